This design comes from an exercise in tuning for small area, a short achievable clock period and few clock cycles per item on the open sky130 flow, not from production work.
Where RTL was checked, it was by simulation tests only, not by an equivalence proof against the original.
The runs stand in the order in which they began. Some may have run side by side, so a run need not build on the results above it, and the first need not be the original design.
The series may have gaps, and a smaller design here may also do less where the tests do not look.
Function not checked in runs 5 to 12, 16 to 18, 22, 23, 25 to 28 and 34 to 37: the RTL went through the layout flow alone.

[flow/run.sh]
#!/bin/bash
# synth_recipe.tcl (not shown) runs the flow's synth.tcl, then flattens the netlist and writes it again
# the make line also repeats each setting of config.mk as NAME=value (left out here)
make -C /OpenROAD-flow-scripts/flow DESIGN_CONFIG=/design/flow/config.mk WORK_HOME=/design/flow/orfs CLKGATE_MAP_FILE= SYNTH_SCRIPT=/design/flow/synth_recipe.tcl finish
[flow/config.mk]
export PLATFORM = sky130hd
export DESIGN_NAME = rtp_h264_depkt
export DESIGN_NICKNAME = rtp_h264_depkt
export VERILOG_FILES = /design/flow/design.v
export SDC_FILE = /design/flow/constraint.sdc
export NUM_CORES = 4
export LEC_CHECK = 0
export CAP_MARGIN = 20
export CORE_MARGIN = 2
export CORE_UTILIZATION = 40
export SLEW_MARGIN = 20
[flow/constraint.sdc]
create_clock -name core_clock -period 5.0 [get_ports {clk}]
set_input_delay 1.0000 -clock core_clock [delete_from_list [all_inputs] [get_ports {clk}]]
set_output_delay 1.0000 -clock core_clock [all_outputs]
set_load 0.01 [all_outputs]
[flow/design.v]
module rtp_h264_depkt (
    input  wire       clk,
    input  wire       rst,
    input  wire       cfg_strict_f,
    input  wire       cfg_zero_byte,
    input  wire       in_valid,
    output wire       in_ready,
    input  wire [7:0] in_data,
    input  wire       in_last,
    output reg        out_valid,
    input  wire       out_ready,
    output reg  [7:0] out_data,
    output reg        res_valid,
    output reg  [2:0] res_cause,
    output reg  [4:0] res_flags
);
    localparam [2:0] C_OK         = 3'd0;
    localparam [2:0] C_SHORT      = 3'd1;
    localparam [2:0] C_FBIT       = 3'd2;
    localparam [2:0] C_TRUNC_DON  = 3'd3;
    localparam [2:0] C_TRUNC_SIZE = 3'd4;
    localparam [2:0] C_TRUNC_EXTRA= 3'd5;
    localparam [2:0] C_ZERO_SIZE  = 3'd6;
    localparam [2:0] C_TRUNC_UNIT = 3'd7;
    localparam [3:0] S_IDLE    = 4'd0;    
    localparam [3:0] S_SINGLE  = 4'd1;    
    localparam [3:0] S_FU_HDR  = 4'd2;    
    localparam [3:0] S_FU_DON  = 4'd3;    
    localparam [3:0] S_FU_DATA = 4'd4;    
    localparam [3:0] S_AG_DON  = 4'd5;    
    localparam [3:0] S_AG_SZ0  = 4'd6;    
    localparam [3:0] S_AG_SZ1  = 4'd7;    
    localparam [3:0] S_AG_EXT  = 4'd8;    
    localparam [3:0] S_AG_UNIT = 4'd9;    
    localparam [3:0] S_DRAIN   = 4'd10;   
    localparam [3:0] S_RES     = 4'd11;   
    reg  [3:0]  state;
    reg  [1:0]  pos;         
    reg  [7:5]  hdr0;        
    reg         fu_b;        
    reg  [2:0]  xtra;        
    reg         dcnt;        
    reg  [2:0]  xcnt;        
    reg  [7:0]  sz_hi;       
    reg  [15:0] size;        
    reg  [15:0] remain;      
    reg         ufirst;      
    reg         ufbit;       
    reg  [2:0]  err;         
    reg  [4:0]  sflags;      
    reg  [2:0]  pre_idx;     
    reg  [2:0]  rcause;      
    reg  [4:0]  rflags;
    function [4:0] classify(input [7:0] h);
        case (h[4:0])
            5'd1: classify = 5'b01000;    
            5'd5: classify = 5'b10000;    
            5'd6: classify = 5'b00100;    
            5'd7: classify = 5'b00001;    
            5'd8: classify = 5'b00010;    
            default: classify = 5'b00000;
        endcase
    endfunction
    function zero_byte_applies(input [7:0] h, input zb);
        zero_byte_applies = zb && (h[4:0] == 5'd6 || h[4:0] == 5'd7 || h[4:0] == 5'd8);
    endfunction
    wire [4:0] t0 = in_data[4:0];
    wire       can_emit = !out_valid || out_ready;
    wire [7:0] fu_hdr = {hdr0[7:5], in_data[4:0]};
    reg       need_pre;
    reg [2:0] pre_len;
    always @(*) begin
        need_pre = 1'b0;
        pre_len  = 3'd3;
        case (state)
            S_IDLE: if (t0 >= 5'd1 && t0 <= 5'd23) begin
                need_pre = 1'b1;
                pre_len  = zero_byte_applies(in_data, cfg_zero_byte) ? 3'd4 : 3'd3;
            end
            S_FU_HDR: if (in_data[7]) begin
                need_pre = 1'b1;
                pre_len  = 3'd3;
            end
            S_AG_UNIT: if (ufirst) begin
                need_pre = 1'b1;
                pre_len  = zero_byte_applies(in_data, cfg_zero_byte) ? 3'd4 : 3'd3;
            end
            default: ;
        endcase
    end
    wire pre_busy = in_valid && need_pre && (pre_idx != pre_len);
    reg emit_byte;
    always @(*) begin
        case (state)
            S_IDLE:    emit_byte = need_pre;
            S_SINGLE:  emit_byte = 1'b1;
            S_FU_HDR:  emit_byte = in_data[7];
            S_FU_DATA: emit_byte = 1'b1;
            S_AG_UNIT: emit_byte = 1'b1;
            default:   emit_byte = 1'b0;
        endcase
    end
    assign in_ready = (state != S_RES) && !pre_busy && (!emit_byte || can_emit);
    wire take = in_valid && in_ready;
    reg [2:0] end_cause;
    always @(*) begin
        end_cause = C_OK;
        case (state)
            S_FU_DON:  end_cause = dcnt ? C_OK : C_TRUNC_DON;
            S_AG_SZ0:  end_cause = C_TRUNC_SIZE;
            S_AG_SZ1:  end_cause = (xtra != 3'd0) ? C_TRUNC_EXTRA :
                                   ({sz_hi, in_data} == 16'd0) ? C_ZERO_SIZE : C_TRUNC_UNIT;
            S_AG_EXT:  end_cause = (xcnt != xtra - 3'd1) ? C_TRUNC_EXTRA :
                                   (size == 16'd0) ? C_ZERO_SIZE : C_TRUNC_UNIT;
            S_AG_UNIT: end_cause = (remain != 16'd1) ? C_TRUNC_UNIT :
                                   (ufirst ? (cfg_strict_f && in_data[7]) : ufbit) ? C_FBIT : C_OK;
            default:   end_cause = err;
        endcase
        if (state == S_IDLE || pos < 2'd2)
            end_cause = C_SHORT;
        else if (cfg_strict_f && hdr0[7])
            end_cause = C_FBIT;
    end
    reg [4:0] flags_now;
    always @(*) begin
        flags_now = sflags;
        if (state == S_AG_UNIT && ufirst)
            flags_now = sflags | classify(in_data);
    end
    always @(posedge clk) begin
        if (rst) begin
            state     <= S_IDLE;
            out_valid <= 1'b0;
            res_valid <= 1'b0;
            pre_idx   <= 3'd0;
        end else begin
            res_valid <= 1'b0;
            if (out_ready)
                out_valid <= 1'b0;
            if (pre_busy && can_emit) begin
                out_valid <= 1'b1;
                out_data  <= (pre_idx == pre_len - 3'd1) ? 8'h01 : 8'h00;
                pre_idx   <= pre_idx + 3'd1;
            end
            if (take) begin
                pre_idx <= 3'd0;
                if (emit_byte) begin
                    out_valid <= 1'b1;
                    out_data  <= (state == S_FU_HDR) ? fu_hdr : in_data;
                end
                if (pos != 2'd3)
                    pos <= pos + 2'd1;
                case (state)
                    S_IDLE: begin
                        hdr0   <= in_data[7:5];
                        pos    <= 2'd1;
                        err    <= C_OK;
                        sflags <= 5'd0;
                        fu_b   <= (t0 == 5'd29);
                        dcnt   <= 1'b0;
                        xtra   <= (t0 == 5'd26) ? 3'd3 : (t0 == 5'd27) ? 3'd4 : 3'd0;
                        if (t0 >= 5'd1 && t0 <= 5'd23) begin
                            sflags <= classify(in_data);
                            state  <= S_SINGLE;
                        end else if (t0 == 5'd24)
                            state <= S_AG_SZ0;
                        else if (t0 >= 5'd25 && t0 <= 5'd27)
                            state <= S_AG_DON;
                        else if (t0 == 5'd28 || t0 == 5'd29)
                            state <= S_FU_HDR;
                        else
                            state <= S_DRAIN;      
                    end
                    S_FU_HDR: begin
                        if (in_data[7])
                            sflags <= classify(fu_hdr);
                        state <= fu_b ? S_FU_DON : S_FU_DATA;
                    end
                    S_FU_DON: begin
                        dcnt <= 1'b1;
                        if (dcnt)
                            state <= S_FU_DATA;
                    end
                    S_AG_DON: begin
                        dcnt <= 1'b1;
                        if (dcnt)
                            state <= S_AG_SZ0;
                    end
                    S_AG_SZ0: begin
                        sz_hi <= in_data;
                        state <= S_AG_SZ1;
                    end
                    S_AG_SZ1: begin
                        size   <= {sz_hi, in_data};
                        remain <= {sz_hi, in_data};
                        ufirst <= 1'b1;
                        xcnt   <= 3'd0;
                        if (xtra != 3'd0)
                            state <= S_AG_EXT;
                        else if ({sz_hi, in_data} == 16'd0) begin
                            err   <= C_ZERO_SIZE;
                            state <= S_DRAIN;
                        end else
                            state <= S_AG_UNIT;
                    end
                    S_AG_EXT: begin
                        xcnt <= xcnt + 3'd1;
                        if (xcnt == xtra - 3'd1) begin
                            if (size == 16'd0) begin
                                err   <= C_ZERO_SIZE;
                                state <= S_DRAIN;
                            end else
                                state <= S_AG_UNIT;
                        end
                    end
                    S_AG_UNIT: begin
                        sflags <= flags_now;
                        ufirst <= 1'b0;
                        if (ufirst)
                            ufbit <= cfg_strict_f && in_data[7];
                        remain <= remain - 16'd1;
                        if (remain == 16'd1) begin
                            if (ufirst ? (cfg_strict_f && in_data[7]) : ufbit) begin
                                err   <= C_FBIT;
                                state <= S_DRAIN;
                            end else
                                state <= S_AG_SZ0;
                        end
                    end
                    default: ;
                endcase
                if (in_last) begin
                    rcause <= end_cause;
                    rflags <= (end_cause == C_OK) ? flags_now : 5'd0;
                    state  <= S_RES;
                end
            end
            if (state == S_RES && can_emit) begin
                res_valid <= 1'b1;
                res_cause <= rcause;
                res_flags <= rflags;
                state     <= S_IDLE;
            end
        end
    end
endmodule
==> qor.log, run 1 <==
[worst_hold_path] worst hold-check path type register to register
[synth] adder-cell share of the synthesized area 1.542%
[global_route] global-route wire length before repair 18,210 microns
[clocking] number of hold buffers added after CTS 0
[global_route] overflow left after global routing 0
[clocking] root buf cell clkbuf_16
[clocking] clock-pin slew of the registers on the worst-case setup and hold paths 0.07 ns
[sta] final hold violation count 0
[synth] synthesized-area fraction occupied by and/or/nand/nor cells 18.92%
[global_route] global routing usage summed across all routing layers 18.43%
[synth] largest cells by area after synthesis edfxtp_1 52%, dfxtp_1 3.7%, nor2_1 3.0%
[floorplan] number of ports placed on the die boundary 34
[synth] Seq/Total Area, Yosys 56.13%
[sta] shortest period the worst path allows 4.394 ns
[synth] main combinational cell family by area after synthesis simple AND/OR/NAND/NOR gates
[clocking] number of instances resized during post-cts repair 0
[detailed_routing] drt wl/cell 18.46 microns
[clocking] setup fix buffers added after clock tree synthesis 0
[synth] portion of synthesized cell area occupied by the leading cell type 52.43%
[synth] fraction of the mapped netlist area in compound gates 13.52%
[floorplan] starting density of the core 40.70%
[floorplan] die boundary width 114.3 microns
[floorplan] die area 0.01307 sq mm
[cells_and_area] layout cell share with drive strength beyond 1 11.21%
[critical_path] critical path launch point type input pin
[synth] fraction of registers with async set or reset after synthesis 0%
[placed_design] worst setup slack after placement 0.5790 ns
[placed_design] total half-perimeter wirelength after legalization and detailed placement 8377 microns
[clocking] TritonCTS Buffers 9
[floorplan] site row count 40
[detailed_routing] antenna-violating nets left 0
[floorplan] die span in y 114.3 microns
[clocking] worst skew pair latency 0.35 ns
[synth] Syn Inst Count 427
[detailed_routing] first-pass iteration count of the detailed router 5
[sta] setup TNS 0 ns
[synth] Yosys top cell by area edfxtp_1
[critical_path] worst endpoint required time 4.00 ns
[sta] maximum clock frequency 227.6 MHz
[synth] Synthesized Nets 448
[detailed_routing] detailed-route wire length 11,440 microns
[global_route] largest net degree at the start of global routing 35
[synth] #FFs+latches synth 94
[critical_path] worst-path cell with the longest stage delay or4_4
[critical_path] critical path type input pin to primary output
[placed_design] routability congestion estimate from global placement 0.8825
[critical_path] sequence of cells on the critical path clkdlybuf4s50_1 > or4_4 > o211ai_4 > a21oi_2 > o211ai_4 > and3_1 > clkdlybuf4s50_1
[global_route] vias in the first global route 3,373
[run] Max-cap violations 0
[cells_and_area] number of diodes 0
[sta] Period Utilization, post-route 87.89%
[detailed_routing] routed vias 3,562
[critical_path] Worst Path Max Fanout 5
[critical_path] largest stage delay on the critical path 0.58 ns
[synth] EDFF count, synth 85
[synth] multiplexer fraction of the synthesized cell area 2.878%
[placed_design] number of input and output port buffers inserted 33
[floorplan] core region area 0.01196 sq mm
[sta] Final Max Tran Viols 0
[clocking] total number of clock tree sinks 94
[synth] Yosys warning count 1
[detailed_routing] drt first-iter violations 372
[critical_path] critical path endpoint category primary output
[sta] Worst slew margin 52.70%
[detailed_routing] DRC violation count after routing 0
[global_route] antenna violations before repair 0
[synth] cell area after technology mapping 0.004868 sq mm
[clocking] depth of the CTS H-tree 3
[synth] average instance area after synthesis 11.40 sq um
[critical_path] arrival time at the worst endpoint 3.39 ns
[sta] Clock Skews 0.008636 ns
[clocking] CTS tree done
[sta] final worst setup slack 0.6056 ns
[status] run status no timing/DRC/antenna violations
[clocking] largest buffer count on any clock path 2
[detailed_routing] number of vias per cell 5.745
[synth] unique cell type count in the Yosys netlist 71
[synth] predominant post-synthesis flop cell edfxtp_1
[sta] number of endpoints failing setup at the final stage 0
[cells_and_area] area added between synthesis and finish 17.19%
[cells_and_area] total number of nets in the final design 489
[synth] post-synthesis share of cell area spent on xor and xnor gates 3.418%
[sta] unrepaired setup endpoints after global routing no
[sta] transition at the pin with the smallest max-transition slack 0.7086 ns
## critical path: cells and delay by family
kind,cells,cell delay (ns)
buffers and inverters,2,1.00
AND/OR/NAND/NOR,2,0.76
AO/OA/AOI/OAI,3,0.64
## cell families after synthesis
family,after synthesis
compound gates,87
mux,13
xor+xnor,19
buf+inv,41
flops,94
fa+ha+maj,6
simple gates,167
## cells in the final DEF (no fill, tap or decap), types with 3 or more instances in the layout
cell type        synthesis  final
ha_1                     6      6
xnor2_1                  6      6
o22ai_1                  4      4
a31oi_1                  8      8
and3_1                   5      5
xor2_1                  13     13
clkbuf_16                0      9
mux2i_1                 11     11
nor2b_1                  8      8
o21ai_0                 22     22
a21oi_1                 18     18
nor2_1                  39     39
dfxtp_1                  9      9
nor3_1                  15     15
edfxtp_1                85     85
nand3b_1                 3      3
nor4_1                  12     12
clkdlybuf4s50_1          0     33
nand4_1                  7      7
or3_1                    3      3
buf_4                    2     17
o221a_1                  3      3
nor4b_1                  3      3
inv_1                   20     20
nand3_1                 12     12
nand2_1                 37     37
and2_1                   5      5
## metrics by stage
step	utilization (%)	hold slack, ns	area (sq um)	instances
2_1_floorplan	-	0.4003	4868	427
3_3_place_gp	45.26	0.4013	5414	604
3_5_place_dp	45.26	0.4045	5414	604
4_1_cts	47.70	0.4210	5705	620
5_1_grt	47.70	0.4291	5705	620
6_report	47.70	0.4198	5705	620
## cell usage after synthesis, types with 6 or more instances
cell type / number
nand4_1: 7
edfxtp_1: 85
o21ai_0: 22
clkbuf_1: 12
mux2i_1: 11
nor2b_1: 8
a31oi_1: 8
nor4_1: 12
ha_1: 6
a21oi_1: 18
xnor2_1: 6
nor2_1: 39
xor2_1: 13
nand3_1: 12
inv_1: 20
dfxtp_1: 9
nand2_1: 37
nor3_1: 15
## sequential cells by signal, summed over array words and instances (netlist names)
signal and cells:
xcnt 3, xtra 2, out_data 8, res_flags 5, ufbit 1, ufirst 1
rcause 3, size 16, out_valid 1, sz_hi 8, err 2, pos 2
remain 16, rflags 5, fu_b 1, res_cause 3, dcnt 1, state 4
res_valid 1, hdr0 3, pre_idx 3, sflags 5
## final cells by class
cell class              instances  area (sq um)
repair buffers                 50         457.9
clock inverters                 7         66.31
fillers                      1072          6256
clock buffers                   9         225.2
well taps                     147         183.9
inverters                      21         78.83
flip-flops and latches         94          2733
multi-input cells             292          1961
## per-layer routing
| layer | vias up | GRT usage (%) | wire [microns] |
|---|---|---|---|
| met5 | - | 0 | 0 |
| met4 | 0 | 6.911 | 207 |
| met3 | 21 | 3.759 | 542 |
| met2 | 123 | 28.25 | 5291 |
| met1 | 1713 | 25.91 | 5403 |
| li1 | 1705 | - | - |
## worst paths after layout
path,slack (ns),cells past startpoint,endpoint,startpoint
max reg2reg,1.71,8,sflags[0],state[0]
min reg2reg,0.42,0,res_cause[2],rcause[2]
min,0.42,0,res_cause[2],rcause[2]
max,0.61,7,in_ready,in_data[4]
Testbench counts, summed over its fixed seeds: cycles 183,437, in bytes 177,094.
Power of run 1 is not shown: the default activity estimate is doubtful for this run.
==> run 2: changes to the inputs <==
==> flow/design.v (replaced) <==
module rtp_h264_depkt (
    input  wire       clk,
    input  wire       rst,
    input  wire       cfg_strict_f,
    input  wire       cfg_zero_byte,
    input  wire       in_valid,
    output wire       in_ready,
    input  wire [7:0] in_data,
    input  wire       in_last,
    output wire       out_valid,
    input  wire       out_ready,
    output wire [7:0] out_data,
    output wire       res_valid,
    output reg  [2:0] res_cause,
    output wire [4:0] res_flags
);
    localparam [2:0] C_OK         = 3'd0;
    localparam [2:0] C_SHORT      = 3'd1;
    localparam [2:0] C_FBIT       = 3'd2;
    localparam [2:0] C_TRUNC_DON  = 3'd3;
    localparam [2:0] C_TRUNC_SIZE = 3'd4;
    localparam [2:0] C_TRUNC_EXTRA= 3'd5;
    localparam [2:0] C_ZERO_SIZE  = 3'd6;
    localparam [2:0] C_TRUNC_UNIT = 3'd7;
    localparam [3:0] S_IDLE    = 4'd0;    
    localparam [3:0] S_COPY    = 4'd1;    
    localparam [3:0] S_FUA_HDR = 4'd2;    
    localparam [3:0] S_FUB_HDR = 4'd3;    
    localparam [3:0] S_FUB_D0  = 4'd4;    
    localparam [3:0] S_FUB_D1  = 4'd5;    
    localparam [3:0] S_AG_D0   = 4'd6;    
    localparam [3:0] S_AG_D1   = 4'd7;    
    localparam [3:0] S_SZ0     = 4'd8;    
    localparam [3:0] S_SZ1     = 4'd9;    
    localparam [3:0] S_EXT     = 4'd10;   
    localparam [3:0] S_UHDR    = 4'd11;   
    localparam [3:0] S_UNIT    = 4'd12;   
    localparam [3:0] S_UNIT_F  = 4'd13;   
    localparam [3:0] S_DRAIN   = 4'd14;   
    reg  [3:0]  state;
    reg         first;       
    reg  [7:5]  hdr0;        
    reg         mtap;        
    reg         m24;         
    reg  [1:0]  cnt;         
    reg  [1:0]  pidx;        
    reg         pdone;       
    reg  [15:0] remain;      
    reg  [4:0]  sflags;      
    function [4:0] classify(input [4:0] ty);
        case (ty)
            5'd1: classify = 5'b01000;
            5'd5: classify = 5'b10000;
            5'd6: classify = 5'b00100;
            5'd7: classify = 5'b00001;
            5'd8: classify = 5'b00010;
            default: classify = 5'b00000;
        endcase
    endfunction
    wire [4:0] t0 = in_data[4:0];
    wire t_single = (t0 != 5'd0) && (t0 <= 5'd23);
    wire zb_type  = (t0 == 5'd6) || (t0 == 5'd7) || (t0 == 5'd8);
    reg need_pre;
    always @(*) begin
        case (state)
            S_IDLE:    need_pre = t_single;
            S_FUA_HDR,
            S_FUB_HDR: need_pre = in_data[7];
            S_UHDR:    need_pre = 1'b1;
            default:   need_pre = 1'b0;
        endcase
    end
    wire zb_app   = cfg_zero_byte && zb_type && (state != S_FUA_HDR) && (state != S_FUB_HDR);
    wire pre      = need_pre && !pdone;
    wire pre_last = (pidx == 2'd3) || (pidx == 2'd2 && !zb_app);
    reg emit;
    always @(*) begin
        case (state)
            S_COPY, S_UNIT, S_UNIT_F, S_SZ0, S_SZ1: emit = 1'b1;
            default: emit = need_pre;
        endcase
    end
    assign in_ready  = !pre && (!emit || out_ready);
    assign out_valid = in_valid && (pre || emit);
    wire   take      = in_valid && in_ready;
    wire   zero_out  = pre ? !pre_last : (state == S_SZ0 || state == S_SZ1);
    assign out_data  = (pre || zero_out) ? {7'd0, !zero_out} :
                       (state == S_FUA_HDR || state == S_FUB_HDR) ? {hdr0, in_data[4:0]} :
                       in_data;
    wire sz_zero  = ({remain[15:8], in_data} == 16'd0);
    wire rem_zero = (remain == 16'd0);
    wire rem_one  = (remain == 16'd1);
    wire uf       = cfg_strict_f && in_data[7];
    always @(*) begin
        case (state)
            S_FUB_D0: res_cause = C_TRUNC_DON;
            S_SZ0:    res_cause = C_TRUNC_SIZE;
            S_SZ1:    res_cause = mtap ? C_TRUNC_EXTRA : sz_zero ? C_ZERO_SIZE : C_TRUNC_UNIT;
            S_EXT:    res_cause = (cnt != 2'd3) ? C_TRUNC_EXTRA : rem_zero ? C_ZERO_SIZE : C_TRUNC_UNIT;
            S_UHDR:   res_cause = !rem_one ? C_TRUNC_UNIT : uf ? C_FBIT : C_OK;
            S_UNIT:   res_cause = !rem_one ? C_TRUNC_UNIT : C_OK;
            S_UNIT_F: res_cause = !rem_one ? C_TRUNC_UNIT : C_FBIT;
            S_DRAIN:  res_cause = {cnt[0], cnt[0] | cnt[1], 1'b0};
            default:  res_cause = C_OK;
        endcase
        if (state == S_IDLE || first)
            res_cause = C_SHORT;
    end
    assign res_valid = take && in_last;
    assign res_flags = (res_cause == C_OK) ?
                       (sflags | ((state == S_UHDR) ? classify(t0) : 5'd0)) : 5'd0;
    always @(posedge clk) begin
        if (rst) begin
            state <= S_IDLE;
            pidx  <= 2'd0;
            pdone <= 1'b0;
        end else begin
            if (in_valid && pre && out_ready) begin
                pidx <= pidx + 2'd1;
                if (pre_last)
                    pdone <= 1'b1;
            end
            if (take) begin
                pdone <= 1'b0;
                pidx  <= 2'd0;
                first <= 1'b0;
                case (state)
                    S_IDLE: begin
                        first  <= 1'b1;
                        hdr0   <= in_data[7:5];
                        mtap   <= (t0 == 5'd26) || (t0 == 5'd27);
                        m24    <= (t0 == 5'd27);
                        sflags <= classify(t0);
                        cnt    <= 2'd0;
                        if (cfg_strict_f && in_data[7]) begin
                            cnt   <= 2'd2;
                            state <= S_DRAIN;
                        end else if (t_single)
                            state <= S_COPY;
                        else if (t0 == 5'd24)
                            state <= S_SZ0;
                        else if (t0 == 5'd25 || t0 == 5'd26 || t0 == 5'd27)
                            state <= S_AG_D0;
                        else if (t0 == 5'd28)
                            state <= S_FUA_HDR;
                        else if (t0 == 5'd29)
                            state <= S_FUB_HDR;
                        else
                            state <= S_DRAIN;
                    end
                    S_FUA_HDR: begin
                        sflags <= in_data[7] ? classify(t0) : 5'd0;
                        state  <= S_COPY;
                    end
                    S_FUB_HDR: begin
                        sflags <= in_data[7] ? classify(t0) : 5'd0;
                        state  <= S_FUB_D0;
                    end
                    S_FUB_D0: state <= S_FUB_D1;
                    S_FUB_D1: state <= S_COPY;
                    S_AG_D0:  state <= S_AG_D1;
                    S_AG_D1:  state <= S_SZ0;
                    S_SZ0: begin
                        remain[15:8] <= in_data;
                        pidx  <= 2'd1;
                        state <= S_SZ1;
                    end
                    S_SZ1: begin
                        remain[7:0] <= in_data;
                        pidx  <= 2'd2;
                        cnt   <= m24 ? 2'd0 : 2'd1;
                        if (mtap)
                            state <= S_EXT;
                        else if (sz_zero) begin
                            cnt   <= 2'd1;
                            state <= S_DRAIN;
                        end else
                            state <= S_UHDR;
                    end
                    S_EXT: begin
                        cnt  <= cnt + 2'd1;
                        pidx <= 2'd2;
                        if (cnt == 2'd3) begin
                            if (rem_zero) begin
                                cnt   <= 2'd1;
                                state <= S_DRAIN;
                            end else
                                state <= S_UHDR;
                        end
                    end
                    S_UHDR, S_UNIT, S_UNIT_F: begin
                        remain <= remain - 16'd1;
                        if (state == S_UHDR)
                            sflags <= sflags | classify(t0);
                        if (rem_one) begin
                            if ((state == S_UHDR) ? uf : (state == S_UNIT_F)) begin
                                cnt   <= 2'd2;
                                state <= S_DRAIN;
                            end else
                                state <= S_SZ0;
                        end else if (state == S_UHDR)
                            state <= uf ? S_UNIT_F : S_UNIT;
                    end
                    default: ;
                endcase
                if (in_last) begin
                    state <= S_IDLE;
                    pidx  <= 2'd0;
                end
            end
        end
    end
endmodule
==> qor.log, run 2 <==
[synth] cell area after technology mapping 0.002895 sq mm [-41%]
[critical_path] worst-path cell with the longest stage delay clkdlybuf4s50_1
[clocking] number of hold buffers added after CTS 0 [unchanged]
[synth] Seq/Total Area, Yosys 34.92% [-21 points]
[synth] Yosys warning count 1 [unchanged]
[clocking] CTS tree done
[cells_and_area] number of diodes 0 [unchanged]
[cells_and_area] Filler Cells Inserted 711 [-34%]
[cells_and_area] total area of multi-input combinational cells 0.001705 sq mm [-13%]
[critical_path] FF-to-FF path depth 8 [unchanged]
[sta] unrepaired setup endpoints after global routing no
[synth] EDFF count, synth 29 [-66%]
[synth] fraction of registers with async set or reset after synthesis 0% [unchanged]
[detailed_routing] detailed-route wire length 8360 microns [-27%]
[cells_and_area] area taken by flip-flops and latches 0.001011 sq mm [-63%]
[sta] worst hold slack 0.5529 ns [+0.1330 ns]
[detailed_routing] drt first-iter violations 388 [+4.3%]
[sta] Final Max Tran Viols 0 [unchanged]
[critical_path] register-to-register setup slack 1.60 ns [-0.11 ns]
[critical_path] critical path's most frequent cell clkdlybuf4s50_1
[cells_and_area] total number of nets in the final design 399 [-18%]
[clocking] root buf cell clkbuf_8
[synth] largest cells by area after synthesis edfxtp_1 30%, a21oi_1 7.3%, nor2_1 5.4%
[synth] most frequent cells after synthesis 42 x a21oi_1, 42 x nor2_1, 29 x edfxtp_1
[cells_and_area] area added between synthesis and finish 18.80%
[cells_and_area] number of flip-flops under the largest register name 16
[cells_and_area] top register by number of flip-flops remain
[synth] Synthesized Nets 366 [-18%]
[synth] predominant post-synthesis flop cell edfxtp_1
[clocking] depth of the CTS H-tree 2 [-1]
[sta] setup TNS 0 ns [unchanged]
[sta] final hold violation count 0 [unchanged]
[critical_path] critical path endpoint category primary output
[critical_path] arrival time at the worst endpoint 3.88 ns [+0.49 ns]
[sta] shortest period the worst path allows 4.884 ns [+0.4897 ns]
[sta] Period Utilization, post-route 97.68% [+9.8 points]
[clocking] TritonCTS Buffers 5 [-4]
[synth] #FFs+latches synth 36 [-62%]
[detailed_routing] drt wl/cell 17.53 microns [-5.0%]
[critical_path] critical path launch point type input pin
[synth] average instance area after synthesis 8.417 sq um [-26%]
[critical_path] timing startpoint of the critical path in_data[0]
[critical_path] worst endpoint required time 4.00 ns [about the same]
[clocking] setup fix buffers added after clock tree synthesis 0 [unchanged]
[floorplan] die boundary width 89.08 microns [-22%]
[sta] maximum clock frequency 204.7 MHz [-10%]
[critical_path] sequence of cells on the critical path clkdlybuf4s50_1 > or3_4 > or4_4 > o311a_1 > nor3b_2 > nand4_2 > nor2_1 > clkdlybuf4s50_1
[sta] Worst slew margin 46.61% [-6.1 points]
[floorplan] die area 0.007934 sq mm [-39%]
[global_route] global routing usage summed across all routing layers 21.91% [+3.5 points]
[worst_hold_path] worst hold-check path type register to register
[critical_path] Worst R2R Start state[3]
[sta] Clock Skews 0.008058 ns [-0.0005780 ns]
[detailed_routing] routed vias 2,851 [-20%]
[detailed_routing] antenna-violating nets left 0 [unchanged]
[detailed_routing] number of vias per cell 5.977 [+4.0%]
[detailed_routing] DRC violation count after routing 0 [unchanged]
[synth] Syn Inst Count 344 [-19%]
[cells_and_area] Top Registers remain (16), sflags (5), state (4)
[critical_path] Setup crit end res_flags[1]
[synth] portion of synthesized cell area occupied by the leading cell type 30.08% [-22 points]
[clocking] largest buffer count on any clock path 2 [unchanged]
[global_route] vias in the first global route 2,565 [-24%]
[critical_path] endpoint of the worst register-to-register path remain[7]
[placed_design] total half-perimeter wirelength after legalization and detailed placement 6143 microns [-27%]
[floorplan] starting density of the core 40.57% [-0.13 points]
[critical_path] critical path type input pin to primary output
[status] run status no timing/DRC/antenna violations
[floorplan] core region area 0.007137 sq mm [-40%]
[synth] Yosys top cell by area edfxtp_1
[synth] unique cell type count in the Yosys netlist 69 [-2.8%]
[floorplan] number of ports placed on the die boundary 34 [unchanged]
[cells_and_area] most frequent standard cell in the layout excluding fill and tap cells a21oi_1
[global_route] overflow left after global routing 0 [unchanged]
[sta] number of endpoints failing setup at the final stage 0 [unchanged]
[placed_design] routability congestion estimate from global placement 0.9410 [+6.6%]
[clocking] clock-pin slew of the registers on the worst-case setup and hold paths 0.07 ns [about the same]
[floorplan] die span in y 89.08 microns [-22%]
[global_route] antenna violations before repair 0 [unchanged]
[sta] transition at the pin with the smallest max-transition slack 0.8009 ns [+0.09233 ns]
[clocking] total number of clock tree sinks 36 [-62%]
[run] Max-cap violations 0 [unchanged]
[critical_path] largest stage delay on the critical path 0.56 ns [-0.02 ns]
[cells_and_area] layout cell share with drive strength beyond 1 10.05% [-1.2 points]
[detailed_routing] first-pass iteration count of the detailed router 5 [unchanged]
[cells_and_area] leading cell types in the layout, fill and taps excluded 42 x a21oi_1, 41 x nor2_1, 33 x clkdlybuf4s50_1
[global_route] global-route wire length before repair 13,300 microns [-27%]
[floorplan] site row count 31 [-23%]
[global_route] largest net degree at the start of global routing 33 [-5.7%]
[clocking] worst skew pair latency 0.29 ns [-0.06 ns]
[critical_path] Worst Path Max Fanout 5 [unchanged]
[placed_design] number of input and output port buffers inserted 33 [unchanged]
[clocking] number of instances resized during post-cts repair 0 [unchanged]
-- run 2: through the flow --
step	util (%)	instance area [sq um]	instances	worst slack, ns
after floorplan	-	2895	344	1.131
after global placement	46.60	3326	469	0.1943
after detailed placement	46.60	3326	469	0.1286
after CTS	48.16	3437	477	0.1133
after global routing	48.19	3440	477	0.01079
final	48.19	3440	477	0.1159
-- run 2: how the worst min path moves through the flow --
stage	start	endpoint	slack, ns	cells after the start
floorplan	pdone	pdone	0.50	2
global placement	pdone	pdone	0.52	2
detailed placement	pdone	pdone	0.53	2
CTS	pdone	pdone	0.54	2
global route	pdone	pdone	0.58	2
finish	pdone	pdone	0.55	2
-- run 2: kinds of logic after synthesis --
kind of cell | count (synthesis) | share of synthesized area [%]
AO/OA/AOI/OAI | 117 | 25.84
XOR/XNOR | 15 | 4.538
adder cells (fa/ha/maj) | 7 | 3.025
buffers and inverters | 35 | 6.266
flip-flops | 36 | 34.92
multiplexers | 1 | 0.3457
AND/OR/NAND/NOR | 133 | 25.06
-- run 2: layer usage --
layer	wire (microns)	up-vias	GRT usage, %
met1	3956	1343	33.20
met3	585	12	3.601
met5	0	-	0
met2	3668	144	31.95
li1	-	1352	-
met4	150	0	6.649
-- run 2: worst max-delay path: cells and delay by family --
kind	cells	cell delay, ns
simple gates	5	1.54
buf+inv	2	1.01
compound gates	1	0.32
-- run 2: layout make-up --
type	instances	area share (%)
multi-input combinational	273	49.58
sequential	36	29.39
timing repair buffer	47	12.66
tap	99	3.601
clock buffer	5	2.001
inverter	14	1.528
clock inverter	3	1.237
Testbench counts for the RTL of run 2, summed over its fixed seeds: cycles 180,219, in bytes 177,094.
Power of run 2 is not shown: the default activity estimate is doubtful for this run.
==> run 3: changes to the inputs <==
--- a/flow/config.mk
+++ b/flow/config.mk
@@ -9,3 +9,4 @@
 export CORE_MARGIN = 2
 export CORE_UTILIZATION = 40
+export SETUP_SLACK_MARGIN = 2.0
 export SLEW_MARGIN = 20
==> qor.log, run 3 <==
[critical_path] worst endpoint required time 4.00 ns [about the same]
[critical_path] endpoint of the worst register-to-register path sflags[3]
[clocking] number of hold buffers added after CTS 0 [unchanged]
[global_route] overflow left after global routing 0 [unchanged]
[sta] Worst slew margin 59.70% [+13 points]
[worst_hold_path] worst hold-check path type register to register
[critical_path] Worst Path Max Fanout 5 [unchanged]
[synth] fraction of the mapped netlist area in compound gates 25.84% [unchanged]
[synth] unique cell type count in the Yosys netlist 69 [unchanged]
[clocking] worst skew pair latency 0.29 ns [about the same]
[sta] final hold violation count 0 [unchanged]
[critical_path] arrival time at the worst endpoint 3.10 ns [-0.78 ns]
[cells_and_area] number of flip-flops under the largest register name 16 [unchanged]
[cells_and_area] leading cell types in the layout, fill and taps excluded 38 x buf_4, 36 x a21oi_1, 34 x nor2_1
[cells_and_area] Filler Cells Inserted 616 [-13%]
[synth] post-synthesis share of cell area spent on xor and xnor gates 4.538% [unchanged]
[critical_path] FF-to-FF path depth 9 [+1]
[placed_design] routability congestion estimate from global placement 0.9906 [+5.3%]
[status] run status no timing/DRC/antenna violations
[critical_path] critical path launch point type input pin
[sta] number of endpoints failing setup at the final stage 0 [unchanged]
[synth] synthesized-area fraction occupied by and/or/nand/nor cells 25.06% [unchanged]
[sta] transition at the pin with the smallest max-transition slack 0.6009 ns [-0.1999 ns]
[cells_and_area] total area of multi-input combinational cells 0.001968 sq mm [+15%]
[global_route] vias in the first global route 2,936 [+14%]
[sta] setup TNS 0 ns [unchanged]
[detailed_routing] first-pass iteration count of the detailed router 6 [+1]
[critical_path] critical path endpoint category primary output
[global_route] global-route wire length before repair 14,840 microns [+12%]
[global_route] global routing usage summed across all routing layers 24.56% [+2.6 points]
[run] Max-cap violations 0 [unchanged]
[cells_and_area] number of diodes 0 [unchanged]
[global_route] antenna violations before repair 0 [unchanged]
[synth] Yosys top cell by area edfxtp_1
[critical_path] top cell family by delay on the critical path simple AND/OR/NAND/NOR gates
[synth] Yosys warning count 1 [unchanged]
[sta] Clock Skews 0.01048 ns [+0.002424 ns]
[synth] multiplexer fraction of the synthesized cell area 0.3457% [unchanged]
[floorplan] site row count 31 [unchanged]
[floorplan] number of ports placed on the die boundary 34 [unchanged]
[placed_design] total half-perimeter wirelength after legalization and detailed placement 6136 microns [-0.12%]
[cells_and_area] area taken by flip-flops and latches 0.001023 sq mm [+1.2%]
[synth] predominant post-synthesis flop cell edfxtp_1
[clocking] clock-pin slew of the registers on the worst-case setup and hold paths 0.07 ns [about the same]
[detailed_routing] routed vias 3,159 [+11%]
[synth] portion of synthesized cell area occupied by the leading cell type 30.08% [unchanged]
[floorplan] starting density of the core 40.57% [unchanged]
[synth] cell area after technology mapping 0.002895 sq mm [unchanged]
[detailed_routing] drt first-iter violations 430 [+11%]
[synth] adder-cell share of the synthesized area 3.025% [unchanged]
[synth] #FFs+latches synth 36 [unchanged]
[synth] main combinational cell family by area after synthesis compound AO/OA/AOI/OAI gates
[critical_path] register-to-register setup slack 2.32 ns [+0.72 ns]
[detailed_routing] detailed-route wire length 9720 microns [+16%]
[clocking] TritonCTS Buffers 5 [unchanged]
[cells_and_area] most frequent standard cell in the layout excluding fill and tap cells buf_4
[synth] Synthesized Nets 366 [unchanged]
[global_route] largest net degree at the start of global routing 28 [-15%]
[worst_hold_path] beginning of the worst hold path pdone
[synth] Seq/Total Area, Yosys 34.92% [unchanged]
[placed_design] number of input and output port buffers inserted 33 [unchanged]
[critical_path] Worst R2R Start state[3]
[detailed_routing] DRC violation count after routing 0 [unchanged]
[floorplan] die span in y 89.08 microns [unchanged]
[sta] unrepaired setup endpoints after global routing yes
[critical_path] critical path's most frequent cell buf_6
[worst_hold_path] worst hold stages 2 [unchanged]
[cells_and_area] area added between synthesis and finish 41.88%
[synth] EDFF count, synth 29 [unchanged]
[synth] fraction of registers with async set or reset after synthesis 0% [unchanged]
[sta] shortest period the worst path allows 4.104 ns [-0.7804 ns]
[clocking] depth of the CTS H-tree 2 [unchanged]
[cells_and_area] total number of nets in the final design 444 [+11%]
[synth] most frequent cells after synthesis 42 x a21oi_1, 42 x nor2_1, 29 x edfxtp_1
[detailed_routing] antenna-violating nets left 0 [unchanged]
[worst_hold_path] Hold Crit Endpoint pdone
[synth] largest cells by area after synthesis edfxtp_1 30%, a21oi_1 7.3%, nor2_1 5.4%
[critical_path] sequence of cells on the critical path buf_6 > or3_4 > or4_4 > o311a_4 > nor3b_4 > nand4_4 > buf_6 > nor2_4 > buf_2
[synth] average instance area after synthesis 8.417 sq um [unchanged]
[cells_and_area] top register by number of flip-flops remain
[floorplan] die boundary width 89.08 microns [unchanged]
[clocking] total number of clock tree sinks 36 [unchanged]
[synth] Syn Inst Count 344 [unchanged]
[sta] Final Max Tran Viols 0 [unchanged]
[critical_path] worst-path cell with the longest stage delay or4_4
[critical_path] critical path type input pin to primary output
[sta] Period Utilization, post-route 82.07% [-16 points]
[critical_path] count of buffering cells on the critical path with inverters included 3 [+1]
[detailed_routing] number of vias per cell 6.052 [+1.3%]
[cells_and_area] Top Registers remain (16), sflags (5), state (4)
[detailed_routing] drt wl/cell 18.62 microns [+6.2%]
[clocking] CTS tree done
[cells_and_area] layout cell share with drive strength beyond 1 34.04% [+24 points]
[critical_path] largest stage delay on the critical path 0.51 ns [-0.05 ns]
[clocking] root buf cell clkbuf_8
[floorplan] die area 0.007934 sq mm [unchanged]
[clocking] largest buffer count on any clock path 2 [unchanged]
[floorplan] core region area 0.007137 sq mm [unchanged]
[sta] maximum clock frequency 243.7 MHz [+19%]
## run 3: final cells by class
class / instances / area share, %
repair buffers: 92 / 20.26
multi-input cells: 273 / 47.91
well taps: 99 / 3.016
inverters: 14 / 1.279
clock buffers: 6 / 1.767
flip-flops and latches: 36 / 24.92
clock inverters: 2 / 0.8529
## run 3: timing repair
action,CTS,global route
setup endpoints to repair,49,45
setup buffers,37,6
gates cloned,1,0
resized for setup,162,28
pin swaps,26,11
## run 3: kinds of logic after synthesis
group	count (synthesis)
multiplexers	1
AO/OA/AOI/OAI	117
AND/OR/NAND/NOR	133
XOR/XNOR	15
adder cells (fa/ha/maj)	7
flip-flops	36
buffers and inverters	35
## run 3: worst max path at each step
| stage | start | to | slack [ns] | depth (start not counted) |
|---|---|---|---|---|
| detailed placement | in_data[0] | res_flags[2] | 0.1 | 8 |
| finish | in_data[1] | res_flags[0] | 0.90 | 9 |
| global placement | in_data[0] | res_flags[3] | 0.17 | 8 |
| floorplan | in_data[1] | res_flags[0] | 1.13 | 7 |
| CTS | in_data[7] | res_flags[3] | 0.74 | 9 |
| global route | in_data[7] | res_flags[0] | 0.82 | 9 |
## run 3: worst register-to-register path: cells and delay by family, from the launching register on
family	cells	cell delay [ns]
compound gates	3	0.76
buf+inv	3	0.70
flops	1	0.48
mux	1	0.27
simple gates	2	0.20
## run 3: stage by stage
stage	area [sq um]	worst slack (ns)	util (%)	hold slack, ns	instances
3_5_place_dp	3381	0.09718	47.37	0.5146	470
3_3_place_gp	3381	0.1664	47.37	0.5212	470
2_1_floorplan	2947	1.134	-	0.4967	344
4_1_cts	3981	0.7370	55.79	0.5492	516
6_report	4108	0.8963	57.56	0.5903	522
5_1_grt	4108	0.8244	57.56	0.6233	522
## run 3: metal layers
metal / GRT usage, % / routed length [microns] / part of all wire [%]
met3: 4.524 / 795 / 8.2
met5: 0 / 0 / 0
met4: 8.141 / 198 / 2.0
met2: 38.87 / 4551 / 47
met1: 34.04 / 4174 / 43
Power of run 3 is not shown: the default activity estimate is doubtful for this run.
==> run 4: changes to the inputs <==
--- a/flow/config.mk
+++ b/flow/config.mk
@@ -9,4 +9,4 @@
 export CORE_MARGIN = 2
 export CORE_UTILIZATION = 40
-export SETUP_SLACK_MARGIN = 2.0
+export SETUP_SLACK_MARGIN = 2.4
 export SLEW_MARGIN = 20
==> qor.log, run 4 <==
[status] run status no timing/DRC/antenna violations
[global_route] antenna violations before repair 0 [unchanged]
[cells_and_area] most frequent standard cell in the layout excluding fill and tap cells buf_6
[global_route] vias in the first global route 2,999 [+2.1%]
[sta] maximum clock frequency 243.9 MHz [about the same]
[floorplan] number of ports placed on the die boundary 34 [unchanged]
[placed_design] number of input and output port buffers inserted 33 [unchanged]
[cells_and_area] number of diodes 0 [unchanged]
[critical_path] critical path launch point type input pin
[global_route] overflow left after global routing 0 [unchanged]
[synth] fraction of registers with async set or reset after synthesis 0% [unchanged]
[clocking] worst skew pair latency 0.30 ns [about the same]
[sta] setup TNS 0 ns [unchanged]
[cells_and_area] leading cell types in the layout, fill and taps excluded 47 x buf_6, 42 x buf_4, 35 x nor2_1
[critical_path] endpoint of the worst register-to-register path remain[6]
[critical_path] sequence of cells on the critical path buf_8 > or3_4 > or4_4 > o311a_4 > nor3b_4 > nand4_4 > buf_6 > nor2_4 > buf_6
[detailed_routing] antenna-violating nets left 0 [unchanged]
[global_route] global routing usage summed across all routing layers 25.59% [+1.0 points]
[detailed_routing] routed vias 3,378 [+6.9%]
[worst_hold_path] worst hold-check path type register to register
[synth] average instance area after synthesis 8.417 sq um [unchanged]
[detailed_routing] drt first-iter violations 454 [+5.6%]
[detailed_routing] DRC violation count after routing 0 [unchanged]
[cells_and_area] Top Registers remain (16), sflags (5), state (4)
[critical_path] Worst Path Max Fanout 3 [-2]
[synth] Yosys top cell by area edfxtp_1
[clocking] largest buffer count on any clock path 2 [unchanged]
[synth] largest cells by area after synthesis edfxtp_1 30%, a21oi_1 7.3%, nor2_1 5.4%
[cells_and_area] area added between synthesis and finish 55.62%
[synth] EDFF count, synth 29 [unchanged]
[synth] Syn Inst Count 344 [unchanged]
[worst_hold_path] Hold Crit Endpoint pidx[0]
[synth] Synthesized Nets 366 [unchanged]
[critical_path] worst endpoint required time 4.00 ns [about the same]
[critical_path] FF-to-FF path depth 11 [+2]
[cells_and_area] total number of nets in the final design 467 [+5.2%]
[sta] transition at the pin with the smallest max-transition slack 0.7461 ns [+0.1452 ns]
[sta] unrepaired setup endpoints after global routing yes
[critical_path] Worst R2R Start state[0]
[critical_path] register-to-register setup slack 2.27 ns [-0.05 ns]
[detailed_routing] drt wl/cell 19.66 microns [+5.6%]
[synth] cell area after technology mapping 0.002895 sq mm [unchanged]
[sta] Period Utilization, post-route 82.00% [about the same]
[clocking] clock-pin slew of the registers on the worst-case setup and hold paths 0.07 ns [about the same]
[placed_design] routability congestion estimate from global placement 1.023 [+3.3%]
[sta] shortest period the worst path allows 4.100 ns [-0.003731 ns]
[floorplan] die area 0.007934 sq mm [unchanged]
[synth] unique cell type count in the Yosys netlist 69 [unchanged]
[worst_hold_path] worst hold stages 2 [unchanged]
[clocking] number of hold buffers added after CTS 0 [unchanged]
[critical_path] largest stage delay on the critical path 0.51 ns [about the same]
[detailed_routing] number of vias per cell 6.198 [+2.4%]
[critical_path] critical path type input pin to primary output
[detailed_routing] first-pass iteration count of the detailed router 6 [unchanged]
[cells_and_area] top register by number of flip-flops remain
[global_route] largest net degree at the start of global routing 30 [+7.1%]
[sta] Clock Skews 0.006570 ns [-0.003912 ns]
[clocking] TritonCTS Buffers 5 [unchanged]
[floorplan] die boundary width 89.08 microns [unchanged]
[clocking] root buf cell clkbuf_8
[sta] Final Max Tran Viols 0 [unchanged]
[run] Max-cap violations 0 [unchanged]
[worst_hold_path] beginning of the worst hold path pidx[0]
[critical_path] critical path's most frequent cell buf_6
[floorplan] core region area 0.007137 sq mm [unchanged]
[clocking] depth of the CTS H-tree 2 [unchanged]
[synth] portion of synthesized cell area occupied by the leading cell type 30.08% [unchanged]
[synth] Seq/Total Area, Yosys 34.92% [unchanged]
[floorplan] site row count 31 [unchanged]
[clocking] total number of clock tree sinks 36 [unchanged]
[global_route] global-route wire length before repair 15,300 microns [+3.1%]
[synth] #FFs+latches synth 36 [unchanged]
[critical_path] arrival time at the worst endpoint 3.10 ns [about the same]
[sta] Worst slew margin 49.96% [-9.7 points]
[synth] most frequent cells after synthesis 42 x a21oi_1, 42 x nor2_1, 29 x edfxtp_1
[sta] final hold violation count 0 [unchanged]
[critical_path] critical path endpoint category primary output
[synth] predominant post-synthesis flop cell edfxtp_1
[sta] number of endpoints failing setup at the final stage 0 [unchanged]
[cells_and_area] layout cell share with drive strength beyond 1 42.15% [+8.1 points]
[floorplan] die span in y 89.08 microns [unchanged]
[critical_path] worst-path cell with the longest stage delay or4_4
[floorplan] starting density of the core 40.57% [unchanged]
[cells_and_area] number of flip-flops under the largest register name 16 [unchanged]
[detailed_routing] detailed-route wire length 10,710 microns [+10%]
[clocking] CTS tree done
[placed_design] total half-perimeter wirelength after legalization and detailed placement 6218 microns [+1.3%]
[synth] Yosys warning count 1 [unchanged]
## run 4: cell types whose count changed in the layout (fill, tap and decap cells not counted), sizes merged
| cell | before | now |
|---|---|---|
| clkinvlp | 0 | 1 |
| buf | 81 | 107 |
| dlygate4sd2 | 3 | 0 |
| clkbuf | 7 | 5 |
| clkdlybuf4s15 | 0 | 1 |
## run 4: routing by layer
metal	track usage [%]	up-vias	part of all wire [%]
met5	0	-	0
met4	8.277	0	3.2
met3	4.063	46	7.8
met2	41.79	211	47
met1	34.82	1633	42
li1	-	1488	-
## run 4: repair_timing
action | 4_1_cts | 5_1_grt
pin swaps | 35 | 32
endpoints found under the setup margin | 56 | 55
endpoints found under the hold margin | 0 | 0
setup buffers | 53 | 16
gates resized for setup | 200 | 40
gates cloned | 1 | 0
## run 4: cell type report
type / count / area (sq um)
clock buffers: 5 / 68.82
inverters: 14 / 52.55
flip-flops and latches: 36 / 1026
repair buffers: 115 / 1101
well taps: 99 / 123.9
multi-input cells: 273 / 2091
clock inverters: 3 / 42.54
fillers: 579 / 2631
## run 4: worst max-delay path by stage
stage	startpoint	endpoint	slack, ns	cells past startpoint
after floorplan	in_data[1]	res_flags[0]	1.13	7
after global routing	in_data[0]	res_flags[4]	0.87	9
after CTS	in_data[7]	res_flags[4]	0.77	9
after global placement	in_data[0]	res_flags[4]	0.16	8
final	in_data[0]	res_flags[4]	0.90	9
after detailed placement	in_data[0]	res_flags[4]	0.08	8
## run 4: worst max-delay path: cells and delay by family
kind	cells	cell delay, ns
AOI/OAI and AO/OA	1	0.33
buffers and inverters	3	0.38
and+or+nand+nor	5	1.40
## run 4: cells by family after synthesis
family / share of synthesized area [%]
multiplexers: 0.3457
flip-flops: 34.92
XOR/XNOR: 4.538
adder cells (fa/ha/maj): 3.025
AND/OR/NAND/NOR: 25.06
AO/OA/AOI/OAI: 25.84
buffers and inverters: 6.266
## run 4: through the flow
| stage | instance area (sq um) | hold WS, ns | setup slack [ns] | cells | utilization [%] |
|---|---|---|---|---|---|
| finish | 4506 | 0.5830 | 0.9000 | 545 | 63.13 |
| detailed placement | 3385 | 0.5268 | 0.08276 | 467 | 47.42 |
| CTS | 4188 | 0.5521 | 0.7676 | 529 | 58.68 |
| global placement | 3385 | 0.5198 | 0.1571 | 467 | 47.42 |
| global route | 4506 | 0.6157 | 0.8668 | 545 | 63.13 |
| floorplan | 2973 | 0.4967 | 1.134 | 344 | - |
Power of run 4 is not shown: the default activity estimate is doubtful for this run.
==> run 5: changes to the inputs <==
==> flow/design.v (replaced) <==
module rtp_h264_depkt (
    input  wire       clk,
    input  wire       rst,
    input  wire       cfg_strict_f,
    input  wire       cfg_zero_byte,
    input  wire       in_valid,
    output wire       in_ready,
    input  wire [7:0] in_data,
    input  wire       in_last,
    output wire       out_valid,
    input  wire       out_ready,
    output wire [7:0] out_data,
    output wire       res_valid,
    output wire [2:0] res_cause,
    output wire [4:0] res_flags
);
    localparam [2:0] C_OK         = 3'd0;
    localparam [2:0] C_SHORT      = 3'd1;
    localparam [2:0] C_FBIT       = 3'd2;
    localparam [2:0] C_TRUNC_DON  = 3'd3;
    localparam [2:0] C_TRUNC_SIZE = 3'd4;
    localparam [2:0] C_TRUNC_EXTRA= 3'd5;
    localparam [2:0] C_ZERO_SIZE  = 3'd6;
    localparam [2:0] C_TRUNC_UNIT = 3'd7;
    localparam [3:0] S_COPY    = 4'b1000;   
    localparam [3:0] S_UNIT    = 4'b1001;   
    localparam [3:0] S_UNIT_F  = 4'b1011;   
    localparam [3:0] S_SZ0     = 4'b1100;   
    localparam [3:0] S_SZ1     = 4'b1101;   
    localparam [3:0] S_IDLE    = 4'b0100;   
    localparam [3:0] S_FU_HDR  = 4'b0101;   
    localparam [3:0] S_UHDR    = 4'b0110;   
    localparam [3:0] S_FUB_DON = 4'b0000;   
    localparam [3:0] S_AG_DON  = 4'b0001;   
    localparam [3:0] S_EXT     = 4'b0010;   
    localparam [3:0] S_DRAIN   = 4'b0011;   
    reg  [3:0]  state;
    reg         first;       
    reg  [7:5]  hdr0;        
    reg         mtap;        
    reg         m24;         
    reg  [1:0]  cnt;         
    reg  [1:0]  pidx;        
    reg         pdone;       
    reg  [15:0] remain;      
    reg  [4:0]  sflags;      
    function [4:0] classify(input [4:0] ty);
        case (ty)
            5'd1: classify = 5'b01000;
            5'd5: classify = 5'b10000;
            5'd6: classify = 5'b00100;
            5'd7: classify = 5'b00001;
            5'd8: classify = 5'b00010;
            default: classify = 5'b00000;
        endcase
    endfunction
    wire st_emit  = state[3];
    wire st_pre   = !state[3] && state[2];
    wire st_idle  = (state == S_IDLE);
    wire st_fuh   = (state == S_FU_HDR);
    wire st_uhdr  = (state == S_UHDR);
    wire st_sz    = state[3] && state[2];
    wire st_sz0   = (state == S_SZ0);
    wire st_sz1   = (state == S_SZ1);
    wire st_unit  = (state == S_UNIT);
    wire st_unitf = (state == S_UNIT_F);
    wire st_ext   = (state == S_EXT);
    wire st_drain = (state == S_DRAIN);
    wire st_copy  = (state == S_COPY);
    wire st_fbdon = (state == S_FUB_DON);
    wire st_agdon = (state == S_AG_DON);
    wire rem_hi0  = (remain[15:8] == 8'd0);
    wire rem_z1   = (remain[15:1] == 15'd0);
    wire rem_one  = rem_z1 && remain[0];
    wire rem_zero = rem_z1 && !remain[0];
    wire [4:0] t0 = in_data[4:0];
    wire t_single = (t0 != 5'd0) && !(t0[4] && t0[3]);
    wire zb_type  = (t0 == 5'd6) || (t0 == 5'd7) || (t0 == 5'd8);
    wire uf       = cfg_strict_f && in_data[7];
    wire need_pre = st_pre && (st_idle ? t_single : st_fuh ? in_data[7] : 1'b1);
    wire pre      = need_pre && !pdone;
    wire zb_app   = cfg_zero_byte && zb_type && !st_fuh;
    wire pre_last = (pidx == 2'd3) || (pidx == 2'd2 && !zb_app);
    assign in_ready  = need_pre ? (pdone && out_ready) : (!st_emit || out_ready);
    assign out_valid = in_valid && (need_pre || st_emit);
    wire   take      = in_valid && in_ready;
    wire o_code = st_pre && !pdone;
    wire o_zero = o_code || st_sz;
    wire o_hdr  = st_fuh && pdone;
    assign out_data[7:5] = o_zero ? 3'd0 : o_hdr ? hdr0 : in_data[7:5];
    assign out_data[4:1] = o_zero ? 4'd0 : in_data[4:1];
    assign out_data[0]   = o_code ? pre_last : !st_sz && in_data[0];
    wire short = st_idle || first;
    wire ok_r  = !short && (st_copy || (st_fbdon && cnt[0]) || st_agdon ||
                            (st_unit && rem_one) || (st_drain && cnt == 2'd0));
    wire ok_u  = !short && st_uhdr && rem_one;
    wire ok    = ok_r || (ok_u && !uf);
    wire sz1_s = !short && st_sz1 && !mtap;
    wire sz_z  = rem_hi0 && (in_data == 8'd0);
    reg [2:0] cause_r;       
    always @(*) begin
        cause_r = C_OK;
        if (short)
            cause_r = C_SHORT;
        else if (st_fbdon)
            cause_r = cnt[0] ? C_OK : C_TRUNC_DON;
        else if (st_sz0)
            cause_r = C_TRUNC_SIZE;
        else if (st_sz1)
            cause_r = mtap ? C_TRUNC_EXTRA : C_ZERO_SIZE;
        else if (st_ext)
            cause_r = (cnt != 2'd3) ? C_TRUNC_EXTRA : rem_zero ? C_ZERO_SIZE : C_TRUNC_UNIT;
        else if (st_uhdr || st_unit)
            cause_r = rem_one ? C_OK : C_TRUNC_UNIT;
        else if (st_unitf)
            cause_r = rem_one ? C_FBIT : C_TRUNC_UNIT;
        else if (st_drain)
            cause_r = {cnt[0], cnt[0] | cnt[1], 1'b0};
    end
    assign res_cause[2] = cause_r[2];
    assign res_cause[1] = cause_r[1] || (ok_u && uf);
    assign res_cause[0] = cause_r[0] || (sz1_s && !sz_z);
    assign res_valid    = take && in_last;
    assign res_flags    = ({5{ok_r}} & sflags) |
                          ({5{ok_u && !uf}} & (sflags | classify(t0)));
    always @(posedge clk) begin
        if (rst) begin
            state <= S_IDLE;
            pidx  <= 2'd0;
            pdone <= 1'b0;
        end else begin
            if (in_valid && pre && out_ready) begin
                pidx <= pidx + 2'd1;
                if (pre_last)
                    pdone <= 1'b1;
            end
            if (take) begin
                pdone <= 1'b0;
                pidx  <= 2'd0;
                first <= 1'b0;
                case (state)
                    S_IDLE: begin
                        first  <= 1'b1;
                        hdr0   <= in_data[7:5];
                        mtap   <= (t0 == 5'd26) || (t0 == 5'd27);
                        m24    <= (t0 == 5'd27) || (t0 == 5'd29);
                        sflags <= classify(t0);
                        cnt    <= 2'd0;
                        if (uf) begin
                            cnt   <= 2'd2;
                            state <= S_DRAIN;
                        end else if (t_single)
                            state <= S_COPY;
                        else if (t0 == 5'd24)
                            state <= S_SZ0;
                        else if (t0 == 5'd25 || t0 == 5'd26 || t0 == 5'd27)
                            state <= S_AG_DON;
                        else if (t0 == 5'd28 || t0 == 5'd29)
                            state <= S_FU_HDR;
                        else
                            state <= S_DRAIN;
                    end
                    S_FU_HDR: begin
                        sflags <= in_data[7] ? classify(t0) : 5'd0;
                        state  <= m24 ? S_FUB_DON : S_COPY;
                    end
                    S_FUB_DON: begin
                        cnt <= 2'd1;
                        if (cnt[0])
                            state <= S_COPY;
                    end
                    S_AG_DON: begin
                        cnt <= 2'd1;
                        if (cnt[0])
                            state <= S_SZ0;
                    end
                    S_SZ0: begin
                        remain[15:8] <= in_data;
                        pidx  <= 2'd1;
                        state <= S_SZ1;
                    end
                    S_SZ1: begin
                        remain[7:0] <= in_data;
                        pidx  <= 2'd2;
                        cnt   <= m24 ? 2'd0 : 2'd1;
                        if (mtap)
                            state <= S_EXT;
                        else if (sz_z) begin
                            cnt   <= 2'd1;
                            state <= S_DRAIN;
                        end else
                            state <= S_UHDR;
                    end
                    S_EXT: begin
                        cnt  <= cnt + 2'd1;
                        pidx <= 2'd2;
                        if (cnt == 2'd3) begin
                            if (rem_zero) begin
                                cnt   <= 2'd1;
                                state <= S_DRAIN;
                            end else
                                state <= S_UHDR;
                        end
                    end
                    S_UHDR, S_UNIT, S_UNIT_F: begin
                        remain <= remain - 16'd1;
                        if (state == S_UHDR)
                            sflags <= sflags | classify(t0);
                        if (rem_one) begin
                            if (st_uhdr ? uf : st_unitf) begin
                                cnt   <= 2'd2;
                                state <= S_DRAIN;
                            end else
                                state <= S_SZ0;
                        end else if (st_uhdr)
                            state <= uf ? S_UNIT_F : S_UNIT;
                    end
                    default: ;
                endcase
                if (in_last) begin
                    state <= S_IDLE;
                    pidx  <= 2'd0;
                end
            end
        end
    end
endmodule
--- a/flow/config.mk
+++ b/flow/config.mk
@@ -9,4 +9,4 @@
 export CORE_MARGIN = 2
 export CORE_UTILIZATION = 40
-export SETUP_SLACK_MARGIN = 2.4
+export SETUP_SLACK_MARGIN = 2.2
 export SLEW_MARGIN = 20
==> qor.log, run 5 <==
[sta] setup TNS 0 ns [unchanged]
[floorplan] site row count 31 [unchanged]
[synth] largest cells by area after synthesis edfxtp_1 30%, a21oi_1 7.3%, nor2_1 4.9%
[clocking] TritonCTS Buffers 5 [unchanged]
[clocking] number of hold buffers added after CTS 0 [unchanged]
[detailed_routing] first-pass iteration count of the detailed router 5 [-1]
[cells_and_area] Top Registers remain (16), sflags (5), state (4)
[sta] final hold violation count 0 [unchanged]
[floorplan] starting density of the core 40.59% [about the same]
[synth] Seq/Total Area, Yosys 34.90% [about the same]
[sta] transition at the pin with the smallest max-transition slack 0.8936 ns [+0.1475 ns]
[global_route] overflow left after global routing 0 [unchanged]
[detailed_routing] routed vias 3,046 [-9.8%]
[clocking] root buf cell clkbuf_8
[synth] multiplexer fraction of the synthesized cell area 1.425% [+1.1 points]
[placed_design] total half-perimeter wirelength after legalization and detailed placement 6348 microns [+2.1%]
[synth] top-count cell post-synth a21oi_1
[cells_and_area] top register by number of flip-flops remain
[sta] shortest period the worst path allows 3.736 ns [-0.3644 ns]
[cells_and_area] area taken by flip-flops and latches 0.001020 sq mm [-0.61%]
[critical_path] arrival time at the worst endpoint 2.74 ns [-0.36 ns]
[synth] synthesized-area fraction occupied by and/or/nand/nor cells 25.18% [+0.12 points]
[synth] most frequent cells after synthesis 42 x a21oi_1, 38 x nor2_1, 29 x edfxtp_1
[synth] Yosys top cell by area edfxtp_1
[synth] predominant post-synthesis flop cell edfxtp_1
[critical_path] critical path launch point type register
[synth] cell area after technology mapping 0.002897 sq mm [about the same]
[floorplan] die area 0.007938 sq mm [about the same]
[critical_path] register-to-register setup slack 2.21 ns [-0.06 ns]
[synth] EDFF count, synth 29 [unchanged]
[global_route] vias in the first global route 2,865 [-4.5%]
[sta] Period Utilization, post-route 74.71% [-7.3 points]
[global_route] antenna violations before repair 0 [unchanged]
[critical_path] worst endpoint required time 4.00 ns [about the same]
[cells_and_area] number of diodes 0 [unchanged]
[cells_and_area] total area of multi-input combinational cells 0.002026 sq mm [-3.1%]
[placed_design] routability congestion estimate from global placement 0.9102 [-11%]
[detailed_routing] drt first-iter violations 273 [-40%]
[placed_design] number of input and output port buffers inserted 33 [unchanged]
[critical_path] critical path endpoint category primary output
[floorplan] die span in y 89.10 microns [about the same]
[global_route] global-route wire length before repair 15,170 microns [-0.86%]
[synth] average instance area after synthesis 8.136 sq um [-3.3%]
[sta] number of endpoints failing setup at the final stage 0 [unchanged]
[detailed_routing] DRC violation count after routing 0 [unchanged]
[clocking] worst skew pair latency 0.31 ns [about the same]
[floorplan] core region area 0.007137 sq mm [unchanged]
[clocking] depth of the CTS H-tree 2 [unchanged]
[synth] unique cell type count in the Yosys netlist 66 [-4.3%]
[sta] worst hold slack 0.6227 ns [+0.03974 ns]
[cells_and_area] Filler Cells Inserted 675 [+17%]
[sta] unrepaired setup endpoints after global routing yes
[global_route] global routing usage summed across all routing layers 25.44% [-0.15 points]
[synth] adder-cell share of the synthesized area 2.505% [-0.52 points]
[sta] maximum clock frequency 267.7 MHz [+9.8%]
[cells_and_area] area added between synthesis and finish 40.22%
[synth] portion of synthesized cell area occupied by the leading cell type 30.06% [about the same]
[floorplan] die boundary width 89.10 microns [about the same]
[cells_and_area] leading cell types in the layout, fill and taps excluded 39 x buf_4, 37 x a21oi_1, 36 x nor2_1
[cells_and_area] total number of nets in the final design 442 [-5.4%]
[cells_and_area] layout cell share with drive strength beyond 1 31.68% [-10 points]
[cells_and_area] most frequent standard cell in the layout excluding fill and tap cells buf_4
[synth] Syn Inst Count 356 [+3.5%]
[detailed_routing] antenna-violating nets left 0 [unchanged]
[synth] #FFs+latches synth 36 [unchanged]
[synth] main combinational cell family by area after synthesis compound AO/OA/AOI/OAI gates
[sta] Clock Skews 0.01120 ns [+0.004628 ns]
[global_route] largest net degree at the start of global routing 36 [+20%]
[worst_hold_path] worst hold-check path type register to register
[synth] Yosys warning count 1 [unchanged]
[cells_and_area] number of flip-flops under the largest register name 16 [unchanged]
[clocking] CTS tree done
[status] run status no timing/DRC/antenna violations
[critical_path] Worst R2R Start remain[7]
[clocking] largest buffer count on any clock path 2 [unchanged]
[synth] post-synthesis share of cell area spent on xor and xnor gates 4.233% [-0.30 points]
[run] Max-cap violations 0 [unchanged]
[clocking] clock-pin slew of the registers on the worst-case setup and hold paths 0.09 ns [+0.02 ns]
[critical_path] Worst Path Max Fanout 4 [+1]
[detailed_routing] drt wl/cell 18.84 microns [-4.2%]
[synth] fraction of the mapped netlist area in compound gates 26.22% [+0.38 points]
[sta] Worst slew margin 39.88% [-10 points]
[synth] Synthesized Nets 376 [+2.7%]
[critical_path] timing startpoint of the critical path remain[7]
[worst_hold_path] beginning of the worst hold path sflags[0]
[sta] Final Max Tran Viols 0 [unchanged]
[detailed_routing] detailed-route wire length 9832 microns [-8.2%]
[clocking] total number of clock tree sinks 36 [unchanged]
[detailed_routing] number of vias per cell 5.835 [-5.9%]
[critical_path] critical path type register to primary output
[floorplan] number of ports placed on the die boundary 34 [unchanged]
[synth] fraction of registers with async set or reset after synthesis 0% [unchanged]
[run 5: cell types whose count changed in the layout (fill, tap and decap cells not counted), moves of 4 or more]
cell and change:
buf_6 -35, dlygate4sd2_1 +7, inv_1 +5, nand3_1 +6, nand4_1 -5, nor2_4 -4
nor3_1 +5, o21a_1 +8
[run 5: final cells by class]
| cell class | count | area share [%] |
|---|---|---|
| timing repair buffer | 82 | 17.38 |
| inverter | 19 | 1.848 |
| tap | 99 | 3.050 |
| clock buffer | 5 | 1.694 |
| sequential | 36 | 25.11 |
| clock inverter | 3 | 1.047 |
| multi-input combinational | 278 | 49.88 |
[run 5: stage by stage]
| stage | setup WS (ns) | utilization (%) | area (sq um) | std cells |
|---|---|---|---|---|
| final | 1.264 | 56.91 | 4061 | 522 |
| after global routing | 1.183 | 56.91 | 4061 | 522 |
| after CTS | 1.261 | 55.17 | 3938 | 512 |
| after detailed placement | 0.7290 | 48.07 | 3431 | 471 |
| after global placement | 0.7626 | 48.07 | 3431 | 471 |
| after floorplan | 1.853 | - | 3053 | 356 |
[run 5: critical path, cell delays in order (launching register included)]
cell,delay [ns]
edfxtp_1,0.41
or3_4,0.40
or4b_4,0.57
buf_6,0.14
or2_4,0.25
o32a_4,0.32
a211oi_4,0.18
buf_2,0.15
[run 5: logic make-up after synthesis]
| logic type | Yosys count |
|---|---|
| mux | 4 |
| flops | 36 |
| simple gates | 139 |
| xor+xnor | 14 |
| compound gates | 115 |
| fa+ha+maj | 6 |
| buf+inv | 42 |
[run 5: timing repair]
item,in CTS,in global routing
pin swaps,22,15
setup buffers,33,10
endpoints found under the setup margin,52,50
gates cloned,0,0
resized for setup,139,23
[run 5: per-layer routing]
metal	vias up	wire length [microns]	global-route usage (%)
met2	131	4632	40.00
met3	22	659	3.878
met5	-	0	0
met4	0	233	8.955
met1	1446	4307	35.64
li1	1447	-	-
[run 5: worst paths after layout]
| check | to | cells past startpoint |
|---|---|---|
| max | res_cause[1] | 7 |
| min | sflags[0] | 2 |
| max reg2reg | cnt[1] | 8 |
| min reg2reg | sflags[0] | 2 |
Power of run 5 is not shown: the default activity estimate is doubtful for this run.
==> run 6: changes to the inputs <==
--- a/flow/design.v
+++ b/flow/design.v
@@ -23,12 +23,12 @@
     localparam [2:0] C_ZERO_SIZE  = 3'd6;
     localparam [2:0] C_TRUNC_UNIT = 3'd7;
-    localparam [3:0] S_COPY    = 4'b1000;   
-    localparam [3:0] S_UNIT    = 4'b1001;   
-    localparam [3:0] S_UNIT_F  = 4'b1011;   
+    localparam [3:0] S_IDLE    = 4'b1000;   
+    localparam [3:0] S_FU_HDR  = 4'b1001;   
+    localparam [3:0] S_COPY    = 4'b1010;   
     localparam [3:0] S_SZ0     = 4'b1100;   
     localparam [3:0] S_SZ1     = 4'b1101;   
-    localparam [3:0] S_IDLE    = 4'b0100;   
-    localparam [3:0] S_FU_HDR  = 4'b0101;   
-    localparam [3:0] S_UHDR    = 4'b0110;   
+    localparam [3:0] S_UNIT    = 4'b1110;   
+    localparam [3:0] S_UNIT_F  = 4'b1111;   
+    localparam [3:0] S_UHDR    = 4'b0100;   
     localparam [3:0] S_FUB_DON = 4'b0000;   
     localparam [3:0] S_AG_DON  = 4'b0001;   
@@ -37,10 +37,9 @@
     reg  [3:0]  state;
     reg         first;       
-    reg  [7:5]  hdr0;        
+    reg  [7:0]  hdr;         
     reg         mtap;        
     reg         m24;         
     reg  [1:0]  cnt;         
-    reg  [1:0]  pidx;        
-    reg         pdone;       
+    reg  [2:0]  pc;          
     reg  [15:0] remain;      
     reg  [4:0]  sflags;      
@@ -56,9 +55,8 @@
     endfunction
     wire st_emit  = state[3];
-    wire st_pre   = !state[3] && state[2];
     wire st_idle  = (state == S_IDLE);
     wire st_fuh   = (state == S_FU_HDR);
     wire st_uhdr  = (state == S_UHDR);
-    wire st_sz    = state[3] && state[2];
+    wire st_sz    = (state[3:1] == 3'b110);
     wire st_sz0   = (state == S_SZ0);
     wire st_sz1   = (state == S_SZ1);
@@ -70,4 +68,6 @@
     wire st_fbdon = (state == S_FUB_DON);
     wire st_agdon = (state == S_AG_DON);
+    wire pend     = (pc != 3'd0) && !st_uhdr;    
+    wire u_go     = pc[1];                       
     wire rem_hi0  = (remain[15:8] == 8'd0);
     wire rem_z1   = (remain[15:1] == 15'd0);
@@ -77,23 +77,22 @@
     wire t_single = (t0 != 5'd0) && !(t0[4] && t0[3]);
     wire zb_type  = (t0 == 5'd6) || (t0 == 5'd7) || (t0 == 5'd8);
+    wire zb_app   = cfg_zero_byte && zb_type;
     wire uf       = cfg_strict_f && in_data[7];
-    wire need_pre = st_pre && (st_idle ? t_single : st_fuh ? in_data[7] : 1'b1);
-    wire pre      = need_pre && !pdone;
-    wire zb_app   = cfg_zero_byte && zb_type && !st_fuh;
-    wire pre_last = (pidx == 2'd3) || (pidx == 2'd2 && !zb_app);
-    assign in_ready  = need_pre ? (pdone && out_ready) : (!st_emit || out_ready);
-    assign out_valid = in_valid && (need_pre || st_emit);
+    assign in_ready  = !pend && (st_emit ? out_ready : st_uhdr ? (u_go && out_ready) : 1'b1);
     wire   take      = in_valid && in_ready;
-    wire o_code = st_pre && !pdone;
-    wire o_zero = o_code || st_sz;
-    wire o_hdr  = st_fuh && pdone;
-    assign out_data[7:5] = o_zero ? 3'd0 : o_hdr ? hdr0 : in_data[7:5];
-    assign out_data[4:1] = o_zero ? 4'd0 : in_data[4:1];
-    assign out_data[0]   = o_code ? pre_last : !st_sz && in_data[0];
+    wire   emit_in   = (st_emit && !st_idle && !st_fuh) || st_uhdr ||
+                       (st_idle && t_single) || (st_fuh && in_data[7]);
+    assign out_valid = pend || (in_valid && emit_in);
+    wire o_zero = !pend && (st_idle || st_fuh || st_sz);
+    wire o_ucod = !pend && st_uhdr && !u_go;
+    wire o_pass = !pend && !o_zero && !o_ucod;
+    wire p_hdr  = pend && (pc == 3'd1);
+    assign out_data[7:1] = ({7{o_pass}} & in_data[7:1]) | ({7{p_hdr}} & hdr[7:1]);
+    assign out_data[0]   = (o_pass && in_data[0]) || (p_hdr && hdr[0]) ||
+                           (pend && pc == 3'd2) || (o_ucod && !(zb_app && !pc[0]));
     wire short = st_idle || first;
     wire ok_r  = !short && (st_copy || (st_fbdon && cnt[0]) || st_agdon ||
                             (st_unit && rem_one) || (st_drain && cnt == 2'd0));
     wire ok_u  = !short && st_uhdr && rem_one;
-    wire ok    = ok_r || (ok_u && !uf);
     wire sz1_s = !short && st_sz1 && !mtap;
     wire sz_z  = rem_hi0 && (in_data == 8'd0);
@@ -125,32 +124,44 @@
                           ({5{ok_u && !uf}} & (sflags | classify(t0)));
     always @(posedge clk) begin
+        if (st_idle) begin
+            hdr    <= in_data;
+            mtap   <= (t0 == 5'd26) || (t0 == 5'd27);
+            m24    <= (t0 == 5'd27) || (t0 == 5'd29);
+            sflags <= classify(t0);
+        end
+        if (st_fuh) begin
+            hdr[4:0] <= t0;
+            sflags   <= in_data[7] ? classify(t0) : 5'd0;
+        end
+        if (st_uhdr && in_valid)
+            sflags <= sflags | classify(t0);
+        if (st_sz0)
+            remain[15:8] <= in_data;
+        if (st_sz1)
+            remain[7:0] <= in_data;
+        if ((st_uhdr || st_unit || st_unitf) && take)
+            remain <= remain - 16'd1;
+    end
+    always @(posedge clk) begin
         if (rst) begin
             state <= S_IDLE;
-            pidx  <= 2'd0;
-            pdone <= 1'b0;
+            pc    <= 3'd0;
         end else begin
-            if (in_valid && pre && out_ready) begin
-                pidx <= pidx + 2'd1;
-                if (pre_last)
-                    pdone <= 1'b1;
-            end
+            if (pend && out_ready)
+                pc <= pc - 3'd1;
+            if (st_uhdr && in_valid && !u_go && out_ready)
+                pc <= (zb_app && !pc[0]) ? 3'd1 : 3'd2;
             if (take) begin
-                pdone <= 1'b0;
-                pidx  <= 2'd0;
-                first <= 1'b0;
+                first <= st_idle;
                 case (state)
                     S_IDLE: begin
-                        first  <= 1'b1;
-                        hdr0   <= in_data[7:5];
-                        mtap   <= (t0 == 5'd26) || (t0 == 5'd27);
-                        m24    <= (t0 == 5'd27) || (t0 == 5'd29);
-                        sflags <= classify(t0);
-                        cnt    <= 2'd0;
+                        cnt <= 2'd0;
                         if (uf) begin
                             cnt   <= 2'd2;
                             state <= S_DRAIN;
-                        end else if (t_single)
+                        end else if (t_single) begin
+                            pc    <= zb_app ? 3'd4 : 3'd3;
                             state <= S_COPY;
-                        else if (t0 == 5'd24)
+                        end else if (t0 == 5'd24)
                             state <= S_SZ0;
                         else if (t0 == 5'd25 || t0 == 5'd26 || t0 == 5'd27)
@@ -162,6 +173,7 @@
                     end
                     S_FU_HDR: begin
-                        sflags <= in_data[7] ? classify(t0) : 5'd0;
-                        state  <= m24 ? S_FUB_DON : S_COPY;
+                        if (in_data[7])
+                            pc <= 3'd3;
+                        state <= m24 ? S_FUB_DON : S_COPY;
                     end
                     S_FUB_DON: begin
@@ -175,13 +187,8 @@
                             state <= S_SZ0;
                     end
-                    S_SZ0: begin
-                        remain[15:8] <= in_data;
-                        pidx  <= 2'd1;
+                    S_SZ0:
                         state <= S_SZ1;
-                    end
                     S_SZ1: begin
-                        remain[7:0] <= in_data;
-                        pidx  <= 2'd2;
-                        cnt   <= m24 ? 2'd0 : 2'd1;
+                        cnt <= m24 ? 2'd0 : 2'd1;
                         if (mtap)
                             state <= S_EXT;
@@ -193,6 +200,5 @@
                     end
                     S_EXT: begin
-                        cnt  <= cnt + 2'd1;
-                        pidx <= 2'd2;
+                        cnt <= cnt + 2'd1;
                         if (cnt == 2'd3) begin
                             if (rem_zero) begin
@@ -204,7 +210,5 @@
                     end
                     S_UHDR, S_UNIT, S_UNIT_F: begin
-                        remain <= remain - 16'd1;
-                        if (state == S_UHDR)
-                            sflags <= sflags | classify(t0);
+                        pc <= 3'd0;
                         if (rem_one) begin
                             if (st_uhdr ? uf : st_unitf) begin
@@ -220,5 +224,5 @@
                 if (in_last) begin
                     state <= S_IDLE;
-                    pidx  <= 2'd0;
+                    pc    <= 3'd0;
                 end
             end
==> qor.log, run 6 <==
[cells_and_area] most frequent standard cell in the layout excluding fill and tap cells nor2_1
[synth] portion of synthesized cell area occupied by the leading cell type 30.99% [+0.93 points]
[synth] Synthesized Nets 408 [+8.5%]
[floorplan] die span in y 94.75 microns [+6.3%]
[sta] transition at the pin with the smallest max-transition slack 0.9480 ns [+0.05434 ns]
[cells_and_area] Top Registers remain (16), hdr (8), sflags (5)
[global_route] largest net degree at the start of global routing 26 [-28%]
[run] Max-cap violations 0 [unchanged]
[sta] setup TNS 0 ns [unchanged]
[synth] average instance area after synthesis 8.535 sq um [+4.9%]
[clocking] total number of clock tree sinks 41 [+14%]
[critical_path] count of buffering cells on the critical path with inverters included 1 [-1]
[sta] Worst slew margin 36.32% [-3.6 points]
[synth] predominant post-synthesis flop cell edfxtp_1
[critical_path] register-to-register setup slack 2.23 ns [+0.02 ns]
[sta] Clock Skews 0.005668 ns [-0.005531 ns]
[cells_and_area] leading cell types in the layout, fill and taps excluded 38 x nor2_1, 37 x buf_4, 34 x edfxtp_1
[synth] #FFs+latches synth 41 [+14%]
[global_route] global-route wire length before repair 16,670 microns [+9.9%]
[detailed_routing] antenna-violating nets left 0 [unchanged]
[synth] most frequent cells after synthesis 40 x nor2_1, 34 x edfxtp_1, 34 x nand2_1
[floorplan] die boundary width 94.75 microns [+6.3%]
[floorplan] die area 0.008978 sq mm [+13%]
[clocking] clock-pin slew of the registers on the worst-case setup and hold paths 0.09 ns [about the same]
[sta] maximum clock frequency 279.6 MHz [+4.5%]
[global_route] antenna violations before repair 0 [unchanged]
[cells_and_area] final standard cell area without fillers 0.004338 sq mm [+6.8%]
[synth] top-count cell post-synth nor2_1
[sta] unrepaired setup endpoints after global routing yes
[clocking] depth of the CTS H-tree 2 [unchanged]
[global_route] GR met1 Demand/Resource 31.94% [-3.7 points]
[critical_path] critical path endpoint category primary output
[sta] Period Utilization, post-route 71.52% [-3.2 points]
[detailed_routing] detailed-route wire length 10,520 microns [+7.0%]
[global_route] vias in the first global route 3,217 [+12%]
[clocking] TritonCTS Buffers 5 [unchanged]
[critical_path] largest stage delay on the critical path 0.49 ns [-0.08 ns]
[detailed_routing] drt wl/cell 18.99 microns [+0.85%]
[detailed_routing] first-pass iteration count of the detailed router 6 [+1]
[global_route] Global Route met3 Usage 4.469% [+0.59 points]
[critical_path] worst-path cell with the longest stage delay or4_4
[detailed_routing] DRC violation count after routing 0 [unchanged]
[floorplan] core region area 0.008093 sq mm [+13%]
[floorplan] site row count 33 [+6.5%]
[detailed_routing] routed vias 3,327 [+9.2%]
[cells_and_area] area taken by flip-flops and latches 0.001176 sq mm [+15%]
[status] run status no timing/DRC/antenna violations
[cells_and_area] layout cell share with drive strength beyond 1 32.29% [+0.62 points]
[global_route] overflow left after global routing 0 [unchanged]
[floorplan] number of ports placed on the die boundary 34 [unchanged]
[global_route] peak-usage layer in the global routing report met2
[sta] number of endpoints failing setup at the final stage 0 [unchanged]
[cells_and_area] number of flip-flops under the largest register name 16 [unchanged]
[cells_and_area] Filler Cells Inserted 776 [+15%]
[clocking] CTS tree done
[global_route] met2 track utilization from global routing 38.95% [-1.1 points]
[critical_path] critical path launch point type register
[cells_and_area] number of diodes 0 [unchanged]
[clocking] root buf cell clkbuf_8
[sta] shortest period the worst path allows 3.576 ns [-0.1595 ns]
[synth] EDFF count, synth 34 [+17%]
[placed_design] routability congestion estimate from global placement 0.9290 [+2.1%]
[worst_hold_path] worst hold-check path type register to register
[cells_and_area] total number of nets in the final design 470 [+6.3%]
[synth] Yosys warning count 1 [unchanged]
[detailed_routing] number of vias per cell 6.005 [+2.9%]
[cells_and_area] total area of multi-input combinational cells 0.002180 sq mm [+7.6%]
[critical_path] arrival time at the worst endpoint 2.58 ns [-0.16 ns]
[critical_path] critical path type register to primary output
[sta] Final Max Tran Viols 0 [unchanged]
[critical_path] worst endpoint required time 4.00 ns [about the same]
[synth] fraction of registers with async set or reset after synthesis 0% [unchanged]
[detailed_routing] drt first-iter violations 216 [-21%]
[cells_and_area] area added between synthesis and finish 31.67%
[synth] Syn Inst Count 386 [+8.4%]
[cells_and_area] top register by number of flip-flops remain
[clocking] number of hold buffers added after CTS 0 [unchanged]
[clocking] worst skew pair latency 0.31 ns [about the same]
[placed_design] placed standard-cell area 0.003742 sq mm [+9.1%]
[critical_path] top cell family by delay on the critical path simple AND/OR/NAND/NOR gates
[synth] largest cells by area after synthesis edfxtp_1 31%, nor2_1 4.6%, dfxtp_1 4.3%
[placed_design] total half-perimeter wirelength after legalization and detailed placement 6911 microns [+8.9%]
[clocking] largest buffer count on any clock path 2 [unchanged]
[sta] final hold violation count 0 [unchanged]
[placed_design] number of input and output port buffers inserted 33 [unchanged]
[synth] Seq/Total Area, Yosys 35.24% [+0.34 points]
[global_route] global routing usage summed across all routing layers 24.32% [-1.1 points]
[synth] Yosys top cell by area edfxtp_1
[critical_path] sequence of cells on the critical path or3_4 > nor4_4 > nand2_4 > or4_4 > o31ai_4 > a22o_1 > buf_2
[floorplan] starting density of the core 40.71% [+0.12 points]
[synth] cell area after technology mapping 0.003294 sq mm [+14%]
[critical_path] Worst Path Max Fanout 5 [+1]
[synth] unique cell type count in the Yosys netlist 61 [-7.6%]
run 6: cell count changes in the layout (fill, tap and decap cells not counted), moves of 4 or more:
cell,change
a21oi_1,-17
buf_2,+12
mux2_2,+12
a22o_1,+11
nand2_1,+8
o21a_1,-7
xor2_1,+7
edfxtp_1,+5
nand2b_1,-5
xnor2_1,-5
o21ai_0,+4
o22ai_1,+4
or4_4,+4
run 6: cells by family after synthesis:
family / count (synthesis) / synth area share (%)
AND/OR/NAND/NOR: 161 / 26.40
AO/OA/AOI/OAI: 103 / 21.04
flip-flops: 41 / 35.24
XOR/XNOR: 16 / 4.254
adder cells (fa/ha/maj): 7 / 2.658
multiplexers: 15 / 5.013
buffers and inverters: 43 / 5.393
run 6: area by class of cell:
| class | instances | area share [%] |
|---|---|---|
| Sequential cell | 41 | 27.11 |
| Tap cell | 105 | 3.029 |
| Clock inverter | 3 | 0.9518 |
| Multi-Input combinational cell | 302 | 50.25 |
| Timing Repair Buffer | 83 | 15.78 |
| Clock buffer | 5 | 1.586 |
| Inverter | 15 | 1.298 |
run 6: stage by stage:
stage	std cells	hold slack [ns]	utilization, %	setup WS, ns
after global placement	502	0.5757	46.24	0.6627
final	554	0.6066	53.60	1.424
after CTS	552	0.6021	53.14	1.227
after global routing	554	0.6614	53.60	1.356
after detailed placement	502	0.5757	46.24	0.6113
after floorplan	386	0.5540	-	1.759
run 6: what timing repair did:
action | 4_1_cts | 5_1_grt
pin swaps | 23 | 7
endpoints found under the setup margin | 57 | 28
gates resized for setup | 170 | 10
cloned | 1 | 0
setup buffers | 41 | 2
run 6: per-layer routing:
layer  part of all wire, %  up-vias
li1                      -     1566
met4                   3.6        0
met1                    43     1605
met3                   5.5       34
met2                    48      122
met5                     0        -
run 6: path summary, 6_finish.rpt:
kind / startpoint / end / cells past startpoint
worst max-delay path: remain[7] / res_flags[3] / 7
worst max register to register: state[0] / remain[2] / 11
worst min register to register: sflags[2] / sflags[2] / 2
worst min-delay path: sflags[2] / sflags[2] / 2
run 6: worst register-to-register path, cell delays in order (launching register included):
cell	delay, ns
dfxtp_4	0.37
buf_6	0.12
or4b_4	0.55
nor2_4	0.12
buf_4	0.12
buf_6	0.08
buf_6	0.10
nor4_4	0.04
buf_4	0.14
buf_4	0.14
nand2_2	0.35
mux2_2	0.40
Power of run 6 is not shown: the default activity estimate is doubtful for this run.
==> run 7: changes to the inputs <==
==> flow/design.v (replaced) <==
module rtp_h264_depkt (
    input  wire       clk,
    input  wire       rst,
    input  wire       cfg_strict_f,
    input  wire       cfg_zero_byte,
    input  wire       in_valid,
    output wire       in_ready,
    input  wire [7:0] in_data,
    input  wire       in_last,
    output wire       out_valid,
    input  wire       out_ready,
    output wire [7:0] out_data,
    output wire       res_valid,
    output wire [2:0] res_cause,
    output wire [4:0] res_flags
);
    localparam [2:0] C_OK         = 3'd0;
    localparam [2:0] C_SHORT      = 3'd1;
    localparam [2:0] C_FBIT       = 3'd2;
    localparam [2:0] C_TRUNC_DON  = 3'd3;
    localparam [2:0] C_TRUNC_SIZE = 3'd4;
    localparam [2:0] C_TRUNC_EXTRA= 3'd5;
    localparam [2:0] C_ZERO_SIZE  = 3'd6;
    localparam [2:0] C_TRUNC_UNIT = 3'd7;
    localparam [3:0] S_IDLE    = 4'd0;    
    localparam [3:0] S_FU_HDR  = 4'd1;    
    localparam [3:0] S_COPY    = 4'd2;    
    localparam [3:0] S_SZ0     = 4'd3;    
    localparam [3:0] S_SZ1     = 4'd4;    
    localparam [3:0] S_UNIT    = 4'd5;    
    localparam [3:0] S_UNIT_F  = 4'd6;    
    localparam [3:0] S_UHDR    = 4'd7;    
    localparam [3:0] S_FUB_DON = 4'd8;    
    localparam [3:0] S_AG_DON  = 4'd9;    
    localparam [3:0] S_EXT     = 4'd10;   
    localparam [3:0] S_DRAIN   = 4'd11;   
    reg  [3:0]  state;
    reg         first;       
    reg  [7:0]  hdr;         
    reg         mtap;        
    reg         m24;         
    reg  [1:0]  cnt;         
    reg  [2:0]  pc;          
    reg  [15:0] remain;      
    reg         rem1;        
    reg         rem0;        
    reg         hi0;         
    reg  [4:0]  sflags;      
    reg         d_rdy;       
    reg         d_rdyo;      
    reg         d_pend;      
    reg         d_emit;      
    reg         d_idle;      
    reg         d_fuh;       
    reg         d_pass;      
    reg         d_phdr;      
    reg         d_one;       
    reg         d_ucn;       
    reg         d_okr;       
    reg         d_oku;       
    reg         d_sz1;       
    reg  [2:0]  d_cause;     
    function [4:0] classify(input [4:0] ty);
        case (ty)
            5'd1: classify = 5'b01000;
            5'd5: classify = 5'b10000;
            5'd6: classify = 5'b00100;
            5'd7: classify = 5'b00001;
            5'd8: classify = 5'b00010;
            default: classify = 5'b00000;
        endcase
    endfunction
    wire [4:0] t0 = in_data[4:0];
    wire t_single = (t0 != 5'd0) && !(t0[4] && t0[3]);
    wire zb_app   = cfg_zero_byte && ((t0 == 5'd6) || (t0 == 5'd7) || (t0 == 5'd8));
    wire uf       = cfg_strict_f && in_data[7];
    wire d_zero   = (in_data == 8'd0);
    wire sz_z     = hi0 && d_zero;
    assign in_ready  = d_rdy || (d_rdyo && out_ready);
    wire   take      = in_valid && in_ready;
    assign out_valid = d_pend || (in_valid && (d_emit || (d_idle && t_single) ||
                                               (d_fuh && in_data[7])));
    assign out_data[7:1] = ({7{d_pass}} & in_data[7:1]) | ({7{d_phdr}} & hdr[7:1]);
    assign out_data[0]   = (d_pass && in_data[0]) || (d_phdr && hdr[0]) || d_one ||
                           (d_ucn && !zb_app);
    assign res_valid    = take && in_last;
    assign res_cause[2] = d_cause[2];
    assign res_cause[1] = d_cause[1] || (d_oku && uf);
    assign res_cause[0] = d_cause[0] || (d_sz1 && !sz_z);
    assign res_flags    = ({5{d_okr}} & sflags) |
                          ({5{d_oku && !uf}} & (sflags | classify(t0)));
    wire st_idle = (state == S_IDLE);
    wire st_fuh  = (state == S_FU_HDR);
    wire st_uhdr = (state == S_UHDR);
    wire st_body = (state == S_UHDR) || (state == S_UNIT) || (state == S_UNIT_F);
    always @(posedge clk) begin
        if (st_idle) begin
            hdr    <= in_data;
            mtap   <= (t0 == 5'd26) || (t0 == 5'd27);
            m24    <= (t0 == 5'd27) || (t0 == 5'd29);
            sflags <= classify(t0);
        end
        if (st_fuh) begin
            hdr[4:0] <= t0;
            sflags   <= in_data[7] ? classify(t0) : 5'd0;
        end
        if (st_uhdr && in_valid)
            sflags <= sflags | classify(t0);
        if (state == S_SZ0) begin
            remain[15:8] <= in_data;
            hi0          <= d_zero;
        end
        if (state == S_SZ1) begin
            remain[7:0] <= in_data;
            rem1 <= hi0 && (in_data == 8'd1);
            rem0 <= sz_z;
        end
        if (st_body && take) begin
            remain <= remain - 16'd1;
            rem1   <= (remain == 16'd2);
            rem0   <= rem1;
        end
    end
    reg [3:0] n_state;
    reg [2:0] n_pc;
    reg [1:0] n_cnt;
    reg       n_first;
    always @(*) begin
        n_state = state;
        n_pc    = pc;
        n_cnt   = cnt;
        n_first = first;
        if (d_pend && out_ready)
            n_pc = pc - 3'd1;
        if (st_uhdr && in_valid && !pc[1] && out_ready)
            n_pc = (zb_app && !pc[0]) ? 3'd1 : 3'd2;
        if (take) begin
            n_first = st_idle;
            case (state)
                S_IDLE: begin
                    n_cnt = 2'd0;
                    if (uf) begin
                        n_cnt   = 2'd2;
                        n_state = S_DRAIN;
                    end else if (t_single) begin
                        n_pc    = zb_app ? 3'd4 : 3'd3;
                        n_state = S_COPY;
                    end else if (t0 == 5'd24)
                        n_state = S_SZ0;
                    else if (t0 == 5'd25 || t0 == 5'd26 || t0 == 5'd27)
                        n_state = S_AG_DON;
                    else if (t0 == 5'd28 || t0 == 5'd29)
                        n_state = S_FU_HDR;
                    else
                        n_state = S_DRAIN;
                end
                S_FU_HDR: begin
                    if (in_data[7])
                        n_pc = 3'd3;
                    n_state = m24 ? S_FUB_DON : S_COPY;
                end
                S_FUB_DON: begin
                    n_cnt = 2'd1;
                    if (cnt[0])
                        n_state = S_COPY;
                end
                S_AG_DON: begin
                    n_cnt = 2'd1;
                    if (cnt[0])
                        n_state = S_SZ0;
                end
                S_SZ0:
                    n_state = S_SZ1;
                S_SZ1: begin
                    n_cnt = m24 ? 2'd0 : 2'd1;
                    if (mtap)
                        n_state = S_EXT;
                    else if (sz_z) begin
                        n_cnt   = 2'd1;
                        n_state = S_DRAIN;
                    end else
                        n_state = S_UHDR;
                end
                S_EXT: begin
                    n_cnt = cnt + 2'd1;
                    if (cnt == 2'd3) begin
                        if (rem0) begin
                            n_cnt   = 2'd1;
                            n_state = S_DRAIN;
                        end else
                            n_state = S_UHDR;
                    end
                end
                S_UHDR, S_UNIT, S_UNIT_F: begin
                    n_pc = 3'd0;
                    if (rem1) begin
                        if (st_uhdr ? uf : (state == S_UNIT_F)) begin
                            n_cnt   = 2'd2;
                            n_state = S_DRAIN;
                        end else
                            n_state = S_SZ0;
                    end else if (st_uhdr)
                        n_state = uf ? S_UNIT_F : S_UNIT;
                end
                default: ;
            endcase
            if (in_last) begin
                n_state = S_IDLE;
                n_pc    = 3'd0;
            end
        end
        if (rst) begin
            n_state = S_IDLE;
            n_pc    = 3'd0;
        end
    end
    reg n_rem1, n_rem0;
    always @(*) begin
        n_rem1 = rem1;
        n_rem0 = rem0;
        if (state == S_SZ1) begin
            n_rem1 = hi0 && (in_data == 8'd1);
            n_rem0 = sz_z;
        end
        if (st_body && take) begin
            n_rem1 = (remain == 16'd2);
            n_rem0 = rem1;
        end
    end
    wire n_uhdr  = (n_state == S_UHDR);
    wire n_pend  = (n_pc != 3'd0) && !n_uhdr;
    wire n_emitg = (n_state == S_IDLE) || (n_state == S_FU_HDR) || (n_state == S_COPY) ||
                   (n_state == S_SZ0) || (n_state == S_SZ1) || (n_state == S_UNIT) ||
                   (n_state == S_UNIT_F);
    wire n_short = (n_state == S_IDLE) || n_first;
    reg [2:0] n_cause;
    always @(*) begin
        case (n_state)
            S_FUB_DON: n_cause = n_cnt[0] ? C_OK : C_TRUNC_DON;
            S_SZ0:     n_cause = C_TRUNC_SIZE;
            S_SZ1:     n_cause = mtap ? C_TRUNC_EXTRA : C_ZERO_SIZE;
            S_EXT:     n_cause = (n_cnt != 2'd3) ? C_TRUNC_EXTRA :
                                 n_rem0 ? C_ZERO_SIZE : C_TRUNC_UNIT;
            S_UHDR,
            S_UNIT:    n_cause = n_rem1 ? C_OK : C_TRUNC_UNIT;
            S_UNIT_F:  n_cause = n_rem1 ? C_FBIT : C_TRUNC_UNIT;
            S_DRAIN:   n_cause = {n_cnt[0], n_cnt[0] | n_cnt[1], 1'b0};
            default:   n_cause = C_OK;
        endcase
        if (n_short)
            n_cause = C_SHORT;
    end
    always @(posedge clk) begin
        state  <= n_state;
        pc     <= n_pc;
        cnt    <= n_cnt;
        first  <= n_first;
        d_rdy  <= !n_pend && !n_emitg && !n_uhdr;
        d_rdyo <= !n_pend && (n_emitg || (n_uhdr && n_pc[1]));
        d_pend <= n_pend;
        d_emit <= !n_pend && ((n_emitg && n_state != S_IDLE && n_state != S_FU_HDR) || n_uhdr);
        d_idle <= !n_pend && (n_state == S_IDLE);
        d_fuh  <= !n_pend && (n_state == S_FU_HDR);
        d_pass <= !n_pend && (n_state == S_COPY || n_state == S_UNIT ||
                              n_state == S_UNIT_F || (n_uhdr && n_pc[1]));
        d_phdr <= n_pend && (n_pc == 3'd1);
        d_one  <= (n_pend && n_pc == 3'd2) || (n_uhdr && !n_pc[1] && n_pc[0]);
        d_ucn  <= n_uhdr && !n_pc[1] && !n_pc[0];
        d_okr  <= !n_short && ((n_state == S_COPY) || (n_state == S_FUB_DON && n_cnt[0]) ||
                               (n_state == S_AG_DON) || (n_state == S_UNIT && n_rem1) ||
                               (n_state == S_DRAIN && n_cnt == 2'd0));
        d_oku  <= !n_short && n_uhdr && n_rem1;
        d_sz1  <= !n_short && (n_state == S_SZ1) && !mtap;
        d_cause <= n_cause;
    end
endmodule
--- a/flow/config.mk
+++ b/flow/config.mk
@@ -9,4 +9,4 @@
 export CORE_MARGIN = 2
 export CORE_UTILIZATION = 40
-export SETUP_SLACK_MARGIN = 2.2
+export SETUP_SLACK_MARGIN = 2.3
 export SLEW_MARGIN = 20
==> qor.log, run 7 <==
[floorplan] number of ports placed on the die boundary 34 [unchanged]
[synth] Yosys top cell by area edfxtp_1
[placed_design] total half-perimeter wirelength after legalization and detailed placement 7594 microns [+9.9%]
[sta] Period Utilization, post-route 62.27% [-9.3 points]
[synth] Syn Inst Count 438 [+13%]
[global_route] overflow left after global routing 0 [unchanged]
[synth] cell area after technology mapping 0.003829 sq mm [+16%]
[clocking] depth of the CTS H-tree 3 [+1]
[floorplan] starting density of the core 41.24% [+0.53 points]
[global_route] vias in the first global route 3,787 [+18%]
[clocking] number of hold buffers added after CTS 0 [unchanged]
[synth] most frequent cells after synthesis 47 x nand2_1, 37 x nor2_1, 32 x edfxtp_1
[cells_and_area] non-filler instance count after layout 672 [+21%]
[floorplan] die boundary width 101.8 microns [+7.5%]
[sta] Final Max Tran Viols 0 [unchanged]
[clocking] worst skew pair latency 0.35 ns [+0.04 ns]
[clocking] clock-pin slew of the registers on the worst-case setup and hold paths 0.08 ns [about the same]
[placed_design] DP Cell Count 576 [+15%]
[synth] fraction of the mapped netlist area in compound gates 23.53% [+2.5 points]
[clocking] largest buffer count on any clock path 2 [unchanged]
[synth] main combinational cell family by area after synthesis simple AND/OR/NAND/NOR gates
[sta] number of endpoints failing setup at the final stage 0 [unchanged]
[run] Max-cap violations 0 [unchanged]
[sta] maximum clock frequency 321.2 MHz [+15%]
[synth] multiplexer fraction of the synthesized cell area 0.5882% [-4.4 points]
[synth] average instance area after synthesis 8.741 sq um [+2.4%]
[synth] largest cells by area after synthesis edfxtp_1 25%, dfxtp_1 15%, nand2_1 4.6%
[cells_and_area] leading cell types in the layout, fill and taps excluded 55 x buf_4, 39 x nand2_1, 34 x nor2_1
[synth] EDFF count, synth 32 [-5.9%]
[clocking] root buf cell clkbuf_8
[synth] unique cell type count in the Yosys netlist 73 [+20%]
[cells_and_area] Top Registers remain (16), hdr (8), sflags (5)
[clocking] total number of clock tree sinks 60 [+46%]
[synth] Yosys warning count 1 [unchanged]
[detailed_routing] detailed-route wire length 12,900 microns [+23%]
[synth] post-synthesis share of cell area spent on xor and xnor gates 3.203% [-1.1 points]
[synth] synthesized-area fraction occupied by and/or/nand/nor cells 25.52% [-0.87 points]
[cells_and_area] most frequent standard cell in the layout excluding fill and tap cells buf_4
[synth] #FFs+latches synth 60 [+46%]
[global_route] largest net degree at the start of global routing 25 [-3.8%]
[cells_and_area] number of diodes 0 [unchanged]
[cells_and_area] layout cell share with drive strength beyond 1 40.70% [+8.4 points]
[critical_path] Worst Path Max Fanout 5 [unchanged]
[synth] Synthesized Nets 457 [+12%]
[detailed_routing] DRC violation count after routing 0 [unchanged]
[critical_path] critical path launch point type input pin
[detailed_routing] antenna-violating nets left 0 [unchanged]
[cells_and_area] total number of nets in the final design 557 [+19%]
[detailed_routing] routed vias 3,989 [+20%]
[floorplan] die area 0.01037 sq mm [+16%]
[global_route] antenna violations before repair 0 [unchanged]
[cells_and_area] area added between synthesis and finish 46.08%
[synth] adder-cell share of the synthesized area 1.307% [-1.4 points]
[sta] setup TNS 0 ns [unchanged]
[synth] portion of synthesized cell area occupied by the leading cell type 25.10% [-5.9 points]
[sta] final hold violation count 0 [unchanged]
[cells_and_area] top register by number of flip-flops remain
[critical_path] arrival time at the worst endpoint 3.41 ns [+0.83 ns]
[worst_hold_path] worst hold-check path type register to register
[synth] Seq/Total Area, Yosys 39.74% [+4.5 points]
[detailed_routing] drt wl/cell 19.20 microns [+1.1%]
[synth] top-count cell post-synth nand2_1
[sta] Worst slew margin 47.69% [+11 points]
[floorplan] site row count 35 [+6.1%]
[status] run status no timing/DRC/antenna violations
[sta] final worst setup slack 1.887 ns [+0.4628 ns]
[synth] fraction of registers with async set or reset after synthesis 0% [unchanged]
[critical_path] critical path type input pin to register
[sta] unrepaired setup endpoints after global routing yes
[clocking] TritonCTS Buffers 9 [+4]
[placed_design] number of input and output port buffers inserted 33 [unchanged]
[detailed_routing] first-pass iteration count of the detailed router 6 [unchanged]
[sta] shortest period the worst path allows 3.113 ns [-0.4628 ns]
[floorplan] core region area 0.009284 sq mm [+15%]
[sta] Clock Skews 0.01561 ns [+0.009945 ns]
[clocking] CTS tree done
[critical_path] critical path endpoint category register
[global_route] global routing usage summed across all routing layers 23.75% [-0.57 points]
[placed_design] routability congestion estimate from global placement 0.8622 [-7.2%]
[placed_design] worst setup slack after placement 0.7558 ns [+0.1445 ns]
[cells_and_area] number of flip-flops under the largest register name 16 [unchanged]
[detailed_routing] drt first-iter violations 377 [+75%]
[global_route] global-route wire length before repair 18,960 microns [+14%]
[detailed_routing] number of vias per cell 5.936 [-1.2%]
[critical_path] worst endpoint required time 5.29 ns [+1.29 ns]
[floorplan] die span in y 101.8 microns [+7.5%]
[synth] predominant post-synthesis flop cell edfxtp_1
[sta] transition at the pin with the smallest max-transition slack 0.7794 ns [-0.1685 ns]
run 7: path summary, 6_finish.rpt:
path | from | end | depth (start not counted) | slack [ns]
worst max-delay path | in_data[1] | d_pass | 13 | 1.89
worst min-delay path | first | first | 2 | 0.55
worst min register to register | first | first | 2 | 0.55
worst max register to register | state[3] | d_pass | 8 | 2.14
run 7: through the flow:
step | util, % | area (sq um) | hold WS (ns)
6_report | 60.24 | 5593 | 0.5480
2_1_floorplan | - | 3911 | 0.4300
3_3_place_gp | 45.86 | 4258 | 0.4645
4_1_cts | 53.95 | 5009 | 0.4915
5_1_grt | 60.24 | 5593 | 0.5879
3_5_place_dp | 45.86 | 4258 | 0.4743
run 7: kinds of logic after synthesis:
group / after synthesis
compound gates: 125
xor+xnor: 14
flops: 60
mux: 2
simple gates: 184
buf+inv: 49
fa+ha+maj: 4
run 7: critical path: stages:
cell and delay, ns:
buf_6 0.09, buf_6 0.12, buf_6 0.12, nor4b_4 0.29
buf_4 0.16, o21ai_2 0.05, buf_4 0.13, o211ai_1 0.21
a31o_2 0.19, o22ai_2 0.08, or3_4 0.36, or4_4 0.49
nand3_2 0.10
run 7: final cells by class:
cell class | instances | area [sq um]
fillers | 750 | 3691
well taps | 129 | 161.4
clock inverters | 2 | 11.26
repair buffers | 118 | 1062
clock buffers | 14 | 203.9
inverters | 20 | 91.34
multi-input cells | 329 | 2526
flip-flops and latches | 60 | 1536
run 7: metal layers:
| metal | routed length (microns) | global-route usage, % |
|---|---|---|
| met1 | 5387 | 31.72 |
| met2 | 6315 | 37.55 |
| met3 | 848 | 3.762 |
| met4 | 351 | 11.79 |
| met5 | 0 | 0 |
run 7: what timing repair did:
| item | CTS | global route |
|---|---|---|
| setup buffers | 54 | 25 |
| resized for setup | 167 | 94 |
| cloned | 0 | 1 |
| endpoints found under the hold margin | 0 | 0 |
| endpoints found under the setup margin | 57 | 31 |
| pin swaps | 28 | 39 |
Power of run 7 is not shown: the default activity estimate is doubtful for this run.
==> run 8: changes to the inputs <==
==> flow/design.v: back to that of run 5 <==
--- a/flow/config.mk
+++ b/flow/config.mk
@@ -9,4 +9,4 @@
 export CORE_MARGIN = 2
 export CORE_UTILIZATION = 40
-export SETUP_SLACK_MARGIN = 2.3
+export SETUP_SLACK_MARGIN = 1.6
 export SLEW_MARGIN = 20
==> qor.log, run 8 <==
[clocking] total number of clock tree sinks 36 [-40%]
[clocking] CTS tree done
[synth] Synthesized Nets 376 [-18%]
[placed_design] total half-perimeter wirelength after legalization and detailed placement 6367 microns [-16%]
[detailed_routing] drt first-iter violations 333 [-12%]
[critical_path] Setup crit end res_flags[3]
[run] Max-cap violations 0 [unchanged]
[cells_and_area] area added between synthesis and finish 31.49%
[sta] Clock Skews 0.009105 ns [-0.006508 ns]
[detailed_routing] routed vias 3,071 [-23%]
[cells_and_area] number of diodes 0 [unchanged]
[worst_hold_path] worst hold-check path type register to register
[clocking] root buf cell clkbuf_8
[sta] maximum clock frequency 265.6 MHz [-17%]
[sta] unrepaired setup endpoints after global routing yes
[critical_path] critical path launch point type register
[cells_and_area] layout cell share with drive strength beyond 1 24.11% [-17 points]
[detailed_routing] drt wl/cell 18.15 microns [-5.5%]
[synth] Yosys warning count 1 [unchanged]
[critical_path] worst endpoint required time 4.00 ns [-1.29 ns]
[sta] final worst setup slack 1.234 ns [-0.6523 ns]
[critical_path] timing startpoint of the critical path remain[6]
[synth] predominant post-synthesis flop cell edfxtp_1
[placed_design] number of input and output port buffers inserted 33 [unchanged]
[floorplan] starting density of the core 40.59% [-0.65 points]
[clocking] clock-pin slew of the registers on the worst-case setup and hold paths 0.08 ns [about the same]
[sta] final hold violation count 0 [unchanged]
[global_route] largest net degree at the start of global routing 37 [+48%]
[critical_path] FF-to-FF path depth 18 [+10]
[cells_and_area] leading cell types in the layout, fill and taps excluded 41 x buf_4, 38 x a21oi_1, 35 x nor2_1
[floorplan] number of ports placed on the die boundary 34 [unchanged]
[sta] Period Utilization, post-route 75.31% [+13 points]
[sta] number of endpoints failing setup at the final stage 0 [unchanged]
[synth] #FFs+latches synth 36 [-40%]
[critical_path] Worst Path Max Fanout 6 [+1]
[sta] setup TNS 0 ns [unchanged]
[floorplan] die span in y 89.10 microns [-13%]
[detailed_routing] first-pass iteration count of the detailed router 5 [-1]
[sta] shortest period the worst path allows 3.766 ns [+0.6523 ns]
[cells_and_area] Filler Cells Inserted 685 [-8.7%]
[global_route] overflow left after global routing 0 [unchanged]
[synth] cell area after technology mapping 0.002897 sq mm [-24%]
[synth] EDFF count, synth 29 [-9.4%]
[synth] Seq/Total Area, Yosys 34.90% [-4.8 points]
[synth] average instance area after synthesis 8.136 sq um [-6.9%]
[clocking] TritonCTS Buffers 5 [-4]
[detailed_routing] DRC violation count after routing 0 [unchanged]
[global_route] vias in the first global route 2,879 [-24%]
[cells_and_area] total number of nets in the final design 438 [-21%]
[floorplan] core region area 0.007137 sq mm [-23%]
[detailed_routing] antenna-violating nets left 0 [unchanged]
[floorplan] die area 0.007938 sq mm [-23%]
[floorplan] die boundary width 89.10 microns [-13%]
[sta] Final Max Tran Viols 0 [unchanged]
[placed_design] routability congestion estimate from global placement 0.9091 [+5.4%]
[placed_design] worst setup slack after placement 0.7354 ns [-0.02043 ns]
[detailed_routing] detailed-route wire length 9401 microns [-27%]
[global_route] antenna violations before repair 0 [unchanged]
[critical_path] endpoint of the worst register-to-register path cnt[0]
[synth] top-count cell post-synth a21oi_1
[floorplan] site row count 31 [-11%]
[clocking] depth of the CTS H-tree 2 [-1]
[synth] most frequent cells after synthesis 42 x a21oi_1, 38 x nor2_1, 29 x edfxtp_1
[cells_and_area] number of flip-flops under the largest register name 16 [unchanged]
[clocking] worst skew pair latency 0.30 ns [-0.05 ns]
[critical_path] arrival time at the worst endpoint 2.77 ns [-0.64 ns]
[placed_design] DP Cell Count 475 [-18%]
[critical_path] register-to-register setup slack 1.40 ns [-0.74 ns]
[critical_path] critical path endpoint category primary output
[sta] Worst slew margin 31.49% [-16 points]
[detailed_routing] number of vias per cell 5.929 [-0.13%]
[clocking] largest buffer count on any clock path 2 [unchanged]
[cells_and_area] most frequent standard cell in the layout excluding fill and tap cells buf_4
[global_route] global routing usage summed across all routing layers 24.38% [+0.62 points]
[cells_and_area] Top Registers remain (16), sflags (5), state (4)
[synth] portion of synthesized cell area occupied by the leading cell type 30.06% [+5.0 points]
[sta] transition at the pin with the smallest max-transition slack 1.002 ns [+0.2222 ns]
[synth] largest cells by area after synthesis edfxtp_1 30%, a21oi_1 7.3%, nor2_1 4.9%
[cells_and_area] non-filler instance count after layout 518 [-23%]
[synth] fraction of registers with async set or reset after synthesis 0% [unchanged]
[cells_and_area] top register by number of flip-flops remain
[critical_path] critical path type register to primary output
[synth] Syn Inst Count 356 [-19%]
[synth] unique cell type count in the Yosys netlist 66 [-9.6%]
[global_route] global-route wire length before repair 14,840 microns [-22%]
[status] run status no timing/DRC/antenna violations
[critical_path] Worst R2R Start remain[6]
[synth] Yosys top cell by area edfxtp_1
run 8: kinds of logic after synthesis:
group                      Yosys count  synth area share [%]
buffers and inverters               42                 5.529
adders and majority gates            6                 2.505
xor gates and xnor gates            14                 4.233
and+or+nand+nor                    139                 25.18
muxes                                4                 1.425
DFF                                 36                 34.90
AOI/OAI and AO/OA                  115                 26.22
run 8: worst min path at each step:
stage,from,end,slack [ns],depth (start not counted)
detailed placement,sflags[2],sflags[2],0.61,2
global placement,sflags[2],sflags[2],0.61,2
floorplan,sflags[0],sflags[0],0.55,2
CTS,sflags[2],sflags[2],0.63,2
finish,sflags[0],sflags[0],0.63,2
global route,sflags[0],sflags[0],0.66,2
run 8: what timing repair did:
item                                    in CTS  in global routing
setup buffers                               30                  5
pin swaps                                   18                 10
endpoints found under the setup margin      36                 16
gates resized for setup                     98                 15
hold buffers                                 0                  0
run 8: cell type report:
class	count	area (sq um)	area share, %
Clock buffer	6	72.57	1.905
Clock inverter	2	11.26	0.2957
Inverter	19	71.32	1.873
Multi-Input combinational cell	278	1864	48.95
Sequential cell	36	1011	26.54
Tap cell	99	123.9	3.252
Timing Repair Buffer	78	654.4	17.18
run 8: stage by stage:
| step | hold slack (ns) | util, % | cell area, sq um |
|---|---|---|---|
| 6_report | 0.6267 | 53.37 | 3809 |
| 5_1_grt | 0.6582 | 53.37 | 3809 |
| 4_1_cts | 0.6348 | 52.17 | 3724 |
| 3_5_place_dp | 0.6148 | 46.76 | 3337 |
| 3_3_place_gp | 0.6063 | 46.76 | 3337 |
| 2_1_floorplan | 0.5496 | - | 2897 |
run 8: routing by layer:
metal	routed length, microns	GRT usage, %	vias to the layer above
li1	-	-	1443
met3	664	4.340	27
met5	0	0	-
met2	4302	38.79	157
met4	273	8.412	0
met1	4160	33.43	1444
run 8: worst max-delay path: stages (launching register included):
cell	delay (ns)
edfxtp_1	0.42
or3_4	0.45
or4b_4	0.55
nor3_4	0.18
mux2i_2	0.14
o31ai_2	0.22
buf_4	0.15
buf_6	0.10
o21a_1	0.13
buf_2	0.14
Power of run 8 is not shown: the default activity estimate is doubtful for this run.
==> run 9: changes to the inputs <==
==> flow/design.v: back to that of run 6 <==
==> qor.log, run 9 <==
[floorplan] site row count 33 [+6.5%]
[floorplan] starting density of the core 40.71% [+0.12 points]
[placed_design] total half-perimeter wirelength after legalization and detailed placement 6971 microns [+9.5%]
[global_route] overflow left after global routing 0 [unchanged]
[sta] shortest period the worst path allows 3.690 ns [-0.07597 ns]
[cells_and_area] final standard cell area without fillers 0.004212 sq mm [+11%]
[cells_and_area] number of flip-flops under the largest register name 16 [unchanged]
[cells_and_area] top register by number of flip-flops remain
[sta] maximum clock frequency 271.0 MHz [+2.1%]
[critical_path] critical path's most frequent cell or4_4
[clocking] depth of the CTS H-tree 2 [unchanged]
[placed_design] number of input and output port buffers inserted 33 [unchanged]
[global_route] antenna violations before repair 0 [unchanged]
[sta] final hold violation count 0 [unchanged]
[cells_and_area] utilization of the core after routing 52.04% [-1.3 points]
[worst_hold_path] worst hold-check path type register to register
[critical_path] critical path launch point type register
[cells_and_area] number of diodes 0 [unchanged]
[critical_path] count of buffering cells on the critical path with inverters included 1 [-2]
[sta] number of endpoints failing setup at the final stage 0 [unchanged]
[sta] transition at the pin with the smallest max-transition slack 1.012 ns [+0.01068 ns]
[detailed_routing] drt first-iter violations 238 [-29%]
[floorplan] die span in y 94.75 microns [+6.3%]
[critical_path] sequence of cells on the critical path or4_4 > nor4_4 > nand2_4 > or4_4 > o31ai_4 > a22o_1 > buf_2
[floorplan] number of ports placed on the die boundary 34 [unchanged]
[synth] unique cell type count in the Yosys netlist 61 [-7.6%]
[sta] worst hold slack 0.6110 ns [-0.01567 ns]
[synth] Yosys top cell by area edfxtp_1
[critical_path] Worst R2R Start state[3]
[synth] most frequent cells after synthesis 40 x nor2_1, 34 x edfxtp_1, 34 x nand2_1
[cells_and_area] area taken by flip-flops and latches 0.001174 sq mm [+16%]
[synth] fraction of registers with async set or reset after synthesis 0% [unchanged]
[critical_path] register-to-register setup slack 1.83 ns [+0.43 ns]
[synth] Syn Inst Count 386 [+8.4%]
[critical_path] critical path type register to primary output
[detailed_routing] antenna-violating nets left 0 [unchanged]
[floorplan] die boundary width 94.75 microns [+6.3%]
[floorplan] core region area 0.008093 sq mm [+13%]
[global_route] largest net degree at the start of global routing 26 [-30%]
[cells_and_area] area added between synthesis and finish 27.84%
[clocking] root buf cell clkbuf_8
[clocking] total number of clock tree sinks 41 [+14%]
[global_route] global routing usage summed across all routing layers 22.37% [-2.0 points]
[critical_path] top cell family by delay on the critical path simple AND/OR/NAND/NOR gates
[cells_and_area] total area of multi-input combinational cells 0.002155 sq mm [+16%]
[cells_and_area] Filler Cells Inserted 782 [+14%]
[detailed_routing] drt wl/cell 18.37 microns [+1.2%]
[detailed_routing] routed vias 3,283 [+6.9%]
[clocking] number of hold buffers added after CTS 0 [unchanged]
[synth] portion of synthesized cell area occupied by the leading cell type 30.99% [+0.93 points]
[critical_path] arrival time at the worst endpoint 2.69 ns [-0.08 ns]
[detailed_routing] DRC violation count after routing 0 [unchanged]
[cells_and_area] layout cell share with drive strength beyond 1 26.48% [+2.4 points]
[detailed_routing] number of vias per cell 6.046 [+2.0%]
[global_route] vias in the first global route 2,959 [+2.8%]
[sta] Worst slew margin 31.99% [+0.50 points]
[synth] Yosys warning count 1 [unchanged]
[critical_path] timing startpoint of the critical path remain[13]
[detailed_routing] first-pass iteration count of the detailed router 7 [+2]
[floorplan] die area 0.008978 sq mm [+13%]
[synth] #FFs+latches synth 41 [+14%]
[critical_path] Setup crit end res_flags[2]
[placed_design] placed standard-cell area 0.003717 sq mm [+11%]
[placed_design] routability congestion estimate from global placement 0.8861 [-2.5%]
[cells_and_area] total number of nets in the final design 459 [+4.8%]
[critical_path] critical path endpoint category primary output
[clocking] CTS tree done
[sta] unrepaired setup endpoints after global routing yes
[critical_path] worst-path cell with the longest stage delay or4_4
[clocking] TritonCTS Buffers 5 [unchanged]
[critical_path] FF-to-FF path depth 14 [-4]
[synth] Seq/Total Area, Yosys 35.24% [+0.34 points]
[critical_path] endpoint of the worst register-to-register path remain[7]
[synth] largest cells by area after synthesis edfxtp_1 31%, nor2_1 4.6%, dfxtp_1 4.3%
[clocking] worst skew pair latency 0.31 ns [about the same]
[sta] Period Utilization, post-route 73.79% [-1.5 points]
[critical_path] Levels on crit path 7 [-2]
[clocking] largest buffer count on any clock path 2 [unchanged]
[sta] Clock Skews 0.004786 ns [-0.004319 ns]
[detailed_routing] detailed-route wire length 9974 microns [+6.1%]
[synth] Synthesized Nets 408 [+8.5%]
[global_route] global-route wire length before repair 15,570 microns [+5.0%]
[synth] average instance area after synthesis 8.535 sq um [+4.9%]
[cells_and_area] leading cell types in the layout, fill and taps excluded 39 x nor2_1, 34 x edfxtp_1, 33 x buf_4
[sta] Final Max Tran Viols 0 [unchanged]
[critical_path] Worst Path Max Fanout 5 [-1]
[cells_and_area] most frequent standard cell in the layout excluding fill and tap cells nor2_1
[clocking] clock-pin slew of the registers on the worst-case setup and hold paths 0.08 ns [about the same]
[synth] cell area after technology mapping 0.003294 sq mm [+14%]
[run] Max-cap violations 0 [unchanged]
[sta] setup TNS 0 ns [unchanged]
[critical_path] largest stage delay on the critical path 0.57 ns [+0.02 ns]
[status] run status no timing/DRC/antenna violations
[synth] predominant post-synthesis flop cell edfxtp_1
[synth] top-count cell post-synth nor2_1
[critical_path] worst endpoint required time 4.00 ns [about the same]
[synth] EDFF count, synth 34 [+17%]
[cells_and_area] Top Registers remain (16), hdr (8), sflags (5)
==> run 9: changes by cell type after synthesis, moves of 5 or more <==
cell	previous run	this run
o21ai_0	22	28
buf_1	0	5
or4_1	0	6
nand2_1	23	34
xor2_1	4	11
a22o_1	0	11
xnor2_1	10	5
a21oi_1	42	22
mux2_2	1	12
nand2b_1	10	3
o21a_1	9	2
edfxtp_1	29	34
==> run 9: how the worst min path moves through the flow <==
stage	start	end	slack [ns]	cells after the start
after floorplan	sflags[2]	sflags[2]	0.55	2
after global placement	sflags[2]	sflags[2]	0.60	2
after detailed placement	sflags[2]	sflags[2]	0.58	2
after CTS	sflags[2]	sflags[2]	0.60	2
after global routing	sflags[2]	sflags[2]	0.64	2
final	sflags[2]	sflags[2]	0.61	2
==> run 9: metal layers <==
| metal | track usage, % | part of all wire (%) | vias to the layer above | wire length [microns] |
|---|---|---|---|---|
| met5 | 0 | 0 | - | 0 |
| met2 | 36.82 | 47 | 131 | 4677 |
| met4 | 7.971 | 2.8 | 0 | 276 |
| met3 | 2.953 | 5.1 | 27 | 507 |
| li1 | - | - | 1548 | - |
| met1 | 30.12 | 45 | 1577 | 4512 |
==> run 9: layout make-up <==
| cell class | count | share of cell area [%] |
|---|---|---|
| Clock buffer | 5 | 1.634 |
| Clock inverter | 3 | 0.4159 |
| Inverter | 15 | 1.337 |
| Multi-Input combinational cell | 302 | 51.16 |
| Sequential cell | 41 | 27.87 |
| Tap cell | 105 | 3.119 |
| Timing Repair Buffer | 72 | 14.47 |
==> run 9: worst min-delay path, cell delays in order (launching register included) <==
cell and delay (ns):
edfxtp_1 0.35, o21ai_0 0.09, nand2_1 0.07
==> run 9: through the flow <==
stage,setup slack [ns],instances
after floorplan,1.693,386
after global placement,0.6784,507
after global routing,1.256,543
after CTS,1.340,535
after detailed placement,0.6617,507
final,1.310,543
==> run 9: what timing repair did <==
action / 4_1_cts / 5_1_grt
setup buffers: 20 / 8
pin swaps: 13 / 5
setup endpoints to repair: 27 / 42
resized for setup: 95 / 28
==> run 9: cells by family after synthesis <==
logic type	synth area share, %
mux	5.013
buf+inv	5.393
xor+xnor	4.254
simple gates	26.40
compound gates	21.04
flops	35.24
fa+ha+maj	2.658
Power of run 9 is not shown: the default activity estimate is doubtful for this run.
==> run 10: changes to the inputs <==
--- a/flow/design.v
+++ b/flow/design.v
@@ -41,6 +41,11 @@
     reg         m24;         
     reg  [1:0]  cnt;         
-    reg  [2:0]  pc;          
+    reg         ow_z2, ow_z1, ow_01, ow_h;
+    reg         u_z3;        
+    reg         u_go;        
     reg  [15:0] remain;      
+    reg         rem1;        
+    reg         sz0;         
+    reg         hi0;         
     reg  [4:0]  sflags;      
     function [4:0] classify(input [4:0] ty);
@@ -68,10 +73,7 @@
     wire st_fbdon = (state == S_FUB_DON);
     wire st_agdon = (state == S_AG_DON);
-    wire pend     = (pc != 3'd0) && !st_uhdr;    
-    wire u_go     = pc[1];                       
-    wire rem_hi0  = (remain[15:8] == 8'd0);
-    wire rem_z1   = (remain[15:1] == 15'd0);
-    wire rem_one  = rem_z1 && remain[0];
-    wire rem_zero = rem_z1 && !remain[0];
+    wire pend     = ow_h;                        
+    wire rem_one  = rem1;
+    wire rem_zero = sz0;
     wire [4:0] t0 = in_data[4:0];
     wire t_single = (t0 != 5'd0) && !(t0[4] && t0[3]);
@@ -87,8 +89,8 @@
     wire o_ucod = !pend && st_uhdr && !u_go;
     wire o_pass = !pend && !o_zero && !o_ucod;
-    wire p_hdr  = pend && (pc == 3'd1);
+    wire p_hdr  = ow_h && !ow_01;
     assign out_data[7:1] = ({7{o_pass}} & in_data[7:1]) | ({7{p_hdr}} & hdr[7:1]);
     assign out_data[0]   = (o_pass && in_data[0]) || (p_hdr && hdr[0]) ||
-                           (pend && pc == 3'd2) || (o_ucod && !(zb_app && !pc[0]));
+                           (ow_01 && !ow_z1) || (o_ucod && !(zb_app && !u_z3));
     wire short = st_idle || first;
     wire ok_r  = !short && (st_copy || (st_fbdon && cnt[0]) || st_agdon ||
@@ -96,5 +98,5 @@
     wire ok_u  = !short && st_uhdr && rem_one;
     wire sz1_s = !short && st_sz1 && !mtap;
-    wire sz_z  = rem_hi0 && (in_data == 8'd0);
+    wire sz_z  = hi0 && (in_data == 8'd0);
     reg [2:0] cause_r;       
     always @(*) begin
@@ -136,20 +138,33 @@
         if (st_uhdr && in_valid)
             sflags <= sflags | classify(t0);
-        if (st_sz0)
+        if (st_sz0) begin
             remain[15:8] <= in_data;
-        if (st_sz1)
+            hi0          <= (in_data == 8'd0);
+        end
+        if (st_sz1) begin
             remain[7:0] <= in_data;
-        if ((st_uhdr || st_unit || st_unitf) && take)
+            rem1        <= hi0 && (in_data == 8'd1);
+            sz0         <= sz_z;
+        end
+        if ((st_uhdr || st_unit || st_unitf) && take) begin
             remain <= remain - 16'd1;
+            rem1   <= (remain == 16'd2);
+        end
     end
     always @(posedge clk) begin
         if (rst) begin
             state <= S_IDLE;
-            pc    <= 3'd0;
+            {ow_z2, ow_z1, ow_01, ow_h} <= 4'b0000;
+            u_z3  <= 1'b0;
+            u_go  <= 1'b0;
         end else begin
             if (pend && out_ready)
-                pc <= pc - 3'd1;
-            if (st_uhdr && in_valid && !u_go && out_ready)
-                pc <= (zb_app && !pc[0]) ? 3'd1 : 3'd2;
+                {ow_z2, ow_z1, ow_01, ow_h} <= {1'b0, ow_z2, ow_z1, ow_01};
+            if (st_uhdr && in_valid && !u_go && out_ready) begin
+                if (zb_app && !u_z3)
+                    u_z3 <= 1'b1;
+                else
+                    u_go <= 1'b1;
+            end
             if (take) begin
                 first <= st_idle;
@@ -161,5 +176,5 @@
                             state <= S_DRAIN;
                         end else if (t_single) begin
-                            pc    <= zb_app ? 3'd4 : 3'd3;
+                            {ow_z2, ow_z1, ow_01, ow_h} <= {zb_app, 3'b111};
                             state <= S_COPY;
                         end else if (t0 == 5'd24)
@@ -174,5 +189,5 @@
                     S_FU_HDR: begin
                         if (in_data[7])
-                            pc <= 3'd3;
+                            {ow_z2, ow_z1, ow_01, ow_h} <= 4'b0111;
                         state <= m24 ? S_FUB_DON : S_COPY;
                     end
@@ -210,5 +225,6 @@
                     end
                     S_UHDR, S_UNIT, S_UNIT_F: begin
-                        pc <= 3'd0;
+                        u_z3 <= 1'b0;
+                        u_go <= 1'b0;
                         if (rem_one) begin
                             if (st_uhdr ? uf : st_unitf) begin
@@ -224,5 +240,7 @@
                 if (in_last) begin
                     state <= S_IDLE;
-                    pc    <= 3'd0;
+                    {ow_z2, ow_z1, ow_01, ow_h} <= 4'b0000;
+                    u_z3  <= 1'b0;
+                    u_go  <= 1'b0;
                 end
             end
==> qor.log, run 10 <==
[status] run status no timing/DRC/antenna violations
[cells_and_area] total number of nets in the final design 454 [-1.1%]
[synth] Seq/Total Area, Yosys 38.59% [+3.3 points]
[global_route] global-route wire length before repair 16,000 microns [+2.7%]
[floorplan] core region area 0.008217 sq mm [+1.5%]
[sta] shortest period the worst path allows 3.505 ns [-0.1846 ns]
[detailed_routing] DRC violation count after routing 0 [unchanged]
[clocking] depth of the CTS H-tree 2 [unchanged]
[critical_path] worst endpoint required time 4.00 ns [about the same]
[placed_design] total half-perimeter wirelength after legalization and detailed placement 7180 microns [+3.0%]
[synth] predominant post-synthesis flop cell edfxtp_1
[synth] portion of synthesized cell area occupied by the leading cell type 32.70% [+1.7 points]
[global_route] global routing usage summed across all routing layers 23.08% [+0.71 points]
[cells_and_area] top register by number of flip-flops remain
[placed_design] worst setup slack after placement 0.6678 ns [+0.006107 ns]
[sta] Clock Skews 0.009029 ns [+0.004243 ns]
[run] Max-cap violations 0 [unchanged]
[synth] EDFF count, synth 37 [+8.8%]
[global_route] GR met1 Demand/Resource 33.30% [+3.2 points]
[global_route] overflow left after global routing 0 [unchanged]
[detailed_routing] number of vias per cell 6.098 [+0.86%]
[cells_and_area] area added between synthesis and finish 21.58%
[worst_hold_path] worst hold-check path type register to register
[detailed_routing] detailed-route wire length 10,390 microns [+4.1%]
[clocking] CTS tree done
[placed_design] number of input and output port buffers inserted 33 [unchanged]
[floorplan] starting density of the core 41.36% [+0.65 points]
[detailed_routing] antenna-violating nets left 0 [unchanged]
[critical_path] critical path type input pin to primary output
[sta] number of endpoints failing setup at the final stage 0 [unchanged]
[sta] unrepaired setup endpoints after global routing yes
[critical_path] register-to-register setup slack 2.60 ns [+0.77 ns]
[global_route] antenna violations before repair 0 [unchanged]
[synth] Synthesized Nets 419 [+2.7%]
[floorplan] die span in y 96.17 microns [+1.5%]
[clocking] worst skew pair latency 0.31 ns [about the same]
[critical_path] arrival time at the worst endpoint 2.50 ns [-0.19 ns]
[sta] Period Utilization, post-route 70.10% [-3.7 points]
[sta] Final Max Tran Viols 0 [unchanged]
[detailed_routing] drt first-iter violations 197 [-17%]
[sta] final hold violation count 0 [unchanged]
[floorplan] number of ports placed on the die boundary 34 [unchanged]
[clocking] root buf cell clkbuf_8
[synth] fraction of registers with async set or reset after synthesis 0% [unchanged]
[cells_and_area] layout cell share with drive strength beyond 1 17.66% [-8.8 points]
[global_route] Global Route met3 Usage 4.464% [+1.5 points]
[cells_and_area] leading cell types in the layout, fill and taps excluded 38 x nor2_1, 37 x edfxtp_1, 32 x a21oi_1
[detailed_routing] routed vias 3,299 [+0.49%]
[floorplan] die boundary width 96.17 microns [+1.5%]
[synth] largest cells by area after synthesis edfxtp_1 33%, dfxtp_1 5.9%, a21oi_1 4.9%
[synth] cell area after technology mapping 0.003398 sq mm [+3.2%]
[cells_and_area] most frequent standard cell in the layout excluding fill and tap cells nor2_1
[clocking] TritonCTS Buffers 5 [unchanged]
[sta] Worst slew margin 34.23% [+2.2 points]
[synth] Yosys top cell by area edfxtp_1
[floorplan] site row count 33 [unchanged]
[cells_and_area] number of flip-flops under the largest register name 16 [unchanged]
[clocking] clock-pin slew of the registers on the worst-case setup and hold paths 0.09 ns [about the same]
[sta] final worst setup slack 1.495 ns [+0.1846 ns]
[critical_path] critical path launch point type input pin
[sta] transition at the pin with the smallest max-transition slack 0.9790 ns [-0.03332 ns]
[placed_design] routability congestion estimate from global placement 0.9253 [+4.4%]
[sta] maximum clock frequency 285.3 MHz [+5.3%]
[detailed_routing] drt wl/cell 19.20 microns [+4.5%]
[synth] Syn Inst Count 400 [+3.6%]
[synth] average instance area after synthesis 8.496 sq um [-0.46%]
[synth] Yosys warning count 1 [unchanged]
[sta] setup TNS 0 ns [unchanged]
[global_route] peak-usage layer in the global routing report met2
[cells_and_area] number of diodes 0 [unchanged]
[floorplan] die area 0.009249 sq mm [+3.0%]
[synth] #FFs+latches synth 47 [+15%]
[synth] most frequent cells after synthesis 44 x nor2_1, 37 x edfxtp_1, 33 x a21oi_1
[synth] unique cell type count in the Yosys netlist 66 [+8.2%]
[critical_path] critical path endpoint category primary output
[global_route] vias in the first global route 2,992 [+1.1%]
[clocking] largest buffer count on any clock path 2 [unchanged]
[cells_and_area] Top Registers remain (16), hdr (8), sflags (5)
[global_route] largest net degree at the start of global routing 25 [-3.8%]
[synth] top-count cell post-synth nor2_1
[detailed_routing] first-pass iteration count of the detailed router 5 [-2]
[critical_path] Worst Path Max Fanout 6 [+1]
[clocking] total number of clock tree sinks 47 [+15%]
[global_route] met2 track utilization from global routing 33.91% [-2.9 points]
-- run 10: metrics by stage --
| step | hold slack (ns) | instances | cell area [sq um] | utilization [%] |
|---|---|---|---|---|
| floorplan | 0.4783 | 400 | 3398 | - |
| global placement | 0.5059 | 516 | 3791 | 46.14 |
| detailed placement | 0.5147 | 516 | 3791 | 46.14 |
| CTS | 0.5318 | 537 | 4088 | 49.75 |
| global route | 0.5572 | 541 | 4131 | 50.28 |
| finish | 0.5263 | 541 | 4131 | 50.28 |
-- run 10: critical path, stage by stage --
cell and delay (ns):
clkdlybuf4s50_1 0.52, nand2_1 0.20, o2bb2ai_1 0.23, clkdlybuf4s50_1 0.56
-- run 10: final cells by class --
cell class | instances | area, sq um
Inverter | 19 | 82.58
Clock inverter | 3 | 42.54
Multi-Input combinational cell | 306 | 2009
Timing Repair Buffer | 56 | 470.5
Fill cell | 792 | 4085
Clock buffer | 5 | 68.82
Sequential cell | 47 | 1326
Tap cell | 105 | 131.4
-- run 10: logic make-up after synthesis --
family / after synthesis / synth area share, %
simple gates: 168 / 25.55
compound gates: 107 / 21.32
flops: 47 / 38.59
buf+inv: 47 / 5.449
xor+xnor: 15 / 3.866
fa+ha+maj: 4 / 1.473
mux: 12 / 3.755
-- run 10: timing repair --
item                       CTS  global route
hold buffers                 0             0
gates resized for setup     81             7
setup buffers               13             4
pin swaps                    5             1
cloned                       0             0
setup endpoints to repair   19            15
-- run 10: path summary, 6_finish.rpt --
| path | from | to | cells after the start |
|---|---|---|---|
| setup / recovery | cfg_strict_f | res_cause[1] | 4 |
| hold / removal | ow_z2 | ow_z1 | 2 |
| setup reg to reg | remain[0] | remain[14] | 7 |
| hold reg to reg | ow_z2 | ow_z1 | 2 |
-- run 10: metal layers --
metal | up-vias | wire [microns]
met1 | 1559 | 4839
met4 | 0 | 265
met5 | - | 0
met2 | 162 | 4522
li1 | 1556 | -
met3 | 22 | 758
Power of run 10 is not shown: the default activity estimate is doubtful for this run.
==> run 11: changes to the inputs <==
--- a/flow/config.mk
+++ b/flow/config.mk
@@ -9,4 +9,4 @@
 export CORE_MARGIN = 2
 export CORE_UTILIZATION = 40
-export SETUP_SLACK_MARGIN = 1.6
+export SETUP_SLACK_MARGIN = 2.0
 export SLEW_MARGIN = 20
==> qor.log, run 11 <==
[critical_path] critical path type input pin to primary output
[synth] Seq/Total Area, Yosys 38.59% [unchanged]
[global_route] overflow left after global routing 0 [unchanged]
[cells_and_area] number of diodes 0 [unchanged]
[clocking] root buf cell clkbuf_8
[clocking] CTS tree done
[cells_and_area] leading cell types in the layout, fill and taps excluded 45 x buf_4, 37 x edfxtp_1, 36 x nor2_1
[run] Max-cap violations 0 [unchanged]
[detailed_routing] number of vias per cell 6.041 [-0.93%]
[cells_and_area] area added between synthesis and finish 39.21%
[clocking] TritonCTS Buffers 5 [unchanged]
[sta] Period Utilization, post-route 65.66% [-4.4 points]
[synth] portion of synthesized cell area occupied by the leading cell type 32.70% [unchanged]
[critical_path] worst-path cell with the longest stage delay o211ai_1
[sta] final hold violation count 0 [unchanged]
[cells_and_area] total area of multi-input combinational cells 0.002198 sq mm [+9.4%]
[global_route] largest net degree at the start of global routing 23 [-8.0%]
[floorplan] number of ports placed on the die boundary 34 [unchanged]
[placed_design] routability congestion estimate from global placement 0.9401 [+1.6%]
[cells_and_area] top register by number of flip-flops remain
[critical_path] sequence of cells on the critical path buf_6 > buf_6 > buf_12 > and3b_1 > o211ai_1 > nor2_1 > o31ai_2 > buf_2
[critical_path] critical path's most frequent cell buf_6
[global_route] global routing usage summed across all routing layers 23.78% [+0.70 points]
[cells_and_area] Top Registers remain (16), hdr (8), sflags (5)
[worst_hold_path] worst hold stages 2 [unchanged]
[placed_design] total half-perimeter wirelength after legalization and detailed placement 6895 microns [-4.0%]
[cells_and_area] most frequent standard cell in the layout excluding fill and tap cells buf_4
[detailed_routing] drt wl/cell 19.04 microns [-0.82%]
[detailed_routing] first-pass iteration count of the detailed router 6 [+1]
[synth] most frequent cells after synthesis 44 x nor2_1, 37 x edfxtp_1, 33 x a21oi_1
[critical_path] worst endpoint required time 4.00 ns [about the same]
[global_route] met2 track utilization from global routing 38.48% [+4.6 points]
[clocking] number of hold buffers added after CTS 0 [unchanged]
[floorplan] site row count 33 [unchanged]
[clocking] largest buffer count on any clock path 2 [unchanged]
[global_route] GR met1 Demand/Resource 33.43% [+0.13 points]
[floorplan] core region area 0.008217 sq mm [unchanged]
[synth] top-count cell post-synth nor2_1
[worst_hold_path] worst hold-check path type register to register
[clocking] worst skew pair latency 0.32 ns [about the same]
[clocking] total number of clock tree sinks 47 [unchanged]
[synth] Yosys top cell by area edfxtp_1
[status] run status no timing/DRC/antenna violations
[synth] average instance area after synthesis 8.496 sq um [unchanged]
[placed_design] placed standard-cell area 0.003806 sq mm [+0.40%]
[critical_path] FF-to-FF path depth 5 [-2]
[synth] fraction of registers with async set or reset after synthesis 0% [unchanged]
[clocking] depth of the CTS H-tree 2 [unchanged]
[synth] predominant post-synthesis flop cell edfxtp_1
[sta] setup TNS 0 ns [unchanged]
[sta] transition at the pin with the smallest max-transition slack 0.9054 ns [-0.07369 ns]
[critical_path] critical path endpoint category primary output
[critical_path] Worst R2R Start state[0]
[synth] cell area after technology mapping 0.003398 sq mm [unchanged]
[detailed_routing] DRC violation count after routing 0 [unchanged]
[global_route] vias in the first global route 3,278 [+9.6%]
[critical_path] arrival time at the worst endpoint 2.28 ns [-0.22 ns]
[detailed_routing] antenna-violating nets left 0 [unchanged]
[critical_path] timing startpoint of the critical path in_data[1]
[worst_hold_path] beginning of the worst hold path ow_z2
[sta] shortest period the worst path allows 3.283 ns [-0.2220 ns]
[global_route] Global Route met3 Usage 2.897% [-1.6 points]
[synth] Syn Inst Count 400 [unchanged]
[cells_and_area] total number of nets in the final design 499 [+9.9%]
[critical_path] Worst Path Max Fanout 4 [-2]
[critical_path] critical path launch point type input pin
[placed_design] number of input and output port buffers inserted 33 [unchanged]
[synth] Yosys warning count 1 [unchanged]
[cells_and_area] final standard cell area without fillers 0.004731 sq mm [+15%]
[synth] Synthesized Nets 419 [unchanged]
[global_route] antenna violations before repair 0 [unchanged]
[sta] Worst slew margin 39.09% [+4.9 points]
[clocking] clock-pin slew of the registers on the worst-case setup and hold paths 0.09 ns [about the same]
[sta] unrepaired setup endpoints after global routing yes
[sta] Final Max Tran Viols 0 [unchanged]
[synth] unique cell type count in the Yosys netlist 66 [unchanged]
[sta] Clock Skews 0.01286 ns [+0.003832 ns]
[global_route] peak-usage layer in the global routing report met2
[synth] EDFF count, synth 37 [unchanged]
[cells_and_area] layout cell share with drive strength beyond 1 34.30% [+17 points]
[sta] maximum clock frequency 304.6 MHz [+6.8%]
[synth] #FFs+latches synth 47 [unchanged]
[detailed_routing] drt first-iter violations 350 [+78%]
[sta] number of endpoints failing setup at the final stage 0 [unchanged]
[floorplan] die span in y 96.17 microns [unchanged]
[cells_and_area] number of flip-flops under the largest register name 16 [unchanged]
[critical_path] largest stage delay on the critical path 0.27 ns [-0.29 ns]
[detailed_routing] routed vias 3,540 [+7.3%]
[floorplan] die area 0.009249 sq mm [unchanged]
[synth] largest cells by area after synthesis edfxtp_1 33%, dfxtp_1 5.9%, a21oi_1 4.9%
[detailed_routing] detailed-route wire length 11,160 microns [+7.4%]
[global_route] global-route wire length before repair 16,860 microns [+5.4%]
[cells_and_area] Filler Cells Inserted 714 [-9.8%]
[cells_and_area] area taken by flip-flops and latches 0.001326 sq mm [unchanged]
[floorplan] die boundary width 96.17 microns [unchanged]
[floorplan] starting density of the core 41.36% [unchanged]
## run 11: cell count changes in the layout (fill, tap and decap cells not counted), moves of 5 or more
| cell | previous run | this run |
|---|---|---|
| buf_4 | 25 | 45 |
| buf_6 | 1 | 25 |
| nor2_4 | 3 | 8 |
| buf_2 | 4 | 11 |
| clkdlybuf4s50_1 | 14 | 2 |
| nand2_1 | 29 | 24 |
## run 11: path summary, 6_finish.rpt
path	endpoint	slack, ns
hold reg to reg	ow_z1	0.52
hold / removal	ow_z1	0.52
setup / recovery	out_data[0]	1.72
setup reg to reg	remain[10]	2.29
## run 11: what timing repair did
item / CTS / global route
pin swaps: 20 / 22
gates cloned: 0 / 0
setup buffers: 44 / 18
gates resized for setup: 156 / 52
endpoints found under the setup margin: 43 / 18
## run 11: cell type report
type | instances | area share (%)
Inverter | 19 | 1.746
Timing Repair Buffer | 101 | 18.54
Clock buffer | 5 | 1.455
Sequential cell | 47 | 28.03
Tap cell | 105 | 2.777
Multi-Input combinational cell | 306 | 46.47
Clock inverter | 3 | 0.9786
## run 11: cells by family after synthesis
family,count (synthesis),synth area share (%)
and+or+nand+nor,168,25.55
AOI/OAI and AO/OA,107,21.32
buffers and inverters,47,5.449
DFF,47,38.59
xor gates and xnor gates,15,3.866
muxes,12,3.755
adders and majority gates,4,1.473
## run 11: critical path: cells and delay by family
| family | cells | cell delay, ns |
|---|---|---|
| buffers and inverters | 4 | 0.49 |
| AOI/OAI and AO/OA | 2 | 0.51 |
| and+or+nand+nor | 2 | 0.29 |
## run 11: per-layer routing
layer  routed length [microns]  up-vias
met5                         0        -
met4                       199        0
met3                       843       25
met2                      5226      192
met1                      4887     1684
li1                          -     1639
## run 11: per-stage QoR
stage	util (%)	setup slack, ns	std cells	hold WS [ns]
2_1_floorplan	-	1.900	400	0.4783
3_3_place_gp	46.32	0.6861	516	0.5169
3_5_place_dp	46.32	0.6562	516	0.5239
4_1_cts	53.98	1.703	568	0.5212
5_1_grt	57.58	1.658	586	0.5417
6_report	57.58	1.717	586	0.5249
Power of run 11 is not shown: the default activity estimate is doubtful for this run.
==> run 12: changes to the inputs <==
==> flow/design.v (replaced) <==
module rtp_h264_depkt (
    input  wire       clk,
    input  wire       rst,
    input  wire       cfg_strict_f,
    input  wire       cfg_zero_byte,
    input  wire       in_valid,
    output wire       in_ready,
    input  wire [7:0] in_data,
    input  wire       in_last,
    output reg        out_valid,
    input  wire       out_ready,
    output reg  [7:0] out_data,
    output wire       res_valid,
    output reg  [2:0] res_cause,
    output reg  [4:0] res_flags
);
    localparam [2:0] C_OK         = 3'd0;
    localparam [2:0] C_SHORT      = 3'd1;
    localparam [2:0] C_FBIT       = 3'd2;
    localparam [2:0] C_TRUNC_DON  = 3'd3;
    localparam [2:0] C_TRUNC_SIZE = 3'd4;
    localparam [2:0] C_TRUNC_EXTRA= 3'd5;
    localparam [2:0] C_ZERO_SIZE  = 3'd6;
    localparam [2:0] C_TRUNC_UNIT = 3'd7;
    localparam [3:0] S_IDLE    = 4'd0;    
    localparam [3:0] S_FU_HDR  = 4'd1;    
    localparam [3:0] S_COPY    = 4'd2;    
    localparam [3:0] S_SZ0     = 4'd3;    
    localparam [3:0] S_SZ1     = 4'd4;    
    localparam [3:0] S_UHDR    = 4'd5;    
    localparam [3:0] S_UNIT    = 4'd6;    
    localparam [3:0] S_UNIT_F  = 4'd7;    
    localparam [3:0] S_FUB_DON = 4'd8;    
    localparam [3:0] S_AG_DON  = 4'd9;    
    localparam [3:0] S_EXT     = 4'd10;   
    localparam [3:0] S_DRAIN   = 4'd11;   
    reg  [3:0]  state;
    reg         first;       
    reg  [7:0]  hdr;         
    reg         mtap;        
    reg         m24;         
    reg  [1:0]  cnt;         
    reg         ow_z2, ow_z1, ow_01, ow_h;
    reg  [15:0] remain;      
    reg         rem1;        
    reg         szz;         
    reg         hi0;         
    reg  [4:0]  sflags;      
    reg         res_pend;    
    function [4:0] classify(input [4:0] ty);
        case (ty)
            5'd1: classify = 5'b01000;
            5'd5: classify = 5'b10000;
            5'd6: classify = 5'b00100;
            5'd7: classify = 5'b00001;
            5'd8: classify = 5'b00010;
            default: classify = 5'b00000;
        endcase
    endfunction
    wire [4:0] t0 = in_data[4:0];
    wire t_single = (t0 != 5'd0) && !(t0[4] && t0[3]);
    wire zb_app   = cfg_zero_byte && ((t0 == 5'd6) || (t0 == 5'd7) || (t0 == 5'd8));
    wire uf       = cfg_strict_f && in_data[7];
    wire d_zero   = (in_data == 8'd0);
    wire sz_z     = hi0 && d_zero;
    wire st_idle  = (state == S_IDLE);
    wire st_uhdr  = (state == S_UHDR);
    wire o_free   = !out_valid || out_ready;    
    assign in_ready  = !ow_h && o_free;
    wire   take      = in_valid && in_ready;
    assign res_valid = res_pend && !ow_h && o_free;
    reg       push;
    reg [7:0] push_val;
    always @(*) begin
        push     = 1'b0;
        push_val = in_data;
        case (state)
            S_IDLE:   begin push = t_single;   push_val = 8'h00; end
            S_FU_HDR: begin push = in_data[7]; push_val = 8'h00; end
            S_SZ0, S_SZ1: begin push = 1'b1;   push_val = 8'h00; end
            S_UHDR:   begin push = 1'b1;       push_val = {7'd0, !zb_app}; end
            S_COPY, S_UNIT, S_UNIT_F: push = 1'b1;
            default: ;
        endcase
    end
    reg [2:0] cause;
    always @(*) begin
        case (state)
            S_FUB_DON: cause = cnt[0] ? C_OK : C_TRUNC_DON;
            S_SZ0:     cause = C_TRUNC_SIZE;
            S_SZ1:     cause = mtap ? C_TRUNC_EXTRA : sz_z ? C_ZERO_SIZE : C_TRUNC_UNIT;
            S_EXT:     cause = (cnt != 2'd3) ? C_TRUNC_EXTRA : szz ? C_ZERO_SIZE : C_TRUNC_UNIT;
            S_UHDR:    cause = !rem1 ? C_TRUNC_UNIT : uf ? C_FBIT : C_OK;
            S_UNIT:    cause = !rem1 ? C_TRUNC_UNIT : C_OK;
            S_UNIT_F:  cause = !rem1 ? C_TRUNC_UNIT : C_FBIT;
            S_DRAIN:   cause = {cnt[0], cnt[0] | cnt[1], 1'b0};
            default:   cause = C_OK;
        endcase
        if (st_idle || first)
            cause = C_SHORT;
    end
    wire [4:0] flags_now = st_uhdr ? (sflags | classify(t0)) : sflags;
    always @(posedge clk) begin
        if (ow_h && o_free)
            out_data <= (ow_z1 || ow_z2) ? 8'h00 : ow_01 ? 8'h01 : hdr;
        else if (take && push)
            out_data <= push_val;
        if (take) begin
            if (st_idle) begin
                hdr    <= in_data;
                mtap   <= (t0 == 5'd26) || (t0 == 5'd27);
                m24    <= (t0 == 5'd27) || (t0 == 5'd29);
                sflags <= classify(t0);
            end
            if (state == S_FU_HDR) begin
                hdr[4:0] <= t0;
                sflags   <= in_data[7] ? classify(t0) : 5'd0;
            end
            if (st_uhdr) begin
                hdr    <= in_data;
                sflags <= flags_now;
            end
            if (state == S_SZ0) begin
                remain[15:8] <= in_data;
                hi0          <= d_zero;
            end
            if (state == S_SZ1) begin
                remain[7:0] <= in_data;
                rem1        <= hi0 && (in_data == 8'd1);
                szz         <= sz_z;
            end
            if (st_uhdr || state == S_UNIT || state == S_UNIT_F) begin
                remain <= remain - 16'd1;
                rem1   <= (remain == 16'd2);
            end
            if (in_last) begin
                res_cause <= cause;
                res_flags <= (cause == C_OK) ? flags_now : 5'd0;
            end
        end
    end
    always @(posedge clk) begin
        if (rst) begin
            state     <= S_IDLE;
            out_valid <= 1'b0;
            res_pend  <= 1'b0;
            {ow_z2, ow_z1, ow_01, ow_h} <= 4'b0000;
        end else begin
            if (out_ready)
                out_valid <= 1'b0;
            if (res_valid)
                res_pend <= 1'b0;
            if (ow_h && o_free) begin
                out_valid <= 1'b1;
                {ow_z2, ow_z1, ow_01, ow_h} <= {1'b0, ow_z2, ow_z1, ow_01};
            end
            if (take) begin
                if (push)
                    out_valid <= 1'b1;
                first <= st_idle;
                case (state)
                    S_IDLE: begin
                        cnt <= 2'd0;
                        if (uf) begin
                            cnt   <= 2'd2;
                            state <= S_DRAIN;
                        end else if (t_single) begin
                            {ow_z2, ow_z1, ow_01, ow_h} <= {zb_app, 3'b111};
                            state <= S_COPY;
                        end else if (t0 == 5'd24)
                            state <= S_SZ0;
                        else if (t0 == 5'd25 || t0 == 5'd26 || t0 == 5'd27)
                            state <= S_AG_DON;
                        else if (t0 == 5'd28 || t0 == 5'd29)
                            state <= S_FU_HDR;
                        else
                            state <= S_DRAIN;
                    end
                    S_FU_HDR: begin
                        if (in_data[7])
                            {ow_z2, ow_z1, ow_01, ow_h} <= 4'b0111;
                        state <= m24 ? S_FUB_DON : S_COPY;
                    end
                    S_FUB_DON: begin
                        cnt <= 2'd1;
                        if (cnt[0])
                            state <= S_COPY;
                    end
                    S_AG_DON: begin
                        cnt <= 2'd1;
                        if (cnt[0])
                            state <= S_SZ0;
                    end
                    S_SZ0:
                        state <= S_SZ1;
                    S_SZ1: begin
                        cnt <= m24 ? 2'd0 : 2'd1;
                        if (mtap)
                            state <= S_EXT;
                        else if (sz_z) begin
                            cnt   <= 2'd1;
                            state <= S_DRAIN;
                        end else
                            state <= S_UHDR;
                    end
                    S_EXT: begin
                        cnt <= cnt + 2'd1;
                        if (cnt == 2'd3) begin
                            if (szz) begin
                                cnt   <= 2'd1;
                                state <= S_DRAIN;
                            end else
                                state <= S_UHDR;
                        end
                    end
                    S_UHDR, S_UNIT, S_UNIT_F: begin
                        if (st_uhdr)
                            {ow_z2, ow_z1, ow_01, ow_h} <= {2'b00, zb_app, 1'b1};
                        if (rem1) begin
                            if (st_uhdr ? uf : (state == S_UNIT_F)) begin
                                cnt   <= 2'd2;
                                state <= S_DRAIN;
                            end else
                                state <= S_SZ0;
                        end else if (st_uhdr)
                            state <= uf ? S_UNIT_F : S_UNIT;
                    end
                    default: ;
                endcase
                if (in_last) begin
                    state    <= S_IDLE;
                    res_pend <= 1'b1;
                end
            end
        end
    end
endmodule
--- a/flow/config.mk
+++ b/flow/config.mk
@@ -9,4 +9,4 @@
 export CORE_MARGIN = 2
 export CORE_UTILIZATION = 40
-export SETUP_SLACK_MARGIN = 2.0
+export SETUP_SLACK_MARGIN = 2.4
 export SLEW_MARGIN = 20
==> qor.log, run 12 <==
[status] run status no timing/DRC/antenna violations
[critical_path] register-to-register setup slack 2.60 ns [+0.31 ns]
[critical_path] endpoint of the worst register-to-register path res_flags[2]
[global_route] largest net degree at the start of global routing 27 [+17%]
[detailed_routing] first-pass iteration count of the detailed router 5 [-1]
[cells_and_area] area added between synthesis and finish 19.42%
[clocking] depth of the CTS H-tree 3 [+1]
[sta] shortest period the worst path allows 2.572 ns [-0.7113 ns]
[sta] setup TNS 0 ns [unchanged]
[cells_and_area] layout cell share with drive strength beyond 1 14.95% [-19 points]
[placed_design] routability congestion estimate from global placement 0.8754 [-6.9%]
[synth] #FFs+latches synth 63 [+34%]
[critical_path] critical path type input pin to primary output
[detailed_routing] routed vias 3,145 [-11%]
[floorplan] die area 0.01012 sq mm [+9.4%]
[sta] Clock Skews 0.01057 ns [-0.002287 ns]
[sta] transition at the pin with the smallest max-transition slack 0.8471 ns [-0.05829 ns]
[cells_and_area] top register by number of flip-flops remain
[cells_and_area] leading cell types in the layout, fill and taps excluded 53 x edfxtp_1, 39 x a21oi_1, 36 x nor2_1
[clocking] total number of clock tree sinks 63 [+34%]
[floorplan] die boundary width 100.6 microns [+4.6%]
[critical_path] arrival time at the worst endpoint 1.57 ns [-0.71 ns]
[global_route] overflow left after global routing 0 [unchanged]
[synth] Syn Inst Count 388 [-3.0%]
[sta] Period Utilization, post-route 51.43% [-14 points]
[global_route] vias in the first global route 2,992 [-8.7%]
[cells_and_area] number of flip-flops under the largest register name 16 [unchanged]
[critical_path] worst endpoint required time 4.00 ns [about the same]
[synth] Yosys top cell by area edfxtp_1
[detailed_routing] detailed-route wire length 9603 microns [-14%]
[synth] cell area after technology mapping 0.003731 sq mm [+9.8%]
[critical_path] Worst Path Max Fanout 3 [-1]
[critical_path] timing startpoint of the critical path out_ready
[global_route] global-route wire length before repair 15,500 microns [-8.1%]
[clocking] largest buffer count on any clock path 2 [unchanged]
[critical_path] Worst R2R Start state[1]
[synth] fraction of registers with async set or reset after synthesis 0% [unchanged]
[sta] maximum clock frequency 388.9 MHz [+28%]
[cells_and_area] number of diodes 0 [unchanged]
[sta] unrepaired setup endpoints after global routing yes
[synth] most frequent cells after synthesis 53 x edfxtp_1, 40 x a21oi_1, 38 x nor2_1
[global_route] antenna violations before repair 0 [unchanged]
[detailed_routing] number of vias per cell 5.835 [-3.4%]
[synth] Seq/Total Area, Yosys 48.02% [+9.4 points]
[sta] number of endpoints failing setup at the final stage 0 [unchanged]
[placed_design] total half-perimeter wirelength after legalization and detailed placement 6698 microns [-2.8%]
[floorplan] die span in y 100.6 microns [+4.6%]
[clocking] CTS tree done
[cells_and_area] total number of nets in the final design 442 [-11%]
[detailed_routing] drt first-iter violations 348 [-0.57%]
[clocking] number of hold buffers added after CTS 0 [unchanged]
[synth] top-count cell post-synth edfxtp_1
[cells_and_area] utilization of the core after routing 48.68% [-8.9 points]
[synth] unique cell type count in the Yosys netlist 64 [-3.0%]
[floorplan] site row count 35 [+6.1%]
[critical_path] Setup crit end res_valid
[cells_and_area] final standard cell area without fillers 0.004456 sq mm [-5.8%]
[placed_design] number of input and output port buffers inserted 33 [unchanged]
[critical_path] FF-to-FF path depth 5 [unchanged]
[placed_design] worst setup slack after placement 1.569 ns [+0.9129 ns]
[cells_and_area] most frequent standard cell in the layout excluding fill and tap cells edfxtp_1
[cells_and_area] Top Registers remain (16), hdr (8), out_data (8)
[sta] final hold violation count 0 [unchanged]
[sta] final worst setup slack 2.428 ns [+0.7113 ns]
[floorplan] number of ports placed on the die boundary 34 [unchanged]
[synth] Yosys warning count 1 [unchanged]
[clocking] root buf cell clkbuf_8
[global_route] global routing usage summed across all routing layers 19.76% [-4.0 points]
[floorplan] core region area 0.009153 sq mm [+11%]
[sta] Final Max Tran Viols 0 [unchanged]
[placed_design] placed standard-cell area 0.004126 sq mm [+8.4%]
[detailed_routing] DRC violation count after routing 0 [unchanged]
[synth] average instance area after synthesis 9.616 sq um [+13%]
[run] Max-cap violations 0 [unchanged]
[synth] portion of synthesized cell area occupied by the leading cell type 42.66% [+10 points]
[worst_hold_path] worst hold-check path type register to register
[clocking] TritonCTS Buffers 9 [+4]
[sta] Worst slew margin 43.45% [+4.4 points]
[critical_path] critical path launch point type input pin
[floorplan] starting density of the core 40.77% [-0.59 points]
[clocking] worst skew pair latency 0.36 ns [+0.04 ns]
[synth] EDFF count, synth 53 [+43%]
[clocking] clock-pin slew of the registers on the worst-case setup and hold paths 0.07 ns [-0.02 ns]
[detailed_routing] antenna-violating nets left 0 [unchanged]
[synth] predominant post-synthesis flop cell edfxtp_1
[critical_path] critical path endpoint category primary output
[detailed_routing] drt wl/cell 17.82 microns [-6.4%]
[synth] largest cells by area after synthesis edfxtp_1 43%, a21oi_1 5.4%, dfxtp_1 5.4%
[synth] Synthesized Nets 407 [-2.9%]
## run 12: worst min-delay path by stage
stage,start,slack [ns],end,depth (start not counted)
6_report,res_pend,0.49,res_pend,2
5_1_grt,res_pend,0.52,res_pend,2
4_1_cts,res_pend,0.49,res_pend,2
3_5_place_dp,res_pend,0.48,res_pend,2
3_3_place_gp,res_pend,0.48,res_pend,2
2_1_floorplan,res_pend,0.45,res_pend,2
## run 12: kinds of logic (layout without fill, tap and decap cells)
logic type,after synthesis,in the layout,synth area share [%]
AND/OR/NAND/NOR,156,156,23.47
AO/OA/AOI/OAI,106,106,17.54
flip-flops,63,63,48.02
buffers and inverters,39,79,4.728
XOR/XNOR,14,14,3.286
adder cells (fa/ha/maj),5,5,1.610
multiplexers,5,5,1.341
## run 12: layout make-up
cell class	count	area (sq um)
clock inverter	7	48.80
clock buffer	9	123.9
multi-input combinational	286	1888
sequential	63	1793
fill	870	4697
tap	111	138.9
inverter	18	67.56
timing repair buffer	45	395.4
## run 12: routing by layer
metal / track usage (%) / vias up / share of wire, %
met3: 4.508 / 17 / 4.1
met2: 30.00 / 85 / 47
li1: - / 1522 / -
met5: 0 / - / 0
met4: 8.430 / 0 / 2.0
met1: 27.09 / 1521 / 47
## run 12: timing repair
item,in CTS,in global routing
setup buffers,7,1
pin swaps,5,2
setup endpoints to repair,44,69
gates resized for setup,33,17
## run 12: per-stage QoR
| stage | cells | hold slack, ns |
|---|---|---|
| finish | 539 | 0.4929 |
| global route | 539 | 0.5235 |
| CTS | 538 | 0.4856 |
| detailed placement | 515 | 0.4751 |
| global placement | 515 | 0.4763 |
| floorplan | 388 | 0.4495 |
## run 12: critical path, stage by stage
cell and delay, ns:
buf_2 0.12, nand2b_4 0.15, and3_1 0.17, buf_2 0.13
Power of run 12 is not shown: the default activity estimate is doubtful for this run.
==> run 13: changes to the inputs <==
--- a/flow/design.v
+++ b/flow/design.v
@@ -101,41 +101,39 @@
     end
     wire [4:0] flags_now = st_uhdr ? (sflags | classify(t0)) : sflags;
+    wire in_body = st_uhdr || state == S_UNIT || state == S_UNIT_F;
     always @(posedge clk) begin
-        if (ow_h && o_free)
-            out_data <= (ow_z1 || ow_z2) ? 8'h00 : ow_01 ? 8'h01 : hdr;
-        else if (take && push)
-            out_data <= push_val;
-        if (take) begin
-            if (st_idle) begin
-                hdr    <= in_data;
-                mtap   <= (t0 == 5'd26) || (t0 == 5'd27);
-                m24    <= (t0 == 5'd27) || (t0 == 5'd29);
-                sflags <= classify(t0);
-            end
-            if (state == S_FU_HDR) begin
-                hdr[4:0] <= t0;
-                sflags   <= in_data[7] ? classify(t0) : 5'd0;
-            end
-            if (st_uhdr) begin
-                hdr    <= in_data;
+        if (o_free)
+            out_data <= ow_h ? ((ow_z1 || ow_z2) ? 8'h00 : ow_01 ? 8'h01 : hdr) : push_val;
+        if (st_idle && !ow_h) begin
+            hdr    <= in_data;
+            mtap   <= (t0 == 5'd26) || (t0 == 5'd27);
+            m24    <= (t0 == 5'd27) || (t0 == 5'd29);
+            sflags <= classify(t0);
+        end
+        if (state == S_FU_HDR) begin
+            hdr[4:0] <= t0;
+            sflags   <= in_data[7] ? classify(t0) : 5'd0;
+        end
+        if (st_uhdr) begin
+            hdr <= in_data;
+            if (in_valid)
                 sflags <= flags_now;
-            end
-            if (state == S_SZ0) begin
-                remain[15:8] <= in_data;
-                hi0          <= d_zero;
-            end
-            if (state == S_SZ1) begin
-                remain[7:0] <= in_data;
-                rem1        <= hi0 && (in_data == 8'd1);
-                szz         <= sz_z;
-            end
-            if (st_uhdr || state == S_UNIT || state == S_UNIT_F) begin
-                remain <= remain - 16'd1;
-                rem1   <= (remain == 16'd2);
-            end
-            if (in_last) begin
-                res_cause <= cause;
-                res_flags <= (cause == C_OK) ? flags_now : 5'd0;
-            end
+        end
+        if (state == S_SZ0) begin
+            remain[15:8] <= in_data;
+            hi0          <= d_zero;
+        end
+        if (state == S_SZ1) begin
+            remain[7:0] <= in_data;
+            rem1        <= hi0 && (in_data == 8'd1);
+            szz         <= sz_z;
+        end
+        if (in_body && take) begin
+            remain <= remain - 16'd1;
+            rem1   <= (remain == 16'd2);
+        end
+        if (take && in_last) begin
+            res_cause <= cause;
+            res_flags <= (cause == C_OK) ? flags_now : 5'd0;
         end
     end
--- a/flow/config.mk
+++ b/flow/config.mk
@@ -9,4 +9,4 @@
 export CORE_MARGIN = 2
 export CORE_UTILIZATION = 40
-export SETUP_SLACK_MARGIN = 2.4
+export SETUP_SLACK_MARGIN = 2.5
 export SLEW_MARGIN = 20
==> qor.log, run 13 <==
[placed_design] placed standard-cell area 0.004084 sq mm [-1.0%]
[synth] fraction of registers with async set or reset after synthesis 0% [unchanged]
[cells_and_area] number of diodes 0 [unchanged]
[detailed_routing] DRC violation count after routing 0 [unchanged]
[cells_and_area] Filler Cells Inserted 861 [-1.0%]
[sta] Period Utilization, post-route 51.27% [-0.17 points]
[synth] Syn Inst Count 368 [-5.2%]
[cells_and_area] area taken by flip-flops and latches 0.001742 sq mm [-2.9%]
[clocking] total number of clock tree sinks 63 [unchanged]
[floorplan] starting density of the core 40.75% [about the same]
[sta] final worst setup slack 2.437 ns [+0.008340 ns]
[critical_path] endpoint of the worst register-to-register path remain[5]
[sta] final hold violation count 0 [unchanged]
[critical_path] critical path endpoint category primary output
[synth] fraction of the mapped netlist area in compound gates 19.89% [+2.4 points]
[critical_path] worst endpoint required time 4.00 ns [about the same]
[floorplan] site row count 35 [unchanged]
[critical_path] FF-to-FF path depth 4 [-1]
[synth] EDFF count, synth 48 [-9.4%]
[global_route] antenna violations before repair 0 [unchanged]
[cells_and_area] total area of multi-input combinational cells 0.001851 sq mm [-2.0%]
[sta] number of endpoints failing setup at the final stage 0 [unchanged]
[global_route] global-route wire length before repair 14,890 microns [-3.9%]
[status] run status no timing/DRC/antenna violations
[detailed_routing] number of vias per cell 5.753 [-1.4%]
[floorplan] number of ports placed on the die boundary 34 [unchanged]
[clocking] depth of the CTS H-tree 3 [unchanged]
[floorplan] core region area 0.009153 sq mm [unchanged]
[critical_path] Worst R2R Start state[0]
[synth] #FFs+latches synth 63 [unchanged]
[clocking] root buf cell clkbuf_8
[critical_path] register-to-register setup slack 2.62 ns [+0.02 ns]
[synth] Seq/Total Area, Yosys 46.70% [-1.3 points]
[global_route] overflow left after global routing 0 [unchanged]
[synth] top-count cell post-synth edfxtp_1
[placed_design] total half-perimeter wirelength after legalization and detailed placement 6524 microns [-2.6%]
[synth] Yosys top cell by area edfxtp_1
[global_route] vias in the first global route 2,897 [-3.2%]
[placed_design] routability congestion estimate from global placement 0.8554 [-2.3%]
[cells_and_area] area added between synthesis and finish 18.45%
[synth] unique cell type count in the Yosys netlist 72 [+13%]
[cells_and_area] most frequent standard cell in the layout excluding fill and tap cells edfxtp_1
[cells_and_area] leading cell types in the layout, fill and taps excluded 48 x edfxtp_1, 33 x a21oi_1, 30 x nand2_1
[critical_path] arrival time at the worst endpoint 1.56 ns [about the same]
[synth] largest cells by area after synthesis edfxtp_1 39%, dfxtp_1 8.1%, a21oi_1 4.4%
[sta] Final Max Tran Viols 0 [unchanged]
[critical_path] Setup crit end res_valid
[clocking] worst skew pair latency 0.35 ns [about the same]
[clocking] clock-pin slew of the registers on the worst-case setup and hold paths 0.08 ns [about the same]
[worst_hold_path] worst hold-check path type register to register
[cells_and_area] final standard cell area without fillers 0.004418 sq mm [-0.84%]
[synth] multiplexer fraction of the synthesized cell area 1.208% [-0.13 points]
[sta] setup TNS 0 ns [unchanged]
[synth] cell area after technology mapping 0.003730 sq mm [about the same]
[floorplan] die span in y 100.6 microns [about the same]
[synth] most frequent cells after synthesis 48 x edfxtp_1, 33 x a21oi_1, 30 x nand2_1
[cells_and_area] total number of nets in the final design 421 [-4.8%]
[sta] Clock Skews 0.01374 ns [+0.003163 ns]
[sta] shortest period the worst path allows 2.563 ns [-0.008340 ns]
[cells_and_area] number of flip-flops under the largest register name 16 [unchanged]
[cells_and_area] layout cell share with drive strength beyond 1 16.95% [+2.0 points]
[placed_design] worst setup slack after placement 1.553 ns [-0.01652 ns]
[cells_and_area] top register by number of flip-flops remain
[placed_design] number of input and output port buffers inserted 33 [unchanged]
[critical_path] Worst Path Max Fanout 2 [-1]
[detailed_routing] first-pass iteration count of the detailed router 4 [-1]
[sta] unrepaired setup endpoints after global routing yes
[synth] synthesized-area fraction occupied by and/or/nand/nor cells 22.11% [-1.4 points]
[critical_path] critical path type input pin to primary output
[synth] main combinational cell family by area after synthesis simple AND/OR/NAND/NOR gates
[detailed_routing] drt first-iter violations 248 [-29%]
[clocking] CTS tree done
[floorplan] die boundary width 100.6 microns [about the same]
[detailed_routing] antenna-violating nets left 0 [unchanged]
[synth] portion of synthesized cell area occupied by the leading cell type 38.64% [-4.0 points]
[synth] predominant post-synthesis flop cell edfxtp_1
[critical_path] critical path launch point type input pin
[detailed_routing] detailed-route wire length 9142 microns [-4.8%]
[floorplan] die area 0.01011 sq mm [about the same]
[synth] post-synthesis share of cell area spent on xor and xnor gates 3.287% [about the same]
[clocking] TritonCTS Buffers 9 [unchanged]
[detailed_routing] drt wl/cell 17.65 microns [-0.94%]
[run] Max-cap violations 0 [unchanged]
[sta] transition at the pin with the smallest max-transition slack 0.7890 ns [-0.05809 ns]
[sta] Worst slew margin 47.33% [+3.9 points]
[critical_path] timing startpoint of the critical path out_ready
[cells_and_area] Top Registers remain (16), hdr (8), out_data (8)
[detailed_routing] routed vias 2,980 [-5.2%]
[synth] Synthesized Nets 387 [-4.9%]
[global_route] largest net degree at the start of global routing 30 [+11%]
[synth] Yosys warning count 1 [unchanged]
[synth] average instance area after synthesis 10.14 sq um [+5.4%]
[sta] maximum clock frequency 390.1 MHz [+0.33%]
[synth] adder-cell share of the synthesized area 1.342% [-0.27 points]
[global_route] global routing usage summed across all routing layers 19.06% [-0.70 points]
[clocking] largest buffer count on any clock path 2 [unchanged]
==> run 13: per-layer routing <==
layer / vias up / global-route usage, % / share of wire [%]
met3: 17 / 3.745 / 3.6
met4: 0 / 7.587 / 2.2
met5: - / 0 / 0
li1: 1453 / - / -
met1: 1439 / 26.42 / 47
met2: 71 / 29.43 / 47
==> run 13: area by class of cell <==
class,count,share of cell area (%)
well taps,111,3.144
flip-flops and latches,63,39.42
clock inverters,7,2.322
clock buffers,9,2.804
repair buffers,40,8.751
multi-input cells,269,41.89
inverters,19,1.671
==> run 13: what timing repair did <==
action | 4_1_cts | 5_1_grt
cloned | 0 | 1
endpoints found under the setup margin | 50 | 30
pin swaps | 1 | 4
setup buffers | 4 | 1
resized for setup | 32 | 9
hold buffers | 0 | 0
==> run 13: metrics by stage <==
stage / hold WS (ns) / std cells / util [%]
floorplan: 0.4256 / 368 / -
global placement: 0.4513 / 496 / 44.62
detailed placement: 0.4569 / 496 / 44.62
CTS: 0.4743 / 516 / 47.78
global route: 0.4924 / 518 / 48.27
finish: 0.4734 / 518 / 48.27
==> run 13: cell families after synthesis <==
group / count (synthesis)
XOR/XNOR: 14
buffers and inverters: 37
multiplexers: 4
adder cells (fa/ha/maj): 4
flip-flops: 63
AND/OR/NAND/NOR: 139
AO/OA/AOI/OAI: 107
==> run 13: worst max-delay path, cell delays in order <==
cell and delay (ns):
buf_6 0.09, nor2b_4 0.14, inv_4 0.04, and3_4 0.17, buf_6 0.11
==> run 13: how the worst min path moves through the flow <==
stage                          from         to  slack (ns)  cells past startpoint
after global routing      sflags[3]  sflags[3]        0.49                      2
after floorplan           sflags[0]  sflags[0]        0.43                      2
after detailed placement  sflags[2]  sflags[2]        0.46                      1
after global placement    sflags[2]  sflags[2]        0.45                      1
final                     sflags[4]  sflags[4]        0.47                      2
after CTS                 sflags[4]  sflags[4]        0.47                      2
Testbench counts for the RTL of run 13, summed over its fixed seeds: cycles 180,227, in bytes 177,094.
Power of run 13 is not shown: the default activity estimate is doubtful for this run.
==> run 14: changes to the inputs <==
--- a/flow/design.v
+++ b/flow/design.v
@@ -13,5 +13,5 @@
     output wire       res_valid,
     output reg  [2:0] res_cause,
-    output reg  [4:0] res_flags
+    output wire [4:0] res_flags
 );
     localparam [2:0] C_OK         = 3'd0;
@@ -43,9 +43,7 @@
     reg         ow_z2, ow_z1, ow_01, ow_h;
     reg  [15:0] remain;      
-    reg         rem1;        
-    reg         szz;         
-    reg         hi0;         
     reg  [4:0]  sflags;      
     reg         res_pend;    
+    reg         res_ok;      
     function [4:0] classify(input [4:0] ty);
         case (ty)
@@ -63,11 +61,17 @@
     wire uf       = cfg_strict_f && in_data[7];
     wire d_zero   = (in_data == 8'd0);
+    wire hi0      = (remain[15:8] == 8'd0);
+    wire rem1     = (remain == 16'd1);
+    wire szz      = (remain == 16'd0);
     wire sz_z     = hi0 && d_zero;
     wire st_idle  = (state == S_IDLE);
     wire st_uhdr  = (state == S_UHDR);
     wire o_free   = !out_valid || out_ready;    
-    assign in_ready  = !ow_h && o_free;
+    wire   rdy_r     = !ow_h;
+    wire   res_r     = res_pend && !ow_h;
+    assign in_ready  = (rdy_r && !out_valid) || (rdy_r && out_ready);
     wire   take      = in_valid && in_ready;
-    assign res_valid = res_pend && !ow_h && o_free;
+    assign res_valid = (res_r && !out_valid) || (res_r && out_ready);
+    assign res_flags = res_ok ? sflags : 5'd0;
     reg       push;
     reg [7:0] push_val;
@@ -109,6 +113,7 @@
             mtap   <= (t0 == 5'd26) || (t0 == 5'd27);
             m24    <= (t0 == 5'd27) || (t0 == 5'd29);
+        end
+        if (st_idle && take)
             sflags <= classify(t0);
-        end
         if (state == S_FU_HDR) begin
             hdr[4:0] <= t0;
@@ -120,20 +125,13 @@
                 sflags <= flags_now;
         end
-        if (state == S_SZ0) begin
+        if (state == S_SZ0)
             remain[15:8] <= in_data;
-            hi0          <= d_zero;
-        end
-        if (state == S_SZ1) begin
+        if (state == S_SZ1)
             remain[7:0] <= in_data;
-            rem1        <= hi0 && (in_data == 8'd1);
-            szz         <= sz_z;
-        end
-        if (in_body && take) begin
+        if (in_body && take)
             remain <= remain - 16'd1;
-            rem1   <= (remain == 16'd2);
-        end
         if (take && in_last) begin
             res_cause <= cause;
-            res_flags <= (cause == C_OK) ? flags_now : 5'd0;
+            res_ok    <= (cause == C_OK);
         end
     end
--- a/flow/config.mk
+++ b/flow/config.mk
@@ -9,4 +9,6 @@
 export CORE_MARGIN = 2
 export CORE_UTILIZATION = 40
+export CTS_CLUSTER_DIAMETER = 100
+export CTS_CLUSTER_SIZE = 40
 export SETUP_SLACK_MARGIN = 2.5
 export SLEW_MARGIN = 20
==> qor.log, run 14 <==
[cells_and_area] layout cell share with drive strength beyond 1 11.95% [-5.0 points]
[clocking] depth of the CTS H-tree 2 [-1]
[detailed_routing] DRC violation count after routing 0 [unchanged]
[synth] Seq/Total Area, Yosys 45.57% [-1.1 points]
[synth] Synthesized Nets 377 [-2.6%]
[worst_hold_path] worst hold stages 2 [unchanged]
[critical_path] largest stage delay on the critical path 0.29 ns [+0.12 ns]
[floorplan] die boundary width 95.66 microns [-4.9%]
[synth] EDFF count, synth 41 [-15%]
[synth] average instance area after synthesis 9.414 sq um [-7.1%]
[critical_path] critical path's most frequent cell buf_6
[detailed_routing] routed vias 2,890 [-3.0%]
[clocking] number of hold buffers added after CTS 0 [unchanged]
[synth] fraction of registers with async set or reset after synthesis 0% [unchanged]
[synth] #FFs+latches synth 56 [-11%]
[cells_and_area] Top Registers remain (16), hdr (8), out_data (8)
[sta] final hold violation count 0 [unchanged]
[critical_path] critical path launch point type input pin
[clocking] total number of clock tree sinks 56 [-11%]
[synth] top-count cell post-synth edfxtp_1
[clocking] CTS tree done
[status] run status no timing/DRC/antenna violations
[floorplan] die span in y 95.66 microns [-4.9%]
[worst_hold_path] beginning of the worst hold path sflags[2]
[floorplan] die area 0.009151 sq mm [-9.5%]
[cells_and_area] area added between synthesis and finish 16.90%
[critical_path] worst-path cell with the longest stage delay and2b_4
[worst_hold_path] worst hold-check path type register to register
[detailed_routing] first-pass iteration count of the detailed router 5 [+1]
[sta] shortest period the worst path allows 2.679 ns [+0.1161 ns]
[placed_design] routability congestion estimate from global placement 0.9029 [+5.6%]
[synth] portion of synthesized cell area occupied by the leading cell type 36.63% [-2.0 points]
[critical_path] FF-to-FF path depth 5 [+1]
[sta] Final Max Tran Viols 0 [unchanged]
[placed_design] number of input and output port buffers inserted 33 [unchanged]
[synth] cell area after technology mapping 0.003361 sq mm [-9.9%]
[cells_and_area] number of diodes 0 [unchanged]
[sta] Worst slew margin 41.20% [-6.1 points]
[clocking] TritonCTS Buffers 5 [-4]
[clocking] clock-pin slew of the registers on the worst-case setup and hold paths 0.11 ns [+0.03 ns]
[cells_and_area] number of flip-flops under the largest register name 16 [unchanged]
[sta] maximum clock frequency 373.2 MHz [-4.3%]
[critical_path] Worst R2R Start state[0]
[synth] Yosys top cell by area edfxtp_1
[clocking] largest buffer count on any clock path 2 [unchanged]
[detailed_routing] drt first-iter violations 148 [-40%]
[global_route] largest net degree at the start of global routing 30 [unchanged]
[global_route] global routing usage summed across all routing layers 18.45% [-0.61 points]
[critical_path] sequence of cells on the critical path buf_6 > and2b_4 > inv_6 > and3_4 > buf_6
[critical_path] arrival time at the worst endpoint 1.68 ns [+0.12 ns]
[critical_path] worst endpoint required time 4.00 ns [about the same]
[synth] main combinational cell family by area after synthesis simple AND/OR/NAND/NOR gates
[clocking] worst skew pair latency 0.31 ns [-0.04 ns]
[floorplan] site row count 33 [-5.7%]
[sta] Period Utilization, post-route 53.59% [+2.3 points]
[synth] post-synthesis share of cell area spent on xor and xnor gates 3.388% [+0.10 points]
[global_route] vias in the first global route 2,588 [-11%]
[placed_design] placed standard-cell area 0.003730 sq mm [-8.7%]
[synth] Yosys warning count 1 [unchanged]
[cells_and_area] total number of nets in the final design 404 [-4.0%]
[synth] Syn Inst Count 357 [-3.0%]
[cells_and_area] Filler Cells Inserted 753 [-13%]
[floorplan] core region area 0.008175 sq mm [-11%]
[placed_design] total half-perimeter wirelength after legalization and detailed placement 6062 microns [-7.1%]
[sta] setup TNS 0 ns [unchanged]
[worst_hold_path] Hold Crit Endpoint sflags[2]
[clocking] root buf cell clkbuf_8
[critical_path] critical path endpoint category primary output
[floorplan] starting density of the core 41.11% [+0.36 points]
[cells_and_area] most frequent standard cell in the layout excluding fill and tap cells edfxtp_1
[global_route] antenna violations before repair 0 [unchanged]
[synth] synthesized-area fraction occupied by and/or/nand/nor cells 22.56% [+0.45 points]
[cells_and_area] utilization of the core after routing 48.06% [-0.21 points]
[synth] multiplexer fraction of the synthesized cell area 0.5957% [-0.61 points]
[detailed_routing] number of vias per cell 5.898 [+2.5%]
[sta] worst hold slack 0.4784 ns [+0.005036 ns]
[detailed_routing] drt wl/cell 16.85 microns [-4.5%]
[global_route] global-route wire length before repair 13,050 microns [-12%]
[sta] unrepaired setup endpoints after global routing yes
[detailed_routing] detailed-route wire length 8256 microns [-9.7%]
[cells_and_area] top register by number of flip-flops remain
[floorplan] number of ports placed on the die boundary 34 [unchanged]
[sta] transition at the pin with the smallest max-transition slack 0.8807 ns [+0.09176 ns]
[critical_path] endpoint of the worst register-to-register path state[1]
[global_route] overflow left after global routing 0 [unchanged]
[synth] fraction of the mapped netlist area in compound gates 21.11% [+1.2 points]
[synth] largest cells by area after synthesis edfxtp_1 37%, dfxtp_1 8.9%, nor2_1 4.5%
[synth] most frequent cells after synthesis 41 x edfxtp_1, 40 x nor2_1, 33 x nand2_1
[cells_and_area] leading cell types in the layout, fill and taps excluded 41 x edfxtp_1, 38 x nor2_1, 33 x nand2_1
[synth] adder-cell share of the synthesized area 1.862% [+0.52 points]
[synth] predominant post-synthesis flop cell edfxtp_1
[synth] unique cell type count in the Yosys netlist 61 [-15%]
[critical_path] register-to-register setup slack 2.58 ns [-0.04 ns]
[cells_and_area] final standard cell area without fillers 0.003929 sq mm [-11%]
[sta] Clock Skews 0.01121 ns [-0.002524 ns]
[sta] number of endpoints failing setup at the final stage 0 [unchanged]
[critical_path] Worst Path Max Fanout 4 [+2]
[critical_path] critical path type input pin to primary output
[run] Max-cap violations 0 [unchanged]
[detailed_routing] antenna-violating nets left 0 [unchanged]
==> run 14: cell types whose count changed in the layout (fill, tap and decap cells not counted), moves of 4 or more <==
| cell | delta |
|---|---|
| clkbuf_8 | -4 |
| nor2_1 | +10 |
| nand4b_1 | -4 |
| nor3_2 | -6 |
| edfxtp_1 | -7 |
| nor4_4 | +4 |
| xnor2_1 | -4 |
| a21oi_1 | -5 |
| inv_1 | -5 |
==> run 14: kinds of logic after synthesis <==
family / Yosys count
simple gates: 139
compound gates: 108
flops: 56
buf+inv: 34
xor+xnor: 13
fa+ha+maj: 5
mux: 2
==> run 14: final cells by class <==
| class | count | area, sq um | area share [%] |
|---|---|---|---|
| timing repair buffer | 41 | 387.9 | 9.873 |
| clock buffer | 5 | 68.82 | 1.752 |
| multi-input combinational | 267 | 1729 | 44.01 |
| clock inverter | 3 | 25.02 | 0.6369 |
| tap | 105 | 131.4 | 3.344 |
| inverter | 13 | 53.80 | 1.369 |
| sequential | 56 | 1533 | 39.01 |
==> run 14: critical path: cells and delay by family <==
kind                   cells  cell delay (ns)
buffers and inverters      3             0.23
AND/OR/NAND/NOR            2             0.45
==> run 14: worst max path at each step <==
stage / start / endpoint / slack, ns / cells past startpoint
3_3_place_gp: out_ready / res_valid / 1.43 / 5
6_report: out_ready / res_valid / 2.32 / 5
5_1_grt: out_ready / res_valid / 2.30 / 5
2_1_floorplan: out_ready / res_valid / 2.45 / 3
4_1_cts: out_ready / res_valid / 2.32 / 5
3_5_place_dp: out_ready / res_valid / 1.41 / 5
==> run 14: timing repair <==
item,CTS,global route
gates resized for setup,29,20
setup endpoints to repair,57,42
setup buffers,3,4
pin swaps,2,4
==> run 14: metal layers <==
metal	global-route usage, %	wire [microns]
met1	24.76	3810
met5	0	0
met2	30.94	3859
met3	3.399	444
met4	4.167	141
==> run 14: stage by stage <==
stage	cells	setup WS, ns
after floorplan	357	2.453
after global placement	475	1.429
after detailed placement	475	1.406
after CTS	486	2.318
after global routing	490	2.304
final	490	2.321
Testbench counts for the RTL of run 14, summed over its fixed seeds: cycles 180,227, in bytes 177,094.
Power of run 14 is not shown: the default activity estimate is doubtful for this run.
==> run 15: changes to the inputs <==
--- a/flow/config.mk
+++ b/flow/config.mk
@@ -9,6 +9,4 @@
 export CORE_MARGIN = 2
 export CORE_UTILIZATION = 40
-export CTS_CLUSTER_DIAMETER = 100
-export CTS_CLUSTER_SIZE = 40
 export SETUP_SLACK_MARGIN = 2.5
 export SLEW_MARGIN = 20
==> qor.log, run 15 <==
[status] run status no timing/DRC/antenna violations
[sta] number of endpoints failing setup at the final stage 0 [unchanged]
[synth] average instance area after synthesis 9.414 sq um [unchanged]
[sta] Period Utilization, post-route 53.59% [unchanged]
[global_route] global routing usage summed across all routing layers 18.45% [unchanged]
[clocking] clock-pin slew of the registers on the worst-case setup and hold paths 0.11 ns [about the same]
[synth] #FFs+latches synth 56 [unchanged]
[detailed_routing] number of vias per cell 5.898 [unchanged]
[synth] top-count cell post-synth edfxtp_1
[synth] Seq/Total Area, Yosys 45.57% [unchanged]
[cells_and_area] layout cell share with drive strength beyond 1 11.95% [unchanged]
[global_route] overflow left after global routing 0 [unchanged]
[synth] most frequent cells after synthesis 41 x edfxtp_1, 40 x nor2_1, 33 x nand2_1
[sta] Final Max Tran Viols 0 [unchanged]
[sta] Clock Skews 0.01121 ns [unchanged]
[sta] shortest period the worst path allows 2.679 ns [unchanged]
[cells_and_area] total area of multi-input combinational cells 0.001729 sq mm [unchanged]
[detailed_routing] detailed-route wire length 8256 microns [unchanged]
[critical_path] critical path endpoint category primary output
[clocking] total number of clock tree sinks 56 [unchanged]
[global_route] global-route wire length before repair 13,050 microns [unchanged]
[floorplan] number of ports placed on the die boundary 34 [unchanged]
[sta] Worst slew margin 41.20% [unchanged]
[clocking] largest buffer count on any clock path 2 [unchanged]
[cells_and_area] number of flip-flops under the largest register name 16 [unchanged]
[sta] transition at the pin with the smallest max-transition slack 0.8807 ns [unchanged]
[cells_and_area] Top Registers remain (16), hdr (8), out_data (8)
[sta] final hold violation count 0 [unchanged]
[global_route] vias in the first global route 2,588 [unchanged]
[floorplan] core region area 0.008175 sq mm [unchanged]
[floorplan] starting density of the core 41.11% [unchanged]
[clocking] worst skew pair latency 0.31 ns [about the same]
[synth] EDFF count, synth 41 [unchanged]
[detailed_routing] drt first-iter violations 148 [unchanged]
[synth] Synthesized Nets 377 [unchanged]
[placed_design] total half-perimeter wirelength after legalization and detailed placement 6062 microns [unchanged]
[cells_and_area] area added between synthesis and finish 16.90% [unchanged]
[sta] maximum clock frequency 373.2 MHz [unchanged]
[floorplan] die area 0.009151 sq mm [unchanged]
[synth] unique cell type count in the Yosys netlist 61 [unchanged]
[floorplan] die boundary width 95.66 microns [unchanged]
[cells_and_area] total number of nets in the final design 404 [unchanged]
[cells_and_area] Filler Cells Inserted 753 [unchanged]
[detailed_routing] routed vias 2,890 [unchanged]
[synth] Syn Inst Count 357 [unchanged]
[critical_path] arrival time at the worst endpoint 1.68 ns [about the same]
[cells_and_area] most frequent standard cell in the layout excluding fill and tap cells edfxtp_1
[global_route] largest net degree at the start of global routing 30 [unchanged]
[detailed_routing] first-pass iteration count of the detailed router 5 [unchanged]
[synth] Yosys top cell by area edfxtp_1
[detailed_routing] DRC violation count after routing 0 [unchanged]
[clocking] TritonCTS Buffers 5 [unchanged]
[worst_hold_path] worst hold-check path type register to register
[critical_path] critical path launch point type input pin
[synth] predominant post-synthesis flop cell edfxtp_1
[worst_hold_path] worst hold stages 2 [unchanged]
[critical_path] Worst Path Max Fanout 4 [unchanged]
[run] Max-cap violations 0 [unchanged]
[floorplan] die span in y 95.66 microns [unchanged]
[detailed_routing] drt wl/cell 16.85 microns [unchanged]
[cells_and_area] leading cell types in the layout, fill and taps excluded 41 x edfxtp_1, 38 x nor2_1, 33 x nand2_1
[cells_and_area] number of diodes 0 [unchanged]
[synth] fraction of registers with async set or reset after synthesis 0% [unchanged]
[synth] portion of synthesized cell area occupied by the leading cell type 36.63% [unchanged]
[detailed_routing] antenna-violating nets left 0 [unchanged]
[clocking] CTS tree done
[sta] setup TNS 0 ns [unchanged]
[synth] Yosys warning count 1 [unchanged]
[clocking] depth of the CTS H-tree 2 [unchanged]
[placed_design] number of input and output port buffers inserted 33 [unchanged]
[synth] largest cells by area after synthesis edfxtp_1 37%, dfxtp_1 8.9%, nor2_1 4.5%
[sta] unrepaired setup endpoints after global routing yes
[floorplan] site row count 33 [unchanged]
[placed_design] routability congestion estimate from global placement 0.9029 [unchanged]
[cells_and_area] top register by number of flip-flops remain
[cells_and_area] area taken by flip-flops and latches 0.001533 sq mm [unchanged]
[critical_path] worst endpoint required time 4.00 ns [about the same]
[global_route] antenna violations before repair 0 [unchanged]
[critical_path] critical path type input pin to primary output
[synth] cell area after technology mapping 0.003361 sq mm [unchanged]
[critical_path] FF-to-FF path depth 5 [unchanged]
[clocking] root buf cell clkbuf_8
[run 15: cell counts after synthesis]
No cell type changed its count.
[run 15: cell families (layout without fill, tap and decap cells)]
group | after synthesis | in the layout | share of synthesized area (%)
AND/OR/NAND/NOR | 139 | 139 | 22.56
AO/OA/AOI/OAI | 108 | 108 | 21.11
flip-flops | 56 | 56 | 45.57
buffers and inverters | 34 | 62 | 4.914
XOR/XNOR | 13 | 13 | 3.388
adder cells (fa/ha/maj) | 5 | 5 | 1.862
multiplexers | 2 | 2 | 0.5957
[run 15: critical path, cell delays in order]
cell and delay, ns:
buf_6 0.09, and2b_4 0.29, inv_6 0.03, and3_4 0.16, buf_6 0.11
[run 15: worst paths after layout]
check             from        end  slack (ns)
min          sflags[2]  sflags[2]        0.48
max          out_ready  res_valid        2.32
min reg2reg  sflags[2]  sflags[2]        0.48
max reg2reg   state[0]   state[1]        2.58
[run 15: layout make-up]
cell class,instances,share of cell area (%)
Clock buffer,5,1.752
Clock inverter,3,0.6369
Inverter,13,1.369
Multi-Input combinational cell,267,44.01
Sequential cell,56,39.01
Tap cell,105,3.344
Timing Repair Buffer,41,9.873
[run 15: stage by stage]
step | util [%] | std cells | hold WS, ns | setup WS [ns] | area [sq um]
2_1_floorplan | - | 357 | 0.4167 | 2.453 | 3381
3_3_place_gp | 45.62 | 475 | 0.4372 | 1.429 | 3730
3_5_place_dp | 45.62 | 475 | 0.4460 | 1.406 | 3730
4_1_cts | 47.38 | 486 | 0.4738 | 2.318 | 3874
5_1_grt | 48.06 | 490 | 0.5088 | 2.304 | 3929
6_report | 48.06 | 490 | 0.4784 | 2.321 | 3929
[run 15: timing repair]
action | in CTS | in global routing
hold buffers | 0 | 0
endpoints found under the setup margin | 57 | 42
setup buffers | 3 | 4
resized for setup | 29 | 20
pin swaps | 2 | 4
gates cloned | 0 | 0
[run 15: routing by layer]
layer / vias to the layer above / GRT usage [%] / wire length [microns] / part of all wire (%)
met5: - / 0 / 0 / 0
met3: 14 / 3.399 / 444 / 5.4
met4: 0 / 4.167 / 141 / 1.7
met1: 1379 / 24.76 / 3810 / 46
met2: 102 / 30.94 / 3859 / 47
li1: 1395 / - / - / -
Power of run 15 is not shown: the default activity estimate is doubtful for this run.
==> run 16: changes to the inputs <==
--- a/flow/design.v
+++ b/flow/design.v
@@ -45,4 +45,8 @@
     reg  [4:0]  sflags;      
     reg         res_pend;    
+    reg         h_rdy;       
+    reg         h_rdy_e;     
+    reg         h_res;       
+    reg         h_res_e;     
     reg         res_ok;      
     function [4:0] classify(input [4:0] ty);
@@ -68,9 +72,7 @@
     wire st_uhdr  = (state == S_UHDR);
     wire o_free   = !out_valid || out_ready;    
-    wire   rdy_r     = !ow_h;
-    wire   res_r     = res_pend && !ow_h;
-    assign in_ready  = (rdy_r && !out_valid) || (rdy_r && out_ready);
+    assign in_ready  = h_rdy_e || (h_rdy && out_ready);
     wire   take      = in_valid && in_ready;
-    assign res_valid = (res_r && !out_valid) || (res_r && out_ready);
+    assign res_valid = h_res_e || (h_res && out_ready);
     assign res_flags = res_ok ? sflags : 5'd0;
     reg       push;
@@ -136,98 +138,120 @@
         end
     end
-    always @(posedge clk) begin
+    reg [3:0] n_state;
+    reg       n_out_valid, n_res_pend, n_first;
+    reg [1:0] n_cnt;
+    reg [3:0] n_ow;
+    always @(*) begin
+        n_state     = state;
+        n_out_valid = out_valid;
+        n_res_pend  = res_pend;
+        n_first     = first;
+        n_cnt       = cnt;
+        n_ow        = {ow_z2, ow_z1, ow_01, ow_h};
         if (rst) begin
-            state     <= S_IDLE;
-            out_valid <= 1'b0;
-            res_pend  <= 1'b0;
-            {ow_z2, ow_z1, ow_01, ow_h} <= 4'b0000;
+            n_state     = S_IDLE;
+            n_out_valid = 1'b0;
+            n_res_pend  = 1'b0;
+            n_ow = 4'b0000;
         end else begin
             if (out_ready)
-                out_valid <= 1'b0;
+                n_out_valid = 1'b0;
             if (res_valid)
-                res_pend <= 1'b0;
+                n_res_pend = 1'b0;
             if (ow_h && o_free) begin
-                out_valid <= 1'b1;
-                {ow_z2, ow_z1, ow_01, ow_h} <= {1'b0, ow_z2, ow_z1, ow_01};
+                n_out_valid = 1'b1;
+                n_ow = {1'b0, ow_z2, ow_z1, ow_01};
             end
             if (take) begin
                 if (push)
-                    out_valid <= 1'b1;
-                first <= st_idle;
+                    n_out_valid = 1'b1;
+                n_first = st_idle;
                 case (state)
                     S_IDLE: begin
-                        cnt <= 2'd0;
+                        n_cnt = 2'd0;
                         if (uf) begin
-                            cnt   <= 2'd2;
-                            state <= S_DRAIN;
+                            n_cnt   = 2'd2;
+                            n_state = S_DRAIN;
                         end else if (t_single) begin
-                            {ow_z2, ow_z1, ow_01, ow_h} <= {zb_app, 3'b111};
-                            state <= S_COPY;
+                            n_ow = {zb_app, 3'b111};
+                            n_state = S_COPY;
                         end else if (t0 == 5'd24)
-                            state <= S_SZ0;
+                            n_state = S_SZ0;
                         else if (t0 == 5'd25 || t0 == 5'd26 || t0 == 5'd27)
-                            state <= S_AG_DON;
+                            n_state = S_AG_DON;
                         else if (t0 == 5'd28 || t0 == 5'd29)
-                            state <= S_FU_HDR;
+                            n_state = S_FU_HDR;
                         else
-                            state <= S_DRAIN;
+                            n_state = S_DRAIN;
                     end
                     S_FU_HDR: begin
                         if (in_data[7])
-                            {ow_z2, ow_z1, ow_01, ow_h} <= 4'b0111;
-                        state <= m24 ? S_FUB_DON : S_COPY;
+                            n_ow = 4'b0111;
+                        n_state = m24 ? S_FUB_DON : S_COPY;
                     end
                     S_FUB_DON: begin
-                        cnt <= 2'd1;
+                        n_cnt = 2'd1;
                         if (cnt[0])
-                            state <= S_COPY;
+                            n_state = S_COPY;
                     end
                     S_AG_DON: begin
-                        cnt <= 2'd1;
+                        n_cnt = 2'd1;
                         if (cnt[0])
-                            state <= S_SZ0;
+                            n_state = S_SZ0;
                     end
                     S_SZ0:
-                        state <= S_SZ1;
+                        n_state = S_SZ1;
                     S_SZ1: begin
-                        cnt <= m24 ? 2'd0 : 2'd1;
+                        n_cnt = m24 ? 2'd0 : 2'd1;
                         if (mtap)
-                            state <= S_EXT;
+                            n_state = S_EXT;
                         else if (sz_z) begin
-                            cnt   <= 2'd1;
-                            state <= S_DRAIN;
+                            n_cnt   = 2'd1;
+                            n_state = S_DRAIN;
                         end else
-                            state <= S_UHDR;
+                            n_state = S_UHDR;
                     end
                     S_EXT: begin
-                        cnt <= cnt + 2'd1;
+                        n_cnt = cnt + 2'd1;
                         if (cnt == 2'd3) begin
                             if (szz) begin
-                                cnt   <= 2'd1;
-                                state <= S_DRAIN;
+                                n_cnt   = 2'd1;
+                                n_state = S_DRAIN;
                             end else
-                                state <= S_UHDR;
+                                n_state = S_UHDR;
                         end
                     end
                     S_UHDR, S_UNIT, S_UNIT_F: begin
                         if (st_uhdr)
-                            {ow_z2, ow_z1, ow_01, ow_h} <= {2'b00, zb_app, 1'b1};
+                            n_ow = {2'b00, zb_app, 1'b1};
                         if (rem1) begin
                             if (st_uhdr ? uf : (state == S_UNIT_F)) begin
-                                cnt   <= 2'd2;
-                                state <= S_DRAIN;
+                                n_cnt   = 2'd2;
+                                n_state = S_DRAIN;
                             end else
-                                state <= S_SZ0;
+                                n_state = S_SZ0;
                         end else if (st_uhdr)
-                            state <= uf ? S_UNIT_F : S_UNIT;
+                            n_state = uf ? S_UNIT_F : S_UNIT;
                     end
                     default: ;
                 endcase
                 if (in_last) begin
-                    state    <= S_IDLE;
-                    res_pend <= 1'b1;
+                    n_state    = S_IDLE;
+                    n_res_pend = 1'b1;
                 end
             end
         end
     end
+    always @(posedge clk) begin
+        state     <= n_state;
+        out_valid <= n_out_valid;
+        res_pend  <= n_res_pend;
+        first     <= n_first;
+        cnt       <= n_cnt;
+        {ow_z2, ow_z1, ow_01, ow_h} <= n_ow;
+        h_rdy     <= !n_ow[0];
+        h_rdy_e   <= !n_ow[0] && !n_out_valid;
+        h_res     <= n_res_pend && !n_ow[0];
+        h_res_e   <= n_res_pend && !n_ow[0] && !n_out_valid;
+    end
 endmodule
--- a/flow/config.mk
+++ b/flow/config.mk
@@ -9,4 +9,4 @@
 export CORE_MARGIN = 2
 export CORE_UTILIZATION = 40
-export SETUP_SLACK_MARGIN = 2.5
+export SETUP_SLACK_MARGIN = 2.6
 export SLEW_MARGIN = 20
==> qor.log, run 16 <==
[sta] setup TNS 0 ns [unchanged]
[placed_design] total half-perimeter wirelength after legalization and detailed placement 5963 microns [-1.6%]
[synth] Seq/Total Area, Yosys 47.04% [+1.5 points]
[floorplan] die boundary width 96.55 microns [+0.93%]
[clocking] total number of clock tree sinks 60 [+7.1%]
[synth] average instance area after synthesis 9.732 sq um [+3.4%]
[cells_and_area] number of diodes 0 [unchanged]
[cells_and_area] layout cell share with drive strength beyond 1 16.07% [+4.1 points]
[detailed_routing] DRC violation count after routing 0 [unchanged]
[cells_and_area] total area of multi-input combinational cells 0.001735 sq mm [+0.36%]
[cells_and_area] leading cell types in the layout, fill and taps excluded 41 x edfxtp_1, 30 x nor2_1, 26 x a21oi_1
[cells_and_area] final standard cell area without fillers 0.004134 sq mm [+5.2%]
[clocking] root buf cell clkbuf_8
[global_route] vias in the first global route 2,542 [-1.8%]
[worst_hold_path] worst hold stages 2 [unchanged]
[detailed_routing] drt wl/cell 17.05 microns [+1.2%]
[critical_path] register-to-register setup slack 2.70 ns [+0.12 ns]
[critical_path] critical path endpoint category primary output
[cells_and_area] Top Registers remain (16), hdr (8), out_data (8)
[detailed_routing] number of vias per cell 5.660 [-4.0%]
[critical_path] worst endpoint required time 4.00 ns [about the same]
[critical_path] Worst Path Max Fanout 3 [-1]
[critical_path] endpoint of the worst register-to-register path res_ok
[floorplan] core region area 0.008258 sq mm [+1.0%]
[global_route] overflow left after global routing 0 [unchanged]
[global_route] global-route wire length before repair 13,510 microns [+3.5%]
[synth] largest cells by area after synthesis edfxtp_1 36%, dfxtp_1 11%, a21oi_1 3.9%
[clocking] CTS tree done
[clocking] TritonCTS Buffers 9 [+4]
[synth] #FFs+latches synth 60 [+7.1%]
[synth] predominant post-synthesis flop cell edfxtp_1
[global_route] largest net degree at the start of global routing 27 [-10%]
[detailed_routing] first-pass iteration count of the detailed router 4 [-1]
[floorplan] die area 0.009321 sq mm [+1.9%]
[sta] Clock Skews 0.006591 ns [-0.004622 ns]
[synth] top-count cell post-synth edfxtp_1
[synth] Yosys warning count 1 [unchanged]
[critical_path] FF-to-FF path depth 5 [unchanged]
[synth] portion of synthesized cell area occupied by the leading cell type 35.94% [-0.70 points]
[worst_hold_path] beginning of the worst hold path sflags[0]
[floorplan] die span in y 96.55 microns [+0.93%]
[sta] Worst slew margin 60.52% [+19 points]
[critical_path] critical path launch point type input pin
[placed_design] routability congestion estimate from global placement 0.9065 [+0.40%]
[cells_and_area] total number of nets in the final design 406 [+0.50%]
[detailed_routing] drt first-iter violations 173 [+17%]
[detailed_routing] antenna-violating nets left 0 [unchanged]
[sta] transition at the pin with the smallest max-transition slack 0.5772 ns [-0.3035 ns]
[floorplan] number of ports placed on the die boundary 34 [unchanged]
[clocking] clock-pin slew of the registers on the worst-case setup and hold paths 0.07 ns [-0.04 ns]
[sta] shortest period the worst path allows 2.414 ns [-0.2651 ns]
[critical_path] timing startpoint of the critical path out_ready
[critical_path] arrival time at the worst endpoint 1.41 ns [-0.27 ns]
[clocking] worst skew pair latency 0.35 ns [+0.04 ns]
[synth] cell area after technology mapping 0.003426 sq mm [+1.9%]
[cells_and_area] Filler Cells Inserted 791 [+5.0%]
[global_route] global routing usage summed across all routing layers 19.36% [+0.91 points]
[detailed_routing] detailed-route wire length 8476 microns [+2.7%]
[sta] maximum clock frequency 414.2 MHz [+11%]
[cells_and_area] top register by number of flip-flops remain
[synth] fraction of registers with async set or reset after synthesis 0% [unchanged]
[sta] number of endpoints failing setup at the final stage 0 [unchanged]
[cells_and_area] most frequent standard cell in the layout excluding fill and tap cells edfxtp_1
[sta] Final Max Tran Viols 0 [unchanged]
[cells_and_area] number of flip-flops under the largest register name 16 [unchanged]
[detailed_routing] routed vias 2,813 [-2.7%]
[critical_path] Worst R2R Start state[2]
[worst_hold_path] Hold Crit Endpoint sflags[0]
[clocking] largest buffer count on any clock path 2 [unchanged]
[sta] final hold violation count 0 [unchanged]
[floorplan] site row count 33 [unchanged]
[sta] Period Utilization, post-route 48.29% [-5.3 points]
[worst_hold_path] worst hold-check path type register to register
[synth] most frequent cells after synthesis 41 x edfxtp_1, 30 x nor2_1, 27 x a21oi_1, 27 x nand2_1, 19 x dfxtp_1
[synth] Yosys top cell by area edfxtp_1
[synth] Synthesized Nets 371 [-1.6%]
[global_route] antenna violations before repair 0 [unchanged]
[placed_design] number of input and output port buffers inserted 33 [unchanged]
[cells_and_area] area added between synthesis and finish 20.67%
[placed_design] placed standard-cell area 0.003796 sq mm [+1.8%]
[clocking] number of hold buffers added after CTS 0 [unchanged]
[status] run status no timing/DRC/antenna violations
[synth] EDFF count, synth 41 [unchanged]
[run] Max-cap violations 0 [unchanged]
[synth] unique cell type count in the Yosys netlist 69 [+13%]
[synth] Syn Inst Count 352 [-1.4%]
[cells_and_area] area taken by flip-flops and latches 0.001619 sq mm [+5.6%]
[critical_path] critical path type input pin to primary output
[sta] unrepaired setup endpoints after global routing yes
[floorplan] starting density of the core 41.48% [+0.38 points]
[clocking] depth of the CTS H-tree 3 [+1]
==> run 16: cell count changes after synthesis, moves of 4 or more <==
cell      delta
nor2_1      -10
o21ai_0     -10
nor3_1       +8
o21ai_1      +8
nand2_1      -6
o31ai_1      -6
buf_2        +5
clkbuf_1     -5
a31oi_1      -4
and2_1       +4
dfxtp_1      +4
nor2b_1      +4
==> run 16: cell families after synthesis <==
kind of cell | count (synthesis) | share of synthesized area [%]
simple gates | 132 | 21.37
compound gates | 101 | 19.91
flops | 60 | 47.04
buf+inv | 35 | 4.784
xor+xnor | 14 | 3.579
mux | 6 | 1.863
fa+ha+maj | 4 | 1.461
==> run 16: how the worst max path moves through the flow <==
stage | to | slack, ns | depth (start not counted)
floorplan | h_rdy | 2.53 | 6
global placement | cnt[1] | 1.73 | 6
detailed placement | cnt[0] | 1.64 | 6
CTS | in_ready | 2.56 | 3
global route | res_ok | 2.57 | 5
finish | in_ready | 2.59 | 3
==> run 16: worst max-delay path, cell delays in order <==
cell and delay [ns]:
buf_8 0.10, a21o_1 0.17, buf_2 0.14
==> run 16: repair_timing <==
item	4_1_cts	5_1_grt
pin swaps	6	8
setup endpoints to repair	59	30
gates resized for setup	63	13
setup buffers	4	5
==> run 16: layout make-up <==
type / instances / share of cell area, %
repair buffers: 43 / 9.050
flip-flops and latches: 60 / 39.16
well taps: 105 / 3.178
clock buffers: 9 / 2.996
inverters: 16 / 1.453
clock inverters: 7 / 2.179
multi-input cells: 257 / 41.98
==> run 16: metal layers <==
layer | vias up | GRT usage, % | part of all wire [%]
met5 | - | 0 | 0
met4 | 0 | 7.277 | 1.7
li1 | 1391 | - | -
met2 | 77 | 29.11 | 44
met3 | 17 | 4.422 | 5.2
met1 | 1328 | 27.20 | 49
==> run 16: per-stage QoR <==
step	worst slack, ns	instances	hold WS [ns]	util [%]
final	2.586	497	0.4707	50.06
after global routing	2.565	497	0.4804	50.06
after CTS	2.563	492	0.4751	49.14
after detailed placement	1.645	472	0.4504	45.97
after global placement	1.735	472	0.4481	45.97
after floorplan	2.525	352	0.4341	-
Power of run 16 is not shown: the default activity estimate is doubtful for this run.
==> run 17: changes to the inputs <==
--- a/flow/config.mk
+++ b/flow/config.mk
@@ -9,4 +9,4 @@
 export CORE_MARGIN = 2
 export CORE_UTILIZATION = 40
-export SETUP_SLACK_MARGIN = 2.6
+export SETUP_SLACK_MARGIN = 2.75
 export SLEW_MARGIN = 20
==> qor.log, run 17 <==
[status] run status no timing/DRC/antenna violations
[cells_and_area] number of diodes 0 [unchanged]
[critical_path] critical path type input pin to primary output
[floorplan] die area 0.009321 sq mm [unchanged]
[placed_design] routability congestion estimate from global placement 0.9600 [+5.9%]
[clocking] worst skew pair latency 0.35 ns [about the same]
[cells_and_area] area added between synthesis and finish 23.19%
[synth] Syn Inst Count 352 [unchanged]
[worst_hold_path] worst hold stages 1 [-1]
[critical_path] register-to-register setup slack 2.82 ns [+0.12 ns]
[clocking] total number of clock tree sinks 60 [unchanged]
[synth] Synthesized Nets 371 [unchanged]
[synth] cell area after technology mapping 0.003426 sq mm [unchanged]
[synth] portion of synthesized cell area occupied by the leading cell type 35.94% [unchanged]
[synth] average instance area after synthesis 9.732 sq um [unchanged]
[sta] Clock Skews 0.009013 ns [+0.002422 ns]
[cells_and_area] top register by number of flip-flops remain
[run] Max-cap violations 0 [unchanged]
[detailed_routing] number of vias per cell 5.769 [+1.9%]
[critical_path] largest stage delay on the critical path 0.16 ns [about the same]
[synth] #FFs+latches synth 60 [unchanged]
[cells_and_area] Top Registers remain (16), hdr (8), out_data (8)
[worst_hold_path] beginning of the worst hold path sflags[4]
[detailed_routing] DR WL met2 4091 microns [+8.7%]
[critical_path] arrival time at the worst endpoint 1.40 ns [about the same]
[synth] top-count cell post-synth edfxtp_1
[synth] predominant post-synthesis flop cell edfxtp_1
[synth] Seq/Total Area, Yosys 47.04% [unchanged]
[detailed_routing] first-pass iteration count of the detailed router 5 [+1]
[sta] Period Utilization, post-route 48.09% [-0.20 points]
[cells_and_area] number of flip-flops under the largest register name 16 [unchanged]
[cells_and_area] leading cell types in the layout, fill and taps excluded 41 x edfxtp_1, 30 x nor2_1, 26 x a21oi_1
[floorplan] die boundary width 96.55 microns [unchanged]
[synth] most frequent cells after synthesis 41 x edfxtp_1, 30 x nor2_1, 27 x a21oi_1, 27 x nand2_1, 19 x dfxtp_1
[cells_and_area] utilization of the core after routing 51.11% [+1.0 points]
[synth] Yosys top cell by area edfxtp_1
[clocking] TritonCTS Buffers 9 [unchanged]
[synth] largest cells by area after synthesis edfxtp_1 36%, dfxtp_1 11%, a21oi_1 3.9%
[critical_path] timing startpoint of the critical path out_ready
[floorplan] starting density of the core 41.48% [unchanged]
[critical_path] critical path launch point type input pin
[clocking] number of hold buffers added after CTS 0 [unchanged]
[critical_path] sequence of cells on the critical path buf_8 > a21o_1 > buf_2
[global_route] largest net degree at the start of global routing 27 [unchanged]
[cells_and_area] total number of nets in the final design 407 [+0.25%]
[detailed_routing] drt first-iter violations 221 [+28%]
[floorplan] site row count 33 [unchanged]
[cells_and_area] Filler Cells Inserted 786 [-0.63%]
[sta] Final Max Tran Viols 0 [unchanged]
[sta] transition at the pin with the smallest max-transition slack 0.5798 ns [+0.002587 ns]
[detailed_routing] routed metal-1 wire length 3991 microns [-3.2%]
[detailed_routing] routed vias 2,873 [+2.1%]
[floorplan] die span in y 96.55 microns [unchanged]
[sta] unrepaired setup endpoints after global routing yes
[critical_path] worst-path cell with the longest stage delay a21o_1
[synth] fraction of registers with async set or reset after synthesis 0% [unchanged]
[clocking] depth of the CTS H-tree 3 [unchanged]
[synth] EDFF count, synth 41 [unchanged]
[clocking] root buf cell clkbuf_8
[critical_path] top cell family by delay on the critical path buffers and inverters
[global_route] global routing usage summed across all routing layers 19.26% [-0.11 points]
[cells_and_area] layout cell share with drive strength beyond 1 20.10% [+4.0 points]
[clocking] clock-pin slew of the registers on the worst-case setup and hold paths 0.08 ns [about the same]
[detailed_routing] DRC violation count after routing 0 [unchanged]
[detailed_routing] met3 routed wirelength 390 microns [-12%]
[critical_path] Worst R2R Start remain[4]
[global_route] overflow left after global routing 0 [unchanged]
[critical_path] endpoint of the worst register-to-register path remain[10]
[global_route] vias in the first global route 2,591 [+1.9%]
[critical_path] Levels on crit path 3 [unchanged]
[synth] unique cell type count in the Yosys netlist 69 [unchanged]
[global_route] global-route wire length before repair 13,430 microns [-0.56%]
[sta] final hold violation count 0 [unchanged]
[clocking] largest buffer count on any clock path 2 [unchanged]
[synth] Yosys warning count 1 [unchanged]
[critical_path] count of buffering cells on the critical path with inverters included 2 [unchanged]
[critical_path] worst endpoint required time 4.00 ns [about the same]
[sta] maximum clock frequency 415.9 MHz [+0.42%]
[sta] Worst slew margin 61.05% [+0.53 points]
[placed_design] number of input and output port buffers inserted 33 [unchanged]
[sta] number of endpoints failing setup at the final stage 0 [unchanged]
[critical_path] Worst Path Max Fanout 3 [unchanged]
[detailed_routing] detailed-route wire length 8603 microns [+1.5%]
[cells_and_area] most frequent standard cell in the layout excluding fill and tap cells edfxtp_1
[worst_hold_path] Hold Crit Endpoint sflags[4]
[detailed_routing] antenna-violating nets left 0 [unchanged]
[floorplan] core region area 0.008258 sq mm [unchanged]
[critical_path] critical path endpoint category primary output
[detailed_routing] drt wl/cell 17.28 microns [+1.3%]
[sta] setup TNS 0 ns [unchanged]
[global_route] antenna violations before repair 0 [unchanged]
[detailed_routing] topmost layer with routed signal wires met4
[sta] shortest period the worst path allows 2.404 ns [-0.01002 ns]
[clocking] CTS tree done
[floorplan] number of ports placed on the die boundary 34 [unchanged]
[placed_design] total half-perimeter wirelength after legalization and detailed placement 6017 microns [+0.91%]
[worst_hold_path] worst hold-check path type register to register
[critical_path] FF-to-FF path depth 5 [unchanged]
==> run 17: cell counts after synthesis <==
Identical to the previous run, type by type.
==> run 17: area by class of cell <==
| class | instances | area [sq um] | share of cell area [%] |
|---|---|---|---|
| clock buffer | 9 | 123.9 | 2.935 |
| clock inverter | 7 | 98.84 | 2.342 |
| inverter | 16 | 60.06 | 1.423 |
| multi-input combinational | 257 | 1800 | 42.66 |
| sequential | 60 | 1619 | 38.36 |
| tap | 105 | 131.4 | 3.113 |
| timing repair buffer | 44 | 386.6 | 9.161 |
==> run 17: timing repair <==
item                                    4_1_cts  5_1_grt
pin swaps                                    14        4
resized for setup                            91       22
cloned                                        0        0
endpoints found under the setup margin       64       44
setup buffers                                 7        3
==> run 17: through the flow <==
| step | area, sq um | worst slack [ns] | hold slack (ns) | cells |
|---|---|---|---|---|
| 2_1_floorplan | 3458 | 2.526 | 0.4341 | 352 |
| 3_3_place_gp | 3806 | 1.729 | 0.4430 | 472 |
| 3_5_place_dp | 3806 | 1.630 | 0.4514 | 472 |
| 4_1_cts | 4139 | 2.565 | 0.4673 | 495 |
| 5_1_grt | 4220 | 2.580 | 0.5010 | 498 |
| 6_report | 4220 | 2.596 | 0.4645 | 498 |
==> run 17: cell families (layout without fill, tap and decap cells) <==
logic type	Yosys count	count (layout)	synth area share [%]
buf+inv	35	76	4.784
compound gates	101	101	19.91
simple gates	132	132	21.37
mux	6	6	1.863
flops	60	60	47.04
xor+xnor	14	14	3.579
fa+ha+maj	4	4	1.461
==> run 17: layer usage <==
layer  vias up  track usage [%]
li1       1398                -
met1      1380            26.70
met2        84            30.21
met3        11            3.026
met4         0            7.629
met5         -                0
==> run 17: how the worst max path moves through the flow <==
stage / slack (ns) / end
final: 2.60 / in_ready
after global routing: 2.58 / res_valid
after CTS: 2.56 / res_valid
after detailed placement: 1.63 / cnt[0]
after global placement: 1.73 / h_rdy
after floorplan: 2.53 / h_rdy
==> run 17: worst reg2reg max path, cell delays in order (launching register included) <==
cell and delay (ns):
edfxtp_1 0.47, nor4_4 0.36, or3b_4 0.49, or3_1 0.34, xor2_1 0.19, a21oi_2 0.07
Power of run 17 is not shown: the default activity estimate is doubtful for this run.
==> run 18: changes to the inputs <==
--- a/flow/config.mk
+++ b/flow/config.mk
@@ -8,5 +8,5 @@
 export CAP_MARGIN = 20
 export CORE_MARGIN = 2
-export CORE_UTILIZATION = 40
-export SETUP_SLACK_MARGIN = 2.75
+export CORE_UTILIZATION = 60
+export SETUP_SLACK_MARGIN = 2.6
 export SLEW_MARGIN = 20
==> qor.log, run 18 <==
[global_route] global routing usage summed across all routing layers 27.13% [+7.9 points]
[clocking] worst skew pair latency 0.34 ns [about the same]
[synth] largest cells by area after synthesis edfxtp_1 36%, dfxtp_1 11%, a21oi_1 3.9%
[sta] maximum clock frequency 414.9 MHz [-0.24%]
[critical_path] worst endpoint required time 4.00 ns [about the same]
[global_route] largest net degree at the start of global routing 27 [unchanged]
[critical_path] critical path type input pin to primary output
[clocking] root buf cell clkbuf_8
[synth] Yosys top cell by area edfxtp_1
[clocking] largest buffer count on any clock path 2 [unchanged]
[sta] final hold violation count 0 [unchanged]
[detailed_routing] DRC violation count after routing 0 [unchanged]
[synth] Synthesized Nets 371 [unchanged]
[sta] Final Max Tran Viols 0 [unchanged]
[sta] transition at the pin with the smallest max-transition slack 0.5246 ns [-0.05527 ns]
[detailed_routing] antenna-violating nets left 0 [unchanged]
[synth] cell area after technology mapping 0.003426 sq mm [unchanged]
[cells_and_area] utilization of the core after routing 73.67% [+23 points]
[cells_and_area] top register by number of flip-flops remain
[global_route] antenna violations before repair 0 [unchanged]
[detailed_routing] detailed-route wire length 8278 microns [-3.8%]
[critical_path] Worst Path Max Fanout 3 [unchanged]
[sta] Period Utilization, post-route 48.20% [+0.12 points]
[status] run status no timing/DRC/antenna violations
[synth] predominant post-synthesis flop cell edfxtp_1
[sta] shortest period the worst path allows 2.410 ns [+0.005890 ns]
[cells_and_area] number of flip-flops under the largest register name 16 [unchanged]
[floorplan] core region area 0.005507 sq mm [-33%]
[cells_and_area] layout cell share with drive strength beyond 1 14.87% [-5.2 points]
[placed_design] routability congestion estimate from global placement 0.9491 [-1.1%]
[placed_design] worst setup slack after placement 1.704 ns [+0.07312 ns]
[sta] setup TNS 0 ns [unchanged]
[sta] unrepaired setup endpoints after global routing yes
[run] Max-cap violations 0 [unchanged]
[cells_and_area] Filler Cells Inserted 415 [-47%]
[global_route] overflow left after global routing 0 [unchanged]
[cells_and_area] area added between synthesis and finish 18.41%
[clocking] CTS tree done
[cells_and_area] most frequent standard cell in the layout excluding fill and tap cells edfxtp_1
[detailed_routing] number of vias per cell 6.340 [+9.9%]
[cells_and_area] total number of nets in the final design 404 [-0.74%]
[critical_path] worst-path cell with the longest stage delay a21o_1
[critical_path] arrival time at the worst endpoint 1.41 ns [about the same]
[synth] unique cell type count in the Yosys netlist 69 [unchanged]
[floorplan] starting density of the core 62.21% [+21 points]
[synth] Yosys warning count 1 [unchanged]
[critical_path] largest stage delay on the critical path 0.17 ns [about the same]
[clocking] TritonCTS Buffers 9 [unchanged]
[synth] fraction of registers with async set or reset after synthesis 0% [unchanged]
[sta] Worst slew margin 64.13% [+3.1 points]
[worst_hold_path] worst hold-check path type register to register
[global_route] vias in the first global route 2,636 [+1.7%]
[floorplan] number of ports placed on the die boundary 34 [unchanged]
[placed_design] number of input and output port buffers inserted 33 [unchanged]
[cells_and_area] Top Registers remain (16), hdr (8), out_data (8)
[detailed_routing] first-pass iteration count of the detailed router 5 [unchanged]
[critical_path] sequence of cells on the critical path buf_8 > a21o_1 > buf_2
[clocking] number of hold buffers added after CTS 0 [unchanged]
[sta] number of endpoints failing setup at the final stage 0 [unchanged]
[floorplan] site row count 27 [-18%]
[synth] Syn Inst Count 352 [unchanged]
[cells_and_area] number of diodes 0 [unchanged]
[global_route] global-route wire length before repair 13,020 microns [-3.1%]
[clocking] total number of clock tree sinks 60 [unchanged]
[sta] final worst setup slack 2.590 ns [-0.005890 ns]
[clocking] depth of the CTS H-tree 3 [unchanged]
[sta] worst hold slack 0.4768 ns [+0.01231 ns]
[critical_path] critical path launch point type input pin
[clocking] clock-pin slew of the registers on the worst-case setup and hold paths 0.07 ns [about the same]
[floorplan] die area 0.006330 sq mm [-32%]
[detailed_routing] drt wl/cell 17.92 microns [+3.7%]
[synth] most frequent cells after synthesis 41 x edfxtp_1, 30 x nor2_1, 27 x a21oi_1, 27 x nand2_1, 19 x dfxtp_1
[floorplan] die span in y 79.56 microns [-18%]
[placed_design] total half-perimeter wirelength after legalization and detailed placement 5691 microns [-5.4%]
[cells_and_area] leading cell types in the layout, fill and taps excluded 41 x edfxtp_1, 30 x nor2_1, 26 x a21oi_1
[synth] average instance area after synthesis 9.732 sq um [unchanged]
[synth] #FFs+latches synth 60 [unchanged]
[detailed_routing] drt first-iter violations 292 [+32%]
[floorplan] die boundary width 79.56 microns [-18%]
[synth] top-count cell post-synth edfxtp_1
[sta] Clock Skews 0.006797 ns [-0.002216 ns]
[detailed_routing] routed vias 2,929 [+1.9%]
[synth] EDFF count, synth 41 [unchanged]
[synth] Seq/Total Area, Yosys 47.04% [unchanged]
[critical_path] critical path endpoint category primary output
[synth] portion of synthesized cell area occupied by the leading cell type 35.94% [unchanged]
run 18: cell counts after synthesis:
No cell type changed its count.
run 18: kinds of logic after synthesis:
logic type	count (synthesis)	synth area share (%)
AND/OR/NAND/NOR	132	21.37
buffers and inverters	35	4.784
adder cells (fa/ha/maj)	4	1.461
AO/OA/AOI/OAI	101	19.91
XOR/XNOR	14	3.579
flip-flops	60	47.04
multiplexers	6	1.863
run 18: timing repair:
item	4_1_cts	5_1_grt
endpoints found under the setup margin	55	32
pin swaps	7	6
resized for setup	55	18
setup buffers	6	1
run 18: worst paths after layout:
| kind | from | end | slack (ns) | cells past startpoint |
|---|---|---|---|---|
| min reg2reg | sflags[4] | sflags[4] | 0.48 | 1 |
| max reg2reg | remain[12] | state[3] | 2.64 | 6 |
| min | sflags[4] | sflags[4] | 0.48 | 1 |
| max | out_ready | in_ready | 2.59 | 3 |
run 18: cell type report:
type / instances / area [sq um] / area share [%]
clock buffer: 12 / 155.1 / 3.825
clock inverter: 4 / 47.55 / 1.172
inverter: 16 / 60.06 / 1.481
multi-input combinational: 257 / 1729 / 42.63
sequential: 60 / 1617 / 39.85
tap: 72 / 90.09 / 2.221
timing repair buffer: 41 / 357.8 / 8.822
run 18: layer usage:
layer  wire length (microns)  global-route usage [%]  part of all wire, %
met2                    3897                   41.93                   47
met5                       0                       0                    0
met4                     156                   10.69                  1.9
met1                    3648                   35.96                   44
met3                     575                   7.805                  6.9
run 18: per-stage QoR:
stage          instances  cell area (sq um)
2_1_floorplan        352               3443
3_3_place_gp         439               3755
3_5_place_dp         439               3755
4_1_cts              461               3994
5_1_grt              462               4056
6_report             462               4056
run 18: critical path, delay by kind of cell:
family / cells / cell delay, ns
buf+inv: 2 / 0.24
compound gates: 1 / 0.17
Power of run 18 is not shown: the default activity estimate is doubtful for this run.
==> run 19: changes to the inputs <==
--- a/flow/design.v
+++ b/flow/design.v
@@ -49,5 +49,4 @@
     reg         h_res;       
     reg         h_res_e;     
-    reg         res_ok;      
     function [4:0] classify(input [4:0] ty);
         case (ty)
@@ -75,5 +74,5 @@
     wire   take      = in_valid && in_ready;
     assign res_valid = h_res_e || (h_res && out_ready);
-    assign res_flags = res_ok ? sflags : 5'd0;
+    assign res_flags = (res_cause == C_OK) ? sflags : 5'd0;
     reg       push;
     reg [7:0] push_val;
@@ -135,5 +134,4 @@
         if (take && in_last) begin
             res_cause <= cause;
-            res_ok    <= (cause == C_OK);
         end
     end
--- a/flow/config.mk
+++ b/flow/config.mk
@@ -9,4 +9,6 @@
 export CORE_MARGIN = 2
 export CORE_UTILIZATION = 60
+export CTS_BUF_LIST = sky130_fd_sc_hd__clkbuf_4
+export CTS_CLUSTER_SIZE = 20
 export SETUP_SLACK_MARGIN = 2.6
 export SLEW_MARGIN = 20
==> qor.log, run 19 <==
[floorplan] core region area 0.005816 sq mm [+5.6%]
[cells_and_area] layout cell share with drive strength beyond 1 16.10% [+1.2 points]
[detailed_routing] routed vias 3,107 [+6.1%]
[synth] Seq/Total Area, Yosys 44.41% [-2.6 points]
[global_route] antenna violations before repair 0 [unchanged]
[synth] unique cell type count in the Yosys netlist 69 [unchanged]
[detailed_routing] DRC violation count after routing 0 [unchanged]
[cells_and_area] number of flip-flops under the largest register name 16 [unchanged]
[run] Max-cap violations 0 [unchanged]
[detailed_routing] drt first-iter violations 233 [-20%]
[global_route] global routing usage summed across all routing layers 28.52% [+1.4 points]
[sta] maximum clock frequency 385.6 MHz [-7.1%]
[global_route] vias in the first global route 2,837 [+7.6%]
[synth] most frequent cells after synthesis 40 x edfxtp_1, 29 x a21oi_1, 29 x nand2_1, 29 x nor2_1, 19 x dfxtp_1
[synth] Yosys top cell by area edfxtp_1
[global_route] global-route wire length before repair 14,140 microns [+8.6%]
[critical_path] critical path's most frequent cell buf_6
[synth] Yosys warning count 1 [unchanged]
[global_route] met2 track utilization from global routing 42.73% [+0.79 points]
[sta] shortest period the worst path allows 2.594 ns [+0.1835 ns]
[global_route] overflow left after global routing 0 [unchanged]
[synth] portion of synthesized cell area occupied by the leading cell type 33.73% [-2.2 points]
[cells_and_area] area added between synthesis and finish 15.99%
[cells_and_area] leading cell types in the layout, fill and taps excluded 40 x edfxtp_1, 29 x nor2_1, 29 x a21oi_1
[critical_path] largest stage delay on the critical path 0.45 ns [+0.28 ns]
[critical_path] worst endpoint required time 4.00 ns [about the same]
[sta] Period Utilization, post-route 51.87% [+3.7 points]
[floorplan] number of ports placed on the die boundary 34 [unchanged]
[sta] Clock Skews 0.009469 ns [+0.002672 ns]
[synth] #FFs+latches synth 59 [-1.7%]
[critical_path] register-to-register setup slack 2.78 ns [+0.14 ns]
[floorplan] die span in y 81.04 microns [+1.9%]
[synth] average instance area after synthesis 9.624 sq um [-1.1%]
[detailed_routing] number of vias per cell 6.406 [+1.0%]
[detailed_routing] first-pass iteration count of the detailed router 5 [unchanged]
[clocking] total number of clock tree sinks 59 [-1.7%]
[cells_and_area] number of diodes 0 [unchanged]
[sta] final hold violation count 0 [unchanged]
[detailed_routing] antenna-violating nets left 0 [unchanged]
[floorplan] die boundary width 81.04 microns [+1.9%]
[global_route] largest net degree at the start of global routing 29 [+7.4%]
[clocking] TritonCTS Buffers 9 [unchanged]
[worst_hold_path] worst hold-check path type register to register
[sta] unrepaired setup endpoints after global routing yes
[critical_path] critical path launch point type register
[clocking] largest buffer count on any clock path 2 [unchanged]
[global_route] peak-usage layer in the global routing report met2
[cells_and_area] Top Registers remain (16), hdr (8), out_data (8)
[sta] transition at the pin with the smallest max-transition slack 0.6869 ns [+0.1623 ns]
[synth] largest cells by area after synthesis edfxtp_1 34%, dfxtp_1 11%, a21oi_1 4.1%
[clocking] number of hold buffers added after CTS 0 [unchanged]
[detailed_routing] drt wl/cell 17.78 microns [-0.77%]
[synth] top-count cell post-synth edfxtp_1
[critical_path] sequence of cells on the critical path nor3_4 > buf_6 > buf_6 > and2_4 > buf_6
[cells_and_area] most frequent standard cell in the layout excluding fill and tap cells edfxtp_1
[synth] Synthesized Nets 390 [+5.1%]
[sta] setup TNS 0 ns [unchanged]
[clocking] worst skew pair latency 0.42 ns [+0.08 ns]
[critical_path] critical path type register to primary output
[floorplan] starting density of the core 61.23% [-0.98 points]
[cells_and_area] top register by number of flip-flops remain
[floorplan] die area 0.006567 sq mm [+3.8%]
[critical_path] arrival time at the worst endpoint 1.59 ns [+0.18 ns]
[global_route] GR met1 Demand/Resource 41.54% [+5.6 points]
[sta] number of endpoints failing setup at the final stage 0 [unchanged]
[placed_design] routability congestion estimate from global placement 0.9309 [-1.9%]
[placed_design] number of input and output port buffers inserted 33 [unchanged]
[critical_path] worst-path cell with the longest stage delay edfxtp_1
[sta] Final Max Tran Viols 0 [unchanged]
[synth] Syn Inst Count 370 [+5.1%]
[detailed_routing] detailed-route wire length 8623 microns [+4.2%]
[critical_path] Worst Path Max Fanout 3 [unchanged]
[clocking] depth of the CTS H-tree 3 [unchanged]
[synth] EDFF count, synth 40 [-2.4%]
[clocking] clock-pin slew of the registers on the worst-case setup and hold paths 0.11 ns [+0.04 ns]
[synth] predominant post-synthesis flop cell edfxtp_1
[clocking] CTS tree done
[placed_design] total half-perimeter wirelength after legalization and detailed placement 6138 microns [+7.9%]
[synth] cell area after technology mapping 0.003561 sq mm [+3.9%]
[critical_path] critical path endpoint category primary output
[sta] Worst slew margin 54.15% [-10 points]
[cells_and_area] total number of nets in the final design 425 [+5.2%]
[status] run status no timing/DRC/antenna violations
[floorplan] site row count 28 [+3.7%]
[synth] fraction of registers with async set or reset after synthesis 0% [unchanged]
[clocking] root buf cell clkbuf_4
[global_route] Global Route met3 Usage 4.778% [-3.0 points]
==> run 19: kinds of logic after synthesis <==
| logic type | count (synthesis) | share of synthesized area [%] |
|---|---|---|
| flops | 59 | 44.41 |
| simple gates | 143 | 23.37 |
| xor+xnor | 14 | 3.443 |
| buf+inv | 34 | 4.182 |
| fa+ha+maj | 5 | 1.757 |
| compound gates | 112 | 21.93 |
| mux | 3 | 0.9135 |
==> run 19: final cells by class <==
cell class,instances,area [sq um]
Clock buffer,9,67.56
Clock inverter,7,43.79
Fill cell,468,1685
Inverter,16,60.06
Multi-Input combinational cell,277,1898
Sequential cell,59,1585
Tap cell,75,93.84
Timing Repair Buffer,42,381.6
==> run 19: path summary, 6_finish.rpt <==
| check | from | to | depth (start not counted) |
|---|---|---|---|
| max | res_cause[1] | res_flags[3] | 5 |
| min | sflags[3] | sflags[3] | 2 |
| max reg2reg | state[2] | state[2] | 5 |
| min reg2reg | sflags[3] | sflags[3] | 2 |
==> run 19: what timing repair did <==
action,4_1_cts,5_1_grt
pin swaps,7,8
endpoints found under the hold margin,0,0
gates resized for setup,50,28
endpoints found under the setup margin,56,49
setup buffers,6,3
==> run 19: routing by layer <==
layer	up-vias	wire (microns)	part of all wire, %
met4	0	185	2.1
li1	1485	-	-
met1	1465	3787	44
met3	15	702	8.1
met5	-	0	0
met2	142	3947	46
==> run 19: worst max-delay path, delay by kind of cell (launching register included) <==
kind / cells / cell delay (ns)
flops: 1 / 0.45
simple gates: 2 / 0.40
buf+inv: 3 / 0.31
==> run 19: through the flow <==
step                      util, %  std cells  hold slack (ns)  worst slack (ns)  instance area, sq um
after global placement      67.00        460           0.4310             1.748                  3896
after floorplan                 -        370           0.4166             2.623                  3562
after CTS                   69.99        482           0.4668             2.388                  4070
final                       71.02        485           0.4638             2.406                  4130
after global routing        71.02        485           0.5120             2.370                  4130
after detailed placement    67.00        460           0.4371             1.644                  3896
Testbench counts for the RTL of run 19, summed over its fixed seeds: cycles 180,227, in bytes 177,094.
Power of run 19 is not shown: the default activity estimate is doubtful for this run.
==> run 20: changes to the inputs <==
--- a/flow/config.mk
+++ b/flow/config.mk
@@ -9,6 +9,4 @@
 export CORE_MARGIN = 2
 export CORE_UTILIZATION = 60
-export CTS_BUF_LIST = sky130_fd_sc_hd__clkbuf_4
-export CTS_CLUSTER_SIZE = 20
 export SETUP_SLACK_MARGIN = 2.6
 export SLEW_MARGIN = 20
==> qor.log, run 20 <==
[status] run status no timing/DRC/antenna violations
[cells_and_area] final standard cell area without fillers 0.004194 sq mm [+1.5%]
[cells_and_area] number of flip-flops under the largest register name 16 [unchanged]
[detailed_routing] drt wl/cell 17.73 microns [-0.29%]
[critical_path] sequence of cells on the critical path nor3_4 > buf_6 > buf_6 > and2_4 > buf_6
[synth] average instance area after synthesis 9.624 sq um [unchanged]
[clocking] depth of the CTS H-tree 3 [unchanged]
[floorplan] die area 0.006567 sq mm [unchanged]
[synth] unique cell type count in the Yosys netlist 69 [unchanged]
[cells_and_area] number of diodes 0 [unchanged]
[synth] #FFs+latches synth 59 [unchanged]
[worst_hold_path] worst hold-check path type register to register
[clocking] number of hold buffers added after CTS 0 [unchanged]
[critical_path] worst-path cell with the longest stage delay edfxtp_1
[placed_design] DP Cell Count 460 [unchanged]
[clocking] total number of clock tree sinks 59 [unchanged]
[synth] EDFF count, synth 40 [unchanged]
[synth] Seq/Total Area, Yosys 44.41% [unchanged]
[sta] final hold violation count 0 [unchanged]
[detailed_routing] number of vias per cell 6.431 [+0.39%]
[sta] unrepaired setup endpoints after global routing yes
[placed_design] routability congestion estimate from global placement 0.9309 [unchanged]
[synth] predominant post-synthesis flop cell edfxtp_1
[placed_design] total half-perimeter wirelength after legalization and detailed placement 6138 microns [unchanged]
[floorplan] core region area 0.005816 sq mm [unchanged]
[sta] setup TNS 0 ns [unchanged]
[cells_and_area] non-filler instance count after layout 485 [unchanged]
[synth] cell area after technology mapping 0.003561 sq mm [unchanged]
[synth] top-count cell post-synth edfxtp_1
[critical_path] largest stage delay on the critical path 0.43 ns [-0.02 ns]
[clocking] root buf cell clkbuf_8
[cells_and_area] Top Registers remain (16), hdr (8), out_data (8)
[detailed_routing] drt first-iter violations 238 [+2.1%]
[global_route] largest net degree at the start of global routing 29 [unchanged]
[cells_and_area] layout cell share with drive strength beyond 1 16.83% [+0.73 points]
[synth] most frequent cells after synthesis 40 x edfxtp_1, 29 x a21oi_1, 29 x nand2_1, 29 x nor2_1, 19 x dfxtp_1
[sta] Worst slew margin 53.71% [-0.44 points]
[synth] Synthesized Nets 390 [unchanged]
[clocking] TritonCTS Buffers 9 [unchanged]
[cells_and_area] total area of multi-input combinational cells 0.001907 sq mm [+0.46%]
[sta] Final Max Tran Viols 0 [unchanged]
[clocking] worst skew pair latency 0.35 ns [-0.07 ns]
[clocking] clock-pin slew of the registers on the worst-case setup and hold paths 0.07 ns [-0.04 ns]
[detailed_routing] first-pass iteration count of the detailed router 5 [unchanged]
[floorplan] starting density of the core 61.23% [unchanged]
[critical_path] worst endpoint required time 4.00 ns [about the same]
[detailed_routing] detailed-route wire length 8598 microns [-0.29%]
[floorplan] site row count 28 [unchanged]
[critical_path] critical path's most frequent cell buf_6
[critical_path] critical path type register to primary output
[global_route] global routing usage summed across all routing layers 28.55% [about the same]
[critical_path] arrival time at the worst endpoint 1.50 ns [-0.09 ns]
[detailed_routing] routed vias 3,119 [+0.39%]
[placed_design] placed standard-cell area 0.003896 sq mm [unchanged]
[global_route] antenna violations before repair 0 [unchanged]
[critical_path] Worst Path Max Fanout 3 [unchanged]
[floorplan] number of ports placed on the die boundary 34 [unchanged]
[detailed_routing] antenna-violating nets left 0 [unchanged]
[critical_path] critical path endpoint category primary output
[sta] shortest period the worst path allows 2.504 ns [-0.08960 ns]
[synth] Syn Inst Count 370 [unchanged]
[sta] Clock Skews 0.005262 ns [-0.004207 ns]
[cells_and_area] top register by number of flip-flops remain
[cells_and_area] area added between synthesis and finish 17.78%
[sta] maximum clock frequency 399.4 MHz [+3.6%]
[cells_and_area] leading cell types in the layout, fill and taps excluded 40 x edfxtp_1, 29 x nor2_1, 28 x a21oi_1
[synth] largest cells by area after synthesis edfxtp_1 34%, dfxtp_1 11%, a21oi_1 4.1%
[placed_design] number of input and output port buffers inserted 33 [unchanged]
[critical_path] critical path launch point type register
[clocking] CTS tree done
[global_route] global-route wire length before repair 14,100 microns [-0.30%]
[run] Max-cap violations 0 [unchanged]
[cells_and_area] total number of nets in the final design 425 [unchanged]
[cells_and_area] most frequent standard cell in the layout excluding fill and tap cells edfxtp_1
[global_route] vias in the first global route 2,827 [-0.35%]
[floorplan] die span in y 81.04 microns [unchanged]
[sta] Period Utilization, post-route 50.08% [-1.8 points]
[cells_and_area] area taken by flip-flops and latches 0.001585 sq mm [unchanged]
[clocking] largest buffer count on any clock path 2 [unchanged]
[synth] Yosys warning count 1 [unchanged]
[critical_path] register-to-register setup slack 2.78 ns [about the same]
[synth] portion of synthesized cell area occupied by the leading cell type 33.73% [unchanged]
[sta] transition at the pin with the smallest max-transition slack 0.6929 ns [+0.006014 ns]
[cells_and_area] Filler Cells Inserted 463 [-1.1%]
[sta] number of endpoints failing setup at the final stage 0 [unchanged]
[floorplan] die boundary width 81.04 microns [unchanged]
[synth] Yosys top cell by area edfxtp_1
[global_route] overflow left after global routing 0 [unchanged]
[detailed_routing] DRC violation count after routing 0 [unchanged]
[synth] fraction of registers with async set or reset after synthesis 0% [unchanged]
[run 20: stage by stage]
stage | utilization [%] | setup slack, ns | hold WS [ns]
2_1_floorplan | - | 2.623 | 0.4166
3_3_place_gp | 67.00 | 1.748 | 0.4310
3_5_place_dp | 67.00 | 1.644 | 0.4371
4_1_cts | 71.56 | 2.470 | 0.4615
5_1_grt | 72.12 | 2.445 | 0.5060
6_report | 72.12 | 2.496 | 0.4574
[run 20: logic make-up after synthesis]
family | Yosys count | share of synthesized area (%)
AO/OA/AOI/OAI | 112 | 21.93
flip-flops | 59 | 44.41
AND/OR/NAND/NOR | 143 | 23.37
buffers and inverters | 34 | 4.182
XOR/XNOR | 14 | 3.443
multiplexers | 3 | 0.9135
adder cells (fa/ha/maj) | 5 | 1.757
[run 20: timing repair]
item,in CTS,in global routing
pin swaps,10,6
setup buffers,6,3
gates resized for setup,62,19
endpoints found under the setup margin,59,46
[run 20: layout make-up]
cell class / count / share of cell area [%]
Clock buffer: 10 / 3.282
Tap cell: 75 / 2.237
Sequential cell: 59 / 37.80
Timing Repair Buffer: 42 / 8.831
Clock inverter: 6 / 0.9547
Multi-Input combinational cell: 277 / 45.47
Inverter: 16 / 1.432
[run 20: critical path, delay by kind of cell (launching register included)]
kind,cells,cell delay (ns)
flip-flops,1,0.43
buffers and inverters,3,0.31
AND/OR/NAND/NOR,2,0.41
[run 20: metal layers]
| metal | global-route usage [%] | vias up | routed length (microns) |
|---|---|---|---|
| met1 | 41.10 | 1444 | 3710 |
| met2 | 41.65 | 171 | 3839 |
| met5 | 0 | - | 0 |
| li1 | - | 1479 | - |
| met3 | 5.889 | 25 | 825 |
| met4 | 12.37 | 0 | 222 |
[run 20: final timing paths]
check,from,to,depth (start not counted)
max,res_cause[2],res_flags[3],5
min,sflags[3],sflags[3],2
max reg2reg,state[2],state[2],5
min reg2reg,sflags[3],sflags[3],2
Power of run 20 is not shown: the default activity estimate is doubtful for this run.
==> run 21: changes to the inputs <==
==> flow/flow/run.sh (new file) <==
#!/bin/bash
# The standard layout (standard.sh, unchanged synthesis and steps), with the
# port buffers that placement inserts made of sky130_fd_sc_hd__buf_1 instead
# of the resizer's default pick; timing repair still sizes them up where a
# path needs it. make's full output goes to flow_make.log here, and ORFS
# keeps each step's log under orfs/logs/.
set -euo pipefail
export BUFFER_PORTS_ARGS="-buffer_cell sky130_fd_sc_hd__buf_1"
bash standard.sh finish > flow_make.log 2>&1
==> flow/standard.sh (new file) <==
#!/bin/bash
# synth_recipe.tcl (not shown) runs the flow's synth.tcl, then flattens the netlist and writes it again
# the make line also repeats each setting of config.mk as NAME=value (left out here)
make -C /OpenROAD-flow-scripts/flow DESIGN_CONFIG=/design/flow/config.mk WORK_HOME=/design/flow/orfs CLKGATE_MAP_FILE= SYNTH_SCRIPT=/design/flow/synth_recipe.tcl "${@:-finish}"
removed: flow/run.sh
==> qor.log, run 21 <==
[detailed_routing] number of vias per cell 6.576 [+2.3%]
[cells_and_area] total area of multi-input combinational cells 0.001879 sq mm [-1.4%]
[critical_path] worst endpoint required time 4.00 ns [about the same]
[critical_path] FF-to-FF path depth 4 [-1]
[synth] fraction of the mapped netlist area in compound gates 21.93% [unchanged]
[clocking] largest buffer count on any clock path 2 [unchanged]
[sta] maximum clock frequency 418.5 MHz [+4.8%]
[synth] multiplexer fraction of the synthesized cell area 0.9136% [unchanged]
[sta] unrepaired setup endpoints after global routing yes
[global_route] overflow left after global routing 0 [unchanged]
[floorplan] number of ports placed on the die boundary 34 [unchanged]
[sta] Period Utilization, post-route 47.79% [-2.3 points]
[detailed_routing] first-pass iteration count of the detailed router 5 [unchanged]
[cells_and_area] area added between synthesis and finish 11.45%
[critical_path] Worst Path Max Fanout 3 [unchanged]
[critical_path] register-to-register setup slack 2.73 ns [-0.05 ns]
[synth] Syn Inst Count 370 [unchanged]
[global_route] global-route wire length before repair 14,050 microns [-0.34%]
[synth] Yosys top cell by area edfxtp_1
[floorplan] starting density of the core 61.23% [unchanged]
[global_route] global routing usage summed across all routing layers 28.74% [+0.19 points]
[floorplan] core region area 0.005816 sq mm [unchanged]
[clocking] total number of clock tree sinks 59 [unchanged]
[synth] Seq/Total Area, Yosys 44.41% [unchanged]
[cells_and_area] area taken by flip-flops and latches 0.001585 sq mm [unchanged]
[synth] #FFs+latches synth 59 [unchanged]
[detailed_routing] detailed-route wire length 8852 microns [+3.0%]
[floorplan] die area 0.006567 sq mm [unchanged]
[sta] Clock Skews 0.008310 ns [+0.003048 ns]
[synth] fraction of registers with async set or reset after synthesis 0% [unchanged]
[sta] number of endpoints failing setup at the final stage 0 [unchanged]
[critical_path] arrival time at the worst endpoint 1.39 ns [-0.11 ns]
[detailed_routing] DRC violation count after routing 0 [unchanged]
[global_route] largest net degree at the start of global routing 29 [unchanged]
[cells_and_area] layout cell share with drive strength beyond 1 13.61% [-3.2 points]
[synth] post-synthesis share of cell area spent on xor and xnor gates 3.443% [unchanged]
[sta] transition at the pin with the smallest max-transition slack 0.7936 ns [+0.1008 ns]
[clocking] clock-pin slew of the registers on the worst-case setup and hold paths 0.07 ns [about the same]
[detailed_routing] topmost layer with routed signal wires met4
[synth] largest cells by area after synthesis edfxtp_1 34%, dfxtp_1 11%, a21oi_1 4.1%
[synth] average instance area after synthesis 9.624 sq um [unchanged]
[synth] Synthesized Nets 390 [unchanged]
[critical_path] Setup crit end in_ready
[cells_and_area] final standard cell area without fillers 0.003969 sq mm [-5.4%]
[sta] setup TNS 0 ns [unchanged]
[sta] worst hold slack 0.4624 ns [+0.004991 ns]
[synth] predominant post-synthesis flop cell edfxtp_1
[cells_and_area] leading cell types in the layout, fill and taps excluded 40 x edfxtp_1, 29 x nor2_1, 29 x a21oi_1
[synth] unique cell type count in the Yosys netlist 69 [unchanged]
[placed_design] number of input and output port buffers inserted 33 [unchanged]
[clocking] depth of the CTS H-tree 3 [unchanged]
[placed_design] total half-perimeter wirelength after legalization and detailed placement 6189 microns [+0.83%]
[critical_path] critical path launch point type input pin
[floorplan] die span in y 81.04 microns [unchanged]
[detailed_routing] drt wl/cell 18.48 microns [+4.2%]
[cells_and_area] total number of nets in the final design 419 [-1.4%]
[sta] Final Max Tran Viols 0 [unchanged]
[detailed_routing] routed metal-1 wire length 3867 microns [+4.2%]
[synth] Yosys warning count 1 [unchanged]
[placed_design] placed standard-cell area 0.003704 sq mm [-4.9%]
[sta] shortest period the worst path allows 2.389 ns [-0.1147 ns]
[critical_path] critical path type input pin to primary output
[status] run status no timing/DRC/antenna violations
[detailed_routing] routed vias 3,150 [+0.99%]
[detailed_routing] DR WL met2 3905 microns [+1.7%]
[clocking] worst skew pair latency 0.35 ns [about the same]
[critical_path] critical path endpoint category primary output
[floorplan] die boundary width 81.04 microns [unchanged]
[detailed_routing] drt first-iter violations 332 [+39%]
[synth] synthesized-area fraction occupied by and/or/nand/nor cells 23.37% [unchanged]
[sta] Worst slew margin 47.09% [-6.6 points]
[synth] adder-cell share of the synthesized area 1.757% [unchanged]
[cells_and_area] Top Registers remain (16), hdr (8), out_data (8)
[global_route] antenna violations before repair 0 [unchanged]
[cells_and_area] number of diodes 0 [unchanged]
[cells_and_area] most frequent standard cell in the layout excluding fill and tap cells edfxtp_1
[global_route] vias in the first global route 2,686 [-5.0%]
[synth] portion of synthesized cell area occupied by the leading cell type 33.73% [unchanged]
[cells_and_area] Filler Cells Inserted 485 [+4.8%]
[detailed_routing] met3 routed wirelength 873 microns [+5.8%]
[cells_and_area] top register by number of flip-flops remain
[clocking] TritonCTS Buffers 9 [unchanged]
[clocking] number of hold buffers added after CTS 0 [unchanged]
[critical_path] endpoint of the worst register-to-register path hdr[0]
[synth] cell area after technology mapping 0.003561 sq mm [unchanged]
[floorplan] site row count 28 [unchanged]
[critical_path] Worst R2R Start state[1]
[sta] final hold violation count 0 [unchanged]
[worst_hold_path] worst hold-check path type register to register
[clocking] root buf cell clkbuf_8
[run] Max-cap violations 0 [unchanged]
[synth] main combinational cell family by area after synthesis simple AND/OR/NAND/NOR gates
[synth] most frequent cells after synthesis 40 x edfxtp_1, 29 x a21oi_1, 29 x nand2_1, 29 x nor2_1, 19 x dfxtp_1
[placed_design] routability congestion estimate from global placement 0.9518 [+2.2%]
[synth] EDFF count, synth 40 [unchanged]
[cells_and_area] number of flip-flops under the largest register name 16 [unchanged]
[synth] top-count cell post-synth edfxtp_1
[clocking] CTS tree done
[detailed_routing] antenna-violating nets left 0 [unchanged]
[critical_path] timing startpoint of the critical path out_ready
run 21: kinds of logic after synthesis:
logic type      after synthesis
compound gates              112
buf+inv                      34
xor+xnor                     14
simple gates                143
fa+ha+maj                     5
mux                           3
flops                        59
run 21: how the worst min path moves through the flow:
| stage | cells after the start | start | to | slack (ns) |
|---|---|---|---|---|
| after CTS | 2 | sflags[3] | sflags[3] | 0.46 |
| after detailed placement | 2 | sflags[3] | sflags[3] | 0.45 |
| after floorplan | 2 | sflags[3] | sflags[3] | 0.42 |
| after global routing | 2 | sflags[3] | sflags[3] | 0.49 |
| after global placement | 2 | sflags[3] | sflags[3] | 0.43 |
| final | 2 | sflags[3] | sflags[3] | 0.46 |
run 21: metrics by stage:
step / util (%) / setup WS, ns / std cells
6_report: 68.24 / 2.611 / 479
5_1_grt: 68.24 / 2.544 / 479
4_1_cts: 67.45 / 2.591 / 478
3_5_place_dp: 63.68 / 2.083 / 461
3_3_place_gp: 63.58 / 2.187 / 461
2_1_floorplan: - / 2.623 / 370
run 21: routing by layer:
| metal | GRT usage [%] | up-vias |
|---|---|---|
| met4 | 11.19 | 0 |
| met2 | 43.14 | 198 |
| li1 | - | 1470 |
| met1 | 41.76 | 1463 |
| met5 | 0 | - |
| met3 | 4.444 | 19 |
run 21: layout make-up:
type | count | area share, %
sequential | 59 | 39.94
timing repair buffer | 36 | 4.193
clock inverter | 7 | 1.513
tap | 75 | 2.364
multi-input combinational | 277 | 47.35
inverter | 16 | 1.513
clock buffer | 9 | 3.121
run 21: critical path, stage by stage:
cell and delay, ns:
buf_6 0.10, a21o_1 0.15, buf_2 0.14
run 21: timing repair:
| action | in CTS | in global routing |
|---|---|---|
| setup buffers | 1 | 1 |
| cloned | 0 | 0 |
| pin swaps | 2 | 6 |
| gates resized for setup | 7 | 20 |
| endpoints found under the setup margin | 27 | 33 |
Power of run 21 is not shown: the default activity estimate is doubtful for this run.
==> run 22: changes to the inputs <==
--- a/flow/design.v
+++ b/flow/design.v
@@ -37,9 +37,10 @@
     reg  [3:0]  state;
     reg         first;       
-    reg  [7:0]  hdr;         
     reg         mtap;        
     reg         m24;         
     reg  [1:0]  cnt;         
     reg         ow_z2, ow_z1, ow_01, ow_h;
+    wire        u_z3 = ow_z2;
+    wire        u_go = ow_z1;
     reg  [15:0] remain;      
     reg  [4:0]  sflags;      
@@ -84,6 +85,5 @@
             S_FU_HDR: begin push = in_data[7]; push_val = 8'h00; end
             S_SZ0, S_SZ1: begin push = 1'b1;   push_val = 8'h00; end
-            S_UHDR:   begin push = 1'b1;       push_val = {7'd0, !zb_app}; end
-            S_COPY, S_UNIT, S_UNIT_F: push = 1'b1;
+            S_UHDR, S_COPY, S_UNIT, S_UNIT_F: push = 1'b1;
             default: ;
         endcase
@@ -107,9 +107,12 @@
     wire [4:0] flags_now = st_uhdr ? (sflags | classify(t0)) : sflags;
     wire in_body = st_uhdr || state == S_UNIT || state == S_UNIT_F;
+    wire u_code = st_uhdr && !u_go;
+    wire u_z    = zb_app && !u_z3;           
     always @(posedge clk) begin
         if (o_free)
-            out_data <= ow_h ? ((ow_z1 || ow_z2) ? 8'h00 : ow_01 ? 8'h01 : hdr) : push_val;
+            out_data <= ow_h ? ((ow_z1 || ow_z2) ? 8'h00 : ow_01 ? 8'h01 : remain[7:0]) :
+                        u_code ? {7'd0, !u_z} : push_val;
         if (st_idle && !ow_h) begin
-            hdr    <= in_data;
+            remain[7:0] <= in_data;
             mtap   <= (t0 == 5'd26) || (t0 == 5'd27);
             m24    <= (t0 == 5'd27) || (t0 == 5'd29);
@@ -118,12 +121,9 @@
             sflags <= classify(t0);
         if (state == S_FU_HDR) begin
-            hdr[4:0] <= t0;
-            sflags   <= in_data[7] ? classify(t0) : 5'd0;
-        end
-        if (st_uhdr) begin
-            hdr <= in_data;
-            if (in_valid)
-                sflags <= flags_now;
-        end
+            remain[4:0] <= t0;
+            sflags      <= in_data[7] ? classify(t0) : 5'd0;
+        end
+        if (st_uhdr && in_valid)
+            sflags <= flags_now;
         if (state == S_SZ0)
             remain[15:8] <= in_data;
@@ -161,4 +161,11 @@
                 n_ow = {1'b0, ow_z2, ow_z1, ow_01};
             end
+            if (u_code && in_valid && o_free) begin
+                n_out_valid = 1'b1;
+                if (u_z)
+                    n_ow[3] = 1'b1;
+                else
+                    n_ow[2] = 1'b1;
+            end
             if (take) begin
                 if (push)
@@ -222,5 +229,5 @@
                     S_UHDR, S_UNIT, S_UNIT_F: begin
                         if (st_uhdr)
-                            n_ow = {2'b00, zb_app, 1'b1};
+                            n_ow = 4'b0000;
                         if (rem1) begin
                             if (st_uhdr ? uf : (state == S_UNIT_F)) begin
@@ -248,6 +255,6 @@
         cnt       <= n_cnt;
         {ow_z2, ow_z1, ow_01, ow_h} <= n_ow;
-        h_rdy     <= !n_ow[0];
-        h_rdy_e   <= !n_ow[0] && !n_out_valid;
+        h_rdy     <= !n_ow[0] && !(n_state == S_UHDR && !n_ow[2]);
+        h_rdy_e   <= !n_ow[0] && !(n_state == S_UHDR && !n_ow[2]) && !n_out_valid;
         h_res     <= n_res_pend && !n_ow[0];
         h_res_e   <= n_res_pend && !n_ow[0] && !n_out_valid;
==> qor.log, run 22 <==
[placed_design] worst setup slack after placement 2.117 ns [+0.03365 ns]
[critical_path] worst endpoint required time 5.01 ns [+1.01 ns]
[sta] number of endpoints failing setup at the final stage 0 [unchanged]
[global_route] antenna violations before repair 0 [unchanged]
[clocking] clock-pin slew of the registers on the worst-case setup and hold paths 0.10 ns [+0.03 ns]
[synth] Syn Inst Count 361 [-2.4%]
[critical_path] critical path launch point type register
[placed_design] total half-perimeter wirelength after legalization and detailed placement 6243 microns [+0.87%]
[global_route] overflow left after global routing 0 [unchanged]
[floorplan] site row count 26 [-7.1%]
[synth] #FFs+latches synth 51 [-14%]
[global_route] vias in the first global route 2,854 [+6.3%]
[sta] Final Max Tran Viols 0 [unchanged]
[cells_and_area] number of flip-flops under the largest register name 16 [unchanged]
[detailed_routing] detailed-route wire length 9406 microns [+6.3%]
[cells_and_area] number of diodes 0 [unchanged]
[floorplan] die boundary width 77.55 microns [-4.3%]
[sta] maximum clock frequency 373.0 MHz [-11%]
[cells_and_area] total number of nets in the final design 429 [+2.4%]
[floorplan] starting density of the core 62.75% [+1.5 points]
[clocking] number of hold buffers added after CTS 0 [unchanged]
[run] Max-cap violations 0 [unchanged]
[sta] Clock Skews 0.007367 ns [-0.0009429 ns]
[synth] largest cells by area after synthesis edfxtp_1 34%, dfxtp_1 8.6%, a21oi_1 5.2%
[detailed_routing] first-pass iteration count of the detailed router 5 [unchanged]
[synth] predominant post-synthesis flop cell edfxtp_1
[synth] most frequent cells after synthesis 37 x edfxtp_1, 36 x nor2_1, 34 x a21oi_1
[clocking] TritonCTS Buffers 5 [-4]
[synth] portion of synthesized cell area occupied by the leading cell type 34.23% [+0.50 points]
[synth] Seq/Total Area, Yosys 42.87% [-1.5 points]
[global_route] largest net degree at the start of global routing 30 [+3.4%]
[clocking] total number of clock tree sinks 51 [-14%]
[cells_and_area] most frequent standard cell in the layout excluding fill and tap cells edfxtp_1
[sta] final hold violation count 0 [unchanged]
[detailed_routing] routed vias 3,206 [+1.8%]
[synth] cell area after technology mapping 0.003246 sq mm [-8.9%]
[floorplan] die area 0.006014 sq mm [-8.4%]
[placed_design] number of input and output port buffers inserted 33 [unchanged]
[detailed_routing] drt first-iter violations 354 [+6.6%]
[status] run status no timing/DRC/antenna violations
[critical_path] Worst Path Max Fanout 3 [unchanged]
[synth] average instance area after synthesis 8.991 sq um [-6.6%]
[clocking] largest buffer count on any clock path 2 [unchanged]
[global_route] global-route wire length before repair 14,390 microns [+2.4%]
[sta] shortest period the worst path allows 2.681 ns [+0.2917 ns]
[sta] setup TNS 0 ns [unchanged]
[detailed_routing] drt wl/cell 19.60 microns [+6.0%]
[sta] Period Utilization, post-route 53.62% [+5.8 points]
[critical_path] critical path type register to register
[cells_and_area] layout cell share with drive strength beyond 1 21.22% [+7.6 points]
[cells_and_area] Top Registers remain (16), out_data (8), sflags (5)
[cells_and_area] area added between synthesis and finish 21.51%
[cells_and_area] utilization of the core after routing 76.25% [+8.0 points]
[worst_hold_path] worst hold-check path type register to register
[synth] unique cell type count in the Yosys netlist 61 [-12%]
[detailed_routing] number of vias per cell 6.679 [+1.6%]
[synth] Synthesized Nets 381 [-2.3%]
[critical_path] critical path endpoint category register
[floorplan] die span in y 77.55 microns [-4.3%]
[sta] Worst slew margin 50.37% [+3.3 points]
[sta] unrepaired setup endpoints after global routing yes
[floorplan] core region area 0.005172 sq mm [-11%]
[synth] EDFF count, synth 37 [-7.5%]
[cells_and_area] leading cell types in the layout, fill and taps excluded 37 x edfxtp_1, 34 x nor2_1, 27 x a21oi_1
[synth] top-count cell post-synth edfxtp_1
[clocking] depth of the CTS H-tree 2 [-1]
[clocking] worst skew pair latency 0.31 ns [-0.04 ns]
[detailed_routing] DRC violation count after routing 0 [unchanged]
[synth] Yosys warning count 1 [unchanged]
[cells_and_area] top register by number of flip-flops remain
[critical_path] arrival time at the worst endpoint 2.69 ns [+1.30 ns]
[detailed_routing] antenna-violating nets left 0 [unchanged]
[clocking] CTS tree done
[synth] fraction of registers with async set or reset after synthesis 0% [unchanged]
[floorplan] number of ports placed on the die boundary 34 [unchanged]
[synth] Yosys top cell by area edfxtp_1
[sta] transition at the pin with the smallest max-transition slack 0.7379 ns [-0.05574 ns]
[sta] final worst setup slack 2.319 ns [-0.2917 ns]
[placed_design] routability congestion estimate from global placement 0.9533 [+0.16%]
[clocking] root buf cell clkbuf_8
[global_route] global routing usage summed across all routing layers 30.59% [+1.9 points]
[run 22: cell types whose count changed after synthesis, moves of 4 or more]
cell and delta:
a21oi_1 +5, a22oi_1 -5, buf_2 -7, clkbuf_1 +9, dfxtp_1 -5, nor2_1 +7
nor4_2 -4, o21ai_0 +14, o21ai_1 -4, o22ai_1 -5
[run 22: worst max-delay path, cell delays in order, from the launching register on]
cell      delay [ns]
edfxtp_1        0.45
inv_2           0.12
ha_4            0.12
or3b_4          0.36
or4_4           0.56
or3_4           0.40
a21oi_2         0.17
a21oi_2         0.05
nor3_2          0.16
[run 22: metal layers]
| metal | vias to the layer above | wire length (microns) | global-route usage [%] | part of all wire [%] |
|---|---|---|---|---|
| li1 | 1454 | - | - | - |
| met1 | 1525 | 4039 | 43.98 | 43 |
| met2 | 204 | 4420 | 48.09 | 47 |
| met3 | 23 | 772 | 5.349 | 8.2 |
| met4 | 0 | 174 | 7.857 | 1.8 |
| met5 | - | 0 | 0 | 0 |
[run 22: final cells by class]
class,instances,area (sq um)
Inverter,14,52.55
Tap cell,70,87.58
Clock buffer,5,68.82
Sequential cell,51,1396
Clock inverter,3,15.01
Multi-Input combinational cell,278,1919
Fill cell,371,1229
Timing Repair Buffer,59,404.1
[run 22: worst paths after layout]
path / from / end / slack (ns) / depth (start not counted)
worst min register to register: res_pend / res_pend / 0.55 / 2
worst max register to register: remain[1] / cnt[0] / 2.32 / 8
worst max-delay path: remain[1] / cnt[0] / 2.32 / 8
worst min-delay path: res_pend / res_pend / 0.55 / 2
[run 22: cells by family (layout without fill, tap and decap cells)]
family | after synthesis | after routing | share of synthesized area, %
compound gates | 118 | 118 | 24.29
xor+xnor | 14 | 14 | 3.778
fa+ha+maj | 5 | 5 | 1.928
buf+inv | 32 | 81 | 3.739
flops | 51 | 51 | 42.87
simple gates | 141 | 141 | 23.40
[run 22: what timing repair did]
| action | 4_1_cts | 5_1_grt |
|---|---|---|
| setup buffers | 20 | 4 |
| pin swaps | 17 | 22 |
| resized for setup | 37 | 35 |
| endpoints found under the setup margin | 21 | 40 |
[run 22: through the flow]
step                      instances  hold slack, ns  cell area (sq um)
after floorplan                 361          0.4719               3302
after global placement          448          0.5134               3438
after detailed placement        448          0.5136               3438
after CTS                       476          0.5279               3791
after global routing            480          0.5837               3944
final                           480          0.5514               3944
Power of run 22 is not shown: the default activity estimate is doubtful for this run.
==> run 23: changes to the inputs <==
==> flow/flow/run.sh (replaced) <==
#!/bin/bash
# The standard layout (standard.sh, unchanged synthesis and steps), with two
# changes: the port buffers that placement inserts are
# sky130_fd_sc_hd__buf_1 (timing repair still sizes them up where a path
# needs it), and clock tree synthesis builds its tree from clkbuf_16 with
# large sink clusters and no dummy loads, which for this small design gives
# a tree of a few buffers. make's full output goes to flow_make.log here;
# ORFS keeps each step's log under orfs/logs/.
set -euo pipefail
export BUFFER_PORTS_ARGS="-buffer_cell sky130_fd_sc_hd__buf_1"
export CTS_ARGS="-sink_clustering_enable -repair_clock_nets -sink_clustering_size 64 -sink_clustering_max_diameter 300 -buf_list sky130_fd_sc_hd__clkbuf_16 -dont_use_dummy_load"
bash standard.sh finish > flow_make.log 2>&1
==> qor.log, run 23 <==
[status] run status no timing/DRC/antenna violations
[critical_path] critical path endpoint category register
[global_route] overflow left after global routing 0 [unchanged]
[sta] maximum clock frequency 371.7 MHz [-0.35%]
[cells_and_area] area added between synthesis and finish 24.48%
[synth] fraction of registers with async set or reset after synthesis 0% [unchanged]
[synth] Yosys top cell by area edfxtp_1
[synth] unique cell type count in the Yosys netlist 61 [unchanged]
[clocking] TritonCTS Buffers 5 [unchanged]
[cells_and_area] top register by number of flip-flops remain
[clocking] worst skew pair latency 0.29 ns [-0.02 ns]
[floorplan] core region area 0.005172 sq mm [unchanged]
[detailed_routing] DRC violation count after routing 0 [unchanged]
[detailed_routing] number of vias per cell 6.642 [-0.55%]
[floorplan] die boundary width 77.55 microns [unchanged]
[cells_and_area] layout cell share with drive strength beyond 1 22.14% [+0.92 points]
[clocking] root buf cell clkbuf_16
[global_route] largest net degree at the start of global routing 30 [unchanged]
[global_route] global-route wire length before repair 14,390 microns [about the same]
[placed_design] number of input and output port buffers inserted 33 [unchanged]
[clocking] largest buffer count on any clock path 2 [unchanged]
[placed_design] total half-perimeter wirelength after legalization and detailed placement 6243 microns [unchanged]
[global_route] vias in the first global route 2,775 [-2.8%]
[sta] setup TNS 0 ns [unchanged]
[clocking] depth of the CTS H-tree 2 [unchanged]
[synth] most frequent cells after synthesis 37 x edfxtp_1, 36 x nor2_1, 34 x a21oi_1
[cells_and_area] most frequent standard cell in the layout excluding fill and tap cells edfxtp_1
[placed_design] routability congestion estimate from global placement 0.9533 [unchanged]
[sta] shortest period the worst path allows 2.690 ns [+0.009370 ns]
[synth] average instance area after synthesis 8.991 sq um [unchanged]
[clocking] CTS tree done
[floorplan] die area 0.006014 sq mm [unchanged]
[worst_hold_path] worst hold-check path type register to register
[sta] transition at the pin with the smallest max-transition slack 0.7249 ns [-0.01300 ns]
[critical_path] Worst Path Max Fanout 3 [unchanged]
[detailed_routing] first-pass iteration count of the detailed router 5 [unchanged]
[detailed_routing] drt wl/cell 20.10 microns [+2.6%]
[detailed_routing] detailed-route wire length 9666 microns [+2.8%]
[cells_and_area] number of diodes 0 [unchanged]
[synth] predominant post-synthesis flop cell edfxtp_1
[floorplan] starting density of the core 62.75% [unchanged]
[synth] Seq/Total Area, Yosys 42.87% [unchanged]
[critical_path] arrival time at the worst endpoint 2.67 ns [-0.02 ns]
[floorplan] site row count 26 [unchanged]
[synth] Synthesized Nets 381 [unchanged]
[synth] largest cells by area after synthesis edfxtp_1 34%, dfxtp_1 8.6%, a21oi_1 5.2%
[sta] Period Utilization, post-route 53.81% [+0.19 points]
[critical_path] critical path type register to register
[clocking] total number of clock tree sinks 51 [unchanged]
[synth] portion of synthesized cell area occupied by the leading cell type 34.23% [unchanged]
[cells_and_area] Top Registers remain (16), out_data (8), sflags (5)
[sta] number of endpoints failing setup at the final stage 0 [unchanged]
[run] Max-cap violations 0 [unchanged]
[synth] Syn Inst Count 361 [unchanged]
[cells_and_area] number of flip-flops under the largest register name 16 [unchanged]
[clocking] number of hold buffers added after CTS 0 [unchanged]
[critical_path] worst endpoint required time 4.98 ns [-0.03 ns]
[synth] top-count cell post-synth edfxtp_1
[cells_and_area] leading cell types in the layout, fill and taps excluded 37 x edfxtp_1, 34 x nor2_1, 27 x a21oi_1
[synth] EDFF count, synth 37 [unchanged]
[global_route] global routing usage summed across all routing layers 30.63% [+0.033 points]
[synth] cell area after technology mapping 0.003246 sq mm [unchanged]
[sta] Clock Skews 0.009865 ns [+0.002498 ns]
[detailed_routing] routed vias 3,195 [-0.34%]
[global_route] antenna violations before repair 0 [unchanged]
[sta] final hold violation count 0 [unchanged]
[detailed_routing] antenna-violating nets left 0 [unchanged]
[synth] #FFs+latches synth 51 [unchanged]
[floorplan] die span in y 77.55 microns [unchanged]
[floorplan] number of ports placed on the die boundary 34 [unchanged]
[clocking] clock-pin slew of the registers on the worst-case setup and hold paths 0.07 ns [-0.03 ns]
[synth] Yosys warning count 1 [unchanged]
[critical_path] critical path launch point type register
[detailed_routing] drt first-iter violations 340 [-4.0%]
[sta] Final Max Tran Viols 0 [unchanged]
[cells_and_area] total number of nets in the final design 433 [+0.93%]
[sta] unrepaired setup endpoints after global routing yes
[sta] Worst slew margin 51.49% [+1.1 points]
## run 23: cell counts after synthesis
Identical to the previous run, type by type.
## run 23: logic make-up after synthesis
logic type | Yosys count | share of synthesized area (%)
AO/OA/AOI/OAI | 118 | 24.29
XOR/XNOR | 14 | 3.778
adder cells (fa/ha/maj) | 5 | 1.928
buffers and inverters | 32 | 3.739
flip-flops | 51 | 42.87
AND/OR/NAND/NOR | 141 | 23.40
## run 23: cell type report
type                    count  area [sq um]
fillers                   353          1132
multi-input cells         278          1941
clock buffers               5         125.1
inverters                  14         52.55
flip-flops and latches     51          1396
repair buffers             63         437.9
well taps                  70         87.58
## run 23: worst max-delay path: stages (launching register included)
cell and delay (ns):
edfxtp_1 0.44, inv_2 0.11, ha_4 0.12, or3b_4 0.37
or4_4 0.56, or3_4 0.40, a21oi_2 0.17, a21oi_2 0.05
nor3_2 0.16
## run 23: path summary, 6_finish.rpt
path	startpoint	end	slack (ns)	cells after the start
max	remain[1]	cnt[0]	2.31	8
min	res_pend	res_pend	0.55	2
max reg2reg	remain[1]	cnt[0]	2.31	8
min reg2reg	res_pend	res_pend	0.55	2
## run 23: per-stage QoR
| stage | utilization, % | cell area [sq um] | hold slack [ns] | worst slack [ns] | instances |
|---|---|---|---|---|---|
| 6_report | 78.11 | 4040 | 0.5455 | 2.310 | 481 |
| 2_1_floorplan | - | 3302 | 0.4719 | 2.311 | 361 |
| 3_5_place_dp | 66.47 | 3438 | 0.5136 | 2.117 | 448 |
| 3_3_place_gp | 66.47 | 3438 | 0.5134 | 2.138 | 448 |
| 5_1_grt | 78.11 | 4040 | 0.5733 | 2.252 | 481 |
| 4_1_cts | 73.66 | 3810 | 0.5233 | 2.326 | 470 |
## run 23: repair_timing
| action | CTS | global route |
|---|---|---|
| endpoints found under the setup margin | 24 | 39 |
| setup buffers | 17 | 11 |
| pin swaps | 15 | 29 |
| resized for setup | 37 | 42 |
| cloned | 0 | 0 |
## run 23: layer usage
metal	part of all wire, %	GRT usage [%]
met5	0	0
met4	2.7	7.857
met3	8.3	4.186
met2	47	49.04
met1	42	44.02
Power of run 23 is not shown: the default activity estimate is doubtful for this run.
==> run 24: changes to the inputs <==
--- a/flow/design.v
+++ b/flow/design.v
@@ -37,10 +37,10 @@
     reg  [3:0]  state;
     reg         first;       
+    reg         u_z3;        
+    reg         u_go;        
     reg         mtap;        
     reg         m24;         
     reg  [1:0]  cnt;         
     reg         ow_z2, ow_z1, ow_01, ow_h;
-    wire        u_z3 = ow_z2;
-    wire        u_go = ow_z1;
     reg  [15:0] remain;      
     reg  [4:0]  sflags;      
@@ -137,5 +137,5 @@
     end
     reg [3:0] n_state;
-    reg       n_out_valid, n_res_pend, n_first;
+    reg       n_out_valid, n_res_pend, n_first, n_u_z3, n_u_go;
     reg [1:0] n_cnt;
     reg [3:0] n_ow;
@@ -147,5 +147,9 @@
         n_cnt       = cnt;
         n_ow        = {ow_z2, ow_z1, ow_01, ow_h};
+        n_u_z3      = u_z3;
+        n_u_go      = u_go;
         if (rst) begin
+            n_u_z3      = 1'b0;
+            n_u_go      = 1'b0;
             n_state     = S_IDLE;
             n_out_valid = 1'b0;
@@ -164,7 +168,7 @@
                 n_out_valid = 1'b1;
                 if (u_z)
-                    n_ow[3] = 1'b1;
+                    n_u_z3 = 1'b1;
                 else
-                    n_ow[2] = 1'b1;
+                    n_u_go = 1'b1;
             end
             if (take) begin
@@ -228,6 +232,6 @@
                     end
                     S_UHDR, S_UNIT, S_UNIT_F: begin
-                        if (st_uhdr)
-                            n_ow = 4'b0000;
+                        n_u_z3 = 1'b0;
+                        n_u_go = 1'b0;
                         if (rem1) begin
                             if (st_uhdr ? uf : (state == S_UNIT_F)) begin
@@ -255,6 +259,8 @@
         cnt       <= n_cnt;
         {ow_z2, ow_z1, ow_01, ow_h} <= n_ow;
-        h_rdy     <= !n_ow[0] && !(n_state == S_UHDR && !n_ow[2]);
-        h_rdy_e   <= !n_ow[0] && !(n_state == S_UHDR && !n_ow[2]) && !n_out_valid;
+        u_z3      <= n_u_z3;
+        u_go      <= n_u_go;
+        h_rdy     <= !n_ow[0] && !(n_state == S_UHDR && !n_u_go);
+        h_rdy_e   <= !n_ow[0] && !(n_state == S_UHDR && !n_u_go) && !n_out_valid;
         h_res     <= n_res_pend && !n_ow[0];
         h_res_e   <= n_res_pend && !n_ow[0] && !n_out_valid;
==> flow/flow/run.sh (replaced) <==
#!/bin/bash
# The standard layout (standard.sh, unchanged synthesis and steps), with the
# port buffers that placement inserts made of sky130_fd_sc_hd__buf_1 instead
# of the resizer's default pick; timing repair still sizes them up where a
# path needs it. make's full output goes to flow_make.log here, and ORFS
# keeps each step's log under orfs/logs/.
set -euo pipefail
export BUFFER_PORTS_ARGS="-buffer_cell sky130_fd_sc_hd__buf_1"
bash standard.sh finish > flow_make.log 2>&1
==> qor.log, run 24 <==
[floorplan] die span in y 78.45 microns [+1.2%]
[critical_path] top cell family by delay on the critical path buffers and inverters
[clocking] TritonCTS Buffers 5 [unchanged]
[floorplan] starting density of the core 61.15% [-1.6 points]
[critical_path] worst-path cell with the longest stage delay a21o_1
[sta] Worst slew margin 48.79% [-2.7 points]
[status] run status no timing/DRC/antenna violations
[clocking] CTS tree done
[synth] Seq/Total Area, Yosys 43.04% [+0.17 points]
[cells_and_area] most frequent standard cell in the layout excluding fill and tap cells edfxtp_1
[floorplan] site row count 27 [+3.8%]
[synth] #FFs+latches synth 53 [+3.9%]
[synth] largest cells by area after synthesis edfxtp_1 33%, dfxtp_1 9.6%, a21oi_1 5.0%
[floorplan] number of ports placed on the die boundary 34 [unchanged]
[critical_path] largest stage delay on the critical path 0.20 ns [-0.36 ns]
[global_route] global routing usage summed across all routing layers 27.73% [-2.9 points]
[detailed_routing] DRC violation count after routing 0 [unchanged]
[cells_and_area] total area of multi-input combinational cells 0.001839 sq mm [-5.2%]
[placed_design] total half-perimeter wirelength after legalization and detailed placement 5933 microns [-5.0%]
[detailed_routing] drt first-iter violations 284 [-16%]
[detailed_routing] detailed-route wire length 8336 microns [-14%]
[sta] final hold violation count 0 [unchanged]
[critical_path] critical path launch point type input pin
[synth] average instance area after synthesis 9.162 sq um [+1.9%]
[floorplan] die boundary width 78.45 microns [+1.2%]
[cells_and_area] non-filler instance count after layout 462 [-4.0%]
[cells_and_area] layout cell share with drive strength beyond 1 13.85% [-8.3 points]
[cells_and_area] Filler Cells Inserted 446 [+26%]
[clocking] total number of clock tree sinks 53 [+3.9%]
[detailed_routing] first-pass iteration count of the detailed router 7 [+2]
[sta] Period Utilization, post-route 49.10% [-4.7 points]
[synth] Syn Inst Count 363 [+0.55%]
[sta] shortest period the worst path allows 2.455 ns [-0.2355 ns]
[synth] Yosys top cell by area edfxtp_1
[synth] Synthesized Nets 382 [+0.26%]
[synth] cell area after technology mapping 0.003326 sq mm [+2.5%]
[synth] predominant post-synthesis flop cell edfxtp_1
[detailed_routing] antenna-violating nets left 0 [unchanged]
[sta] Clock Skews 0.008519 ns [-0.001346 ns]
[clocking] clock-pin slew of the registers on the worst-case setup and hold paths 0.10 ns [+0.03 ns]
[global_route] largest net degree at the start of global routing 28 [-6.7%]
[critical_path] sequence of cells on the critical path buf_8 > a21o_1 > buf_2
[critical_path] critical path endpoint category primary output
[synth] unique cell type count in the Yosys netlist 65 [+6.6%]
[clocking] depth of the CTS H-tree 2 [unchanged]
[worst_hold_path] worst hold-check path type register to register
[global_route] overflow left after global routing 0 [unchanged]
[global_route] global-route wire length before repair 13,210 microns [-8.2%]
[critical_path] arrival time at the worst endpoint 1.45 ns [-1.22 ns]
[clocking] largest buffer count on any clock path 2 [unchanged]
[cells_and_area] Top Registers remain (16), out_data (8), sflags (5)
[floorplan] die area 0.006154 sq mm [+2.3%]
[sta] setup TNS 0 ns [unchanged]
[floorplan] core region area 0.005439 sq mm [+5.2%]
[sta] unrepaired setup endpoints after global routing yes
[critical_path] critical path type input pin to primary output
[critical_path] count of buffering cells on the critical path with inverters included 2 [+1]
[synth] EDFF count, synth 37 [unchanged]
[detailed_routing] routed vias 2,934 [-8.2%]
[detailed_routing] drt wl/cell 18.04 microns [-10%]
[cells_and_area] leading cell types in the layout, fill and taps excluded 37 x edfxtp_1, 36 x nor2_1, 32 x a21oi_1
[placed_design] number of input and output port buffers inserted 33 [unchanged]
[placed_design] routability congestion estimate from global placement 0.9797 [+2.8%]
[critical_path] worst endpoint required time 4.00 ns [-0.98 ns]
[synth] most frequent cells after synthesis 37 x edfxtp_1, 37 x nor2_1, 33 x a21oi_1
[sta] maximum clock frequency 407.3 MHz [+9.6%]
[sta] transition at the pin with the smallest max-transition slack 0.7671 ns [+0.04223 ns]
[clocking] root buf cell clkbuf_8
[placed_design] DP Cell Count 448 [unchanged]
[cells_and_area] area added between synthesis and finish 12.60%
[run] Max-cap violations 0 [unchanged]
[sta] number of endpoints failing setup at the final stage 0 [unchanged]
[detailed_routing] number of vias per cell 6.351 [-4.4%]
[global_route] antenna violations before repair 0 [unchanged]
[synth] fraction of registers with async set or reset after synthesis 0% [unchanged]
[clocking] worst skew pair latency 0.31 ns [+0.02 ns]
[cells_and_area] number of flip-flops under the largest register name 16 [unchanged]
[cells_and_area] area taken by flip-flops and latches 0.001434 sq mm [+2.7%]
[sta] Final Max Tran Viols 0 [unchanged]
[cells_and_area] total number of nets in the final design 408 [-5.8%]
[critical_path] Worst Path Max Fanout 5 [+2]
[cells_and_area] top register by number of flip-flops remain
[cells_and_area] number of diodes 0 [unchanged]
[synth] Yosys warning count 1 [unchanged]
[global_route] vias in the first global route 2,649 [-4.5%]
[synth] portion of synthesized cell area occupied by the leading cell type 33.41% [-0.82 points]
## run 24: timing repair
item | 4_1_cts | 5_1_grt
cloned | 1 | 0
setup buffers | 1 | 4
gates resized for setup | 9 | 37
hold buffers | 0 | 0
setup endpoints to repair | 30 | 25
pin swaps | 2 | 3
## run 24: path summary, 6_finish.rpt
kind,cells after the start,slack [ns],end,start
setup / recovery,3,2.55,in_ready,out_ready
hold / removal,2,0.52,res_pend,res_pend
setup reg to reg,4,2.67,remain[2],state[1]
hold reg to reg,2,0.52,res_pend,res_pend
## run 24: cell families after synthesis
kind of cell    after synthesis  share of synthesized area, %
compound gates              110                         21.82
xor+xnor                     13                         3.424
fa+ha+maj                     4                         1.505
buf+inv                      37                         5.116
flops                        53                         43.04
mux                           5                         1.655
simple gates                141                         23.44
## run 24: stage by stage
stage          cell area (sq um)  util [%]  setup WS [ns]  hold WS (ns)
3_3_place_gp                3450     63.42          1.985        0.4840
4_1_cts                     3587     65.95          2.549        0.5122
3_5_place_dp                3450     63.42          1.906        0.4985
2_1_floorplan               3344         -          2.508        0.4596
6_report                    3745     68.85          2.545        0.5239
5_1_grt                     3745     68.85          2.539        0.5447
## run 24: layout make-up
class,count,share of cell area (%)
timing repair buffer,40,6.281
clock buffer,5,1.838
sequential,53,38.29
clock inverter,3,0.5680
inverter,15,1.504
tap,72,2.406
multi-input combinational,274,49.11
## run 24: tightest hold or removal path, delay by kind of cell (launching register included)
| family | cells | cell delay (ns) |
|---|---|---|
| DFF | 1 | 0.31 |
| AOI/OAI and AO/OA | 1 | 0.11 |
| and+or+nand+nor | 1 | 0.06 |
## run 24: layer usage
metal	vias to the layer above	track usage [%]	wire length, microns
met4	0	11.40	250
met3	26	3.908	694
met2	159	42.07	3665
met5	-	0	0
met1	1343	39.99	3726
li1	1406	-	-
Testbench counts for the RTL of run 24, summed over its fixed seeds: cycles 180,227, in bytes 177,094.
Power of run 24 is not shown: the default activity estimate is doubtful for this run.
==> run 25: changes to the inputs <==
--- a/flow/design.v
+++ b/flow/design.v
@@ -37,11 +37,13 @@
     reg  [3:0]  state;
     reg         first;       
-    reg         u_z3;        
-    reg         u_go;        
     reg         mtap;        
     reg         m24;         
     reg  [1:0]  cnt;         
     reg         ow_z2, ow_z1, ow_01, ow_h;
+    wire        u_z3 = ow_z2;
+    wire        u_go = ow_z1;
     reg  [15:0] remain;      
+    reg         rem1;        
+    reg         szz;         
     reg  [4:0]  sflags;      
     reg         res_pend;    
@@ -66,6 +68,4 @@
     wire d_zero   = (in_data == 8'd0);
     wire hi0      = (remain[15:8] == 8'd0);
-    wire rem1     = (remain == 16'd1);
-    wire szz      = (remain == 16'd0);
     wire sz_z     = hi0 && d_zero;
     wire st_idle  = (state == S_IDLE);
@@ -128,8 +128,13 @@
         if (state == S_SZ0)
             remain[15:8] <= in_data;
-        if (state == S_SZ1)
+        if (state == S_SZ1) begin
             remain[7:0] <= in_data;
-        if (in_body && take)
+            rem1        <= hi0 && (in_data == 8'd1);
+            szz         <= sz_z;
+        end
+        if (in_body && take) begin
             remain <= remain - 16'd1;
+            rem1   <= (remain == 16'd2);
+        end
         if (take && in_last) begin
             res_cause <= cause;
@@ -137,5 +142,5 @@
     end
     reg [3:0] n_state;
-    reg       n_out_valid, n_res_pend, n_first, n_u_z3, n_u_go;
+    reg       n_out_valid, n_res_pend, n_first;
     reg [1:0] n_cnt;
     reg [3:0] n_ow;
@@ -147,9 +152,5 @@
         n_cnt       = cnt;
         n_ow        = {ow_z2, ow_z1, ow_01, ow_h};
-        n_u_z3      = u_z3;
-        n_u_go      = u_go;
         if (rst) begin
-            n_u_z3      = 1'b0;
-            n_u_go      = 1'b0;
             n_state     = S_IDLE;
             n_out_valid = 1'b0;
@@ -168,7 +169,7 @@
                 n_out_valid = 1'b1;
                 if (u_z)
-                    n_u_z3 = 1'b1;
+                    n_ow[3] = 1'b1;
                 else
-                    n_u_go = 1'b1;
+                    n_ow[2] = 1'b1;
             end
             if (take) begin
@@ -232,6 +233,6 @@
                     end
                     S_UHDR, S_UNIT, S_UNIT_F: begin
-                        n_u_z3 = 1'b0;
-                        n_u_go = 1'b0;
+                        if (st_uhdr)
+                            n_ow = 4'b0000;
                         if (rem1) begin
                             if (st_uhdr ? uf : (state == S_UNIT_F)) begin
@@ -259,8 +260,6 @@
         cnt       <= n_cnt;
         {ow_z2, ow_z1, ow_01, ow_h} <= n_ow;
-        u_z3      <= n_u_z3;
-        u_go      <= n_u_go;
-        h_rdy     <= !n_ow[0] && !(n_state == S_UHDR && !n_u_go);
-        h_rdy_e   <= !n_ow[0] && !(n_state == S_UHDR && !n_u_go) && !n_out_valid;
+        h_rdy     <= !n_ow[0] && !(n_state == S_UHDR && !n_ow[2]);
+        h_rdy_e   <= !n_ow[0] && !(n_state == S_UHDR && !n_ow[2]) && !n_out_valid;
         h_res     <= n_res_pend && !n_ow[0];
         h_res_e   <= n_res_pend && !n_ow[0] && !n_out_valid;
==> qor.log, run 25 <==
[critical_path] arrival time at the worst endpoint 1.45 ns [about the same]
[global_route] met2 track utilization from global routing 42.22% [+0.15 points]
[floorplan] die span in y 78.75 microns [+0.38%]
[synth] cell area after technology mapping 0.003352 sq mm [+0.79%]
[cells_and_area] total number of nets in the final design 414 [+1.5%]
[floorplan] core region area 0.005439 sq mm [unchanged]
[cells_and_area] top register by number of flip-flops remain
[detailed_routing] detailed-route wire length 8635 microns [+3.6%]
[global_route] vias in the first global route 2,682 [+1.2%]
[cells_and_area] Top Registers remain (16), out_data (8), sflags (5)
[cells_and_area] number of flip-flops under the largest register name 16 [unchanged]
[synth] Syn Inst Count 367 [+1.1%]
[run] Max-cap violations 0 [unchanged]
[critical_path] largest stage delay on the critical path 0.22 ns [+0.02 ns]
[sta] shortest period the worst path allows 2.452 ns [-0.002780 ns]
[critical_path] register-to-register setup slack 2.71 ns [+0.04 ns]
[sta] setup TNS 0 ns [unchanged]
[floorplan] starting density of the core 61.63% [+0.48 points]
[sta] final hold violation count 0 [unchanged]
[cells_and_area] most frequent standard cell in the layout excluding fill and tap cells a21oi_1
[global_route] global routing usage summed across all routing layers 28.25% [+0.52 points]
[cells_and_area] Filler Cells Inserted 418 [-6.3%]
[critical_path] Worst Path Max Fanout 6 [+1]
[worst_hold_path] worst hold-check path type register to register
[sta] Worst slew margin 44.02% [-4.8 points]
[floorplan] site row count 27 [unchanged]
[detailed_routing] number of vias per cell 6.455 [+1.6%]
[floorplan] die boundary width 78.75 microns [+0.38%]
[clocking] CTS tree done
[critical_path] worst endpoint required time 4.00 ns [about the same]
[detailed_routing] DRC violation count after routing 0 [unchanged]
[critical_path] Setup crit end in_ready
[synth] top-count cell post-synth a21oi_1
[sta] maximum clock frequency 407.8 MHz [+0.11%]
[sta] transition at the pin with the smallest max-transition slack 0.8333 ns [+0.06612 ns]
[cells_and_area] number of diodes 0 [unchanged]
[global_route] global-route wire length before repair 13,680 microns [+3.5%]
[critical_path] sequence of cells on the critical path buf_8 > a21o_4 > buf_6
[synth] Synthesized Nets 386 [+1.0%]
[critical_path] Levels on crit path 3 [unchanged]
[global_route] GR met1 Demand/Resource 42.58% [+2.6 points]
[critical_path] Worst R2R Start state[3]
[sta] number of endpoints failing setup at the final stage 0 [unchanged]
[synth] unique cell type count in the Yosys netlist 66 [+1.5%]
[global_route] peak-usage layer in the global routing report met1
[critical_path] critical path type input pin to primary output
[sta] Clock Skews 0.006542 ns [-0.001978 ns]
[global_route] antenna violations before repair 0 [unchanged]
[global_route] Global Route met3 Usage 4.545% [+0.64 points]
[floorplan] die area 0.006201 sq mm [+0.75%]
[cells_and_area] utilization of the core after routing 70.32% [+1.5 points]
[critical_path] timing startpoint of the critical path out_ready
[critical_path] top cell family by delay on the critical path buffers and inverters
[detailed_routing] routed vias 3,021 [+3.0%]
[floorplan] number of ports placed on the die boundary 34 [unchanged]
[synth] predominant post-synthesis flop cell edfxtp_1
[clocking] clock-pin slew of the registers on the worst-case setup and hold paths 0.09 ns [about the same]
[detailed_routing] first-pass iteration count of the detailed router 5 [-2]
[clocking] largest buffer count on any clock path 2 [unchanged]
[placed_design] routability congestion estimate from global placement 0.9480 [-3.2%]
[clocking] root buf cell clkbuf_8
[cells_and_area] layout cell share with drive strength beyond 1 16.16% [+2.3 points]
[placed_design] number of input and output port buffers inserted 33 [unchanged]
[detailed_routing] antenna-violating nets left 0 [unchanged]
[critical_path] endpoint of the worst register-to-register path h_rdy
[cells_and_area] total area of multi-input combinational cells 0.001924 sq mm [+4.6%]
[global_route] overflow left after global routing 0 [unchanged]
[detailed_routing] drt first-iter violations 267 [-6.0%]
[clocking] worst skew pair latency 0.31 ns [about the same]
[synth] most frequent cells after synthesis 43 x a21oi_1, 42 x nor2_1, 39 x edfxtp_1
[cells_and_area] area taken by flip-flops and latches 0.001453 sq mm [+1.3%]
[synth] Seq/Total Area, Yosys 43.30% [+0.26 points]
[sta] Period Utilization, post-route 49.04% [-0.056 points]
[clocking] TritonCTS Buffers 5 [unchanged]
[synth] #FFs+latches synth 53 [unchanged]
[critical_path] count of buffering cells on the critical path with inverters included 2 [unchanged]
[detailed_routing] drt wl/cell 18.45 microns [+2.3%]
[clocking] depth of the CTS H-tree 2 [unchanged]
[clocking] total number of clock tree sinks 53 [unchanged]
[critical_path] critical path endpoint category primary output
[cells_and_area] leading cell types in the layout, fill and taps excluded 41 x a21oi_1, 40 x nor2_1, 39 x edfxtp_1
[synth] EDFF count, synth 39 [+5.4%]
[critical_path] worst-path cell with the longest stage delay a21o_4
[critical_path] critical path launch point type input pin
[cells_and_area] area added between synthesis and finish 14.11%
[sta] Final Max Tran Viols 0 [unchanged]
[synth] fraction of registers with async set or reset after synthesis 0% [unchanged]
[cells_and_area] final standard cell area without fillers 0.003825 sq mm [+2.1%]
[synth] largest cells by area after synthesis edfxtp_1 35%, dfxtp_1 8.4%, a21oi_1 6.4%
[placed_design] total half-perimeter wirelength after legalization and detailed placement 6092 microns [+2.7%]
[global_route] largest net degree at the start of global routing 35 [+25%]
[sta] unrepaired setup endpoints after global routing yes
[synth] average instance area after synthesis 9.133 sq um [-0.31%]
[status] run status no timing/DRC/antenna violations
[synth] Yosys warning count 1 [unchanged]
[synth] Yosys top cell by area edfxtp_1
[critical_path] FF-to-FF path depth 7 [+3]
[placed_design] placed standard-cell area 0.003542 sq mm [+2.7%]
[sta] worst hold slack 0.5494 ns [+0.02553 ns]
[synth] portion of synthesized cell area occupied by the leading cell type 34.94% [+1.5 points]
## run 25: cell type report
type                            count  share of cell area [%]
Clock buffer                        5                   1.799
Clock inverter                      3                  0.4580
Inverter                           14                   1.374
Multi-Input combinational cell    281                   50.31
Sequential cell                    53                   37.98
Tap cell                           72                   2.355
Timing Repair Buffer               40                   5.725
## run 25: what timing repair did
| item | 4_1_cts | 5_1_grt |
|---|---|---|
| gates cloned | 1 | 0 |
| setup buffers | 1 | 3 |
| gates resized for setup | 17 | 27 |
| endpoints found under the setup margin | 33 | 28 |
| pin swaps | 4 | 10 |
| hold buffers | 0 | 0 |
## run 25: cells by family (layout without fill, tap and decap cells)
family                     count (synthesis)  after routing  synth area share [%]
DFF                                       53             53                 43.30
xor gates and xnor gates                  13             13                 3.397
AOI/OAI and AO/OA                        115            115                 23.33
muxes                                      2              2                0.5973
and+or+nand+nor                          146            147                 23.93
buffers and inverters                     34             62                 3.957
adders and majority gates                  4              4                 1.493
## run 25: how the worst min path moves through the flow
stage                   from       end  cells after the start
floorplan           res_pend  res_pend                      2
global placement    res_pend  res_pend                      2
detailed placement  res_pend  res_pend                      2
CTS                 res_pend  res_pend                      2
global route        res_pend  res_pend                      2
finish              res_pend  res_pend                      2
## run 25: metal layers
metal / up-vias / part of all wire [%]
li1: 1439 / -
met1: 1399 / 45
met2: 169 / 44
met3: 14 / 8.8
met4: 0 / 1.6
met5: - / 0
## run 25: metrics by stage
step | setup WS, ns | cells
global placement | 2.048 | 455
global route | 2.538 | 468
finish | 2.548 | 468
CTS | 2.520 | 465
detailed placement | 1.965 | 455
floorplan | 2.602 | 367
## run 25: worst reg2reg max path, cell delays in order (launching register included)
cell	delay, ns
dfxtp_1	0.33
buf_4	0.35
nand2b_1	0.38
nor2_1	0.15
a2111oi_4	0.35
a31oi_4	0.13
nor4b_2	0.31
a41oi_1	0.15
Power of run 25 is not shown: the default activity estimate is doubtful for this run.
==> run 26: changes to the inputs <==
--- a/flow/config.mk
+++ b/flow/config.mk
@@ -9,4 +9,4 @@
 export CORE_MARGIN = 2
 export CORE_UTILIZATION = 60
-export SETUP_SLACK_MARGIN = 2.6
+export SETUP_SLACK_MARGIN = 2.8
 export SLEW_MARGIN = 20
==> qor.log, run 26 <==
[clocking] number of hold buffers added after CTS 0 [unchanged]
[cells_and_area] leading cell types in the layout, fill and taps excluded 41 x a21oi_1, 39 x edfxtp_1, 38 x nor2_1
[floorplan] die area 0.006201 sq mm [unchanged]
[synth] fraction of the mapped netlist area in compound gates 23.33% [unchanged]
[floorplan] core region area 0.005439 sq mm [unchanged]
[critical_path] timing startpoint of the critical path out_ready
[worst_hold_path] worst hold stages 2 [unchanged]
[critical_path] critical path endpoint category primary output
[sta] worst hold slack 0.5479 ns [-0.001498 ns]
[cells_and_area] top register by number of flip-flops remain
[clocking] total number of clock tree sinks 53 [unchanged]
[cells_and_area] Top Registers remain (16), out_data (8), sflags (5)
[synth] cell area after technology mapping 0.003352 sq mm [unchanged]
[worst_hold_path] beginning of the worst hold path res_pend
[synth] Seq/Total Area, Yosys 43.30% [unchanged]
[critical_path] worst-path cell with the longest stage delay a21o_4
[synth] predominant post-synthesis flop cell edfxtp_1
[detailed_routing] detailed-route wire length 9508 microns [+10%]
[cells_and_area] area taken by flip-flops and latches 0.001455 sq mm [+0.17%]
[global_route] GR met1 Demand/Resource 43.91% [+1.3 points]
[synth] EDFF count, synth 39 [unchanged]
[cells_and_area] total area of multi-input combinational cells 0.002076 sq mm [+7.9%]
[status] run status no timing/DRC/antenna violations
[global_route] antenna violations before repair 0 [unchanged]
[clocking] worst skew pair latency 0.32 ns [about the same]
[synth] unique cell type count in the Yosys netlist 66 [unchanged]
[sta] Period Utilization, post-route 48.55% [-0.50 points]
[critical_path] arrival time at the worst endpoint 1.43 ns [-0.02 ns]
[worst_hold_path] worst hold-check path type register to register
[synth] Yosys top cell by area edfxtp_1
[synth] top-count cell post-synth a21oi_1
[synth] multiplexer fraction of the synthesized cell area 0.5972% [unchanged]
[detailed_routing] first-pass iteration count of the detailed router 5 [unchanged]
[synth] Yosys warning count 1 [unchanged]
[global_route] peak-usage layer in the global routing report met2
[global_route] met2 track utilization from global routing 48.89% [+6.7 points]
[floorplan] site row count 27 [unchanged]
[sta] shortest period the worst path allows 2.427 ns [-0.02492 ns]
[synth] Synthesized Nets 386 [unchanged]
[detailed_routing] drt wl/cell 19.60 microns [+6.3%]
[global_route] largest net degree at the start of global routing 35 [unchanged]
[sta] transition at the pin with the smallest max-transition slack 0.5111 ns [-0.3221 ns]
[synth] main combinational cell family by area after synthesis simple AND/OR/NAND/NOR gates
[cells_and_area] total number of nets in the final design 431 [+4.1%]
[run] Max-cap violations 0 [unchanged]
[critical_path] endpoint of the worst register-to-register path h_rdy_e
[placed_design] routability congestion estimate from global placement 0.9059 [-4.4%]
[synth] fraction of registers with async set or reset after synthesis 0% [unchanged]
[sta] Clock Skews 0.01244 ns [+0.005898 ns]
[worst_hold_path] Hold Crit Endpoint res_pend
[floorplan] number of ports placed on the die boundary 34 [unchanged]
[critical_path] worst endpoint required time 4.00 ns [about the same]
[sta] Worst slew margin 65.64% [+22 points]
[detailed_routing] DRC violation count after routing 0 [unchanged]
[cells_and_area] Filler Cells Inserted 387 [-7.4%]
[critical_path] count of buffering cells on the critical path with inverters included 2 [unchanged]
[synth] average instance area after synthesis 9.133 sq um [unchanged]
[global_route] Global Route met3 Usage 5.568% [+1.0 points]
[cells_and_area] most frequent standard cell in the layout excluding fill and tap cells a21oi_1
[critical_path] register-to-register setup slack 2.77 ns [+0.06 ns]
[sta] Final Max Tran Viols 0 [unchanged]
[global_route] global routing usage summed across all routing layers 30.76% [+2.5 points]
[floorplan] die span in y 78.75 microns [unchanged]
[global_route] vias in the first global route 2,923 [+9.0%]
[clocking] largest buffer count on any clock path 2 [unchanged]
[synth] #FFs+latches synth 53 [unchanged]
[critical_path] top cell family by delay on the critical path buffers and inverters
[synth] post-synthesis share of cell area spent on xor and xnor gates 3.397% [unchanged]
[cells_and_area] area added between synthesis and finish 24.19%
[synth] portion of synthesized cell area occupied by the leading cell type 34.94% [unchanged]
[sta] final hold violation count 0 [unchanged]
[synth] Syn Inst Count 367 [unchanged]
[critical_path] critical path launch point type input pin
[detailed_routing] number of vias per cell 6.555 [+1.5%]
[cells_and_area] number of diodes 0 [unchanged]
[detailed_routing] drt first-iter violations 292 [+9.4%]
[global_route] global-route wire length before repair 14,790 microns [+8.1%]
[critical_path] FF-to-FF path depth 7 [unchanged]
[detailed_routing] antenna-violating nets left 0 [unchanged]
[clocking] TritonCTS Buffers 5 [unchanged]
[floorplan] die boundary width 78.75 microns [unchanged]
[cells_and_area] layout cell share with drive strength beyond 1 25.18% [+9.0 points]
[floorplan] starting density of the core 61.63% [unchanged]
[sta] setup TNS 0 ns [unchanged]
[clocking] CTS tree done
[placed_design] number of input and output port buffers inserted 33 [unchanged]
[sta] maximum clock frequency 412.0 MHz [+1.0%]
[synth] most frequent cells after synthesis 43 x a21oi_1, 42 x nor2_1, 39 x edfxtp_1
[global_route] overflow left after global routing 0 [unchanged]
[critical_path] largest stage delay on the critical path 0.20 ns [-0.02 ns]
[critical_path] Levels on crit path 3 [unchanged]
[synth] synthesized-area fraction occupied by and/or/nand/nor cells 23.93% [unchanged]
[placed_design] total half-perimeter wirelength after legalization and detailed placement 6169 microns [+1.3%]
[clocking] depth of the CTS H-tree 2 [unchanged]
[clocking] clock-pin slew of the registers on the worst-case setup and hold paths 0.09 ns [about the same]
[cells_and_area] number of flip-flops under the largest register name 16 [unchanged]
[sta] unrepaired setup endpoints after global routing yes
[clocking] root buf cell clkbuf_8
[critical_path] Worst Path Max Fanout 3 [-3]
[sta] number of endpoints failing setup at the final stage 0 [unchanged]
[detailed_routing] routed vias 3,179 [+5.2%]
[critical_path] sequence of cells on the critical path buf_8 > a21o_4 > buf_6
[synth] adder-cell share of the synthesized area 1.493% [unchanged]
[synth] largest cells by area after synthesis edfxtp_1 35%, dfxtp_1 8.4%, a21oi_1 6.4%
[critical_path] Worst R2R Start state[3]
[critical_path] critical path type input pin to primary output
[run 26: cell counts after synthesis]
Identical to the previous run, type by type.
[run 26: cells by family (layout without fill, tap and decap cells)]
family | count (synthesis) | after routing
adder cells (fa/ha/maj) | 4 | 4
XOR/XNOR | 13 | 13
buffers and inverters | 34 | 79
multiplexers | 2 | 2
flip-flops | 53 | 53
AO/OA/AOI/OAI | 115 | 115
AND/OR/NAND/NOR | 146 | 147
[run 26: stage by stage]
stage,std cells,cell area [sq um],utilization [%],setup WS (ns)
2_1_floorplan,367,3478,-,2.640
3_3_place_gp,456,3578,65.79,2.132
3_5_place_dp,456,3578,65.79,2.070
4_1_cts,473,3964,72.88,2.570
5_1_grt,485,4163,76.54,2.563
6_report,485,4163,76.54,2.573
[run 26: worst max-delay path by stage]
stage	to	slack, ns
after global routing	res_valid	2.56
after floorplan	res_cause[0]	2.64
after detailed placement	rem1	2.07
final	in_ready	2.57
after global placement	rem1	2.13
after CTS	in_ready	2.57
[run 26: layer usage]
metal / wire [microns] / share of wire (%) / vias to the layer above
li1: - / - / 1469
met1: 4015 / 42 / 1500
met2: 4499 / 47 / 198
met3: 885 / 9.3 / 12
met4: 107 / 1.1 / 0
met5: 0 / 0 / -
[run 26: cell type report]
type / count / area share (%)
Clock buffer: 6 / 1.743
Clock inverter: 2 / 0.3306
Inverter: 14 / 1.262
Multi-Input combinational cell: 281 / 49.86
Sequential cell: 53 / 34.96
Tap cell: 72 / 2.164
Timing Repair Buffer: 57 / 9.678
[run 26: what timing repair did]
item / 4_1_cts / 5_1_grt
setup buffers: 8 / 12
pin swaps: 16 / 13
gates cloned: 1 / 0
gates resized for setup: 61 / 24
hold endpoints to repair: 0 / 0
endpoints found under the setup margin: 51 / 51
[run 26: worst min-delay path, cell delays in order (launching register included)]
cell	delay [ns]
dfxtp_1	0.32
a21oi_1	0.12
nor2_1	0.07
Power of run 26 is not shown: the default activity estimate is doubtful for this run.
==> run 27: changes to the inputs <==
--- a/flow/config.mk
+++ b/flow/config.mk
@@ -9,4 +9,4 @@
 export CORE_MARGIN = 2
 export CORE_UTILIZATION = 60
-export SETUP_SLACK_MARGIN = 2.8
+export SETUP_SLACK_MARGIN = 2.3
 export SLEW_MARGIN = 20
==> qor.log, run 27 <==
[sta] worst hold slack 0.5270 ns [-0.02095 ns]
[clocking] depth of the CTS H-tree 2 [unchanged]
[sta] Clock Skews 0.008127 ns [-0.004313 ns]
[floorplan] number of ports placed on the die boundary 34 [unchanged]
[synth] Synthesized Nets 386 [unchanged]
[sta] transition at the pin with the smallest max-transition slack 0.8218 ns [+0.3106 ns]
[cells_and_area] Filler Cells Inserted 464 [+20%]
[sta] Final Max Tran Viols 0 [unchanged]
[status] run status no timing/DRC/antenna violations
[synth] portion of synthesized cell area occupied by the leading cell type 34.94% [unchanged]
[clocking] clock-pin slew of the registers on the worst-case setup and hold paths 0.10 ns [about the same]
[placed_design] number of input and output port buffers inserted 33 [unchanged]
[clocking] total number of clock tree sinks 53 [unchanged]
[detailed_routing] antenna-violating nets left 0 [unchanged]
[clocking] root buf cell clkbuf_8
[floorplan] die span in y 78.75 microns [unchanged]
[sta] Worst slew margin 44.73% [-21 points]
[cells_and_area] layout cell share with drive strength beyond 1 8.861% [-16 points]
[placed_design] total half-perimeter wirelength after legalization and detailed placement 6171 microns [about the same]
[run] Max-cap violations 0 [unchanged]
[global_route] global-route wire length before repair 13,900 microns [-6.0%]
[sta] number of endpoints failing setup at the final stage 0 [unchanged]
[detailed_routing] drt wl/cell 18.39 microns [-6.2%]
[synth] cell area after technology mapping 0.003352 sq mm [unchanged]
[critical_path] critical path type input pin to register
[synth] Syn Inst Count 367 [unchanged]
[worst_hold_path] worst hold-check path type register to register
[sta] unrepaired setup endpoints after global routing no
[critical_path] critical path launch point type input pin
[cells_and_area] area added between synthesis and finish 9.145%
[synth] largest cells by area after synthesis edfxtp_1 35%, dfxtp_1 8.4%, a21oi_1 6.4%
[sta] Period Utilization, post-route 52.62% [+4.1 points]
[clocking] worst skew pair latency 0.31 ns [about the same]
[placed_design] routability congestion estimate from global placement 0.9135 [+0.84%]
[synth] #FFs+latches synth 53 [unchanged]
[global_route] global routing usage summed across all routing layers 28.55% [-2.2 points]
[cells_and_area] top register by number of flip-flops remain
[synth] Yosys warning count 1 [unchanged]
[synth] predominant post-synthesis flop cell edfxtp_1
[clocking] CTS tree done
[detailed_routing] first-pass iteration count of the detailed router 5 [unchanged]
[global_route] overflow left after global routing 0 [unchanged]
[critical_path] critical path endpoint category register
[synth] Seq/Total Area, Yosys 43.30% [unchanged]
[global_route] antenna violations before repair 0 [unchanged]
[cells_and_area] non-filler instance count after layout 467 [-3.7%]
[cells_and_area] number of diodes 0 [unchanged]
[sta] setup TNS 0 ns [unchanged]
[clocking] number of hold buffers added after CTS 0 [unchanged]
[synth] top-count cell post-synth a21oi_1
[floorplan] site row count 27 [unchanged]
[synth] unique cell type count in the Yosys netlist 66 [unchanged]
[global_route] vias in the first global route 2,700 [-7.6%]
[floorplan] core region area 0.005439 sq mm [unchanged]
[detailed_routing] DRC violation count after routing 0 [unchanged]
[detailed_routing] routed vias 3,017 [-5.1%]
[detailed_routing] number of vias per cell 6.460 [-1.4%]
[sta] maximum clock frequency 380.1 MHz [-7.7%]
[synth] most frequent cells after synthesis 43 x a21oi_1, 42 x nor2_1, 39 x edfxtp_1
[placed_design] DP Cell Count 455 [-0.22%]
[cells_and_area] most frequent standard cell in the layout excluding fill and tap cells a21oi_1
[cells_and_area] Top Registers remain (16), out_data (8), sflags (5)
[clocking] largest buffer count on any clock path 2 [unchanged]
[critical_path] worst endpoint required time 5.18 ns [+1.18 ns]
[floorplan] die boundary width 78.75 microns [unchanged]
[synth] fraction of registers with async set or reset after synthesis 0% [unchanged]
[synth] EDFF count, synth 39 [unchanged]
[floorplan] die area 0.006201 sq mm [unchanged]
[detailed_routing] drt first-iter violations 397 [+36%]
[critical_path] Worst Path Max Fanout 10 [+7]
[synth] average instance area after synthesis 9.133 sq um [unchanged]
[global_route] largest net degree at the start of global routing 34 [-2.9%]
[critical_path] arrival time at the worst endpoint 2.81 ns [+1.38 ns]
[cells_and_area] number of flip-flops under the largest register name 16 [unchanged]
[sta] shortest period the worst path allows 2.631 ns [+0.2035 ns]
[synth] Yosys top cell by area edfxtp_1
[cells_and_area] leading cell types in the layout, fill and taps excluded 43 x a21oi_1, 42 x nor2_1, 39 x edfxtp_1
[detailed_routing] detailed-route wire length 8586 microns [-9.7%]
[clocking] TritonCTS Buffers 5 [unchanged]
[floorplan] starting density of the core 61.63% [unchanged]
[sta] final hold violation count 0 [unchanged]
[cells_and_area] total number of nets in the final design 413 [-4.2%]
==> run 27: cells by family (layout without fill, tap and decap cells) <==
group | after synthesis | in the layout | share of synthesized area (%)
xor+xnor | 13 | 13 | 3.397
compound gates | 115 | 115 | 23.33
fa+ha+maj | 4 | 4 | 1.493
flops | 53 | 53 | 43.30
simple gates | 146 | 146 | 23.93
mux | 2 | 2 | 0.5973
buf+inv | 34 | 62 | 3.957
==> run 27: path summary, 6_finish.rpt <==
path,start,to,slack [ns],cells after the start
setup / recovery,in_data[2],h_rdy_e,2.37,7
hold / removal,res_pend,res_pend,0.53,2
setup reg to reg,state[2],h_rdy_e,2.63,6
hold reg to reg,res_pend,res_pend,0.53,2
==> run 27: metrics by stage <==
stage	instance area, sq um	setup WS (ns)	util, %
after global routing	3659	2.331	67.26
final	3659	2.369	67.26
after floorplan	3352	2.469	-
after global placement	3508	1.920	64.50
after CTS	3602	2.303	66.23
after detailed placement	3508	1.822	64.50
==> run 27: critical path, cell delays in order <==
cell	delay (ns)
buf_1	0.35
or3_1	0.20
a41oi_1	0.18
a2111oi_4	0.39
a31oi_4	0.13
nor4b_2	0.41
a41oi_1	0.15
==> run 27: timing repair <==
action	in CTS	in global routing
setup endpoints to repair	19	19
setup buffers	0	4
pin swaps	0	1
gates resized for setup	2	6
cloned	0	0
==> run 27: cell type report <==
cell class	count	area [sq um]	area share, %
clock buffer	5	68.82	1.881
multi-input combinational	280	1795	49.08
sequential	53	1454	39.74
timing repair buffer	40	180.2	4.925
clock inverter	3	17.52	0.4788
tap	72	90.09	2.462
inverter	14	52.55	1.436
==> run 27: routing by layer <==
layer,vias up,global-route usage [%],wire [microns]
met1,1435,42.89,3981
met4,0,7.368,110
met3,12,5.795,671
met5,-,0,0
met2,146,42.31,3822
li1,1424,-,-
Power of run 27 is not shown: the default activity estimate is doubtful for this run.
==> run 28: changes to the inputs <==
--- a/flow/design.v
+++ b/flow/design.v
@@ -37,13 +37,11 @@
     reg  [3:0]  state;
     reg         first;       
+    reg         u_z3;        
+    reg         u_go;        
     reg         mtap;        
     reg         m24;         
     reg  [1:0]  cnt;         
     reg         ow_z2, ow_z1, ow_01, ow_h;
-    wire        u_z3 = ow_z2;
-    wire        u_go = ow_z1;
     reg  [15:0] remain;      
-    reg         rem1;        
-    reg         szz;         
     reg  [4:0]  sflags;      
     reg         res_pend;    
@@ -68,4 +66,6 @@
     wire d_zero   = (in_data == 8'd0);
     wire hi0      = (remain[15:8] == 8'd0);
+    wire rem1     = (remain == 16'd1);
+    wire szz      = (remain == 16'd0);
     wire sz_z     = hi0 && d_zero;
     wire st_idle  = (state == S_IDLE);
@@ -106,4 +106,12 @@
     end
     wire [4:0] flags_now = st_uhdr ? (sflags | classify(t0)) : sflags;
+    wire [15:0] zlow;
+    wire [15:0] dec16;
+    genvar gi;
+    assign zlow[0] = 1'b1;
+    generate for (gi = 1; gi < 16; gi = gi + 1) begin : g_z
+        assign zlow[gi] = zlow[gi-1] && !remain[gi-1];
+    end endgenerate
+    assign dec16 = remain ^ zlow;
     wire in_body = st_uhdr || state == S_UNIT || state == S_UNIT_F;
     wire u_code = st_uhdr && !u_go;
@@ -128,13 +136,8 @@
         if (state == S_SZ0)
             remain[15:8] <= in_data;
-        if (state == S_SZ1) begin
+        if (state == S_SZ1)
             remain[7:0] <= in_data;
-            rem1        <= hi0 && (in_data == 8'd1);
-            szz         <= sz_z;
-        end
-        if (in_body && take) begin
-            remain <= remain - 16'd1;
-            rem1   <= (remain == 16'd2);
-        end
+        if (in_body && take)
+            remain <= dec16;
         if (take && in_last) begin
             res_cause <= cause;
@@ -142,5 +145,5 @@
     end
     reg [3:0] n_state;
-    reg       n_out_valid, n_res_pend, n_first;
+    reg       n_out_valid, n_res_pend, n_first, n_u_z3, n_u_go;
     reg [1:0] n_cnt;
     reg [3:0] n_ow;
@@ -152,5 +155,9 @@
         n_cnt       = cnt;
         n_ow        = {ow_z2, ow_z1, ow_01, ow_h};
+        n_u_z3      = u_z3;
+        n_u_go      = u_go;
         if (rst) begin
+            n_u_z3      = 1'b0;
+            n_u_go      = 1'b0;
             n_state     = S_IDLE;
             n_out_valid = 1'b0;
@@ -169,7 +176,7 @@
                 n_out_valid = 1'b1;
                 if (u_z)
-                    n_ow[3] = 1'b1;
+                    n_u_z3 = 1'b1;
                 else
-                    n_ow[2] = 1'b1;
+                    n_u_go = 1'b1;
             end
             if (take) begin
@@ -233,6 +240,6 @@
                     end
                     S_UHDR, S_UNIT, S_UNIT_F: begin
-                        if (st_uhdr)
-                            n_ow = 4'b0000;
+                        n_u_z3 = 1'b0;
+                        n_u_go = 1'b0;
                         if (rem1) begin
                             if (st_uhdr ? uf : (state == S_UNIT_F)) begin
@@ -260,6 +267,8 @@
         cnt       <= n_cnt;
         {ow_z2, ow_z1, ow_01, ow_h} <= n_ow;
-        h_rdy     <= !n_ow[0] && !(n_state == S_UHDR && !n_ow[2]);
-        h_rdy_e   <= !n_ow[0] && !(n_state == S_UHDR && !n_ow[2]) && !n_out_valid;
+        u_z3      <= n_u_z3;
+        u_go      <= n_u_go;
+        h_rdy     <= !n_ow[0] && !(n_state == S_UHDR && !n_u_go);
+        h_rdy_e   <= !n_ow[0] && !(n_state == S_UHDR && !n_u_go) && !n_out_valid;
         h_res     <= n_res_pend && !n_ow[0];
         h_res_e   <= n_res_pend && !n_ow[0] && !n_out_valid;
--- a/flow/config.mk
+++ b/flow/config.mk
@@ -9,4 +9,4 @@
 export CORE_MARGIN = 2
 export CORE_UTILIZATION = 60
-export SETUP_SLACK_MARGIN = 2.3
+export SETUP_SLACK_MARGIN = 2.6
 export SLEW_MARGIN = 20
==> qor.log, run 28 <==
[placed_design] routability congestion estimate from global placement 0.9134 [about the same]
[global_route] met2 track utilization from global routing 45.00% [+2.7 points]
[critical_path] Worst Path Max Fanout 2 [-8]
[global_route] global-route wire length before repair 13,760 microns [-0.99%]
[status] run status no timing/DRC/antenna violations
[sta] unrepaired setup endpoints after global routing yes
[synth] predominant post-synthesis flop cell edfxtp_1
[placed_design] placed standard-cell area 0.003582 sq mm [+2.1%]
[global_route] global routing usage summed across all routing layers 29.09% [+0.53 points]
[synth] Syn Inst Count 351 [-4.4%]
[clocking] depth of the CTS H-tree 2 [unchanged]
[critical_path] critical path endpoint category register
[critical_path] sequence of cells on the critical path inv_2 > ha_4 > ha_4 > ha_4 > ha_4 > ha_4 > ha_4 > ha_4 > ha_4 > ha_4 > ha_4 > ha_4 > ha_4 > ha_4 > ha_4 > xnor2_2 > o21ai_1
[floorplan] number of ports placed on the die boundary 34 [unchanged]
[worst_hold_path] worst hold-check path type register to register
[synth] #FFs+latches synth 53 [unchanged]
[critical_path] critical path launch point type register
[sta] maximum clock frequency 325.2 MHz [-14%]
[critical_path] critical path's most frequent cell ha_4
[sta] worst hold slack 0.5284 ns [+0.001399 ns]
[sta] final hold violation count 0 [unchanged]
[synth] largest cells by area after synthesis edfxtp_1 34%, dfxtp_1 9.7%, ha_1 6.5%
[cells_and_area] number of diodes 0 [unchanged]
[synth] portion of synthesized cell area occupied by the leading cell type 33.79% [-1.1 points]
[floorplan] die area 0.006089 sq mm [-1.8%]
[detailed_routing] drt wl/cell 19.19 microns [+4.4%]
[cells_and_area] leading cell types in the layout, fill and taps excluded 37 x edfxtp_1, 27 x inv_1, 26 x nand2_1
[global_route] peak-usage layer in the global routing report met2
[critical_path] arrival time at the worst endpoint 3.15 ns [+0.34 ns]
[floorplan] core region area 0.005205 sq mm [-4.3%]
[detailed_routing] detailed-route wire length 8768 microns [+2.1%]
[floorplan] die span in y 78.03 microns [-0.91%]
[detailed_routing] number of vias per cell 6.565 [+1.6%]
[critical_path] top cell family by delay on the critical path adder cells
[synth] average instance area after synthesis 9.368 sq um [+2.6%]
[floorplan] die boundary width 78.03 microns [-0.91%]
[sta] Worst slew margin 44.81% [+0.083 points]
[global_route] GR met1 Demand/Resource 42.33% [-0.56 points]
[global_route] vias in the first global route 2,666 [-1.3%]
[clocking] root buf cell clkbuf_8
[global_route] largest net degree at the start of global routing 29 [-15%]
[sta] Period Utilization, post-route 61.50% [+8.9 points]
[critical_path] worst-path cell with the longest stage delay edfxtp_1
[critical_path] critical path type register to register
[clocking] largest buffer count on any clock path 2 [unchanged]
[floorplan] site row count 26 [-3.7%]
[clocking] clock-pin slew of the registers on the worst-case setup and hold paths 0.10 ns [about the same]
[clocking] number of hold buffers added after CTS 0 [unchanged]
[critical_path] count of buffering cells on the critical path with inverters included 1 [unchanged]
[sta] setup TNS 0 ns [unchanged]
[cells_and_area] total number of nets in the final design 418 [+1.2%]
[synth] cell area after technology mapping 0.003288 sq mm [-1.9%]
[cells_and_area] Top Registers remain (16), out_data (8), sflags (5)
[sta] shortest period the worst path allows 3.075 ns [+0.4442 ns]
[cells_and_area] number of flip-flops under the largest register name 16 [unchanged]
[detailed_routing] drt first-iter violations 323 [-19%]
[clocking] TritonCTS Buffers 5 [unchanged]
[synth] top-count cell post-synth edfxtp_1
[detailed_routing] DRC violation count after routing 0 [unchanged]
[sta] final worst setup slack 1.925 ns [-0.4442 ns]
[global_route] Global Route met3 Usage 4.713% [-1.1 points]
[critical_path] worst endpoint required time 5.07 ns [-0.11 ns]
[detailed_routing] first-pass iteration count of the detailed router 5 [unchanged]
[cells_and_area] area added between synthesis and finish 20.66%
[synth] Yosys warning count 1 [unchanged]
[global_route] overflow left after global routing 0 [unchanged]
[detailed_routing] antenna-violating nets left 0 [unchanged]
[synth] unique cell type count in the Yosys netlist 62 [-6.1%]
[placed_design] total half-perimeter wirelength after legalization and detailed placement 6156 microns [-0.24%]
[detailed_routing] routed vias 3,000 [-0.56%]
[global_route] antenna violations before repair 0 [unchanged]
[floorplan] starting density of the core 63.17% [+1.5 points]
[cells_and_area] most frequent standard cell in the layout excluding fill and tap cells edfxtp_1
[placed_design] worst setup slack after placement 1.807 ns [-0.01500 ns]
[critical_path] largest stage delay on the critical path 0.39 ns [-0.02 ns]
[clocking] worst skew pair latency 0.32 ns [about the same]
[run] Max-cap violations 0 [unchanged]
[synth] most frequent cells after synthesis 37 x edfxtp_1, 30 x inv_1, 26 x nand2_1
[cells_and_area] layout cell share with drive strength beyond 1 22.22% [+13 points]
[synth] Yosys top cell by area edfxtp_1
[cells_and_area] top register by number of flip-flops remain
[sta] Clock Skews 0.01407 ns [+0.005944 ns]
[synth] EDFF count, synth 37 [-5.1%]
[cells_and_area] final standard cell area without fillers 0.003968 sq mm [+8.4%]
[clocking] total number of clock tree sinks 53 [unchanged]
[synth] Seq/Total Area, Yosys 43.53% [+0.23 points]
[sta] Final Max Tran Viols 0 [unchanged]
[synth] fraction of registers with async set or reset after synthesis 0% [unchanged]
[placed_design] number of input and output port buffers inserted 33 [unchanged]
[synth] Synthesized Nets 383 [-0.78%]
[sta] transition at the pin with the smallest max-transition slack 0.8229 ns [+0.001160 ns]
[clocking] CTS tree done
[sta] number of endpoints failing setup at the final stage 0 [unchanged]
run 28: cell count changes after synthesis, sizes merged, moves of 8 or more:
cell   previous run  this run
o21ai            19        27
a21oi            43        24
nor2             43        25
inv              14        31
ha                4        17
run 28: repair_timing:
action | CTS | global route
endpoints found under the hold margin | 0 | 0
pin swaps | 3 | 8
resized for setup | 33 | 21
setup buffers | 3 | 11
endpoints found under the setup margin | 37 | 31
run 28: metal layers:
metal / up-vias / wire length [microns]
li1: 1369 / -
met1: 1428 / 3722
met2: 173 / 4034
met3: 30 / 815
met4: 0 / 196
met5: - / 0
run 28: cell type report:
class / instances / area [sq um]
multi-input cells: 247 / 1966
flip-flops and latches: 53 / 1435
fillers: 386 / 1237
repair buffers: 48 / 270.3
inverters: 31 / 116.4
well taps: 70 / 87.58
clock buffers: 7 / 86.33
clock inverters: 1 / 6.256
run 28: final timing paths:
path                            startpoint          to  slack [ns]  depth (start not counted)
worst max-delay path             remain[0]  remain[15]        1.93                         17
worst min-delay path              res_pend    res_pend        0.53                          2
worst max register to register   remain[0]  remain[15]        1.93                         17
worst min register to register    res_pend    res_pend        0.53                          2
run 28: logic make-up after synthesis:
| kind of cell | count (synthesis) | share of synthesized area, % |
|---|---|---|
| compound gates | 106 | 21.80 |
| xor+xnor | 2 | 0.5328 |
| fa+ha+maj | 17 | 6.469 |
| buf+inv | 51 | 6.697 |
| flops | 53 | 43.53 |
| mux | 3 | 0.9133 |
| simple gates | 119 | 20.05 |
run 28: through the flow:
stage,instances,utilization [%]
after floorplan,351,-
after global placement,435,68.82
after detailed placement,435,68.82
after CTS,446,73.32
after global routing,457,76.23
final,457,76.23
run 28: tightest hold or removal path, cell delays in order, from the launching register on:
cell and delay (ns):
dfxtp_1 0.31, a21oi_1 0.11, nor2_1 0.06
Power of run 28 is not shown: the default activity estimate is doubtful for this run.
==> run 29: changes to the inputs <==
--- a/flow/design.v
+++ b/flow/design.v
@@ -106,12 +106,4 @@
     end
     wire [4:0] flags_now = st_uhdr ? (sflags | classify(t0)) : sflags;
-    wire [15:0] zlow;
-    wire [15:0] dec16;
-    genvar gi;
-    assign zlow[0] = 1'b1;
-    generate for (gi = 1; gi < 16; gi = gi + 1) begin : g_z
-        assign zlow[gi] = zlow[gi-1] && !remain[gi-1];
-    end endgenerate
-    assign dec16 = remain ^ zlow;
     wire in_body = st_uhdr || state == S_UNIT || state == S_UNIT_F;
     wire u_code = st_uhdr && !u_go;
@@ -139,5 +131,5 @@
             remain[7:0] <= in_data;
         if (in_body && take)
-            remain <= dec16;
+            remain <= remain - 16'd1;
         if (take && in_last) begin
             res_cause <= cause;
--- a/flow/config.mk
+++ b/flow/config.mk
@@ -9,4 +9,4 @@
 export CORE_MARGIN = 2
 export CORE_UTILIZATION = 60
-export SETUP_SLACK_MARGIN = 2.6
+export SETUP_SLACK_MARGIN = 2.4
 export SLEW_MARGIN = 20
==> qor.log, run 29 <==
[synth] Yosys top cell by area edfxtp_1
[global_route] overflow left after global routing 0 [unchanged]
[placed_design] total half-perimeter wirelength after legalization and detailed placement 5936 microns [-3.6%]
[critical_path] critical path's most frequent cell buf_1
[critical_path] worst-path cell with the longest stage delay a21o_1
[sta] transition at the pin with the smallest max-transition slack 0.7579 ns [-0.06505 ns]
[synth] fraction of registers with async set or reset after synthesis 0% [unchanged]
[synth] most frequent cells after synthesis 37 x edfxtp_1, 37 x nor2_1, 33 x a21oi_1
[clocking] number of hold buffers added after CTS 0 [unchanged]
[sta] unrepaired setup endpoints after global routing no
[sta] maximum clock frequency 400.6 MHz [+23%]
[detailed_routing] met3 routed wirelength 831 microns [+2.0%]
[critical_path] Worst Path Max Fanout 5 [+3]
[synth] #FFs+latches synth 53 [unchanged]
[critical_path] critical path endpoint category primary output
[cells_and_area] Filler Cells Inserted 489 [+27%]
[detailed_routing] topmost layer with routed signal wires met4
[floorplan] die area 0.006154 sq mm [+1.1%]
[critical_path] count of buffering cells on the critical path with inverters included 2 [+1]
[global_route] global-route wire length before repair 13,070 microns [-5.0%]
[global_route] antenna violations before repair 0 [unchanged]
[worst_hold_path] worst hold-check path type register to register
[cells_and_area] number of diodes 0 [unchanged]
[synth] cell area after technology mapping 0.003326 sq mm [+1.1%]
[cells_and_area] leading cell types in the layout, fill and taps excluded 37 x edfxtp_1, 36 x nor2_1, 33 x a21oi_1
[sta] number of endpoints failing setup at the final stage 0 [unchanged]
[cells_and_area] total number of nets in the final design 402 [-3.8%]
[clocking] worst skew pair latency 0.31 ns [about the same]
[detailed_routing] routed metal-1 wire length 3599 microns [-3.3%]
[detailed_routing] detailed-route wire length 7938 microns [-9.5%]
[synth] average instance area after synthesis 9.162 sq um [-2.2%]
[sta] Final Max Tran Viols 0 [unchanged]
[detailed_routing] antenna-violating nets left 0 [unchanged]
[synth] Synthesized Nets 382 [-0.26%]
[global_route] vias in the first global route 2,562 [-3.9%]
[clocking] CTS tree done
[detailed_routing] routed vias 2,888 [-3.7%]
[sta] worst hold slack 0.5047 ns [-0.02371 ns]
[detailed_routing] number of vias per cell 6.333 [-3.5%]
[sta] final hold violation count 0 [unchanged]
[floorplan] number of ports placed on the die boundary 34 [unchanged]
[cells_and_area] non-filler instance count after layout 456 [-0.22%]
[status] run status no timing/DRC/antenna violations
[cells_and_area] top register by number of flip-flops remain
[floorplan] core region area 0.005439 sq mm [+4.5%]
[cells_and_area] Top Registers remain (16), out_data (8), sflags (5)
[synth] Syn Inst Count 363 [+3.4%]
[cells_and_area] final standard cell area without fillers 0.003551 sq mm [-11%]
[critical_path] top cell family by delay on the critical path buffers and inverters
[critical_path] sequence of cells on the critical path buf_1 > a21o_1 > buf_1
[critical_path] arrival time at the worst endpoint 1.50 ns [-1.65 ns]
[cells_and_area] total area of multi-input combinational cells 0.001738 sq mm [-12%]
[placed_design] number of input and output port buffers inserted 33 [unchanged]
[synth] predominant post-synthesis flop cell edfxtp_1
[detailed_routing] DRC violation count after routing 0 [unchanged]
[detailed_routing] DR WL met2 3381 microns [-16%]
[placed_design] placed standard-cell area 0.003441 sq mm [-3.9%]
[critical_path] critical path type input pin to primary output
[cells_and_area] most frequent standard cell in the layout excluding fill and tap cells edfxtp_1
[detailed_routing] drt first-iter violations 285 [-12%]
[floorplan] die boundary width 78.45 microns [+0.54%]
[floorplan] starting density of the core 61.15% [-2.0 points]
[clocking] largest buffer count on any clock path 2 [unchanged]
[floorplan] die span in y 78.45 microns [+0.54%]
[synth] Seq/Total Area, Yosys 43.04% [-0.49 points]
[placed_design] routability congestion estimate from global placement 0.9402 [+2.9%]
[clocking] total number of clock tree sinks 53 [unchanged]
[clocking] root buf cell clkbuf_8
[sta] setup TNS 0 ns [unchanged]
[synth] EDFF count, synth 37 [unchanged]
[clocking] TritonCTS Buffers 5 [unchanged]
[synth] unique cell type count in the Yosys netlist 65 [+4.8%]
[cells_and_area] layout cell share with drive strength beyond 1 7.031% [-15 points]
[placed_design] DP Cell Count 448 [+3.0%]
[run] Max-cap violations 0 [unchanged]
[sta] shortest period the worst path allows 2.496 ns [-0.5789 ns]
[global_route] global routing usage summed across all routing layers 27.20% [-1.9 points]
[cells_and_area] number of flip-flops under the largest register name 16 [unchanged]
[sta] Clock Skews 0.01235 ns [-0.001718 ns]
[floorplan] site row count 27 [+3.8%]
[synth] Yosys warning count 1 [unchanged]
[cells_and_area] area taken by flip-flops and latches 0.001433 sq mm [-0.17%]
[detailed_routing] first-pass iteration count of the detailed router 6 [+1]
[critical_path] largest stage delay on the critical path 0.20 ns [-0.19 ns]
[global_route] largest net degree at the start of global routing 29 [unchanged]
[synth] portion of synthesized cell area occupied by the leading cell type 33.41% [-0.38 points]
[critical_path] worst endpoint required time 4.00 ns [-1.07 ns]
[sta] Period Utilization, post-route 49.92% [-12 points]
[clocking] clock-pin slew of the registers on the worst-case setup and hold paths 0.09 ns [about the same]
[sta] Worst slew margin 49.09% [+4.3 points]
[detailed_routing] drt wl/cell 17.41 microns [-9.3%]
[synth] largest cells by area after synthesis edfxtp_1 33%, dfxtp_1 9.6%, a21oi_1 5.0%
[cells_and_area] area added between synthesis and finish 6.772%
[clocking] depth of the CTS H-tree 2 [unchanged]
[critical_path] critical path launch point type input pin
## run 29: changes by cell type after synthesis, sizes merged, moves of 4 or more
| cell | delta |
|---|---|
| xnor2 | +7 |
| inv | -16 |
| o21ai | -6 |
| and3 | +4 |
| nor2 | +12 |
| a41oi | +5 |
| ha | -13 |
| a21oi | +10 |
| xor2 | +4 |
## run 29: worst reg2reg max path, stage by stage (launching register included)
cell	delay, ns
dfxtp_1	0.78
and2b_1	0.38
and3_1	0.27
nor3_1	0.64
a22o_1	0.23
## run 29: per-layer routing
layer / vias to the layer above / global-route usage (%)
met5: - / 0
met4: 0 / 6.667
met3: 18 / 4.598
met2: 163 / 40.60
met1: 1311 / 41.24
li1: 1396 / -
## run 29: metrics by stage
stage          utilization (%)  setup WS, ns
5_1_grt                  65.29         2.420
3_5_place_dp             63.26         2.105
6_report                 65.29         2.504
3_3_place_gp             63.26         2.129
4_1_cts                  64.99         2.426
2_1_floorplan                -         2.480
## run 29: cell type report
type / instances / area share (%)
Multi-Input combinational cell: 273 / 48.94
Sequential cell: 53 / 40.35
Timing Repair Buffer: 35 / 3.946
Tap cell: 72 / 2.537
Clock buffer: 7 / 2.431
Inverter: 15 / 1.586
Clock inverter: 1 / 0.2114
## run 29: cell families (layout without fill, tap and decap cells)
kind of cell	after synthesis	after routing	synth area share, %
and+or+nand+nor	141	141	23.44
AOI/OAI and AO/OA	110	110	21.82
DFF	53	53	43.04
buffers and inverters	37	58	5.116
xor gates and xnor gates	13	13	3.424
muxes	5	5	1.655
adders and majority gates	4	4	1.505
## run 29: worst paths after layout
path	start	slack (ns)	cells past startpoint	to
worst max register to register	state[3]	2.56	4	out_data[6]
worst min register to register	ow_z2	0.50	2	ow_z2
worst min-delay path	ow_z2	0.50	2	ow_z2
worst max-delay path	out_ready	2.50	3	in_ready
## run 29: repair_timing
| item | CTS | global route |
|---|---|---|
| gates resized for setup | 0 | 5 |
| setup endpoints to repair | 0 | 18 |
| setup buffers | 0 | 0 |
Testbench counts for the RTL of run 29, summed over its fixed seeds: cycles 180,227, in bytes 177,094.
Power of run 29 is not shown: the default activity estimate is doubtful for this run.
==> run 30: changes to the inputs <==
--- a/flow/config.mk
+++ b/flow/config.mk
@@ -9,4 +9,4 @@
 export CORE_MARGIN = 2
 export CORE_UTILIZATION = 60
-export SETUP_SLACK_MARGIN = 2.4
+export SETUP_SLACK_MARGIN = 2.45
 export SLEW_MARGIN = 20
==> qor.log, run 30 <==
[worst_hold_path] worst hold-check path type register to register
[placed_design] routability congestion estimate from global placement 0.9402 [unchanged]
[floorplan] die boundary width 78.45 microns [unchanged]
[cells_and_area] leading cell types in the layout, fill and taps excluded 37 x edfxtp_1, 36 x nor2_1, 33 x a21oi_1
[floorplan] site row count 27 [unchanged]
[sta] Final Max Tran Viols 0 [unchanged]
[floorplan] core region area 0.005439 sq mm [unchanged]
[cells_and_area] area added between synthesis and finish 7.186%
[sta] setup TNS 0 ns [unchanged]
[synth] most frequent cells after synthesis 37 x edfxtp_1, 37 x nor2_1, 33 x a21oi_1
[cells_and_area] top register by number of flip-flops remain
[detailed_routing] number of vias per cell 6.395 [+0.97%]
[synth] largest cells by area after synthesis edfxtp_1 33%, dfxtp_1 9.6%, a21oi_1 5.0%
[global_route] global-route wire length before repair 13,070 microns [unchanged]
[clocking] clock-pin slew of the registers on the worst-case setup and hold paths 0.09 ns [about the same]
[clocking] depth of the CTS H-tree 2 [unchanged]
[clocking] largest buffer count on any clock path 2 [unchanged]
[critical_path] worst endpoint required time 5.18 ns [+1.18 ns]
[cells_and_area] most frequent standard cell in the layout excluding fill and tap cells edfxtp_1
[sta] Period Utilization, post-route 49.75% [-0.17 points]
[clocking] worst skew pair latency 0.31 ns [about the same]
[sta] Clock Skews 0.009432 ns [-0.002921 ns]
[synth] Synthesized Nets 382 [unchanged]
[critical_path] critical path type input pin to register
[detailed_routing] antenna-violating nets left 0 [unchanged]
[clocking] total number of clock tree sinks 53 [unchanged]
[floorplan] die area 0.006154 sq mm [unchanged]
[critical_path] critical path launch point type input pin
[sta] number of endpoints failing setup at the final stage 0 [unchanged]
[placed_design] total half-perimeter wirelength after legalization and detailed placement 5936 microns [unchanged]
[cells_and_area] number of diodes 0 [unchanged]
[status] run status no timing/DRC/antenna violations
[placed_design] number of input and output port buffers inserted 33 [unchanged]
[sta] transition at the pin with the smallest max-transition slack 0.7688 ns [+0.01095 ns]
[synth] Seq/Total Area, Yosys 43.04% [unchanged]
[synth] Yosys warning count 1 [unchanged]
[critical_path] critical path endpoint category register
[synth] cell area after technology mapping 0.003326 sq mm [unchanged]
[global_route] antenna violations before repair 0 [unchanged]
[cells_and_area] Top Registers remain (16), out_data (8), sflags (5)
[sta] unrepaired setup endpoints after global routing yes
[sta] shortest period the worst path allows 2.488 ns [-0.008400 ns]
[critical_path] Worst Path Max Fanout 9 [+4]
[cells_and_area] layout cell share with drive strength beyond 1 8.073% [+1.0 points]
[detailed_routing] drt first-iter violations 238 [-16%]
[clocking] CTS tree done
[cells_and_area] Filler Cells Inserted 486 [-0.61%]
[synth] average instance area after synthesis 9.162 sq um [unchanged]
[synth] #FFs+latches synth 53 [unchanged]
[synth] Syn Inst Count 363 [unchanged]
[floorplan] die span in y 78.45 microns [unchanged]
[synth] portion of synthesized cell area occupied by the leading cell type 33.41% [unchanged]
[synth] Yosys top cell by area edfxtp_1
[synth] fraction of registers with async set or reset after synthesis 0% [unchanged]
[global_route] vias in the first global route 2,562 [unchanged]
[detailed_routing] detailed-route wire length 8070 microns [+1.7%]
[global_route] largest net degree at the start of global routing 29 [unchanged]
[run] Max-cap violations 0 [unchanged]
[global_route] overflow left after global routing 0 [unchanged]
[sta] worst hold slack 0.5060 ns [+0.001363 ns]
[synth] predominant post-synthesis flop cell edfxtp_1
[critical_path] arrival time at the worst endpoint 2.67 ns [+1.17 ns]
[sta] final hold violation count 0 [unchanged]
[clocking] root buf cell clkbuf_8
[floorplan] starting density of the core 61.15% [unchanged]
[global_route] global routing usage summed across all routing layers 27.20% [unchanged]
[synth] unique cell type count in the Yosys netlist 65 [unchanged]
[detailed_routing] DRC violation count after routing 0 [unchanged]
[floorplan] number of ports placed on the die boundary 34 [unchanged]
[cells_and_area] number of flip-flops under the largest register name 16 [unchanged]
[detailed_routing] first-pass iteration count of the detailed router 5 [-1]
[sta] Worst slew margin 48.35% [-0.74 points]
[cells_and_area] total number of nets in the final design 402 [unchanged]
[sta] maximum clock frequency 402.0 MHz [+0.34%]
[synth] EDFF count, synth 37 [unchanged]
[clocking] TritonCTS Buffers 5 [unchanged]
[detailed_routing] drt wl/cell 17.70 microns [+1.7%]
[detailed_routing] routed vias 2,916 [+0.97%]
==> run 30: layer usage <==
layer / GRT usage, % / vias up / part of all wire, %
li1: - / 1395 / -
met1: 41.24 / 1324 / 45
met2: 40.60 / 179 / 43
met3: 4.598 / 18 / 10
met4: 6.667 / 0 / 1.4
met5: 0 / - / 0
==> run 30: area by class of cell <==
cell class,instances,area (sq um),area share [%]
Inverter,15,56.30,1.580
Timing Repair Buffer,35,147.6,4.142
Sequential cell,53,1433,40.19
Multi-Input combinational cell,273,1744,48.93
Tap cell,72,90.09,2.527
Clock buffer,7,86.33,2.422
Clock inverter,1,7.507,0.2106
==> run 30: worst max-delay path, cell delays in order <==
cell       delay (ns)
buf_1            0.19
or3_1            0.44
mux2_4           0.29
nor4b_4          0.28
a2111oi_2        0.14
nor3_2           0.18
a41oi_1          0.14
==> run 30: stage by stage <==
stage	area (sq um)	cells	util (%)	setup slack [ns]
finish	3565	456	65.54	2.512
global route	3565	456	65.54	2.435
CTS	3537	456	65.03	2.503
detailed placement	3441	448	63.26	2.105
global placement	3441	448	63.26	2.129
floorplan	3326	363	-	2.480
==> run 30: final timing paths <==
check / start / endpoint / slack, ns / cells past startpoint
setup reg to reg: state[1] / out_data[6] / 2.56 / 4
hold reg to reg: ow_z2 / ow_z2 / 0.51 / 2
setup / recovery: in_data[0] / h_rdy_e / 2.51 / 7
hold / removal: ow_z2 / ow_z2 / 0.51 / 2
==> run 30: cell families (layout without fill, tap and decap cells) <==
logic type | after synthesis | in the layout | synth area share, %
fa+ha+maj | 4 | 4 | 1.505
simple gates | 141 | 141 | 23.44
mux | 5 | 5 | 1.655
flops | 53 | 53 | 43.04
buf+inv | 37 | 58 | 5.116
xor+xnor | 13 | 13 | 3.424
compound gates | 110 | 110 | 21.82
==> run 30: repair_timing <==
item                                    CTS  global route
hold buffers                              0             0
pin swaps                                 0             1
resized for setup                         2             8
endpoints found under the setup margin    2            21
setup buffers                             0             0
Power of run 30 is not shown: the default activity estimate is doubtful for this run.
==> run 31: changes to the inputs <==
--- a/flow/config.mk
+++ b/flow/config.mk
@@ -9,4 +9,4 @@
 export CORE_MARGIN = 2
 export CORE_UTILIZATION = 60
-export SETUP_SLACK_MARGIN = 2.45
+export SETUP_SLACK_MARGIN = 2.5
 export SLEW_MARGIN = 20
==> qor.log, run 31 <==
[critical_path] worst-path cell with the longest stage delay a21oi_1
[sta] setup TNS 0 ns [unchanged]
[synth] Synthesized Nets 382 [unchanged]
[cells_and_area] utilization of the core after routing 65.63% [+0.092 points]
[critical_path] Worst Path Max Fanout 3 [-6]
[detailed_routing] routed vias 2,859 [-2.0%]
[synth] largest cells by area after synthesis edfxtp_1 33%, dfxtp_1 9.6%, a21oi_1 5.0%
[critical_path] critical path launch point type input pin
[cells_and_area] area added between synthesis and finish 7.336%
[clocking] TritonCTS Buffers 5 [unchanged]
[clocking] largest buffer count on any clock path 2 [unchanged]
[synth] cell area after technology mapping 0.003326 sq mm [unchanged]
[placed_design] routability congestion estimate from global placement 0.9531 [+1.4%]
[synth] Seq/Total Area, Yosys 43.04% [unchanged]
[cells_and_area] total number of nets in the final design 402 [unchanged]
[synth] main combinational cell family by area after synthesis simple AND/OR/NAND/NOR gates
[global_route] vias in the first global route 2,611 [+1.9%]
[detailed_routing] drt wl/cell 17.78 microns [+0.48%]
[detailed_routing] detailed-route wire length 8109 microns [+0.48%]
[sta] maximum clock frequency 404.4 MHz [+0.59%]
[floorplan] core region area 0.005439 sq mm [unchanged]
[placed_design] number of input and output port buffers inserted 33 [unchanged]
[status] run status no timing/DRC/antenna violations
[cells_and_area] layout cell share with drive strength beyond 1 9.375% [+1.3 points]
[synth] adder-cell share of the synthesized area 1.505% [unchanged]
[clocking] depth of the CTS H-tree 2 [unchanged]
[floorplan] die boundary width 78.45 microns [unchanged]
[run] Max-cap violations 0 [unchanged]
[floorplan] number of ports placed on the die boundary 34 [unchanged]
[floorplan] starting density of the core 61.15% [unchanged]
[detailed_routing] first-pass iteration count of the detailed router 6 [+1]
[clocking] worst skew pair latency 0.31 ns [about the same]
[synth] Yosys top cell by area edfxtp_1
[synth] synthesized-area fraction occupied by and/or/nand/nor cells 23.44% [unchanged]
[synth] multiplexer fraction of the synthesized cell area 1.655% [unchanged]
[worst_hold_path] worst hold-check path type register to register
[sta] number of endpoints failing setup at the final stage 0 [unchanged]
[critical_path] arrival time at the worst endpoint 1.47 ns [-1.20 ns]
[critical_path] largest stage delay on the critical path 0.19 ns [-0.25 ns]
[cells_and_area] number of flip-flops under the largest register name 16 [unchanged]
[clocking] CTS tree done
[clocking] root buf cell clkbuf_8
[sta] Final Max Tran Viols 0 [unchanged]
[synth] most frequent cells after synthesis 37 x edfxtp_1, 37 x nor2_1, 33 x a21oi_1
[critical_path] critical path endpoint category primary output
[global_route] overflow left after global routing 0 [unchanged]
[floorplan] die span in y 78.45 microns [unchanged]
[cells_and_area] most frequent standard cell in the layout excluding fill and tap cells edfxtp_1
[placed_design] placed standard-cell area 0.003441 sq mm [unchanged]
[placed_design] DP Cell Count 448 [unchanged]
[sta] final hold violation count 0 [unchanged]
[synth] EDFF count, synth 37 [unchanged]
[synth] predominant post-synthesis flop cell edfxtp_1
[sta] unrepaired setup endpoints after global routing yes
[floorplan] die area 0.006154 sq mm [unchanged]
[synth] Syn Inst Count 363 [unchanged]
[placed_design] total half-perimeter wirelength after legalization and detailed placement 6057 microns [+2.0%]
[global_route] antenna violations before repair 0 [unchanged]
[cells_and_area] top register by number of flip-flops remain
[critical_path] worst endpoint required time 4.00 ns [-1.18 ns]
[floorplan] site row count 27 [unchanged]
[detailed_routing] drt first-iter violations 247 [+3.8%]
[clocking] total number of clock tree sinks 53 [unchanged]
[synth] #FFs+latches synth 53 [unchanged]
[detailed_routing] number of vias per cell 6.270 [-2.0%]
[synth] average instance area after synthesis 9.162 sq um [unchanged]
[global_route] global routing usage summed across all routing layers 27.30% [+0.097 points]
[cells_and_area] leading cell types in the layout, fill and taps excluded 37 x edfxtp_1, 36 x nor2_1, 33 x a21oi_1
[cells_and_area] final standard cell area without fillers 0.003570 sq mm [+0.14%]
[detailed_routing] antenna-violating nets left 0 [unchanged]
[synth] post-synthesis share of cell area spent on xor and xnor gates 3.424% [unchanged]
[sta] Clock Skews 0.009541 ns [+0.0001089 ns]
[critical_path] sequence of cells on the critical path clkbuf_2 > a21oi_1 > inv_1 > buf_1
[detailed_routing] DRC violation count after routing 0 [unchanged]
[synth] Yosys warning count 1 [unchanged]
[critical_path] critical path type input pin to primary output
[sta] shortest period the worst path allows 2.473 ns [-0.01468 ns]
[synth] portion of synthesized cell area occupied by the leading cell type 33.41% [unchanged]
[global_route] global-route wire length before repair 13,050 microns [-0.11%]
[global_route] largest net degree at the start of global routing 29 [unchanged]
[clocking] setup fix buffers added after clock tree synthesis 0 [unchanged]
[cells_and_area] number of diodes 0 [unchanged]
[clocking] clock-pin slew of the registers on the worst-case setup and hold paths 0.09 ns [about the same]
[cells_and_area] Top Registers remain (16), out_data (8), sflags (5)
[cells_and_area] non-filler instance count after layout 456 [unchanged]
[synth] unique cell type count in the Yosys netlist 65 [unchanged]
[sta] transition at the pin with the smallest max-transition slack 0.7233 ns [-0.04554 ns]
[clocking] number of hold buffers added after CTS 0 [unchanged]
[synth] fraction of the mapped netlist area in compound gates 21.82% [unchanged]
[sta] Period Utilization, post-route 49.46% [-0.29 points]
[synth] fraction of registers with async set or reset after synthesis 0% [unchanged]
[sta] Worst slew margin 51.72% [+3.4 points]
[run 31: cell counts after synthesis]
Identical to the previous run, type by type.
[run 31: what timing repair did]
item	4_1_cts	5_1_grt
gates resized for setup	3	10
pin swaps	0	1
setup endpoints to repair	3	36
[run 31: worst paths after layout]
check / cells after the start / end / slack (ns) / start
setup / recovery: 4 / res_valid / 2.53 / out_ready
setup reg to reg: 6 / h_rdy / 2.60 / state[2]
hold / removal: 2 / res_pend / 0.52 / res_pend
hold reg to reg: 2 / res_pend / 0.52 / res_pend
[run 31: worst max-delay path, delay by kind of cell]
kind | cells | cell delay, ns
buf+inv | 3 | 0.28
compound gates | 1 | 0.19
[run 31: metrics by stage]
stage	hold WS [ns]	setup WS (ns)
after global placement	0.4835	2.206
after floorplan	0.4596	2.502
final	0.5225	2.527
after detailed placement	0.5029	2.125
after CTS	0.5166	2.506
after global routing	0.5423	2.452
[run 31: routing by layer]
| layer | up-vias | global-route usage (%) | part of all wire (%) |
|---|---|---|---|
| li1 | 1397 | - | - |
| met1 | 1311 | 40.55 | 47 |
| met2 | 136 | 41.55 | 44 |
| met3 | 15 | 4.713 | 7.2 |
| met4 | 0 | 7.018 | 1.4 |
| met5 | - | 0 | 0 |
[run 31: cell families (layout without fill, tap and decap cells)]
kind of cell	Yosys count	after routing
xor+xnor	13	13
buf+inv	37	58
mux	5	5
flops	53	53
simple gates	141	141
compound gates	110	110
fa+ha+maj	4	4
[run 31: layout make-up]
class | instances | area [sq um]
Fill cell | 492 | 1869
Multi-Input combinational cell | 273 | 1755
Sequential cell | 53 | 1433
Timing Repair Buffer | 35 | 145.1
Tap cell | 72 | 90.09
Clock buffer | 5 | 68.82
Inverter | 15 | 56.30
Clock inverter | 3 | 21.27
Power of run 31 is not shown: the default activity estimate is doubtful for this run.
==> run 32: changes to the inputs <==
--- a/flow/config.mk
+++ b/flow/config.mk
@@ -9,4 +9,5 @@
 export CORE_MARGIN = 2
 export CORE_UTILIZATION = 60
+export GPL_TIMING_DRIVEN = 0
 export SETUP_SLACK_MARGIN = 2.5
 export SLEW_MARGIN = 20
==> qor.log, run 32 <==
[status] run status no timing/DRC/antenna violations
[critical_path] critical path type input pin to register
[synth] average instance area after synthesis 9.162 sq um [unchanged]
[run] Max-cap violations 0 [unchanged]
[cells_and_area] layout cell share with drive strength beyond 1 11.91% [+2.5 points]
[clocking] root buf cell clkbuf_8
[synth] Synthesized Nets 382 [unchanged]
[worst_hold_path] beginning of the worst hold path res_pend
[floorplan] die area 0.006154 sq mm [unchanged]
[clocking] TritonCTS Buffers 5 [unchanged]
[detailed_routing] detailed-route wire length 8723 microns [+7.6%]
[cells_and_area] Top Registers remain (16), out_data (8), sflags (5)
[floorplan] site row count 27 [unchanged]
[sta] maximum clock frequency 401.0 MHz [-0.83%]
[critical_path] endpoint of the worst register-to-register path remain[14]
[synth] Yosys top cell by area edfxtp_1
[critical_path] FF-to-FF path depth 7 [+1]
[floorplan] number of ports placed on the die boundary 34 [unchanged]
[synth] most frequent cells after synthesis 37 x edfxtp_1, 37 x nor2_1, 33 x a21oi_1
[synth] fraction of registers with async set or reset after synthesis 0% [unchanged]
[critical_path] register-to-register setup slack 2.62 ns [+0.02 ns]
[cells_and_area] non-filler instance count after layout 475 [+4.2%]
[placed_design] DP Cell Count 463 [+3.3%]
[sta] unrepaired setup endpoints after global routing yes
[global_route] global routing usage summed across all routing layers 29.36% [+2.1 points]
[worst_hold_path] Hold Crit Endpoint res_pend
[synth] Syn Inst Count 363 [unchanged]
[critical_path] critical path launch point type input pin
[sta] final hold violation count 0 [unchanged]
[synth] Yosys warning count 1 [unchanged]
[global_route] overflow left after global routing 0 [unchanged]
[cells_and_area] total area of multi-input combinational cells 0.001773 sq mm [+1.0%]
[cells_and_area] leading cell types in the layout, fill and taps excluded 37 x edfxtp_1, 36 x nor2_1, 32 x a21oi_1
[detailed_routing] drt wl/cell 18.36 microns [+3.3%]
[cells_and_area] most frequent standard cell in the layout excluding fill and tap cells edfxtp_1
[clocking] total number of clock tree sinks 53 [unchanged]
[synth] portion of synthesized cell area occupied by the leading cell type 33.41% [unchanged]
[cells_and_area] Filler Cells Inserted 458 [-6.9%]
[worst_hold_path] worst hold-check path type register to register
[critical_path] Worst R2R Start remain[0]
[synth] cell area after technology mapping 0.003326 sq mm [unchanged]
[global_route] vias in the first global route 2,720 [+4.2%]
[critical_path] arrival time at the worst endpoint 2.51 ns [+1.04 ns]
[synth] Seq/Total Area, Yosys 43.04% [unchanged]
[floorplan] core region area 0.005439 sq mm [unchanged]
[sta] number of endpoints failing setup at the final stage 0 [unchanged]
[clocking] largest buffer count on any clock path 2 [unchanged]
[critical_path] Worst Path Max Fanout 10 [+7]
[critical_path] critical path endpoint category register
[detailed_routing] first-pass iteration count of the detailed router 5 [-1]
[synth] EDFF count, synth 37 [unchanged]
[clocking] depth of the CTS H-tree 2 [unchanged]
[critical_path] worst endpoint required time 5.02 ns [+1.02 ns]
[detailed_routing] antenna-violating nets left 0 [unchanged]
[cells_and_area] top register by number of flip-flops remain
[placed_design] number of input and output port buffers inserted 28 [-15%]
[sta] shortest period the worst path allows 2.494 ns [+0.02079 ns]
[detailed_routing] DRC violation count after routing 0 [unchanged]
[sta] setup TNS 0 ns [unchanged]
[placed_design] total half-perimeter wirelength after legalization and detailed placement 6566 microns [+8.4%]
[synth] unique cell type count in the Yosys netlist 65 [unchanged]
[sta] Period Utilization, post-route 49.88% [+0.42 points]
[sta] Worst slew margin 43.41% [-8.3 points]
[clocking] CTS tree done
[floorplan] starting density of the core 61.15% [unchanged]
[synth] predominant post-synthesis flop cell edfxtp_1
[synth] largest cells by area after synthesis edfxtp_1 33%, dfxtp_1 9.6%, a21oi_1 5.0%
[cells_and_area] number of diodes 0 [unchanged]
[sta] Clock Skews 0.003001 ns [-0.006540 ns]
[detailed_routing] routed vias 3,016 [+5.5%]
[sta] Final Max Tran Viols 0 [unchanged]
[detailed_routing] number of vias per cell 6.349 [+1.3%]
[sta] final worst setup slack 2.506 ns [-0.02079 ns]
[worst_hold_path] worst hold stages 2 [unchanged]
[cells_and_area] number of flip-flops under the largest register name 16 [unchanged]
[clocking] worst skew pair latency 0.30 ns [about the same]
[synth] #FFs+latches synth 53 [unchanged]
[sta] transition at the pin with the smallest max-transition slack 0.8424 ns [+0.1191 ns]
[floorplan] die boundary width 78.45 microns [unchanged]
[placed_design] worst setup slack after placement 2.004 ns [-0.1209 ns]
[cells_and_area] area taken by flip-flops and latches 0.001431 sq mm [about the same]
[global_route] largest net degree at the start of global routing 17 [-41%]
[placed_design] routability congestion estimate from global placement 0.9317 [-2.2%]
[clocking] clock-pin slew of the registers on the worst-case setup and hold paths 0.09 ns [about the same]
[cells_and_area] total number of nets in the final design 421 [+4.7%]
[detailed_routing] drt first-iter violations 243 [-1.6%]
[cells_and_area] area added between synthesis and finish 11.55%
[floorplan] die span in y 78.45 microns [unchanged]
[global_route] antenna violations before repair 0 [unchanged]
[global_route] global-route wire length before repair 13,810 microns [+5.8%]
## run 32: cell counts after synthesis
Identical to the previous run, type by type.
## run 32: cell type report
| type | count | share of cell area, % |
|---|---|---|
| Inverter | 15 | 1.518 |
| Buffer | 22 | 3.440 |
| Sequential cell | 53 | 38.58 |
| Multi-Input combinational cell | 273 | 47.79 |
| Tap cell | 72 | 2.428 |
| Clock buffer | 7 | 2.327 |
| Timing Repair Buffer | 32 | 3.710 |
| Clock inverter | 1 | 0.2024 |
## run 32: worst max-delay path by stage
stage / startpoint / depth (start not counted) / endpoint
6_report: in_data[2] / 8 / res_cause[0]
2_1_floorplan: in_data[0] / 7 / h_rdy
3_5_place_dp: out_ready / 6 / remain[4]
3_3_place_gp: out_ready / 6 / remain[8]
4_1_cts: out_ready / 3 / in_ready
5_1_grt: out_ready / 3 / in_ready
## run 32: kinds of logic (layout without fill, tap and decap cells)
group	count (synthesis)	in the layout	share of synthesized area [%]
mux	5	5	1.655
flops	53	53	43.04
compound gates	110	110	21.82
buf+inv	37	77	5.116
fa+ha+maj	4	4	1.505
simple gates	141	141	23.44
xor+xnor	13	13	3.424
## run 32: per-layer routing
layer | part of all wire [%] | GRT usage, % | vias to the layer above
met5 | 0 | 0 | -
met4 | 2.3 | 10.53 | 0
met3 | 7.8 | 4.138 | 23
met2 | 46 | 44.57 | 159
met1 | 44 | 43.01 | 1403
li1 | - | - | 1431
## run 32: timing repair
action / CTS / global route
hold buffers: 0 / 0
setup endpoints to repair: 32 / 38
setup buffers: 3 / 1
pin swaps: 2 / 2
resized for setup: 4 / 13
## run 32: per-stage QoR
step | instance area (sq um) | utilization, % | hold WS (ns)
3_5_place_dp | 3537 | 65.03 | 0.4956
6_report | 3710 | 68.21 | 0.5193
4_1_cts | 3670 | 67.47 | 0.5181
3_3_place_gp | 3531 | 64.92 | 0.4753
5_1_grt | 3710 | 68.21 | 0.5505
2_1_floorplan | 3336 | - | 0.4596
## run 32: critical path: stages
cell and delay [ns]:
buf_1 0.09, buf_2 0.19, nor4_1 0.33, nand2_1 0.15
nor3_1 0.22, nor2_1 0.08, o21ai_0 0.25, nand3_1 0.20
Power of run 32 is not shown: the default activity estimate is doubtful for this run.
==> run 33: changes to the inputs <==
--- a/flow/config.mk
+++ b/flow/config.mk
@@ -8,6 +8,5 @@
 export CAP_MARGIN = 20
 export CORE_MARGIN = 2
-export CORE_UTILIZATION = 60
-export GPL_TIMING_DRIVEN = 0
+export CORE_UTILIZATION = 75
 export SETUP_SLACK_MARGIN = 2.5
 export SLEW_MARGIN = 20
==> qor.log, run 33 <==
[status] run status no timing/DRC/antenna violations
[floorplan] die span in y 70.59 microns [-10%]
[critical_path] arrival time at the worst endpoint 2.57 ns [+0.06 ns]
[cells_and_area] total number of nets in the final design 404 [-4.0%]
[synth] portion of synthesized cell area occupied by the leading cell type 33.41% [unchanged]
[critical_path] worst endpoint required time 5.05 ns [+0.03 ns]
[clocking] TritonCTS Buffers 5 [unchanged]
[sta] unrepaired setup endpoints after global routing yes
[sta] Final Max Tran Viols 0 [unchanged]
[critical_path] Worst R2R Start state[3]
[sta] Worst slew margin 48.72% [+5.3 points]
[detailed_routing] antenna-violating nets left 0 [unchanged]
[worst_hold_path] beginning of the worst hold path res_pend
[clocking] largest buffer count on any clock path 2 [unchanged]
[critical_path] largest stage delay on the critical path 0.38 ns [+0.05 ns]
[synth] Synthesized Nets 382 [unchanged]
[cells_and_area] number of flip-flops under the largest register name 16 [unchanged]
[synth] average instance area after synthesis 9.162 sq um [unchanged]
[placed_design] worst setup slack after placement 2.138 ns [+0.1347 ns]
[sta] setup TNS 0 ns [unchanged]
[sta] number of endpoints failing setup at the final stage 0 [unchanged]
[sta] transition at the pin with the smallest max-transition slack 0.7681 ns [-0.07426 ns]
[floorplan] core region area 0.004324 sq mm [-20%]
[synth] EDFF count, synth 37 [unchanged]
[synth] most frequent cells after synthesis 37 x edfxtp_1, 37 x nor2_1, 33 x a21oi_1
[global_route] global routing usage summed across all routing layers 35.30% [+5.9 points]
[floorplan] site row count 24 [-11%]
[sta] final hold violation count 0 [unchanged]
[detailed_routing] detailed-route wire length 9072 microns [+4.0%]
[critical_path] worst-path cell with the longest stage delay or3_4
[cells_and_area] area added between synthesis and finish 8.014%
[synth] Seq/Total Area, Yosys 43.04% [unchanged]
[cells_and_area] area taken by flip-flops and latches 0.001434 sq mm [+0.18%]
[clocking] CTS tree done
[floorplan] number of ports placed on the die boundary 34 [unchanged]
[cells_and_area] leading cell types in the layout, fill and taps excluded 37 x edfxtp_1, 36 x nor2_1, 33 x a21oi_1
[critical_path] critical path launch point type input pin
[placed_design] number of input and output port buffers inserted 33 [+18%]
[detailed_routing] number of vias per cell 7.100 [+12%]
[placed_design] total half-perimeter wirelength after legalization and detailed placement 6305 microns [-4.0%]
[cells_and_area] Top Registers remain (16), out_data (8), sflags (5)
[detailed_routing] DRC violation count after routing 0 [unchanged]
[global_route] overflow left after global routing 0 [unchanged]
[critical_path] sequence of cells on the critical path buf_6 > or3_4 > mux2_4 > nor4b_4 > a21oi_1 > nor2_1 > a21oi_1
[sta] final worst setup slack 2.482 ns [-0.02428 ns]
[critical_path] critical path type input pin to register
[cells_and_area] total area of multi-input combinational cells 0.001770 sq mm [-0.14%]
[synth] Syn Inst Count 363 [unchanged]
[synth] largest cells by area after synthesis edfxtp_1 33%, dfxtp_1 9.6%, a21oi_1 5.0%
[detailed_routing] routed vias 3,110 [+3.1%]
[clocking] root buf cell clkbuf_8
[clocking] total number of clock tree sinks 53 [unchanged]
[sta] Period Utilization, post-route 50.36% [+0.49 points]
[cells_and_area] top register by number of flip-flops remain
[global_route] largest net degree at the start of global routing 29 [+12]
[sta] maximum clock frequency 397.1 MHz [-0.96%]
[placed_design] routability congestion estimate from global placement 1.034 [+11%]
[worst_hold_path] worst hold-check path type register to register
[clocking] number of hold buffers added after CTS 0 [unchanged]
[synth] Yosys warning count 1 [unchanged]
[critical_path] count of buffering cells on the critical path with inverters included 1 [-1]
[synth] predominant post-synthesis flop cell edfxtp_1
[synth] #FFs+latches synth 53 [unchanged]
[cells_and_area] number of diodes 0 [unchanged]
[floorplan] die area 0.004983 sq mm [-19%]
[detailed_routing] drt wl/cell 20.71 microns [+13%]
[critical_path] critical path endpoint category register
[synth] cell area after technology mapping 0.003326 sq mm [unchanged]
[clocking] depth of the CTS H-tree 2 [unchanged]
[synth] unique cell type count in the Yosys netlist 65 [unchanged]
[sta] shortest period the worst path allows 2.518 ns [+0.02428 ns]
[cells_and_area] most frequent standard cell in the layout excluding fill and tap cells edfxtp_1
[critical_path] critical path's most frequent cell a21oi_1
[clocking] worst skew pair latency 0.31 ns [about the same]
[synth] fraction of registers with async set or reset after synthesis 0% [unchanged]
[cells_and_area] Filler Cells Inserted 258 [-44%]
[clocking] clock-pin slew of the registers on the worst-case setup and hold paths 0.10 ns [about the same]
[sta] Clock Skews 0.01303 ns [+0.01003 ns]
[synth] Yosys top cell by area edfxtp_1
[floorplan] starting density of the core 76.91% [+16 points]
[run] Max-cap violations 0 [unchanged]
[critical_path] Worst Path Max Fanout 10 [unchanged]
[critical_path] top cell family by delay on the critical path simple AND/OR/NAND/NOR gates
[cells_and_area] layout cell share with drive strength beyond 1 10.36% [-1.5 points]
[detailed_routing] first-pass iteration count of the detailed router 5 [unchanged]
[global_route] global-route wire length before repair 13,770 microns [-0.30%]
[detailed_routing] drt first-iter violations 466 [+92%]
[global_route] vias in the first global route 2,726 [+0.22%]
[global_route] antenna violations before repair 0 [unchanged]
[critical_path] timing startpoint of the critical path in_data[1]
[floorplan] die boundary width 70.59 microns [-10%]
run 33: cell counts after synthesis:
No cell type changed its count.
run 33: path summary, 6_finish.rpt:
kind              cells past startpoint  slack (ns)     endpoint
setup / recovery                      7        2.48  out_data[0]
hold / removal                        2        0.52     res_pend
setup reg to reg                      5        2.61    remain[1]
hold reg to reg                       2        0.52     res_pend
run 33: per-layer routing:
layer | global-route usage [%] | up-vias | wire length, microns
met5 | 0 | - | 0
met4 | 15.72 | 0 | 382
met3 | 5.698 | 44 | 1034
met2 | 52.62 | 276 | 4117
met1 | 51.62 | 1392 | 3537
li1 | - | 1398 | -
run 33: through the flow:
stage / util (%) / hold slack [ns] / instances / instance area (sq um)
finish: 83.07 / 0.5231 / 438 / 3592
global route: 83.07 / 0.5561 / 438 / 3592
CTS: 81.16 / 0.5308 / 435 / 3510
detailed placement: 78.82 / 0.5150 / 427 / 3408
global placement: 78.82 / 0.4874 / 427 / 3408
floorplan: - / 0.4596 / 363 / 3336
run 33: layout make-up:
| cell class | instances | area share [%] |
|---|---|---|
| well taps | 52 | 1.811 |
| repair buffers | 37 | 5.016 |
| flip-flops and latches | 53 | 39.92 |
| clock buffers | 6 | 2.020 |
| clock inverters | 2 | 0.3831 |
| multi-input cells | 273 | 49.29 |
| inverters | 15 | 1.567 |
run 33: cells by family (layout without fill, tap and decap cells):
| family | count (synthesis) | count (layout) | synth area share [%] |
|---|---|---|---|
| AND/OR/NAND/NOR | 141 | 141 | 23.44 |
| AO/OA/AOI/OAI | 110 | 110 | 21.82 |
| flip-flops | 53 | 53 | 43.04 |
| buffers and inverters | 37 | 60 | 5.116 |
| XOR/XNOR | 13 | 13 | 3.424 |
| multiplexers | 5 | 5 | 1.655 |
| adder cells (fa/ha/maj) | 4 | 4 | 1.505 |
run 33: repair_timing:
| action | CTS | global route |
|---|---|---|
| setup buffers | 0 | 3 |
| pin swaps | 0 | 6 |
| endpoints found under the setup margin | 11 | 22 |
| gates cloned | 0 | 0 |
| gates resized for setup | 5 | 23 |
run 33: worst reg2reg max path, cell delays in order, from the launching register on:
cell	delay (ns)
dfxtp_1	0.81
nand2b_1	0.31
nor3_2	0.08
buf_6	0.19
or3_1	0.47
nand2b_2	0.28
Power of run 33 is not shown: the default activity estimate is doubtful for this run.
==> run 34: changes to the inputs <==
--- a/flow/design.v
+++ b/flow/design.v
@@ -37,10 +37,10 @@
     reg  [3:0]  state;
     reg         first;       
-    reg         u_z3;        
-    reg         u_go;        
     reg         mtap;        
     reg         m24;         
     reg  [1:0]  cnt;         
     reg         ow_z2, ow_z1, ow_01, ow_h;
+    wire        u_z3 = ow_z2;
+    wire        u_go = ow_z1;
     reg  [15:0] remain;      
     reg  [4:0]  sflags;      
@@ -137,5 +137,5 @@
     end
     reg [3:0] n_state;
-    reg       n_out_valid, n_res_pend, n_first, n_u_z3, n_u_go;
+    reg       n_out_valid, n_res_pend, n_first;
     reg [1:0] n_cnt;
     reg [3:0] n_ow;
@@ -147,9 +147,5 @@
         n_cnt       = cnt;
         n_ow        = {ow_z2, ow_z1, ow_01, ow_h};
-        n_u_z3      = u_z3;
-        n_u_go      = u_go;
         if (rst) begin
-            n_u_z3      = 1'b0;
-            n_u_go      = 1'b0;
             n_state     = S_IDLE;
             n_out_valid = 1'b0;
@@ -168,7 +164,7 @@
                 n_out_valid = 1'b1;
                 if (u_z)
-                    n_u_z3 = 1'b1;
+                    n_ow[3] = 1'b1;
                 else
-                    n_u_go = 1'b1;
+                    n_ow[2] = 1'b1;
             end
             if (take) begin
@@ -232,6 +228,6 @@
                     end
                     S_UHDR, S_UNIT, S_UNIT_F: begin
-                        n_u_z3 = 1'b0;
-                        n_u_go = 1'b0;
+                        if (st_uhdr)
+                            n_ow = 4'b0000;
                         if (rem1) begin
                             if (st_uhdr ? uf : (state == S_UNIT_F)) begin
@@ -259,8 +255,6 @@
         cnt       <= n_cnt;
         {ow_z2, ow_z1, ow_01, ow_h} <= n_ow;
-        u_z3      <= n_u_z3;
-        u_go      <= n_u_go;
-        h_rdy     <= !n_ow[0] && !(n_state == S_UHDR && !n_u_go);
-        h_rdy_e   <= !n_ow[0] && !(n_state == S_UHDR && !n_u_go) && !n_out_valid;
+        h_rdy     <= !n_ow[0] && !(n_state == S_UHDR && !n_ow[2]);
+        h_rdy_e   <= !n_ow[0] && !(n_state == S_UHDR && !n_ow[2]) && !n_out_valid;
         h_res     <= n_res_pend && !n_ow[0];
         h_res_e   <= n_res_pend && !n_ow[0] && !n_out_valid;
--- a/flow/config.mk
+++ b/flow/config.mk
@@ -8,5 +8,5 @@
 export CAP_MARGIN = 20
 export CORE_MARGIN = 2
-export CORE_UTILIZATION = 75
+export CORE_UTILIZATION = 60
 export SETUP_SLACK_MARGIN = 2.5
 export SLEW_MARGIN = 20
==> qor.log, run 34 <==
[critical_path] worst endpoint required time 5.24 ns [+0.19 ns]
[clocking] total number of clock tree sinks 51 [-3.8%]
[detailed_routing] drt first-iter violations 392 [-16%]
[detailed_routing] routed vias 3,029 [-2.6%]
[synth] cell area after technology mapping 0.003246 sq mm [-2.4%]
[critical_path] critical path launch point type register
[synth] fraction of registers with async set or reset after synthesis 0% [unchanged]
[cells_and_area] leading cell types in the layout, fill and taps excluded 37 x edfxtp_1, 36 x nor2_1, 28 x a21oi_1
[global_route] largest net degree at the start of global routing 30 [+3.4%]
[clocking] root buf cell clkbuf_8
[sta] Clock Skews 0.004342 ns [-0.008684 ns]
[sta] unrepaired setup endpoints after global routing yes
[critical_path] top cell family by delay on the critical path simple AND/OR/NAND/NOR gates
[detailed_routing] detailed-route wire length 8769 microns [-3.3%]
[sta] number of endpoints failing setup at the final stage 0 [unchanged]
[global_route] global-route wire length before repair 14,080 microns [+2.3%]
[global_route] global routing usage summed across all routing layers 29.83% [-5.5 points]
[sta] maximum clock frequency 375.9 MHz [-5.4%]
[global_route] overflow left after global routing 0 [unchanged]
[synth] EDFF count, synth 37 [unchanged]
[placed_design] routability congestion estimate from global placement 0.9504 [-8.1%]
[cells_and_area] most frequent standard cell in the layout excluding fill and tap cells edfxtp_1
[global_route] vias in the first global route 2,791 [+2.4%]
[synth] average instance area after synthesis 8.991 sq um [-1.9%]
[detailed_routing] antenna-violating nets left 0 [unchanged]
[placed_design] number of input and output port buffers inserted 33 [unchanged]
[critical_path] arrival time at the worst endpoint 2.90 ns [+0.33 ns]
[synth] Seq/Total Area, Yosys 42.87% [-0.17 points]
[critical_path] critical path type register to register
[synth] Syn Inst Count 361 [-0.55%]
[synth] top-count cell post-synth edfxtp_1
[synth] Yosys top cell by area edfxtp_1
[sta] final hold violation count 0 [unchanged]
[cells_and_area] area added between synthesis and finish 17.96%
[synth] Synthesized Nets 381 [-0.26%]
[critical_path] largest stage delay on the critical path 0.56 ns [+0.18 ns]
[cells_and_area] total number of nets in the final design 422 [+4.5%]
[placed_design] total half-perimeter wirelength after legalization and detailed placement 6060 microns [-3.9%]
[run] Max-cap violations 0 [unchanged]
[critical_path] Worst Path Max Fanout 4 [-6]
[synth] #FFs+latches synth 51 [-3.8%]
[global_route] antenna violations before repair 0 [unchanged]
[cells_and_area] number of flip-flops under the largest register name 16 [unchanged]
[cells_and_area] number of diodes 0 [unchanged]
[critical_path] sequence of cells on the critical path inv_2 > ha_4 > or3b_4 > or4_4 > buf_4 > buf_4 > a21o_1 > a211oi_4 > a2111oi_4 > a31oi_1
[floorplan] die boundary width 77.55 microns [+9.9%]
[sta] Final Max Tran Viols 0 [unchanged]
[clocking] clock-pin slew of the registers on the worst-case setup and hold paths 0.09 ns [about the same]
[synth] most frequent cells after synthesis 37 x edfxtp_1, 36 x nor2_1, 34 x a21oi_1
[detailed_routing] drt wl/cell 18.54 microns [-10%]
[critical_path] count of buffering cells on the critical path with inverters included 3 [+2]
[floorplan] die area 0.006014 sq mm [+21%]
[clocking] depth of the CTS H-tree 2 [unchanged]
[sta] shortest period the worst path allows 2.661 ns [+0.1425 ns]
[clocking] largest buffer count on any clock path 2 [unchanged]
[synth] Yosys warning count 1 [unchanged]
[critical_path] critical path endpoint category register
[clocking] TritonCTS Buffers 5 [unchanged]
[synth] largest cells by area after synthesis edfxtp_1 34%, dfxtp_1 8.6%, a21oi_1 5.2%
[floorplan] core region area 0.005172 sq mm [+20%]
[critical_path] worst-path cell with the longest stage delay or4_4
[floorplan] number of ports placed on the die boundary 34 [unchanged]
[detailed_routing] DRC violation count after routing 0 [unchanged]
[cells_and_area] Top Registers remain (16), out_data (8), sflags (5)
[floorplan] starting density of the core 62.75% [-14 points]
[clocking] worst skew pair latency 0.31 ns [about the same]
[detailed_routing] first-pass iteration count of the detailed router 5 [unchanged]
[floorplan] die span in y 77.55 microns [+9.9%]
[worst_hold_path] worst hold-check path type register to register
[synth] unique cell type count in the Yosys netlist 61 [-6.2%]
[sta] Period Utilization, post-route 53.21% [+2.9 points]
[status] run status no timing/DRC/antenna violations
[floorplan] site row count 26 [+8.3%]
[sta] Worst slew margin 52.59% [+3.9 points]
[sta] transition at the pin with the smallest max-transition slack 0.7049 ns [-0.06324 ns]
[clocking] number of hold buffers added after CTS 0 [unchanged]
[synth] portion of synthesized cell area occupied by the leading cell type 34.23% [+0.82 points]
[cells_and_area] layout cell share with drive strength beyond 1 18.36% [+8.0 points]
[critical_path] critical path's most frequent cell buf_4
[cells_and_area] top register by number of flip-flops remain
[detailed_routing] number of vias per cell 6.404 [-9.8%]
[clocking] CTS tree done
[sta] setup TNS 0 ns [unchanged]
[synth] predominant post-synthesis flop cell edfxtp_1
## run 34: area by class of cell
class / instances / area, sq um
Fill cell: 380 / 1344
Inverter: 14 / 52.55
Sequential cell: 51 / 1396
Multi-Input combinational cell: 278 / 1911
Clock buffer: 8 / 101.3
Timing Repair Buffer: 52 / 280.3
Tap cell: 70 / 87.58
## run 34: through the flow
stage / worst slack (ns) / utilization (%) / hold WS [ns] / std cells / area [sq um]
after detailed placement: 1.999 / 66.13 / 0.5165 / 447 / 3421
final: 2.339 / 74.02 / 0.5258 / 473 / 3829
after floorplan: 2.311 / - / 0.4719 / 361 / 3276
after global placement: 2.062 / 66.01 / 0.5124 / 447 / 3415
after global routing: 2.294 / 74.02 / 0.5728 / 473 / 3829
after CTS: 2.335 / 72.76 / 0.5328 / 472 / 3764
## run 34: kinds of logic after synthesis
logic type / count (synthesis) / synth area share, %
AO/OA/AOI/OAI: 118 / 24.29
AND/OR/NAND/NOR: 141 / 23.40
buffers and inverters: 32 / 3.739
adder cells (fa/ha/maj): 5 / 1.928
XOR/XNOR: 14 / 3.778
flip-flops: 51 / 42.87
## run 34: per-layer routing
| layer | share of wire, % | vias to the layer above | track usage [%] |
|---|---|---|---|
| li1 | - | 1437 | - |
| met1 | 44 | 1402 | 42.18 |
| met2 | 46 | 174 | 46.09 |
| met3 | 8.7 | 16 | 6.279 |
| met4 | 1.9 | 0 | 9.286 |
| met5 | 0 | - | 0 |
## run 34: worst paths after layout
kind	from	slack [ns]	cells after the start	endpoint
worst max-delay path	remain[1]	2.34	10	h_rdy_e
worst min-delay path	res_pend	0.53	2	res_pend
worst max register to register	remain[1]	2.34	10	h_rdy_e
worst min register to register	res_pend	0.53	2	res_pend
## run 34: repair_timing
| action | 4_1_cts | 5_1_grt |
|---|---|---|
| pin swaps | 13 | 9 |
| gates resized for setup | 29 | 16 |
| endpoints found under the setup margin | 15 | 18 |
| setup buffers | 17 | 1 |
## run 34: worst reg2reg max path: stages (launching register included)
cell and delay, ns:
edfxtp_1 0.44, inv_2 0.10, ha_4 0.12, or3b_4 0.36
or4_4 0.56, buf_4 0.16, buf_4 0.15, a21o_1 0.19
a211oi_4 0.27, a2111oi_4 0.08, a31oi_1 0.17
Power of run 34 is not shown: the default activity estimate is doubtful for this run.
==> run 35: changes to the inputs <==
--- a/flow/design.v
+++ b/flow/design.v
@@ -44,4 +44,6 @@
     wire        u_go = ow_z1;
     reg  [15:0] remain;      
+    reg         rem1;        
+    reg         szz;         
     reg  [4:0]  sflags;      
     reg         res_pend;    
@@ -66,6 +68,4 @@
     wire d_zero   = (in_data == 8'd0);
     wire hi0      = (remain[15:8] == 8'd0);
-    wire rem1     = (remain == 16'd1);
-    wire szz      = (remain == 16'd0);
     wire sz_z     = hi0 && d_zero;
     wire st_idle  = (state == S_IDLE);
@@ -128,8 +128,13 @@
         if (state == S_SZ0)
             remain[15:8] <= in_data;
-        if (state == S_SZ1)
+        if (state == S_SZ1) begin
             remain[7:0] <= in_data;
-        if (in_body && take)
+            rem1        <= hi0 && (in_data == 8'd1);
+            szz         <= sz_z;
+        end
+        if (in_body && take) begin
             remain <= remain - 16'd1;
+            rem1   <= (remain == 16'd2);
+        end
         if (take && in_last) begin
             res_cause <= cause;
==> qor.log, run 35 <==
[status] run status no timing/DRC/antenna violations
[sta] Worst slew margin 44.02% [-8.6 points]
[synth] fraction of registers with async set or reset after synthesis 0% [unchanged]
[synth] cell area after technology mapping 0.003352 sq mm [+3.3%]
[global_route] global routing usage summed across all routing layers 28.62% [-1.2 points]
[critical_path] largest stage delay on the critical path 0.23 ns [-0.33 ns]
[sta] maximum clock frequency 403.5 MHz [+7.4%]
[global_route] overflow left after global routing 0 [unchanged]
[sta] shortest period the worst path allows 2.478 ns [-0.1824 ns]
[global_route] vias in the first global route 2,688 [-3.7%]
[detailed_routing] antenna-violating nets left 0 [unchanged]
[worst_hold_path] worst hold-check path type register to register
[floorplan] core region area 0.005439 sq mm [+5.2%]
[floorplan] die boundary width 78.75 microns [+1.5%]
[sta] final hold violation count 0 [unchanged]
[global_route] largest net degree at the start of global routing 35 [+17%]
[cells_and_area] leading cell types in the layout, fill and taps excluded 42 x a21oi_1, 40 x nor2_1, 39 x edfxtp_1
[cells_and_area] number of diodes 0 [unchanged]
[cells_and_area] top register by number of flip-flops remain
[cells_and_area] Top Registers remain (16), out_data (8), sflags (5)
[cells_and_area] most frequent standard cell in the layout excluding fill and tap cells a21oi_1
[sta] transition at the pin with the smallest max-transition slack 0.8332 ns [+0.1284 ns]
[detailed_routing] routed vias 2,988 [-1.4%]
[critical_path] critical path type input pin to primary output
[synth] portion of synthesized cell area occupied by the leading cell type 34.94% [+0.71 points]
[cells_and_area] Filler Cells Inserted 465 [+22%]
[detailed_routing] drt wl/cell 18.33 microns [-1.1%]
[cells_and_area] total number of nets in the final design 409 [-3.1%]
[floorplan] die area 0.006201 sq mm [+3.1%]
[detailed_routing] drt first-iter violations 297 [-24%]
[clocking] worst skew pair latency 0.30 ns [about the same]
[synth] most frequent cells after synthesis 43 x a21oi_1, 42 x nor2_1, 39 x edfxtp_1
[clocking] depth of the CTS H-tree 2 [unchanged]
[synth] average instance area after synthesis 9.133 sq um [+1.6%]
[global_route] global-route wire length before repair 13,760 microns [-2.3%]
[sta] setup TNS 0 ns [unchanged]
[clocking] number of hold buffers added after CTS 0 [unchanged]
[critical_path] critical path launch point type input pin
[critical_path] register-to-register setup slack 2.58 ns [+0.24 ns]
[clocking] TritonCTS Buffers 5 [unchanged]
[clocking] largest buffer count on any clock path 2 [unchanged]
[run] Max-cap violations 0 [unchanged]
[placed_design] number of input and output port buffers inserted 33 [unchanged]
[critical_path] Worst Path Max Fanout 6 [+2]
[synth] predominant post-synthesis flop cell edfxtp_1
[synth] unique cell type count in the Yosys netlist 66 [+8.2%]
[synth] Seq/Total Area, Yosys 43.30% [+0.43 points]
[clocking] setup fix buffers added after clock tree synthesis 0 [-17]
[sta] Clock Skews 0.005367 ns [+0.001025 ns]
[floorplan] site row count 27 [+3.8%]
[sta] number of endpoints failing setup at the final stage 0 [unchanged]
[floorplan] starting density of the core 61.63% [-1.1 points]
[synth] Yosys warning count 1 [unchanged]
[cells_and_area] number of flip-flops under the largest register name 16 [unchanged]
[synth] #FFs+latches synth 53 [+3.9%]
[critical_path] arrival time at the worst endpoint 1.48 ns [-1.42 ns]
[floorplan] number of ports placed on the die boundary 34 [unchanged]
[critical_path] worst endpoint required time 4.00 ns [-1.24 ns]
[sta] unrepaired setup endpoints after global routing yes
[sta] Period Utilization, post-route 49.57% [-3.6 points]
[floorplan] die span in y 78.75 microns [+1.5%]
[detailed_routing] number of vias per cell 6.454 [+0.78%]
[sta] Final Max Tran Viols 0 [unchanged]
[cells_and_area] area added between synthesis and finish 10.45%
[placed_design] routability congestion estimate from global placement 0.9175 [-3.5%]
[detailed_routing] DRC violation count after routing 0 [unchanged]
[synth] largest cells by area after synthesis edfxtp_1 35%, dfxtp_1 8.4%, a21oi_1 6.4%
[detailed_routing] detailed-route wire length 8489 microns [-3.2%]
[synth] top-count cell post-synth a21oi_1
[global_route] antenna violations before repair 0 [unchanged]
[synth] Yosys top cell by area edfxtp_1
[clocking] root buf cell clkbuf_8
[clocking] total number of clock tree sinks 53 [+3.9%]
[placed_design] total half-perimeter wirelength after legalization and detailed placement 6116 microns [+0.93%]
[synth] Synthesized Nets 386 [+1.3%]
[critical_path] sequence of cells on the critical path buf_6 > a21o_4 > buf_2
[detailed_routing] first-pass iteration count of the detailed router 5 [unchanged]
[synth] Syn Inst Count 367 [+1.7%]
[synth] EDFF count, synth 39 [+5.4%]
[critical_path] critical path endpoint category primary output
[clocking] CTS tree done
[cells_and_area] layout cell share with drive strength beyond 1 12.28% [-6.1 points]
[clocking] clock-pin slew of the registers on the worst-case setup and hold paths 0.09 ns [about the same]
[critical_path] worst-path cell with the longest stage delay a21o_4
run 35: logic make-up (layout without fill, tap and decap cells):
family                   after synthesis  in the layout  synth area share, %
AND/OR/NAND/NOR                      146            147                23.93
AO/OA/AOI/OAI                        115            115                23.33
flip-flops                            53             53                43.30
buffers and inverters                 34             57                3.957
XOR/XNOR                              13             13                3.397
adder cells (fa/ha/maj)                4              4                1.493
multiplexers                           2              2               0.5973
run 35: stage by stage:
step                hold slack (ns)  cell area [sq um]  utilization (%)  setup slack [ns]  instances
floorplan                    0.4596               3363                -             2.514        367
global placement             0.5062               3512            64.57             2.059        454
detailed placement           0.5279               3512            64.57             1.938        454
CTS                          0.5438               3647            67.06             2.504        463
global route                 0.6077               3702            68.07             2.487        463
finish                       0.5394               3702            68.07             2.522        463
run 35: per-layer routing:
| layer | track usage (%) | up-vias | part of all wire [%] |
|---|---|---|---|
| li1 | - | 1422 | - |
| met2 | 41.62 | 154 | 45 |
| met3 | 5.682 | 13 | 8.2 |
| met4 | 7.719 | 0 | 1.3 |
| met5 | 0 | - | 0 |
| met1 | 43.63 | 1399 | 46 |
run 35: final cells by class:
class	instances	area [sq um]	area share, %
flip-flops and latches	53	1454	39.27
multi-input cells	281	1862	50.29
inverters	14	52.55	1.419
clock inverters	3	17.52	0.4731
repair buffers	35	157.7	4.258
well taps	72	90.09	2.433
clock buffers	5	68.82	1.859
run 35: what timing repair did:
| action | 4_1_cts | 5_1_grt |
|---|---|---|
| endpoints found under the hold margin | 0 | 0 |
| pin swaps | 2 | 0 |
| setup endpoints to repair | 26 | 14 |
| cloned | 1 | 0 |
| resized for setup | 13 | 15 |
run 35: worst max-delay path: cells and delay by family:
family	cells	cell delay [ns]
buffers and inverters	2	0.24
AOI/OAI and AO/OA	1	0.23
run 35: final timing paths:
kind / start / endpoint / cells past startpoint
worst min-delay path: res_pend / res_pend / 2
worst min register to register: res_pend / res_pend / 2
worst max register to register: state[1] / h_rdy_e / 6
worst max-delay path: out_ready / in_ready / 3
Power of run 35 is not shown: the default activity estimate is doubtful for this run.
==> run 36: changes to the inputs <==
--- a/flow/design.v
+++ b/flow/design.v
@@ -37,13 +37,11 @@
     reg  [3:0]  state;
     reg         first;       
+    reg         u_z3;        
+    reg         u_go;        
     reg         mtap;        
     reg         m24;         
     reg  [1:0]  cnt;         
     reg         ow_z2, ow_z1, ow_01, ow_h;
-    wire        u_z3 = ow_z2;
-    wire        u_go = ow_z1;
     reg  [15:0] remain;      
-    reg         rem1;        
-    reg         szz;         
     reg  [4:0]  sflags;      
     reg         res_pend;    
@@ -68,4 +66,6 @@
     wire d_zero   = (in_data == 8'd0);
     wire hi0      = (remain[15:8] == 8'd0);
+    wire rem1     = (remain == 16'd1);
+    wire szz      = (remain == 16'd0);
     wire sz_z     = hi0 && d_zero;
     wire st_idle  = (state == S_IDLE);
@@ -73,5 +73,5 @@
     wire o_free   = !out_valid || out_ready;    
     assign in_ready  = h_rdy_e || (h_rdy && out_ready);
-    wire   take      = in_valid && in_ready;
+    wire   take      = in_valid && h_rdy && o_free;
     assign res_valid = h_res_e || (h_res && out_ready);
     assign res_flags = (res_cause == C_OK) ? sflags : 5'd0;
@@ -128,13 +128,8 @@
         if (state == S_SZ0)
             remain[15:8] <= in_data;
-        if (state == S_SZ1) begin
+        if (state == S_SZ1)
             remain[7:0] <= in_data;
-            rem1        <= hi0 && (in_data == 8'd1);
-            szz         <= sz_z;
-        end
-        if (in_body && take) begin
+        if (in_body && take)
             remain <= remain - 16'd1;
-            rem1   <= (remain == 16'd2);
-        end
         if (take && in_last) begin
             res_cause <= cause;
@@ -142,5 +137,5 @@
     end
     reg [3:0] n_state;
-    reg       n_out_valid, n_res_pend, n_first;
+    reg       n_out_valid, n_res_pend, n_first, n_u_z3, n_u_go;
     reg [1:0] n_cnt;
     reg [3:0] n_ow;
@@ -152,5 +147,9 @@
         n_cnt       = cnt;
         n_ow        = {ow_z2, ow_z1, ow_01, ow_h};
+        n_u_z3      = u_z3;
+        n_u_go      = u_go;
         if (rst) begin
+            n_u_z3      = 1'b0;
+            n_u_go      = 1'b0;
             n_state     = S_IDLE;
             n_out_valid = 1'b0;
@@ -169,7 +168,7 @@
                 n_out_valid = 1'b1;
                 if (u_z)
-                    n_ow[3] = 1'b1;
+                    n_u_z3 = 1'b1;
                 else
-                    n_ow[2] = 1'b1;
+                    n_u_go = 1'b1;
             end
             if (take) begin
@@ -233,6 +232,6 @@
                     end
                     S_UHDR, S_UNIT, S_UNIT_F: begin
-                        if (st_uhdr)
-                            n_ow = 4'b0000;
+                        n_u_z3 = 1'b0;
+                        n_u_go = 1'b0;
                         if (rem1) begin
                             if (st_uhdr ? uf : (state == S_UNIT_F)) begin
@@ -260,6 +259,8 @@
         cnt       <= n_cnt;
         {ow_z2, ow_z1, ow_01, ow_h} <= n_ow;
-        h_rdy     <= !n_ow[0] && !(n_state == S_UHDR && !n_ow[2]);
-        h_rdy_e   <= !n_ow[0] && !(n_state == S_UHDR && !n_ow[2]) && !n_out_valid;
+        u_z3      <= n_u_z3;
+        u_go      <= n_u_go;
+        h_rdy     <= !n_ow[0] && !(n_state == S_UHDR && !n_u_go);
+        h_rdy_e   <= !n_ow[0] && !(n_state == S_UHDR && !n_u_go) && !n_out_valid;
         h_res     <= n_res_pend && !n_ow[0];
         h_res_e   <= n_res_pend && !n_ow[0] && !n_out_valid;
==> qor.log, run 36 <==
[worst_hold_path] worst hold-check path type register to register
[synth] #FFs+latches synth 53 [unchanged]
[critical_path] critical path endpoint category register
[global_route] antenna violations before repair 0 [unchanged]
[synth] portion of synthesized cell area occupied by the leading cell type 33.66% [-1.3 points]
[critical_path] arrival time at the worst endpoint 2.70 ns [+1.22 ns]
[run] Max-cap violations 0 [unchanged]
[global_route] global-route wire length before repair 14,150 microns [+2.9%]
[sta] Period Utilization, post-route 49.94% [+0.37 points]
[cells_and_area] number of diodes 0 [unchanged]
[synth] average instance area after synthesis 8.969 sq um [-1.8%]
[cells_and_area] leading cell types in the layout, fill and taps excluded 38 x nand2_1, 38 x a21oi_1, 37 x edfxtp_1
[clocking] depth of the CTS H-tree 2 [unchanged]
[cells_and_area] area added between synthesis and finish 15.05%
[clocking] TritonCTS Buffers 5 [unchanged]
[floorplan] die area 0.006111 sq mm [-1.5%]
[floorplan] starting density of the core 61.06% [-0.56 points]
[synth] Yosys top cell by area edfxtp_1
[cells_and_area] Filler Cells Inserted 455 [-2.2%]
[synth] cell area after technology mapping 0.003301 sq mm [-1.5%]
[global_route] vias in the first global route 2,726 [+1.4%]
[synth] unique cell type count in the Yosys netlist 59 [-11%]
[detailed_routing] first-pass iteration count of the detailed router 7 [+2]
[sta] setup TNS 0 ns [unchanged]
[synth] Syn Inst Count 368 [+0.27%]
[detailed_routing] DRC violation count after routing 0 [unchanged]
[cells_and_area] top register by number of flip-flops remain
[cells_and_area] layout cell share with drive strength beyond 1 15.96% [+3.7 points]
[sta] Worst slew margin 42.10% [-1.9 points]
[sta] Final Max Tran Viols 0 [unchanged]
[critical_path] Worst Path Max Fanout 7 [+1]
[detailed_routing] routed vias 3,049 [+2.0%]
[critical_path] critical path type input pin to register
[detailed_routing] drt first-iter violations 456 [+54%]
[sta] unrepaired setup endpoints after global routing yes
[global_route] overflow left after global routing 0 [unchanged]
[synth] predominant post-synthesis flop cell edfxtp_1
[detailed_routing] drt wl/cell 18.79 microns [+2.5%]
[cells_and_area] Top Registers remain (16), out_data (8), sflags (5)
[detailed_routing] antenna-violating nets left 0 [unchanged]
[status] run status no timing/DRC/antenna violations
[clocking] largest buffer count on any clock path 2 [unchanged]
[synth] Synthesized Nets 387 [+0.26%]
[global_route] global routing usage summed across all routing layers 29.79% [+1.2 points]
[sta] shortest period the worst path allows 2.497 ns [+0.01856 ns]
[critical_path] critical path launch point type input pin
[synth] fraction of registers with async set or reset after synthesis 0% [unchanged]
[synth] EDFF count, synth 37 [-5.1%]
[placed_design] number of input and output port buffers inserted 33 [unchanged]
[clocking] total number of clock tree sinks 53 [unchanged]
[sta] final worst setup slack 2.503 ns [-0.01856 ns]
[clocking] CTS tree done
[placed_design] routability congestion estimate from global placement 0.9577 [+4.4%]
[floorplan] number of ports placed on the die boundary 34 [unchanged]
[sta] maximum clock frequency 400.5 MHz [-0.74%]
[synth] Yosys warning count 1 [unchanged]
[floorplan] core region area 0.005405 sq mm [-0.62%]
[clocking] clock-pin slew of the registers on the worst-case setup and hold paths 0.09 ns [about the same]
[floorplan] die span in y 78.17 microns [-0.73%]
[floorplan] site row count 27 [unchanged]
[synth] largest cells by area after synthesis edfxtp_1 34%, dfxtp_1 9.7%, a21oi_1 6.5%
[placed_design] worst setup slack after placement 1.550 ns [-0.3883 ns]
[sta] Clock Skews 0.01203 ns [+0.006666 ns]
[detailed_routing] number of vias per cell 6.446 [-0.12%]
[clocking] root buf cell clkbuf_8
[sta] transition at the pin with the smallest max-transition slack 0.8619 ns [+0.02870 ns]
[sta] final hold violation count 0 [unchanged]
[cells_and_area] total number of nets in the final design 419 [+2.4%]
[cells_and_area] number of flip-flops under the largest register name 16 [unchanged]
[sta] number of endpoints failing setup at the final stage 0 [unchanged]
[synth] most frequent cells after synthesis 43 x a21oi_1, 38 x nand2_1, 37 x edfxtp_1
[global_route] largest net degree at the start of global routing 26 [-26%]
[critical_path] worst endpoint required time 5.21 ns [+1.21 ns]
[placed_design] total half-perimeter wirelength after legalization and detailed placement 6237 microns [+2.0%]
[clocking] worst skew pair latency 0.32 ns [+0.02 ns]
[synth] top-count cell post-synth a21oi_1
[floorplan] die boundary width 78.17 microns [-0.73%]
[synth] Seq/Total Area, Yosys 43.37% [+0.066 points]
[detailed_routing] detailed-route wire length 8890 microns [+4.7%]
run 36: changes by cell type in the layout (fill, tap and decap cells not counted), moves of 4 or more:
cell	change
a21oi_1	-4
a41oi_1	-5
buf_1	+5
buf_4	+10
nand2_1	+17
nand3_1	+5
nor2_1	-5
nor2b_1	-4
o21ai_0	+4
run 36: per-stage QoR:
stage | utilization, % | cells | hold slack (ns) | area, sq um
2_1_floorplan | - | 368 | 0.4271 | 3368
3_3_place_gp | 64.75 | 456 | 0.4503 | 3500
3_5_place_dp | 64.75 | 456 | 0.4569 | 3500
4_1_cts | 68.36 | 468 | 0.4714 | 3695
5_1_grt | 70.25 | 473 | 0.5353 | 3797
6_report | 70.25 | 473 | 0.4775 | 3797
run 36: final cells by class:
type / instances / area (sq um) / share of cell area (%)
clock buffer: 5 / 68.82 / 1.812
clock inverter: 3 / 43.79 / 1.153
inverter: 15 / 58.81 / 1.549
multi-input combinational: 281 / 1884 / 49.62
sequential: 53 / 1436 / 37.83
tap: 72 / 90.09 / 2.372
timing repair buffer: 44 / 215.2 / 5.667
run 36: per-layer routing:
layer	track usage [%]	part of all wire, %
met3	5.287	10
met5	0	0
met2	46.12	45
met1	42.85	42
met4	9.298	3.1
run 36: final timing paths:
path,from,endpoint,slack [ns],depth (start not counted)
min reg2reg,res_pend,res_pend,0.48,2
min,res_pend,res_pend,0.48,2
max reg2reg,state[1],h_rdy_e,2.58,7
max,in_data[7],h_rdy_e,2.50,8
run 36: worst max-delay path, cell delays in order:
cell,delay (ns)
buf_1,0.39
nor4_1,0.11
nand4_1,0.20
nand2_1,0.11
a211oi_2,0.30
a31oi_2,0.19
nor4b_4,0.32
nor2_1,0.07
run 36: timing repair:
item                       CTS  global route
setup buffers                4             5
gates cloned                 0             0
hold buffers                 0             0
gates resized for setup     16            16
pin swaps                    3             6
setup endpoints to repair   38            28
run 36: kinds of logic after synthesis:
family	synth area share [%]
multiplexers	0.9098
AO/OA/AOI/OAI	21.61
buffers and inverters	4.018
XOR/XNOR	3.450
flip-flops	43.37
adder cells (fa/ha/maj)	1.516
AND/OR/NAND/NOR	25.13
Power of run 36 is not shown: the default activity estimate is doubtful for this run.
==> run 37: changes to the inputs <==
--- a/flow/config.mk
+++ b/flow/config.mk
@@ -9,4 +9,4 @@
 export CORE_MARGIN = 2
 export CORE_UTILIZATION = 60
-export SETUP_SLACK_MARGIN = 2.5
+export SETUP_SLACK_MARGIN = 2.6
 export SLEW_MARGIN = 20
==> qor.log, run 37 <==
[worst_hold_path] worst hold stages 2 [unchanged]
[floorplan] die span in y 78.17 microns [unchanged]
[synth] EDFF count, synth 37 [unchanged]
[critical_path] sequence of cells on the critical path buf_12 > or4b_4 > a21oi_4 > nand2b_1 > a21oi_2 > o31ai_4 > nor4b_4 > nor2_1
[cells_and_area] top register by number of flip-flops remain
[sta] setup TNS 0 ns [unchanged]
[synth] fraction of registers with async set or reset after synthesis 0% [unchanged]
[global_route] vias in the first global route 2,764 [+1.4%]
[synth] Seq/Total Area, Yosys 43.37% [unchanged]
[clocking] root buf cell clkbuf_8
[detailed_routing] DRC violation count after routing 0 [unchanged]
[synth] largest cells by area after synthesis edfxtp_1 34%, dfxtp_1 9.7%, a21oi_1 6.5%
[detailed_routing] first-pass iteration count of the detailed router 5 [-2]
[critical_path] critical path type input pin to register
[worst_hold_path] worst hold-check path type register to register
[sta] Period Utilization, post-route 48.79% [-1.1 points]
[synth] predominant post-synthesis flop cell edfxtp_1
[floorplan] die area 0.006111 sq mm [unchanged]
[clocking] TritonCTS Buffers 5 [unchanged]
[run] Max-cap violations 0 [unchanged]
[detailed_routing] drt first-iter violations 450 [-1.3%]
[sta] shortest period the worst path allows 2.439 ns [-0.05742 ns]
[placed_design] worst setup slack after placement 2.001 ns [+0.4511 ns]
[cells_and_area] area added between synthesis and finish 18.31%
[global_route] global routing usage summed across all routing layers 29.57% [-0.22 points]
[synth] cell area after technology mapping 0.003301 sq mm [unchanged]
[floorplan] die boundary width 78.17 microns [unchanged]
[sta] number of endpoints failing setup at the final stage 0 [unchanged]
[clocking] number of hold buffers added after CTS 0 [unchanged]
[detailed_routing] routed vias 3,080 [+1.0%]
[detailed_routing] number of vias per cell 6.417 [-0.46%]
[synth] top-count cell post-synth a21oi_1
[synth] Yosys top cell by area edfxtp_1
[sta] Worst slew margin 50.26% [+8.2 points]
[worst_hold_path] beginning of the worst hold path res_pend
[critical_path] worst-path cell with the longest stage delay or4b_4
[detailed_routing] detailed-route wire length 8897 microns [about the same]
[critical_path] register-to-register setup slack 2.64 ns [+0.06 ns]
[placed_design] placed standard-cell area 0.003520 sq mm [+0.57%]
[synth] Yosys warning count 1 [unchanged]
[worst_hold_path] Hold Crit Endpoint res_pend
[clocking] worst skew pair latency 0.31 ns [about the same]
[clocking] depth of the CTS H-tree 2 [unchanged]
[critical_path] worst endpoint required time 5.20 ns [about the same]
[critical_path] Worst Path Max Fanout 8 [+1]
[cells_and_area] number of diodes 0 [unchanged]
[sta] Final Max Tran Viols 0 [unchanged]
[floorplan] site row count 27 [unchanged]
[global_route] global-route wire length before repair 13,940 microns [-1.5%]
[critical_path] endpoint of the worst register-to-register path h_rdy_e
[synth] average instance area after synthesis 8.969 sq um [unchanged]
[sta] unrepaired setup endpoints after global routing yes
[critical_path] Worst R2R Start cnt[0]
[clocking] clock-pin slew of the registers on the worst-case setup and hold paths 0.09 ns [about the same]
[placed_design] routability congestion estimate from global placement 0.9340 [-2.5%]
[global_route] overflow left after global routing 0 [unchanged]
[clocking] largest buffer count on any clock path 2 [unchanged]
[sta] final worst setup slack 2.561 ns [+0.05742 ns]
[synth] Syn Inst Count 368 [unchanged]
[detailed_routing] antenna-violating nets left 0 [unchanged]
[sta] maximum clock frequency 409.9 MHz [+2.4%]
[cells_and_area] final standard cell area without fillers 0.003905 sq mm [+2.8%]
[global_route] largest net degree at the start of global routing 30 [+15%]
[synth] unique cell type count in the Yosys netlist 59 [unchanged]
[cells_and_area] Top Registers remain (16), out_data (8), sflags (5)
[detailed_routing] drt wl/cell 18.54 microns [-1.4%]
[clocking] total number of clock tree sinks 53 [unchanged]
[floorplan] core region area 0.005405 sq mm [unchanged]
[clocking] CTS tree done
[synth] #FFs+latches synth 53 [unchanged]
[sta] final hold violation count 0 [unchanged]
[sta] transition at the pin with the smallest max-transition slack 0.7460 ns [-0.1159 ns]
[synth] most frequent cells after synthesis 43 x a21oi_1, 38 x nand2_1, 37 x edfxtp_1
[floorplan] number of ports placed on the die boundary 34 [unchanged]
[placed_design] number of input and output port buffers inserted 33 [unchanged]
[critical_path] critical path launch point type input pin
[cells_and_area] layout cell share with drive strength beyond 1 19.61% [+3.6 points]
[floorplan] starting density of the core 61.06% [unchanged]
[cells_and_area] number of flip-flops under the largest register name 16 [unchanged]
[critical_path] critical path endpoint category register
[critical_path] largest stage delay on the critical path 0.55 ns [+0.16 ns]
[cells_and_area] leading cell types in the layout, fill and taps excluded 38 x nand2_1, 38 x a21oi_1, 37 x edfxtp_1
[synth] portion of synthesized cell area occupied by the leading cell type 33.66% [unchanged]
[status] run status no timing/DRC/antenna violations
[critical_path] arrival time at the worst endpoint 2.64 ns [-0.06 ns]
[global_route] antenna violations before repair 0 [unchanged]
[critical_path] FF-to-FF path depth 8 [+1]
[placed_design] total half-perimeter wirelength after legalization and detailed placement 6211 microns [-0.42%]
[cells_and_area] total number of nets in the final design 426 [+1.7%]
[synth] Synthesized Nets 387 [unchanged]
[sta] Clock Skews 0.009503 ns [-0.002530 ns]
## run 37: critical path, delay by kind of cell
family,cells,cell delay [ns]
AND/OR/NAND/NOR,4,1.01
buffers and inverters,1,0.11
AO/OA/AOI/OAI,3,0.50
## run 37: worst max path at each step
stage	endpoint	cells after the start	start	slack, ns
2_1_floorplan	h_rdy_e	8	in_data[1]	2.45
3_3_place_gp	h_rdy_e	9	out_ready	2.06
3_5_place_dp	remain[2]	8	out_ready	2.00
4_1_cts	h_rdy_e	6	in_data[7]	2.58
5_1_grt	h_rdy_e	8	in_data[2]	2.50
6_report	h_rdy_e	8	in_data[2]	2.56
## run 37: area by class of cell
class / count / area [sq um]
inverter: 15 / 58.81
multi-input combinational: 281 / 1921
clock inverter: 1 / 7.507
sequential: 53 / 1436
timing repair buffer: 51 / 315.3
tap: 72 / 90.09
clock buffer: 7 / 76.32
fill: 429 / 1500
## run 37: cell families after synthesis
group | count (synthesis) | synth area share [%]
XOR/XNOR | 13 | 3.450
multiplexers | 3 | 0.9098
adder cells (fa/ha/maj) | 4 | 1.516
buffers and inverters | 34 | 4.018
AND/OR/NAND/NOR | 150 | 25.13
AO/OA/AOI/OAI | 111 | 21.61
flip-flops | 53 | 43.37
## run 37: repair_timing
| action | 4_1_cts | 5_1_grt |
|---|---|---|
| endpoints found under the hold margin | 0 | 0 |
| gates resized for setup | 30 | 29 |
| setup endpoints to repair | 37 | 14 |
| setup buffers | 10 | 5 |
| pin swaps | 6 | 10 |
## run 37: stage by stage
stage / hold WS, ns / util [%] / std cells
after floorplan: 0.4271 / - / 368
after global placement: 0.4526 / 65.12 / 457
after detailed placement: 0.4754 / 65.12 / 457
after CTS: 0.4891 / 69.86 / 475
after global routing: 0.5317 / 72.25 / 480
final: 0.5029 / 72.25 / 480
## run 37: layer usage
| metal | GRT usage, % | vias up | share of wire [%] |
|---|---|---|---|
| met5 | 0 | - | 0 |
| met4 | 12.63 | 0 | 3.1 |
| met3 | 5.747 | 31 | 9.8 |
| met2 | 43.28 | 194 | 44 |
| met1 | 42.92 | 1411 | 43 |
| li1 | - | 1444 | - |
Power of run 37 is not shown: the default activity estimate is doubtful for this run.
==> run 38: changes to the inputs <==
--- a/flow/design.v
+++ b/flow/design.v
@@ -73,5 +73,5 @@
     wire o_free   = !out_valid || out_ready;    
     assign in_ready  = h_rdy_e || (h_rdy && out_ready);
-    wire   take      = in_valid && h_rdy && o_free;
+    wire   take      = in_valid && in_ready;
     assign res_valid = h_res_e || (h_res && out_ready);
     assign res_flags = (res_cause == C_OK) ? sflags : 5'd0;
--- a/flow/config.mk
+++ b/flow/config.mk
@@ -9,4 +9,4 @@
 export CORE_MARGIN = 2
 export CORE_UTILIZATION = 60
-export SETUP_SLACK_MARGIN = 2.6
+export SETUP_SLACK_MARGIN = 2.55
 export SLEW_MARGIN = 20
==> qor.log, run 38 <==
[sta] maximum clock frequency 411.2 MHz [+0.31%]
[global_route] antenna violations before repair 0 [unchanged]
[floorplan] number of ports placed on the die boundary 34 [unchanged]
[floorplan] die boundary width 78.45 microns [+0.36%]
[critical_path] critical path endpoint category primary output
[placed_design] total half-perimeter wirelength after legalization and detailed placement 6141 microns [-1.1%]
[synth] fraction of registers with async set or reset after synthesis 0% [unchanged]
[clocking] TritonCTS Buffers 5 [unchanged]
[synth] average instance area after synthesis 9.162 sq um [+2.1%]
[worst_hold_path] worst hold-check path type register to register
[cells_and_area] most frequent standard cell in the layout excluding fill and tap cells edfxtp_1
[status] run status no timing/DRC/antenna violations
[sta] transition at the pin with the smallest max-transition slack 0.7456 ns [-0.0003898 ns]
[synth] Syn Inst Count 363 [-1.4%]
[detailed_routing] drt wl/cell 18.01 microns [-2.9%]
[clocking] total number of clock tree sinks 53 [unchanged]
[floorplan] core region area 0.005439 sq mm [+0.63%]
[synth] #FFs+latches synth 53 [unchanged]
[critical_path] Worst Path Max Fanout 4 [-4]
[sta] Worst slew margin 50.22% [about the same]
[sta] number of endpoints failing setup at the final stage 0 [unchanged]
[clocking] largest buffer count on any clock path 2 [unchanged]
[sta] Period Utilization, post-route 48.64% [-0.15 points]
[detailed_routing] DRC violation count after routing 0 [unchanged]
[global_route] overflow left after global routing 0 [unchanged]
[synth] largest cells by area after synthesis edfxtp_1 33%, dfxtp_1 9.6%, a21oi_1 5.0%
[critical_path] critical path type input pin to primary output
[critical_path] arrival time at the worst endpoint 1.43 ns [-1.21 ns]
[global_route] vias in the first global route 2,550 [-7.7%]
[cells_and_area] final standard cell area without fillers 0.003647 sq mm [-6.6%]
[synth] portion of synthesized cell area occupied by the leading cell type 33.41% [-0.25 points]
[clocking] worst skew pair latency 0.31 ns [about the same]
[synth] Seq/Total Area, Yosys 43.04% [-0.33 points]
[synth] unique cell type count in the Yosys netlist 65 [+10%]
[run] Max-cap violations 0 [unchanged]
[critical_path] worst-path cell with the longest stage delay a21o_1
[clocking] depth of the CTS H-tree 2 [unchanged]
[cells_and_area] number of diodes 0 [unchanged]
[detailed_routing] first-pass iteration count of the detailed router 5 [unchanged]
[synth] predominant post-synthesis flop cell edfxtp_1
[cells_and_area] Filler Cells Inserted 453 [+5.6%]
[cells_and_area] area added between synthesis and finish 9.669%
[clocking] clock-pin slew of the registers on the worst-case setup and hold paths 0.10 ns [about the same]
[critical_path] largest stage delay on the critical path 0.18 ns [-0.37 ns]
[critical_path] top cell family by delay on the critical path buffers and inverters
[placed_design] placed standard-cell area 0.003451 sq mm [-2.0%]
[sta] Final Max Tran Viols 0 [unchanged]
[sta] shortest period the worst path allows 2.432 ns [-0.007590 ns]
[critical_path] sequence of cells on the critical path buf_6 > a21o_1 > buf_2
[sta] setup TNS 0 ns [unchanged]
[sta] unrepaired setup endpoints after global routing yes
[global_route] global-route wire length before repair 13,320 microns [-4.5%]
[synth] most frequent cells after synthesis 37 x edfxtp_1, 37 x nor2_1, 33 x a21oi_1
[sta] final hold violation count 0 [unchanged]
[synth] EDFF count, synth 37 [unchanged]
[cells_and_area] total number of nets in the final design 404 [-5.2%]
[sta] Clock Skews 0.003428 ns [-0.006075 ns]
[clocking] CTS tree done
[detailed_routing] routed vias 2,889 [-6.2%]
[detailed_routing] number of vias per cell 6.308 [-1.7%]
[clocking] root buf cell clkbuf_8
[placed_design] number of input and output port buffers inserted 33 [unchanged]
[cells_and_area] top register by number of flip-flops remain
[synth] cell area after technology mapping 0.003326 sq mm [+0.76%]
[global_route] global routing usage summed across all routing layers 27.90% [-1.7 points]
[synth] Yosys top cell by area edfxtp_1
[global_route] largest net degree at the start of global routing 28 [-6.7%]
[cells_and_area] number of flip-flops under the largest register name 16 [unchanged]
[clocking] number of hold buffers added after CTS 0 [unchanged]
[detailed_routing] detailed-route wire length 8247 microns [-7.3%]
[cells_and_area] leading cell types in the layout, fill and taps excluded 37 x edfxtp_1, 36 x nor2_1, 32 x a21oi_1
[placed_design] routability congestion estimate from global placement 1.019 [+9.1%]
[critical_path] count of buffering cells on the critical path with inverters included 2 [+1]
[floorplan] starting density of the core 61.15% [+0.081 points]
[synth] Synthesized Nets 382 [-1.3%]
[floorplan] site row count 27 [unchanged]
[critical_path] critical path launch point type input pin
[detailed_routing] antenna-violating nets left 0 [unchanged]
[floorplan] die area 0.006154 sq mm [+0.72%]
[cells_and_area] layout cell share with drive strength beyond 1 10.88% [-8.7 points]
[cells_and_area] Top Registers remain (16), out_data (8), sflags (5)
[detailed_routing] drt first-iter violations 274 [-39%]
[synth] Yosys warning count 1 [unchanged]
[critical_path] worst endpoint required time 4.00 ns [-1.20 ns]
[floorplan] die span in y 78.45 microns [+0.36%]
[run 38: changes by cell type after synthesis, moves of 3 or more]
cell,before,now
a21oi_1,43,33
nand2_1,38,28
a41oi_1,0,5
and3_1,6,11
clkbuf_1,13,8
or3_1,7,2
nand3_1,10,6
o211ai_1,5,1
or4_1,0,3
[run 38: worst min-delay path: cells and delay by family, from the launching register on]
kind	cells	cell delay, ns
AO/OA/AOI/OAI	1	0.06
flip-flops	1	0.35
AND/OR/NAND/NOR	1	0.07
[run 38: kinds of logic (layout without fill, tap and decap cells)]
family / Yosys count / count (layout) / share of synthesized area [%]
xor+xnor: 13 / 13 / 3.424
compound gates: 110 / 110 / 21.82
flops: 53 / 53 / 43.04
simple gates: 141 / 141 / 23.44
fa+ha+maj: 4 / 4 / 1.505
mux: 5 / 5 / 1.655
buf+inv: 37 / 60 / 5.116
[run 38: worst paths after layout]
check / startpoint / end / slack, ns / cells past startpoint
setup / recovery: out_ready / in_ready / 2.57 / 3
hold / removal: ow_z2 / ow_z2 / 0.52 / 2
setup reg to reg: state[0] / remain[3] / 2.70 / 6
hold reg to reg: ow_z2 / ow_z2 / 0.52 / 2
[run 38: routing by layer]
layer  vias to the layer above  wire (microns)  global-route usage, %
li1                       1403               -                      -
met1                      1329            3791                  41.79
met2                       140            3638                  41.64
met3                        17             684                  5.057
met4                         0             133                  7.544
met5                         -               0                      0
[run 38: per-stage QoR]
| stage | utilization, % | setup WS (ns) | instances | hold slack, ns |
|---|---|---|---|---|
| global placement | 63.45 | 2.269 | 449 | 0.4851 |
| finish | 67.06 | 2.568 | 458 | 0.5236 |
| global route | 67.06 | 2.438 | 458 | 0.5622 |
| CTS | 66.41 | 2.562 | 458 | 0.5242 |
| detailed placement | 63.45 | 2.139 | 449 | 0.5110 |
| floorplan | - | 2.502 | 363 | 0.4596 |
[run 38: repair_timing]
| item | 4_1_cts | 5_1_grt |
|---|---|---|
| pin swaps | 1 | 2 |
| setup endpoints to repair | 15 | 21 |
| setup buffers | 1 | 0 |
| resized for setup | 6 | 12 |
[run 38: final cells by class]
| class | count | area, sq um | share of cell area, % |
|---|---|---|---|
| multi-input cells | 273 | 1757 | 48.16 |
| flip-flops and latches | 53 | 1434 | 39.31 |
| repair buffers | 37 | 172.7 | 4.734 |
| well taps | 72 | 90.09 | 2.470 |
| clock buffers | 5 | 68.82 | 1.887 |
| clock inverters | 3 | 68.82 | 1.887 |
| inverters | 15 | 56.30 | 1.544 |
Testbench counts for the RTL of run 38, summed over its fixed seeds: cycles 180,227, in bytes 177,094.
Power of run 38 is not shown: the default activity estimate is doubtful for this run.
==> run 39: changes to the inputs <==
--- a/flow/config.mk
+++ b/flow/config.mk
@@ -8,5 +8,5 @@
 export CAP_MARGIN = 20
 export CORE_MARGIN = 2
-export CORE_UTILIZATION = 60
-export SETUP_SLACK_MARGIN = 2.55
+export CORE_UTILIZATION = 45
+export SETUP_SLACK_MARGIN = 2.5
 export SLEW_MARGIN = 20
==> qor.log, run 39 <==
[placed_design] DP Cell Count 475 [+5.8%]
[sta] setup TNS 0 ns [unchanged]
[synth] unique cell type count in the Yosys netlist 65 [unchanged]
[cells_and_area] utilization of the core after routing 50.35% [-17 points]
[sta] Clock Skews 0.009788 ns [+0.006360 ns]
[critical_path] FF-to-FF path depth 6 [unchanged]
[synth] predominant post-synthesis flop cell edfxtp_1
[sta] Period Utilization, post-route 49.25% [+0.61 points]
[cells_and_area] Filler Cells Inserted 699 [+54%]
[clocking] worst skew pair latency 0.31 ns [about the same]
[synth] most frequent cells after synthesis 37 x edfxtp_1, 37 x nor2_1, 33 x a21oi_1
[synth] Synthesized Nets 382 [unchanged]
[worst_hold_path] worst hold stages 2 [unchanged]
[clocking] TritonCTS Buffers 5 [unchanged]
[sta] Worst slew margin 51.07% [+0.85 points]
[clocking] CTS tree done
[synth] Seq/Total Area, Yosys 43.04% [unchanged]
[sta] transition at the pin with the smallest max-transition slack 0.7330 ns [-0.01269 ns]
[global_route] overflow left after global routing 0 [unchanged]
[placed_design] number of input and output port buffers inserted 33 [unchanged]
[placed_design] routability congestion estimate from global placement 0.9285 [-8.9%]
[clocking] clock-pin slew of the registers on the worst-case setup and hold paths 0.11 ns [about the same]
[floorplan] site row count 31 [+15%]
[global_route] global routing usage summed across all routing layers 20.68% [-7.2 points]
[synth] Yosys warning count 1 [unchanged]
[cells_and_area] total number of nets in the final design 402 [-0.50%]
[cells_and_area] most frequent standard cell in the layout excluding fill and tap cells edfxtp_1
[worst_hold_path] beginning of the worst hold path ow_z2
[floorplan] starting density of the core 46.10% [-15 points]
[status] run status no timing/DRC/antenna violations
[synth] Syn Inst Count 363 [unchanged]
[synth] largest cells by area after synthesis edfxtp_1 33%, dfxtp_1 9.6%, a21oi_1 5.0%
[synth] #FFs+latches synth 53 [unchanged]
[global_route] largest net degree at the start of global routing 29 [+3.6%]
[detailed_routing] number of vias per cell 5.942 [-5.8%]
[cells_and_area] leading cell types in the layout, fill and taps excluded 37 x edfxtp_1, 36 x nor2_1, 33 x a21oi_1
[cells_and_area] non-filler instance count after layout 483 [+5.5%]
[floorplan] core region area 0.007214 sq mm [+33%]
[critical_path] endpoint of the worst register-to-register path h_rdy
[clocking] setup fix buffers added after clock tree synthesis 0 [-1]
[detailed_routing] DRC violation count after routing 0 [unchanged]
[placed_design] total half-perimeter wirelength after legalization and detailed placement 6204 microns [+1.0%]
[critical_path] worst endpoint required time 4.00 ns [about the same]
[cells_and_area] total area of multi-input combinational cells 0.001762 sq mm [+0.29%]
[detailed_routing] drt first-iter violations 187 [-32%]
[detailed_routing] first-pass iteration count of the detailed router 5 [unchanged]
[sta] Final Max Tran Viols 0 [unchanged]
[synth] average instance area after synthesis 9.162 sq um [unchanged]
[synth] portion of synthesized cell area occupied by the leading cell type 33.41% [unchanged]
[critical_path] critical path endpoint category primary output
[detailed_routing] routed vias 2,870 [-0.66%]
[detailed_routing] detailed-route wire length 8327 microns [+0.97%]
[sta] final hold violation count 0 [unchanged]
[floorplan] die area 0.008094 sq mm [+32%]
[detailed_routing] antenna-violating nets left 0 [unchanged]
[cells_and_area] area added between synthesis and finish 9.217%
[sta] number of endpoints failing setup at the final stage 0 [unchanged]
[detailed_routing] drt wl/cell 17.24 microns [-4.3%]
[critical_path] arrival time at the worst endpoint 1.46 ns [+0.03 ns]
[cells_and_area] number of diodes 0 [unchanged]
[sta] maximum clock frequency 406.1 MHz [-1.2%]
[global_route] global-route wire length before repair 13,490 microns [+1.3%]
[global_route] antenna violations before repair 1 [+1]
[cells_and_area] number of flip-flops under the largest register name 16 [unchanged]
[clocking] depth of the CTS H-tree 2 [unchanged]
[clocking] root buf cell clkbuf_8
[floorplan] number of ports placed on the die boundary 34 [unchanged]
[sta] shortest period the worst path allows 2.462 ns [+0.03058 ns]
[cells_and_area] top register by number of flip-flops remain
[cells_and_area] Top Registers remain (16), out_data (8), sflags (5)
[worst_hold_path] worst hold-check path type register to register
[synth] cell area after technology mapping 0.003326 sq mm [unchanged]
[clocking] number of hold buffers added after CTS 0 [unchanged]
[cells_and_area] layout cell share with drive strength beyond 1 9.635% [-1.2 points]
[run] Max-cap violations 0 [unchanged]
[clocking] largest buffer count on any clock path 2 [unchanged]
[clocking] total number of clock tree sinks 53 [unchanged]
[cells_and_area] area taken by flip-flops and latches 0.001433 sq mm [about the same]
[sta] unrepaired setup endpoints after global routing yes
[critical_path] critical path launch point type input pin
[critical_path] Worst Path Max Fanout 5 [+1]
[worst_hold_path] Hold Crit Endpoint ow_z2
[critical_path] register-to-register setup slack 2.60 ns [-0.10 ns]
[critical_path] critical path type input pin to primary output
[floorplan] die span in y 89.97 microns [+15%]
[critical_path] Worst R2R Start state[2]
[global_route] vias in the first global route 2,647 [+3.8%]
[synth] EDFF count, synth 37 [unchanged]
[floorplan] die boundary width 89.97 microns [+15%]
[synth] fraction of registers with async set or reset after synthesis 0% [unchanged]
[synth] Yosys top cell by area edfxtp_1
==> run 39: cells by family (layout without fill, tap and decap cells) <==
kind of cell               after synthesis  after routing  synth area share, %
and+or+nand+nor                        141            141                23.44
AOI/OAI and AO/OA                      110            110                21.82
DFF                                     53             53                43.04
buffers and inverters                   37             58                5.116
xor gates and xnor gates                13             13                3.424
muxes                                    5              5                1.655
adders and majority gates                4              4                1.505
==> run 39: timing repair <==
item	CTS	global route
resized for setup	4	12
pin swaps	0	1
setup endpoints to repair	8	31
==> run 39: area by class of cell <==
class / instances / area share [%]
clock buffer: 6 / 1.998
clock inverter: 2 / 1.068
inverter: 15 / 1.550
multi-input combinational: 273 / 48.50
sequential: 53 / 39.44
tap: 99 / 3.410
timing repair buffer: 35 / 4.030
==> run 39: metal layers <==
layer  part of all wire [%]  GRT usage (%)  up-vias  wire (microns)
li1                       -              -     1394               -
met1                     48          30.11     1351            3985
met2                     43          30.81      114            3602
met3                    7.2          4.443       11             602
met4                    1.6          6.667        0             136
met5                      0              0        -               0
==> run 39: metrics by stage <==
step	setup WS [ns]	area, sq um	hold WS, ns
after floorplan	2.502	3336	0.4596
after global placement	2.117	3475	0.4871
after detailed placement	2.052	3475	0.4991
after CTS	2.511	3596	0.5157
after global routing	2.448	3632	0.5386
final	2.538	3632	0.5087
==> run 39: worst max-delay path by stage <==
stage	start	end	slack [ns]	cells after the start
floorplan	in_data[0]	h_rdy	2.50	7
global placement	in_data[2]	h_rdy	2.12	7
detailed placement	in_data[2]	h_rdy	2.05	7
CTS	out_ready	remain[1]	2.51	7
global route	state[2]	h_rdy	2.45	6
finish	out_ready	in_ready	2.54	3
==> run 39: worst max-delay path: stages <==
cell,delay (ns)
clkbuf_2,0.10
a21o_1,0.21
buf_2,0.15
Power of run 39 is not shown: the default activity estimate is doubtful for this run.

-- separate check: timing with driven ports --
Ports are ideal in the flow. The routed layouts listed here were re-timed in OpenROAD.
Step 1 (the two cells are an assumption about what drives the block):
set clk [get_ports {clk}]
set_driving_cell -lib_cell sky130_fd_sc_hd__clkbuf_16 $clk
set_driving_cell -lib_cell sky130_fd_sc_hd__buf_2 [delete_from_list [all_inputs] $clk]
Step 2 also shifts input and output timing later by t, the mid clock arrival at the registers, as if the neighbouring blocks saw the same clock.
Three values: ideal ports, drivers, drivers and shift; two values: the first two.
| run | t (ns) | setup WS [ns] | hold slack, ns | worst setup path at the end | worst slew at a driven data input, ns |
|---|---|---|---|---|---|
| run 1 | 0.386 | 0.606 / 0.579 / 0.579 | 0.420 / 0.420 / 0.420 | input to output | 0.07 |
| run 2 | 0.320 | 0.116 / 0.088 / 0.088 | 0.553 / 0.553 / 0.553 | input to output | 0.03 |
| run 3 | 0.315 | 0.896 / 0.862 / 0.862 | 0.590 / 0.590 / 0.590 | input to output | 0.06 |
| run 4 | 0.324 | 0.900 / 0.850 / 0.850 | 0.583 / 0.583 / 0.583 | input to output | 0.06 |
| run 5 | 0.330 | 1.264 / 1.234 / 1.338 | 0.623 / 0.623 / 0.623 | input to output | 0.06 |
| run 6 | 0.340 | 1.424 / 1.393 / 1.430 | 0.607 / 0.607 / 0.607 | input to output | 0.04 |
| run 7 | 0.381 | 1.887 / 1.863 / 1.507 | 0.548 / 0.548 / 0.548 | input to register | 0.10 |
| run 8 | 0.324 | 1.234 / 1.206 / 1.276 | 0.627 / 0.627 / 0.627 | input to output | 0.05 |
| run 9 | 0.332 | 1.310 / 1.283 / 1.418 | 0.611 / 0.611 / 0.611 | input to register | 0.03 |
| run 10 | 0.339 | 1.495 / 1.464 / 1.464 | 0.526 / 0.526 / 0.526 | input to output | 0.05 |
| run 11 | 0.347 | 1.717 / 1.682 / 1.609 | 0.525 / 0.525 / 0.525 | input to register | 0.04 |
| run 12 | 0.382 | 2.428 / 2.408 / 2.078 | 0.493 / 0.493 / 0.493 | input to register | 0.03 |
| run 13 | 0.376 | 2.437 / 2.405 / 2.192 | 0.473 / 0.473 / 0.473 | input to register | 0.04 |
| run 14 | 0.339 | 2.321 / 2.289 / 2.197 | 0.478 / 0.478 / 0.478 | input to register | 0.04 |
| run 15 | 0.339 | 2.321 / 2.289 / 2.197 | 0.478 / 0.478 / 0.478 | input to register | 0.04 |
| run 16 | 0.384 | 2.586 / 2.547 / 2.286 | 0.471 / 0.471 / 0.471 | input to register | 0.05 |
| run 17 | 0.383 | 2.596 / 2.556 / 2.425 | 0.465 / 0.465 / 0.465 | input to register | 0.05 |
| run 18 | 0.369 | 2.590 / 2.550 / 2.270 | 0.477 / 0.477 / 0.477 | input to register | 0.05 |
| run 19 | 0.443 | 2.406 / 2.381 / 2.263 | 0.464 / 0.464 / 0.464 | input to register | 0.04 |
| run 20 | 0.375 | 2.496 / 2.469 / 2.278 | 0.457 / 0.457 / 0.457 | input to register | 0.04 |
| run 21 | 0.376 | 2.611 / 2.580 / 2.311 | 0.462 / 0.462 / 0.462 | input to register | 0.04 |
| run 22 | 0.333 | 2.319 / 2.319 / 2.142 | 0.551 / 0.551 / 0.551 | input to register | 0.09 |
| run 23 | 0.317 | 2.310 / 2.310 / 2.149 | 0.545 / 0.545 / 0.545 | input to register | 0.07 |
| run 24 | 0.337 | 2.545 / 2.502 / 2.284 | 0.524 / 0.524 / 0.524 | input to register | 0.07 |
| run 25 | 0.330 | 2.548 / 2.500 / 2.297 | 0.549 / 0.549 / 0.549 | input to register | 0.06 |
| run 26 | 0.342 | 2.573 / 2.527 / 2.301 | 0.548 / 0.548 / 0.548 | input to register | 0.06 |
| run 27 | 0.339 | 2.369 / 2.371 / 2.033 | 0.527 / 0.527 / 0.527 | input to register | 0.04 |
| run 28 | 0.340 | 1.925 / 1.925 / 1.925 | 0.528 / 0.528 / 0.528 | register to register | 0.05 |
| run 29 | 0.332 | 2.504 / 2.482 / 2.213 | 0.505 / 0.505 / 0.505 | input to register | 0.03 |
| run 30 | 0.332 | 2.512 / 2.515 / 2.183 | 0.506 / 0.506 / 0.506 | input to register | 0.03 |
| run 31 | 0.334 | 2.527 / 2.507 / 2.243 | 0.523 / 0.523 / 0.523 | input to register | 0.03 |
| run 32 | 0.334 | 2.506 / 2.495 / 2.177 | 0.519 / 0.519 / 0.519 | input to register | 0.05 |
| run 33 | 0.331 | 2.482 / 2.477 / 2.146 | 0.523 / 0.523 / 0.523 | input to register | 0.04 |
| run 34 | 0.334 | 2.339 / 2.339 / 2.142 | 0.526 / 0.526 / 0.526 | input to register | 0.04 |
| run 35 | 0.325 | 2.522 / 2.487 / 2.246 | 0.539 / 0.539 / 0.539 | input to register | 0.04 |
| run 36 | 0.343 | 2.503 / 2.511 / 2.168 | 0.477 / 0.477 / 0.477 | input to register | 0.03 |
| run 37 | 0.336 | 2.561 / 2.525 / 2.206 | 0.503 / 0.503 / 0.503 | input to register | 0.06 |
| run 38 | 0.338 | 2.568 / 2.538 / 2.264 | 0.524 / 0.524 / 0.524 | input to register | 0.04 |
| run 39 | 0.336 | 2.538 / 2.518 / 2.238 | 0.509 / 0.509 / 0.509 | input to register | 0.03 |
After both steps every run listed still meets setup and hold. The setup slack of run 7, which loses most, moves by -0.024 ns with the drivers and by -0.380 ns with both steps.
